This design comes from an exercise in tuning for small area, a short achievable clock period and few clock cycles per item on the open sky130 flow, not from production work.
RTL that was checked went through simulation tests only; none was proved equivalent to the original.
Runs are listed by start time; runs that overlapped did not see each other's results, and the first one shown may already differ from the original design.
Not every run is shown, and edits may drop behaviour that the tests do not exercise.
Function not checked in run 14: the RTL went through the layout flow alone.

==> design/flow/design.v <==
module sstv_tone_alu (
    input  wire        clk,
    input  wire        rst,
    input  wire        in_valid,
    output wire        in_ready,
    input  wire [1:0]  in_op,
    input  wire [31:0] in_a,
    input  wire [37:0] in_b,
    output wire        out_valid,
    input  wire        out_ready,
    output wire [31:0] out_res,
    output wire [37:0] out_n
);
    localparam OP_PIXEL  = 2'd0;
    localparam OP_SCALE  = 2'd1;
    localparam OP_PIXDIV = 2'd2;
    localparam S_IDLE = 3'd0;
    localparam S_CALC = 3'd1;
    localparam S_PREP = 3'd2;
    localparam S_DIV  = 3'd3;
    localparam S_DONE = 3'd4;
    localparam [38:0] DN = 39'd510000000000;
    reg [2:0]  state;
    reg [1:0]  op_q;
    reg [31:0] a_q;
    reg [37:0] b_q;
    reg [38:0] rem;       
    reg [31:0] quo;       
    reg [38:0] dvsr;
    reg [4:0]  cnt;
    reg [31:0] res_q;
    reg [37:0] n_q;       
    reg [63:0] prod_q;    
    wire [7:0] r = a_q[23:16];
    wire [7:0] g = a_q[15:8];
    wire [7:0] b = a_q[7:0];
    wire [1:0] chan  = a_q[25:24];
    wire       blend = a_q[26];
    wire signed [40:0] rs = $signed({33'd0, r});
    wire signed [40:0] gs = $signed({33'd0, g});
    wire signed [40:0] bs = $signed({33'd0, b});
    wire signed [40:0] acc_y  =  65738 * rs + 129057 * gs +  25064 * bs;
    wire signed [40:0] acc_ry = 112439 * rs -  94154 * gs -  18285 * bs;
    wire signed [40:0] acc_by = -37945 * rs -  74494 * gs + 112439 * bs;
    wire signed [40:0] n_y  = 41'sd16000000000  + 41'sd3906 * acc_y;
    wire signed [40:0] n_ry = 41'sd128000000000 + 41'sd3906 * acc_ry;
    wire signed [40:0] n_by = 41'sd128000000000 + 41'sd3906 * acc_by;
    reg signed [40:0] n_sel;
    always @(*) begin
        case (chan)
            2'd1:    n_sel = n_ry;
            2'd2:    n_sel = n_by;
            default: n_sel = n_y;
        endcase
    end
    wire [39:0] m    = blend ? ({2'b00, n_q} + {2'b00, b_q})
                             : {1'b0, n_q, 1'b0};
    wire [39:0] mc   = (m > {1'b0, DN}) ? {1'b0, DN} : m;
    wire [71:0] fdividend = (72'd1500 * {33'd0, DN} + 72'd800 * {32'd0, mc}) << 16;
    wire [63:0] product = {32'd0, a_q} * {32'd0, b_q[31:0]};
    wire [39:0] trial    = {rem, quo[31]};
    wire        trial_ge = trial >= {1'b0, dvsr};
    wire [39:0] trial_d  = trial - {1'b0, dvsr};
    assign in_ready  = (state == S_IDLE);
    assign out_valid = (state == S_DONE);
    assign out_res   = res_q;
    assign out_n     = n_q;
    always @(posedge clk) begin
        if (rst) begin
            state <= S_IDLE;
        end else begin
            case (state)
                S_IDLE: begin
                    if (in_valid) begin
                        op_q  <= in_op;
                        a_q   <= in_a;
                        b_q   <= in_b;
                        state <= S_CALC;
                    end
                end
                S_CALC: begin
                    n_q    <= n_sel[37:0];
                    prod_q <= product;
                    state  <= S_PREP;
                end
                S_PREP: begin
                    cnt <= 5'd0;
                    if (op_q == OP_SCALE) begin
                        res_q <= prod_q[47:16];
                        n_q   <= 38'd0;
                        state <= S_DONE;
                    end else if (op_q == OP_PIXDIV) begin
                        rem   <= 39'd0;
                        quo   <= a_q;
                        dvsr  <= {23'd0, b_q[15:0]};
                        n_q   <= 38'd0;
                        state <= S_DIV;
                    end else begin
                        rem   <= fdividend[70:32];
                        quo   <= fdividend[31:0];
                        dvsr  <= DN;
                        state <= S_DIV;
                    end
                end
                S_DIV: begin
                    rem <= trial_ge ? trial_d[38:0] : trial[38:0];
                    quo <= {quo[30:0], trial_ge};
                    cnt <= cnt + 5'd1;
                    if (cnt == 5'd31) begin
                        res_q <= {quo[30:0], trial_ge};
                        state <= S_DONE;
                    end
                end
                S_DONE: begin
                    if (out_ready)
                        state <= S_IDLE;
                end
            endcase
        end
    end
endmodule
==> design/flow/run.sh <==
#!/bin/bash
# synth_recipe.tcl (not shown) runs the flow's synth.tcl, then flattens the netlist and writes it again
# the make line also repeats each setting of config.mk as NAME=value (left out here)
make -C /OpenROAD-flow-scripts/flow DESIGN_CONFIG=/design/flow/config.mk WORK_HOME=/design/flow/orfs CLKGATE_MAP_FILE= SYNTH_SCRIPT=/design/flow/synth_recipe.tcl finish
==> design/flow/config.mk <==
export PLATFORM = sky130hd
export DESIGN_NAME = sstv_tone_alu
export DESIGN_NICKNAME = sstv_tone_alu
export VERILOG_FILES = /design/flow/design.v
export SDC_FILE = /design/flow/constraint.sdc
export NUM_CORES = 4
export LEC_CHECK = 0
export CAP_MARGIN = 20
export CORE_MARGIN = 2
export CORE_UTILIZATION = 40
export PLACE_DENSITY = 0.6
export SLEW_MARGIN = 20
==> design/flow/constraint.sdc <==
create_clock -name core_clock -period 18.0 [get_ports {clk}]
set_input_delay 3.6000 -clock core_clock [delete_from_list [all_inputs] [get_ports {clk}]]
set_output_delay 3.6000 -clock core_clock [all_outputs]
set_load 0.01 [all_outputs]
==> results.txt, run 1 <==
* Cell mode on critical path: inv_1
* Worst Clk Skew at 0.0298 ns
* Root buf cell: clkbuf_16
* Initial DRC count at 4103
* Placer Congestion at 0.933
* GRT Total Usage at 0.238
* Vias in the first global route at 66755
* Final-stage net count at 12098
* Main combinational cell family by area after synthesis: adder cells
* Post-cts hold buffer count at 0
* IO buf count at 146
* Drt wl/cell at 21.0 um
* Status: no timing/DRC/antenna violations
* Fin. Hold Viols at 0
* Slew headroom at 0.268
* Worst-Margin Slew at 1.08 ns
* Post-synthesis mux area share at 0.00715
* Commonest non-fill, non-tap cell in the layout: inv_1
* Main area contributors after synthesis: fa_1, ha_1, inv_1, edfxtp_1, nand2_1
* # fillers at 20817
* Reg2reg end: n_q[37]
* Drt drc at 0
* Die area at 217000 sq um
* Crit share post-route at 0.873
* Max Cap Viol at 0
* First-pass DRT Iterations at 6
* Number of library cell types mapped by synthesis at 93
* Wirelength, routed at 256 mm
* Gr ovfl total at 0
* #FFs+latches synth at 269
* Fmax at 0.0636 GHz
* HP Class: register to register
* Commonest cells after routing, fill and taps aside: inv_1, fa_1, ha_1, nand2_1, xnor2_1
* Largest area contributor in the synthesized netlist: fa_1
* First-pass GRT wire length at 395 mm
* Setup TNS at 0 ns
* R2r worst-path depth at 60
* Area after DPL at 90100 sq um
* Main synth FF type: edfxtp_1
* Via/cell ratio at 5.28
* Reg-to-reg slack, setup at 2.28 ns
* Warnings from Yosys at 1
* Ratio of cells with drive above 1 in the final layout at 0.0287
* Post-synthesis sequential area ratio at 0.0944
* Finished Cell Area at 91400 sq um
* Synthesized area at 85200 sq um
* CP endpoint kind: register
* Slowest stage cell, crit path: edfxtp_1
* Chip width at 466 um
* Final setup vio count at 0
* Dpl hpwl at 208 mm
* Post-CTS sizing at 0
* Arrival time at the worst endpoint at 16.08 ns
* Clock Latency Late Sink at 0.63 ns
* Largest net degree at the start of global routing at 74
* Post-synthesis net count at 12068
* CTS clk-pin slew, worst paths at 0.06 ns
* Starting density of the core at 0.402
* CP Capture Point: n_q[37]
* Total CTS buffers at 38
* RSZ-0062 raised after global routing: false
* R2r startpoint: a_q[8]
* Compound-cell area share of the yosys netlist at 0.0987
* Final antenna-violating net count at 0
* Vert. Die Dim at 466 um
* XOR/XNOR Fraction of Synth Area at 0.0477
* H-tree lvl count at 2
* EDFF count, synth at 266
* Synth Instances at 9294
* CP peak stage delay at 0.69 ns
* Initial antenna violation count at 11
* CTS tree: done
* Simple logic cell fraction of the synthesized area at 0.119
* Crit path time final at 15.72 ns
* Core Footprint at 212000 sq um
* CP required at 18.36 ns
* Post-CTS Setup Inserts at 0
* Io pins at 148
* Clock buffer depth at 3
* Startpoint Class: register
* Critical path class: register to register
* Adder-Cell Fraction of Synth Area at 0.527
* Syn Area/Cell at 9.17 sq um
* Largest fanout on the critical path at 9
* Vias at 64372
* Row cnt at 169
* Slew Viols, Final at 0
* Post-synth top area share at 0.350
* Ys async rst share at 0
* Critical path origin: a_q[8]
* Area Overhead vs Synth at 7.30%
* Sink Count at 269
## state kept, by name (all words and copies together), names as in the netlist
signal,cells
a_q,32
b_q,38
cnt,5
dvsr,17
n_q,37
op_q,2
prod_q,32
quo,32
rem,39
res_q,32
state,3
## area by class of cell
type	instances	area (sq um)	area share
inverter	2135	8010	0.0876
sequential	269	8050	0.0880
timing repair buffer	254	2280	0.0250
tap	2821	3530	0.0386
antenna	8	20.0	0.000219
clock buffer	42	966	0.0106
clock inverter	28	369	0.00404
multi-input combinational	6626	68200	0.746
## cells in the mapped netlist (all sizes together), types with 22 or more instances
library cell,count
edfxtp,266
nand2b,63
fa,1489
o21a,77
a21o,123
nand2,999
and2,289
xor2,153
o21bai,76
or3,44
xnor2,311
nand4,33
nand3,101
mux2i,53
clkbuf,250
nor2b,54
o21ai,204
o211ai,36
ha,1209
or2,41
nor2,306
o22ai,34
inv,2133
a211oi,58
o2111ai,22
a21oi,296
o31ai,28
a2111oi,23
nor3,116
and3,40
a31oi,50
## through the flow
step	worst slack, ns	hold slack, ns	util	cells
3_3_place_gp	2.29	0.508	0.425	12105
5_1_grt	1.18	0.534	0.432	12179
4_1_cts	2.25	0.522	0.432	12175
3_5_place_dp	2.27	0.507	0.425	12105
2_1_floorplan	3.43	0.491	-	9294
6_report	2.28	0.520	0.432	12183
## routing by layer
layer | global-route usage | part of all wire
met1 | 0.326 | 0.43
met2 | 0.393 | 0.47
met3 | 0.0297 | 0.063
met4 | 0.0670 | 0.032
met5 | 0 | 0
## critical path: cells and delay by family (launching register included)
| kind | cells | cell delay [ns] |
|---|---|---|
| AOI/OAI and AO/OA | 18 | 3.92 |
| and+or+nand+nor | 10 | 1.65 |
| adders and majority gates | 16 | 7.03 |
| xor gates and xnor gates | 4 | 1.17 |
| DFF | 1 | 0.69 |
| buffers and inverters | 12 | 1.02 |
## worst min-delay path by stage
| stage | startpoint | endpoint | slack [ns] | cells past startpoint |
|---|---|---|---|---|
| 2_1_floorplan | prod_q[46] | res_q[30] | 0.49 | 2 |
| 3_3_place_gp | prod_q[25] | res_q[9] | 0.51 | 2 |
| 3_5_place_dp | prod_q[26] | res_q[10] | 0.51 | 2 |
| 4_1_cts | prod_q[26] | res_q[10] | 0.52 | 2 |
| 5_1_grt | prod_q[26] | res_q[10] | 0.53 | 2 |
| 6_report | prod_q[26] | res_q[10] | 0.52 | 2 |
## logic make-up after synthesis
logic type	after synthesis
simple gates	2164
compound gates	1239
buf+inv	2399
mux	60
fa+ha+maj	2698
xor+xnor	464
other cells	1
flops	269
Testbench counts, summed over its fixed seeds: cycles 150,368, items 4,312.
Power of run 1 is left out: the tool's default activity adds up to more than one toggle a clock period on the data nets, which glitch-free logic cannot reach.
## Run 2: large edit since run 1, in outline
design/flow/design.v: 121 -> 1810 lines; modules unchanged: 0
  sstv_tone_alu: edited, 121 -> 1810 lines, shown in part
==> module sstv_tone_alu as of run 2, first 53 of 1810 lines <==
module sstv_tone_alu (
    input  wire        clk,
    input  wire        rst,
    input  wire        in_valid,
    output wire        in_ready,
    input  wire [1:0]  in_op,
    input  wire [31:0] in_a,
    input  wire [37:0] in_b,
    output wire        out_valid,
    input  wire        out_ready,
    output wire [31:0] out_res,
    output wire [37:0] out_n
);
    reg        v0;
    reg [1:0]  op0;
    reg [31:0] a_q;
    reg [37:0] b_q;
    reg [2:0]  cnt;
    reg        v1;
    reg        pix1;
    reg [37:0] n1;
    reg [38:0] m1;
    reg        vo;
    reg [31:0] res_o;
    reg [37:0] n_o;
    reg        vk;
    reg [31:0] res_k;
    reg [37:0] n_k;
    wire adv      = ~vk;
    wire pix0     = ~(op0[0] ^ op0[1]);      
    wire scale0   = op0 == 2'd1;
    wire last     = scale0 ? (cnt == 3'd3) : (cnt == 3'd7);
    wire first    = cnt == 3'd0;
    assign in_ready  = adv & (~v0 | pix0 | last);
    assign out_valid = vo;
    assign out_res   = res_o;
    assign out_n     = n_o;
    wire sel_ry = ~a_q[25] &  a_q[24];
    wire sel_by =  a_q[25] & ~a_q[24];
    wire sel_y  = ~(sel_ry | sel_by);
    wire blend  = a_q[26];
    wire np1 = ((sel_ry | sel_by) & ~a_q[16]) | (sel_y & a_q[8]);
    wire np2 = ((sel_ry | sel_by) & ~a_q[0]);
    wire np3 = ((sel_ry | sel_by) & ~a_q[1]) | (sel_y & a_q[16]);
    wire np4 = ((sel_ry | sel_by) & ~a_q[17]) | (sel_y & a_q[9]);
    wire np5 = (sel_ry & ~a_q[8]) | (sel_by & a_q[8]);
    wire np6 = sel_by;
    wire np7 = ((sel_ry | sel_by) & ~a_q[2]) | (sel_y & a_q[17]);
    wire np8 = ((sel_ry | sel_by) & ~a_q[18]) | (sel_y & a_q[10]);
    wire np9 = (sel_ry & ~a_q[9]) | (sel_by & a_q[9]);
    wire np10 = (sel_ry & a_q[0]);
    wire np11 = sel_ry;
    wire np12 = ((sel_ry | sel_by) & ~a_q[3]) | (sel_y & a_q[18]);
==> run 2 against run 1 <==
  * Highest routed layer is now met5
  * Synthesized area decreased by 43%
  * Sequential share of layout area up 7.9 points
  * Routed wire length is 25% lower
  * Still clean
  * Die area down 43%
  * Critical endpoint is now b_q[21]
==> results.txt, run 2 <==
* Reg2reg end: b_q[21]
* First-pass DRT Iterations at 6 (unchanged)
* RSZ-0062 raised after global routing: false
* #FFs+latches synth at 297 (+10%)
* Most frequent cell after synthesis: inv_1
* Reg-to-reg slack, setup at 4.09 ns (+1.81 ns)
* Fin Hold WS at 0.507 ns (-0.0123 ns)
* Clock Latency Late Sink at 0.63 ns (about the same)
* Largest net degree at the start of global routing at 87 (+18%)
* Synth Instances at 4996 (-46%)
* Critical path class: register to register
* Vert. Die Dim at 352 um (-24%)
* HP Class: register to register
* Fin. Hold Viols at 0 (unchanged)
* Io pins at 148 (unchanged)
* Commonest cells after routing, fill and taps aside: inv_1, fa_1, nand2_1, ha_1, edfxtp_1
* Largest reg by FF count: m1
* Final antenna-violating net count at 0 (unchanged)
* Largest fanout on the critical path at 54 (+45)
* Area Overhead vs Synth at 9.52%
* Via/cell ratio at 5.68 (+7.5%)
* CP peak stage delay at 0.83 ns (+0.14 ns)
* CTS tree: done
* Main synth FF type: edfxtp_1
* Arrival time at the worst endpoint at 14.23 ns (-1.85 ns)
* EDFF count, synth at 293 (+10%)
* Status: no timing/DRC/antenna violations
* Core Footprint at 120000 sq um (-43%)
* Total CTS buffers at 38 (unchanged)
* Hold EP: v0
* Main area contributors after synthesis: fa_1, edfxtp_1, ha_1, inv_1, nand2_1
* Slew headroom at 0.223 (-0.0456)
* Die area at 124000 sq um (-43%)
* Slew Viols, Final at 0 (unchanged)
* Slowest stage cell, crit path: a2111oi_0
* CTS clk-pin slew, worst paths at 0.05 ns (about the same)
* H-tree lvl count at 2 (unchanged)
* Vias at 38176 (-41%)
* Synthesized area at 48600 sq um (-43%)
* Drt wl/cell at 28.4 um (+35%)
* Wirelength, routed at 191 mm (-25%)
* Drt drc at 0 (unchanged)
* Initial DRC count at 3557 (-13%)
* Placer Congestion at 1.04 (+11%)
* IO buf count at 147 (+0.68%)
* Setup TNS at 0 ns (unchanged)
* Syn Area/Cell at 9.72 sq um (+6.0%)
* Max Cap Viol at 0 (unchanged)
* Post-cts hold buffer count at 0 (unchanged)
* Post-CTS Setup Inserts at 0 (unchanged)
* Largest register FFs at 39 (unchanged)
* CP required at 18.32 ns (-0.04 ns)
* R2r worst-path depth at 46 (-23%)
* Commonest non-fill, non-tap cell in the layout: inv_1
* Post-synthesis sequential area ratio at 0.183 (+0.0884)
* Number of library cell types mapped by synthesis at 90 (-3.2%)
* Root buf cell: clkbuf_16
* Worst Clk Skew at 0.0650 ns (+0.0353 ns)
* Sink Count at 297 (+10%)
* Dpl hpwl at 154 mm (-26%)
* Initial antenna violation count at 3 (-8)
* Final setup vio count at 0 (unchanged)
* Final-stage net count at 6366 (-47%)
* Crit path time final at 13.91 ns (-1.81 ns)
* Largest area contributor in the synthesized netlist: fa_1
* Worst-Margin Slew at 1.17 ns (+0.0822 ns)
* Gr ovfl total at 0 (unchanged)
* Vias in the first global route at 39973 (-40%)
* Post-synth top area share at 0.347 (-0.00267)
* Ys async rst share at 0 (unchanged)
* Startpoint Class: register
* Worst Hold Launch: v0
* Crit share post-route at 0.773 (-0.101)
* Synth cell count leaders: inv_1, fa_1, nand2_1
* Post-CTS sizing at 0 (unchanged)
* Hold path depth at 2 (unchanged)
* Fmax at 0.0719 GHz (+13%)
* Row cnt at 127 (-25%)
* Post-synthesis net count at 6282 (-48%)
* CP endpoint kind: register
* First-pass GRT wire length at 279 mm (-29%)
* R2r startpoint: cnt[0]
* Starting density of the core at 0.404 (+0.00201)
* Clock buffer depth at 3 (unchanged)
* Warnings from Yosys at 1 (unchanged)
* Chip width at 352 um (-24%)
* Ratio of cells with drive above 1 in the final layout at 0.0556 (+0.0269)
* GRT Total Usage at 0.309 (+0.0711)
==> run 2: worst max path at each step <==
stage	slack, ns	end	start	cells past startpoint
6_report	4.09	b_q[21]	cnt[0]	46
3_5_place_dp	4.39	b_q[21]	cnt[0]	46
5_1_grt	3.48	b_q[20]	cnt[0]	46
2_1_floorplan	6.63	b_q[22]	cnt[0]	52
4_1_cts	4.32	b_q[21]	cnt[0]	46
3_3_place_gp	4.46	b_q[21]	cnt[0]	45
==> run 2: kinds of logic after synthesis <==
| group | Yosys count | share of synthesized area |
|---|---|---|
| flops | 297 | 0.183 |
| xor+xnor | 162 | 0.0292 |
| buf+inv | 1048 | 0.0818 |
| mux | 173 | 0.0388 |
| simple gates | 1222 | 0.111 |
| compound gates | 884 | 0.114 |
| fa+ha+maj | 1210 | 0.442 |
==> run 2: cell type report <==
class	instances	area (sq um)
fillers	11723	66900
multi-input cells	3651	35700
flip-flops and latches	297	8880
inverters	873	3280
repair buffers	219	2020
well taps	1612	2020
clock buffers	51	1000
clock inverters	18	248
diodes	2	5.00
==> run 2: critical path: cells and delay by family, from the launching register on <==
kind / cells / cell delay (ns)
and+or+nand+nor: 8 / 1.51
buffers and inverters: 4 / 1.25
muxes: 2 / 0.69
AOI/OAI and AO/OA: 25 / 7.79
xor gates and xnor gates: 2 / 0.46
DFF: 1 / 0.37
adders and majority gates: 5 / 1.41
==> run 2: through the flow <==
| step | cells | setup slack, ns | cell area, sq um | utilization |
|---|---|---|---|---|
| floorplan | 4996 | 6.63 | 48600 | - |
| global placement | 6652 | 4.46 | 51900 | 0.432 |
| CTS | 6721 | 4.32 | 53200 | 0.443 |
| detailed placement | 6652 | 4.39 | 51900 | 0.432 |
| global route | 6721 | 3.48 | 53200 | 0.443 |
| finish | 6723 | 4.09 | 53200 | 0.443 |
==> run 2: per-layer routing <==
metal / wire (um) / vias up / part of all wire / track usage
met3: 14500 / 472 / 0.076 / 0.0517
met5: 12 / - / 0.000063 / 0
met2: 85900 / 1875 / 0.45 / 0.486
li1: - / 16478 / - / -
met4: 14400 / 2 / 0.075 / 0.188
met1: 76200 / 19349 / 0.40 / 0.398
Testbench counts for the RTL of run 2, summed over its fixed seeds: cycles 5,240, items 4,312.
Power of run 2 is left out for the same reason.
## Run 3: large edit since run 2, in outline
design/flow/design.v: 1810 -> 3302 lines; modules unchanged: 0
  sstv_tone_alu: edited, 1810 -> 3302 lines, shown in part
==> module sstv_tone_alu, changes in run 3, first 41 of 1628 lines <==
@@ -16,5 +16,5 @@
     reg [31:0] a_q;
     reg [37:0] b_q;
-    reg [2:0]  cnt;
+    reg [3:0]  cnt;
     reg        v1;
     reg        pix1;
@@ -24,12 +24,9 @@
     reg [31:0] res_o;
     reg [37:0] n_o;
-    reg        vk;
-    reg [31:0] res_k;
-    reg [37:0] n_k;
-    wire adv      = ~vk;
+    wire adv      = ~vo | out_ready;
     wire pix0     = ~(op0[0] ^ op0[1]);      
     wire scale0   = op0 == 2'd1;
-    wire last     = scale0 ? (cnt == 3'd3) : (cnt == 3'd7);
-    wire first    = cnt == 3'd0;
+    wire last     = scale0 ? (cnt == 4'd3) : (cnt == 4'd15);
+    wire first    = cnt == 4'd0;
     assign in_ready  = adv & (~v0 | pix0 | last);
     assign out_valid = vo;
@@ -834,13 +831,1074 @@
     wire [38:0] ns = {1'b1, nt499, nt497, nt495, nt493, nt491, nt489, nt487, nt485, nt483, nt481, nt479, nt477, nt475, nt473, nt471, nt469, nt467, nt465, nt463, nt461, nt459, nt457, nt455, nt453, nt451, nt449, nt447, nt445, nt443, nt441, nt439, nt437, nt435, nt433, nt431, nt359, np1, 1'b0};
     wire [38:0] nc = {nt500, nt498, nt496, nt494, nt492, nt490, nt488, nt486, nt484, nt482, nt480, nt478, nt476, nt474, nt472, nt470, nt468, nt466, nt464, nt462, nt460, nt458, nt456, nt454, nt452, nt450, nt448, nt446, nt444, nt442, nt440, nt438, nt436, nt434, nt432, nt430, nt429, np2, 1'b0};
-    wire [38:0] n_full = ns + nc;
+    wire nap0 = ns[0] ^ nc[0];
+    wire nag0 = ns[0] & nc[0];
+    wire nap1 = ns[1] ^ nc[1];
+    wire nag1 = ns[1] & nc[1];
+    wire nap2 = ns[2] ^ nc[2];
+    wire nag2 = ns[2] & nc[2];
+    wire nap3 = ns[3] ^ nc[3];
+    wire nag3 = ns[3] & nc[3];
+    wire nap4 = ns[4] ^ nc[4];
+    wire nag4 = ns[4] & nc[4];
+    wire nap5 = ns[5] ^ nc[5];
+    wire nag5 = ns[5] & nc[5];
+    wire nap6 = ns[6] ^ nc[6];
+    wire nag6 = ns[6] & nc[6];
==> run 3 against run 2 <==
  * Still clean on timing, DRC and antenna
  * Core utilization grew 0.16 points
  * Critical path depth shrank 40
  * Clock-buffer cell count shrank 22
  * Sequential cell count shrank 70
  * Synthesized area shrank 14%
  * Maximum frequency grew 40%
  * Routed wire length shrank 12%
  * Clock skew shrank 0.013 ns
  * Cell count shrank 13%
  * Critical path type is now input pin to output pin
==> results.txt, run 3 <==
* CP required at 14.40 ns (-3.92 ns)
* H-tree lvl count at 1 (-1)
* Ratio of cells with drive above 1 in the final layout at 0.0432 (-0.0124)
* Row cnt at 118 (-7.1%)
* Area Overhead vs Synth at 9.92%
* EDFF count, synth at 224 (-24%)
* Arrival time at the worst endpoint at 6.32 ns (-7.91 ns)
* Synthesized area at 42000 sq um (-14%)
* Synth cell count leaders: fa_1, inv_1, nand2_1
* # fillers at 10110 (-14%)
* Chip width at 328 um (-7.0%)
* Placer Congestion at 1.01 (-2.5%)
* Critical path class: input pin to output pin
* Clock Latency Late Sink at 0.63 ns (about the same)
* HP Class: register to register
* Register area at 6790 sq um (-24%)
* Via/cell ratio at 5.67 (about the same)
* Dpl hpwl at 133 mm (-13%)
* Worst-Margin Slew at 1.07 ns (-0.0995 ns)
* Commonest non-fill, non-tap cell in the layout: fa_1
* Post-CTS sizing at 0 (unchanged)
* Root buf cell: clkbuf_16
* Total CTS buffers at 27 (-29%)
* Vert. Die Dim at 328 um (-7.0%)
* Max Cap Viol at 0 (unchanged)
* Slew headroom at 0.289 (+0.0663)
* CP endpoint kind: output pin
* Status: no timing/DRC/antenna violations
* Die area at 108000 sq um (-13%)
* Commonest cells after routing, fill and taps aside: fa_1, inv_1, nand2_1, ha_1, nor2_1
* Fin Hold WS at 0.407 ns (-0.101 ns)
* Post-synth top area share at 0.406 (+0.0594)
* Critical path origin: out_ready
* CTS clk-pin slew, worst paths at 0.07 ns (+0.02 ns)
* R2r startpoint: a_q[24]
* Post-synthesis net count at 5548 (-12%)
* Vias at 33073 (-13%)
* Main area contributors after synthesis: fa_1, edfxtp_1, ha_1, inv_1, nand2_1
* CTS tree: done
* IO buf count at 147 (unchanged)
* Startpoint Class: input pin
* Gr ovfl total at 0 (unchanged)
* Final antenna-violating net count at 0 (unchanged)
* Final-stage net count at 5641 (-11%)
* Largest register FFs at 39 (unchanged)
* Main synth FF type: edfxtp_1
* First-pass DRT Iterations at 9 (+3)
* Final setup vio count at 0 (unchanged)
* Area after DPL at 45200 sq um (-13%)
* Drt drc at 0 (unchanged)
* Setup TNS at 0 ns (unchanged)
* Drt wl/cell at 28.8 um (+1.3%)
* Fin. Hold Viols at 0 (unchanged)
* Largest area contributor in the synthesized netlist: fa_1
* Largest net degree at the start of global routing at 80 (-8.0%)
* Crit share post-route at 0.551 (-0.221)
* Wirelength, routed at 168 mm (-12%)
* Largest fanout on the critical path at 37 (-31%)
* Worst Hold Launch: n1[36]
* Clock buffer depth at 3 (unchanged)
* Ys async rst share at 0 (unchanged)
* Io pins at 148 (unchanged)
* Fmax at 0.101 GHz (+40%)
* Crit path time final at 9.92 ns (-3.98 ns)
* Post-synthesis sequential area ratio at 0.162 (-0.0211)
* Number of library cell types mapped by synthesis at 83 (-7.8%)
* Syn Area/Cell at 9.68 sq um (-0.42%)
* Sink Count at 227 (-24%)
* Initial DRC count at 3672 (+3.2%)
* Area of the multi-input gates at 31400 sq um (-12%)
* Slew Viols, Final at 0 (unchanged)
* Vias in the first global route at 34544 (-14%)
* Initial antenna violation count at 4 (+1)
* RSZ-0062 raised after global routing: false
* Most frequent cell after synthesis: fa_1
* Starting density of the core at 0.404 (about the same)
* Reg-to-reg slack, setup at 8.32 ns (+4.23 ns)
* GRT Total Usage at 0.315 (+0.00674)
* Worst Clk Skew at 0.0521 ns (-0.0130 ns)
* #FFs+latches synth at 227 (-24%)
* Largest reg by FF count: m1
* Post-CTS Setup Inserts at 0 (unchanged)
* Core Footprint at 104000 sq um (-14%)
* Synth Instances at 4335 (-13%)
* Post-cts hold buffer count at 0 (unchanged)
* Warnings from Yosys at 1 (unchanged)
* First-pass GRT wire length at 242 mm (-13%)
* Finished Cell Area at 46100 sq um (-13%)
run 3: logic make-up (layout without fill, tap and decap cells):
group,count (synthesis),after routing,share of synthesized area
compound gates,715,715,0.105
xor+xnor,90,90,0.0188
fa+ha+maj,1137,1137,0.491
buf+inv,1007,1119,0.0906
flops,227,227,0.162
mux,68,68,0.0169
other cells,0,1,0
simple gates,1091,1091,0.116
run 3: final cells by class:
type / instances / area share
Clock buffer: 29 / 0.0148
Timing Repair Buffer: 239 / 0.0469
Sequential cell: 227 / 0.147
Multi-Input combinational cell: 3101 / 0.681
Antenna cell: 1 / 0.0000543
Clock inverter: 19 / 0.00496
Inverter: 832 / 0.0677
Tap cell: 1380 / 0.0374
run 3: worst paths after layout:
path / cells past startpoint / endpoint
hold / removal: 0 / n_o[36]
setup reg to reg: 27 / m1[29]
setup / recovery: 6 / in_ready
hold reg to reg: 0 / n_o[36]
run 3: worst max-delay path: stages:
cell             delay, ns
clkdlybuf4s50_1       0.40
nor2b_1               0.42
a21o_1                0.14
buf_4                 0.42
clkinv_2              0.64
clkdlybuf4s50_1       0.66
run 3: metrics by stage:
step,instances,worst slack [ns],util
6_report,5828,8.08,0.444
2_1_floorplan,4335,5.61,-
5_1_grt,5827,7.96,0.444
3_3_place_gp,5779,8.18,0.436
3_5_place_dp,5779,8.13,0.436
4_1_cts,5827,8.13,0.444
run 3: per-layer routing:
metal,global-route usage,part of all wire,wire length (um),vias to the layer above
met4,0.177,0.070,11700,0
li1,-,-,-,13973
met1,0.424,0.39,66000,16869
met2,0.483,0.44,73800,1811
met5,0,0,0,-
met3,0.0558,0.097,16200,420
Testbench counts for the RTL of run 3, summed over its fixed seeds: cycles 5,752, items 4,312.
Power of run 3 is left out for the same reason.
==> run 4: too many edits to list; what changed since run 3 <==
design/flow/design.v: 3302 -> 2833 lines; modules unchanged: 0
  sstv_tone_alu: edited, 3302 -> 2833 lines, shown in part
==> module sstv_tone_alu, changes in run 4, first 59 of 5420 lines <==
@@ -13,5 +13,7 @@
 );
     reg        v0;
-    reg [1:0]  op0;
+    reg        pix0;        
+    reg        scale0;      
+    reg        sel_y, sel_ry, sel_by;    
     reg [31:0] a_q;
     reg [37:0] b_q;
@@ -19,892 +21,1077 @@
     reg        v1;
     reg        pix1;
-    reg [37:0] n1;
-    reg [38:0] m1;
+    reg        scale1;
+    reg        blend1;
+    reg [39:0] ns1;
+    reg [39:0] nc1;
+    reg        cin1;
+    reg [37:0] h1;
+    reg        v2;
+    reg        pix2;
+    reg [37:0] n2;
+    reg [38:0] m2;
+    reg        v3;
+    reg        pix3;
+    reg        clamp3;
+    reg [37:0] n3;
+    reg [27:0] q3;
+    reg [14:0] ml3;
     reg        vo;
     reg [31:0] res_o;
     reg [37:0] n_o;
-    wire adv      = ~vo | out_ready;
-    wire pix0     = ~(op0[0] ^ op0[1]);      
-    wire scale0   = op0 == 2'd1;
-    wire last     = scale0 ? (cnt == 4'd3) : (cnt == 4'd15);
-    wire first    = cnt == 4'd0;
+    reg        vk;
+    reg [31:0] res_k;
+    reg [37:0] n_k;
+    wire adv   = ~vk;
+    wire last  = scale0 ? (cnt == 4'd3) : (cnt == 4'd15);
+    wire first = cnt == 4'd0;
     assign in_ready  = adv & (~v0 | pix0 | last);
     assign out_valid = vo;
     assign out_res   = res_o;
     assign out_n     = n_o;
-    wire sel_ry = ~a_q[25] &  a_q[24];
-    wire sel_by =  a_q[25] & ~a_q[24];
-    wire sel_y  = ~(sel_ry | sel_by);
-    wire blend  = a_q[26];
-    wire np1 = ((sel_ry | sel_by) & ~a_q[16]) | (sel_y & a_q[8]);
-    wire np2 = ((sel_ry | sel_by) & ~a_q[0]);
-    wire np3 = ((sel_ry | sel_by) & ~a_q[1]) | (sel_y & a_q[16]);
-    wire np4 = ((sel_ry | sel_by) & ~a_q[17]) | (sel_y & a_q[9]);
-    wire np5 = (sel_ry & ~a_q[8]) | (sel_by & a_q[8]);
-    wire np6 = sel_by;
-    wire np7 = ((sel_ry | sel_by) & ~a_q[2]) | (sel_y & a_q[17]);
==> run 4 against run 3 <==
  * Still clean
  * Cell area grew 4.4%
  * Non-clock buffer count is 14 lower
  * Clock skew shrank 0.0011 ns
  * Via count is 3.1% lower
  * Synthesized area is 2.4% higher
  * Clock-buffer cell count rose by 42
  * Critical path depth rose by 3
  * Hold slack better by 0.011 ns
  * First-iteration DRC count fell by 1.9%
  * Sequential cell count rose by 280
  * Critical path type is now register to output pin
  * Critical endpoint unchanged
==> results.txt, run 4 <==
* Dpl hpwl at 116 mm (-13%)
* Starting density of the core at 0.403 (-0.00161)
* Largest net degree at the start of global routing at 112 (+40%)
* Startpoint Class: register
* Synth cell count leaders: inv_1, fa_1, edfxtp_1
* EDFF count, synth at 431 (+92%)
* Vias in the first global route at 32409 (-6.2%)
* Post-CTS sizing at 0 (unchanged)
* Final antenna-violating net count at 0 (unchanged)
* Fin. Hold Viols at 0 (unchanged)
* First-pass GRT wire length at 221 mm (-8.6%)
* GRT Total Usage at 0.273 (-0.0419)
* Row cnt at 120 (+1.7%)
* Total CTS buffers at 57 (+110%)
* CTS tree: done
* Drt wl/cell at 27.1 um (-5.8%)
* Commonest cells after routing, fill and taps aside: inv_1, fa_1, edfxtp_1, nand2_1, ha_1
* CP required at 14.40 ns (about the same)
* Clock buffer depth at 3 (unchanged)
* IO buf count at 147 (unchanged)
* Slew headroom at 0.207 (-0.0820)
* Clock Latency Late Sink at 0.72 ns (+0.09 ns)
* Main area contributors after synthesis: edfxtp_1, fa_1, ha_1, inv_1, dfxtp_1
* Post-place setup slack at 11.22 ns (+3.08 ns)
* Sink Count at 507 (+120%)
* Crit share post-route at 0.421 (-0.131)
* Final setup vio count at 0 (unchanged)
* First-pass DRT Iterations at 9 (unchanged)
* R2r worst-path depth at 23 (-15%)
* Io pins at 148 (unchanged)
* Initial DRC count at 3601 (-1.9%)
* Worst Slack Setup Final at 10.43 ns (+2.35 ns)
* Fmax at 0.132 GHz (+31%)
* Largest reg by FF count: ns1
* Final-stage net count at 4944 (-12%)
* Max Cap Viol at 0 (unchanged)
* Warnings from Yosys at 1 (unchanged)
* Synthesized area at 43000 sq um (+2.4%)
* Arrival time at the worst endpoint at 3.97 ns (-2.35 ns)
* Number of library cell types mapped by synthesis at 75 (-9.6%)
* Commonest non-fill, non-tap cell in the layout: inv_1
* Via/cell ratio at 5.75 (+1.4%)
* Ratio of cells with drive above 1 in the final layout at 0.0624 (+0.0192)
* Largest register FFs at 40 (+2.6%)
* Main synth FF type: edfxtp_1
* Root buf cell: clkbuf_16
* Largest area contributor in the synthesized netlist: edfxtp_1
* Critical path class: register to output pin
* CTS clk-pin slew, worst paths at 0.06 ns (about the same)
* #FFs+latches synth at 507 (+120%)
* Crit path time final at 7.57 ns (-2.35 ns)
* Top Registers: ns1 x40, m2 x39, nc1 x39
* H-tree lvl count at 2 (+1)
* Core Util, Final at 0.451 (+0.00663)
* Ys async rst share at 0 (unchanged)
* Post-synth top area share at 0.301 (-0.105)
* CP endpoint kind: output pin
* Setup TNS at 0 ns (unchanged)
* RSZ-0062 raised after global routing: false
* Post-synthesis sequential area ratio at 0.336 (+0.175)
* Wirelength, routed at 151 mm (-9.9%)
* Placer Congestion at 1.03 (+1.9%)
* Vert. Die Dim at 332 um (+1.2%)
* Slew Viols, Final at 0 (unchanged)
* HP Class: register to register
* Syn Area/Cell at 10.6 sq um (+9.8%)
* Post-CTS Setup Inserts at 0 (unchanged)
* Synth Instances at 4046 (-6.7%)
* Drt drc at 0 (unchanged)
* Area Overhead vs Synth at 12.0%
* Chip width at 332 um (+1.2%)
* Initial antenna violation count at 6 (+2)
* Status: no timing/DRC/antenna violations
* Vias at 32061 (-3.1%)
* Most frequent cell after synthesis: inv_1
* Worst-Margin Slew at 1.16 ns (+0.0930 ns)
* Core Footprint at 107000 sq um (+2.9%)
* Post-cts hold buffer count at 0 (unchanged)
* Largest fanout on the critical path at 63 (+70%)
* Hold path depth at 0 (unchanged)
* Worst Clk Skew at 0.0510 ns (-0.00110 ns)
* Gr ovfl total at 0 (unchanged)
* Die area at 110000 sq um (+2.4%)
* Post-synthesis net count at 4871 (-12%)
==> run 4: cell count changes after synthesis, sizes merged, moves of 35 or more <==
cell / before / now
clkbuf: 146 / 181
mux2i: 47 / 102
a211oi: 16 / 87
a2111oi: 1 / 40
ha: 285 / 243
fa: 852 / 506
xnor2: 49 / 99
a21oi: 264 / 174
o21ai: 182 / 234
edfxtp: 224 / 431
inv: 822 / 561
nor2: 269 / 216
dfxtp: 3 / 76
nand2: 498 / 376
==> run 4: worst paths after layout <==
check | startpoint | end | slack, ns
worst max-delay path | scale0 | in_ready | 10.43
worst min-delay path | m2[5] | ml3[5] | 0.42
worst max register to register | cnt[0] | b_q[24] | 11.20
worst min register to register | m2[5] | ml3[5] | 0.42
==> run 4: worst max-delay path: stages (launching register included) <==
cell             delay, ns
edfxtp_1              0.38
buf_4                 0.45
buf_4                 0.57
o21ai_0               0.18
a21oi_1               0.28
nand2_1               0.12
nand2_2               0.08
buf_4                 0.53
inv_2                 0.07
clkdlybuf4s50_1       0.52
==> run 4: metal layers <==
metal,part of all wire,wire length [um],up-vias,global-route usage
met3,0.094,14200,500,0.0631
met1,0.40,60300,15767,0.358
met2,0.45,67700,1790,0.429
met4,0.059,8980,4,0.132
met5,0.00016,24,-,0
li1,-,-,14000,-
==> run 4: layout make-up <==
| type | instances | area (sq um) |
|---|---|---|
| fillers | 9996 | 58600 |
| multi-input cells | 2765 | 25600 |
| flip-flops and latches | 507 | 14500 |
| inverters | 563 | 2120 |
| repair buffers | 225 | 2070 |
| well taps | 1403 | 1760 |
| clock buffers | 71 | 1560 |
| clock inverters | 37 | 529 |
| diodes | 2 | 5.00 |
==> run 4: kinds of logic after synthesis <==
| kind of cell | synth area share |
|---|---|
| DFF | 0.336 |
| and+or+nand+nor | 0.0946 |
| AOI/OAI and AO/OA | 0.128 |
| adders and majority gates | 0.306 |
| xor gates and xnor gates | 0.0287 |
| buffers and inverters | 0.0680 |
| muxes | 0.0379 |
==> run 4: through the flow <==
stage | cells | hold slack [ns] | cell area, sq um
floorplan | 4046 | 0.400 | 43000
global placement | 5461 | 0.403 | 46000
detailed placement | 5461 | 0.405 | 46000
CTS | 5569 | 0.418 | 48100
global route | 5571 | 0.424 | 48100
finish | 5573 | 0.418 | 48100
Testbench counts for the RTL of run 4, summed over its fixed seeds: cycles 5,768, items 4,312.
Power of run 4 is left out for the same reason.
==> inputs of run 5 (changes only) <==
--- a/design/flow/design.v
+++ b/design/flow/design.v
@@ -19,4 +19,6 @@
     reg [37:0] b_q;
     reg [3:0]  cnt;
+    reg        acc_on;      
+    reg        rdy_q;       
     reg        v1;
     reg        pix1;
@@ -45,6 +47,12 @@
     wire adv   = ~vk;
     wire last  = scale0 ? (cnt == 4'd3) : (cnt == 4'd15);
-    wire first = cnt == 4'd0;
-    assign in_ready  = adv & (~v0 | pix0 | last);
+    wire ld    = adv & rdy_q;        
+    wire it    = adv & ~rdy_q;       
+    wire vk_n   = (~vo | out_ready) ? 1'b0 : (adv & v3) ? 1'b1 : vk;
+    wire v0_n   = ld ? in_valid : v0;
+    wire pix0_n = ld ? in_pix : pix0;
+    wire last_n = ld ? 1'b0 : it ? (scale0 ? (cnt == 4'd2) : (cnt == 4'd14)) : last;
+    wire rdy_n  = ~vk_n & (~v0_n | pix0_n | last_n);
+    assign in_ready  = rdy_q;
     assign out_valid = vo;
     assign out_res   = res_o;
@@ -53,5 +61,4 @@
     wire pixs = pix0;
     wire [7:0] bd = b_q[7:0] & {8{scale0}};
-    wire        acc_on = scale0 & ~first;
     wire [31:0] acc_a = ns1[39:8] & {32{acc_on}};
     wire [31:0] acc_b = nc1[39:8] & {32{acc_on}};
@@ -1006,5 +1013,5 @@
     wire       lo_c = laG12;
     wire [15:0] dw = b_q[15:0];
-    wire [15:0] r0 = first ? 16'd0 : b_q[31:16];
+    wire [15:0] r0 = b_q[31:16];       
     wire [31:0] q0 = a_q;
     wire [16:0] t0 = {r0, q0[31]};
@@ -2761,5 +2768,7 @@
     wire [27:0] q3p1 = {ias27, ias26, ias25, ias24, ias23, ias22, ias21, ias20, ias19, ias18, ias17, ias16, ias15, ias14, ias13, ias12, ias11, ias10, ias9, ias8, ias7, ias6, ias5, ias4, ias3, ias2, ias1, ias0};
     wire [27:0] fword = xneg ? q3 : q3p1;
-    wire [31:0] res_in = ~pix3 ? n3[31:0] : clamp3 ? 32'd150732800 : {4'd0, fword};
+    wire [31:0] res_q0 = ~pix3 ? n3[31:0] : clamp3 ? 32'd150732800 : {4'd0, q3};
+    wire [31:0] res_q1 = ~pix3 ? n3[31:0] : clamp3 ? 32'd150732800 : {4'd0, q3p1};
+    wire [31:0] res_in = xneg ? res_q0 : res_q1;
     always @(posedge clk) begin
         if (rst) begin
@@ -2770,7 +2779,9 @@
             vo <= 1'b0;
             vk <= 1'b0;
+            rdy_q <= 1'b1;
         end else begin
+            rdy_q <= rdy_n;
             if (adv) begin
-                if (in_ready)
+                if (rdy_q)
                     v0 <= in_valid;
                 v1 <= v0 & (pix0 | last);
@@ -2788,5 +2799,6 @@
     always @(posedge clk) begin
         if (adv) begin
-            if (in_ready) begin
+            acc_on <= ~rdy_q & scale0;
+            if (rdy_q) begin
                 pix0   <= in_pix;
                 scale0 <= in_op == 2'd1;
@@ -2795,5 +2807,5 @@
                 sel_y  <= in_pix & ~(in_a[25] ^ in_a[24]);
                 a_q    <= in_a;
-                b_q    <= in_b;
+                b_q    <= {in_b[37:32], in_b[31:16] & {16{in_op != 2'd2}}, in_b[15:0]};
                 cnt    <= 4'd0;
             end else begin
==> run 5 against run 4 <==
  * Still clean
  * Cell count is 1.8% lower
  * Core utilization shrank 0.12 points
  * Sequential cell count grew 2
  * First-iteration DRC count shrank 5.1%
  * Non-clock buffer count decreased by 9
  * Clock-buffer cell count rose by 9
  * Global-route usage about the same
  * Setup slack gained 1.1 ns
  * Synthesized cell count is 2.4% lower
  * Via count down 2.3%
  * Register-to-register slack improved by 0.33 ns
  * Critical endpoint is now b_q[31]
==> results.txt, run 5 <==
* Status: no timing/DRC/antenna violations
* #FFs+latches synth at 509 (+0.39%)
* Vert. Die Dim at 332 um (about the same)
* Initial antenna violation count at 6 (unchanged)
* Synthesized area at 43100 sq um (+0.16%)
* Largest register FFs at 40 (unchanged)
* Max Cap Viol at 0 (unchanged)
* CP required at 18.40 ns (+4.00 ns)
* Slew Viols, Final at 0 (unchanged)
* Drt wl/cell at 27.5 um (+1.3%)
* Core Footprint at 107000 sq um (+0.14%)
* First-pass DRT Iterations at 7 (-2)
* Post-synthesis sequential area ratio at 0.337 (+0.000615)
* Vias in the first global route at 32360 (-0.15%)
* GRT Total Usage at 0.273 (about the same)
* Via/cell ratio at 5.72 (-0.55%)
* Largest reg by FF count: ns1
* Ratio of cells with drive above 1 in the final layout at 0.0688 (+0.00643)
* Final-stage net count at 4849 (-1.9%)
* RSZ-0062 raised after global routing: false
* Final setup vio count at 0 (unchanged)
* Dpl hpwl at 115 mm (-0.99%)
* Post-place setup slack at 11.72 ns (+0.509 ns)
* Compound-cell area share of the yosys netlist at 0.133 (+0.00467)
* CTS tree: done
* Slew headroom at 0.0867 (-0.120)
* Crit path time final at 6.47 ns (-1.10 ns)
* Crit share post-route at 0.359 (-0.0613)
* Setup TNS at 0 ns (unchanged)
* Die area at 110000 sq um (+0.16%)
* Arrival time at the worst endpoint at 6.87 ns (+2.90 ns)
* HP Class: register to register
* Clock buffer depth at 3 (unchanged)
* Post-CTS sizing at 0 (unchanged)
* XOR/XNOR Fraction of Synth Area at 0.0264 (-0.00228)
* Critical path class: register to register
* Startpoint Class: register
* Post-synth top area share at 0.301 (about the same)
* CP endpoint kind: register
* Post-synthesis mux area share at 0.0496 (+0.0117)
* Post-Place Cells at 5363 (-1.8%)
* Gr ovfl total at 0 (unchanged)
* Final antenna-violating net count at 0 (unchanged)
* Top Registers: ns1 x40, m2 x39, nc1 x39
* Starting density of the core at 0.403 (about the same)
* Worst-Margin Slew at 1.34 ns (+0.176 ns)
* Vias at 31311 (-2.3%)
* Io pins at 148 (unchanged)
* Wirelength, routed at 150 mm (-0.49%)
* Post-CTS Setup Inserts at 0 (unchanged)
* IO buf count at 147 (unchanged)
* Main area contributors after synthesis: edfxtp_1, fa_1, ha_1, inv_1, dfxtp_1
* Post-synthesis net count at 4776 (-2.0%)
* Placer Congestion at 1.02 (-1.2%)
* Ys async rst share at 0 (unchanged)
* Fin. Hold Viols at 0 (unchanged)
* Root buf cell: clkbuf_16
* Total CTS buffers at 58 (+1.8%)
* Main combinational cell family by area after synthesis: adder cells
* Largest net degree at the start of global routing at 151 (+35%)
* Clock Latency Late Sink at 0.67 ns (-0.05 ns)
* Warnings from Yosys at 1 (unchanged)
* EDFF count, synth at 432 (+0.23%)
* Worst Clk Skew at 0.0381 ns (-0.0129 ns)
* Number of library cell types mapped by synthesis at 81 (+8.0%)
* Sink Count at 509 (+0.39%)
* Syn Area/Cell at 10.9 sq um (+2.6%)
* Chip width at 332 um (about the same)
* Synth cell count leaders: inv_1, fa_1, edfxtp_1
* CTS clk-pin slew, worst paths at 0.06 ns (about the same)
* Row cnt at 120 (unchanged)
* First-pass GRT wire length at 222 mm (+0.31%)
* Area Overhead vs Synth at 11.7%
* Synth Instances at 3948 (-2.4%)
* Worst Slack Setup Final at 11.53 ns (+1.10 ns)
* Finished Layout Cells at 5473 (-1.8%)
* Commonest non-fill, non-tap cell in the layout: inv_1
* Fmax at 0.155 GHz (+17%)
* Commonest cells after routing, fill and taps aside: inv_1, fa_1, edfxtp_1, nand2_1, ha_1
* Initial DRC count at 3419 (-5.1%)
* Most frequent cell after synthesis: inv_1
* Post-cts hold buffer count at 0 (unchanged)
* Largest area contributor in the synthesized netlist: edfxtp_1
* Simple logic cell fraction of the synthesized area at 0.0770 (-0.0175)
* Main synth FF type: edfxtp_1
* H-tree lvl count at 2 (unchanged)
* Drt drc at 0 (unchanged)
* Adder-Cell Fraction of Synth Area at 0.307 (+0.000548)
* Largest fanout on the critical path at 59 (-6.3%)
run 5: path summary, 6_finish.rpt:
path | start | endpoint | slack (ns) | cells after the start
setup / recovery | sel_ry | b_q[31] | 11.53 | 19
hold / removal | n2[36] | n3[36] | 0.40 | 0
setup reg to reg | sel_ry | b_q[31] | 11.53 | 19
hold reg to reg | n2[36] | n3[36] | 0.40 | 0
run 5: stage by stage:
stage,hold slack (ns),util,instance area (sq um)
floorplan,0.400,-,43100
global placement,0.401,0.431,46100
detailed placement,0.405,0.431,46100
CTS,0.386,0.450,48100
global route,0.408,0.450,48100
finish,0.397,0.450,48100
run 5: layer usage:
| metal | part of all wire | GRT usage |
|---|---|---|
| met5 | 0.00042 | 0 |
| met4 | 0.058 | 0.128 |
| met3 | 0.089 | 0.0627 |
| met2 | 0.44 | 0.424 |
| met1 | 0.41 | 0.363 |
run 5: layout make-up:
type,count,area [sq um]
antenna,1,2.50
clock buffer,80,1690
clock inverter,28,309
fill,10091,58800
inverter,595,2240
multi-input combinational,2641,25600
sequential,509,14500
tap,1403,1760
timing repair buffer,216,2000
run 5: worst max-delay path, cell delays in order, from the launching register on:
cell	delay, ns
edfxtp_1	0.32
buf_4	0.58
clkinv_1	1.15
nor2_1	0.76
a211oi_1	0.10
nand2_1	0.14
fa_1	0.47
fa_1	0.52
inv_1	0.05
fa_1	0.51
inv_1	0.06
ha_1	0.32
a21o_1	0.20
a21o_1	0.19
a21oi_1	0.24
nor2b_1	0.10
nor2_1	0.13
xnor2_1	0.10
a22oi_1	0.15
o21ai_1	0.09
run 5: cells by family after synthesis:
kind of cell	Yosys count
xor+xnor	130
fa+ha+maj	752
mux	203
compound gates	829
simple gates	727
buf+inv	798
flops	509
Testbench counts for the RTL of run 5, summed over its fixed seeds: cycles 5,768, items 4,312.
Power of run 5 is left out for the same reason.
==> inputs of run 6 (changes only) <==
--- a/design/flow/config.mk
+++ b/design/flow/config.mk
@@ -8,5 +8,5 @@
 export CAP_MARGIN = 20
 export CORE_MARGIN = 2
-export CORE_UTILIZATION = 40
-export PLACE_DENSITY = 0.6
+export CORE_UTILIZATION = 60
+export PLACE_DENSITY = 0.75
 export SLEW_MARGIN = 20
==> run 6 against run 5 <==
  * Still clean
  * Clock skew rose by 0.0036 ns
  * First-iteration DRC count grew 32%
  * Sequential cell count unchanged
  * Clock-buffer cell count decreased by 15
  * Highest routed layer unchanged
==> results.txt, run 6 <==
* Clock buffer depth at 3 (unchanged)
* Warnings from Yosys at 1 (unchanged)
* Synth Instances at 3948 (unchanged)
* # fillers at 5531 (-45%)
* Largest register FFs at 40 (unchanged)
* Main area contributors after synthesis: edfxtp_1, fa_1, ha_1, inv_1, dfxtp_1
* Number of library cell types mapped by synthesis at 81 (unchanged)
* CP endpoint kind: register
* Post-synthesis mux area share at 0.0496 (unchanged)
* R2r startpoint: a_q[31]
* Critical path origin: a_q[31]
* Worst-path cell chain: inv_1 > ha_1 > inv_1 > fa_1 > a211oi_1 > o21a_1 > o21ai_2 > a22o_1 > o2bb2ai_2 > buf_4 > mux2_2 > ha_1 > nor2b_4 > o31a_1 > o211ai_2 > a21oi_2 > o41ai_2 > a21oi_1 > a2111oi_4 > buf_4 > mux2i_1 > a221o_1
* Largest net degree at the start of global routing at 131 (-13%)
* Row cnt at 98 (-18%)
* GRT Total Usage at 0.381 (+0.108)
* Vias in the first global route at 32491 (+0.40%)
* Io pins at 148 (unchanged)
* Startpoint Class: register
* Top Registers: ns1 x40, m2 x39, nc1 x39
* Placer Congestion at 1.09 (+6.6%)
* Ys async rst share at 0 (unchanged)
* Main synth FF type: edfxtp_1
* Commonest non-fill, non-tap cell in the layout: inv_1
* Final-stage net count at 4835 (-0.29%)
* Core Footprint at 71200 sq um (-33%)
* CP required at 18.40 ns (about the same)
* Max Cap Viol at 0 (unchanged)
* #FFs+latches synth at 509 (unchanged)
* Slew Viols, Final at 0 (unchanged)
* Post-cts hold buffer count at 0 (unchanged)
* Crit share post-route at 0.353 (-0.00651)
* Largest area contributor in the synthesized netlist: edfxtp_1
* Buf/Inv on CP at 4 (unchanged)
* First-pass DRT Iterations at 10 (+3)
* Via/cell ratio at 6.41 (+12%)
* Setup TNS at 0 ns (unchanged)
* Largest reg by FF count: ns1
* Crit path time final at 6.35 ns (-0.117 ns)
* Root buf cell: clkbuf_16
* Hold path depth at 0 (unchanged)
* Reg2reg end: b_q[16]
* Drt wl/cell at 27.9 um (+1.5%)
* Fmax at 0.157 GHz (+1.8%)
* Post-synth top area share at 0.301 (unchanged)
* Total CTS buffers at 55 (-5.2%)
* Simple logic cell fraction of the synthesized area at 0.0770 (unchanged)
* IO buf count at 147 (unchanged)
* H-tree lvl count at 2 (unchanged)
* Final antenna-violating net count at 0 (unchanged)
* Worst-Margin Slew at 1.25 ns (-0.0889 ns)
* Fin. Hold Viols at 0 (unchanged)
* Finished Layout Cells at 5001 (-8.6%)
* CP peak stage delay at 0.64 ns (-0.51 ns)
* Commonest cells after routing, fill and taps aside: inv_1, fa_1, edfxtp_1, nand2_1, ha_1
* Status: no timing/DRC/antenna violations
* Top delay family on crit path: compound AO/OA/AOI/OAI gates
* Slowest stage cell, crit path: a2111oi_4
* Compound-cell area share of the yosys netlist at 0.133 (unchanged)
* Die area at 73900 sq um (-33%)
* Post-CTS sizing at 0 (unchanged)
* Adder-Cell Fraction of Synth Area at 0.307 (unchanged)
* Critical path class: register to register
* EDFF count, synth at 432 (unchanged)
* Slew headroom at 0.164 (+0.0773)
* ANT cells at 0 (-1)
* Synthesized area at 43100 sq um (unchanged)
* Initial antenna violation count at 3 (-3)
* Largest fanout on the critical path at 30 (-49%)
* Post-CTS Setup Inserts at 0 (unchanged)
* Vias at 32053 (+2.4%)
* Area Overhead vs Synth at 9.94%
* R2r worst-path depth at 22 (+3)
* Clock Latency Late Sink at 0.65 ns (-0.02 ns)
* Ratio of cells with drive above 1 in the final layout at 0.0686 (-0.000188)
* Starting density of the core at 0.604 (+0.202)
* Synth cell count leaders: inv_1, fa_1, edfxtp_1
* Vert. Die Dim at 272 um (-18%)
* CTS clk-pin slew, worst paths at 0.07 ns (about the same)
* RSZ-0062 raised after global routing: false
* First-pass GRT wire length at 207 mm (-6.8%)
* Worst Hold Launch: m2[8]
* Worst Clk Skew at 0.0417 ns (+0.00356 ns)
* Sink Count at 509 (unchanged)
* Wirelength, routed at 140 mm (-7.2%)
* Gr ovfl total at 0 (unchanged)
* XOR/XNOR Fraction of Synth Area at 0.0264 (unchanged)
* HP Class: register to register
* Most frequent cell after synthesis: inv_1
* Drt drc at 0 (unchanged)
* Chip width at 272 um (-18%)
* Hold EP: ml3[8]
* Reg-to-reg slack, setup at 11.65 ns (+0.12 ns)
* Dpl hpwl at 105 mm (-8.6%)
* Post-Place Cells at 4897 (-8.7%)
* Final setup vio count at 0 (unchanged)
* CTS tree: done
* Syn Area/Cell at 10.9 sq um (unchanged)
* Post-synthesis net count at 4776 (unchanged)
* Initial DRC count at 4499 (+32%)
* Main combinational cell family by area after synthesis: adder cells
* Post-synthesis sequential area ratio at 0.337 (unchanged)
* Arrival time at the worst endpoint at 6.75 ns (-0.12 ns)
## run 6: cell counts after synthesis
Identical to the previous run, type by type.
## run 6: per-layer routing
layer	vias up	GRT usage	part of all wire
met3	639	0.112	0.12
li1	13723	-	-
met5	-	0.00706	0.00061
met1	15718	0.481	0.37
met2	1969	0.584	0.44
met4	4	0.229	0.077
## run 6: worst max-delay path by stage
stage                 to  cells past startpoint
3_5_place_dp     b_q[16]                     22
2_1_floorplan  res_o[18]                      5
4_1_cts          b_q[16]                     22
3_3_place_gp     b_q[16]                     22
5_1_grt          b_q[16]                     22
6_report         b_q[16]                     22
## run 6: per-stage QoR
| stage | setup slack (ns) | util | hold WS, ns | area (sq um) |
|---|---|---|---|---|
| floorplan | 6.92 | - | 0.400 | 43100 |
| detailed placement | 11.72 | 0.637 | 0.405 | 45400 |
| global placement | 11.75 | 0.637 | 0.401 | 45400 |
| finish | 11.65 | 0.664 | 0.419 | 47300 |
| global route | 11.26 | 0.664 | 0.425 | 47300 |
| CTS | 11.67 | 0.664 | 0.419 | 47300 |
## run 6: cell type report
cell class / instances / area, sq um / share of cell area
Inverter: 595 / 2240 / 0.0473
Sequential cell: 509 / 14500 / 0.307
Timing Repair Buffer: 205 / 1900 / 0.0402
Multi-Input combinational cell: 2641 / 25600 / 0.540
Clock buffer: 65 / 1500 / 0.0316
Clock inverter: 36 / 419 / 0.00885
Tap cell: 950 / 1190 / 0.0251
## run 6: logic make-up after synthesis
group | count (synthesis)
compound gates | 829
buf+inv | 798
fa+ha+maj | 752
simple gates | 727
flops | 509
mux | 203
xor+xnor | 130
Power of run 6 is left out for the same reason.
==> inputs of run 7 (changes only) <==
--- a/design/flow/design.v
+++ b/design/flow/design.v
@@ -21,4 +21,5 @@
     reg        acc_on;      
     reg        rdy_q;       
+    reg [7:0]  bd;          
     reg        v1;
     reg        pix1;
@@ -60,5 +61,4 @@
     wire in_pix = ~(in_op[0] ^ in_op[1]);
     wire pixs = pix0;
-    wire [7:0] bd = b_q[7:0] & {8{scale0}};
     wire [31:0] acc_a = ns1[39:8] & {32{acc_on}};
     wire [31:0] acc_b = nc1[39:8] & {32{acc_on}};
@@ -1016,12 +1016,248 @@
     wire [31:0] q0 = a_q;
     wire [16:0] t0 = {r0, q0[31]};
-    wire [16:0] d0 = t0 - {1'b0, dw};
-    wire        g0 = t0[16] | ~d0[16];
-    wire [15:0] r1 = g0 ? d0[15:0] : t0[15:0];
+    wire [16:0] nw0 = {1'b1, ~dw};
+    wire dv0p0 = t0[0] ^ nw0[0];
+    wire dv0g0 = (t0[0] & nw0[0]) | (dv0p0 & 1'b1);
+    wire dv0p1 = t0[1] ^ nw0[1];
+    wire dv0g1 = t0[1] & nw0[1];
+    wire dv0p2 = t0[2] ^ nw0[2];
+    wire dv0g2 = t0[2] & nw0[2];
+    wire dv0p3 = t0[3] ^ nw0[3];
+    wire dv0g3 = t0[3] & nw0[3];
+    wire dv0p4 = t0[4] ^ nw0[4];
+    wire dv0g4 = t0[4] & nw0[4];
+    wire dv0p5 = t0[5] ^ nw0[5];
+    wire dv0g5 = t0[5] & nw0[5];
+    wire dv0p6 = t0[6] ^ nw0[6];
+    wire dv0g6 = t0[6] & nw0[6];
+    wire dv0p7 = t0[7] ^ nw0[7];
+    wire dv0g7 = t0[7] & nw0[7];
+    wire dv0p8 = t0[8] ^ nw0[8];
+    wire dv0g8 = t0[8] & nw0[8];
+    wire dv0p9 = t0[9] ^ nw0[9];
+    wire dv0g9 = t0[9] & nw0[9];
+    wire dv0p10 = t0[10] ^ nw0[10];
+    wire dv0g10 = t0[10] & nw0[10];
+    wire dv0p11 = t0[11] ^ nw0[11];
+    wire dv0g11 = t0[11] & nw0[11];
+    wire dv0p12 = t0[12] ^ nw0[12];
+    wire dv0g12 = t0[12] & nw0[12];
+    wire dv0p13 = t0[13] ^ nw0[13];
+    wire dv0g13 = t0[13] & nw0[13];
+    wire dv0p14 = t0[14] ^ nw0[14];
+    wire dv0g14 = t0[14] & nw0[14];
+    wire dv0p15 = t0[15] ^ nw0[15];
+    wire dv0g15 = t0[15] & nw0[15];
+    wire dv0p16 = t0[16] ^ nw0[16];
+    wire dv0g16 = t0[16] & nw0[16];
+    wire dv0G1 = dv0g1 | (dv0p1 & dv0g0);
+    wire dv0P1 = dv0p1 & dv0p0;
+    wire dv0G2 = dv0g3 | (dv0p3 & dv0g2);
+    wire dv0P2 = dv0p3 & dv0p2;
+    wire dv0G3 = dv0g5 | (dv0p5 & dv0g4);
+    wire dv0P3 = dv0p5 & dv0p4;
+    wire dv0G4 = dv0g7 | (dv0p7 & dv0g6);
+    wire dv0P4 = dv0p7 & dv0p6;
+    wire dv0G5 = dv0g9 | (dv0p9 & dv0g8);
+    wire dv0P5 = dv0p9 & dv0p8;
+    wire dv0G6 = dv0g11 | (dv0p11 & dv0g10);
+    wire dv0P6 = dv0p11 & dv0p10;
+    wire dv0G7 = dv0g13 | (dv0p13 & dv0g12);
+    wire dv0P7 = dv0p13 & dv0p12;
+    wire dv0G8 = dv0g15 | (dv0p15 & dv0g14);
+    wire dv0P8 = dv0p15 & dv0p14;
+    wire dv0G9 = dv0g2 | (dv0p2 & dv0G1);
+    wire dv0P9 = dv0p2 & dv0P1;
+    wire dv0G10 = dv0G2 | (dv0P2 & dv0G1);
+    wire dv0P10 = dv0P2 & dv0P1;
+    wire dv0G11 = dv0g6 | (dv0p6 & dv0G3);
+    wire dv0P11 = dv0p6 & dv0P3;
+    wire dv0G12 = dv0G4 | (dv0P4 & dv0G3);
+    wire dv0P12 = dv0P4 & dv0P3;
+    wire dv0G13 = dv0g10 | (dv0p10 & dv0G5);
+    wire dv0P13 = dv0p10 & dv0P5;
+    wire dv0G14 = dv0G6 | (dv0P6 & dv0G5);
+    wire dv0P14 = dv0P6 & dv0P5;
+    wire dv0G15 = dv0g14 | (dv0p14 & dv0G7);
+    wire dv0P15 = dv0p14 & dv0P7;
+    wire dv0G16 = dv0G8 | (dv0P8 & dv0G7);
+    wire dv0P16 = dv0P8 & dv0P7;
+    wire dv0G17 = dv0g4 | (dv0p4 & dv0G10);
+    wire dv0P17 = dv0p4 & dv0P10;
+    wire dv0G18 = dv0G3 | (dv0P3 & dv0G10);
+    wire dv0P18 = dv0P3 & dv0P10;
+    wire dv0G19 = dv0G11 | (dv0P11 & dv0G10);
+    wire dv0P19 = dv0P11 & dv0P10;
+    wire dv0G20 = dv0G12 | (dv0P12 & dv0G10);
+    wire dv0P20 = dv0P12 & dv0P10;
+    wire dv0G21 = dv0g12 | (dv0p12 & dv0G14);
+    wire dv0P21 = dv0p12 & dv0P14;
+    wire dv0G22 = dv0G7 | (dv0P7 & dv0G14);
+    wire dv0P22 = dv0P7 & dv0P14;
+    wire dv0G23 = dv0G15 | (dv0P15 & dv0G14);
+    wire dv0P23 = dv0P15 & dv0P14;
+    wire dv0G24 = dv0G16 | (dv0P16 & dv0G14);
+    wire dv0P24 = dv0P16 & dv0P14;
+    wire dv0G25 = dv0g8 | (dv0p8 & dv0G20);
+    wire dv0P25 = dv0p8 & dv0P20;
+    wire dv0G26 = dv0G5 | (dv0P5 & dv0G20);
+    wire dv0P26 = dv0P5 & dv0P20;
+    wire dv0G27 = dv0G13 | (dv0P13 & dv0G20);
+    wire dv0P27 = dv0P13 & dv0P20;
+    wire dv0G28 = dv0G14 | (dv0P14 & dv0G20);
+    wire dv0P28 = dv0P14 & dv0P20;
+    wire dv0G29 = dv0G21 | (dv0P21 & dv0G20);
+    wire dv0P29 = dv0P21 & dv0P20;
+    wire dv0G30 = dv0G22 | (dv0P22 & dv0G20);
+    wire dv0P30 = dv0P22 & dv0P20;
+    wire dv0G31 = dv0G23 | (dv0P23 & dv0G20);
+    wire dv0P31 = dv0P23 & dv0P20;
+    wire dv0G32 = dv0G24 | (dv0P24 & dv0G20);
+    wire dv0P32 = dv0P24 & dv0P20;
+    wire dv0G33 = dv0g16 | (dv0p16 & dv0G32);
+    wire dv0P33 = dv0p16 & dv0P32;
+    wire dv0s0 = dv0p0 ^ 1'b1;
+    wire dv0s1 = dv0p1 ^ dv0g0;
+    wire dv0s2 = dv0p2 ^ dv0G1;
+    wire dv0s3 = dv0p3 ^ dv0G9;
+    wire dv0s4 = dv0p4 ^ dv0G10;
+    wire dv0s5 = dv0p5 ^ dv0G17;
+    wire dv0s6 = dv0p6 ^ dv0G18;
+    wire dv0s7 = dv0p7 ^ dv0G19;
+    wire dv0s8 = dv0p8 ^ dv0G20;
+    wire dv0s9 = dv0p9 ^ dv0G25;
+    wire dv0s10 = dv0p10 ^ dv0G26;
+    wire dv0s11 = dv0p11 ^ dv0G27;
+    wire dv0s12 = dv0p12 ^ dv0G28;
+    wire dv0s13 = dv0p13 ^ dv0G29;
+    wire dv0s14 = dv0p14 ^ dv0G30;
+    wire dv0s15 = dv0p15 ^ dv0G31;
+    wire dv0s16 = dv0p16 ^ dv0G32;
+    wire [15:0] d0 = {dv0s15, dv0s14, dv0s13, dv0s12, dv0s11, dv0s10, dv0s9, dv0s8, dv0s7, dv0s6, dv0s5, dv0s4, dv0s3, dv0s2, dv0s1, dv0s0};
+    wire        g0 = dv0G33;           
+    wire [15:0] r1 = g0 ? d0 : t0[15:0];
     wire [31:0] q1 = {q0[30:0], g0};
     wire [16:0] t1 = {r1, q1[31]};
-    wire [16:0] d1 = t1 - {1'b0, dw};
-    wire        g1 = t1[16] | ~d1[16];
-    wire [15:0] r2 = g1 ? d1[15:0] : t1[15:0];
+    wire [16:0] nw1 = {1'b1, ~dw};
+    wire dv1p0 = t1[0] ^ nw1[0];
+    wire dv1g0 = (t1[0] & nw1[0]) | (dv1p0 & 1'b1);
+    wire dv1p1 = t1[1] ^ nw1[1];
+    wire dv1g1 = t1[1] & nw1[1];
+    wire dv1p2 = t1[2] ^ nw1[2];
+    wire dv1g2 = t1[2] & nw1[2];
+    wire dv1p3 = t1[3] ^ nw1[3];
+    wire dv1g3 = t1[3] & nw1[3];
+    wire dv1p4 = t1[4] ^ nw1[4];
+    wire dv1g4 = t1[4] & nw1[4];
+    wire dv1p5 = t1[5] ^ nw1[5];
+    wire dv1g5 = t1[5] & nw1[5];
+    wire dv1p6 = t1[6] ^ nw1[6];
+    wire dv1g6 = t1[6] & nw1[6];
+    wire dv1p7 = t1[7] ^ nw1[7];
+    wire dv1g7 = t1[7] & nw1[7];
+    wire dv1p8 = t1[8] ^ nw1[8];
+    wire dv1g8 = t1[8] & nw1[8];
+    wire dv1p9 = t1[9] ^ nw1[9];
+    wire dv1g9 = t1[9] & nw1[9];
+    wire dv1p10 = t1[10] ^ nw1[10];
+    wire dv1g10 = t1[10] & nw1[10];
+    wire dv1p11 = t1[11] ^ nw1[11];
+    wire dv1g11 = t1[11] & nw1[11];
+    wire dv1p12 = t1[12] ^ nw1[12];
+    wire dv1g12 = t1[12] & nw1[12];
+    wire dv1p13 = t1[13] ^ nw1[13];
+    wire dv1g13 = t1[13] & nw1[13];
+    wire dv1p14 = t1[14] ^ nw1[14];
+    wire dv1g14 = t1[14] & nw1[14];
+    wire dv1p15 = t1[15] ^ nw1[15];
+    wire dv1g15 = t1[15] & nw1[15];
+    wire dv1p16 = t1[16] ^ nw1[16];
+    wire dv1g16 = t1[16] & nw1[16];
+    wire dv1G1 = dv1g1 | (dv1p1 & dv1g0);
+    wire dv1P1 = dv1p1 & dv1p0;
+    wire dv1G2 = dv1g3 | (dv1p3 & dv1g2);
+    wire dv1P2 = dv1p3 & dv1p2;
+    wire dv1G3 = dv1g5 | (dv1p5 & dv1g4);
+    wire dv1P3 = dv1p5 & dv1p4;
+    wire dv1G4 = dv1g7 | (dv1p7 & dv1g6);
+    wire dv1P4 = dv1p7 & dv1p6;
+    wire dv1G5 = dv1g9 | (dv1p9 & dv1g8);
+    wire dv1P5 = dv1p9 & dv1p8;
+    wire dv1G6 = dv1g11 | (dv1p11 & dv1g10);
+    wire dv1P6 = dv1p11 & dv1p10;
+    wire dv1G7 = dv1g13 | (dv1p13 & dv1g12);
+    wire dv1P7 = dv1p13 & dv1p12;
+    wire dv1G8 = dv1g15 | (dv1p15 & dv1g14);
+    wire dv1P8 = dv1p15 & dv1p14;
+    wire dv1G9 = dv1g2 | (dv1p2 & dv1G1);
+    wire dv1P9 = dv1p2 & dv1P1;
+    wire dv1G10 = dv1G2 | (dv1P2 & dv1G1);
+    wire dv1P10 = dv1P2 & dv1P1;
+    wire dv1G11 = dv1g6 | (dv1p6 & dv1G3);
+    wire dv1P11 = dv1p6 & dv1P3;
+    wire dv1G12 = dv1G4 | (dv1P4 & dv1G3);
+    wire dv1P12 = dv1P4 & dv1P3;
+    wire dv1G13 = dv1g10 | (dv1p10 & dv1G5);
+    wire dv1P13 = dv1p10 & dv1P5;
+    wire dv1G14 = dv1G6 | (dv1P6 & dv1G5);
+    wire dv1P14 = dv1P6 & dv1P5;
+    wire dv1G15 = dv1g14 | (dv1p14 & dv1G7);
+    wire dv1P15 = dv1p14 & dv1P7;
+    wire dv1G16 = dv1G8 | (dv1P8 & dv1G7);
+    wire dv1P16 = dv1P8 & dv1P7;
+    wire dv1G17 = dv1g4 | (dv1p4 & dv1G10);
+    wire dv1P17 = dv1p4 & dv1P10;
+    wire dv1G18 = dv1G3 | (dv1P3 & dv1G10);
+    wire dv1P18 = dv1P3 & dv1P10;
+    wire dv1G19 = dv1G11 | (dv1P11 & dv1G10);
+    wire dv1P19 = dv1P11 & dv1P10;
+    wire dv1G20 = dv1G12 | (dv1P12 & dv1G10);
+    wire dv1P20 = dv1P12 & dv1P10;
+    wire dv1G21 = dv1g12 | (dv1p12 & dv1G14);
+    wire dv1P21 = dv1p12 & dv1P14;
+    wire dv1G22 = dv1G7 | (dv1P7 & dv1G14);
+    wire dv1P22 = dv1P7 & dv1P14;
+    wire dv1G23 = dv1G15 | (dv1P15 & dv1G14);
+    wire dv1P23 = dv1P15 & dv1P14;
+    wire dv1G24 = dv1G16 | (dv1P16 & dv1G14);
+    wire dv1P24 = dv1P16 & dv1P14;
+    wire dv1G25 = dv1g8 | (dv1p8 & dv1G20);
+    wire dv1P25 = dv1p8 & dv1P20;
+    wire dv1G26 = dv1G5 | (dv1P5 & dv1G20);
+    wire dv1P26 = dv1P5 & dv1P20;
+    wire dv1G27 = dv1G13 | (dv1P13 & dv1G20);
+    wire dv1P27 = dv1P13 & dv1P20;
+    wire dv1G28 = dv1G14 | (dv1P14 & dv1G20);
+    wire dv1P28 = dv1P14 & dv1P20;
+    wire dv1G29 = dv1G21 | (dv1P21 & dv1G20);
+    wire dv1P29 = dv1P21 & dv1P20;
+    wire dv1G30 = dv1G22 | (dv1P22 & dv1G20);
+    wire dv1P30 = dv1P22 & dv1P20;
+    wire dv1G31 = dv1G23 | (dv1P23 & dv1G20);
+    wire dv1P31 = dv1P23 & dv1P20;
+    wire dv1G32 = dv1G24 | (dv1P24 & dv1G20);
+    wire dv1P32 = dv1P24 & dv1P20;
+    wire dv1G33 = dv1g16 | (dv1p16 & dv1G32);
+    wire dv1P33 = dv1p16 & dv1P32;
+    wire dv1s0 = dv1p0 ^ 1'b1;
+    wire dv1s1 = dv1p1 ^ dv1g0;
+    wire dv1s2 = dv1p2 ^ dv1G1;
+    wire dv1s3 = dv1p3 ^ dv1G9;
+    wire dv1s4 = dv1p4 ^ dv1G10;
+    wire dv1s5 = dv1p5 ^ dv1G17;
+    wire dv1s6 = dv1p6 ^ dv1G18;
+    wire dv1s7 = dv1p7 ^ dv1G19;
+    wire dv1s8 = dv1p8 ^ dv1G20;
+    wire dv1s9 = dv1p9 ^ dv1G25;
+    wire dv1s10 = dv1p10 ^ dv1G26;
+    wire dv1s11 = dv1p11 ^ dv1G27;
+    wire dv1s12 = dv1p12 ^ dv1G28;
+    wire dv1s13 = dv1p13 ^ dv1G29;
+    wire dv1s14 = dv1p14 ^ dv1G30;
+    wire dv1s15 = dv1p15 ^ dv1G31;
+    wire dv1s16 = dv1p16 ^ dv1G32;
+    wire [15:0] d1 = {dv1s15, dv1s14, dv1s13, dv1s12, dv1s11, dv1s10, dv1s9, dv1s8, dv1s7, dv1s6, dv1s5, dv1s4, dv1s3, dv1s2, dv1s1, dv1s0};
+    wire        g1 = dv1G33;           
+    wire [15:0] r2 = g1 ? d1 : t1[15:0];
     wire [31:0] q2 = {q1[30:0], g1};
     wire nap0 = ns1[0] ^ nc1[0];
@@ -1327,85 +1563,195 @@
     wire [38:0] bx = ns1[38:0] ^ nc1[38:0] ^ {1'b0, h1};
     wire [38:0] by = (ns1[38:0] & nc1[38:0]) | ({1'b0, h1} & (ns1[38:0] ^ nc1[38:0]));
-    wire [38:0] mop_a = scale1 ? {7'd0, ns1[39:8]} : blend1 ? bx : {ns1[37:0], 1'b0};
-    wire [38:0] mop_b = scale1 ? {7'd0, nc1[39:8]} : blend1 ? {by[37:0], 1'b0} : {nc1[37:0], 1'b0};
-    wire        mcin  = scale1 & cin1;
-    wire map0 = mop_a[0] ^ mop_b[0];
-    wire mag0 = (mop_a[0] & mop_b[0]) | (map0 & mcin);
-    wire map1 = mop_a[1] ^ mop_b[1];
-    wire mag1 = mop_a[1] & mop_b[1];
-    wire map2 = mop_a[2] ^ mop_b[2];
-    wire mag2 = mop_a[2] & mop_b[2];
-    wire map3 = mop_a[3] ^ mop_b[3];
-    wire mag3 = mop_a[3] & mop_b[3];
-    wire map4 = mop_a[4] ^ mop_b[4];
-    wire mag4 = mop_a[4] & mop_b[4];
-    wire map5 = mop_a[5] ^ mop_b[5];
-    wire mag5 = mop_a[5] & mop_b[5];
-    wire map6 = mop_a[6] ^ mop_b[6];
-    wire mag6 = mop_a[6] & mop_b[6];
-    wire map7 = mop_a[7] ^ mop_b[7];
-    wire mag7 = mop_a[7] & mop_b[7];
-    wire map8 = mop_a[8] ^ mop_b[8];
-    wire mag8 = mop_a[8] & mop_b[8];
-    wire map9 = mop_a[9] ^ mop_b[9];
-    wire mag9 = mop_a[9] & mop_b[9];
-    wire map10 = mop_a[10] ^ mop_b[10];
-    wire mag10 = mop_a[10] & mop_b[10];
-    wire map11 = mop_a[11] ^ mop_b[11];
-    wire mag11 = mop_a[11] & mop_b[11];
-    wire map12 = mop_a[12] ^ mop_b[12];
-    wire mag12 = mop_a[12] & mop_b[12];
-    wire map13 = mop_a[13] ^ mop_b[13];
-    wire mag13 = mop_a[13] & mop_b[13];
-    wire map14 = mop_a[14] ^ mop_b[14];
-    wire mag14 = mop_a[14] & mop_b[14];
-    wire map15 = mop_a[15] ^ mop_b[15];
-    wire mag15 = mop_a[15] & mop_b[15];
-    wire map16 = mop_a[16] ^ mop_b[16];
-    wire mag16 = mop_a[16] & mop_b[16];
-    wire map17 = mop_a[17] ^ mop_b[17];
-    wire mag17 = mop_a[17] & mop_b[17];
-    wire map18 = mop_a[18] ^ mop_b[18];
-    wire mag18 = mop_a[18] & mop_b[18];
-    wire map19 = mop_a[19] ^ mop_b[19];
-    wire mag19 = mop_a[19] & mop_b[19];
-    wire map20 = mop_a[20] ^ mop_b[20];
-    wire mag20 = mop_a[20] & mop_b[20];
-    wire map21 = mop_a[21] ^ mop_b[21];
-    wire mag21 = mop_a[21] & mop_b[21];
-    wire map22 = mop_a[22] ^ mop_b[22];
-    wire mag22 = mop_a[22] & mop_b[22];
-    wire map23 = mop_a[23] ^ mop_b[23];
-    wire mag23 = mop_a[23] & mop_b[23];
-    wire map24 = mop_a[24] ^ mop_b[24];
-    wire mag24 = mop_a[24] & mop_b[24];
-    wire map25 = mop_a[25] ^ mop_b[25];
-    wire mag25 = mop_a[25] & mop_b[25];
-    wire map26 = mop_a[26] ^ mop_b[26];
-    wire mag26 = mop_a[26] & mop_b[26];
-    wire map27 = mop_a[27] ^ mop_b[27];
-    wire mag27 = mop_a[27] & mop_b[27];
-    wire map28 = mop_a[28] ^ mop_b[28];
-    wire mag28 = mop_a[28] & mop_b[28];
-    wire map29 = mop_a[29] ^ mop_b[29];
-    wire mag29 = mop_a[29] & mop_b[29];
-    wire map30 = mop_a[30] ^ mop_b[30];
-    wire mag30 = mop_a[30] & mop_b[30];
-    wire map31 = mop_a[31] ^ mop_b[31];
-    wire mag31 = mop_a[31] & mop_b[31];
-    wire map32 = mop_a[32] ^ mop_b[32];
-    wire mag32 = mop_a[32] & mop_b[32];
-    wire map33 = mop_a[33] ^ mop_b[33];
-    wire mag33 = mop_a[33] & mop_b[33];
-    wire map34 = mop_a[34] ^ mop_b[34];
-    wire mag34 = mop_a[34] & mop_b[34];
-    wire map35 = mop_a[35] ^ mop_b[35];
-    wire mag35 = mop_a[35] & mop_b[35];
-    wire map36 = mop_a[36] ^ mop_b[36];
-    wire mag36 = mop_a[36] & mop_b[36];
-    wire map37 = mop_a[37] ^ mop_b[37];
-    wire mag37 = mop_a[37] & mop_b[37];
-    wire map38 = mop_a[38] ^ mop_b[38];
-    wire mag38 = mop_a[38] & mop_b[38];
+    wire sap0 = ns1[8] ^ nc1[8];
+    wire sag0 = (ns1[8] & nc1[8]) | (sap0 & cin1);
+    wire sap1 = ns1[9] ^ nc1[9];
+    wire sag1 = ns1[9] & nc1[9];
+    wire sap2 = ns1[10] ^ nc1[10];
+    wire sag2 = ns1[10] & nc1[10];
+    wire sap3 = ns1[11] ^ nc1[11];
+    wire sag3 = ns1[11] & nc1[11];
+    wire sap4 = ns1[12] ^ nc1[12];
+    wire sag4 = ns1[12] & nc1[12];
+    wire sap5 = ns1[13] ^ nc1[13];
+    wire sag5 = ns1[13] & nc1[13];
+    wire sap6 = ns1[14] ^ nc1[14];
+    wire sag6 = ns1[14] & nc1[14];
+    wire sap7 = ns1[15] ^ nc1[15];
+    wire sag7 = ns1[15] & nc1[15];
+    wire sap8 = ns1[16] ^ nc1[16];
+    wire sag8 = ns1[16] & nc1[16];
+    wire sap9 = ns1[17] ^ nc1[17];
+    wire sag9 = ns1[17] & nc1[17];
+    wire sap10 = ns1[18] ^ nc1[18];
+    wire sag10 = ns1[18] & nc1[18];
+    wire sap11 = ns1[19] ^ nc1[19];
+    wire sag11 = ns1[19] & nc1[19];
+    wire sap12 = ns1[20] ^ nc1[20];
+    wire sag12 = ns1[20] & nc1[20];
+    wire sap13 = ns1[21] ^ nc1[21];
+    wire sag13 = ns1[21] & nc1[21];
+    wire sap14 = ns1[22] ^ nc1[22];
+    wire sag14 = ns1[22] & nc1[22];
+    wire sap15 = ns1[23] ^ nc1[23];
+    wire sag15 = ns1[23] & nc1[23];
+    wire saG1 = sag1 | (sap1 & sag0);
+    wire saP1 = sap1 & sap0;
+    wire saG2 = sag3 | (sap3 & sag2);
+    wire saP2 = sap3 & sap2;
+    wire saG3 = sag5 | (sap5 & sag4);
+    wire saP3 = sap5 & sap4;
+    wire saG4 = sag7 | (sap7 & sag6);
+    wire saP4 = sap7 & sap6;
+    wire saG5 = sag9 | (sap9 & sag8);
+    wire saP5 = sap9 & sap8;
+    wire saG6 = sag11 | (sap11 & sag10);
+    wire saP6 = sap11 & sap10;
+    wire saG7 = sag13 | (sap13 & sag12);
+    wire saP7 = sap13 & sap12;
+    wire saG8 = sag15 | (sap15 & sag14);
+    wire saP8 = sap15 & sap14;
+    wire saG9 = sag2 | (sap2 & saG1);
+    wire saP9 = sap2 & saP1;
+    wire saG10 = saG2 | (saP2 & saG1);
+    wire saP10 = saP2 & saP1;
+    wire saG11 = sag6 | (sap6 & saG3);
+    wire saP11 = sap6 & saP3;
+    wire saG12 = saG4 | (saP4 & saG3);
+    wire saP12 = saP4 & saP3;
+    wire saG13 = sag10 | (sap10 & saG5);
+    wire saP13 = sap10 & saP5;
+    wire saG14 = saG6 | (saP6 & saG5);
+    wire saP14 = saP6 & saP5;
+    wire saG15 = sag14 | (sap14 & saG7);
+    wire saP15 = sap14 & saP7;
+    wire saG16 = saG8 | (saP8 & saG7);
+    wire saP16 = saP8 & saP7;
+    wire saG17 = sag4 | (sap4 & saG10);
+    wire saP17 = sap4 & saP10;
+    wire saG18 = saG3 | (saP3 & saG10);
+    wire saP18 = saP3 & saP10;
+    wire saG19 = saG11 | (saP11 & saG10);
+    wire saP19 = saP11 & saP10;
+    wire saG20 = saG12 | (saP12 & saG10);
+    wire saP20 = saP12 & saP10;
+    wire saG21 = sag12 | (sap12 & saG14);
+    wire saP21 = sap12 & saP14;
+    wire saG22 = saG7 | (saP7 & saG14);
+    wire saP22 = saP7 & saP14;
+    wire saG23 = saG15 | (saP15 & saG14);
+    wire saP23 = saP15 & saP14;
+    wire saG24 = saG16 | (saP16 & saG14);
+    wire saP24 = saP16 & saP14;
+    wire saG25 = sag8 | (sap8 & saG20);
+    wire saP25 = sap8 & saP20;
+    wire saG26 = saG5 | (saP5 & saG20);
+    wire saP26 = saP5 & saP20;
+    wire saG27 = saG13 | (saP13 & saG20);
+    wire saP27 = saP13 & saP20;
+    wire saG28 = saG14 | (saP14 & saG20);
+    wire saP28 = saP14 & saP20;
+    wire saG29 = saG21 | (saP21 & saG20);
+    wire saP29 = saP21 & saP20;
+    wire saG30 = saG22 | (saP22 & saG20);
+    wire saP30 = saP22 & saP20;
+    wire saG31 = saG23 | (saP23 & saG20);
+    wire saP31 = saP23 & saP20;
+    wire saG32 = saG24 | (saP24 & saG20);
+    wire saP32 = saP24 & saP20;
+    wire sas0 = sap0 ^ cin1;
+    wire sas1 = sap1 ^ sag0;
+    wire sas2 = sap2 ^ saG1;
+    wire sas3 = sap3 ^ saG9;
+    wire sas4 = sap4 ^ saG10;
+    wire sas5 = sap5 ^ saG17;
+    wire sas6 = sap6 ^ saG18;
+    wire sas7 = sap7 ^ saG19;
+    wire sas8 = sap8 ^ saG20;
+    wire sas9 = sap9 ^ saG25;
+    wire sas10 = sap10 ^ saG26;
+    wire sas11 = sap11 ^ saG27;
+    wire sas12 = sap12 ^ saG28;
+    wire sas13 = sap13 ^ saG29;
+    wire sas14 = sap14 ^ saG30;
+    wire sas15 = sap15 ^ saG31;
+    wire [15:0] ssum = {sas15, sas14, sas13, sas12, sas11, sas10, sas9, sas8, sas7, sas6, sas5, sas4, sas3, sas2, sas1, sas0};
+    wire map0 = bx[0] ^ 1'b0;
+    wire mag0 = bx[0] & 1'b0;
+    wire map1 = bx[1] ^ by[0];
+    wire mag1 = bx[1] & by[0];
+    wire map2 = bx[2] ^ by[1];
+    wire mag2 = bx[2] & by[1];
+    wire map3 = bx[3] ^ by[2];
+    wire mag3 = bx[3] & by[2];
+    wire map4 = bx[4] ^ by[3];
+    wire mag4 = bx[4] & by[3];
+    wire map5 = bx[5] ^ by[4];
+    wire mag5 = bx[5] & by[4];
+    wire map6 = bx[6] ^ by[5];
+    wire mag6 = bx[6] & by[5];
+    wire map7 = bx[7] ^ by[6];
+    wire mag7 = bx[7] & by[6];
+    wire map8 = bx[8] ^ by[7];
+    wire mag8 = bx[8] & by[7];
+    wire map9 = bx[9] ^ by[8];
+    wire mag9 = bx[9] & by[8];
+    wire map10 = bx[10] ^ by[9];
+    wire mag10 = bx[10] & by[9];
+    wire map11 = bx[11] ^ by[10];
+    wire mag11 = bx[11] & by[10];
+    wire map12 = bx[12] ^ by[11];
+    wire mag12 = bx[12] & by[11];
+    wire map13 = bx[13] ^ by[12];
+    wire mag13 = bx[13] & by[12];
+    wire map14 = bx[14] ^ by[13];
+    wire mag14 = bx[14] & by[13];
+    wire map15 = bx[15] ^ by[14];
+    wire mag15 = bx[15] & by[14];
+    wire map16 = bx[16] ^ by[15];
+    wire mag16 = bx[16] & by[15];
+    wire map17 = bx[17] ^ by[16];
+    wire mag17 = bx[17] & by[16];
+    wire map18 = bx[18] ^ by[17];
+    wire mag18 = bx[18] & by[17];
+    wire map19 = bx[19] ^ by[18];
+    wire mag19 = bx[19] & by[18];
+    wire map20 = bx[20] ^ by[19];
+    wire mag20 = bx[20] & by[19];
+    wire map21 = bx[21] ^ by[20];
+    wire mag21 = bx[21] & by[20];
+    wire map22 = bx[22] ^ by[21];
+    wire mag22 = bx[22] & by[21];
+    wire map23 = bx[23] ^ by[22];
+    wire mag23 = bx[23] & by[22];
+    wire map24 = bx[24] ^ by[23];
+    wire mag24 = bx[24] & by[23];
+    wire map25 = bx[25] ^ by[24];
+    wire mag25 = bx[25] & by[24];
+    wire map26 = bx[26] ^ by[25];
+    wire mag26 = bx[26] & by[25];
+    wire map27 = bx[27] ^ by[26];
+    wire mag27 = bx[27] & by[26];
+    wire map28 = bx[28] ^ by[27];
+    wire mag28 = bx[28] & by[27];
+    wire map29 = bx[29] ^ by[28];
+    wire mag29 = bx[29] & by[28];
+    wire map30 = bx[30] ^ by[29];
+    wire mag30 = bx[30] & by[29];
+    wire map31 = bx[31] ^ by[30];
+    wire mag31 = bx[31] & by[30];
+    wire map32 = bx[32] ^ by[31];
+    wire mag32 = bx[32] & by[31];
+    wire map33 = bx[33] ^ by[32];
+    wire mag33 = bx[33] & by[32];
+    wire map34 = bx[34] ^ by[33];
+    wire mag34 = bx[34] & by[33];
+    wire map35 = bx[35] ^ by[34];
+    wire mag35 = bx[35] & by[34];
+    wire map36 = bx[36] ^ by[35];
+    wire mag36 = bx[36] & by[35];
+    wire map37 = bx[37] ^ by[36];
+    wire mag37 = bx[37] & by[36];
+    wire map38 = bx[38] ^ by[37];
+    wire mag38 = bx[38] & by[37];
     wire maG1 = mag1 | (map1 & mag0);
     wire maP1 = map1 & map0;
@@ -1600,5 +1946,4 @@
     wire maG96 = maG57 | (maP57 & maG89);
     wire maP96 = maP57 & maP89;
-    wire mas0 = map0 ^ mcin;
     wire mas1 = map1 ^ mag0;
     wire mas2 = map2 ^ maG1;
@@ -1639,6 +1984,7 @@
     wire mas37 = map37 ^ maG94;
     wire mas38 = map38 ^ maG95;
-    wire [38:0] msum = {mas38, mas37, mas36, mas35, mas34, mas33, mas32, mas31, mas30, mas29, mas28, mas27, mas26, mas25, mas24, mas23, mas22, mas21, mas20, mas19, mas18, mas17, mas16, mas15, mas14, mas13, mas12, mas11, mas10, mas9, mas8, mas7, mas6, mas5, mas4, mas3, mas2, mas1, mas0};
-    wire [37:0] n_b  = pix1 ? n_full : scale1 ? {6'd0, msum[15:0], h1[15:0]} : h1;
+    wire [38:0] msum = {mas38, mas37, mas36, mas35, mas34, mas33, mas32, mas31, mas30, mas29, mas28, mas27, mas26, mas25, mas24, mas23, mas22, mas21, mas20, mas19, mas18, mas17, mas16, mas15, mas14, mas13, mas12, mas11, mas10, mas9, mas8, mas7, mas6, mas5, mas4, mas3, mas2, mas1, map0};
+    wire [38:0] m_b  = blend1 ? msum : {n_full, 1'b0};
+    wire [37:0] n_b  = pix1 ? n_full : scale1 ? {6'd0, ssum, h1[15:0]} : h1;
     wire clamp = m2 >= 39'd510000000000;
     wire ct1 = ~m2[31] ^ ~m2[29];
@@ -2806,4 +3152,5 @@
                 sel_by <= in_pix &  in_a[25] & ~in_a[24];
                 sel_y  <= in_pix & ~(in_a[25] ^ in_a[24]);
+                bd     <= in_b[7:0] & {8{in_op == 2'd1}};
                 a_q    <= in_a;
                 b_q    <= {in_b[37:32], in_b[31:16] & {16{in_op != 2'd2}}, in_b[15:0]};
@@ -2811,4 +3158,5 @@
             end else begin
                 cnt <= cnt + 4'd1;
+                bd <= b_q[15:8] & {8{scale0}};
                 if (scale0) begin
                     b_q[31:0] <= {lo, b_q[31:8]};
@@ -2827,5 +3175,5 @@
             pix2 <= pix1;
             n2   <= n_b;
-            m2   <= msum;
+            m2   <= m_b;
             pix3   <= pix2;
             clamp3 <= clamp;
--- a/design/flow/config.mk
+++ b/design/flow/config.mk
@@ -8,5 +8,5 @@
 export CAP_MARGIN = 20
 export CORE_MARGIN = 2
-export CORE_UTILIZATION = 60
-export PLACE_DENSITY = 0.75
+export CORE_UTILIZATION = 40
+export PLACE_DENSITY = 0.6
 export SLEW_MARGIN = 20
==> run 7 against run 6 <==
  * Still clean
  * Synthesized cell count decreased by 3.8%
  * Clock-buffer cell count increased by 7
  * Routed wire length increased by 5.4%
  * Hold slack got worse by 0.014 ns
  * Maximum frequency decreased by 8.2%
  * Sequential share of layout area increased by 0.33 points
  * Register-to-register slack got worse by 0.57 ns
  * Core utilization decreased by 21 points
  * Cell area increased by 0.59%
  * Largest cell class unchanged
  * Highest routed layer unchanged
==> results.txt, run 7 <==
* Status: no timing/DRC/antenna violations
* Root buf cell: clkbuf_16
* Cell mode on critical path: a21o_1
* Starting density of the core at 0.403 (-0.201)
* CTS tree: done
* Largest reg by FF count: ns1
* Io pins at 148 (unchanged)
* Clock Latency Late Sink at 0.70 ns (+0.05 ns)
* Top Registers: ns1 x40, m2 x39, nc1 x39
* Post-synthesis sequential area ratio at 0.348 (+0.0112)
* Top delay family on crit path: compound AO/OA/AOI/OAI gates
* Syn Area/Cell at 11.2 sq um (+2.3%)
* Slew Viols, Final at 0 (unchanged)
* Post-CTS Setup Inserts at 0 (unchanged)
* Most frequent cell after synthesis: inv_1
* Worst Clk Skew at 0.0439 ns (+0.00225 ns)
* Worst-path cell chain: inv_1 > ha_1 > inv_1 > fa_1 > a21o_1 > a21o_1 > a2111o_1 > a211oi_2 > a21oi_1 > a31o_2 > nor2_1 > a21oi_1 > fa_1 > a21o_1 > a21o_1 > a311o_1 > o311ai_1 > a21oi_1 > o31ai_1 > o31ai_4 > buf_4 > mux2_2 > o21ai_0 > o21ai_0
* Largest register FFs at 40 (unchanged)
* Arrival time at the worst endpoint at 7.35 ns (+0.60 ns)
* Die area at 109000 sq um (+47%)
* Post-place setup slack at 11.17 ns (-0.546 ns)
* Max Cap Viol at 0 (unchanged)
* H-tree lvl count at 2 (unchanged)
* Synth cell count leaders: inv_1, fa_1, edfxtp_1
* GRT Total Usage at 0.273 (-0.108)
* CTS clk-pin slew, worst paths at 0.06 ns (about the same)
* Reg2reg end: b_q[26]
* Dpl hpwl at 113 mm (+7.4%)
* #FFs+latches synth at 517 (+1.6%)
* Ys async rst share at 0 (unchanged)
* Crit share post-route at 0.384 (+0.0317)
* Reg-to-reg slack, setup at 11.08 ns (-0.57 ns)
* Core Footprint at 105000 sq um (+48%)
* Number of library cell types mapped by synthesis at 79 (-2.5%)
* Drt drc at 0 (unchanged)
* Synthesized area at 42400 sq um (-1.6%)
* Worst-Margin Slew at 1.15 ns (-0.0923 ns)
* Area Overhead vs Synth at 12.4%
* Slew headroom at 0.226 (+0.0619)
* Via/cell ratio at 5.68 (-11%)
* Largest area contributor in the synthesized netlist: edfxtp_1
* Drt wl/cell at 27.6 um (-1.3%)
* Initial antenna violation count at 6 (+3)
* Sink Count at 517 (+1.6%)
* Main area contributors after synthesis: edfxtp_1, fa_1, ha_1, inv_1, dfxtp_1
* ANT cells at 0 (unchanged)
* Vias at 30316 (-5.4%)
* Chip width at 329 um (+21%)
* Commonest non-fill, non-tap cell in the layout: inv_1
* Commonest cells after routing, fill and taps aside: inv_1, fa_1, edfxtp_1, ha_1, nand2_1
* Post-cts hold buffer count at 0 (unchanged)
* Final antenna-violating net count at 0 (unchanged)
* # fillers at 10020 (+81%)
* Gr ovfl total at 0 (unchanged)
* Post-synth top area share at 0.312 (+0.0106)
* Buf/Inv on CP at 3 (-1)
* Startpoint Class: register
* Critical path class: register to register
* Warnings from Yosys at 1 (unchanged)
* Crit path time final at 6.92 ns (+0.571 ns)
* Vias in the first global route at 30996 (-4.6%)
* Synth Instances at 3798 (-3.8%)
* Setup TNS at 0 ns (unchanged)
* Vert. Die Dim at 329 um (+21%)
* Slowest stage cell, crit path: edfxtp_1
* First-pass GRT wire length at 214 mm (+3.7%)
* Largest net degree at the start of global routing at 83 (-37%)
* Final setup vio count at 0 (unchanged)
* CP required at 18.43 ns (+0.03 ns)
* R2r startpoint: a_q[31]
* Fmax at 0.145 GHz (-8.2%)
* Fin. Hold Viols at 0 (unchanged)
* Initial DRC count at 3013 (-33%)
* Final-stage net count at 4733 (-2.1%)
* Worst Slack Setup Final at 11.08 ns (-0.571 ns)
* RSZ-0062 raised after global routing: false
* Worst Hold Launch: n2[37]
* EDFF count, synth at 440 (+1.9%)
* Post-CTS sizing at 0 (unchanged)
* Row cnt at 119 (+21%)
* Wirelength, routed at 147 mm (+5.4%)
* R2r worst-path depth at 24 (+9.1%)
* Ratio of cells with drive above 1 in the final layout at 0.0788 (+0.0102)
* CP endpoint kind: register
* Hold EP: n3[37]
* Largest fanout on the critical path at 24 (-20%)
* IO buf count at 147 (unchanged)
* First-pass DRT Iterations at 8 (-2)
* Placer Congestion at 1.02 (-5.9%)
* Clock buffer depth at 3 (unchanged)
* Main synth FF type: edfxtp_1
* Total CTS buffers at 59 (+7.3%)
* CP peak stage delay at 0.67 ns (+0.03 ns)
* HP Class: register to register
* Hold path depth at 0 (unchanged)
* Post-synthesis net count at 4634 (-3.0%)
## run 7: area by class of cell
class                   count  area (sq um)  share of cell area
clock buffers              72          1600              0.0336
clock inverters            39           573              0.0120
repair buffers            223          2040              0.0429
well taps                1391          1740              0.0366
inverters                 616          2320              0.0487
flip-flops and latches    517         14800               0.310
multi-input cells        2480         24600               0.516
## run 7: how the worst max path moves through the flow
stage               to     from  slack, ns  cells after the start
2_1_floorplan   b_q[0]       vk       7.44                      3
3_3_place_gp   b_q[26]  a_q[31]      11.20                     24
3_5_place_dp   b_q[26]  a_q[31]      11.17                     24
4_1_cts        b_q[26]  a_q[31]      11.15                     24
5_1_grt        b_q[26]  a_q[31]      10.73                     24
6_report       b_q[26]  a_q[31]      11.08                     24
## run 7: layer usage
layer / wire length (um) / global-route usage
met2: 65900 / 0.424
met4: 8500 / 0.135
met5: 80 / 0
met1: 60800 / 0.363
met3: 11800 / 0.0558
## run 7: worst register-to-register path: cells and delay by family (launching register included)
family / cells / cell delay [ns]
AOI/OAI and AO/OA: 16 / 4.06
and+or+nand+nor: 1 / 0.18
DFF: 1 / 0.67
adders and majority gates: 3 / 1.01
muxes: 1 / 0.31
buffers and inverters: 3 / 0.45
## run 7: logic make-up (layout without fill, tap and decap cells)
group / Yosys count / after routing / synth area share
AO/OA/AOI/OAI: 767 / 767 / 0.124
XOR/XNOR: 136 / 136 / 0.0286
adder cells (fa/ha/maj): 760 / 760 / 0.316
buffers and inverters: 801 / 950 / 0.0721
flip-flops: 517 / 517 / 0.348
multiplexers: 138 / 138 / 0.0356
AND/OR/NAND/NOR: 679 / 679 / 0.0754
## run 7: through the flow
stage / instances / cell area [sq um] / hold WS, ns / util
final: 5338 / 47600 / 0.404 / 0.453
after global placement: 5226 / 45400 / 0.401 / 0.432
after CTS: 5337 / 47600 / 0.396 / 0.453
after global routing: 5338 / 47600 / 0.407 / 0.453
after detailed placement: 5226 / 45400 / 0.405 / 0.432
after floorplan: 3798 / 42400 / 0.400 / -
Testbench counts for the RTL of run 7, summed over its fixed seeds: cycles 5,768, items 4,312.
Power of run 7 is left out for the same reason.
==> inputs of run 8 (changes only) <==
--- a/design/flow/design.v
+++ b/design/flow/design.v
@@ -28,5 +28,4 @@
     reg [39:0] ns1;
     reg [39:0] nc1;
-    reg        cin1;
     reg [37:0] h1;
     reg        v2;
@@ -63,5 +62,54 @@
     wire [31:0] acc_a = ns1[39:8] & {32{acc_on}};
     wire [31:0] acc_b = nc1[39:8] & {32{acc_on}};
-    wire        acc_c = cin1 & acc_on;
+    wire        acc_c = lo_c & acc_on;
+    wire lap0 = ns1[0] ^ nc1[0];
+    wire lag0 = ns1[0] & nc1[0];
+    wire lap1 = ns1[1] ^ nc1[1];
+    wire lag1 = ns1[1] & nc1[1];
+    wire lap2 = ns1[2] ^ nc1[2];
+    wire lag2 = ns1[2] & nc1[2];
+    wire lap3 = ns1[3] ^ nc1[3];
+    wire lag3 = ns1[3] & nc1[3];
+    wire lap4 = ns1[4] ^ nc1[4];
+    wire lag4 = ns1[4] & nc1[4];
+    wire lap5 = ns1[5] ^ nc1[5];
+    wire lag5 = ns1[5] & nc1[5];
+    wire lap6 = ns1[6] ^ nc1[6];
+    wire lag6 = ns1[6] & nc1[6];
+    wire lap7 = ns1[7] ^ nc1[7];
+    wire lag7 = ns1[7] & nc1[7];
+    wire laG1 = lag1 | (lap1 & lag0);
+    wire laP1 = lap1 & lap0;
+    wire laG2 = lag3 | (lap3 & lag2);
+    wire laP2 = lap3 & lap2;
+    wire laG3 = lag5 | (lap5 & lag4);
+    wire laP3 = lap5 & lap4;
+    wire laG4 = lag7 | (lap7 & lag6);
+    wire laP4 = lap7 & lap6;
+    wire laG5 = lag2 | (lap2 & laG1);
+    wire laP5 = lap2 & laP1;
+    wire laG6 = laG2 | (laP2 & laG1);
+    wire laP6 = laP2 & laP1;
+    wire laG7 = lag6 | (lap6 & laG3);
+    wire laP7 = lap6 & laP3;
+    wire laG8 = laG4 | (laP4 & laG3);
+    wire laP8 = laP4 & laP3;
+    wire laG9 = lag4 | (lap4 & laG6);
+    wire laP9 = lap4 & laP6;
+    wire laG10 = laG3 | (laP3 & laG6);
+    wire laP10 = laP3 & laP6;
+    wire laG11 = laG7 | (laP7 & laG6);
+    wire laP11 = laP7 & laP6;
+    wire laG12 = laG8 | (laP8 & laG6);
+    wire laP12 = laP8 & laP6;
+    wire las1 = lap1 ^ lag0;
+    wire las2 = lap2 ^ laG1;
+    wire las3 = lap3 ^ laG5;
+    wire las4 = lap4 ^ laG6;
+    wire las5 = lap5 ^ laG9;
+    wire las6 = lap6 ^ laG10;
+    wire las7 = lap7 ^ laG11;
+    wire [7:0] lo = {las7, las6, las5, las4, las3, las2, las1, lap0};
+    wire       lo_c = laG12;
     wire tp1 = (a_q[0] & bd[0]);
     wire tp2 = acc_a[0];
@@ -963,53 +1011,4 @@
     wire [39:0] ta = {at566, at565, at563, at561, at559, at557, at555, at553, at551, at549, at547, at545, at543, at541, at539, at537, at535, at533, at531, at529, at527, at525, at523, at521, at519, at517, at515, at513, at511, at509, at507, at505, at503, at501, at499, at497, at495, at493, at491, at413};
     wire [39:0] tb = {1'b0, at564, at562, at560, at558, at556, at554, at552, at550, at548, at546, at544, at542, at540, at538, at536, at534, at532, at530, at528, at526, at524, at522, at520, at518, at516, at514, at512, at510, at508, at506, at504, at502, at500, at498, at496, at494, at492, at490, at489};
-    wire lap0 = ta[0] ^ tb[0];
-    wire lag0 = ta[0] & tb[0];
-    wire lap1 = ta[1] ^ tb[1];
-    wire lag1 = ta[1] & tb[1];
-    wire lap2 = ta[2] ^ tb[2];
-    wire lag2 = ta[2] & tb[2];
-    wire lap3 = ta[3] ^ tb[3];
-    wire lag3 = ta[3] & tb[3];
-    wire lap4 = ta[4] ^ tb[4];
-    wire lag4 = ta[4] & tb[4];
-    wire lap5 = ta[5] ^ tb[5];
-    wire lag5 = ta[5] & tb[5];
-    wire lap6 = ta[6] ^ tb[6];
-    wire lag6 = ta[6] & tb[6];
-    wire lap7 = ta[7] ^ tb[7];
-    wire lag7 = ta[7] & tb[7];
-    wire laG1 = lag1 | (lap1 & lag0);
-    wire laP1 = lap1 & lap0;
-    wire laG2 = lag3 | (lap3 & lag2);
-    wire laP2 = lap3 & lap2;
-    wire laG3 = lag5 | (lap5 & lag4);
-    wire laP3 = lap5 & lap4;
-    wire laG4 = lag7 | (lap7 & lag6);
-    wire laP4 = lap7 & lap6;
-    wire laG5 = lag2 | (lap2 & laG1);
-    wire laP5 = lap2 & laP1;
-    wire laG6 = laG2 | (laP2 & laG1);
-    wire laP6 = laP2 & laP1;
-    wire laG7 = lag6 | (lap6 & laG3);
-    wire laP7 = lap6 & laP3;
-    wire laG8 = laG4 | (laP4 & laG3);
-    wire laP8 = laP4 & laP3;
-    wire laG9 = lag4 | (lap4 & laG6);
-    wire laP9 = lap4 & laP6;
-    wire laG10 = laG3 | (laP3 & laG6);
-    wire laP10 = laP3 & laP6;
-    wire laG11 = laG7 | (laP7 & laG6);
-    wire laP11 = laP7 & laP6;
-    wire laG12 = laG8 | (laP8 & laG6);
-    wire laP12 = laP8 & laP6;
-    wire las1 = lap1 ^ lag0;
-    wire las2 = lap2 ^ laG1;
-    wire las3 = lap3 ^ laG5;
-    wire las4 = lap4 ^ laG6;
-    wire las5 = lap5 ^ laG9;
-    wire las6 = lap6 ^ laG10;
-    wire las7 = lap7 ^ laG11;
-    wire [7:0] lo = {las7, las6, las5, las4, las3, las2, las1, lap0};
-    wire       lo_c = laG12;
     wire [15:0] dw = b_q[15:0];
     wire [15:0] r0 = b_q[31:16];       
@@ -1563,36 +1562,52 @@
     wire [38:0] bx = ns1[38:0] ^ nc1[38:0] ^ {1'b0, h1};
     wire [38:0] by = (ns1[38:0] & nc1[38:0]) | ({1'b0, h1} & (ns1[38:0] ^ nc1[38:0]));
-    wire sap0 = ns1[8] ^ nc1[8];
-    wire sag0 = (ns1[8] & nc1[8]) | (sap0 & cin1);
-    wire sap1 = ns1[9] ^ nc1[9];
-    wire sag1 = ns1[9] & nc1[9];
-    wire sap2 = ns1[10] ^ nc1[10];
-    wire sag2 = ns1[10] & nc1[10];
-    wire sap3 = ns1[11] ^ nc1[11];
-    wire sag3 = ns1[11] & nc1[11];
-    wire sap4 = ns1[12] ^ nc1[12];
-    wire sag4 = ns1[12] & nc1[12];
-    wire sap5 = ns1[13] ^ nc1[13];
-    wire sag5 = ns1[13] & nc1[13];
-    wire sap6 = ns1[14] ^ nc1[14];
-    wire sag6 = ns1[14] & nc1[14];
-    wire sap7 = ns1[15] ^ nc1[15];
-    wire sag7 = ns1[15] & nc1[15];
-    wire sap8 = ns1[16] ^ nc1[16];
-    wire sag8 = ns1[16] & nc1[16];
-    wire sap9 = ns1[17] ^ nc1[17];
-    wire sag9 = ns1[17] & nc1[17];
-    wire sap10 = ns1[18] ^ nc1[18];
-    wire sag10 = ns1[18] & nc1[18];
-    wire sap11 = ns1[19] ^ nc1[19];
-    wire sag11 = ns1[19] & nc1[19];
-    wire sap12 = ns1[20] ^ nc1[20];
-    wire sag12 = ns1[20] & nc1[20];
-    wire sap13 = ns1[21] ^ nc1[21];
-    wire sag13 = ns1[21] & nc1[21];
-    wire sap14 = ns1[22] ^ nc1[22];
-    wire sag14 = ns1[22] & nc1[22];
-    wire sap15 = ns1[23] ^ nc1[23];
-    wire sag15 = ns1[23] & nc1[23];
+    wire sap0 = ns1[0] ^ nc1[0];
+    wire sag0 = ns1[0] & nc1[0];
+    wire sap1 = ns1[1] ^ nc1[1];
+    wire sag1 = ns1[1] & nc1[1];
+    wire sap2 = ns1[2] ^ nc1[2];
+    wire sag2 = ns1[2] & nc1[2];
+    wire sap3 = ns1[3] ^ nc1[3];
+    wire sag3 = ns1[3] & nc1[3];
+    wire sap4 = ns1[4] ^ nc1[4];
+    wire sag4 = ns1[4] & nc1[4];
+    wire sap5 = ns1[5] ^ nc1[5];
+    wire sag5 = ns1[5] & nc1[5];
+    wire sap6 = ns1[6] ^ nc1[6];
+    wire sag6 = ns1[6] & nc1[6];
+    wire sap7 = ns1[7] ^ nc1[7];
+    wire sag7 = ns1[7] & nc1[7];
+    wire sap8 = ns1[8] ^ nc1[8];
+    wire sag8 = ns1[8] & nc1[8];
+    wire sap9 = ns1[9] ^ nc1[9];
+    wire sag9 = ns1[9] & nc1[9];
+    wire sap10 = ns1[10] ^ nc1[10];
+    wire sag10 = ns1[10] & nc1[10];
+    wire sap11 = ns1[11] ^ nc1[11];
+    wire sag11 = ns1[11] & nc1[11];
+    wire sap12 = ns1[12] ^ nc1[12];
+    wire sag12 = ns1[12] & nc1[12];
+    wire sap13 = ns1[13] ^ nc1[13];
+    wire sag13 = ns1[13] & nc1[13];
+    wire sap14 = ns1[14] ^ nc1[14];
+    wire sag14 = ns1[14] & nc1[14];
+    wire sap15 = ns1[15] ^ nc1[15];
+    wire sag15 = ns1[15] & nc1[15];
+    wire sap16 = ns1[16] ^ nc1[16];
+    wire sag16 = ns1[16] & nc1[16];
+    wire sap17 = ns1[17] ^ nc1[17];
+    wire sag17 = ns1[17] & nc1[17];
+    wire sap18 = ns1[18] ^ nc1[18];
+    wire sag18 = ns1[18] & nc1[18];
+    wire sap19 = ns1[19] ^ nc1[19];
+    wire sag19 = ns1[19] & nc1[19];
+    wire sap20 = ns1[20] ^ nc1[20];
+    wire sag20 = ns1[20] & nc1[20];
+    wire sap21 = ns1[21] ^ nc1[21];
+    wire sag21 = ns1[21] & nc1[21];
+    wire sap22 = ns1[22] ^ nc1[22];
+    wire sag22 = ns1[22] & nc1[22];
+    wire sap23 = ns1[23] ^ nc1[23];
+    wire sag23 = ns1[23] & nc1[23];
     wire saG1 = sag1 | (sap1 & sag0);
     wire saP1 = sap1 & sap0;
@@ -1611,69 +1626,116 @@
     wire saG8 = sag15 | (sap15 & sag14);
     wire saP8 = sap15 & sap14;
-    wire saG9 = sag2 | (sap2 & saG1);
-    wire saP9 = sap2 & saP1;
-    wire saG10 = saG2 | (saP2 & saG1);
-    wire saP10 = saP2 & saP1;
-    wire saG11 = sag6 | (sap6 & saG3);
-    wire saP11 = sap6 & saP3;
-    wire saG12 = saG4 | (saP4 & saG3);
-    wire saP12 = saP4 & saP3;
-    wire saG13 = sag10 | (sap10 & saG5);
-    wire saP13 = sap10 & saP5;
-    wire saG14 = saG6 | (saP6 & saG5);
-    wire saP14 = saP6 & saP5;
-    wire saG15 = sag14 | (sap14 & saG7);
-    wire saP15 = sap14 & saP7;
-    wire saG16 = saG8 | (saP8 & saG7);
-    wire saP16 = saP8 & saP7;
-    wire saG17 = sag4 | (sap4 & saG10);
-    wire saP17 = sap4 & saP10;
-    wire saG18 = saG3 | (saP3 & saG10);
-    wire saP18 = saP3 & saP10;
-    wire saG19 = saG11 | (saP11 & saG10);
-    wire saP19 = saP11 & saP10;
-    wire saG20 = saG12 | (saP12 & saG10);
-    wire saP20 = saP12 & saP10;
-    wire saG21 = sag12 | (sap12 & saG14);
-    wire saP21 = sap12 & saP14;
-    wire saG22 = saG7 | (saP7 & saG14);
-    wire saP22 = saP7 & saP14;
-    wire saG23 = saG15 | (saP15 & saG14);
-    wire saP23 = saP15 & saP14;
-    wire saG24 = saG16 | (saP16 & saG14);
-    wire saP24 = saP16 & saP14;
-    wire saG25 = sag8 | (sap8 & saG20);
-    wire saP25 = sap8 & saP20;
-    wire saG26 = saG5 | (saP5 & saG20);
-    wire saP26 = saP5 & saP20;
-    wire saG27 = saG13 | (saP13 & saG20);
-    wire saP27 = saP13 & saP20;
-    wire saG28 = saG14 | (saP14 & saG20);
-    wire saP28 = saP14 & saP20;
-    wire saG29 = saG21 | (saP21 & saG20);
-    wire saP29 = saP21 & saP20;
-    wire saG30 = saG22 | (saP22 & saG20);
-    wire saP30 = saP22 & saP20;
-    wire saG31 = saG23 | (saP23 & saG20);
-    wire saP31 = saP23 & saP20;
-    wire saG32 = saG24 | (saP24 & saG20);
-    wire saP32 = saP24 & saP20;
-    wire sas0 = sap0 ^ cin1;
+    wire saG9 = sag17 | (sap17 & sag16);
+    wire saP9 = sap17 & sap16;
+    wire saG10 = sag19 | (sap19 & sag18);
+    wire saP10 = sap19 & sap18;
+    wire saG11 = sag21 | (sap21 & sag20);
+    wire saP11 = sap21 & sap20;
+    wire saG12 = sag23 | (sap23 & sag22);
+    wire saP12 = sap23 & sap22;
+    wire saG13 = sag2 | (sap2 & saG1);
+    wire saP13 = sap2 & saP1;
+    wire saG14 = saG2 | (saP2 & saG1);
+    wire saP14 = saP2 & saP1;
+    wire saG15 = sag6 | (sap6 & saG3);
+    wire saP15 = sap6 & saP3;
+    wire saG16 = saG4 | (saP4 & saG3);
+    wire saP16 = saP4 & saP3;
+    wire saG17 = sag10 | (sap10 & saG5);
+    wire saP17 = sap10 & saP5;
+    wire saG18 = saG6 | (saP6 & saG5);
+    wire saP18 = saP6 & saP5;
+    wire saG19 = sag14 | (sap14 & saG7);
+    wire saP19 = sap14 & saP7;
+    wire saG20 = saG8 | (saP8 & saG7);
+    wire saP20 = saP8 & saP7;
+    wire saG21 = sag18 | (sap18 & saG9);
+    wire saP21 = sap18 & saP9;
+    wire saG22 = saG10 | (saP10 & saG9);
+    wire saP22 = saP10 & saP9;
+    wire saG23 = sag22 | (sap22 & saG11);
+    wire saP23 = sap22 & saP11;
+    wire saG24 = saG12 | (saP12 & saG11);
+    wire saP24 = saP12 & saP11;
+    wire saG25 = sag4 | (sap4 & saG14);
+    wire saP25 = sap4 & saP14;
+    wire saG26 = saG3 | (saP3 & saG14);
+    wire saP26 = saP3 & saP14;
+    wire saG27 = saG15 | (saP15 & saG14);
+    wire saP27 = saP15 & saP14;
+    wire saG28 = saG16 | (saP16 & saG14);
+    wire saP28 = saP16 & saP14;
+    wire saG29 = sag12 | (sap12 & saG18);
+    wire saP29 = sap12 & saP18;
+    wire saG30 = saG7 | (saP7 & saG18);
+    wire saP30 = saP7 & saP18;
+    wire saG31 = saG19 | (saP19 & saG18);
+    wire saP31 = saP19 & saP18;
+    wire saG32 = saG20 | (saP20 & saG18);
+    wire saP32 = saP20 & saP18;
+    wire saG33 = sag20 | (sap20 & saG22);
+    wire saP33 = sap20 & saP22;
+    wire saG34 = saG11 | (saP11 & saG22);
+    wire saP34 = saP11 & saP22;
+    wire saG35 = saG23 | (saP23 & saG22);
+    wire saP35 = saP23 & saP22;
+    wire saG36 = saG24 | (saP24 & saG22);
+    wire saP36 = saP24 & saP22;
+    wire saG37 = sag8 | (sap8 & saG28);
+    wire saP37 = sap8 & saP28;
+    wire saG38 = saG5 | (saP5 & saG28);
+    wire saP38 = saP5 & saP28;
+    wire saG39 = saG17 | (saP17 & saG28);
+    wire saP39 = saP17 & saP28;
+    wire saG40 = saG18 | (saP18 & saG28);
+    wire saP40 = saP18 & saP28;
+    wire saG41 = saG29 | (saP29 & saG28);
+    wire saP41 = saP29 & saP28;
+    wire saG42 = saG30 | (saP30 & saG28);
+    wire saP42 = saP30 & saP28;
+    wire saG43 = saG31 | (saP31 & saG28);
+    wire saP43 = saP31 & saP28;
+    wire saG44 = saG32 | (saP32 & saG28);
+    wire saP44 = saP32 & saP28;
+    wire saG45 = sag16 | (sap16 & saG44);
+    wire saP45 = sap16 & saP44;
+    wire saG46 = saG9 | (saP9 & saG44);
+    wire saP46 = saP9 & saP44;
+    wire saG47 = saG21 | (saP21 & saG44);
+    wire saP47 = saP21 & saP44;
+    wire saG48 = saG22 | (saP22 & saG44);
+    wire saP48 = saP22 & saP44;
+    wire saG49 = saG33 | (saP33 & saG44);
+    wire saP49 = saP33 & saP44;
+    wire saG50 = saG34 | (saP34 & saG44);
+    wire saP50 = saP34 & saP44;
+    wire saG51 = saG35 | (saP35 & saG44);
+    wire saP51 = saP35 & saP44;
+    wire saG52 = saG36 | (saP36 & saG44);
+    wire saP52 = saP36 & saP44;
     wire sas1 = sap1 ^ sag0;
     wire sas2 = sap2 ^ saG1;
-    wire sas3 = sap3 ^ saG9;
-    wire sas4 = sap4 ^ saG10;
-    wire sas5 = sap5 ^ saG17;
-    wire sas6 = sap6 ^ saG18;
-    wire sas7 = sap7 ^ saG19;
-    wire sas8 = sap8 ^ saG20;
-    wire sas9 = sap9 ^ saG25;
-    wire sas10 = sap10 ^ saG26;
-    wire sas11 = sap11 ^ saG27;
-    wire sas12 = sap12 ^ saG28;
-    wire sas13 = sap13 ^ saG29;
-    wire sas14 = sap14 ^ saG30;
-    wire sas15 = sap15 ^ saG31;
-    wire [15:0] ssum = {sas15, sas14, sas13, sas12, sas11, sas10, sas9, sas8, sas7, sas6, sas5, sas4, sas3, sas2, sas1, sas0};
+    wire sas3 = sap3 ^ saG13;
+    wire sas4 = sap4 ^ saG14;
+    wire sas5 = sap5 ^ saG25;
+    wire sas6 = sap6 ^ saG26;
+    wire sas7 = sap7 ^ saG27;
+    wire sas8 = sap8 ^ saG28;
+    wire sas9 = sap9 ^ saG37;
+    wire sas10 = sap10 ^ saG38;
+    wire sas11 = sap11 ^ saG39;
+    wire sas12 = sap12 ^ saG40;
+    wire sas13 = sap13 ^ saG41;
+    wire sas14 = sap14 ^ saG42;
+    wire sas15 = sap15 ^ saG43;
+    wire sas16 = sap16 ^ saG44;
+    wire sas17 = sap17 ^ saG45;
+    wire sas18 = sap18 ^ saG46;
+    wire sas19 = sap19 ^ saG47;
+    wire sas20 = sap20 ^ saG48;
+    wire sas21 = sap21 ^ saG49;
+    wire sas22 = sap22 ^ saG50;
+    wire sas23 = sap23 ^ saG51;
+    wire [23:0] ssum = {sas23, sas22, sas21, sas20, sas19, sas18, sas17, sas16, sas15, sas14, sas13, sas12, sas11, sas10, sas9, sas8, sas7, sas6, sas5, sas4, sas3, sas2, sas1, sap0};
     wire map0 = bx[0] ^ 1'b0;
     wire mag0 = bx[0] & 1'b0;
@@ -1986,5 +2048,5 @@
     wire [38:0] msum = {mas38, mas37, mas36, mas35, mas34, mas33, mas32, mas31, mas30, mas29, mas28, mas27, mas26, mas25, mas24, mas23, mas22, mas21, mas20, mas19, mas18, mas17, mas16, mas15, mas14, mas13, mas12, mas11, mas10, mas9, mas8, mas7, mas6, mas5, mas4, mas3, mas2, mas1, map0};
     wire [38:0] m_b  = blend1 ? msum : {n_full, 1'b0};
-    wire [37:0] n_b  = pix1 ? n_full : scale1 ? {6'd0, ssum, h1[15:0]} : h1;
+    wire [37:0] n_b  = pix1 ? n_full : scale1 ? {6'd0, ssum, h1[7:0]} : h1;
     wire clamp = m2 >= 39'd510000000000;
     wire ct1 = ~m2[31] ^ ~m2[29];
@@ -3171,6 +3233,5 @@
             ns1    <= ta;
             nc1    <= tb;
-            cin1   <= lo_c;
-            h1     <= pix0 ? b_q : scale0 ? {22'd0, lo, b_q[31:24]} : {6'd0, q2};
+            h1     <= pix0 ? b_q : scale0 ? {30'd0, lo} : {6'd0, q2};
             pix2 <= pix1;
             n2   <= n_b;
==> run 8 against run 7 <==
  * Still clean on timing, DRC and antenna
  * Routed wire length up 1.6%
  * Synthesized area down 1.3%
  * Non-clock buffer count down 13
  * Core utilization down 0.18 points
  * Hold slack better by 0.0075 ns
  * First-iteration DRC count up 16%
  * Register-to-register slack better by 0.08 ns
  * Sequential cell count down 1
  * Critical path depth down 1
==> results.txt, run 8 <==
* Status: no timing/DRC/antenna violations
* Io pins at 148 (unchanged)
* Area Overhead vs Synth at 11.9%
* CP peak stage delay at 0.60 ns (-0.07 ns)
* Clock Latency Late Sink at 0.68 ns (-0.02 ns)
* Via/cell ratio at 5.69 (+0.14%)
* GRT Total Usage at 0.279 (+0.00618)
* Most frequent cell after synthesis: inv_1
* CTS clk-pin slew, worst paths at 0.06 ns (about the same)
* R2r worst-path depth at 23 (-4.2%)
* Root buf cell: clkbuf_16
* Number of library cell types mapped by synthesis at 77 (-2.5%)
* Drt wl/cell at 28.0 um (+1.5%)
* Largest fanout on the critical path at 14 (-42%)
* Synthesized area at 41800 sq um (-1.3%)
* First-pass GRT wire length at 216 mm (+0.94%)
* Largest net degree at the start of global routing at 128 (+54%)
* Crit share post-route at 0.380 (-0.00432)
* Total CTS buffers at 58 (-1.7%)
* Grt met3 use at 0.0529 (-0.00296)
* IO buf count at 147 (unchanged)
* Top Registers: ns1 x40, m2 x39, nc1 x39
* EDFF count, synth at 439 (-0.23%)
* Synth cell count leaders: inv_1, fa_1, edfxtp_1
* HP Class: register to register
* Wirelength, routed at 149 mm (+1.6%)
* Final antenna-violating net count at 0 (unchanged)
* Slew Viols, Final at 0 (unchanged)
* Worst Clk Skew at 0.0217 ns (-0.0222 ns)
* Worst-Margin Slew at 1.22 ns (+0.0683 ns)
* Fmax at 0.146 GHz (+1.1%)
* Initial antenna violation count at 4 (-2)
* Clock buffer depth at 3 (unchanged)
* Post-synthesis sequential area ratio at 0.352 (+0.00401)
* Drt drc at 0 (unchanged)
* Dpl hpwl at 116 mm (+2.5%)
* CP endpoint kind: register
* RSZ-0062 raised after global routing: false
* Largest register FFs at 40 (unchanged)
* Vert. Die Dim at 327 um (-0.66%)
* Worst Hold Launch: n2[31]
* Initial DRC count at 3481 (+16%)
* Post-CTS Setup Inserts at 0 (unchanged)
* Starting density of the core at 0.403 (about the same)
* Routing usage on met1 at 0.363 (-0.000511)
* Final setup vio count at 0 (unchanged)
* Reg-to-reg slack, setup at 11.16 ns (+0.08 ns)
* Warnings from Yosys at 1 (unchanged)
* Slowest stage cell, crit path: a22oi_1
* Most Crowded Layer GR: met2
* Max Cap Viol at 0 (unchanged)
* Syn Area/Cell at 10.9 sq um (-2.0%)
* Fin. Hold Viols at 0 (unchanged)
* Placer Congestion at 1.03 (+0.40%)
* #FFs+latches synth at 516 (-0.19%)
* Post-cts hold buffer count at 0 (unchanged)
* Gr ovfl total at 0 (unchanged)
* Row cnt at 118 (-0.84%)
* Slew headroom at 0.182 (-0.0439)
* Die area at 107000 sq um (-1.3%)
* Core Footprint at 104000 sq um (-1.4%)
* Post-CTS sizing at 0 (unchanged)
* M2 GR Usage at 0.447 (+0.0229)
* H-tree lvl count at 2 (unchanged)
* Critical path class: register to register
* Commonest cells after routing, fill and taps aside: inv_1, fa_1, edfxtp_1, nand2_1, ha_1
* Top delay family on crit path: compound AO/OA/AOI/OAI gates
* Arrival time at the worst endpoint at 7.37 ns (+0.02 ns)
* Worst-path cell chain: inv_1 > ha_1 > inv_1 > fa_1 > a211oi_1 > o21ai_1 > nand4_1 > a311o_1 > o21a_1 > a22oi_1 > buf_4 > mux2i_1 > inv_1 > ha_1 > a21oi_1 > nor2_1 > nor3_1 > o21ai_1 > a21o_1 > a41oi_1 > and2_1 > mux2_2 > o21ai_1
* Post-synthesis net count at 4644 (+0.22%)
* Reg2reg end: b_q[18]
* Ys async rst share at 0 (unchanged)
* Synth Instances at 3823 (+0.66%)
* Hold EP: n3[31]
* Vias at 30377 (+0.20%)
* Main area contributors after synthesis: edfxtp_1, fa_1, ha_1, inv_1, dfxtp_1
* Final-stage net count at 4732 (-0.021%)
* First-pass DRT Iterations at 7 (-1)
* R2r startpoint: a_q[31]
* Largest reg by FF count: ns1
* Chip width at 327 um (-0.66%)
* Vias in the first global route at 31234 (+0.77%)
* Buf/Inv on CP at 4 (+1)
* CP required at 18.53 ns (+0.10 ns)
* Main synth FF type: edfxtp_1
* Ratio of cells with drive above 1 in the final layout at 0.0659 (-0.0129)
* Hold path depth at 0 (unchanged)
* Post-synth top area share at 0.315 (+0.00351)
* Sink Count at 516 (-0.19%)
* Commonest non-fill, non-tap cell in the layout: inv_1
* Startpoint Class: register
* CTS tree: done
* Crit path time final at 6.84 ns (-0.0778 ns)
* Setup TNS at 0 ns (unchanged)
* Largest area contributor in the synthesized netlist: edfxtp_1
## run 8: cell types whose count changed in the layout (fill, tap and decap cells not counted), sizes merged, moves of 10 or more
cell     change
nand2       +93
a21oi       +35
xnor2       -24
a21o        -23
mux2        -23
inv         -19
nor3        -17
a22oi       -13
buf         -13
xor2        +13
a2111oi     +11
o21a        -11
nor2        +10
o21ai       +10
## run 8: worst max-delay path by stage
stage,endpoint,start,cells after the start,slack [ns]
CTS,b_q[18],a_q[31],23,11.22
global route,b_q[18],a_q[31],23,10.71
detailed placement,b_q[18],a_q[31],23,11.24
global placement,b_q[18],a_q[31],23,11.31
finish,b_q[18],a_q[31],23,11.16
floorplan,res_o[18],vk,4,7.60
## run 8: through the flow
stage | area (sq um) | hold slack, ns | std cells | util | setup WS (ns)
2_1_floorplan | 41800 | 0.400 | 3823 | - | 7.60
3_3_place_gp | 44800 | 0.402 | 5231 | 0.432 | 11.31
3_5_place_dp | 44800 | 0.405 | 5231 | 0.432 | 11.24
4_1_cts | 46800 | 0.414 | 5340 | 0.451 | 11.22
5_1_grt | 46800 | 0.426 | 5340 | 0.451 | 10.71
6_report | 46800 | 0.412 | 5341 | 0.451 | 11.16
## run 8: cells by family after synthesis
logic type      after synthesis  share of synthesized area
mux                         111                     0.0289
xor+xnor                    125                     0.0262
compound gates              772                      0.125
fa+ha+maj                   745                      0.314
flops                       516                      0.352
simple gates                772                     0.0829
buf+inv                     782                     0.0705
## run 8: final cells by class
type,count,area [sq um]
inverter,600,2260
sequential,516,14700
antenna,1,2.50
clock buffer,78,1630
timing repair buffer,210,1940
clock inverter,31,315
multi-input combinational,2525,24200
tap,1380,1730
fill,9773,56900
## run 8: routing by layer
metal,share of wire,vias up,routed length (um)
met5,0,-,0
met2,0.46,1534,68100
met4,0.059,0,8770
met1,0.41,15122,60500
met3,0.081,438,12100
li1,-,13283,-
Testbench counts for the RTL of run 8, summed over its fixed seeds: cycles 5,768, items 4,312.
Power of run 8 is left out for the same reason.
==> inputs of run 9 (changes only) <==
--- a/design/flow/design.v
+++ b/design/flow/design.v
@@ -1015,248 +1015,12 @@
     wire [31:0] q0 = a_q;
     wire [16:0] t0 = {r0, q0[31]};
-    wire [16:0] nw0 = {1'b1, ~dw};
-    wire dv0p0 = t0[0] ^ nw0[0];
-    wire dv0g0 = (t0[0] & nw0[0]) | (dv0p0 & 1'b1);
-    wire dv0p1 = t0[1] ^ nw0[1];
-    wire dv0g1 = t0[1] & nw0[1];
-    wire dv0p2 = t0[2] ^ nw0[2];
-    wire dv0g2 = t0[2] & nw0[2];
-    wire dv0p3 = t0[3] ^ nw0[3];
-    wire dv0g3 = t0[3] & nw0[3];
-    wire dv0p4 = t0[4] ^ nw0[4];
-    wire dv0g4 = t0[4] & nw0[4];
-    wire dv0p5 = t0[5] ^ nw0[5];
-    wire dv0g5 = t0[5] & nw0[5];
-    wire dv0p6 = t0[6] ^ nw0[6];
-    wire dv0g6 = t0[6] & nw0[6];
-    wire dv0p7 = t0[7] ^ nw0[7];
-    wire dv0g7 = t0[7] & nw0[7];
-    wire dv0p8 = t0[8] ^ nw0[8];
-    wire dv0g8 = t0[8] & nw0[8];
-    wire dv0p9 = t0[9] ^ nw0[9];
-    wire dv0g9 = t0[9] & nw0[9];
-    wire dv0p10 = t0[10] ^ nw0[10];
-    wire dv0g10 = t0[10] & nw0[10];
-    wire dv0p11 = t0[11] ^ nw0[11];
-    wire dv0g11 = t0[11] & nw0[11];
-    wire dv0p12 = t0[12] ^ nw0[12];
-    wire dv0g12 = t0[12] & nw0[12];
-    wire dv0p13 = t0[13] ^ nw0[13];
-    wire dv0g13 = t0[13] & nw0[13];
-    wire dv0p14 = t0[14] ^ nw0[14];
-    wire dv0g14 = t0[14] & nw0[14];
-    wire dv0p15 = t0[15] ^ nw0[15];
-    wire dv0g15 = t0[15] & nw0[15];
-    wire dv0p16 = t0[16] ^ nw0[16];
-    wire dv0g16 = t0[16] & nw0[16];
-    wire dv0G1 = dv0g1 | (dv0p1 & dv0g0);
-    wire dv0P1 = dv0p1 & dv0p0;
-    wire dv0G2 = dv0g3 | (dv0p3 & dv0g2);
-    wire dv0P2 = dv0p3 & dv0p2;
-    wire dv0G3 = dv0g5 | (dv0p5 & dv0g4);
-    wire dv0P3 = dv0p5 & dv0p4;
-    wire dv0G4 = dv0g7 | (dv0p7 & dv0g6);
-    wire dv0P4 = dv0p7 & dv0p6;
-    wire dv0G5 = dv0g9 | (dv0p9 & dv0g8);
-    wire dv0P5 = dv0p9 & dv0p8;
-    wire dv0G6 = dv0g11 | (dv0p11 & dv0g10);
-    wire dv0P6 = dv0p11 & dv0p10;
-    wire dv0G7 = dv0g13 | (dv0p13 & dv0g12);
-    wire dv0P7 = dv0p13 & dv0p12;
-    wire dv0G8 = dv0g15 | (dv0p15 & dv0g14);
-    wire dv0P8 = dv0p15 & dv0p14;
-    wire dv0G9 = dv0g2 | (dv0p2 & dv0G1);
-    wire dv0P9 = dv0p2 & dv0P1;
-    wire dv0G10 = dv0G2 | (dv0P2 & dv0G1);
-    wire dv0P10 = dv0P2 & dv0P1;
-    wire dv0G11 = dv0g6 | (dv0p6 & dv0G3);
-    wire dv0P11 = dv0p6 & dv0P3;
-    wire dv0G12 = dv0G4 | (dv0P4 & dv0G3);
-    wire dv0P12 = dv0P4 & dv0P3;
-    wire dv0G13 = dv0g10 | (dv0p10 & dv0G5);
-    wire dv0P13 = dv0p10 & dv0P5;
-    wire dv0G14 = dv0G6 | (dv0P6 & dv0G5);
-    wire dv0P14 = dv0P6 & dv0P5;
-    wire dv0G15 = dv0g14 | (dv0p14 & dv0G7);
-    wire dv0P15 = dv0p14 & dv0P7;
-    wire dv0G16 = dv0G8 | (dv0P8 & dv0G7);
-    wire dv0P16 = dv0P8 & dv0P7;
-    wire dv0G17 = dv0g4 | (dv0p4 & dv0G10);
-    wire dv0P17 = dv0p4 & dv0P10;
-    wire dv0G18 = dv0G3 | (dv0P3 & dv0G10);
-    wire dv0P18 = dv0P3 & dv0P10;
-    wire dv0G19 = dv0G11 | (dv0P11 & dv0G10);
-    wire dv0P19 = dv0P11 & dv0P10;
-    wire dv0G20 = dv0G12 | (dv0P12 & dv0G10);
-    wire dv0P20 = dv0P12 & dv0P10;
-    wire dv0G21 = dv0g12 | (dv0p12 & dv0G14);
-    wire dv0P21 = dv0p12 & dv0P14;
-    wire dv0G22 = dv0G7 | (dv0P7 & dv0G14);
-    wire dv0P22 = dv0P7 & dv0P14;
-    wire dv0G23 = dv0G15 | (dv0P15 & dv0G14);
-    wire dv0P23 = dv0P15 & dv0P14;
-    wire dv0G24 = dv0G16 | (dv0P16 & dv0G14);
-    wire dv0P24 = dv0P16 & dv0P14;
-    wire dv0G25 = dv0g8 | (dv0p8 & dv0G20);
-    wire dv0P25 = dv0p8 & dv0P20;
-    wire dv0G26 = dv0G5 | (dv0P5 & dv0G20);
-    wire dv0P26 = dv0P5 & dv0P20;
-    wire dv0G27 = dv0G13 | (dv0P13 & dv0G20);
-    wire dv0P27 = dv0P13 & dv0P20;
-    wire dv0G28 = dv0G14 | (dv0P14 & dv0G20);
-    wire dv0P28 = dv0P14 & dv0P20;
-    wire dv0G29 = dv0G21 | (dv0P21 & dv0G20);
-    wire dv0P29 = dv0P21 & dv0P20;
-    wire dv0G30 = dv0G22 | (dv0P22 & dv0G20);
-    wire dv0P30 = dv0P22 & dv0P20;
-    wire dv0G31 = dv0G23 | (dv0P23 & dv0G20);
-    wire dv0P31 = dv0P23 & dv0P20;
-    wire dv0G32 = dv0G24 | (dv0P24 & dv0G20);
-    wire dv0P32 = dv0P24 & dv0P20;
-    wire dv0G33 = dv0g16 | (dv0p16 & dv0G32);
-    wire dv0P33 = dv0p16 & dv0P32;
-    wire dv0s0 = dv0p0 ^ 1'b1;
-    wire dv0s1 = dv0p1 ^ dv0g0;
-    wire dv0s2 = dv0p2 ^ dv0G1;
-    wire dv0s3 = dv0p3 ^ dv0G9;
-    wire dv0s4 = dv0p4 ^ dv0G10;
-    wire dv0s5 = dv0p5 ^ dv0G17;
-    wire dv0s6 = dv0p6 ^ dv0G18;
-    wire dv0s7 = dv0p7 ^ dv0G19;
-    wire dv0s8 = dv0p8 ^ dv0G20;
-    wire dv0s9 = dv0p9 ^ dv0G25;
-    wire dv0s10 = dv0p10 ^ dv0G26;
-    wire dv0s11 = dv0p11 ^ dv0G27;
-    wire dv0s12 = dv0p12 ^ dv0G28;
-    wire dv0s13 = dv0p13 ^ dv0G29;
-    wire dv0s14 = dv0p14 ^ dv0G30;
-    wire dv0s15 = dv0p15 ^ dv0G31;
-    wire dv0s16 = dv0p16 ^ dv0G32;
-    wire [15:0] d0 = {dv0s15, dv0s14, dv0s13, dv0s12, dv0s11, dv0s10, dv0s9, dv0s8, dv0s7, dv0s6, dv0s5, dv0s4, dv0s3, dv0s2, dv0s1, dv0s0};
-    wire        g0 = dv0G33;           
-    wire [15:0] r1 = g0 ? d0 : t0[15:0];
+    wire [16:0] d0 = t0 - {1'b0, dw};
+    wire        g0 = t0[16] | ~d0[16];
+    wire [15:0] r1 = g0 ? d0[15:0] : t0[15:0];
     wire [31:0] q1 = {q0[30:0], g0};
     wire [16:0] t1 = {r1, q1[31]};
-    wire [16:0] nw1 = {1'b1, ~dw};
-    wire dv1p0 = t1[0] ^ nw1[0];
-    wire dv1g0 = (t1[0] & nw1[0]) | (dv1p0 & 1'b1);
-    wire dv1p1 = t1[1] ^ nw1[1];
-    wire dv1g1 = t1[1] & nw1[1];
-    wire dv1p2 = t1[2] ^ nw1[2];
-    wire dv1g2 = t1[2] & nw1[2];
-    wire dv1p3 = t1[3] ^ nw1[3];
-    wire dv1g3 = t1[3] & nw1[3];
-    wire dv1p4 = t1[4] ^ nw1[4];
-    wire dv1g4 = t1[4] & nw1[4];
-    wire dv1p5 = t1[5] ^ nw1[5];
-    wire dv1g5 = t1[5] & nw1[5];
-    wire dv1p6 = t1[6] ^ nw1[6];
-    wire dv1g6 = t1[6] & nw1[6];
-    wire dv1p7 = t1[7] ^ nw1[7];
-    wire dv1g7 = t1[7] & nw1[7];
-    wire dv1p8 = t1[8] ^ nw1[8];
-    wire dv1g8 = t1[8] & nw1[8];
-    wire dv1p9 = t1[9] ^ nw1[9];
-    wire dv1g9 = t1[9] & nw1[9];
-    wire dv1p10 = t1[10] ^ nw1[10];
-    wire dv1g10 = t1[10] & nw1[10];
-    wire dv1p11 = t1[11] ^ nw1[11];
-    wire dv1g11 = t1[11] & nw1[11];
-    wire dv1p12 = t1[12] ^ nw1[12];
-    wire dv1g12 = t1[12] & nw1[12];
-    wire dv1p13 = t1[13] ^ nw1[13];
-    wire dv1g13 = t1[13] & nw1[13];
-    wire dv1p14 = t1[14] ^ nw1[14];
-    wire dv1g14 = t1[14] & nw1[14];
-    wire dv1p15 = t1[15] ^ nw1[15];
-    wire dv1g15 = t1[15] & nw1[15];
-    wire dv1p16 = t1[16] ^ nw1[16];
-    wire dv1g16 = t1[16] & nw1[16];
-    wire dv1G1 = dv1g1 | (dv1p1 & dv1g0);
-    wire dv1P1 = dv1p1 & dv1p0;
-    wire dv1G2 = dv1g3 | (dv1p3 & dv1g2);
-    wire dv1P2 = dv1p3 & dv1p2;
-    wire dv1G3 = dv1g5 | (dv1p5 & dv1g4);
-    wire dv1P3 = dv1p5 & dv1p4;
-    wire dv1G4 = dv1g7 | (dv1p7 & dv1g6);
-    wire dv1P4 = dv1p7 & dv1p6;
-    wire dv1G5 = dv1g9 | (dv1p9 & dv1g8);
-    wire dv1P5 = dv1p9 & dv1p8;
-    wire dv1G6 = dv1g11 | (dv1p11 & dv1g10);
-    wire dv1P6 = dv1p11 & dv1p10;
-    wire dv1G7 = dv1g13 | (dv1p13 & dv1g12);
-    wire dv1P7 = dv1p13 & dv1p12;
-    wire dv1G8 = dv1g15 | (dv1p15 & dv1g14);
-    wire dv1P8 = dv1p15 & dv1p14;
-    wire dv1G9 = dv1g2 | (dv1p2 & dv1G1);
-    wire dv1P9 = dv1p2 & dv1P1;
-    wire dv1G10 = dv1G2 | (dv1P2 & dv1G1);
-    wire dv1P10 = dv1P2 & dv1P1;
-    wire dv1G11 = dv1g6 | (dv1p6 & dv1G3);
-    wire dv1P11 = dv1p6 & dv1P3;
-    wire dv1G12 = dv1G4 | (dv1P4 & dv1G3);
-    wire dv1P12 = dv1P4 & dv1P3;
-    wire dv1G13 = dv1g10 | (dv1p10 & dv1G5);
-    wire dv1P13 = dv1p10 & dv1P5;
-    wire dv1G14 = dv1G6 | (dv1P6 & dv1G5);
-    wire dv1P14 = dv1P6 & dv1P5;
-    wire dv1G15 = dv1g14 | (dv1p14 & dv1G7);
-    wire dv1P15 = dv1p14 & dv1P7;
-    wire dv1G16 = dv1G8 | (dv1P8 & dv1G7);
-    wire dv1P16 = dv1P8 & dv1P7;
-    wire dv1G17 = dv1g4 | (dv1p4 & dv1G10);
-    wire dv1P17 = dv1p4 & dv1P10;
-    wire dv1G18 = dv1G3 | (dv1P3 & dv1G10);
-    wire dv1P18 = dv1P3 & dv1P10;
-    wire dv1G19 = dv1G11 | (dv1P11 & dv1G10);
-    wire dv1P19 = dv1P11 & dv1P10;
-    wire dv1G20 = dv1G12 | (dv1P12 & dv1G10);
-    wire dv1P20 = dv1P12 & dv1P10;
-    wire dv1G21 = dv1g12 | (dv1p12 & dv1G14);
-    wire dv1P21 = dv1p12 & dv1P14;
-    wire dv1G22 = dv1G7 | (dv1P7 & dv1G14);
-    wire dv1P22 = dv1P7 & dv1P14;
-    wire dv1G23 = dv1G15 | (dv1P15 & dv1G14);
-    wire dv1P23 = dv1P15 & dv1P14;
-    wire dv1G24 = dv1G16 | (dv1P16 & dv1G14);
-    wire dv1P24 = dv1P16 & dv1P14;
-    wire dv1G25 = dv1g8 | (dv1p8 & dv1G20);
-    wire dv1P25 = dv1p8 & dv1P20;
-    wire dv1G26 = dv1G5 | (dv1P5 & dv1G20);
-    wire dv1P26 = dv1P5 & dv1P20;
-    wire dv1G27 = dv1G13 | (dv1P13 & dv1G20);
-    wire dv1P27 = dv1P13 & dv1P20;
-    wire dv1G28 = dv1G14 | (dv1P14 & dv1G20);
-    wire dv1P28 = dv1P14 & dv1P20;
-    wire dv1G29 = dv1G21 | (dv1P21 & dv1G20);
-    wire dv1P29 = dv1P21 & dv1P20;
-    wire dv1G30 = dv1G22 | (dv1P22 & dv1G20);
-    wire dv1P30 = dv1P22 & dv1P20;
-    wire dv1G31 = dv1G23 | (dv1P23 & dv1G20);
-    wire dv1P31 = dv1P23 & dv1P20;
-    wire dv1G32 = dv1G24 | (dv1P24 & dv1G20);
-    wire dv1P32 = dv1P24 & dv1P20;
-    wire dv1G33 = dv1g16 | (dv1p16 & dv1G32);
-    wire dv1P33 = dv1p16 & dv1P32;
-    wire dv1s0 = dv1p0 ^ 1'b1;
-    wire dv1s1 = dv1p1 ^ dv1g0;
-    wire dv1s2 = dv1p2 ^ dv1G1;
-    wire dv1s3 = dv1p3 ^ dv1G9;
-    wire dv1s4 = dv1p4 ^ dv1G10;
-    wire dv1s5 = dv1p5 ^ dv1G17;
-    wire dv1s6 = dv1p6 ^ dv1G18;
-    wire dv1s7 = dv1p7 ^ dv1G19;
-    wire dv1s8 = dv1p8 ^ dv1G20;
-    wire dv1s9 = dv1p9 ^ dv1G25;
-    wire dv1s10 = dv1p10 ^ dv1G26;
-    wire dv1s11 = dv1p11 ^ dv1G27;
-    wire dv1s12 = dv1p12 ^ dv1G28;
-    wire dv1s13 = dv1p13 ^ dv1G29;
-    wire dv1s14 = dv1p14 ^ dv1G30;
-    wire dv1s15 = dv1p15 ^ dv1G31;
-    wire dv1s16 = dv1p16 ^ dv1G32;
-    wire [15:0] d1 = {dv1s15, dv1s14, dv1s13, dv1s12, dv1s11, dv1s10, dv1s9, dv1s8, dv1s7, dv1s6, dv1s5, dv1s4, dv1s3, dv1s2, dv1s1, dv1s0};
-    wire        g1 = dv1G33;           
-    wire [15:0] r2 = g1 ? d1 : t1[15:0];
+    wire [16:0] d1 = t1 - {1'b0, dw};
+    wire        g1 = t1[16] | ~d1[16];
+    wire [15:0] r2 = g1 ? d1[15:0] : t1[15:0];
     wire [31:0] q2 = {q1[30:0], g1};
     wire nap0 = ns1[0] ^ nc1[0];
--- a/design/flow/config.mk
+++ b/design/flow/config.mk
@@ -8,5 +8,5 @@
 export CAP_MARGIN = 20
 export CORE_MARGIN = 2
-export CORE_UTILIZATION = 40
-export PLACE_DENSITY = 0.6
+export CORE_UTILIZATION = 60
+export PLACE_DENSITY = 0.75
 export SLEW_MARGIN = 20
==> run 9 against run 8 <==
  * Core utilization grew 22 points
  * Hold slack lost 0.0041 ns
  * Clock skew grew 0.0078 ns
  * Critical path type unchanged
  * Critical endpoint is now b_q[25]
==> results.txt, run 9 <==
* Status: no timing/DRC/antenna violations
* Post-CTS Setup Inserts at 0 (unchanged)
* Root buf cell: clkbuf_16
* RSZ-0062 raised after global routing: false
* Syn Area/Cell at 11.1 sq um (+2.0%)
* Vias in the first global route at 31024 (-0.67%)
* R2r startpoint: a_q[31]
* Slew Viols, Final at 0 (unchanged)
* Crit share post-route at 0.368 (-0.0122)
* Crit path time final at 6.62 ns (-0.220 ns)
* Drt drc at 0 (unchanged)
* Drt wl/cell at 29.3 um (+4.6%)
* Area Overhead vs Synth at 10.3%
* Post-CTS sizing at 0 (unchanged)
* CP Capture Point: b_q[25]
* Max Cap Viol at 0 (unchanged)
* Largest area contributor in the synthesized netlist: edfxtp_1
* Commonest non-fill, non-tap cell in the layout: inv_1
* Placer Congestion at 1.06 (+3.5%)
* Post-synthesis sequential area ratio at 0.354 (+0.00117)
* Slew headroom at 0.128 (-0.0538)
* Die area at 71500 sq um (-33%)
* Main synth FF type: edfxtp_1
* Clock Latency Late Sink at 0.64 ns (-0.04 ns)
* Synth Instances at 3737 (-2.2%)
* Gr ovfl total at 0 (unchanged)
* Synth cell count leaders: inv_1, fa_1, edfxtp_1
* Synthesized area at 41600 sq um (-0.33%)
* CTS tree: done
* GRT Total Usage at 0.402 (+0.124)
* # fillers at 5401 (-45%)
* Adder-Cell Fraction of Synth Area at 0.313 (-0.00123)
* Wirelength, routed at 140 mm (-6.0%)
* Final-stage net count at 4640 (-1.9%)
* CP required at 18.35 ns (-0.18 ns)
* First-pass GRT wire length at 206 mm (-4.9%)
* Row cnt at 96 (-19%)
* Worst-Margin Slew at 1.30 ns (+0.0803 ns)
* Compound-cell area share of the yosys netlist at 0.128 (+0.00351)
* Fmax at 0.151 GHz (+3.3%)
* EDFF count, synth at 439 (unchanged)
* CTS clk-pin slew, worst paths at 0.06 ns (about the same)
* First-pass DRT Iterations at 7 (unchanged)
* Reg2reg end: b_q[25]
* Vert. Die Dim at 267 um (-18%)
* Ys async rst share at 0 (unchanged)
* Starting density of the core at 0.606 (+0.203)
* R2r worst-path depth at 23 (unchanged)
* Clock buffer depth at 3 (unchanged)
* Post-synthesis mux area share at 0.0337 (+0.00475)
* Main area contributors after synthesis: edfxtp_1, fa_1, ha_1, inv_1, dfxtp_1
* Fin. Hold Viols at 0 (unchanged)
* Final setup vio count at 0 (unchanged)
* CP endpoint kind: register
* Largest net degree at the start of global routing at 152 (+19%)
* Warnings from Yosys at 1 (unchanged)
* Total CTS buffers at 54 (-6.9%)
* Io pins at 148 (unchanged)
* HP Class: register to register
* Initial DRC count at 3956 (+14%)
* Post-cts hold buffer count at 0 (unchanged)
* Reg-to-reg slack, setup at 11.38 ns (+0.22 ns)
* Arrival time at the worst endpoint at 6.98 ns (-0.39 ns)
* Largest reg by FF count: ns1
* Chip width at 267 um (-18%)
* Commonest cells after routing, fill and taps aside: inv_1, fa_1, edfxtp_1, nand2_1, ha_1
* Dpl hpwl at 107 mm (-7.3%)
* Ratio of cells with drive above 1 in the final layout at 0.0724 (+0.00646)
* Sink Count at 516 (unchanged)
* Startpoint Class: register
* Vias at 30309 (-0.22%)
* Worst Hold Launch: n2[34]
* Main combinational cell family by area after synthesis: adder cells
* Simple logic cell fraction of the synthesized area at 0.0740 (-0.00895)
* Setup TNS at 0 ns (unchanged)
* Critical path origin: a_q[31]
* Post-synth top area share at 0.317 (+0.00105)
* Largest fanout on the critical path at 31 (+17)
* IO buf count at 147 (unchanged)
* Most frequent cell after synthesis: inv_1
* Critical path class: register to register
* H-tree lvl count at 2 (unchanged)
* Final antenna-violating net count at 0 (unchanged)
* XOR/XNOR Fraction of Synth Area at 0.0286 (+0.00240)
* Worst Clk Skew at 0.0295 ns (+0.00781 ns)
* Core Footprint at 68700 sq um (-34%)
* Initial antenna violation count at 3 (-1)
* #FFs+latches synth at 516 (unchanged)
* Number of library cell types mapped by synthesis at 77 (unchanged)
* Top Registers: ns1 x40, m2 x39, nc1 x39
* Via/cell ratio at 6.31 (+11%)
* Largest register FFs at 40 (unchanged)
* Post-synthesis net count at 4554 (-1.9%)
[run 9: metrics by stage]
| stage | hold WS (ns) | util | instances | setup slack, ns | instance area (sq um) |
|---|---|---|---|---|---|
| 2_1_floorplan | 0.400 | - | 3737 | 7.50 | 41600 |
| 3_3_place_gp | 0.401 | 0.642 | 4697 | 11.47 | 44100 |
| 3_5_place_dp | 0.405 | 0.642 | 4697 | 11.42 | 44100 |
| 4_1_cts | 0.417 | 0.668 | 4799 | 11.39 | 45900 |
| 5_1_grt | 0.423 | 0.668 | 4800 | 11.06 | 45900 |
| 6_report | 0.407 | 0.669 | 4802 | 11.38 | 45900 |
[run 9: logic make-up after synthesis]
logic type      after synthesis
flops                       516
xor+xnor                    136
compound gates              781
simple gates                672
fa+ha+maj                   741
buf+inv                     763
mux                         128
[run 9: worst min-delay path by stage]
| stage | end | slack [ns] | cells after the start |
|---|---|---|---|
| final | n3[34] | 0.41 | 0 |
| after global routing | n3[34] | 0.42 | 0 |
| after CTS | n3[8] | 0.42 | 0 |
| after detailed placement | n3[22] | 0.40 | 0 |
| after global placement | n3[18] | 0.40 | 0 |
| after floorplan | ml3[0] | 0.40 | 0 |
[run 9: per-layer routing]
metal	wire length, um	GRT usage	share of wire	vias up
met3	14200	0.0921	0.10	544
met1	52300	0.512	0.37	14850
met2	63500	0.632	0.45	1912
met4	10500	0.242	0.075	4
li1	-	-	-	12999
met5	25	0	0.00018	-
[run 9: final cells by class]
class	instances	area, sq um	area share
sequential	516	14700	0.321
inverter	581	2190	0.0476
multi-input combinational	2458	24100	0.525
tap	931	1160	0.0254
antenna	2	5.00	0.000109
clock buffer	65	1420	0.0310
timing repair buffer	212	1980	0.0430
clock inverter	37	350	0.00763
[run 9: worst max-delay path, cell delays in order, from the launching register on]
cell	delay, ns
edfxtp_1	0.56
inv_1	0.12
ha_1	0.19
inv_1	0.06
fa_1	0.42
a21o_1	0.18
a21oi_1	0.27
nor2b_1	0.14
o31ai_1	0.33
a21oi_1	0.16
o21ai_2	0.25
buf_4	0.38
o21ai_0	0.19
ha_1	0.34
o21a_1	0.13
o21a_1	0.20
o211ai_1	0.27
a21oi_1	0.15
o21ai_0	0.35
a31o_2	0.22
o211a_2	0.55
inv_1	0.34
o311ai_0	0.44
o21ai_1	0.10
Testbench counts for the RTL of run 9, summed over its fixed seeds: cycles 5,768, items 4,312.
Power of run 9 is left out for the same reason.
==> inputs of run 10 (changes only) <==
==> design/flow/flow/run.sh (new file) <==
#!/bin/bash
# Standard layout, with one netlist clean-up between synthesis and floorplan:
# flow/fapol.py picks the polarity of each full-adder cell so that fewer
# inverters sit between full adders (a full adder is self-dual).  Registers
# and every other cell are left as the standard synthesis made them.
set -euo pipefail
R=orfs/results/${FLOW_PLATFORM}/sstv_tone_alu/base
bash standard.sh synth > synth.log 2>&1
cp "$R/1_2_yosys.v" "$R/1_2_yosys.std.v"
python3 flow/fapol.py "$R/1_2_yosys.std.v" "$R/1_2_yosys.v" > fapol.log 2>&1
rm -f "$R/1_synth.odb" "$R/1_synth.sdc"
bash standard.sh > layout.log 2>&1
==> design/flow/flow/fapol.py (new file) <==
#!/usr/bin/env python3
"""Remove inverters between full adders of a flat sky130hd Yosys netlist.

A full adder is self-dual: FA(~a, ~b, ~c) = (~sum, ~cout).  This script
chooses, for every full-adder cell, whether it computes its signals in true
or complemented form, so that as few inverters as possible are needed, and
rewrites the netlist.  Registers, ports and every other cell are untouched;
the function at every register input and output port is unchanged.

usage: fapol.py IN.v OUT.v
"""
import re
import sys
import collections

src = open(sys.argv[1]).read()

cell_re = re.compile(r'^(\s*)(sky130_fd_sc_hd__\w+)\s+(\S+)\s*\((.*?)\);\n', re.S | re.M)
pin_re = re.compile(r'\.(\w+)\(([^()]*)\)')
OUTP = {'X', 'Y', 'SUM', 'COUT', 'Q', 'Q_N', 'HI', 'LO'}

cells = []
for m in cell_re.finditer(src):
    typ, name, body = m.group(2), m.group(3), m.group(4)
    pins = [(p, n.strip()) for p, n in pin_re.findall(body)]
    cells.append({'type': typ, 'name': name, 'pins': pins, 'span': m.span()})

# module ports
hdr = re.search(r'module\s+\w+\s*\((.*?)\);', src, re.S)
outputs = set()
for m in re.finditer(r'^\s*output\s+(\[\d+:\d+\]\s*)?(\S+)\s*;', src, re.M):
    rng, nm = m.group(1), m.group(2)
    if rng:
        hi, lo = map(int, re.findall(r'\d+', rng))
        for i in range(lo, hi + 1):
            outputs.add(f'{nm}[{i}]')
    else:
        outputs.add(nm)


def esc(n):
    return n + ' ' if n.startswith('\\') else n


def is_inv(c):
    return re.match(r'sky130_fd_sc_hd__(inv|clkinv)_\d+$', c['type']) is not None


def is_fa(c):
    return re.match(r'sky130_fd_sc_hd__fa_\d+$', c['type']) is not None


driver = {}
loads = collections.defaultdict(list)   # net -> [(cell index, pin)]
for ci, c in enumerate(cells):
    for p, n in c['pins']:
        if p in OUTP:
            driver[n] = (ci, p)
        else:
            loads[n].append((ci, p))


def norm(n):
    # "\b_q[23] " style names keep their form; outputs listed as out_res[3]
    return n


# signal classes: follow inverter chains back to a root net
root = {}
par = {}


def find(n):
    if n in root:
        return root[n], par[n]
    d = driver.get(n)
    if d is not None and is_inv(cells[d[0]]):
        a = dict(cells[d[0]]['pins'])['A']
        r, p = find(a)
        root[n], par[n] = r, p ^ 1
    else:
        root[n], par[n] = n, 0
    return root[n], par[n]


allnets = set(driver) | set(loads)
for n in allnets:
    find(n)

# consumers of each class: (kind, cell index or net, pin, required parity w.r.t. root)
cons = collections.defaultdict(list)
for n in allnets:
    r, p = root[n], par[n]
    for ci, pin in loads[n]:
        if is_inv(cells[ci]):
            continue
        cons[r].append((ci, pin, p))
    if n in outputs or ('\\' + n) in outputs or n.replace('\\', '').strip() in outputs:
        cons[r].append((None, n, p))

fa_idx = [ci for ci, c in enumerate(cells) if is_fa(c)]
x = {ci: 0 for ci in fa_idx}
drv_fa = {}
for r in cons:
    d = driver.get(r)
    if d is not None and is_fa(cells[d[0]]):
        drv_fa[r] = d[0]


def need(r):
    f = drv_fa.get(r)
    base = x[f] if f is not None else 0
    for ci, pin, p in cons[r]:
        q = p ^ base ^ (x[ci] if ci is not None and ci in x else 0)
        if q:
            return 1
    return 0


# classes touched by flipping each FA
touch = collections.defaultdict(set)
for r in cons:
    if r in drv_fa:
        touch[drv_fa[r]].add(r)
    for ci, pin, p in cons[r]:
        if ci is not None and ci in x:
            touch[ci].add(r)

before = sum(need(r) for r in cons)
improved = True
rounds = 0
while improved and rounds < 50:
    improved = False
    rounds += 1
    for f in fa_idx:
        cs = touch[f]
        old = sum(need(r) for r in cs)
        x[f] ^= 1
        new = sum(need(r) for r in cs)
        if new < old:
            improved = True
        else:
            x[f] ^= 1
after = sum(need(r) for r in cons)
print(f'inverted classes: {before} -> {after} ({rounds} rounds)', file=sys.stderr)

# ----------------------------------------------------------------------
# rebuild: every class r has a true net (its root name) and, if needed,
# a complement net driven by one inverter.
# ----------------------------------------------------------------------
newcells = []      # (type, name, pins)
compl_name = {}
inv_names = [cells[ci]['name'] for ci, c in enumerate(cells) if is_inv(c)]
inv_types = {}
extra = 0
new_wires = []


def cname(r):
    global extra
    if r not in compl_name:
        extra += 1
        nm = f'_fapol_{extra}_'
        compl_name[r] = nm
        new_wires.append(nm)
    return compl_name[r]


# net that carries (root value ^ q) as seen physically: for a flipped driver
# the driver pin produces root ^ 1
def phys(r, q):
    """name of a net carrying value(root) ^ q"""
    f = drv_fa.get(r)
    flipped = x[f] if f is not None else 0
    # the driver output net carries root ^ flipped.  keep root name on the
    # driver output; if flipped, the name r carries ~value.
    if q == flipped:
        return r
    return cname(r)


pin_map = {}   # (ci, pin) -> new net
for r in cons:
    for ci, pin, p in cons[r]:
        if ci is None:
            continue
        q = p ^ (x[ci] if ci in x else 0)
        pin_map[(ci, pin)] = phys(r, q)

# output ports: they must carry their original value; port net name n
# equals some class member; if the physical net differs, drive the port
# through a buffer-free rename is impossible, so insert an inverter or keep.
port_fix = []
for r in cons:
    for ci, pin, p in cons[r]:
        if ci is None:
            n = pin
            want = phys(r, p)
            if want != n:
                port_fix.append((n, want))

# inverters needed: for each class with a complement net, one inverter
# from the driver net to the complement net
inv_needed = []
for r, nm in compl_name.items():
    inv_needed.append((r, nm))

# now emit: drop all old inverters, re-pin other cells
out = []
last = 0
n_inv = 0
for ci, c in enumerate(cells):
    s, e = c['span']
    out.append(src[last:s])
    last = e
    if is_inv(c):
        continue
    pins = []
    for p, n in c['pins']:
        if p in OUTP:
            pins.append((p, n))
        else:
            pins.append((p, pin_map.get((ci, p), n)))
    ind = re.match(r'\s*', src[s:e]).group(0)
    body = ',\n'.join(f'    .{p}({esc(n)})' for p, n in pins)
    out.append(f'{ind}{c["type"]} {c["name"]} (\n{body}\n  );\n')
tail = src[last:]
# complement nets and their inverters
decl = ''.join(f'  wire {w};\n' for w in new_wires)
invs = ''
k = 0
for r, nm in inv_needed:
    k += 1
    invs += f'  sky130_fd_sc_hd__inv_1 _fapol_inv_{k}_ (\n    .A({esc(r)}),\n    .Y({esc(nm)})\n  );\n'
# ports driven by a complement: the port net name must stay; an output port
# that now would need the other polarity gets an inverter from the class net
for n, want in port_fix:
    raise SystemExit(f'port {n} needs rewiring: not handled')
body = ''.join(out)
m = re.search(r'\n(\s*)wire ', body)
body = body[:m.start() + 1] + decl + body[m.start() + 1:]
body = body + ''
tail = tail.replace('endmodule', invs + 'endmodule', 1)
open(sys.argv[2], 'w').write(body + tail)
print(f'inverters: {len(inv_names)} -> {k}', file=sys.stderr)
==> design/flow/standard.sh (new file) <==
#!/bin/bash
# synth_recipe.tcl (not shown) runs the flow's synth.tcl, then flattens the netlist and writes it again
# the make line also repeats each setting of config.mk as NAME=value (left out here)
make -C /OpenROAD-flow-scripts/flow DESIGN_CONFIG=/design/flow/config.mk WORK_HOME=/design/flow/orfs CLKGATE_MAP_FILE= SYNTH_SCRIPT=/design/flow/synth_recipe.tcl "${@:-finish}"
removed: design/flow/run.sh
==> run 10 against run 9 <==
  * Still clean on timing, DRC and antenna
  * First-iteration DRC count is 19% higher
  * Sequential cell count stayed put
  * Register-to-register slack better by 0.13 ns
  * Setup slack better by 0.13 ns
  * Global-route usage is 4.6 points higher
  * Routed wire length is 11% higher
  * Core utilization is 0.18 points higher
  * Critical path type unchanged
  * Largest cell class unchanged
==> results.txt, run 10 <==
* Status: no timing/DRC/antenna violations
* Crit share post-route at 0.361 (-0.00704)
* Arrival time at the worst endpoint at 6.90 ns (-0.08 ns)
* Largest fanout on the critical path at 8 (-74%)
* Worst Clk Skew at 0.0307 ns (+0.00124 ns)
* Ratio of cells with drive above 1 in the final layout at 0.0774 (+0.00500)
* Syn Area/Cell at 11.7 sq um (+5.2%)
* Fmax at 0.154 GHz (+2.0%)
* Largest net degree at the start of global routing at 169 (+11%)
* Drt wl/cell at 34.8 um (+19%)
* RSZ-0062 raised after global routing: false
* Total CTS buffers at 55 (+1.9%)
* Final antenna-violating net count at 0 (unchanged)
* Clock Latency Late Sink at 0.66 ns (+0.02 ns)
* Core Util, Final at 0.670 (+0.00177)
* Commonest cells after routing, fill and taps aside: fa_1, edfxtp_1, inv_1, nand2_1, ha_1
* Drt drc at 0 (unchanged)
* Io pins at 148 (unchanged)
* Post-cts hold buffer count at 0 (unchanged)
* Core Footprint at 67200 sq um (-2.3%)
* Dpl hpwl at 115 mm (+7.1%)
* Setup TNS at 0 ns (unchanged)
* Synthesized area at 40600 sq um (-2.5%)
* CTS clk-pin slew, worst paths at 0.07 ns (about the same)
* Commonest non-fill, non-tap cell in the layout: fa_1
* Vias at 31417 (+3.7%)
* Sink Count at 516 (unchanged)
* HP Class: register to register
* Crit path time final at 6.50 ns (-0.127 ns)
* Largest register FFs at 40 (unchanged)
* Worst Slack Setup Final at 11.50 ns (+0.127 ns)
* H-tree lvl count at 2 (unchanged)
* Initial DRC count at 4696 (+19%)
* Initial antenna violation count at 10 (+7)
* Starting density of the core at 0.605 (-0.00123)
* IO buf count at 147 (unchanged)
* Largest reg by FF count: ns1
* Startpoint Class: register
* CP endpoint kind: register
* GRT Total Usage at 0.449 (+0.0463)
* Top Registers: ns1 x40, m2 x39, nc1 x39
* Slew Viols, Final at 0 (unchanged)
* Warnings from Yosys at 1 (unchanged)
* Post-CTS Setup Inserts at 0 (unchanged)
* Via/cell ratio at 7.03 (+11%)
* First-pass GRT wire length at 224 mm (+8.7%)
* Worst-Margin Slew at 1.31 ns (+0.00215 ns)
* Vert. Die Dim at 264 um (-1.2%)
* Final-stage net count at 4363 (-6.0%)
* Placer Congestion at 1.09 (+2.4%)
* Max Cap Viol at 0 (unchanged)
* Wirelength, routed at 156 mm (+11%)
* Post-CTS sizing at 0 (unchanged)
* First-pass DRT Iterations at 9 (+2)
* Row cnt at 95 (-1.0%)
* Final setup vio count at 0 (unchanged)
* Post-place setup slack at 11.56 ns (+0.145 ns)
* Root buf cell: clkbuf_16
* Chip width at 264 um (-1.2%)
* Gr ovfl total at 0 (unchanged)
* Fin. Hold Viols at 0 (unchanged)
* Slew headroom at 0.125 (-0.00348)
* Die area at 69800 sq um (-2.4%)
* CP required at 18.40 ns (+0.05 ns)
* Area Overhead vs Synth at 10.8%
* Post-synthesis net count at 4282 (-6.0%)
* Vias in the first global route at 32351 (+4.3%)
* Clock buffer depth at 3 (unchanged)
* Synth Instances at 3465 (-7.3%)
* Critical path class: register to register
* CTS tree: done
-- run 10: worst paths after layout --
kind / from / slack (ns) / cells after the start / to
worst min register to register: pix2 / 0.41 / 0 / pix3
worst max register to register: m2[38] / 11.50 / 17 / q3[27]
worst max-delay path: m2[38] / 11.50 / 17 / q3[27]
worst min-delay path: pix2 / 0.41 / 0 / pix3
-- run 10: per-layer routing --
layer	GRT usage	share of wire	vias to the layer above
li1	-	-	12436
met1	0.542	0.34	15472
met2	0.679	0.44	2678
met3	0.133	0.13	817
met4	0.345	0.10	14
met5	0.00277	0.00075	-
-- run 10: worst max-delay path, stage by stage (launching register included) --
cell	delay (ns)
edfxtp_1	0.56
inv_1	0.33
fa_1	0.50
fa_1	0.55
fa_1	0.46
fa_1	0.58
fa_1	0.43
ha_1	0.25
or3_1	0.44
o22ai_1	0.19
a211o_1	0.18
o31a_1	0.26
o31ai_1	0.17
and4_1	0.27
o211a_1	0.29
a31o_1	0.25
or3_1	0.38
and2_1	0.18
-- run 10: metrics by stage --
stage	hold slack, ns	cells	instance area [sq um]
finish	0.409	4469	45000
global route	0.416	4466	45000
CTS	0.412	4466	45000
detailed placement	0.405	4362	43000
global placement	0.402	4362	43000
floorplan	0.400	3465	40600
-- run 10: layout make-up --
| type | instances | area [sq um] |
|---|---|---|
| multi-input combinational | 2458 | 24100 |
| clock buffer | 71 | 1520 |
| antenna | 3 | 7.51 |
| inverter | 309 | 1170 |
| fill | 4695 | 22100 |
| clock inverter | 33 | 472 |
| sequential | 516 | 14700 |
| tap | 873 | 1090 |
| timing repair buffer | 206 | 1930 |
Power of run 10 is left out for the same reason.
==> inputs of run 11 (changes only) <==
--- a/design/flow/config.mk
+++ b/design/flow/config.mk
@@ -9,4 +9,5 @@
 export CORE_MARGIN = 2
 export CORE_UTILIZATION = 60
+export CTS_BUF_LIST = sky130_fd_sc_hd__clkbuf_4 sky130_fd_sc_hd__clkbuf_8
 export PLACE_DENSITY = 0.75
 export SLEW_MARGIN = 20
==> run 11 against run 10 <==
  * Die area stayed put
  * Hold slack got worse by 0.023 ns
  * Via count decreased by 0.31%
  * Non-clock buffer count increased by 6
  * Clock-buffer cell count up 51
  * Critical path type unchanged
==> results.txt, run 11 <==
* Reg2reg end: b_q[25]
* Setup TNS at 0 ns (unchanged)
* Levels on crit path at 24 (+7)
* Core Footprint at 67200 sq um (unchanged)
* First-pass DRT Iterations at 8 (-1)
* # fillers at 4641 (-1.2%)
* Largest register FFs at 40 (unchanged)
* CTS tree: done
* Post-place setup slack at 11.49 ns (-0.0690 ns)
* Syn Area/Cell at 11.7 sq um (unchanged)
* R2r worst-path depth at 24 (+7)
* Ratio of cells with drive above 1 in the final layout at 0.0934 (+0.0161)
* Fin Hold WS at 0.386 ns (-0.0231 ns)
* Clock Latency Late Sink at 0.76 ns (+0.10 ns)
* Slew headroom at 0.158 (+0.0337)
* Sink Count at 516 (unchanged)
* Commonest non-fill, non-tap cell in the layout: fa_1
* Crit path time final at 6.62 ns (+0.120 ns)
* Post-cts hold buffer count at 0 (unchanged)
* Critical path class: register to register
* Post-synthesis net count at 4282 (unchanged)
* CP Capture Point: b_q[25]
* Starting density of the core at 0.605 (unchanged)
* Register area at 14700 sq um (unchanged)
* HP Class: register to register
* Worst-path cell chain: inv_1 > ha_1 > inv_1 > fa_1 > a21o_1 > a21oi_1 > nor2b_1 > o31ai_1 > a21oi_1 > o21ai_2 > buf_4 > mux2_2 > ha_1 > nor2b_1 > o21a_1 > o21a_1 > o211ai_1 > a21oi_1 > o21ai_0 > a31o_2 > o211a_2 > inv_1 > o311ai_0 > o21ai_1
* Drt wl/cell at 33.9 um (-2.8%)
* H-tree lvl count at 3 (+1)
* CP endpoint kind: register
* Top delay family on crit path: compound AO/OA/AOI/OAI gates
* Dpl hpwl at 115 mm (about the same)
* Drt drc at 0 (unchanged)
* Initial antenna violation count at 12 (+2)
* Worst Hold Launch: n2[15]
* CP required at 18.44 ns (+0.04 ns)
* Io pins at 148 (unchanged)
* GRT Total Usage at 0.444 (-0.00460)
* Wirelength, routed at 154 mm (-1.4%)
* Chip width at 264 um (unchanged)
* Vias in the first global route at 32608 (+0.79%)
* Area of the multi-input gates at 24100 sq um (about the same)
* Top Registers: ns1 x40, m2 x39, nc1 x39
* IO buf count at 147 (unchanged)
* Clock buffer depth at 3 (unchanged)
* Vias at 31319 (-0.31%)
* Warnings from Yosys at 1 (unchanged)
* R2r startpoint: a_q[31]
* Largest net degree at the start of global routing at 87 (-49%)
* Synthesized area at 40600 sq um (unchanged)
* Commonest cells after routing, fill and taps aside: fa_1, edfxtp_1, inv_1, nand2_1, ha_1
* Crit share post-route at 0.368 (+0.00666)
* Arrival time at the worst endpoint at 7.05 ns (+0.15 ns)
* Post-CTS Setup Inserts at 0 (unchanged)
* Max Cap Viol at 0 (unchanged)
* Placer Congestion at 1.06 (-2.4%)
* Final antenna-violating net count at 0 (unchanged)
* Worst Slack Setup Final at 11.38 ns (-0.120 ns)
* Final setup vio count at 0 (unchanged)
* Post-CTS sizing at 0 (unchanged)
* Reg-to-reg slack, setup at 11.38 ns (-0.12 ns)
* Total CTS buffers at 86 (+56%)
* Startpoint Class: register
* Buf/Inv on CP at 4 (+3)
* Initial DRC count at 4209 (-10%)
* Final-stage net count at 4400 (+0.85%)
* Worst Clk Skew at 0.0712 ns (+0.0404 ns)
* Root buf cell: clkbuf_8
* Gr ovfl total at 0 (unchanged)
* Largest fanout on the critical path at 32 (+24)
* Die area at 69800 sq um (unchanged)
* CP peak stage delay at 0.55 ns (-0.03 ns)
* First-pass GRT wire length at 222 mm (-0.83%)
* Worst-Margin Slew at 1.26 ns (-0.0473 ns)
* Critical path origin: a_q[31]
* Slowest stage cell, crit path: edfxtp_1
* CTS clk-pin slew, worst paths at 0.07 ns (about the same)
* Slew Viols, Final at 0 (unchanged)
* Via/cell ratio at 6.91 (-1.7%)
* RSZ-0062 raised after global routing: false
* Row cnt at 95 (unchanged)
* Vert. Die Dim at 264 um (unchanged)
* Status: no timing/DRC/antenna violations
* Fmax at 0.151 GHz (-1.8%)
* Area Overhead vs Synth at 10.6%
* Synth Instances at 3465 (unchanged)
* Core Util, Final at 0.669 (-0.00119)
* Fin. Hold Viols at 0 (unchanged)
* Largest reg by FF count: ns1
run 11: cell count changes in the layout (fill, tap and decap cells not counted), moves of 3 or more:
cell	delta
clkinv_1	+6
clkbuf_1	-10
buf_4	+4
clkinv_4	-3
clkinv_2	+5
clkbuf_16	-57
clkbuf_4	+26
bufinv_16	-5
diode_2	+7
clkbuf_8	+92
run 11: stage by stage:
step	cells	cell area, sq um
floorplan	3465	40600
global placement	4365	43000
detailed placement	4365	43000
CTS	4520	44800
global route	4524	44900
finish	4533	44900
run 11: how the worst min path moves through the flow:
stage | to | cells past startpoint
after floorplan | ml3[0] | 0
after detailed placement | n3[17] | 0
after CTS | n3[15] | 0
after global routing | n3[15] | 0
final | n3[15] | 0
after global placement | pix3 | 0
run 11: area by class of cell:
type,instances,share of cell area
sequential,516,0.328
tap,873,0.0243
antenna,10,0.000557
multi-input combinational,2458,0.536
clock buffer,122,0.0337
inverter,309,0.0260
clock inverter,33,0.00649
timing repair buffer,212,0.0447
run 11: worst register-to-register path, cell delays in order (launching register included):
cell	delay, ns
edfxtp_1	0.55
inv_1	0.12
ha_1	0.17
inv_1	0.06
fa_1	0.41
a21o_1	0.18
a21oi_1	0.21
nor2b_1	0.11
o31ai_1	0.37
a21oi_1	0.16
o21ai_2	0.16
buf_4	0.31
mux2_2	0.40
ha_1	0.30
nor2b_1	0.15
o21a_1	0.18
o21a_1	0.20
o211ai_1	0.23
a21oi_1	0.15
o21ai_0	0.39
a31o_2	0.23
o211a_2	0.53
inv_1	0.28
o311ai_0	0.41
o21ai_1	0.09
run 11: metal layers:
metal | routed length (um) | up-vias | track usage
met5 | 71 | - | 0
met1 | 53100 | 15557 | 0.540
met2 | 69200 | 2447 | 0.688
li1 | - | 12553 | -
met4 | 12800 | 10 | 0.294
met3 | 18400 | 752 | 0.136
Power of run 11 is left out for the same reason.
==> inputs of run 12 (changes only) <==
==> design/flow/flow/run.sh (replaced) <==
#!/bin/bash
# Standard layout, with two changes:
# - between synthesis and floorplan, flow/fapol.py picks the polarity of each
#   full-adder cell so that fewer inverters sit between full adders (a full
#   adder is self-dual); registers and every other cell are left as the
#   standard synthesis made them;
# - the port buffers are plain buffers (sky130_fd_sc_hd__buf_1) instead of
#   delay buffers.
set -euo pipefail
R=orfs/results/${FLOW_PLATFORM}/sstv_tone_alu/base
bash standard.sh synth > synth.log 2>&1
cp "$R/1_2_yosys.v" "$R/1_2_yosys.std.v"
python3 flow/fapol.py "$R/1_2_yosys.std.v" "$R/1_2_yosys.v" > fapol.log 2>&1
rm -f "$R/1_synth.odb" "$R/1_synth.sdc"
export BUFFER_PORTS_ARGS="-buffer_cell sky130_fd_sc_hd__buf_1"
bash standard.sh > layout.log 2>&1
==> run 12 against run 11 <==
  * Still clean
  * Sequential share of layout area up 0.56 points
  * Non-clock buffer count down 8
  * Register-to-register slack better by 0.13 ns
  * Die area unchanged
  * Core utilization down 1.1 points
  * Cell area down 1.7%
  * Clock-buffer cell count down 4
==> results.txt, run 12 <==
* Slowest stage cell, crit path: edfxtp_1
* Core Footprint at 67200 sq um (unchanged)
* Reg-to-reg slack, setup at 11.51 ns (+0.13 ns)
* Warnings from Yosys at 1 (unchanged)
* CP peak stage delay at 0.58 ns (+0.03 ns)
* Post-synthesis net count at 4282 (unchanged)
* Area after DPL at 42100 sq um (-2.2%)
* Post-Place Cells at 4359 (-0.14%)
* Clock buffer depth at 3 (unchanged)
* Finished Cell Area at 44200 sq um (-1.7%)
* Critical path class: register to register
* Worst Slack Setup Final at 11.51 ns (+0.129 ns)
* Worst-Margin Slew at 1.29 ns (+0.0328 ns)
* Crit share post-route at 0.360 (-0.00717)
* Commonest cells after routing, fill and taps aside: fa_1, edfxtp_1, inv_1, nand2_1, ha_1
* Vias at 29779 (-4.9%)
* Post-place setup slack at 11.59 ns (+0.102 ns)
* Drt drc at 0 (unchanged)
* CP endpoint kind: register
* Initial antenna violation count at 5 (-7)
* Crit path time final at 6.49 ns (-0.129 ns)
* IO buf count at 147 (unchanged)
* Largest fanout on the critical path at 32 (unchanged)
* Reg2reg end: b_q[25]
* First-pass GRT wire length at 201 mm (-9.4%)
* Post-CTS sizing at 0 (unchanged)
* Hold EP: ml3[7]
* # fillers at 5036 (+8.5%)
* Post-CTS Setup Inserts at 0 (unchanged)
* Worst Clk Skew at 0.0697 ns (-0.00141 ns)
* CP required at 18.44 ns (about the same)
* Vias in the first global route at 30484 (-6.5%)
* Largest register FFs at 40 (unchanged)
* Ratio of cells with drive above 1 in the final layout at 0.0926 (-0.000822)
* First-pass DRT Iterations at 9 (+1)
* Chip width at 264 um (unchanged)
* CTS tree: done
* Placer Congestion at 1.05 (-0.93%)
* Clock Latency Late Sink at 0.75 ns (about the same)
* CTS clk-pin slew, worst paths at 0.07 ns (about the same)
* Final setup vio count at 0 (unchanged)
* Worst-path cell chain: inv_1 > ha_1 > inv_1 > fa_1 > a21o_1 > a21oi_1 > nor2b_1 > o31ai_1 > a21oi_1 > o21ai_2 > buf_4 > mux2_2 > ha_1 > nor2b_1 > o21a_1 > o21a_1 > o211ai_1 > a21oi_1 > o21ai_0 > a31o_2 > o211a_2 > inv_1 > o311ai_0 > o21ai_1
* Slew headroom at 0.140 (-0.0188)
* Io pins at 148 (unchanged)
* Buf/Inv on CP at 4 (unchanged)
* Fin. Hold Viols at 0 (unchanged)
* Vert. Die Dim at 264 um (unchanged)
* Max Cap Viol at 0 (unchanged)
* Worst Hold Launch: m2[7]
* Drt wl/cell at 30.4 um (-10%)
* RSZ-0062 raised after global routing: false
* Synth Instances at 3465 (unchanged)
* Arrival time at the worst endpoint at 6.93 ns (-0.12 ns)
* Gr ovfl total at 0 (unchanged)
* Starting density of the core at 0.605 (unchanged)
* Fmax at 0.154 GHz (+2.0%)
* Row cnt at 95 (unchanged)
* Initial DRC count at 4084 (-3.0%)
* Syn Area/Cell at 11.7 sq um (unchanged)
* Slew Viols, Final at 0 (unchanged)
* Root buf cell: clkbuf_8
* Wirelength, routed at 138 mm (-10%)
* Hold path depth at 0 (unchanged)
* Startpoint Class: register
* Largest reg by FF count: ns1
* Top delay family on crit path: compound AO/OA/AOI/OAI gates
* H-tree lvl count at 3 (unchanged)
* R2r worst-path depth at 24 (unchanged)
* Sink Count at 516 (unchanged)
* Final-stage net count at 4393 (-0.16%)
* Finished Layout Cells at 4526 (-0.15%)
* Die area at 69800 sq um (unchanged)
* Dpl hpwl at 105 mm (-9.0%)
* Status: no timing/DRC/antenna violations
* Final antenna-violating net count at 0 (unchanged)
* Area Overhead vs Synth at 8.73%
* R2r startpoint: a_q[31]
* Synthesized area at 40600 sq um (unchanged)
* Commonest non-fill, non-tap cell in the layout: fa_1
* Setup TNS at 0 ns (unchanged)
* Top Registers: ns1 x40, m2 x39, nc1 x39
* Via/cell ratio at 6.58 (-4.8%)
* GRT Total Usage at 0.399 (-0.0456)
* Largest net degree at the start of global routing at 146 (+68%)
* Post-cts hold buffer count at 0 (unchanged)
* Total CTS buffers at 87 (+1.2%)
* HP Class: register to register
==> run 12: cell count changes in the layout (fill, tap and decap cells not counted), moves of 4 or more <==
| cell | change |
|---|---|
| a2111oi_1 | -4 |
| bufinv_16 | +7 |
| buf_4 | -7 |
| buf_1 | +147 |
| clkdlybuf4s50_1 | -147 |
| clkbuf_4 | -7 |
| diode_2 | -7 |
==> run 12: worst register-to-register path, stage by stage, from the launching register on <==
cell	delay [ns]
edfxtp_1	0.58
inv_1	0.12
ha_1	0.17
inv_1	0.05
fa_1	0.40
a21o_1	0.18
a21oi_1	0.22
nor2b_1	0.11
o31ai_1	0.32
a21oi_1	0.15
o21ai_2	0.14
buf_4	0.31
mux2_2	0.39
ha_1	0.31
nor2b_1	0.16
o21a_1	0.20
o21a_1	0.20
o211ai_1	0.20
a21oi_1	0.11
o21ai_0	0.35
a31o_2	0.21
o211a_2	0.52
inv_1	0.28
o311ai_0	0.42
o21ai_1	0.09
==> run 12: per-stage QoR <==
stage,hold slack [ns],util
2_1_floorplan,0.400,-
3_3_place_gp,0.402,0.626
3_5_place_dp,0.405,0.626
4_1_cts,0.403,0.657
5_1_grt,0.423,0.658
6_report,0.403,0.658
==> run 12: worst max path at each step <==
stage	startpoint	to	slack [ns]	depth (start not counted)
2_1_floorplan	vk	b_q[0]	7.50	3
3_3_place_gp	m2[31]	q3[27]	11.73	17
3_5_place_dp	m2[31]	q3[27]	11.59	17
4_1_cts	m2[31]	q3[27]	11.56	17
5_1_grt	a_q[31]	b_q[25]	11.04	24
6_report	a_q[31]	b_q[25]	11.51	24
==> run 12: per-layer routing <==
| layer | global-route usage | up-vias | wire, um |
|---|---|---|---|
| li1 | - | 12539 | - |
| met1 | 0.495 | 14645 | 49800 |
| met2 | 0.624 | 1968 | 62800 |
| met3 | 0.121 | 621 | 15200 |
| met4 | 0.227 | 6 | 9930 |
| met5 | 0 | - | 38 |
==> run 12: layout make-up <==
| class | count | area, sq um | area share |
|---|---|---|---|
| repair buffers | 204 | 990 | 0.0224 |
| well taps | 873 | 1090 | 0.0247 |
| flip-flops and latches | 516 | 14700 | 0.333 |
| diodes | 3 | 7.51 | 0.000170 |
| clock inverters | 45 | 578 | 0.0131 |
| clock buffers | 118 | 1510 | 0.0341 |
| inverters | 309 | 1170 | 0.0264 |
| multi-input cells | 2458 | 24100 | 0.546 |
Power of run 12 is left out for the same reason.
==> inputs of run 13 (changes only) <==
--- a/design/flow/flow/run.sh
+++ b/design/flow/flow/run.sh
@@ -5,4 +5,6 @@
 #   adder is self-dual); registers and every other cell are left as the
 #   standard synthesis made them;
+# - timing repair aims for 11.5 ns of setup slack at the design's 18 ns clock
+#   (the constraints themselves are unchanged);
 # - the port buffers are plain buffers (sky130_fd_sc_hd__buf_1) instead of
 #   delay buffers.
@@ -13,4 +15,5 @@
 python3 flow/fapol.py "$R/1_2_yosys.std.v" "$R/1_2_yosys.v" > fapol.log 2>&1
 rm -f "$R/1_synth.odb" "$R/1_synth.sdc"
+export SETUP_SLACK_MARGIN=11.5
 export BUFFER_PORTS_ARGS="-buffer_cell sky130_fd_sc_hd__buf_1"
 bash standard.sh > layout.log 2>&1
==> run 13 against run 12 <==
  * Sequential cell count unchanged
  * First-iteration DRC count decreased by 2.3%
  * Core utilization decreased by 0.073 points
  * Die area unchanged
  * Clock skew decreased by 0.0068 ns
  * Via count increased by 0.47%
  * Register-to-register slack improved by 0.18 ns
  * Maximum frequency increased by 2.8%
  * Largest cell class unchanged
  * Setup slack improved by 0.18 ns
  * Critical endpoint is now q3[27]
==> results.txt, run 13 <==
* GRT Total Usage at 0.394 (-0.00449)
* Crit share post-route at 0.351 (-0.00983)
* Vert. Die Dim at 264 um (unchanged)
* Worst-Margin Slew at 1.38 ns (+0.0863 ns)
* Fmax at 0.158 GHz (+2.8%)
* Max Cap Viol at 0 (unchanged)
* Drt drc at 0 (unchanged)
* Total CTS buffers at 85 (-2.3%)
* R2r startpoint: m2[33]
* Drt wl/cell at 30.0 um (-1.4%)
* H-tree lvl count at 3 (unchanged)
* Final-stage net count at 4407 (+0.32%)
* Core Footprint at 67200 sq um (unchanged)
* Worst Clk Skew at 0.0629 ns (-0.00682 ns)
* Clock Latency Late Sink at 0.75 ns (about the same)
* CTS clk-pin slew, worst paths at 0.07 ns (about the same)
* Final setup vio count at 0 (unchanged)
* Reg2reg end: q3[27]
* Wirelength, routed at 136 mm (-1.2%)
* R2r worst-path depth at 17 (-29%)
* Syn Area/Cell at 11.7 sq um (unchanged)
* Critical path origin: m2[33]
* Row cnt at 95 (unchanged)
* Synth Instances at 3465 (unchanged)
* Setup TNS at 0 ns (unchanged)
* RSZ-0062 raised after global routing: false
* Die area at 69800 sq um (unchanged)
* CP required at 18.47 ns (+0.03 ns)
* Vias at 29920 (+0.47%)
* First-pass DRT Iterations at 8 (-1)
* Via/cell ratio at 6.59 (+0.23%)
* Largest reg by FF count: ns1
* Top Registers: ns1 x40, m2 x39, nc1 x39
* Critical path class: register to register
* Slew Viols, Final at 0 (unchanged)
* Initial antenna violation count at 2 (-3)
* HP Class: register to register
* Synthesized area at 40600 sq um (unchanged)
* Placer Congestion at 1.06 (+1.1%)
* Area Overhead vs Synth at 8.61%
* Vias in the first global route at 30334 (-0.49%)
* Reg-to-reg slack, setup at 11.69 ns (+0.18 ns)
* # fillers at 5150 (+2.3%)
* Status: no timing/DRC/antenna violations
* Dpl hpwl at 102 mm (-2.2%)
* CP endpoint kind: register
* Commonest non-fill, non-tap cell in the layout: fa_1
* Commonest cells after routing, fill and taps aside: fa_1, edfxtp_1, inv_1, nand2_1, ha_1
* Initial DRC count at 3990 (-2.3%)
* Root buf cell: clkbuf_8
* Crit path time final at 6.31 ns (-0.177 ns)
* Post-cts hold buffer count at 0 (unchanged)
* Post-synthesis net count at 4282 (unchanged)
* Gr ovfl total at 0 (unchanged)
* Arrival time at the worst endpoint at 6.78 ns (-0.15 ns)
* Worst Hold Launch: m2[7]
* Startpoint Class: register
* Hold path depth at 0 (unchanged)
* Largest fanout on the critical path at 6 (-81%)
* Chip width at 264 um (unchanged)
* Warnings from Yosys at 1 (unchanged)
* Largest net degree at the start of global routing at 156 (+6.8%)
* IO buf count at 147 (unchanged)
* Slew headroom at 0.0787 (-0.0609)
* Sink Count at 516 (unchanged)
* Hold EP: ml3[7]
* Fin. Hold Viols at 0 (unchanged)
* Ratio of cells with drive above 1 in the final layout at 0.0972 (+0.00459)
* Starting density of the core at 0.605 (unchanged)
* Clock buffer depth at 3 (unchanged)
* Io pins at 148 (unchanged)
* CTS tree: done
* Final antenna-violating net count at 0 (unchanged)
* First-pass GRT wire length at 198 mm (-1.3%)
* Largest register FFs at 40 (unchanged)
-- run 13: cell count changes in the layout (fill, tap and decap cells not counted), sizes merged --
cell,before,now
buf,204,220
clkinvlp,2,8
bufinv,10,5
inv,312,309
clkinv,30,28
diode,3,1
clkbuf,118,119
-- run 13: repair_timing --
action                                  4_1_cts  5_1_grt
hold endpoints to repair                      0        0
resized for setup                             0        7
endpoints found under the setup margin        0       11
setup buffers                                 0       14
-- run 13: how the worst max path moves through the flow --
stage | slack, ns | end | cells past startpoint
after global routing | 11.49 | q3[27] | 17
after floorplan | 12.21 | n_o[0] | 1
after global placement | 11.70 | q3[27] | 17
after CTS | 11.58 | q3[27] | 17
after detailed placement | 11.61 | q3[27] | 17
final | 11.69 | q3[27] | 17
-- run 13: per-layer routing --
layer | vias up | global-route usage | share of wire
li1 | 12559 | - | -
met1 | 14644 | 0.498 | 0.36
met2 | 2049 | 0.605 | 0.45
met3 | 666 | 0.108 | 0.11
met4 | 2 | 0.248 | 0.081
met5 | - | 0 | 0.00012
-- run 13: through the flow --
step                utilization  worst slack [ns]  area (sq um)  std cells  hold slack (ns)
floorplan                     -             12.21         40600       3465            0.400
global placement          0.627             11.70         42100       4362            0.401
detailed placement        0.627             11.61         42100       4362            0.405
CTS                       0.655             11.58         44000       4522            0.382
global route              0.657             11.49         44100       4537            0.403
finish                    0.657             11.69         44100       4537            0.382
-- run 13: cell type report --
type	instances	area [sq um]	share of cell area
Tap cell	873	1090	0.0248
Timing Repair Buffer	220	1110	0.0252
Inverter	309	1180	0.0268
Antenna cell	1	2.50	0.0000567
Sequential cell	516	14700	0.334
Clock buffer	119	1470	0.0333
Multi-Input combinational cell	2458	24100	0.546
Clock inverter	41	425	0.00964
-- run 13: worst max-delay path, stage by stage (launching register included) --
cell and delay, ns:
edfxtp_1 0.54, inv_1 0.38, fa_1 0.53, fa_1 0.55
fa_1 0.44, fa_1 0.58, fa_1 0.42, ha_1 0.31
a21o_1 0.18, a21oi_2 0.18, a211o_1 0.20, o31a_1 0.25
o31ai_2 0.14, and4_1 0.26, o211a_1 0.27, a31o_1 0.25
or3_1 0.39, and2_1 0.19
Power of run 13 is left out for the same reason.
==> inputs of run 14 (changes only) <==
--- a/design/flow/design.v
+++ b/design/flow/design.v
@@ -18,5 +18,5 @@
     reg [31:0] a_q;
     reg [37:0] b_q;
-    reg [3:0]  cnt;
+    reg [4:0]  cnt;
     reg        acc_on;      
     reg        rdy_q;       
@@ -33,4 +33,5 @@
     reg [37:0] n2;
     reg [38:0] m2;
+    reg [38:0] m2n;         
     reg        v3;
     reg        pix3;
@@ -46,5 +47,5 @@
     reg [37:0] n_k;
     wire adv   = ~vk;
-    wire last  = scale0 ? (cnt == 4'd3) : (cnt == 4'd15);
+    wire last  = scale0 ? (cnt == 5'd3) : (cnt == 5'd16);
     wire ld    = adv & rdy_q;        
     wire it    = adv & ~rdy_q;       
@@ -52,5 +53,5 @@
     wire v0_n   = ld ? in_valid : v0;
     wire pix0_n = ld ? in_pix : pix0;
-    wire last_n = ld ? 1'b0 : it ? (scale0 ? (cnt == 4'd2) : (cnt == 4'd14)) : last;
+    wire last_n = ld ? 1'b0 : it ? (scale0 ? (cnt == 5'd2) : (cnt == 5'd15)) : last;
     wire rdy_n  = ~vk_n & (~v0_n | pix0_n | last_n);
     assign in_ready  = rdy_q;
@@ -1011,17 +1012,514 @@
     wire [39:0] ta = {at566, at565, at563, at561, at559, at557, at555, at553, at551, at549, at547, at545, at543, at541, at539, at537, at535, at533, at531, at529, at527, at525, at523, at521, at519, at517, at515, at513, at511, at509, at507, at505, at503, at501, at499, at497, at495, at493, at491, at413};
     wire [39:0] tb = {1'b0, at564, at562, at560, at558, at556, at554, at552, at550, at548, at546, at544, at542, at540, at538, at536, at534, at532, at530, at528, at526, at524, at522, at520, at518, at516, at514, at512, at510, at508, at506, at504, at502, at500, at498, at496, at494, at492, at490, at489};
-    wire [15:0] dw = b_q[15:0];
-    wire [15:0] r0 = b_q[31:16];       
-    wire [31:0] q0 = a_q;
-    wire [16:0] t0 = {r0, q0[31]};
-    wire [16:0] d0 = t0 - {1'b0, dw};
-    wire        g0 = t0[16] | ~d0[16];
-    wire [15:0] r1 = g0 ? d0[15:0] : t0[15:0];
-    wire [31:0] q1 = {q0[30:0], g0};
-    wire [16:0] t1 = {r1, q1[31]};
-    wire [16:0] d1 = t1 - {1'b0, dw};
-    wire        g1 = t1[16] | ~d1[16];
-    wire [15:0] r2 = g1 ? d1[15:0] : t1[15:0];
-    wire [31:0] q2 = {q1[30:0], g1};
+    wire [15:0] dw  = b_q[15:0];
+    wire [17:0] w3  = h1[17:0];
+    wire [17:0] dx  = {b_q[31:16], a_q[31:30]};      
+    wire [17:0] nw1 = ~{2'b0, dw};
+    wire [17:0] nw2 = ~{1'b0, dw, 1'b0};
+    wire [17:0] nw3 = ~w3;
+    wire dv1p0 = dx[0] ^ nw1[0];
+    wire dv1g0 = (dx[0] & nw1[0]) | (dv1p0 & 1'b1);
+    wire dv1p1 = dx[1] ^ nw1[1];
+    wire dv1g1 = dx[1] & nw1[1];
+    wire dv1p2 = dx[2] ^ nw1[2];
+    wire dv1g2 = dx[2] & nw1[2];
+    wire dv1p3 = dx[3] ^ nw1[3];
+    wire dv1g3 = dx[3] & nw1[3];
+    wire dv1p4 = dx[4] ^ nw1[4];
+    wire dv1g4 = dx[4] & nw1[4];
+    wire dv1p5 = dx[5] ^ nw1[5];
+    wire dv1g5 = dx[5] & nw1[5];
+    wire dv1p6 = dx[6] ^ nw1[6];
+    wire dv1g6 = dx[6] & nw1[6];
+    wire dv1p7 = dx[7] ^ nw1[7];
+    wire dv1g7 = dx[7] & nw1[7];
+    wire dv1p8 = dx[8] ^ nw1[8];
+    wire dv1g8 = dx[8] & nw1[8];
+    wire dv1p9 = dx[9] ^ nw1[9];
+    wire dv1g9 = dx[9] & nw1[9];
+    wire dv1p10 = dx[10] ^ nw1[10];
+    wire dv1g10 = dx[10] & nw1[10];
+    wire dv1p11 = dx[11] ^ nw1[11];
+    wire dv1g11 = dx[11] & nw1[11];
+    wire dv1p12 = dx[12] ^ nw1[12];
+    wire dv1g12 = dx[12] & nw1[12];
+    wire dv1p13 = dx[13] ^ nw1[13];
+    wire dv1g13 = dx[13] & nw1[13];
+    wire dv1p14 = dx[14] ^ nw1[14];
+    wire dv1g14 = dx[14] & nw1[14];
+    wire dv1p15 = dx[15] ^ nw1[15];
+    wire dv1g15 = dx[15] & nw1[15];
+    wire dv1p16 = dx[16] ^ nw1[16];
+    wire dv1g16 = dx[16] & nw1[16];
+    wire dv1p17 = dx[17] ^ nw1[17];
+    wire dv1g17 = dx[17] & nw1[17];
+    wire dv1G1 = dv1g1 | (dv1p1 & dv1g0);
+    wire dv1P1 = dv1p1 & dv1p0;
+    wire dv1G2 = dv1g3 | (dv1p3 & dv1g2);
+    wire dv1P2 = dv1p3 & dv1p2;
+    wire dv1G3 = dv1g5 | (dv1p5 & dv1g4);
+    wire dv1P3 = dv1p5 & dv1p4;
+    wire dv1G4 = dv1g7 | (dv1p7 & dv1g6);
+    wire dv1P4 = dv1p7 & dv1p6;
+    wire dv1G5 = dv1g9 | (dv1p9 & dv1g8);
+    wire dv1P5 = dv1p9 & dv1p8;
+    wire dv1G6 = dv1g11 | (dv1p11 & dv1g10);
+    wire dv1P6 = dv1p11 & dv1p10;
+    wire dv1G7 = dv1g13 | (dv1p13 & dv1g12);
+    wire dv1P7 = dv1p13 & dv1p12;
+    wire dv1G8 = dv1g15 | (dv1p15 & dv1g14);
+    wire dv1P8 = dv1p15 & dv1p14;
+    wire dv1G9 = dv1g17 | (dv1p17 & dv1g16);
+    wire dv1P9 = dv1p17 & dv1p16;
+    wire dv1G10 = dv1g2 | (dv1p2 & dv1G1);
+    wire dv1P10 = dv1p2 & dv1P1;
+    wire dv1G11 = dv1G2 | (dv1P2 & dv1G1);
+    wire dv1P11 = dv1P2 & dv1P1;
+    wire dv1G12 = dv1g6 | (dv1p6 & dv1G3);
+    wire dv1P12 = dv1p6 & dv1P3;
+    wire dv1G13 = dv1G4 | (dv1P4 & dv1G3);
+    wire dv1P13 = dv1P4 & dv1P3;
+    wire dv1G14 = dv1g10 | (dv1p10 & dv1G5);
+    wire dv1P14 = dv1p10 & dv1P5;
+    wire dv1G15 = dv1G6 | (dv1P6 & dv1G5);
+    wire dv1P15 = dv1P6 & dv1P5;
+    wire dv1G16 = dv1g14 | (dv1p14 & dv1G7);
+    wire dv1P16 = dv1p14 & dv1P7;
+    wire dv1G17 = dv1G8 | (dv1P8 & dv1G7);
+    wire dv1P17 = dv1P8 & dv1P7;
+    wire dv1G18 = dv1g4 | (dv1p4 & dv1G11);
+    wire dv1P18 = dv1p4 & dv1P11;
+    wire dv1G19 = dv1G3 | (dv1P3 & dv1G11);
+    wire dv1P19 = dv1P3 & dv1P11;
+    wire dv1G20 = dv1G12 | (dv1P12 & dv1G11);
+    wire dv1P20 = dv1P12 & dv1P11;
+    wire dv1G21 = dv1G13 | (dv1P13 & dv1G11);
+    wire dv1P21 = dv1P13 & dv1P11;
+    wire dv1G22 = dv1g12 | (dv1p12 & dv1G15);
+    wire dv1P22 = dv1p12 & dv1P15;
+    wire dv1G23 = dv1G7 | (dv1P7 & dv1G15);
+    wire dv1P23 = dv1P7 & dv1P15;
+    wire dv1G24 = dv1G16 | (dv1P16 & dv1G15);
+    wire dv1P24 = dv1P16 & dv1P15;
+    wire dv1G25 = dv1G17 | (dv1P17 & dv1G15);
+    wire dv1P25 = dv1P17 & dv1P15;
+    wire dv1G26 = dv1g8 | (dv1p8 & dv1G21);
+    wire dv1P26 = dv1p8 & dv1P21;
+    wire dv1G27 = dv1G5 | (dv1P5 & dv1G21);
+    wire dv1P27 = dv1P5 & dv1P21;
+    wire dv1G28 = dv1G14 | (dv1P14 & dv1G21);
+    wire dv1P28 = dv1P14 & dv1P21;
+    wire dv1G29 = dv1G15 | (dv1P15 & dv1G21);
+    wire dv1P29 = dv1P15 & dv1P21;
+    wire dv1G30 = dv1G22 | (dv1P22 & dv1G21);
+    wire dv1P30 = dv1P22 & dv1P21;
+    wire dv1G31 = dv1G23 | (dv1P23 & dv1G21);
+    wire dv1P31 = dv1P23 & dv1P21;
+    wire dv1G32 = dv1G24 | (dv1P24 & dv1G21);
+    wire dv1P32 = dv1P24 & dv1P21;
+    wire dv1G33 = dv1G25 | (dv1P25 & dv1G21);
+    wire dv1P33 = dv1P25 & dv1P21;
+    wire dv1G34 = dv1g16 | (dv1p16 & dv1G33);
+    wire dv1P34 = dv1p16 & dv1P33;
+    wire dv1G35 = dv1G9 | (dv1P9 & dv1G33);
+    wire dv1P35 = dv1P9 & dv1P33;
+    wire dv1s0 = dv1p0 ^ 1'b1;
+    wire dv1s1 = dv1p1 ^ dv1g0;
+    wire dv1s2 = dv1p2 ^ dv1G1;
+    wire dv1s3 = dv1p3 ^ dv1G10;
+    wire dv1s4 = dv1p4 ^ dv1G11;
+    wire dv1s5 = dv1p5 ^ dv1G18;
+    wire dv1s6 = dv1p6 ^ dv1G19;
+    wire dv1s7 = dv1p7 ^ dv1G20;
+    wire dv1s8 = dv1p8 ^ dv1G21;
+    wire dv1s9 = dv1p9 ^ dv1G26;
+    wire dv1s10 = dv1p10 ^ dv1G27;
+    wire dv1s11 = dv1p11 ^ dv1G28;
+    wire dv1s12 = dv1p12 ^ dv1G29;
+    wire dv1s13 = dv1p13 ^ dv1G30;
+    wire dv1s14 = dv1p14 ^ dv1G31;
+    wire dv1s15 = dv1p15 ^ dv1G32;
+    wire dv1s16 = dv1p16 ^ dv1G33;
+    wire dv1s17 = dv1p17 ^ dv1G34;
+    wire [15:0] ds1 = {dv1s15, dv1s14, dv1s13, dv1s12, dv1s11, dv1s10, dv1s9, dv1s8, dv1s7, dv1s6, dv1s5, dv1s4, dv1s3, dv1s2, dv1s1, dv1s0};
+    wire        dc1 = dv1G35;           
+    wire dv2p0 = dx[0] ^ nw2[0];
+    wire dv2g0 = (dx[0] & nw2[0]) | (dv2p0 & 1'b1);
+    wire dv2p1 = dx[1] ^ nw2[1];
+    wire dv2g1 = dx[1] & nw2[1];
+    wire dv2p2 = dx[2] ^ nw2[2];
+    wire dv2g2 = dx[2] & nw2[2];
+    wire dv2p3 = dx[3] ^ nw2[3];
+    wire dv2g3 = dx[3] & nw2[3];
+    wire dv2p4 = dx[4] ^ nw2[4];
+    wire dv2g4 = dx[4] & nw2[4];
+    wire dv2p5 = dx[5] ^ nw2[5];
+    wire dv2g5 = dx[5] & nw2[5];
+    wire dv2p6 = dx[6] ^ nw2[6];
+    wire dv2g6 = dx[6] & nw2[6];
+    wire dv2p7 = dx[7] ^ nw2[7];
+    wire dv2g7 = dx[7] & nw2[7];
+    wire dv2p8 = dx[8] ^ nw2[8];
+    wire dv2g8 = dx[8] & nw2[8];
+    wire dv2p9 = dx[9] ^ nw2[9];
+    wire dv2g9 = dx[9] & nw2[9];
+    wire dv2p10 = dx[10] ^ nw2[10];
+    wire dv2g10 = dx[10] & nw2[10];
+    wire dv2p11 = dx[11] ^ nw2[11];
+    wire dv2g11 = dx[11] & nw2[11];
+    wire dv2p12 = dx[12] ^ nw2[12];
+    wire dv2g12 = dx[12] & nw2[12];
+    wire dv2p13 = dx[13] ^ nw2[13];
+    wire dv2g13 = dx[13] & nw2[13];
+    wire dv2p14 = dx[14] ^ nw2[14];
+    wire dv2g14 = dx[14] & nw2[14];
+    wire dv2p15 = dx[15] ^ nw2[15];
+    wire dv2g15 = dx[15] & nw2[15];
+    wire dv2p16 = dx[16] ^ nw2[16];
+    wire dv2g16 = dx[16] & nw2[16];
+    wire dv2p17 = dx[17] ^ nw2[17];
+    wire dv2g17 = dx[17] & nw2[17];
+    wire dv2G1 = dv2g1 | (dv2p1 & dv2g0);
+    wire dv2P1 = dv2p1 & dv2p0;
+    wire dv2G2 = dv2g3 | (dv2p3 & dv2g2);
+    wire dv2P2 = dv2p3 & dv2p2;
+    wire dv2G3 = dv2g5 | (dv2p5 & dv2g4);
+    wire dv2P3 = dv2p5 & dv2p4;
+    wire dv2G4 = dv2g7 | (dv2p7 & dv2g6);
+    wire dv2P4 = dv2p7 & dv2p6;
+    wire dv2G5 = dv2g9 | (dv2p9 & dv2g8);
+    wire dv2P5 = dv2p9 & dv2p8;
+    wire dv2G6 = dv2g11 | (dv2p11 & dv2g10);
+    wire dv2P6 = dv2p11 & dv2p10;
+    wire dv2G7 = dv2g13 | (dv2p13 & dv2g12);
+    wire dv2P7 = dv2p13 & dv2p12;
+    wire dv2G8 = dv2g15 | (dv2p15 & dv2g14);
+    wire dv2P8 = dv2p15 & dv2p14;
+    wire dv2G9 = dv2g17 | (dv2p17 & dv2g16);
+    wire dv2P9 = dv2p17 & dv2p16;
+    wire dv2G10 = dv2g2 | (dv2p2 & dv2G1);
+    wire dv2P10 = dv2p2 & dv2P1;
+    wire dv2G11 = dv2G2 | (dv2P2 & dv2G1);
+    wire dv2P11 = dv2P2 & dv2P1;
+    wire dv2G12 = dv2g6 | (dv2p6 & dv2G3);
+    wire dv2P12 = dv2p6 & dv2P3;
+    wire dv2G13 = dv2G4 | (dv2P4 & dv2G3);
+    wire dv2P13 = dv2P4 & dv2P3;
+    wire dv2G14 = dv2g10 | (dv2p10 & dv2G5);
+    wire dv2P14 = dv2p10 & dv2P5;
+    wire dv2G15 = dv2G6 | (dv2P6 & dv2G5);
+    wire dv2P15 = dv2P6 & dv2P5;
+    wire dv2G16 = dv2g14 | (dv2p14 & dv2G7);
+    wire dv2P16 = dv2p14 & dv2P7;
+    wire dv2G17 = dv2G8 | (dv2P8 & dv2G7);
+    wire dv2P17 = dv2P8 & dv2P7;
+    wire dv2G18 = dv2g4 | (dv2p4 & dv2G11);
+    wire dv2P18 = dv2p4 & dv2P11;
+    wire dv2G19 = dv2G3 | (dv2P3 & dv2G11);
+    wire dv2P19 = dv2P3 & dv2P11;
+    wire dv2G20 = dv2G12 | (dv2P12 & dv2G11);
+    wire dv2P20 = dv2P12 & dv2P11;
+    wire dv2G21 = dv2G13 | (dv2P13 & dv2G11);
+    wire dv2P21 = dv2P13 & dv2P11;
+    wire dv2G22 = dv2g12 | (dv2p12 & dv2G15);
+    wire dv2P22 = dv2p12 & dv2P15;
+    wire dv2G23 = dv2G7 | (dv2P7 & dv2G15);
+    wire dv2P23 = dv2P7 & dv2P15;
+    wire dv2G24 = dv2G16 | (dv2P16 & dv2G15);
+    wire dv2P24 = dv2P16 & dv2P15;
+    wire dv2G25 = dv2G17 | (dv2P17 & dv2G15);
+    wire dv2P25 = dv2P17 & dv2P15;
+    wire dv2G26 = dv2g8 | (dv2p8 & dv2G21);
+    wire dv2P26 = dv2p8 & dv2P21;
+    wire dv2G27 = dv2G5 | (dv2P5 & dv2G21);
+    wire dv2P27 = dv2P5 & dv2P21;
+    wire dv2G28 = dv2G14 | (dv2P14 & dv2G21);
+    wire dv2P28 = dv2P14 & dv2P21;
+    wire dv2G29 = dv2G15 | (dv2P15 & dv2G21);
+    wire dv2P29 = dv2P15 & dv2P21;
+    wire dv2G30 = dv2G22 | (dv2P22 & dv2G21);
+    wire dv2P30 = dv2P22 & dv2P21;
+    wire dv2G31 = dv2G23 | (dv2P23 & dv2G21);
+    wire dv2P31 = dv2P23 & dv2P21;
+    wire dv2G32 = dv2G24 | (dv2P24 & dv2G21);
+    wire dv2P32 = dv2P24 & dv2P21;
+    wire dv2G33 = dv2G25 | (dv2P25 & dv2G21);
+    wire dv2P33 = dv2P25 & dv2P21;
+    wire dv2G34 = dv2g16 | (dv2p16 & dv2G33);
+    wire dv2P34 = dv2p16 & dv2P33;
+    wire dv2G35 = dv2G9 | (dv2P9 & dv2G33);
+    wire dv2P35 = dv2P9 & dv2P33;
+    wire dv2s0 = dv2p0 ^ 1'b1;
+    wire dv2s1 = dv2p1 ^ dv2g0;
+    wire dv2s2 = dv2p2 ^ dv2G1;
+    wire dv2s3 = dv2p3 ^ dv2G10;
+    wire dv2s4 = dv2p4 ^ dv2G11;
+    wire dv2s5 = dv2p5 ^ dv2G18;
+    wire dv2s6 = dv2p6 ^ dv2G19;
+    wire dv2s7 = dv2p7 ^ dv2G20;
+    wire dv2s8 = dv2p8 ^ dv2G21;
+    wire dv2s9 = dv2p9 ^ dv2G26;
+    wire dv2s10 = dv2p10 ^ dv2G27;
+    wire dv2s11 = dv2p11 ^ dv2G28;
+    wire dv2s12 = dv2p12 ^ dv2G29;
+    wire dv2s13 = dv2p13 ^ dv2G30;
+    wire dv2s14 = dv2p14 ^ dv2G31;
+    wire dv2s15 = dv2p15 ^ dv2G32;
+    wire dv2s16 = dv2p16 ^ dv2G33;
+    wire dv2s17 = dv2p17 ^ dv2G34;
+    wire [15:0] ds2 = {dv2s15, dv2s14, dv2s13, dv2s12, dv2s11, dv2s10, dv2s9, dv2s8, dv2s7, dv2s6, dv2s5, dv2s4, dv2s3, dv2s2, dv2s1, dv2s0};
+    wire        dc2 = dv2G35;           
+    wire dv3p0 = dx[0] ^ nw3[0];
+    wire dv3g0 = (dx[0] & nw3[0]) | (dv3p0 & 1'b1);
+    wire dv3p1 = dx[1] ^ nw3[1];
+    wire dv3g1 = dx[1] & nw3[1];
+    wire dv3p2 = dx[2] ^ nw3[2];
+    wire dv3g2 = dx[2] & nw3[2];
+    wire dv3p3 = dx[3] ^ nw3[3];
+    wire dv3g3 = dx[3] & nw3[3];
+    wire dv3p4 = dx[4] ^ nw3[4];
+    wire dv3g4 = dx[4] & nw3[4];
+    wire dv3p5 = dx[5] ^ nw3[5];
+    wire dv3g5 = dx[5] & nw3[5];
+    wire dv3p6 = dx[6] ^ nw3[6];
+    wire dv3g6 = dx[6] & nw3[6];
+    wire dv3p7 = dx[7] ^ nw3[7];
+    wire dv3g7 = dx[7] & nw3[7];
+    wire dv3p8 = dx[8] ^ nw3[8];
+    wire dv3g8 = dx[8] & nw3[8];
+    wire dv3p9 = dx[9] ^ nw3[9];
+    wire dv3g9 = dx[9] & nw3[9];
+    wire dv3p10 = dx[10] ^ nw3[10];
+    wire dv3g10 = dx[10] & nw3[10];
+    wire dv3p11 = dx[11] ^ nw3[11];
+    wire dv3g11 = dx[11] & nw3[11];
+    wire dv3p12 = dx[12] ^ nw3[12];
+    wire dv3g12 = dx[12] & nw3[12];
+    wire dv3p13 = dx[13] ^ nw3[13];
+    wire dv3g13 = dx[13] & nw3[13];
+    wire dv3p14 = dx[14] ^ nw3[14];
+    wire dv3g14 = dx[14] & nw3[14];
+    wire dv3p15 = dx[15] ^ nw3[15];
+    wire dv3g15 = dx[15] & nw3[15];
+    wire dv3p16 = dx[16] ^ nw3[16];
+    wire dv3g16 = dx[16] & nw3[16];
+    wire dv3p17 = dx[17] ^ nw3[17];
+    wire dv3g17 = dx[17] & nw3[17];
+    wire dv3G1 = dv3g1 | (dv3p1 & dv3g0);
+    wire dv3P1 = dv3p1 & dv3p0;
+    wire dv3G2 = dv3g3 | (dv3p3 & dv3g2);
+    wire dv3P2 = dv3p3 & dv3p2;
+    wire dv3G3 = dv3g5 | (dv3p5 & dv3g4);
+    wire dv3P3 = dv3p5 & dv3p4;
+    wire dv3G4 = dv3g7 | (dv3p7 & dv3g6);
+    wire dv3P4 = dv3p7 & dv3p6;
+    wire dv3G5 = dv3g9 | (dv3p9 & dv3g8);
+    wire dv3P5 = dv3p9 & dv3p8;
+    wire dv3G6 = dv3g11 | (dv3p11 & dv3g10);
+    wire dv3P6 = dv3p11 & dv3p10;
+    wire dv3G7 = dv3g13 | (dv3p13 & dv3g12);
+    wire dv3P7 = dv3p13 & dv3p12;
+    wire dv3G8 = dv3g15 | (dv3p15 & dv3g14);
+    wire dv3P8 = dv3p15 & dv3p14;
+    wire dv3G9 = dv3g17 | (dv3p17 & dv3g16);
+    wire dv3P9 = dv3p17 & dv3p16;
+    wire dv3G10 = dv3g2 | (dv3p2 & dv3G1);
+    wire dv3P10 = dv3p2 & dv3P1;
+    wire dv3G11 = dv3G2 | (dv3P2 & dv3G1);
+    wire dv3P11 = dv3P2 & dv3P1;
+    wire dv3G12 = dv3g6 | (dv3p6 & dv3G3);
+    wire dv3P12 = dv3p6 & dv3P3;
+    wire dv3G13 = dv3G4 | (dv3P4 & dv3G3);
+    wire dv3P13 = dv3P4 & dv3P3;
+    wire dv3G14 = dv3g10 | (dv3p10 & dv3G5);
+    wire dv3P14 = dv3p10 & dv3P5;
+    wire dv3G15 = dv3G6 | (dv3P6 & dv3G5);
+    wire dv3P15 = dv3P6 & dv3P5;
+    wire dv3G16 = dv3g14 | (dv3p14 & dv3G7);
+    wire dv3P16 = dv3p14 & dv3P7;
+    wire dv3G17 = dv3G8 | (dv3P8 & dv3G7);
+    wire dv3P17 = dv3P8 & dv3P7;
+    wire dv3G18 = dv3g4 | (dv3p4 & dv3G11);
+    wire dv3P18 = dv3p4 & dv3P11;
+    wire dv3G19 = dv3G3 | (dv3P3 & dv3G11);
+    wire dv3P19 = dv3P3 & dv3P11;
+    wire dv3G20 = dv3G12 | (dv3P12 & dv3G11);
+    wire dv3P20 = dv3P12 & dv3P11;
+    wire dv3G21 = dv3G13 | (dv3P13 & dv3G11);
+    wire dv3P21 = dv3P13 & dv3P11;
+    wire dv3G22 = dv3g12 | (dv3p12 & dv3G15);
+    wire dv3P22 = dv3p12 & dv3P15;
+    wire dv3G23 = dv3G7 | (dv3P7 & dv3G15);
+    wire dv3P23 = dv3P7 & dv3P15;
+    wire dv3G24 = dv3G16 | (dv3P16 & dv3G15);
+    wire dv3P24 = dv3P16 & dv3P15;
+    wire dv3G25 = dv3G17 | (dv3P17 & dv3G15);
+    wire dv3P25 = dv3P17 & dv3P15;
+    wire dv3G26 = dv3g8 | (dv3p8 & dv3G21);
+    wire dv3P26 = dv3p8 & dv3P21;
+    wire dv3G27 = dv3G5 | (dv3P5 & dv3G21);
+    wire dv3P27 = dv3P5 & dv3P21;
+    wire dv3G28 = dv3G14 | (dv3P14 & dv3G21);
+    wire dv3P28 = dv3P14 & dv3P21;
+    wire dv3G29 = dv3G15 | (dv3P15 & dv3G21);
+    wire dv3P29 = dv3P15 & dv3P21;
+    wire dv3G30 = dv3G22 | (dv3P22 & dv3G21);
+    wire dv3P30 = dv3P22 & dv3P21;
+    wire dv3G31 = dv3G23 | (dv3P23 & dv3G21);
+    wire dv3P31 = dv3P23 & dv3P21;
+    wire dv3G32 = dv3G24 | (dv3P24 & dv3G21);
+    wire dv3P32 = dv3P24 & dv3P21;
+    wire dv3G33 = dv3G25 | (dv3P25 & dv3G21);
+    wire dv3P33 = dv3P25 & dv3P21;
+    wire dv3G34 = dv3g16 | (dv3p16 & dv3G33);
+    wire dv3P34 = dv3p16 & dv3P33;
+    wire dv3G35 = dv3G9 | (dv3P9 & dv3G33);
+    wire dv3P35 = dv3P9 & dv3P33;
+    wire dv3s0 = dv3p0 ^ 1'b1;
+    wire dv3s1 = dv3p1 ^ dv3g0;
+    wire dv3s2 = dv3p2 ^ dv3G1;
+    wire dv3s3 = dv3p3 ^ dv3G10;
+    wire dv3s4 = dv3p4 ^ dv3G11;
+    wire dv3s5 = dv3p5 ^ dv3G18;
+    wire dv3s6 = dv3p6 ^ dv3G19;
+    wire dv3s7 = dv3p7 ^ dv3G20;
+    wire dv3s8 = dv3p8 ^ dv3G21;
+    wire dv3s9 = dv3p9 ^ dv3G26;
+    wire dv3s10 = dv3p10 ^ dv3G27;
+    wire dv3s11 = dv3p11 ^ dv3G28;
+    wire dv3s12 = dv3p12 ^ dv3G29;
+    wire dv3s13 = dv3p13 ^ dv3G30;
+    wire dv3s14 = dv3p14 ^ dv3G31;
+    wire dv3s15 = dv3p15 ^ dv3G32;
+    wire dv3s16 = dv3p16 ^ dv3G33;
+    wire dv3s17 = dv3p17 ^ dv3G34;
+    wire [15:0] ds3 = {dv3s15, dv3s14, dv3s13, dv3s12, dv3s11, dv3s10, dv3s9, dv3s8, dv3s7, dv3s6, dv3s5, dv3s4, dv3s3, dv3s2, dv3s1, dv3s0};
+    wire        dc3 = dv3G35;           
+    wire w3ap0 = 1'b0 ^ dw[0];
+    wire w3ag0 = 1'b0 & dw[0];
+    wire w3ap1 = dw[0] ^ dw[1];
+    wire w3ag1 = dw[0] & dw[1];
+    wire w3ap2 = dw[1] ^ dw[2];
+    wire w3ag2 = dw[1] & dw[2];
+    wire w3ap3 = dw[2] ^ dw[3];
+    wire w3ag3 = dw[2] & dw[3];
+    wire w3ap4 = dw[3] ^ dw[4];
+    wire w3ag4 = dw[3] & dw[4];
+    wire w3ap5 = dw[4] ^ dw[5];
+    wire w3ag5 = dw[4] & dw[5];
+    wire w3ap6 = dw[5] ^ dw[6];
+    wire w3ag6 = dw[5] & dw[6];
+    wire w3ap7 = dw[6] ^ dw[7];
+    wire w3ag7 = dw[6] & dw[7];
+    wire w3ap8 = dw[7] ^ dw[8];
+    wire w3ag8 = dw[7] & dw[8];
+    wire w3ap9 = dw[8] ^ dw[9];
+    wire w3ag9 = dw[8] & dw[9];
+    wire w3ap10 = dw[9] ^ dw[10];
+    wire w3ag10 = dw[9] & dw[10];
+    wire w3ap11 = dw[10] ^ dw[11];
+    wire w3ag11 = dw[10] & dw[11];
+    wire w3ap12 = dw[11] ^ dw[12];
+    wire w3ag12 = dw[11] & dw[12];
+    wire w3ap13 = dw[12] ^ dw[13];
+    wire w3ag13 = dw[12] & dw[13];
+    wire w3ap14 = dw[13] ^ dw[14];
+    wire w3ag14 = dw[13] & dw[14];
+    wire w3ap15 = dw[14] ^ dw[15];
+    wire w3ag15 = dw[14] & dw[15];
+    wire w3ap16 = dw[15] ^ 1'b0;
+    wire w3ag16 = dw[15] & 1'b0;
+    wire w3ap17 = 1'b0 ^ 1'b0;
+    wire w3ag17 = 1'b0 & 1'b0;
+    wire w3aG1 = w3ag1 | (w3ap1 & w3ag0);
+    wire w3aP1 = w3ap1 & w3ap0;
+    wire w3aG2 = w3ag3 | (w3ap3 & w3ag2);
+    wire w3aP2 = w3ap3 & w3ap2;
+    wire w3aG3 = w3ag5 | (w3ap5 & w3ag4);
+    wire w3aP3 = w3ap5 & w3ap4;
+    wire w3aG4 = w3ag7 | (w3ap7 & w3ag6);
+    wire w3aP4 = w3ap7 & w3ap6;
+    wire w3aG5 = w3ag9 | (w3ap9 & w3ag8);
+    wire w3aP5 = w3ap9 & w3ap8;
+    wire w3aG6 = w3ag11 | (w3ap11 & w3ag10);
+    wire w3aP6 = w3ap11 & w3ap10;
+    wire w3aG7 = w3ag13 | (w3ap13 & w3ag12);
+    wire w3aP7 = w3ap13 & w3ap12;
+    wire w3aG8 = w3ag15 | (w3ap15 & w3ag14);
+    wire w3aP8 = w3ap15 & w3ap14;
+    wire w3aG9 = w3ag17 | (w3ap17 & w3ag16);
+    wire w3aP9 = w3ap17 & w3ap16;
+    wire w3aG10 = w3ag2 | (w3ap2 & w3aG1);
+    wire w3aP10 = w3ap2 & w3aP1;
+    wire w3aG11 = w3aG2 | (w3aP2 & w3aG1);
+    wire w3aP11 = w3aP2 & w3aP1;
+    wire w3aG12 = w3ag6 | (w3ap6 & w3aG3);
+    wire w3aP12 = w3ap6 & w3aP3;
+    wire w3aG13 = w3aG4 | (w3aP4 & w3aG3);
+    wire w3aP13 = w3aP4 & w3aP3;
+    wire w3aG14 = w3ag10 | (w3ap10 & w3aG5);
+    wire w3aP14 = w3ap10 & w3aP5;
+    wire w3aG15 = w3aG6 | (w3aP6 & w3aG5);
+    wire w3aP15 = w3aP6 & w3aP5;
+    wire w3aG16 = w3ag14 | (w3ap14 & w3aG7);
+    wire w3aP16 = w3ap14 & w3aP7;
+    wire w3aG17 = w3aG8 | (w3aP8 & w3aG7);
+    wire w3aP17 = w3aP8 & w3aP7;
+    wire w3aG18 = w3ag4 | (w3ap4 & w3aG11);
+    wire w3aP18 = w3ap4 & w3aP11;
+    wire w3aG19 = w3aG3 | (w3aP3 & w3aG11);
+    wire w3aP19 = w3aP3 & w3aP11;
+    wire w3aG20 = w3aG12 | (w3aP12 & w3aG11);
+    wire w3aP20 = w3aP12 & w3aP11;
+    wire w3aG21 = w3aG13 | (w3aP13 & w3aG11);
+    wire w3aP21 = w3aP13 & w3aP11;
+    wire w3aG22 = w3ag12 | (w3ap12 & w3aG15);
+    wire w3aP22 = w3ap12 & w3aP15;
+    wire w3aG23 = w3aG7 | (w3aP7 & w3aG15);
+    wire w3aP23 = w3aP7 & w3aP15;
+    wire w3aG24 = w3aG16 | (w3aP16 & w3aG15);
+    wire w3aP24 = w3aP16 & w3aP15;
+    wire w3aG25 = w3aG17 | (w3aP17 & w3aG15);
+    wire w3aP25 = w3aP17 & w3aP15;
+    wire w3aG26 = w3ag8 | (w3ap8 & w3aG21);
+    wire w3aP26 = w3ap8 & w3aP21;
+    wire w3aG27 = w3aG5 | (w3aP5 & w3aG21);
+    wire w3aP27 = w3aP5 & w3aP21;
+    wire w3aG28 = w3aG14 | (w3aP14 & w3aG21);
+    wire w3aP28 = w3aP14 & w3aP21;
+    wire w3aG29 = w3aG15 | (w3aP15 & w3aG21);
+    wire w3aP29 = w3aP15 & w3aP21;
+    wire w3aG30 = w3aG22 | (w3aP22 & w3aG21);
+    wire w3aP30 = w3aP22 & w3aP21;
+    wire w3aG31 = w3aG23 | (w3aP23 & w3aG21);
+    wire w3aP31 = w3aP23 & w3aP21;
+    wire w3aG32 = w3aG24 | (w3aP24 & w3aG21);
+    wire w3aP32 = w3aP24 & w3aP21;
+    wire w3aG33 = w3aG25 | (w3aP25 & w3aG21);
+    wire w3aP33 = w3aP25 & w3aP21;
+    wire w3aG34 = w3ag16 | (w3ap16 & w3aG33);
+    wire w3aP34 = w3ap16 & w3aP33;
+    wire w3aG35 = w3aG9 | (w3aP9 & w3aG33);
+    wire w3aP35 = w3aP9 & w3aP33;
+    wire w3as1 = w3ap1 ^ w3ag0;
+    wire w3as2 = w3ap2 ^ w3aG1;
+    wire w3as3 = w3ap3 ^ w3aG10;
+    wire w3as4 = w3ap4 ^ w3aG11;
+    wire w3as5 = w3ap5 ^ w3aG18;
+    wire w3as6 = w3ap6 ^ w3aG19;
+    wire w3as7 = w3ap7 ^ w3aG20;
+    wire w3as8 = w3ap8 ^ w3aG21;
+    wire w3as9 = w3ap9 ^ w3aG26;
+    wire w3as10 = w3ap10 ^ w3aG27;
+    wire w3as11 = w3ap11 ^ w3aG28;
+    wire w3as12 = w3ap12 ^ w3aG29;
+    wire w3as13 = w3ap13 ^ w3aG30;
+    wire w3as14 = w3ap14 ^ w3aG31;
+    wire w3as15 = w3ap15 ^ w3aG32;
+    wire w3as16 = w3ap16 ^ w3aG33;
+    wire w3as17 = w3ap17 ^ w3aG34;
+    wire [17:0] w3n = {w3as17, w3as16, w3as15, w3as14, w3as13, w3as12, w3as11, w3as10, w3as9, w3as8, w3as7, w3as6, w3as5, w3as4, w3as3, w3as2, w3as1, w3ap0};
+    wire [15:0] dr  = dc3 ? ds3 : dc2 ? ds2 : dc1 ? ds1 : dx[15:0];
+    wire [31:0] dq  = {a_q[29:0], dc2, dc3 | (dc1 & ~dc2)};
     wire nap0 = ns1[0] ^ nc1[0];
     wire nag0 = ns1[0] & nc1[0];
@@ -1814,124 +2312,124 @@
     wire [37:0] n_b  = pix1 ? n_full : scale1 ? {6'd0, ssum, h1[7:0]} : h1;
     wire clamp = m2 >= 39'd510000000000;
-    wire ct1 = ~m2[31] ^ ~m2[29];
-    wire ct2 = ~m2[31] & ~m2[29];
-    wire ct3 = ~m2[32] ^ ~m2[30] ^ m2[28];
-    wire ct4 = (~m2[32] & ~m2[30]) | (m2[28] & (~m2[32] ^ ~m2[30]));
-    wire ct5 = ~m2[33] ^ ~m2[31] ^ m2[29];
-    wire ct6 = (~m2[33] & ~m2[31]) | (m2[29] & (~m2[33] ^ ~m2[31]));
-    wire ct7 = ~m2[34] ^ ~m2[32] ^ m2[30];
-    wire ct8 = (~m2[34] & ~m2[32]) | (m2[30] & (~m2[34] ^ ~m2[32]));
-    wire ct9 = ~m2[35] ^ ~m2[33] ^ m2[31];
-    wire ct10 = (~m2[35] & ~m2[33]) | (m2[31] & (~m2[35] ^ ~m2[33]));
-    wire ct11 = ~m2[36] ^ ~m2[34] ^ m2[32];
-    wire ct12 = (~m2[36] & ~m2[34]) | (m2[32] & (~m2[36] ^ ~m2[34]));
-    wire ct13 = ~m2[37] ^ ~m2[35] ^ m2[33];
-    wire ct14 = (~m2[37] & ~m2[35]) | (m2[33] & (~m2[37] ^ ~m2[35]));
-    wire ct15 = ~m2[38] ^ ~m2[36] ^ m2[34];
-    wire ct16 = (~m2[38] & ~m2[36]) | (m2[34] & (~m2[38] ^ ~m2[36]));
-    wire ct17 = ~m2[37] ^ m2[35] ^ ~m2[33];
-    wire ct18 = (~m2[37] & m2[35]) | (~m2[33] & (~m2[37] ^ m2[35]));
-    wire ct19 = ~m2[38] ^ m2[36] ^ ~m2[34];
-    wire ct20 = (~m2[38] & m2[36]) | (~m2[34] & (~m2[38] ^ m2[36]));
-    wire ct21 = m2[27] ^ ~m2[25] ^ ~m2[22];
-    wire ct22 = (m2[27] & ~m2[25]) | (~m2[22] & (m2[27] ^ ~m2[25]));
-    wire ct23 = m2[20] ^ ~m2[18];
-    wire ct24 = m2[20] & ~m2[18];
-    wire ct25 = ~m2[26] ^ ~m2[23] ^ m2[21];
-    wire ct26 = (~m2[26] & ~m2[23]) | (m2[21] & (~m2[26] ^ ~m2[23]));
-    wire ct27 = ~m2[19] ^ ~m2[15] ^ ~m2[13];
-    wire ct28 = (~m2[19] & ~m2[15]) | (~m2[13] & (~m2[19] ^ ~m2[15]));
+    wire ct1 = m2n[31] ^ m2n[29];
+    wire ct2 = m2n[31] & m2n[29];
+    wire ct3 = m2n[32] ^ m2n[30] ^ m2[28];
+    wire ct4 = (m2n[32] & m2n[30]) | (m2[28] & (m2n[32] ^ m2n[30]));
+    wire ct5 = m2n[33] ^ m2n[31] ^ m2[29];
+    wire ct6 = (m2n[33] & m2n[31]) | (m2[29] & (m2n[33] ^ m2n[31]));
+    wire ct7 = m2n[34] ^ m2n[32] ^ m2[30];
+    wire ct8 = (m2n[34] & m2n[32]) | (m2[30] & (m2n[34] ^ m2n[32]));
+    wire ct9 = m2n[35] ^ m2n[33] ^ m2[31];
+    wire ct10 = (m2n[35] & m2n[33]) | (m2[31] & (m2n[35] ^ m2n[33]));
+    wire ct11 = m2n[36] ^ m2n[34] ^ m2[32];
+    wire ct12 = (m2n[36] & m2n[34]) | (m2[32] & (m2n[36] ^ m2n[34]));
+    wire ct13 = m2n[37] ^ m2n[35] ^ m2[33];
+    wire ct14 = (m2n[37] & m2n[35]) | (m2[33] & (m2n[37] ^ m2n[35]));
+    wire ct15 = m2n[38] ^ m2n[36] ^ m2[34];
+    wire ct16 = (m2n[38] & m2n[36]) | (m2[34] & (m2n[38] ^ m2n[36]));
+    wire ct17 = m2n[37] ^ m2[35] ^ m2n[33];
+    wire ct18 = (m2n[37] & m2[35]) | (m2n[33] & (m2n[37] ^ m2[35]));
+    wire ct19 = m2n[38] ^ m2[36] ^ m2n[34];
+    wire ct20 = (m2n[38] & m2[36]) | (m2n[34] & (m2n[38] ^ m2[36]));
+    wire ct21 = m2[27] ^ m2n[25] ^ m2n[22];
+    wire ct22 = (m2[27] & m2n[25]) | (m2n[22] & (m2[27] ^ m2n[25]));
+    wire ct23 = m2[20] ^ m2n[18];
+    wire ct24 = m2[20] & m2n[18];
+    wire ct25 = m2n[26] ^ m2n[23] ^ m2[21];
+    wire ct26 = (m2n[26] & m2n[23]) | (m2[21] & (m2n[26] ^ m2n[23]));
+    wire ct27 = m2n[19] ^ m2n[15] ^ m2n[13];
+    wire ct28 = (m2n[19] & m2n[15]) | (m2n[13] & (m2n[19] ^ m2n[15]));
     wire ct29 = m2[10] ^ ct3;
     wire ct30 = m2[10] & ct3;
-    wire ct31 = ~m2[27] ^ ~m2[24] ^ m2[22];
-    wire ct32 = (~m2[27] & ~m2[24]) | (m2[22] & (~m2[27] ^ ~m2[24]));
-    wire ct33 = ~m2[20] ^ ~m2[16] ^ ~m2[14];
-    wire ct34 = (~m2[20] & ~m2[16]) | (~m2[14] & (~m2[20] ^ ~m2[16]));
+    wire ct31 = m2n[27] ^ m2n[24] ^ m2[22];
+    wire ct32 = (m2n[27] & m2n[24]) | (m2[22] & (m2n[27] ^ m2n[24]));
+    wire ct33 = m2n[20] ^ m2n[16] ^ m2n[14];
+    wire ct34 = (m2n[20] & m2n[16]) | (m2n[14] & (m2n[20] ^ m2n[16]));
     wire ct35 = m2[11] ^ ct5 ^ ct4;
     wire ct36 = (m2[11] & ct5) | (ct4 & (m2[11] ^ ct5));
-    wire ct37 = ~m2[28] ^ ~m2[25] ^ m2[23];
-    wire ct38 = (~m2[28] & ~m2[25]) | (m2[23] & (~m2[28] ^ ~m2[25]));
-    wire ct39 = ~m2[21] ^ ~m2[17] ^ ~m2[15];
-    wire ct40 = (~m2[21] & ~m2[17]) | (~m2[15] & (~m2[21] ^ ~m2[17]));
+    wire ct37 = m2n[28] ^ m2n[25] ^ m2[23];
+    wire ct38 = (m2n[28] & m2n[25]) | (m2[23] & (m2n[28] ^ m2n[25]));
+    wire ct39 = m2n[21] ^ m2n[17] ^ m2n[15];
+    wire ct40 = (m2n[21] & m2n[17]) | (m2n[15] & (m2n[21] ^ m2n[17]));
     wire ct41 = m2[12] ^ ct7 ^ ct6;
     wire ct42 = (m2[12] & ct7) | (ct6 & (m2[12] ^ ct7));
-    wire ct43 = ~m2[29] ^ ~m2[26] ^ m2[24];
-    wire ct44 = (~m2[29] & ~m2[26]) | (m2[24] & (~m2[29] ^ ~m2[26]));
-    wire ct45 = ~m2[22] ^ ~m2[18] ^ ~m2[16];
-    wire ct46 = (~m2[22] & ~m2[18]) | (~m2[16] & (~m2[22] ^ ~m2[18]));
+    wire ct43 = m2n[29] ^ m2n[26] ^ m2[24];
+    wire ct44 = (m2n[29] & m2n[26]) | (m2[24] & (m2n[29] ^ m2n[26]));
+    wire ct45 = m2n[22] ^ m2n[18] ^ m2n[16];
+    wire ct46 = (m2n[22] & m2n[18]) | (m2n[16] & (m2n[22] ^ m2n[18]));
     wire ct47 = m2[13] ^ ct9 ^ ct8;
     wire ct48 = (m2[13] & ct9) | (ct8 & (m2[13] ^ ct9));
-    wire ct49 = ~m2[30] ^ ~m2[27] ^ m2[25];
-    wire ct50 = (~m2[30] & ~m2[27]) | (m2[25] & (~m2[30] ^ ~m2[27]));
-    wire ct51 = ~m2[23] ^ ~m2[19] ^ ~m2[17];
-    wire ct52 = (~m2[23] & ~m2[19]) | (~m2[17] & (~m2[23] ^ ~m2[19]));
+    wire ct49 = m2n[30] ^ m2n[27] ^ m2[25];
+    wire ct50 = (m2n[30] & m2n[27]) | (m2[25] & (m2n[30] ^ m2n[27]));
+    wire ct51 = m2n[23] ^ m2n[19] ^ m2n[17];
+    wire ct52 = (m2n[23] & m2n[19]) | (m2n[17] & (m2n[23] ^ m2n[19]));
     wire ct53 = m2[14] ^ ct11 ^ ct10;
     wire ct54 = (m2[14] & ct11) | (ct10 & (m2[14] ^ ct11));
-    wire ct55 = ~m2[31] ^ ~m2[28] ^ m2[26];
-    wire ct56 = (~m2[31] & ~m2[28]) | (m2[26] & (~m2[31] ^ ~m2[28]));
-    wire ct57 = ~m2[24] ^ ~m2[20] ^ ~m2[18];
-    wire ct58 = (~m2[24] & ~m2[20]) | (~m2[18] & (~m2[24] ^ ~m2[20]));
+    wire ct55 = m2n[31] ^ m2n[28] ^ m2[26];
+    wire ct56 = (m2n[31] & m2n[28]) | (m2[26] & (m2n[31] ^ m2n[28]));
+    wire ct57 = m2n[24] ^ m2n[20] ^ m2n[18];
+    wire ct58 = (m2n[24] & m2n[20]) | (m2n[18] & (m2n[24] ^ m2n[20]));
     wire ct59 = m2[15] ^ ct13 ^ ct12;
     wire ct60 = (m2[15] & ct13) | (ct12 & (m2[15] ^ ct13));
-    wire ct61 = ~m2[32] ^ ~m2[29] ^ m2[27];
-    wire ct62 = (~m2[32] & ~m2[29]) | (m2[27] & (~m2[32] ^ ~m2[29]));
-    wire ct63 = ~m2[25] ^ ~m2[21] ^ ~m2[19];
-    wire ct64 = (~m2[25] & ~m2[21]) | (~m2[19] & (~m2[25] ^ ~m2[21]));
+    wire ct61 = m2n[32] ^ m2n[29] ^ m2[27];
+    wire ct62 = (m2n[32] & m2n[29]) | (m2[27] & (m2n[32] ^ m2n[29]));
+    wire ct63 = m2n[25] ^ m2n[21] ^ m2n[19];
+    wire ct64 = (m2n[25] & m2n[21]) | (m2n[19] & (m2n[25] ^ m2n[21]));
     wire ct65 = m2[16] ^ ct15 ^ ct14;
     wire ct66 = (m2[16] & ct15) | (ct14 & (m2[16] ^ ct15));
-    wire ct67 = ~m2[30] ^ m2[28] ^ ~m2[26];
-    wire ct68 = (~m2[30] & m2[28]) | (~m2[26] & (~m2[30] ^ m2[28]));
-    wire ct69 = ~m2[22] ^ ~m2[20] ^ m2[17];
-    wire ct70 = (~m2[22] & ~m2[20]) | (m2[17] & (~m2[22] ^ ~m2[20]));
+    wire ct67 = m2n[30] ^ m2[28] ^ m2n[26];
+    wire ct68 = (m2n[30] & m2[28]) | (m2n[26] & (m2n[30] ^ m2[28]));
+    wire ct69 = m2n[22] ^ m2n[20] ^ m2[17];
+    wire ct70 = (m2n[22] & m2n[20]) | (m2[17] & (m2n[22] ^ m2n[20]));
     wire ct71 = 1'b1 ^ ct17 ^ ct16;
     wire ct72 = (1'b1 & ct17) | (ct16 & (1'b1 ^ ct17));
-    wire ct73 = ~m2[31] ^ m2[29] ^ ~m2[27];
-    wire ct74 = (~m2[31] & m2[29]) | (~m2[27] & (~m2[31] ^ m2[29]));
-    wire ct75 = ~m2[23] ^ ~m2[21] ^ m2[18];
-    wire ct76 = (~m2[23] & ~m2[21]) | (m2[18] & (~m2[23] ^ ~m2[21]));
+    wire ct73 = m2n[31] ^ m2[29] ^ m2n[27];
+    wire ct74 = (m2n[31] & m2[29]) | (m2n[27] & (m2n[31] ^ m2[29]));
+    wire ct75 = m2n[23] ^ m2n[21] ^ m2[18];
+    wire ct76 = (m2n[23] & m2n[21]) | (m2[18] & (m2n[23] ^ m2n[21]));
     wire ct77 = 1'b1 ^ ct19 ^ ct18;
     wire ct78 = (1'b1 & ct19) | (ct18 & (1'b1 ^ ct19));
-    wire ct79 = m2[37] ^ ~m2[35] ^ ~m2[32];
-    wire ct80 = (m2[37] & ~m2[35]) | (~m2[32] & (m2[37] ^ ~m2[35]));
-    wire ct81 = m2[30] ^ ~m2[28] ^ ~m2[24];
-    wire ct82 = (m2[30] & ~m2[28]) | (~m2[24] & (m2[30] ^ ~m2[28]));
-    wire ct83 = ~m2[22] ^ m2[19] ^ ct20;
-    wire ct84 = (~m2[22] & m2[19]) | (ct20 & (~m2[22] ^ m2[19]));
-    wire ct85 = m2[38] ^ ~m2[36] ^ ~m2[33];
-    wire ct86 = (m2[38] & ~m2[36]) | (~m2[33] & (m2[38] ^ ~m2[36]));
-    wire ct87 = m2[31] ^ ~m2[29] ^ ~m2[25];
-    wire ct88 = (m2[31] & ~m2[29]) | (~m2[25] & (m2[31] ^ ~m2[29]));
-    wire ct89 = ~m2[23] ^ m2[20] ^ 1'b1;
-    wire ct90 = (~m2[23] & m2[20]) | (1'b1 & (~m2[23] ^ m2[20]));
-    wire ct91 = ~m2[37] ^ ~m2[34] ^ m2[32];
-    wire ct92 = (~m2[37] & ~m2[34]) | (m2[32] & (~m2[37] ^ ~m2[34]));
-    wire ct93 = ~m2[30] ^ ~m2[26] ^ ~m2[24];
-    wire ct94 = (~m2[30] & ~m2[26]) | (~m2[24] & (~m2[30] ^ ~m2[26]));
+    wire ct79 = m2[37] ^ m2n[35] ^ m2n[32];
+    wire ct80 = (m2[37] & m2n[35]) | (m2n[32] & (m2[37] ^ m2n[35]));
+    wire ct81 = m2[30] ^ m2n[28] ^ m2n[24];
+    wire ct82 = (m2[30] & m2n[28]) | (m2n[24] & (m2[30] ^ m2n[28]));
+    wire ct83 = m2n[22] ^ m2[19] ^ ct20;
+    wire ct84 = (m2n[22] & m2[19]) | (ct20 & (m2n[22] ^ m2[19]));
+    wire ct85 = m2[38] ^ m2n[36] ^ m2n[33];
+    wire ct86 = (m2[38] & m2n[36]) | (m2n[33] & (m2[38] ^ m2n[36]));
+    wire ct87 = m2[31] ^ m2n[29] ^ m2n[25];
+    wire ct88 = (m2[31] & m2n[29]) | (m2n[25] & (m2[31] ^ m2n[29]));
+    wire ct89 = m2n[23] ^ m2[20] ^ 1'b1;
+    wire ct90 = (m2n[23] & m2[20]) | (1'b1 & (m2n[23] ^ m2[20]));
+    wire ct91 = m2n[37] ^ m2n[34] ^ m2[32];
+    wire ct92 = (m2n[37] & m2n[34]) | (m2[32] & (m2n[37] ^ m2n[34]));
+    wire ct93 = m2n[30] ^ m2n[26] ^ m2n[24];
+    wire ct94 = (m2n[30] & m2n[26]) | (m2n[24] & (m2n[30] ^ m2n[26]));
     wire ct95 = m2[21] ^ 1'b1;
     wire ct96 = m2[21] & 1'b1;
-    wire ct97 = ~m2[38] ^ ~m2[35] ^ m2[33];
-    wire ct98 = (~m2[38] & ~m2[35]) | (m2[33] & (~m2[38] ^ ~m2[35]));
-    wire ct99 = ~m2[31] ^ ~m2[27] ^ ~m2[25];
-    wire ct100 = (~m2[31] & ~m2[27]) | (~m2[25] & (~m2[31] ^ ~m2[27]));
+    wire ct97 = m2n[38] ^ m2n[35] ^ m2[33];
+    wire ct98 = (m2n[38] & m2n[35]) | (m2[33] & (m2n[38] ^ m2n[35]));
+    wire ct99 = m2n[31] ^ m2n[27] ^ m2n[25];
+    wire ct100 = (m2n[31] & m2n[27]) | (m2n[25] & (m2n[31] ^ m2n[27]));
     wire ct101 = m2[22] ^ 1'b1;
     wire ct102 = m2[22] & 1'b1;
-    wire ct103 = ~m2[36] ^ m2[34] ^ ~m2[32];
-    wire ct104 = (~m2[36] & m2[34]) | (~m2[32] & (~m2[36] ^ m2[34]));
-    wire ct105 = ~m2[28] ^ ~m2[26];
-    wire ct106 = ~m2[28] & ~m2[26];
-    wire ct107 = ~m2[37] ^ m2[35] ^ ~m2[33];
-    wire ct108 = (~m2[37] & m2[35]) | (~m2[33] & (~m2[37] ^ m2[35]));
-    wire ct109 = ~m2[29] ^ ~m2[27];
-    wire ct110 = ~m2[29] & ~m2[27];
-    wire ct111 = ~m2[38] ^ m2[36] ^ ~m2[34];
-    wire ct112 = (~m2[38] & m2[36]) | (~m2[34] & (~m2[38] ^ m2[36]));
-    wire ct113 = ~m2[30] ^ ~m2[28];
-    wire ct114 = ~m2[30] & ~m2[28];
-    wire ct115 = m2[37] ^ ~m2[35];
-    wire ct116 = m2[37] & ~m2[35];
-    wire ct117 = m2[38] ^ ~m2[36];
-    wire ct118 = m2[38] & ~m2[36];
-    wire ct119 = ~m2[14] ^ ~m2[12] ^ m2[9];
-    wire ct120 = (~m2[14] & ~m2[12]) | (m2[9] & (~m2[14] ^ ~m2[12]));
+    wire ct103 = m2n[36] ^ m2[34] ^ m2n[32];
+    wire ct104 = (m2n[36] & m2[34]) | (m2n[32] & (m2n[36] ^ m2[34]));
+    wire ct105 = m2n[28] ^ m2n[26];
+    wire ct106 = m2n[28] & m2n[26];
+    wire ct107 = m2n[37] ^ m2[35] ^ m2n[33];
+    wire ct108 = (m2n[37] & m2[35]) | (m2n[33] & (m2n[37] ^ m2[35]));
+    wire ct109 = m2n[29] ^ m2n[27];
+    wire ct110 = m2n[29] & m2n[27];
+    wire ct111 = m2n[38] ^ m2[36] ^ m2n[34];
+    wire ct112 = (m2n[38] & m2[36]) | (m2n[34] & (m2n[38] ^ m2[36]));
+    wire ct113 = m2n[30] ^ m2n[28];
+    wire ct114 = m2n[30] & m2n[28];
+    wire ct115 = m2[37] ^ m2n[35];
+    wire ct116 = m2[37] & m2n[35];
+    wire ct117 = m2[38] ^ m2n[36];
+    wire ct118 = m2[38] & m2n[36];
+    wire ct119 = m2n[14] ^ m2n[12] ^ m2[9];
+    wire ct120 = (m2n[14] & m2n[12]) | (m2[9] & (m2n[14] ^ m2n[12]));
     wire ct121 = ct2 ^ ct25 ^ ct27;
     wire ct122 = (ct2 & ct25) | (ct27 & (ct2 ^ ct25));
@@ -1998,22 +2496,22 @@
     wire ct183 = ct113 ^ ct108 ^ ct110;
     wire ct184 = (ct113 & ct108) | (ct110 & (ct113 ^ ct108));
-    wire ct185 = ~m2[31] ^ ~m2[29] ^ m2[26];
-    wire ct186 = (~m2[31] & ~m2[29]) | (m2[26] & (~m2[31] ^ ~m2[29]));
+    wire ct185 = m2n[31] ^ m2n[29] ^ m2[26];
+    wire ct186 = (m2n[31] & m2n[29]) | (m2[26] & (m2n[31] ^ m2n[29]));
     wire ct187 = ct115 ^ ct112 ^ ct114;
     wire ct188 = (ct115 & ct112) | (ct114 & (ct115 ^ ct112));
-    wire ct189 = ~m2[32] ^ ~m2[30] ^ m2[27];
-    wire ct190 = (~m2[32] & ~m2[30]) | (m2[27] & (~m2[32] ^ ~m2[30]));
+    wire ct189 = m2n[32] ^ m2n[30] ^ m2[27];
+    wire ct190 = (m2n[32] & m2n[30]) | (m2[27] & (m2n[32] ^ m2n[30]));
     wire ct191 = 1'b1 ^ ct117 ^ ct116;
     wire ct192 = (1'b1 & ct117) | (ct116 & (1'b1 ^ ct117));
-    wire ct193 = ~m2[37] ^ ~m2[33] ^ ~m2[31];
-    wire ct194 = (~m2[37] & ~m2[33]) | (~m2[31] & (~m2[37] ^ ~m2[33]));
+    wire ct193 = m2n[37] ^ m2n[33] ^ m2n[31];
+    wire ct194 = (m2n[37] & m2n[33]) | (m2n[31] & (m2n[37] ^ m2n[33]));
     wire ct195 = m2[28] ^ 1'b1 ^ ct118;
     wire ct196 = (m2[28] & 1'b1) | (ct118 & (m2[28] ^ 1'b1));
-    wire ct197 = ~m2[38] ^ ~m2[34] ^ ~m2[32];
-    wire ct198 = (~m2[38] & ~m2[34]) | (~m2[32] & (~m2[38] ^ ~m2[34]));
+    wire ct197 = m2n[38] ^ m2n[34] ^ m2n[32];
+    wire ct198 = (m2n[38] & m2n[34]) | (m2n[32] & (m2n[38] ^ m2n[34]));
     wire ct199 = m2[29] ^ 1'b1;
     wire ct200 = m2[29] & 1'b1;
-    wire ct201 = ~m2[35] ^ ~m2[33];
-    wire ct202 = ~m2[35] & ~m2[33];
+    wire ct201 = m2n[35] ^ m2n[33];
+    wire ct202 = m2n[35] & m2n[33];
     wire ct203 = ct1 ^ ct21;
     wire ct204 = ct1 & ct21;
@@ -2060,12 +2558,12 @@
     wire ct245 = m2[30] ^ ct201 ^ ct198;
     wire ct246 = (m2[30] & ct201) | (ct198 & (m2[30] ^ ct201));
-    wire ct247 = ~m2[36] ^ ~m2[34] ^ m2[31];
-    wire ct248 = (~m2[36] & ~m2[34]) | (m2[31] & (~m2[36] ^ ~m2[34]));
-    wire ct249 = ~m2[37] ^ ~m2[35] ^ m2[32];
-    wire ct250 = (~m2[37] & ~m2[35]) | (m2[32] & (~m2[37] ^ ~m2[35]));
-    wire ct251 = ~m2[38] ^ ~m2[36] ^ m2[33];
-    wire ct252 = (~m2[38] & ~m2[36]) | (m2[33] & (~m2[38] ^ ~m2[36]));
-    wire ct253 = ~m2[37] ^ m2[34];
-    wire ct254 = ~m2[37] & m2[34];
+    wire ct247 = m2n[36] ^ m2n[34] ^ m2[31];
+    wire ct248 = (m2n[36] & m2n[34]) | (m2[31] & (m2n[36] ^ m2n[34]));
+    wire ct249 = m2n[37] ^ m2n[35] ^ m2[32];
+    wire ct250 = (m2n[37] & m2n[35]) | (m2[32] & (m2n[37] ^ m2n[35]));
+    wire ct251 = m2n[38] ^ m2n[36] ^ m2[33];
+    wire ct252 = (m2n[38] & m2n[36]) | (m2[33] & (m2n[38] ^ m2n[36]));
+    wire ct253 = m2n[37] ^ m2[34];
+    wire ct254 = m2n[37] & m2[34];
     wire ct255 = ct23 ^ ct119;
     wire ct256 = ct23 & ct119;
@@ -2120,6 +2618,6 @@
     wire ct305 = 1'b1 ^ ct253 ^ ct252;
     wire ct306 = (1'b1 & ct253) | (ct252 & (1'b1 ^ ct253));
-    wire ct307 = ~m2[38] ^ m2[35] ^ ct254;
-    wire ct308 = (~m2[38] & m2[35]) | (ct254 & (~m2[38] ^ m2[35]));
+    wire ct307 = m2n[38] ^ m2[35] ^ ct254;
+    wire ct308 = (m2n[38] & m2[35]) | (ct254 & (m2n[38] ^ m2[35]));
     wire [31:0] c1a = {1'b0, 1'b1, m2[38], m2[37], m2[36], ct307, ct305, ct303, ct301, ct299, ct297, ct295, ct293, ct291, ct289, ct287, ct285, ct283, ct281, ct279, ct277, ct275, ct273, ct271, ct269, ct267, ct265, ct263, ct261, ct259, ct257, ct203};
     wire [31:0] c1b = {1'b0, 1'b0, 1'b0, 1'b1, ct308, ct306, ct304, ct302, ct300, ct298, ct296, ct294, ct292, ct290, ct288, ct286, ct284, ct282, ct280, ct278, ct276, ct274, ct272, ct270, ct268, ct266, ct264, ct262, ct260, ct258, ct256, ct255};
@@ -2981,13 +3479,15 @@
                 a_q    <= in_a;
                 b_q    <= {in_b[37:32], in_b[31:16] & {16{in_op != 2'd2}}, in_b[15:0]};
-                cnt    <= 4'd0;
+                cnt    <= 5'd0;
             end else begin
-                cnt <= cnt + 4'd1;
+                cnt <= cnt + 5'd1;
                 bd <= b_q[15:8] & {8{scale0}};
                 if (scale0) begin
                     b_q[31:0] <= {lo, b_q[31:8]};
                 end else begin
-                    a_q <= q2;
-                    b_q[31:16] <= r2;
+                    if (cnt != 5'd0) begin
+                        a_q <= dq;
+                        b_q[31:16] <= dr;
+                    end
                 end
             end
@@ -2997,8 +3497,9 @@
             ns1    <= ta;
             nc1    <= tb;
-            h1     <= pix0 ? b_q : scale0 ? {30'd0, lo} : {6'd0, q2};
+            h1     <= pix0 ? b_q : scale0 ? {30'd0, lo} : last ? {6'd0, dq} : (cnt == 5'd0) ? {20'd0, w3n} : h1;
             pix2 <= pix1;
             n2   <= n_b;
             m2   <= m_b;
+            m2n  <= ~m_b;
             pix3   <= pix2;
             clamp3 <= clamp;
--- a/design/flow/flow/run.sh
+++ b/design/flow/flow/run.sh
@@ -5,6 +5,4 @@
 #   adder is self-dual); registers and every other cell are left as the
 #   standard synthesis made them;
-# - timing repair aims for 11.5 ns of setup slack at the design's 18 ns clock
-#   (the constraints themselves are unchanged);
 # - the port buffers are plain buffers (sky130_fd_sc_hd__buf_1) instead of
 #   delay buffers.
@@ -15,5 +13,4 @@
 python3 flow/fapol.py "$R/1_2_yosys.std.v" "$R/1_2_yosys.v" > fapol.log 2>&1
 rm -f "$R/1_synth.odb" "$R/1_synth.sdc"
-export SETUP_SLACK_MARGIN=11.5
 export BUFFER_PORTS_ARGS="-buffer_cell sky130_fd_sc_hd__buf_1"
 bash standard.sh > layout.log 2>&1
==> run 14 against run 13 <==
  * Highest routed layer unchanged
  * Critical path depth down 2
  * Clock-buffer cell count up 6
  * First-iteration DRC count up 2.6%
==> results.txt, run 14 <==
* First-pass GRT wire length at 211 mm (+6.3%)
* Placer Congestion at 1.09 (+2.2%)
* Sink Count at 544 (+5.4%)
* Die area at 73900 sq um (+5.9%)
* Vias at 31691 (+5.9%)
* Post-synthesis net count at 4568 (+6.7%)
* Commonest cells after routing, fill and taps aside: fa_1, edfxtp_1, inv_1, ha_1, nand2_1
* Starting density of the core at 0.604 (-0.000650)
* Core Footprint at 71200 sq um (+6.1%)
* Startpoint Class: register
* Critical path class: register to register
* Top Registers: ns1 x40, m2 x39, nc1 x39
* Max Cap Viol at 0 (unchanged)
* Fin. Hold Viols at 0 (unchanged)
* Initial DRC count at 4094 (+2.6%)
* Clock Latency Late Sink at 0.75 ns (about the same)
* Post-CTS sizing at 0 (unchanged)
* Register area at 15600 sq um (+5.7%)
* Largest reg by FF count: ns1
* Status: no timing/DRC/antenna violations
* Crit share post-route at 0.326 (-0.0244)
* Core Util, Final at 0.655 (-0.00218)
* Area of the multi-input gates at 25500 sq um (+5.9%)
* Synth Instances at 3710 (+7.1%)
* Root buf cell: clkbuf_8
* Largest net degree at the start of global routing at 175 (+12%)
* Dpl hpwl at 108 mm (+5.8%)
* Ratio of cells with drive above 1 in the final layout at 0.0919 (-0.00532)
* Initial antenna violation count at 3 (+1)
* Post-cts hold buffer count at 0 (unchanged)
* Worst Slack Setup Final at 12.13 ns (+0.439 ns)
* Final setup vio count at 0 (unchanged)
* Critical path origin: m2n[31]
* Syn Area/Cell at 11.6 sq um (-1.0%)
* Chip width at 272 um (+2.9%)
* Final-stage net count at 4680 (+6.2%)
* R2r startpoint: m2n[31]
* Row cnt at 98 (+3.2%)
* Finished Layout Cells at 4851 (+6.9%)
* Arrival time at the worst endpoint at 6.32 ns (-0.46 ns)
* Final antenna-violating net count at 0 (unchanged)
* DRT met1 WL at 53.7 mm (+9.2%)
* Warnings from Yosys at 1 (unchanged)
* Post-Place Cells at 4677 (+7.2%)
* Worst Clk Skew at 0.0479 ns (-0.0150 ns)
* Commonest non-fill, non-tap cell in the layout: fa_1
* Drt drc at 0 (unchanged)
* H-tree lvl count at 3 (unchanged)
* Met3 wire length at 16.2 mm (+6.6%)
* Area Overhead vs Synth at 8.36%
* Synthesized area at 43100 sq um (+6.0%)
* Via/cell ratio at 6.53 (-0.94%)
* Hold EP: ml3[8]
* Highest Signal Layer: met5
* CP endpoint kind: register
* CTS tree: done
* R2r worst-path depth at 15 (-2)
* Hold path depth at 0 (unchanged)
* CTS clk-pin slew, worst paths at 0.06 ns (about the same)
* CP required at 18.45 ns (-0.02 ns)
* Wirelength, routed at 144 mm (+5.6%)
* GRT Total Usage at 0.395 (+0.000794)
* Vias in the first global route at 32405 (+6.8%)
* # fillers at 5493 (+6.7%)
* Largest fanout on the critical path at 7 (+1)
* Clock buffer depth at 3 (unchanged)
* First-pass DRT Iterations at 9 (+1)
* HP Class: register to register
* Drt wl/cell at 29.6 um (-1.3%)
* Setup TNS at 0 ns (unchanged)
* Gr ovfl total at 0 (unchanged)
* Slew Viols, Final at 0 (unchanged)
* Worst-Margin Slew at 1.25 ns (-0.131 ns)
* Slew headroom at 0.168 (+0.0892)
* Fmax at 0.170 GHz (+7.5%)
* Worst Hold Launch: m2[8]
* Post-place setup slack at 12.14 ns (+0.526 ns)
* Total CTS buffers at 93 (+9.4%)
* IO buf count at 147 (unchanged)
* Io pins at 148 (unchanged)
* Crit path time final at 5.87 ns (-0.439 ns)
* DR WL met2 at 63.1 mm (+3.8%)
* Largest register FFs at 40 (unchanged)
* RSZ-0062 raised after global routing: false
* Reg-to-reg slack, setup at 12.13 ns (+0.44 ns)
* Reg2reg end: q3[25]
* Vert. Die Dim at 272 um (+2.9%)
* Post-CTS Setup Inserts at 0 (unchanged)
-- run 14: cell count changes in the layout (fill, tap and decap cells not counted), sizes merged, moves of 12 or more --
cell / delta
inv: +32
o211ai: +14
ha: +29
o21ai: +39
nor2: +30
xor2: +14
a21oi: +18
a21o: +14
fa: +12
edfxtp: +28
-- run 14: routing by layer --
layer | track usage | vias up
met1 | 0.509 | 15551
li1 | - | 13436
met4 | 0.239 | 2
met5 | 0.00706 | -
met3 | 0.115 | 596
met2 | 0.594 | 2106
-- run 14: stage by stage --
step	hold slack [ns]	instance area (sq um)
floorplan	0.400	43100
global placement	0.401	44600
detailed placement	0.405	44600
CTS	0.373	46600
global route	0.370	46600
finish	0.380	46700
-- run 14: worst max-delay path by stage --
stage / endpoint / slack (ns) / cells after the start
floorplan: res_o[27] / 7.54 / 9
CTS: q3[25] / 12.10 / 15
finish: q3[25] / 12.13 / 15
global placement: q3[25] / 12.20 / 15
global route: q3[25] / 11.88 / 15
detailed placement: q3[25] / 12.14 / 15
-- run 14: cell type report --
cell class,instances,area share
diodes,4,0.000215
flip-flops and latches,544,0.334
inverters,335,0.0271
clock buffers,125,0.0333
well taps,950,0.0255
repair buffers,209,0.0221
multi-input cells,2639,0.547
clock inverters,45,0.0109
-- run 14: worst max-delay path, stage by stage, from the launching register on --
cell	delay, ns
edfxtp_1	0.62
fa_1	0.66
fa_1	0.44
fa_1	0.48
fa_1	0.58
fa_1	0.43
ha_1	0.30
a21o_1	0.16
a21o_1	0.22
o311a_1	0.38
o2111ai_1	0.35
a21boi_1	0.20
o211ai_1	0.28
a21boi_1	0.14
nor3_2	0.22
xnor2_1	0.11
Power of run 14 is left out for the same reason.
==> inputs of run 15 (changes only) <==
--- a/design/flow/design.v
+++ b/design/flow/design.v
@@ -25,4 +25,5 @@
     reg        pix1;
     reg        scale1;
+    reg        early1;      
     reg        blend1;
     reg [39:0] ns1;
@@ -47,5 +48,5 @@
     reg [37:0] n_k;
     wire adv   = ~vk;
-    wire last  = scale0 ? (cnt == 5'd3) : (cnt == 5'd16);
+    wire last  = scale0 ? (cnt == 5'd3 | (cnt == 5'd2 & b_q[15:8] == 8'd0)) : (cnt == 5'd16);
     wire ld    = adv & rdy_q;        
     wire it    = adv & ~rdy_q;       
@@ -53,5 +54,5 @@
     wire v0_n   = ld ? in_valid : v0;
     wire pix0_n = ld ? in_pix : pix0;
-    wire last_n = ld ? 1'b0 : it ? (scale0 ? (cnt == 5'd2) : (cnt == 5'd15)) : last;
+    wire last_n = ld ? 1'b0 : it ? (scale0 ? (cnt == 5'd2 | (cnt == 5'd1 & b_q[23:16] == 8'd0)) : (cnt == 5'd15)) : last;
     wire rdy_n  = ~vk_n & (~v0_n | pix0_n | last_n);
     assign in_ready  = rdy_q;
@@ -1872,4 +1873,20 @@
     wire sap23 = ns1[23] ^ nc1[23];
     wire sag23 = ns1[23] & nc1[23];
+    wire sap24 = ns1[24] ^ nc1[24];
+    wire sag24 = ns1[24] & nc1[24];
+    wire sap25 = ns1[25] ^ nc1[25];
+    wire sag25 = ns1[25] & nc1[25];
+    wire sap26 = ns1[26] ^ nc1[26];
+    wire sag26 = ns1[26] & nc1[26];
+    wire sap27 = ns1[27] ^ nc1[27];
+    wire sag27 = ns1[27] & nc1[27];
+    wire sap28 = ns1[28] ^ nc1[28];
+    wire sag28 = ns1[28] & nc1[28];
+    wire sap29 = ns1[29] ^ nc1[29];
+    wire sag29 = ns1[29] & nc1[29];
+    wire sap30 = ns1[30] ^ nc1[30];
+    wire sag30 = ns1[30] & nc1[30];
+    wire sap31 = ns1[31] ^ nc1[31];
+    wire sag31 = ns1[31] & nc1[31];
     wire saG1 = sag1 | (sap1 & sag0);
     wire saP1 = sap1 & sap0;
@@ -1896,108 +1913,172 @@
     wire saG12 = sag23 | (sap23 & sag22);
     wire saP12 = sap23 & sap22;
-    wire saG13 = sag2 | (sap2 & saG1);
-    wire saP13 = sap2 & saP1;
-    wire saG14 = saG2 | (saP2 & saG1);
-    wire saP14 = saP2 & saP1;
-    wire saG15 = sag6 | (sap6 & saG3);
-    wire saP15 = sap6 & saP3;
-    wire saG16 = saG4 | (saP4 & saG3);
-    wire saP16 = saP4 & saP3;
-    wire saG17 = sag10 | (sap10 & saG5);
-    wire saP17 = sap10 & saP5;
-    wire saG18 = saG6 | (saP6 & saG5);
-    wire saP18 = saP6 & saP5;
-    wire saG19 = sag14 | (sap14 & saG7);
-    wire saP19 = sap14 & saP7;
-    wire saG20 = saG8 | (saP8 & saG7);
-    wire saP20 = saP8 & saP7;
-    wire saG21 = sag18 | (sap18 & saG9);
-    wire saP21 = sap18 & saP9;
-    wire saG22 = saG10 | (saP10 & saG9);
-    wire saP22 = saP10 & saP9;
-    wire saG23 = sag22 | (sap22 & saG11);
-    wire saP23 = sap22 & saP11;
-    wire saG24 = saG12 | (saP12 & saG11);
-    wire saP24 = saP12 & saP11;
-    wire saG25 = sag4 | (sap4 & saG14);
-    wire saP25 = sap4 & saP14;
-    wire saG26 = saG3 | (saP3 & saG14);
-    wire saP26 = saP3 & saP14;
-    wire saG27 = saG15 | (saP15 & saG14);
-    wire saP27 = saP15 & saP14;
-    wire saG28 = saG16 | (saP16 & saG14);
-    wire saP28 = saP16 & saP14;
-    wire saG29 = sag12 | (sap12 & saG18);
-    wire saP29 = sap12 & saP18;
-    wire saG30 = saG7 | (saP7 & saG18);
-    wire saP30 = saP7 & saP18;
-    wire saG31 = saG19 | (saP19 & saG18);
-    wire saP31 = saP19 & saP18;
-    wire saG32 = saG20 | (saP20 & saG18);
-    wire saP32 = saP20 & saP18;
-    wire saG33 = sag20 | (sap20 & saG22);
-    wire saP33 = sap20 & saP22;
-    wire saG34 = saG11 | (saP11 & saG22);
-    wire saP34 = saP11 & saP22;
-    wire saG35 = saG23 | (saP23 & saG22);
-    wire saP35 = saP23 & saP22;
-    wire saG36 = saG24 | (saP24 & saG22);
-    wire saP36 = saP24 & saP22;
-    wire saG37 = sag8 | (sap8 & saG28);
-    wire saP37 = sap8 & saP28;
-    wire saG38 = saG5 | (saP5 & saG28);
-    wire saP38 = saP5 & saP28;
-    wire saG39 = saG17 | (saP17 & saG28);
-    wire saP39 = saP17 & saP28;
-    wire saG40 = saG18 | (saP18 & saG28);
-    wire saP40 = saP18 & saP28;
-    wire saG41 = saG29 | (saP29 & saG28);
-    wire saP41 = saP29 & saP28;
-    wire saG42 = saG30 | (saP30 & saG28);
-    wire saP42 = saP30 & saP28;
-    wire saG43 = saG31 | (saP31 & saG28);
-    wire saP43 = saP31 & saP28;
-    wire saG44 = saG32 | (saP32 & saG28);
-    wire saP44 = saP32 & saP28;
-    wire saG45 = sag16 | (sap16 & saG44);
-    wire saP45 = sap16 & saP44;
-    wire saG46 = saG9 | (saP9 & saG44);
-    wire saP46 = saP9 & saP44;
-    wire saG47 = saG21 | (saP21 & saG44);
-    wire saP47 = saP21 & saP44;
-    wire saG48 = saG22 | (saP22 & saG44);
-    wire saP48 = saP22 & saP44;
-    wire saG49 = saG33 | (saP33 & saG44);
-    wire saP49 = saP33 & saP44;
-    wire saG50 = saG34 | (saP34 & saG44);
-    wire saP50 = saP34 & saP44;
-    wire saG51 = saG35 | (saP35 & saG44);
-    wire saP51 = saP35 & saP44;
-    wire saG52 = saG36 | (saP36 & saG44);
-    wire saP52 = saP36 & saP44;
+    wire saG13 = sag25 | (sap25 & sag24);
+    wire saP13 = sap25 & sap24;
+    wire saG14 = sag27 | (sap27 & sag26);
+    wire saP14 = sap27 & sap26;
+    wire saG15 = sag29 | (sap29 & sag28);
+    wire saP15 = sap29 & sap28;
+    wire saG16 = sag31 | (sap31 & sag30);
+    wire saP16 = sap31 & sap30;
+    wire saG17 = sag2 | (sap2 & saG1);
+    wire saP17 = sap2 & saP1;
+    wire saG18 = saG2 | (saP2 & saG1);
+    wire saP18 = saP2 & saP1;
+    wire saG19 = sag6 | (sap6 & saG3);
+    wire saP19 = sap6 & saP3;
+    wire saG20 = saG4 | (saP4 & saG3);
+    wire saP20 = saP4 & saP3;
+    wire saG21 = sag10 | (sap10 & saG5);
+    wire saP21 = sap10 & saP5;
+    wire saG22 = saG6 | (saP6 & saG5);
+    wire saP22 = saP6 & saP5;
+    wire saG23 = sag14 | (sap14 & saG7);
+    wire saP23 = sap14 & saP7;
+    wire saG24 = saG8 | (saP8 & saG7);
+    wire saP24 = saP8 & saP7;
+    wire saG25 = sag18 | (sap18 & saG9);
+    wire saP25 = sap18 & saP9;
+    wire saG26 = saG10 | (saP10 & saG9);
+    wire saP26 = saP10 & saP9;
+    wire saG27 = sag22 | (sap22 & saG11);
+    wire saP27 = sap22 & saP11;
+    wire saG28 = saG12 | (saP12 & saG11);
+    wire saP28 = saP12 & saP11;
+    wire saG29 = sag26 | (sap26 & saG13);
+    wire saP29 = sap26 & saP13;
+    wire saG30 = saG14 | (saP14 & saG13);
+    wire saP30 = saP14 & saP13;
+    wire saG31 = sag30 | (sap30 & saG15);
+    wire saP31 = sap30 & saP15;
+    wire saG32 = saG16 | (saP16 & saG15);
+    wire saP32 = saP16 & saP15;
+    wire saG33 = sag4 | (sap4 & saG18);
+    wire saP33 = sap4 & saP18;
+    wire saG34 = saG3 | (saP3 & saG18);
+    wire saP34 = saP3 & saP18;
+    wire saG35 = saG19 | (saP19 & saG18);
+    wire saP35 = saP19 & saP18;
+    wire saG36 = saG20 | (saP20 & saG18);
+    wire saP36 = saP20 & saP18;
+    wire saG37 = sag12 | (sap12 & saG22);
+    wire saP37 = sap12 & saP22;
+    wire saG38 = saG7 | (saP7 & saG22);
+    wire saP38 = saP7 & saP22;
+    wire saG39 = saG23 | (saP23 & saG22);
+    wire saP39 = saP23 & saP22;
+    wire saG40 = saG24 | (saP24 & saG22);
+    wire saP40 = saP24 & saP22;
+    wire saG41 = sag20 | (sap20 & saG26);
+    wire saP41 = sap20 & saP26;
+    wire saG42 = saG11 | (saP11 & saG26);
+    wire saP42 = saP11 & saP26;
+    wire saG43 = saG27 | (saP27 & saG26);
+    wire saP43 = saP27 & saP26;
+    wire saG44 = saG28 | (saP28 & saG26);
+    wire saP44 = saP28 & saP26;
+    wire saG45 = sag28 | (sap28 & saG30);
+    wire saP45 = sap28 & saP30;
+    wire saG46 = saG15 | (saP15 & saG30);
+    wire saP46 = saP15 & saP30;
+    wire saG47 = saG31 | (saP31 & saG30);
+    wire saP47 = saP31 & saP30;
+    wire saG48 = saG32 | (saP32 & saG30);
+    wire saP48 = saP32 & saP30;
+    wire saG49 = sag8 | (sap8 & saG36);
+    wire saP49 = sap8 & saP36;
+    wire saG50 = saG5 | (saP5 & saG36);
+    wire saP50 = saP5 & saP36;
+    wire saG51 = saG21 | (saP21 & saG36);
+    wire saP51 = saP21 & saP36;
+    wire saG52 = saG22 | (saP22 & saG36);
+    wire saP52 = saP22 & saP36;
+    wire saG53 = saG37 | (saP37 & saG36);
+    wire saP53 = saP37 & saP36;
+    wire saG54 = saG38 | (saP38 & saG36);
+    wire saP54 = saP38 & saP36;
+    wire saG55 = saG39 | (saP39 & saG36);
+    wire saP55 = saP39 & saP36;
+    wire saG56 = saG40 | (saP40 & saG36);
+    wire saP56 = saP40 & saP36;
+    wire saG57 = sag24 | (sap24 & saG44);
+    wire saP57 = sap24 & saP44;
+    wire saG58 = saG13 | (saP13 & saG44);
+    wire saP58 = saP13 & saP44;
+    wire saG59 = saG29 | (saP29 & saG44);
+    wire saP59 = saP29 & saP44;
+    wire saG60 = saG30 | (saP30 & saG44);
+    wire saP60 = saP30 & saP44;
+    wire saG61 = saG45 | (saP45 & saG44);
+    wire saP61 = saP45 & saP44;
+    wire saG62 = saG46 | (saP46 & saG44);
+    wire saP62 = saP46 & saP44;
+    wire saG63 = saG47 | (saP47 & saG44);
+    wire saP63 = saP47 & saP44;
+    wire saG64 = saG48 | (saP48 & saG44);
+    wire saP64 = saP48 & saP44;
+    wire saG65 = sag16 | (sap16 & saG56);
+    wire saP65 = sap16 & saP56;
+    wire saG66 = saG9 | (saP9 & saG56);
+    wire saP66 = saP9 & saP56;
+    wire saG67 = saG25 | (saP25 & saG56);
+    wire saP67 = saP25 & saP56;
+    wire saG68 = saG26 | (saP26 & saG56);
+    wire saP68 = saP26 & saP56;
+    wire saG69 = saG41 | (saP41 & saG56);
+    wire saP69 = saP41 & saP56;
+    wire saG70 = saG42 | (saP42 & saG56);
+    wire saP70 = saP42 & saP56;
+    wire saG71 = saG43 | (saP43 & saG56);
+    wire saP71 = saP43 & saP56;
+    wire saG72 = saG44 | (saP44 & saG56);
+    wire saP72 = saP44 & saP56;
+    wire saG73 = saG57 | (saP57 & saG56);
+    wire saP73 = saP57 & saP56;
+    wire saG74 = saG58 | (saP58 & saG56);
+    wire saP74 = saP58 & saP56;
+    wire saG75 = saG59 | (saP59 & saG56);
+    wire saP75 = saP59 & saP56;
+    wire saG76 = saG60 | (saP60 & saG56);
+    wire saP76 = saP60 & saP56;
+    wire saG77 = saG61 | (saP61 & saG56);
+    wire saP77 = saP61 & saP56;
+    wire saG78 = saG62 | (saP62 & saG56);
+    wire saP78 = saP62 & saP56;
+    wire saG79 = saG63 | (saP63 & saG56);
+    wire saP79 = saP63 & saP56;
+    wire saG80 = saG64 | (saP64 & saG56);
+    wire saP80 = saP64 & saP56;
     wire sas1 = sap1 ^ sag0;
     wire sas2 = sap2 ^ saG1;
-    wire sas3 = sap3 ^ saG13;
-    wire sas4 = sap4 ^ saG14;
-    wire sas5 = sap5 ^ saG25;
-    wire sas6 = sap6 ^ saG26;
-    wire sas7 = sap7 ^ saG27;
-    wire sas8 = sap8 ^ saG28;
-    wire sas9 = sap9 ^ saG37;
-    wire sas10 = sap10 ^ saG38;
-    wire sas11 = sap11 ^ saG39;
-    wire sas12 = sap12 ^ saG40;
-    wire sas13 = sap13 ^ saG41;
-    wire sas14 = sap14 ^ saG42;
-    wire sas15 = sap15 ^ saG43;
-    wire sas16 = sap16 ^ saG44;
-    wire sas17 = sap17 ^ saG45;
-    wire sas18 = sap18 ^ saG46;
-    wire sas19 = sap19 ^ saG47;
-    wire sas20 = sap20 ^ saG48;
-    wire sas21 = sap21 ^ saG49;
-    wire sas22 = sap22 ^ saG50;
-    wire sas23 = sap23 ^ saG51;
-    wire [23:0] ssum = {sas23, sas22, sas21, sas20, sas19, sas18, sas17, sas16, sas15, sas14, sas13, sas12, sas11, sas10, sas9, sas8, sas7, sas6, sas5, sas4, sas3, sas2, sas1, sap0};
+    wire sas3 = sap3 ^ saG17;
+    wire sas4 = sap4 ^ saG18;
+    wire sas5 = sap5 ^ saG33;
+    wire sas6 = sap6 ^ saG34;
+    wire sas7 = sap7 ^ saG35;
+    wire sas8 = sap8 ^ saG36;
+    wire sas9 = sap9 ^ saG49;
+    wire sas10 = sap10 ^ saG50;
+    wire sas11 = sap11 ^ saG51;
+    wire sas12 = sap12 ^ saG52;
+    wire sas13 = sap13 ^ saG53;
+    wire sas14 = sap14 ^ saG54;
+    wire sas15 = sap15 ^ saG55;
+    wire sas16 = sap16 ^ saG56;
+    wire sas17 = sap17 ^ saG65;
+    wire sas18 = sap18 ^ saG66;
+    wire sas19 = sap19 ^ saG67;
+    wire sas20 = sap20 ^ saG68;
+    wire sas21 = sap21 ^ saG69;
+    wire sas22 = sap22 ^ saG70;
+    wire sas23 = sap23 ^ saG71;
+    wire sas24 = sap24 ^ saG72;
+    wire sas25 = sap25 ^ saG73;
+    wire sas26 = sap26 ^ saG74;
+    wire sas27 = sap27 ^ saG75;
+    wire sas28 = sap28 ^ saG76;
+    wire sas29 = sap29 ^ saG77;
+    wire sas30 = sap30 ^ saG78;
+    wire sas31 = sap31 ^ saG79;
+    wire [31:0] ssum = {sas31, sas30, sas29, sas28, sas27, sas26, sas25, sas24, sas23, sas22, sas21, sas20, sas19, sas18, sas17, sas16, sas15, sas14, sas13, sas12, sas11, sas10, sas9, sas8, sas7, sas6, sas5, sas4, sas3, sas2, sas1, sap0};
     wire map0 = bx[0] ^ 1'b0;
     wire mag0 = bx[0] & 1'b0;
@@ -2310,5 +2391,5 @@
     wire [38:0] msum = {mas38, mas37, mas36, mas35, mas34, mas33, mas32, mas31, mas30, mas29, mas28, mas27, mas26, mas25, mas24, mas23, mas22, mas21, mas20, mas19, mas18, mas17, mas16, mas15, mas14, mas13, mas12, mas11, mas10, mas9, mas8, mas7, mas6, mas5, mas4, mas3, mas2, mas1, map0};
     wire [38:0] m_b  = blend1 ? msum : {n_full, 1'b0};
-    wire [37:0] n_b  = pix1 ? n_full : scale1 ? {6'd0, ssum, h1[7:0]} : h1;
+    wire [37:0] n_b  = pix1 ? n_full : scale1 ? {6'd0, early1 ? ssum : {ssum[23:0], h1[7:0]}} : h1;
     wire clamp = m2 >= 39'd510000000000;
     wire ct1 = m2n[31] ^ m2n[29];
@@ -3494,4 +3575,5 @@
             pix1   <= pix0;
             scale1 <= scale0;
+            early1 <= cnt != 5'd3;
             blend1 <= a_q[26];
             ns1    <= ta;
--- a/design/flow/flow/run.sh
+++ b/design/flow/flow/run.sh
@@ -1,8 +1,10 @@
 #!/bin/bash
-# Standard layout, with two changes:
+# Standard layout, with three changes:
 # - between synthesis and floorplan, flow/fapol.py picks the polarity of each
 #   full-adder cell so that fewer inverters sit between full adders (a full
 #   adder is self-dual); registers and every other cell are left as the
 #   standard synthesis made them;
+# - timing repair aims for 12.8 ns of setup slack at the design's 18 ns clock
+#   (the constraints themselves are unchanged);
 # - the port buffers are plain buffers (sky130_fd_sc_hd__buf_1) instead of
 #   delay buffers.
@@ -13,4 +15,5 @@
 python3 flow/fapol.py "$R/1_2_yosys.std.v" "$R/1_2_yosys.v" > fapol.log 2>&1
 rm -f "$R/1_synth.odb" "$R/1_synth.sdc"
+export SETUP_SLACK_MARGIN=12.8
 export BUFFER_PORTS_ARGS="-buffer_cell sky130_fd_sc_hd__buf_1"
 bash standard.sh > layout.log 2>&1
==> run 15 against run 14 <==
  * Via count up 3.2%
  * Clock-buffer cell count up 7
  * Register-to-register slack better by 0.54 ns
  * Cell count up 1.1%
  * Synthesized area up 0.61%
  * Sequential share of layout area down 0.66 points
  * Routed wire length up 7.6%
  * Synthesized cell count down 0.11%
  * Critical path depth up 3
  * Still clean on timing, DRC and antenna
  * Hold slack better by 0.0067 ns
  * Critical endpoint is now q3[26]
  * Clock skew up 0.030 ns
  * Sequential cell count up 1
==> results.txt, run 15 <==
* Synth Instances at 3706 (-0.11%)
* H-tree lvl count at 3 (unchanged)
* Dpl hpwl at 117 mm (+7.6%)
* Drt drc at 0 (unchanged)
* IO buf count at 147 (unchanged)
* Initial DRC count at 4298 (+5.0%)
* GRT Total Usage at 0.422 (+0.0267)
* Startpoint Class: register
* Slew headroom at 0.176 (+0.00819)
* CP required at 18.48 ns (+0.03 ns)
* Sink Count at 545 (+0.18%)
* CTS clk-pin slew, worst paths at 0.06 ns (about the same)
* Worst Clk Skew at 0.0775 ns (+0.0296 ns)
* Post-cts hold buffer count at 0 (unchanged)
* Arrival time at the worst endpoint at 5.82 ns (-0.50 ns)
* Area Overhead vs Synth at 10.1%
* Setup TNS at 0 ns (unchanged)
* Crit share post-route at 0.296 (-0.0298)
* CP endpoint kind: register
* First-pass DRT Iterations at 7 (-2)
* Final setup vio count at 0 (unchanged)
* Synthesized area at 43300 sq um (+0.61%)
* HP Class: register to register
* Ratio of cells with drive above 1 in the final layout at 0.113 (+0.0210)
* RSZ-0062 raised after global routing: true
* Slew Viols, Final at 0 (unchanged)
* Row cnt at 98 (unchanged)
* Worst-Margin Slew at 1.22 ns (-0.0226 ns)
* Clock Latency Late Sink at 0.79 ns (+0.04 ns)
* Starting density of the core at 0.606 (+0.00160)
* Vias at 32698 (+3.2%)
* Largest reg by FF count: ns1
* Gr ovfl total at 0 (unchanged)
* Post-synthesis net count at 4571 (+0.066%)
* First-pass GRT wire length at 224 mm (+6.1%)
* Commonest cells after routing, fill and taps aside: fa_1, edfxtp_1, inv_1, ha_1, nand2_1
* CTS tree: done
* Fmax at 0.187 GHz (+10%)
* Top Registers: ns1 x40, m2 x39, nc1 x39
* Root buf cell: clkbuf_8
* Vias in the first global route at 33347 (+2.9%)
* Placer Congestion at 1.10 (+1.2%)
* Critical path class: register to register
* Syn Area/Cell at 11.7 sq um (+0.72%)
* Total CTS buffers at 92 (-1.1%)
* Initial antenna violation count at 2 (-1)
* Die area at 74400 sq um (+0.60%)
* Io pins at 148 (unchanged)
* Warnings from Yosys at 1 (unchanged)
* Crit path time final at 5.34 ns (-0.536 ns)
* Status: no timing/DRC/antenna violations
* Commonest non-fill, non-tap cell in the layout: fa_1
* Final antenna-violating net count at 0 (unchanged)
* Final-stage net count at 4743 (+1.3%)
* Fin. Hold Viols at 0 (unchanged)
* Clock buffer depth at 3 (unchanged)
* Via/cell ratio at 6.67 (+2.0%)
* Core Footprint at 71500 sq um (+0.34%)
* Wirelength, routed at 155 mm (+7.6%)
* Vert. Die Dim at 273 um (+0.30%)
* Chip width at 273 um (+0.30%)
* Largest register FFs at 40 (unchanged)
* Largest fanout on the critical path at 4 (-3)
* Largest net degree at the start of global routing at 186 (+6.3%)
* Drt wl/cell at 31.5 um (+6.5%)
* Max Cap Viol at 0 (unchanged)
[run 15: repair_timing]
item,4_1_cts,5_1_grt
gates cloned,1,0
pin swaps,23,12
hold endpoints to repair,0,0
setup buffers,23,26
endpoints found under the setup margin,72,73
resized for setup,26,25
[run 15: area by class of cell]
cell class,count,area [sq um]
clock buffer,132,1650
tap,950,1190
multi-input combinational,2638,26100
antenna,3,7.51
fill,5383,23800
sequential,545,15600
timing repair buffer,271,1550
clock inverter,36,369
inverter,330,1250
[run 15: worst paths after layout]
path / to / slack (ns) / startpoint / cells past startpoint
worst min-delay path: pix3 / 0.39 / pix2 / 0
worst max register to register: q3[26] / 12.66 / m2n[33] / 18
worst min register to register: pix3 / 0.39 / pix2 / 0
worst max-delay path: q3[26] / 12.66 / m2n[33] / 18
[run 15: metrics by stage]
step | hold slack [ns] | instance area [sq um] | utilization | std cells | setup slack (ns)
after floorplan | 0.400 | 43400 | - | 3706 | 12.64
after global placement | 0.401 | 45000 | 0.629 | 4684 | 12.39
after detailed placement | 0.405 | 45000 | 0.629 | 4684 | 12.30
after CTS | 0.390 | 47400 | 0.663 | 4876 | 12.69
after global routing | 0.386 | 47700 | 0.667 | 4903 | 12.45
final | 0.387 | 47700 | 0.667 | 4905 | 12.66
[run 15: layer usage]
layer,GRT usage,routed length [um]
met4,0.273,12000
met1,0.536,56300
met2,0.643,69300
met5,0,17
met3,0.111,17100
[run 15: worst max-delay path, cell delays in order, from the launching register on]
cell and delay, ns:
edfxtp_1 0.49, buf_4 0.19, buf_4 0.14, fa_2 0.53, inv_1 0.06, ha_1 0.29, inv_1 0.07, fa_1 0.43
fa_1 0.57, fa_1 0.48, ha_1 0.31, inv_1 0.04, and4bb_2 0.34, o21ai_4 0.09, o41ai_4 0.33, a21o_1 0.22
a41o_1 0.28, nor3_4 0.07, nand2b_1 0.16
Testbench counts for the RTL of run 15, summed over its fixed seeds: cycles 5,680, items 4,312.
Power of run 15 is left out for the same reason.
==> inputs of run 16 (changes only) <==
--- a/design/flow/design.v
+++ b/design/flow/design.v
@@ -18,5 +18,5 @@
     reg [31:0] a_q;
     reg [37:0] b_q;
-    reg [4:0]  cnt;
+    reg [3:0]  cnt;
     reg        acc_on;      
     reg        rdy_q;       
@@ -34,5 +34,4 @@
     reg [37:0] n2;
     reg [38:0] m2;
-    reg [38:0] m2n;         
     reg        v3;
     reg        pix3;
@@ -48,5 +47,5 @@
     reg [37:0] n_k;
     wire adv   = ~vk;
-    wire last  = scale0 ? (cnt == 5'd3 | (cnt == 5'd2 & b_q[15:8] == 8'd0)) : (cnt == 5'd16);
+    wire last  = scale0 ? (cnt == 4'd3 | (cnt == 4'd2 & b_q[15:8] == 8'd0)) : (cnt == 4'd15);
     wire ld    = adv & rdy_q;        
     wire it    = adv & ~rdy_q;       
@@ -54,5 +53,5 @@
     wire v0_n   = ld ? in_valid : v0;
     wire pix0_n = ld ? in_pix : pix0;
-    wire last_n = ld ? 1'b0 : it ? (scale0 ? (cnt == 5'd2 | (cnt == 5'd1 & b_q[23:16] == 8'd0)) : (cnt == 5'd15)) : last;
+    wire last_n = ld ? 1'b0 : it ? (scale0 ? (cnt == 4'd2 | (cnt == 4'd1 & b_q[23:16] == 8'd0)) : (cnt == 4'd14)) : last;
     wire rdy_n  = ~vk_n & (~v0_n | pix0_n | last_n);
     assign in_ready  = rdy_q;
@@ -1013,514 +1012,17 @@
     wire [39:0] ta = {at566, at565, at563, at561, at559, at557, at555, at553, at551, at549, at547, at545, at543, at541, at539, at537, at535, at533, at531, at529, at527, at525, at523, at521, at519, at517, at515, at513, at511, at509, at507, at505, at503, at501, at499, at497, at495, at493, at491, at413};
     wire [39:0] tb = {1'b0, at564, at562, at560, at558, at556, at554, at552, at550, at548, at546, at544, at542, at540, at538, at536, at534, at532, at530, at528, at526, at524, at522, at520, at518, at516, at514, at512, at510, at508, at506, at504, at502, at500, at498, at496, at494, at492, at490, at489};
-    wire [15:0] dw  = b_q[15:0];
-    wire [17:0] w3  = h1[17:0];
-    wire [17:0] dx  = {b_q[31:16], a_q[31:30]};      
-    wire [17:0] nw1 = ~{2'b0, dw};
-    wire [17:0] nw2 = ~{1'b0, dw, 1'b0};
-    wire [17:0] nw3 = ~w3;
-    wire dv1p0 = dx[0] ^ nw1[0];
-    wire dv1g0 = (dx[0] & nw1[0]) | (dv1p0 & 1'b1);
-    wire dv1p1 = dx[1] ^ nw1[1];
-    wire dv1g1 = dx[1] & nw1[1];
-    wire dv1p2 = dx[2] ^ nw1[2];
-    wire dv1g2 = dx[2] & nw1[2];
-    wire dv1p3 = dx[3] ^ nw1[3];
-    wire dv1g3 = dx[3] & nw1[3];
-    wire dv1p4 = dx[4] ^ nw1[4];
-    wire dv1g4 = dx[4] & nw1[4];
-    wire dv1p5 = dx[5] ^ nw1[5];
-    wire dv1g5 = dx[5] & nw1[5];
-    wire dv1p6 = dx[6] ^ nw1[6];
-    wire dv1g6 = dx[6] & nw1[6];
-    wire dv1p7 = dx[7] ^ nw1[7];
-    wire dv1g7 = dx[7] & nw1[7];
-    wire dv1p8 = dx[8] ^ nw1[8];
-    wire dv1g8 = dx[8] & nw1[8];
-    wire dv1p9 = dx[9] ^ nw1[9];
-    wire dv1g9 = dx[9] & nw1[9];
-    wire dv1p10 = dx[10] ^ nw1[10];
-    wire dv1g10 = dx[10] & nw1[10];
-    wire dv1p11 = dx[11] ^ nw1[11];
-    wire dv1g11 = dx[11] & nw1[11];
-    wire dv1p12 = dx[12] ^ nw1[12];
-    wire dv1g12 = dx[12] & nw1[12];
-    wire dv1p13 = dx[13] ^ nw1[13];
-    wire dv1g13 = dx[13] & nw1[13];
-    wire dv1p14 = dx[14] ^ nw1[14];
-    wire dv1g14 = dx[14] & nw1[14];
-    wire dv1p15 = dx[15] ^ nw1[15];
-    wire dv1g15 = dx[15] & nw1[15];
-    wire dv1p16 = dx[16] ^ nw1[16];
-    wire dv1g16 = dx[16] & nw1[16];
-    wire dv1p17 = dx[17] ^ nw1[17];
-    wire dv1g17 = dx[17] & nw1[17];
-    wire dv1G1 = dv1g1 | (dv1p1 & dv1g0);
-    wire dv1P1 = dv1p1 & dv1p0;
-    wire dv1G2 = dv1g3 | (dv1p3 & dv1g2);
-    wire dv1P2 = dv1p3 & dv1p2;
-    wire dv1G3 = dv1g5 | (dv1p5 & dv1g4);
-    wire dv1P3 = dv1p5 & dv1p4;
-    wire dv1G4 = dv1g7 | (dv1p7 & dv1g6);
-    wire dv1P4 = dv1p7 & dv1p6;
-    wire dv1G5 = dv1g9 | (dv1p9 & dv1g8);
-    wire dv1P5 = dv1p9 & dv1p8;
-    wire dv1G6 = dv1g11 | (dv1p11 & dv1g10);
-    wire dv1P6 = dv1p11 & dv1p10;
-    wire dv1G7 = dv1g13 | (dv1p13 & dv1g12);
-    wire dv1P7 = dv1p13 & dv1p12;
-    wire dv1G8 = dv1g15 | (dv1p15 & dv1g14);
-    wire dv1P8 = dv1p15 & dv1p14;
-    wire dv1G9 = dv1g17 | (dv1p17 & dv1g16);
-    wire dv1P9 = dv1p17 & dv1p16;
-    wire dv1G10 = dv1g2 | (dv1p2 & dv1G1);
-    wire dv1P10 = dv1p2 & dv1P1;
-    wire dv1G11 = dv1G2 | (dv1P2 & dv1G1);
-    wire dv1P11 = dv1P2 & dv1P1;
-    wire dv1G12 = dv1g6 | (dv1p6 & dv1G3);
-    wire dv1P12 = dv1p6 & dv1P3;
-    wire dv1G13 = dv1G4 | (dv1P4 & dv1G3);
-    wire dv1P13 = dv1P4 & dv1P3;
-    wire dv1G14 = dv1g10 | (dv1p10 & dv1G5);
-    wire dv1P14 = dv1p10 & dv1P5;
-    wire dv1G15 = dv1G6 | (dv1P6 & dv1G5);
-    wire dv1P15 = dv1P6 & dv1P5;
-    wire dv1G16 = dv1g14 | (dv1p14 & dv1G7);
-    wire dv1P16 = dv1p14 & dv1P7;
-    wire dv1G17 = dv1G8 | (dv1P8 & dv1G7);
-    wire dv1P17 = dv1P8 & dv1P7;
-    wire dv1G18 = dv1g4 | (dv1p4 & dv1G11);
-    wire dv1P18 = dv1p4 & dv1P11;
-    wire dv1G19 = dv1G3 | (dv1P3 & dv1G11);
-    wire dv1P19 = dv1P3 & dv1P11;
-    wire dv1G20 = dv1G12 | (dv1P12 & dv1G11);
-    wire dv1P20 = dv1P12 & dv1P11;
-    wire dv1G21 = dv1G13 | (dv1P13 & dv1G11);
-    wire dv1P21 = dv1P13 & dv1P11;
-    wire dv1G22 = dv1g12 | (dv1p12 & dv1G15);
-    wire dv1P22 = dv1p12 & dv1P15;
-    wire dv1G23 = dv1G7 | (dv1P7 & dv1G15);
-    wire dv1P23 = dv1P7 & dv1P15;
-    wire dv1G24 = dv1G16 | (dv1P16 & dv1G15);
-    wire dv1P24 = dv1P16 & dv1P15;
-    wire dv1G25 = dv1G17 | (dv1P17 & dv1G15);
-    wire dv1P25 = dv1P17 & dv1P15;
-    wire dv1G26 = dv1g8 | (dv1p8 & dv1G21);
-    wire dv1P26 = dv1p8 & dv1P21;
-    wire dv1G27 = dv1G5 | (dv1P5 & dv1G21);
-    wire dv1P27 = dv1P5 & dv1P21;
-    wire dv1G28 = dv1G14 | (dv1P14 & dv1G21);
-    wire dv1P28 = dv1P14 & dv1P21;
-    wire dv1G29 = dv1G15 | (dv1P15 & dv1G21);
-    wire dv1P29 = dv1P15 & dv1P21;
-    wire dv1G30 = dv1G22 | (dv1P22 & dv1G21);
-    wire dv1P30 = dv1P22 & dv1P21;
-    wire dv1G31 = dv1G23 | (dv1P23 & dv1G21);
-    wire dv1P31 = dv1P23 & dv1P21;
-    wire dv1G32 = dv1G24 | (dv1P24 & dv1G21);
-    wire dv1P32 = dv1P24 & dv1P21;
-    wire dv1G33 = dv1G25 | (dv1P25 & dv1G21);
-    wire dv1P33 = dv1P25 & dv1P21;
-    wire dv1G34 = dv1g16 | (dv1p16 & dv1G33);
-    wire dv1P34 = dv1p16 & dv1P33;
-    wire dv1G35 = dv1G9 | (dv1P9 & dv1G33);
-    wire dv1P35 = dv1P9 & dv1P33;
-    wire dv1s0 = dv1p0 ^ 1'b1;
-    wire dv1s1 = dv1p1 ^ dv1g0;
-    wire dv1s2 = dv1p2 ^ dv1G1;
-    wire dv1s3 = dv1p3 ^ dv1G10;
-    wire dv1s4 = dv1p4 ^ dv1G11;
-    wire dv1s5 = dv1p5 ^ dv1G18;
-    wire dv1s6 = dv1p6 ^ dv1G19;
-    wire dv1s7 = dv1p7 ^ dv1G20;
-    wire dv1s8 = dv1p8 ^ dv1G21;
-    wire dv1s9 = dv1p9 ^ dv1G26;
-    wire dv1s10 = dv1p10 ^ dv1G27;
-    wire dv1s11 = dv1p11 ^ dv1G28;
-    wire dv1s12 = dv1p12 ^ dv1G29;
-    wire dv1s13 = dv1p13 ^ dv1G30;
-    wire dv1s14 = dv1p14 ^ dv1G31;
-    wire dv1s15 = dv1p15 ^ dv1G32;
-    wire dv1s16 = dv1p16 ^ dv1G33;
-    wire dv1s17 = dv1p17 ^ dv1G34;
-    wire [15:0] ds1 = {dv1s15, dv1s14, dv1s13, dv1s12, dv1s11, dv1s10, dv1s9, dv1s8, dv1s7, dv1s6, dv1s5, dv1s4, dv1s3, dv1s2, dv1s1, dv1s0};
-    wire        dc1 = dv1G35;           
-    wire dv2p0 = dx[0] ^ nw2[0];
-    wire dv2g0 = (dx[0] & nw2[0]) | (dv2p0 & 1'b1);
-    wire dv2p1 = dx[1] ^ nw2[1];
-    wire dv2g1 = dx[1] & nw2[1];
-    wire dv2p2 = dx[2] ^ nw2[2];
-    wire dv2g2 = dx[2] & nw2[2];
-    wire dv2p3 = dx[3] ^ nw2[3];
-    wire dv2g3 = dx[3] & nw2[3];
-    wire dv2p4 = dx[4] ^ nw2[4];
-    wire dv2g4 = dx[4] & nw2[4];
-    wire dv2p5 = dx[5] ^ nw2[5];
-    wire dv2g5 = dx[5] & nw2[5];
-    wire dv2p6 = dx[6] ^ nw2[6];
-    wire dv2g6 = dx[6] & nw2[6];
-    wire dv2p7 = dx[7] ^ nw2[7];
-    wire dv2g7 = dx[7] & nw2[7];
-    wire dv2p8 = dx[8] ^ nw2[8];
-    wire dv2g8 = dx[8] & nw2[8];
-    wire dv2p9 = dx[9] ^ nw2[9];
-    wire dv2g9 = dx[9] & nw2[9];
-    wire dv2p10 = dx[10] ^ nw2[10];
-    wire dv2g10 = dx[10] & nw2[10];
-    wire dv2p11 = dx[11] ^ nw2[11];
-    wire dv2g11 = dx[11] & nw2[11];
-    wire dv2p12 = dx[12] ^ nw2[12];
-    wire dv2g12 = dx[12] & nw2[12];
-    wire dv2p13 = dx[13] ^ nw2[13];
-    wire dv2g13 = dx[13] & nw2[13];
-    wire dv2p14 = dx[14] ^ nw2[14];
-    wire dv2g14 = dx[14] & nw2[14];
-    wire dv2p15 = dx[15] ^ nw2[15];
-    wire dv2g15 = dx[15] & nw2[15];
-    wire dv2p16 = dx[16] ^ nw2[16];
-    wire dv2g16 = dx[16] & nw2[16];
-    wire dv2p17 = dx[17] ^ nw2[17];
-    wire dv2g17 = dx[17] & nw2[17];
-    wire dv2G1 = dv2g1 | (dv2p1 & dv2g0);
-    wire dv2P1 = dv2p1 & dv2p0;
-    wire dv2G2 = dv2g3 | (dv2p3 & dv2g2);
-    wire dv2P2 = dv2p3 & dv2p2;
-    wire dv2G3 = dv2g5 | (dv2p5 & dv2g4);
-    wire dv2P3 = dv2p5 & dv2p4;
-    wire dv2G4 = dv2g7 | (dv2p7 & dv2g6);
-    wire dv2P4 = dv2p7 & dv2p6;
-    wire dv2G5 = dv2g9 | (dv2p9 & dv2g8);
-    wire dv2P5 = dv2p9 & dv2p8;
-    wire dv2G6 = dv2g11 | (dv2p11 & dv2g10);
-    wire dv2P6 = dv2p11 & dv2p10;
-    wire dv2G7 = dv2g13 | (dv2p13 & dv2g12);
-    wire dv2P7 = dv2p13 & dv2p12;
-    wire dv2G8 = dv2g15 | (dv2p15 & dv2g14);
-    wire dv2P8 = dv2p15 & dv2p14;
-    wire dv2G9 = dv2g17 | (dv2p17 & dv2g16);
-    wire dv2P9 = dv2p17 & dv2p16;
-    wire dv2G10 = dv2g2 | (dv2p2 & dv2G1);
-    wire dv2P10 = dv2p2 & dv2P1;
-    wire dv2G11 = dv2G2 | (dv2P2 & dv2G1);
-    wire dv2P11 = dv2P2 & dv2P1;
-    wire dv2G12 = dv2g6 | (dv2p6 & dv2G3);
-    wire dv2P12 = dv2p6 & dv2P3;
-    wire dv2G13 = dv2G4 | (dv2P4 & dv2G3);
-    wire dv2P13 = dv2P4 & dv2P3;
-    wire dv2G14 = dv2g10 | (dv2p10 & dv2G5);
-    wire dv2P14 = dv2p10 & dv2P5;
-    wire dv2G15 = dv2G6 | (dv2P6 & dv2G5);
-    wire dv2P15 = dv2P6 & dv2P5;
-    wire dv2G16 = dv2g14 | (dv2p14 & dv2G7);
-    wire dv2P16 = dv2p14 & dv2P7;
-    wire dv2G17 = dv2G8 | (dv2P8 & dv2G7);
-    wire dv2P17 = dv2P8 & dv2P7;
-    wire dv2G18 = dv2g4 | (dv2p4 & dv2G11);
-    wire dv2P18 = dv2p4 & dv2P11;
-    wire dv2G19 = dv2G3 | (dv2P3 & dv2G11);
-    wire dv2P19 = dv2P3 & dv2P11;
-    wire dv2G20 = dv2G12 | (dv2P12 & dv2G11);
-    wire dv2P20 = dv2P12 & dv2P11;
-    wire dv2G21 = dv2G13 | (dv2P13 & dv2G11);
-    wire dv2P21 = dv2P13 & dv2P11;
-    wire dv2G22 = dv2g12 | (dv2p12 & dv2G15);
-    wire dv2P22 = dv2p12 & dv2P15;
-    wire dv2G23 = dv2G7 | (dv2P7 & dv2G15);
-    wire dv2P23 = dv2P7 & dv2P15;
-    wire dv2G24 = dv2G16 | (dv2P16 & dv2G15);
-    wire dv2P24 = dv2P16 & dv2P15;
-    wire dv2G25 = dv2G17 | (dv2P17 & dv2G15);
-    wire dv2P25 = dv2P17 & dv2P15;
-    wire dv2G26 = dv2g8 | (dv2p8 & dv2G21);
-    wire dv2P26 = dv2p8 & dv2P21;
-    wire dv2G27 = dv2G5 | (dv2P5 & dv2G21);
-    wire dv2P27 = dv2P5 & dv2P21;
-    wire dv2G28 = dv2G14 | (dv2P14 & dv2G21);
-    wire dv2P28 = dv2P14 & dv2P21;
-    wire dv2G29 = dv2G15 | (dv2P15 & dv2G21);
-    wire dv2P29 = dv2P15 & dv2P21;
-    wire dv2G30 = dv2G22 | (dv2P22 & dv2G21);
-    wire dv2P30 = dv2P22 & dv2P21;
-    wire dv2G31 = dv2G23 | (dv2P23 & dv2G21);
-    wire dv2P31 = dv2P23 & dv2P21;
-    wire dv2G32 = dv2G24 | (dv2P24 & dv2G21);
-    wire dv2P32 = dv2P24 & dv2P21;
-    wire dv2G33 = dv2G25 | (dv2P25 & dv2G21);
-    wire dv2P33 = dv2P25 & dv2P21;
-    wire dv2G34 = dv2g16 | (dv2p16 & dv2G33);
-    wire dv2P34 = dv2p16 & dv2P33;
-    wire dv2G35 = dv2G9 | (dv2P9 & dv2G33);
-    wire dv2P35 = dv2P9 & dv2P33;
-    wire dv2s0 = dv2p0 ^ 1'b1;
-    wire dv2s1 = dv2p1 ^ dv2g0;
-    wire dv2s2 = dv2p2 ^ dv2G1;
-    wire dv2s3 = dv2p3 ^ dv2G10;
-    wire dv2s4 = dv2p4 ^ dv2G11;
-    wire dv2s5 = dv2p5 ^ dv2G18;
-    wire dv2s6 = dv2p6 ^ dv2G19;
-    wire dv2s7 = dv2p7 ^ dv2G20;
-    wire dv2s8 = dv2p8 ^ dv2G21;
-    wire dv2s9 = dv2p9 ^ dv2G26;
-    wire dv2s10 = dv2p10 ^ dv2G27;
-    wire dv2s11 = dv2p11 ^ dv2G28;
-    wire dv2s12 = dv2p12 ^ dv2G29;
-    wire dv2s13 = dv2p13 ^ dv2G30;
-    wire dv2s14 = dv2p14 ^ dv2G31;
-    wire dv2s15 = dv2p15 ^ dv2G32;
-    wire dv2s16 = dv2p16 ^ dv2G33;
-    wire dv2s17 = dv2p17 ^ dv2G34;
-    wire [15:0] ds2 = {dv2s15, dv2s14, dv2s13, dv2s12, dv2s11, dv2s10, dv2s9, dv2s8, dv2s7, dv2s6, dv2s5, dv2s4, dv2s3, dv2s2, dv2s1, dv2s0};
-    wire        dc2 = dv2G35;           
-    wire dv3p0 = dx[0] ^ nw3[0];
-    wire dv3g0 = (dx[0] & nw3[0]) | (dv3p0 & 1'b1);
-    wire dv3p1 = dx[1] ^ nw3[1];
-    wire dv3g1 = dx[1] & nw3[1];
-    wire dv3p2 = dx[2] ^ nw3[2];
-    wire dv3g2 = dx[2] & nw3[2];
-    wire dv3p3 = dx[3] ^ nw3[3];
-    wire dv3g3 = dx[3] & nw3[3];
-    wire dv3p4 = dx[4] ^ nw3[4];
-    wire dv3g4 = dx[4] & nw3[4];
-    wire dv3p5 = dx[5] ^ nw3[5];
-    wire dv3g5 = dx[5] & nw3[5];
-    wire dv3p6 = dx[6] ^ nw3[6];
-    wire dv3g6 = dx[6] & nw3[6];
-    wire dv3p7 = dx[7] ^ nw3[7];
-    wire dv3g7 = dx[7] & nw3[7];
-    wire dv3p8 = dx[8] ^ nw3[8];
-    wire dv3g8 = dx[8] & nw3[8];
-    wire dv3p9 = dx[9] ^ nw3[9];
-    wire dv3g9 = dx[9] & nw3[9];
-    wire dv3p10 = dx[10] ^ nw3[10];
-    wire dv3g10 = dx[10] & nw3[10];
-    wire dv3p11 = dx[11] ^ nw3[11];
-    wire dv3g11 = dx[11] & nw3[11];
-    wire dv3p12 = dx[12] ^ nw3[12];
-    wire dv3g12 = dx[12] & nw3[12];
-    wire dv3p13 = dx[13] ^ nw3[13];
-    wire dv3g13 = dx[13] & nw3[13];
-    wire dv3p14 = dx[14] ^ nw3[14];
-    wire dv3g14 = dx[14] & nw3[14];
-    wire dv3p15 = dx[15] ^ nw3[15];
-    wire dv3g15 = dx[15] & nw3[15];
-    wire dv3p16 = dx[16] ^ nw3[16];
-    wire dv3g16 = dx[16] & nw3[16];
-    wire dv3p17 = dx[17] ^ nw3[17];
-    wire dv3g17 = dx[17] & nw3[17];
-    wire dv3G1 = dv3g1 | (dv3p1 & dv3g0);
-    wire dv3P1 = dv3p1 & dv3p0;
-    wire dv3G2 = dv3g3 | (dv3p3 & dv3g2);
-    wire dv3P2 = dv3p3 & dv3p2;
-    wire dv3G3 = dv3g5 | (dv3p5 & dv3g4);
-    wire dv3P3 = dv3p5 & dv3p4;
-    wire dv3G4 = dv3g7 | (dv3p7 & dv3g6);
-    wire dv3P4 = dv3p7 & dv3p6;
-    wire dv3G5 = dv3g9 | (dv3p9 & dv3g8);
-    wire dv3P5 = dv3p9 & dv3p8;
-    wire dv3G6 = dv3g11 | (dv3p11 & dv3g10);
-    wire dv3P6 = dv3p11 & dv3p10;
-    wire dv3G7 = dv3g13 | (dv3p13 & dv3g12);
-    wire dv3P7 = dv3p13 & dv3p12;
-    wire dv3G8 = dv3g15 | (dv3p15 & dv3g14);
-    wire dv3P8 = dv3p15 & dv3p14;
-    wire dv3G9 = dv3g17 | (dv3p17 & dv3g16);
-    wire dv3P9 = dv3p17 & dv3p16;
-    wire dv3G10 = dv3g2 | (dv3p2 & dv3G1);
-    wire dv3P10 = dv3p2 & dv3P1;
-    wire dv3G11 = dv3G2 | (dv3P2 & dv3G1);
-    wire dv3P11 = dv3P2 & dv3P1;
-    wire dv3G12 = dv3g6 | (dv3p6 & dv3G3);
-    wire dv3P12 = dv3p6 & dv3P3;
-    wire dv3G13 = dv3G4 | (dv3P4 & dv3G3);
-    wire dv3P13 = dv3P4 & dv3P3;
-    wire dv3G14 = dv3g10 | (dv3p10 & dv3G5);
-    wire dv3P14 = dv3p10 & dv3P5;
-    wire dv3G15 = dv3G6 | (dv3P6 & dv3G5);
-    wire dv3P15 = dv3P6 & dv3P5;
-    wire dv3G16 = dv3g14 | (dv3p14 & dv3G7);
-    wire dv3P16 = dv3p14 & dv3P7;
-    wire dv3G17 = dv3G8 | (dv3P8 & dv3G7);
-    wire dv3P17 = dv3P8 & dv3P7;
-    wire dv3G18 = dv3g4 | (dv3p4 & dv3G11);
-    wire dv3P18 = dv3p4 & dv3P11;
-    wire dv3G19 = dv3G3 | (dv3P3 & dv3G11);
-    wire dv3P19 = dv3P3 & dv3P11;
-    wire dv3G20 = dv3G12 | (dv3P12 & dv3G11);
-    wire dv3P20 = dv3P12 & dv3P11;
-    wire dv3G21 = dv3G13 | (dv3P13 & dv3G11);
-    wire dv3P21 = dv3P13 & dv3P11;
-    wire dv3G22 = dv3g12 | (dv3p12 & dv3G15);
-    wire dv3P22 = dv3p12 & dv3P15;
-    wire dv3G23 = dv3G7 | (dv3P7 & dv3G15);
-    wire dv3P23 = dv3P7 & dv3P15;
-    wire dv3G24 = dv3G16 | (dv3P16 & dv3G15);
-    wire dv3P24 = dv3P16 & dv3P15;
-    wire dv3G25 = dv3G17 | (dv3P17 & dv3G15);
-    wire dv3P25 = dv3P17 & dv3P15;
-    wire dv3G26 = dv3g8 | (dv3p8 & dv3G21);
-    wire dv3P26 = dv3p8 & dv3P21;
-    wire dv3G27 = dv3G5 | (dv3P5 & dv3G21);
-    wire dv3P27 = dv3P5 & dv3P21;
-    wire dv3G28 = dv3G14 | (dv3P14 & dv3G21);
-    wire dv3P28 = dv3P14 & dv3P21;
-    wire dv3G29 = dv3G15 | (dv3P15 & dv3G21);
-    wire dv3P29 = dv3P15 & dv3P21;
-    wire dv3G30 = dv3G22 | (dv3P22 & dv3G21);
-    wire dv3P30 = dv3P22 & dv3P21;
-    wire dv3G31 = dv3G23 | (dv3P23 & dv3G21);
-    wire dv3P31 = dv3P23 & dv3P21;
-    wire dv3G32 = dv3G24 | (dv3P24 & dv3G21);
-    wire dv3P32 = dv3P24 & dv3P21;
-    wire dv3G33 = dv3G25 | (dv3P25 & dv3G21);
-    wire dv3P33 = dv3P25 & dv3P21;
-    wire dv3G34 = dv3g16 | (dv3p16 & dv3G33);
-    wire dv3P34 = dv3p16 & dv3P33;
-    wire dv3G35 = dv3G9 | (dv3P9 & dv3G33);
-    wire dv3P35 = dv3P9 & dv3P33;
-    wire dv3s0 = dv3p0 ^ 1'b1;
-    wire dv3s1 = dv3p1 ^ dv3g0;
-    wire dv3s2 = dv3p2 ^ dv3G1;
-    wire dv3s3 = dv3p3 ^ dv3G10;
-    wire dv3s4 = dv3p4 ^ dv3G11;
-    wire dv3s5 = dv3p5 ^ dv3G18;
-    wire dv3s6 = dv3p6 ^ dv3G19;
-    wire dv3s7 = dv3p7 ^ dv3G20;
-    wire dv3s8 = dv3p8 ^ dv3G21;
-    wire dv3s9 = dv3p9 ^ dv3G26;
-    wire dv3s10 = dv3p10 ^ dv3G27;
-    wire dv3s11 = dv3p11 ^ dv3G28;
-    wire dv3s12 = dv3p12 ^ dv3G29;
-    wire dv3s13 = dv3p13 ^ dv3G30;
-    wire dv3s14 = dv3p14 ^ dv3G31;
-    wire dv3s15 = dv3p15 ^ dv3G32;
-    wire dv3s16 = dv3p16 ^ dv3G33;
-    wire dv3s17 = dv3p17 ^ dv3G34;
-    wire [15:0] ds3 = {dv3s15, dv3s14, dv3s13, dv3s12, dv3s11, dv3s10, dv3s9, dv3s8, dv3s7, dv3s6, dv3s5, dv3s4, dv3s3, dv3s2, dv3s1, dv3s0};
-    wire        dc3 = dv3G35;           
-    wire w3ap0 = 1'b0 ^ dw[0];
-    wire w3ag0 = 1'b0 & dw[0];
-    wire w3ap1 = dw[0] ^ dw[1];
-    wire w3ag1 = dw[0] & dw[1];
-    wire w3ap2 = dw[1] ^ dw[2];
-    wire w3ag2 = dw[1] & dw[2];
-    wire w3ap3 = dw[2] ^ dw[3];
-    wire w3ag3 = dw[2] & dw[3];
-    wire w3ap4 = dw[3] ^ dw[4];
-    wire w3ag4 = dw[3] & dw[4];
-    wire w3ap5 = dw[4] ^ dw[5];
-    wire w3ag5 = dw[4] & dw[5];
-    wire w3ap6 = dw[5] ^ dw[6];
-    wire w3ag6 = dw[5] & dw[6];
-    wire w3ap7 = dw[6] ^ dw[7];
-    wire w3ag7 = dw[6] & dw[7];
-    wire w3ap8 = dw[7] ^ dw[8];
-    wire w3ag8 = dw[7] & dw[8];
-    wire w3ap9 = dw[8] ^ dw[9];
-    wire w3ag9 = dw[8] & dw[9];
-    wire w3ap10 = dw[9] ^ dw[10];
-    wire w3ag10 = dw[9] & dw[10];
-    wire w3ap11 = dw[10] ^ dw[11];
-    wire w3ag11 = dw[10] & dw[11];
-    wire w3ap12 = dw[11] ^ dw[12];
-    wire w3ag12 = dw[11] & dw[12];
-    wire w3ap13 = dw[12] ^ dw[13];
-    wire w3ag13 = dw[12] & dw[13];
-    wire w3ap14 = dw[13] ^ dw[14];
-    wire w3ag14 = dw[13] & dw[14];
-    wire w3ap15 = dw[14] ^ dw[15];
-    wire w3ag15 = dw[14] & dw[15];
-    wire w3ap16 = dw[15] ^ 1'b0;
-    wire w3ag16 = dw[15] & 1'b0;
-    wire w3ap17 = 1'b0 ^ 1'b0;
-    wire w3ag17 = 1'b0 & 1'b0;
-    wire w3aG1 = w3ag1 | (w3ap1 & w3ag0);
-    wire w3aP1 = w3ap1 & w3ap0;
-    wire w3aG2 = w3ag3 | (w3ap3 & w3ag2);
-    wire w3aP2 = w3ap3 & w3ap2;
-    wire w3aG3 = w3ag5 | (w3ap5 & w3ag4);
-    wire w3aP3 = w3ap5 & w3ap4;
-    wire w3aG4 = w3ag7 | (w3ap7 & w3ag6);
-    wire w3aP4 = w3ap7 & w3ap6;
-    wire w3aG5 = w3ag9 | (w3ap9 & w3ag8);
-    wire w3aP5 = w3ap9 & w3ap8;
-    wire w3aG6 = w3ag11 | (w3ap11 & w3ag10);
-    wire w3aP6 = w3ap11 & w3ap10;
-    wire w3aG7 = w3ag13 | (w3ap13 & w3ag12);
-    wire w3aP7 = w3ap13 & w3ap12;
-    wire w3aG8 = w3ag15 | (w3ap15 & w3ag14);
-    wire w3aP8 = w3ap15 & w3ap14;
-    wire w3aG9 = w3ag17 | (w3ap17 & w3ag16);
-    wire w3aP9 = w3ap17 & w3ap16;
-    wire w3aG10 = w3ag2 | (w3ap2 & w3aG1);
-    wire w3aP10 = w3ap2 & w3aP1;
-    wire w3aG11 = w3aG2 | (w3aP2 & w3aG1);
-    wire w3aP11 = w3aP2 & w3aP1;
-    wire w3aG12 = w3ag6 | (w3ap6 & w3aG3);
-    wire w3aP12 = w3ap6 & w3aP3;
-    wire w3aG13 = w3aG4 | (w3aP4 & w3aG3);
-    wire w3aP13 = w3aP4 & w3aP3;
-    wire w3aG14 = w3ag10 | (w3ap10 & w3aG5);
-    wire w3aP14 = w3ap10 & w3aP5;
-    wire w3aG15 = w3aG6 | (w3aP6 & w3aG5);
-    wire w3aP15 = w3aP6 & w3aP5;
-    wire w3aG16 = w3ag14 | (w3ap14 & w3aG7);
-    wire w3aP16 = w3ap14 & w3aP7;
-    wire w3aG17 = w3aG8 | (w3aP8 & w3aG7);
-    wire w3aP17 = w3aP8 & w3aP7;
-    wire w3aG18 = w3ag4 | (w3ap4 & w3aG11);
-    wire w3aP18 = w3ap4 & w3aP11;
-    wire w3aG19 = w3aG3 | (w3aP3 & w3aG11);
-    wire w3aP19 = w3aP3 & w3aP11;
-    wire w3aG20 = w3aG12 | (w3aP12 & w3aG11);
-    wire w3aP20 = w3aP12 & w3aP11;
-    wire w3aG21 = w3aG13 | (w3aP13 & w3aG11);
-    wire w3aP21 = w3aP13 & w3aP11;
-    wire w3aG22 = w3ag12 | (w3ap12 & w3aG15);
-    wire w3aP22 = w3ap12 & w3aP15;
-    wire w3aG23 = w3aG7 | (w3aP7 & w3aG15);
-    wire w3aP23 = w3aP7 & w3aP15;
-    wire w3aG24 = w3aG16 | (w3aP16 & w3aG15);
-    wire w3aP24 = w3aP16 & w3aP15;
-    wire w3aG25 = w3aG17 | (w3aP17 & w3aG15);
-    wire w3aP25 = w3aP17 & w3aP15;
-    wire w3aG26 = w3ag8 | (w3ap8 & w3aG21);
-    wire w3aP26 = w3ap8 & w3aP21;
-    wire w3aG27 = w3aG5 | (w3aP5 & w3aG21);
-    wire w3aP27 = w3aP5 & w3aP21;
-    wire w3aG28 = w3aG14 | (w3aP14 & w3aG21);
-    wire w3aP28 = w3aP14 & w3aP21;
-    wire w3aG29 = w3aG15 | (w3aP15 & w3aG21);
-    wire w3aP29 = w3aP15 & w3aP21;
-    wire w3aG30 = w3aG22 | (w3aP22 & w3aG21);
-    wire w3aP30 = w3aP22 & w3aP21;
-    wire w3aG31 = w3aG23 | (w3aP23 & w3aG21);
-    wire w3aP31 = w3aP23 & w3aP21;
-    wire w3aG32 = w3aG24 | (w3aP24 & w3aG21);
-    wire w3aP32 = w3aP24 & w3aP21;
-    wire w3aG33 = w3aG25 | (w3aP25 & w3aG21);
-    wire w3aP33 = w3aP25 & w3aP21;
-    wire w3aG34 = w3ag16 | (w3ap16 & w3aG33);
-    wire w3aP34 = w3ap16 & w3aP33;
-    wire w3aG35 = w3aG9 | (w3aP9 & w3aG33);
-    wire w3aP35 = w3aP9 & w3aP33;
-    wire w3as1 = w3ap1 ^ w3ag0;
-    wire w3as2 = w3ap2 ^ w3aG1;
-    wire w3as3 = w3ap3 ^ w3aG10;
-    wire w3as4 = w3ap4 ^ w3aG11;
-    wire w3as5 = w3ap5 ^ w3aG18;
-    wire w3as6 = w3ap6 ^ w3aG19;
-    wire w3as7 = w3ap7 ^ w3aG20;
-    wire w3as8 = w3ap8 ^ w3aG21;
-    wire w3as9 = w3ap9 ^ w3aG26;
-    wire w3as10 = w3ap10 ^ w3aG27;
-    wire w3as11 = w3ap11 ^ w3aG28;
-    wire w3as12 = w3ap12 ^ w3aG29;
-    wire w3as13 = w3ap13 ^ w3aG30;
-    wire w3as14 = w3ap14 ^ w3aG31;
-    wire w3as15 = w3ap15 ^ w3aG32;
-    wire w3as16 = w3ap16 ^ w3aG33;
-    wire w3as17 = w3ap17 ^ w3aG34;
-    wire [17:0] w3n = {w3as17, w3as16, w3as15, w3as14, w3as13, w3as12, w3as11, w3as10, w3as9, w3as8, w3as7, w3as6, w3as5, w3as4, w3as3, w3as2, w3as1, w3ap0};
-    wire [15:0] dr  = dc3 ? ds3 : dc2 ? ds2 : dc1 ? ds1 : dx[15:0];
-    wire [31:0] dq  = {a_q[29:0], dc2, dc3 | (dc1 & ~dc2)};
+    wire [15:0] dw = b_q[15:0];
+    wire [15:0] r0 = b_q[31:16];       
+    wire [31:0] q0 = a_q;
+    wire [16:0] t0 = {r0, q0[31]};
+    wire [16:0] d0 = t0 - {1'b0, dw};
+    wire        g0 = t0[16] | ~d0[16];
+    wire [15:0] r1 = g0 ? d0[15:0] : t0[15:0];
+    wire [31:0] q1 = {q0[30:0], g0};
+    wire [16:0] t1 = {r1, q1[31]};
+    wire [16:0] d1 = t1 - {1'b0, dw};
+    wire        g1 = t1[16] | ~d1[16];
+    wire [15:0] r2 = g1 ? d1[15:0] : t1[15:0];
+    wire [31:0] q2 = {q1[30:0], g1};
     wire nap0 = ns1[0] ^ nc1[0];
     wire nag0 = ns1[0] & nc1[0];
@@ -2393,124 +1895,124 @@
     wire [37:0] n_b  = pix1 ? n_full : scale1 ? {6'd0, early1 ? ssum : {ssum[23:0], h1[7:0]}} : h1;
     wire clamp = m2 >= 39'd510000000000;
-    wire ct1 = m2n[31] ^ m2n[29];
-    wire ct2 = m2n[31] & m2n[29];
-    wire ct3 = m2n[32] ^ m2n[30] ^ m2[28];
-    wire ct4 = (m2n[32] & m2n[30]) | (m2[28] & (m2n[32] ^ m2n[30]));
-    wire ct5 = m2n[33] ^ m2n[31] ^ m2[29];
-    wire ct6 = (m2n[33] & m2n[31]) | (m2[29] & (m2n[33] ^ m2n[31]));
-    wire ct7 = m2n[34] ^ m2n[32] ^ m2[30];
-    wire ct8 = (m2n[34] & m2n[32]) | (m2[30] & (m2n[34] ^ m2n[32]));
-    wire ct9 = m2n[35] ^ m2n[33] ^ m2[31];
-    wire ct10 = (m2n[35] & m2n[33]) | (m2[31] & (m2n[35] ^ m2n[33]));
-    wire ct11 = m2n[36] ^ m2n[34] ^ m2[32];
-    wire ct12 = (m2n[36] & m2n[34]) | (m2[32] & (m2n[36] ^ m2n[34]));
-    wire ct13 = m2n[37] ^ m2n[35] ^ m2[33];
-    wire ct14 = (m2n[37] & m2n[35]) | (m2[33] & (m2n[37] ^ m2n[35]));
-    wire ct15 = m2n[38] ^ m2n[36] ^ m2[34];
-    wire ct16 = (m2n[38] & m2n[36]) | (m2[34] & (m2n[38] ^ m2n[36]));
-    wire ct17 = m2n[37] ^ m2[35] ^ m2n[33];
-    wire ct18 = (m2n[37] & m2[35]) | (m2n[33] & (m2n[37] ^ m2[35]));
-    wire ct19 = m2n[38] ^ m2[36] ^ m2n[34];
-    wire ct20 = (m2n[38] & m2[36]) | (m2n[34] & (m2n[38] ^ m2[36]));
-    wire ct21 = m2[27] ^ m2n[25] ^ m2n[22];
-    wire ct22 = (m2[27] & m2n[25]) | (m2n[22] & (m2[27] ^ m2n[25]));
-    wire ct23 = m2[20] ^ m2n[18];
-    wire ct24 = m2[20] & m2n[18];
-    wire ct25 = m2n[26] ^ m2n[23] ^ m2[21];
-    wire ct26 = (m2n[26] & m2n[23]) | (m2[21] & (m2n[26] ^ m2n[23]));
-    wire ct27 = m2n[19] ^ m2n[15] ^ m2n[13];
-    wire ct28 = (m2n[19] & m2n[15]) | (m2n[13] & (m2n[19] ^ m2n[15]));
+    wire ct1 = ~m2[31] ^ ~m2[29];
+    wire ct2 = ~m2[31] & ~m2[29];
+    wire ct3 = ~m2[32] ^ ~m2[30] ^ m2[28];
+    wire ct4 = (~m2[32] & ~m2[30]) | (m2[28] & (~m2[32] ^ ~m2[30]));
+    wire ct5 = ~m2[33] ^ ~m2[31] ^ m2[29];
+    wire ct6 = (~m2[33] & ~m2[31]) | (m2[29] & (~m2[33] ^ ~m2[31]));
+    wire ct7 = ~m2[34] ^ ~m2[32] ^ m2[30];
+    wire ct8 = (~m2[34] & ~m2[32]) | (m2[30] & (~m2[34] ^ ~m2[32]));
+    wire ct9 = ~m2[35] ^ ~m2[33] ^ m2[31];
+    wire ct10 = (~m2[35] & ~m2[33]) | (m2[31] & (~m2[35] ^ ~m2[33]));
+    wire ct11 = ~m2[36] ^ ~m2[34] ^ m2[32];
+    wire ct12 = (~m2[36] & ~m2[34]) | (m2[32] & (~m2[36] ^ ~m2[34]));
+    wire ct13 = ~m2[37] ^ ~m2[35] ^ m2[33];
+    wire ct14 = (~m2[37] & ~m2[35]) | (m2[33] & (~m2[37] ^ ~m2[35]));
+    wire ct15 = ~m2[38] ^ ~m2[36] ^ m2[34];
+    wire ct16 = (~m2[38] & ~m2[36]) | (m2[34] & (~m2[38] ^ ~m2[36]));
+    wire ct17 = ~m2[37] ^ m2[35] ^ ~m2[33];
+    wire ct18 = (~m2[37] & m2[35]) | (~m2[33] & (~m2[37] ^ m2[35]));
+    wire ct19 = ~m2[38] ^ m2[36] ^ ~m2[34];
+    wire ct20 = (~m2[38] & m2[36]) | (~m2[34] & (~m2[38] ^ m2[36]));
+    wire ct21 = m2[27] ^ ~m2[25] ^ ~m2[22];
+    wire ct22 = (m2[27] & ~m2[25]) | (~m2[22] & (m2[27] ^ ~m2[25]));
+    wire ct23 = m2[20] ^ ~m2[18];
+    wire ct24 = m2[20] & ~m2[18];
+    wire ct25 = ~m2[26] ^ ~m2[23] ^ m2[21];
+    wire ct26 = (~m2[26] & ~m2[23]) | (m2[21] & (~m2[26] ^ ~m2[23]));
+    wire ct27 = ~m2[19] ^ ~m2[15] ^ ~m2[13];
+    wire ct28 = (~m2[19] & ~m2[15]) | (~m2[13] & (~m2[19] ^ ~m2[15]));
     wire ct29 = m2[10] ^ ct3;
     wire ct30 = m2[10] & ct3;
-    wire ct31 = m2n[27] ^ m2n[24] ^ m2[22];
-    wire ct32 = (m2n[27] & m2n[24]) | (m2[22] & (m2n[27] ^ m2n[24]));
-    wire ct33 = m2n[20] ^ m2n[16] ^ m2n[14];
-    wire ct34 = (m2n[20] & m2n[16]) | (m2n[14] & (m2n[20] ^ m2n[16]));
+    wire ct31 = ~m2[27] ^ ~m2[24] ^ m2[22];
+    wire ct32 = (~m2[27] & ~m2[24]) | (m2[22] & (~m2[27] ^ ~m2[24]));
+    wire ct33 = ~m2[20] ^ ~m2[16] ^ ~m2[14];
+    wire ct34 = (~m2[20] & ~m2[16]) | (~m2[14] & (~m2[20] ^ ~m2[16]));
     wire ct35 = m2[11] ^ ct5 ^ ct4;
     wire ct36 = (m2[11] & ct5) | (ct4 & (m2[11] ^ ct5));
-    wire ct37 = m2n[28] ^ m2n[25] ^ m2[23];
-    wire ct38 = (m2n[28] & m2n[25]) | (m2[23] & (m2n[28] ^ m2n[25]));
-    wire ct39 = m2n[21] ^ m2n[17] ^ m2n[15];
-    wire ct40 = (m2n[21] & m2n[17]) | (m2n[15] & (m2n[21] ^ m2n[17]));
+    wire ct37 = ~m2[28] ^ ~m2[25] ^ m2[23];
+    wire ct38 = (~m2[28] & ~m2[25]) | (m2[23] & (~m2[28] ^ ~m2[25]));
+    wire ct39 = ~m2[21] ^ ~m2[17] ^ ~m2[15];
+    wire ct40 = (~m2[21] & ~m2[17]) | (~m2[15] & (~m2[21] ^ ~m2[17]));
     wire ct41 = m2[12] ^ ct7 ^ ct6;
     wire ct42 = (m2[12] & ct7) | (ct6 & (m2[12] ^ ct7));
-    wire ct43 = m2n[29] ^ m2n[26] ^ m2[24];
-    wire ct44 = (m2n[29] & m2n[26]) | (m2[24] & (m2n[29] ^ m2n[26]));
-    wire ct45 = m2n[22] ^ m2n[18] ^ m2n[16];
-    wire ct46 = (m2n[22] & m2n[18]) | (m2n[16] & (m2n[22] ^ m2n[18]));
+    wire ct43 = ~m2[29] ^ ~m2[26] ^ m2[24];
+    wire ct44 = (~m2[29] & ~m2[26]) | (m2[24] & (~m2[29] ^ ~m2[26]));
+    wire ct45 = ~m2[22] ^ ~m2[18] ^ ~m2[16];
+    wire ct46 = (~m2[22] & ~m2[18]) | (~m2[16] & (~m2[22] ^ ~m2[18]));
     wire ct47 = m2[13] ^ ct9 ^ ct8;
     wire ct48 = (m2[13] & ct9) | (ct8 & (m2[13] ^ ct9));
-    wire ct49 = m2n[30] ^ m2n[27] ^ m2[25];
-    wire ct50 = (m2n[30] & m2n[27]) | (m2[25] & (m2n[30] ^ m2n[27]));
-    wire ct51 = m2n[23] ^ m2n[19] ^ m2n[17];
-    wire ct52 = (m2n[23] & m2n[19]) | (m2n[17] & (m2n[23] ^ m2n[19]));
+    wire ct49 = ~m2[30] ^ ~m2[27] ^ m2[25];
+    wire ct50 = (~m2[30] & ~m2[27]) | (m2[25] & (~m2[30] ^ ~m2[27]));
+    wire ct51 = ~m2[23] ^ ~m2[19] ^ ~m2[17];
+    wire ct52 = (~m2[23] & ~m2[19]) | (~m2[17] & (~m2[23] ^ ~m2[19]));
     wire ct53 = m2[14] ^ ct11 ^ ct10;
     wire ct54 = (m2[14] & ct11) | (ct10 & (m2[14] ^ ct11));
-    wire ct55 = m2n[31] ^ m2n[28] ^ m2[26];
-    wire ct56 = (m2n[31] & m2n[28]) | (m2[26] & (m2n[31] ^ m2n[28]));
-    wire ct57 = m2n[24] ^ m2n[20] ^ m2n[18];
-    wire ct58 = (m2n[24] & m2n[20]) | (m2n[18] & (m2n[24] ^ m2n[20]));
+    wire ct55 = ~m2[31] ^ ~m2[28] ^ m2[26];
+    wire ct56 = (~m2[31] & ~m2[28]) | (m2[26] & (~m2[31] ^ ~m2[28]));
+    wire ct57 = ~m2[24] ^ ~m2[20] ^ ~m2[18];
+    wire ct58 = (~m2[24] & ~m2[20]) | (~m2[18] & (~m2[24] ^ ~m2[20]));
     wire ct59 = m2[15] ^ ct13 ^ ct12;
     wire ct60 = (m2[15] & ct13) | (ct12 & (m2[15] ^ ct13));
-    wire ct61 = m2n[32] ^ m2n[29] ^ m2[27];
-    wire ct62 = (m2n[32] & m2n[29]) | (m2[27] & (m2n[32] ^ m2n[29]));
-    wire ct63 = m2n[25] ^ m2n[21] ^ m2n[19];
-    wire ct64 = (m2n[25] & m2n[21]) | (m2n[19] & (m2n[25] ^ m2n[21]));
+    wire ct61 = ~m2[32] ^ ~m2[29] ^ m2[27];
+    wire ct62 = (~m2[32] & ~m2[29]) | (m2[27] & (~m2[32] ^ ~m2[29]));
+    wire ct63 = ~m2[25] ^ ~m2[21] ^ ~m2[19];
+    wire ct64 = (~m2[25] & ~m2[21]) | (~m2[19] & (~m2[25] ^ ~m2[21]));
     wire ct65 = m2[16] ^ ct15 ^ ct14;
     wire ct66 = (m2[16] & ct15) | (ct14 & (m2[16] ^ ct15));
-    wire ct67 = m2n[30] ^ m2[28] ^ m2n[26];
-    wire ct68 = (m2n[30] & m2[28]) | (m2n[26] & (m2n[30] ^ m2[28]));
-    wire ct69 = m2n[22] ^ m2n[20] ^ m2[17];
-    wire ct70 = (m2n[22] & m2n[20]) | (m2[17] & (m2n[22] ^ m2n[20]));
+    wire ct67 = ~m2[30] ^ m2[28] ^ ~m2[26];
+    wire ct68 = (~m2[30] & m2[28]) | (~m2[26] & (~m2[30] ^ m2[28]));
+    wire ct69 = ~m2[22] ^ ~m2[20] ^ m2[17];
+    wire ct70 = (~m2[22] & ~m2[20]) | (m2[17] & (~m2[22] ^ ~m2[20]));
     wire ct71 = 1'b1 ^ ct17 ^ ct16;
     wire ct72 = (1'b1 & ct17) | (ct16 & (1'b1 ^ ct17));
-    wire ct73 = m2n[31] ^ m2[29] ^ m2n[27];
-    wire ct74 = (m2n[31] & m2[29]) | (m2n[27] & (m2n[31] ^ m2[29]));
-    wire ct75 = m2n[23] ^ m2n[21] ^ m2[18];
-    wire ct76 = (m2n[23] & m2n[21]) | (m2[18] & (m2n[23] ^ m2n[21]));
+    wire ct73 = ~m2[31] ^ m2[29] ^ ~m2[27];
+    wire ct74 = (~m2[31] & m2[29]) | (~m2[27] & (~m2[31] ^ m2[29]));
+    wire ct75 = ~m2[23] ^ ~m2[21] ^ m2[18];
+    wire ct76 = (~m2[23] & ~m2[21]) | (m2[18] & (~m2[23] ^ ~m2[21]));
     wire ct77 = 1'b1 ^ ct19 ^ ct18;
     wire ct78 = (1'b1 & ct19) | (ct18 & (1'b1 ^ ct19));
-    wire ct79 = m2[37] ^ m2n[35] ^ m2n[32];
-    wire ct80 = (m2[37] & m2n[35]) | (m2n[32] & (m2[37] ^ m2n[35]));
-    wire ct81 = m2[30] ^ m2n[28] ^ m2n[24];
-    wire ct82 = (m2[30] & m2n[28]) | (m2n[24] & (m2[30] ^ m2n[28]));
-    wire ct83 = m2n[22] ^ m2[19] ^ ct20;
-    wire ct84 = (m2n[22] & m2[19]) | (ct20 & (m2n[22] ^ m2[19]));
-    wire ct85 = m2[38] ^ m2n[36] ^ m2n[33];
-    wire ct86 = (m2[38] & m2n[36]) | (m2n[33] & (m2[38] ^ m2n[36]));
-    wire ct87 = m2[31] ^ m2n[29] ^ m2n[25];
-    wire ct88 = (m2[31] & m2n[29]) | (m2n[25] & (m2[31] ^ m2n[29]));
-    wire ct89 = m2n[23] ^ m2[20] ^ 1'b1;
-    wire ct90 = (m2n[23] & m2[20]) | (1'b1 & (m2n[23] ^ m2[20]));
-    wire ct91 = m2n[37] ^ m2n[34] ^ m2[32];
-    wire ct92 = (m2n[37] & m2n[34]) | (m2[32] & (m2n[37] ^ m2n[34]));
-    wire ct93 = m2n[30] ^ m2n[26] ^ m2n[24];
-    wire ct94 = (m2n[30] & m2n[26]) | (m2n[24] & (m2n[30] ^ m2n[26]));
+    wire ct79 = m2[37] ^ ~m2[35] ^ ~m2[32];
+    wire ct80 = (m2[37] & ~m2[35]) | (~m2[32] & (m2[37] ^ ~m2[35]));
+    wire ct81 = m2[30] ^ ~m2[28] ^ ~m2[24];
+    wire ct82 = (m2[30] & ~m2[28]) | (~m2[24] & (m2[30] ^ ~m2[28]));
+    wire ct83 = ~m2[22] ^ m2[19] ^ ct20;
+    wire ct84 = (~m2[22] & m2[19]) | (ct20 & (~m2[22] ^ m2[19]));
+    wire ct85 = m2[38] ^ ~m2[36] ^ ~m2[33];
+    wire ct86 = (m2[38] & ~m2[36]) | (~m2[33] & (m2[38] ^ ~m2[36]));
+    wire ct87 = m2[31] ^ ~m2[29] ^ ~m2[25];
+    wire ct88 = (m2[31] & ~m2[29]) | (~m2[25] & (m2[31] ^ ~m2[29]));
+    wire ct89 = ~m2[23] ^ m2[20] ^ 1'b1;
+    wire ct90 = (~m2[23] & m2[20]) | (1'b1 & (~m2[23] ^ m2[20]));
+    wire ct91 = ~m2[37] ^ ~m2[34] ^ m2[32];
+    wire ct92 = (~m2[37] & ~m2[34]) | (m2[32] & (~m2[37] ^ ~m2[34]));
+    wire ct93 = ~m2[30] ^ ~m2[26] ^ ~m2[24];
+    wire ct94 = (~m2[30] & ~m2[26]) | (~m2[24] & (~m2[30] ^ ~m2[26]));
     wire ct95 = m2[21] ^ 1'b1;
     wire ct96 = m2[21] & 1'b1;
-    wire ct97 = m2n[38] ^ m2n[35] ^ m2[33];
-    wire ct98 = (m2n[38] & m2n[35]) | (m2[33] & (m2n[38] ^ m2n[35]));
-    wire ct99 = m2n[31] ^ m2n[27] ^ m2n[25];
-    wire ct100 = (m2n[31] & m2n[27]) | (m2n[25] & (m2n[31] ^ m2n[27]));
+    wire ct97 = ~m2[38] ^ ~m2[35] ^ m2[33];
+    wire ct98 = (~m2[38] & ~m2[35]) | (m2[33] & (~m2[38] ^ ~m2[35]));
+    wire ct99 = ~m2[31] ^ ~m2[27] ^ ~m2[25];
+    wire ct100 = (~m2[31] & ~m2[27]) | (~m2[25] & (~m2[31] ^ ~m2[27]));
     wire ct101 = m2[22] ^ 1'b1;
     wire ct102 = m2[22] & 1'b1;
-    wire ct103 = m2n[36] ^ m2[34] ^ m2n[32];
-    wire ct104 = (m2n[36] & m2[34]) | (m2n[32] & (m2n[36] ^ m2[34]));
-    wire ct105 = m2n[28] ^ m2n[26];
-    wire ct106 = m2n[28] & m2n[26];
-    wire ct107 = m2n[37] ^ m2[35] ^ m2n[33];
-    wire ct108 = (m2n[37] & m2[35]) | (m2n[33] & (m2n[37] ^ m2[35]));
-    wire ct109 = m2n[29] ^ m2n[27];
-    wire ct110 = m2n[29] & m2n[27];
-    wire ct111 = m2n[38] ^ m2[36] ^ m2n[34];
-    wire ct112 = (m2n[38] & m2[36]) | (m2n[34] & (m2n[38] ^ m2[36]));
-    wire ct113 = m2n[30] ^ m2n[28];
-    wire ct114 = m2n[30] & m2n[28];
-    wire ct115 = m2[37] ^ m2n[35];
-    wire ct116 = m2[37] & m2n[35];
-    wire ct117 = m2[38] ^ m2n[36];
-    wire ct118 = m2[38] & m2n[36];
-    wire ct119 = m2n[14] ^ m2n[12] ^ m2[9];
-    wire ct120 = (m2n[14] & m2n[12]) | (m2[9] & (m2n[14] ^ m2n[12]));
+    wire ct103 = ~m2[36] ^ m2[34] ^ ~m2[32];
+    wire ct104 = (~m2[36] & m2[34]) | (~m2[32] & (~m2[36] ^ m2[34]));
+    wire ct105 = ~m2[28] ^ ~m2[26];
+    wire ct106 = ~m2[28] & ~m2[26];
+    wire ct107 = ~m2[37] ^ m2[35] ^ ~m2[33];
+    wire ct108 = (~m2[37] & m2[35]) | (~m2[33] & (~m2[37] ^ m2[35]));
+    wire ct109 = ~m2[29] ^ ~m2[27];
+    wire ct110 = ~m2[29] & ~m2[27];
+    wire ct111 = ~m2[38] ^ m2[36] ^ ~m2[34];
+    wire ct112 = (~m2[38] & m2[36]) | (~m2[34] & (~m2[38] ^ m2[36]));
+    wire ct113 = ~m2[30] ^ ~m2[28];
+    wire ct114 = ~m2[30] & ~m2[28];
+    wire ct115 = m2[37] ^ ~m2[35];
+    wire ct116 = m2[37] & ~m2[35];
+    wire ct117 = m2[38] ^ ~m2[36];
+    wire ct118 = m2[38] & ~m2[36];
+    wire ct119 = ~m2[14] ^ ~m2[12] ^ m2[9];
+    wire ct120 = (~m2[14] & ~m2[12]) | (m2[9] & (~m2[14] ^ ~m2[12]));
     wire ct121 = ct2 ^ ct25 ^ ct27;
     wire ct122 = (ct2 & ct25) | (ct27 & (ct2 ^ ct25));
@@ -2577,22 +2079,22 @@
     wire ct183 = ct113 ^ ct108 ^ ct110;
     wire ct184 = (ct113 & ct108) | (ct110 & (ct113 ^ ct108));
-    wire ct185 = m2n[31] ^ m2n[29] ^ m2[26];
-    wire ct186 = (m2n[31] & m2n[29]) | (m2[26] & (m2n[31] ^ m2n[29]));
+    wire ct185 = ~m2[31] ^ ~m2[29] ^ m2[26];
+    wire ct186 = (~m2[31] & ~m2[29]) | (m2[26] & (~m2[31] ^ ~m2[29]));
     wire ct187 = ct115 ^ ct112 ^ ct114;
     wire ct188 = (ct115 & ct112) | (ct114 & (ct115 ^ ct112));
-    wire ct189 = m2n[32] ^ m2n[30] ^ m2[27];
-    wire ct190 = (m2n[32] & m2n[30]) | (m2[27] & (m2n[32] ^ m2n[30]));
+    wire ct189 = ~m2[32] ^ ~m2[30] ^ m2[27];
+    wire ct190 = (~m2[32] & ~m2[30]) | (m2[27] & (~m2[32] ^ ~m2[30]));
     wire ct191 = 1'b1 ^ ct117 ^ ct116;
     wire ct192 = (1'b1 & ct117) | (ct116 & (1'b1 ^ ct117));
-    wire ct193 = m2n[37] ^ m2n[33] ^ m2n[31];
-    wire ct194 = (m2n[37] & m2n[33]) | (m2n[31] & (m2n[37] ^ m2n[33]));
+    wire ct193 = ~m2[37] ^ ~m2[33] ^ ~m2[31];
+    wire ct194 = (~m2[37] & ~m2[33]) | (~m2[31] & (~m2[37] ^ ~m2[33]));
     wire ct195 = m2[28] ^ 1'b1 ^ ct118;
     wire ct196 = (m2[28] & 1'b1) | (ct118 & (m2[28] ^ 1'b1));
-    wire ct197 = m2n[38] ^ m2n[34] ^ m2n[32];
-    wire ct198 = (m2n[38] & m2n[34]) | (m2n[32] & (m2n[38] ^ m2n[34]));
+    wire ct197 = ~m2[38] ^ ~m2[34] ^ ~m2[32];
+    wire ct198 = (~m2[38] & ~m2[34]) | (~m2[32] & (~m2[38] ^ ~m2[34]));
     wire ct199 = m2[29] ^ 1'b1;
     wire ct200 = m2[29] & 1'b1;
-    wire ct201 = m2n[35] ^ m2n[33];
-    wire ct202 = m2n[35] & m2n[33];
+    wire ct201 = ~m2[35] ^ ~m2[33];
+    wire ct202 = ~m2[35] & ~m2[33];
     wire ct203 = ct1 ^ ct21;
     wire ct204 = ct1 & ct21;
@@ -2639,12 +2141,12 @@
     wire ct245 = m2[30] ^ ct201 ^ ct198;
     wire ct246 = (m2[30] & ct201) | (ct198 & (m2[30] ^ ct201));
-    wire ct247 = m2n[36] ^ m2n[34] ^ m2[31];
-    wire ct248 = (m2n[36] & m2n[34]) | (m2[31] & (m2n[36] ^ m2n[34]));
-    wire ct249 = m2n[37] ^ m2n[35] ^ m2[32];
-    wire ct250 = (m2n[37] & m2n[35]) | (m2[32] & (m2n[37] ^ m2n[35]));
-    wire ct251 = m2n[38] ^ m2n[36] ^ m2[33];
-    wire ct252 = (m2n[38] & m2n[36]) | (m2[33] & (m2n[38] ^ m2n[36]));
-    wire ct253 = m2n[37] ^ m2[34];
-    wire ct254 = m2n[37] & m2[34];
+    wire ct247 = ~m2[36] ^ ~m2[34] ^ m2[31];
+    wire ct248 = (~m2[36] & ~m2[34]) | (m2[31] & (~m2[36] ^ ~m2[34]));
+    wire ct249 = ~m2[37] ^ ~m2[35] ^ m2[32];
+    wire ct250 = (~m2[37] & ~m2[35]) | (m2[32] & (~m2[37] ^ ~m2[35]));
+    wire ct251 = ~m2[38] ^ ~m2[36] ^ m2[33];
+    wire ct252 = (~m2[38] & ~m2[36]) | (m2[33] & (~m2[38] ^ ~m2[36]));
+    wire ct253 = ~m2[37] ^ m2[34];
+    wire ct254 = ~m2[37] & m2[34];
     wire ct255 = ct23 ^ ct119;
     wire ct256 = ct23 & ct119;
@@ -2699,6 +2201,6 @@
     wire ct305 = 1'b1 ^ ct253 ^ ct252;
     wire ct306 = (1'b1 & ct253) | (ct252 & (1'b1 ^ ct253));
-    wire ct307 = m2n[38] ^ m2[35] ^ ct254;
-    wire ct308 = (m2n[38] & m2[35]) | (ct254 & (m2n[38] ^ m2[35]));
+    wire ct307 = ~m2[38] ^ m2[35] ^ ct254;
+    wire ct308 = (~m2[38] & m2[35]) | (ct254 & (~m2[38] ^ m2[35]));
     wire [31:0] c1a = {1'b0, 1'b1, m2[38], m2[37], m2[36], ct307, ct305, ct303, ct301, ct299, ct297, ct295, ct293, ct291, ct289, ct287, ct285, ct283, ct281, ct279, ct277, ct275, ct273, ct271, ct269, ct267, ct265, ct263, ct261, ct259, ct257, ct203};
     wire [31:0] c1b = {1'b0, 1'b0, 1'b0, 1'b1, ct308, ct306, ct304, ct302, ct300, ct298, ct296, ct294, ct292, ct290, ct288, ct286, ct284, ct282, ct280, ct278, ct276, ct274, ct272, ct270, ct268, ct266, ct264, ct262, ct260, ct258, ct256, ct255};
@@ -3560,28 +3062,25 @@
                 a_q    <= in_a;
                 b_q    <= {in_b[37:32], in_b[31:16] & {16{in_op != 2'd2}}, in_b[15:0]};
-                cnt    <= 5'd0;
+                cnt    <= 4'd0;
             end else begin
-                cnt <= cnt + 5'd1;
+                cnt <= cnt + 4'd1;
                 bd <= b_q[15:8] & {8{scale0}};
                 if (scale0) begin
                     b_q[31:0] <= {lo, b_q[31:8]};
                 end else begin
-                    if (cnt != 5'd0) begin
-                        a_q <= dq;
-                        b_q[31:16] <= dr;
-                    end
+                    a_q <= q2;
+                    b_q[31:16] <= r2;
                 end
             end
             pix1   <= pix0;
             scale1 <= scale0;
-            early1 <= cnt != 5'd3;
+            early1 <= cnt != 4'd3;
             blend1 <= a_q[26];
             ns1    <= ta;
             nc1    <= tb;
-            h1     <= pix0 ? b_q : scale0 ? {30'd0, lo} : last ? {6'd0, dq} : (cnt == 5'd0) ? {20'd0, w3n} : h1;
+            h1     <= pix0 ? b_q : scale0 ? {30'd0, lo} : {6'd0, q2};
             pix2 <= pix1;
             n2   <= n_b;
             m2   <= m_b;
-            m2n  <= ~m_b;
             pix3   <= pix2;
             clamp3 <= clamp;
--- a/design/flow/flow/run.sh
+++ b/design/flow/flow/run.sh
@@ -5,5 +5,5 @@
 #   adder is self-dual); registers and every other cell are left as the
 #   standard synthesis made them;
-# - timing repair aims for 12.8 ns of setup slack at the design's 18 ns clock
+# - timing repair aims for 13.2 ns of setup slack at the design's 18 ns clock
 #   (the constraints themselves are unchanged);
 # - the port buffers are plain buffers (sky130_fd_sc_hd__buf_1) instead of
@@ -15,5 +15,5 @@
 python3 flow/fapol.py "$R/1_2_yosys.std.v" "$R/1_2_yosys.v" > fapol.log 2>&1
 rm -f "$R/1_synth.odb" "$R/1_synth.sdc"
-export SETUP_SLACK_MARGIN=12.8
+export SETUP_SLACK_MARGIN=13.2
 export BUFFER_PORTS_ARGS="-buffer_cell sky130_fd_sc_hd__buf_1"
 bash standard.sh > layout.log 2>&1
==> run 16 against run 15 <==
  * Still clean on timing, DRC and antenna
  * Global-route usage rose by 1.3 points
  * Cell area fell by 0.52%
  * Clock skew fell by 0.028 ns
  * Non-clock buffer count rose by 116
  * Routed wire length fell by 0.32%
  * Maximum frequency fell by 2.7%
  * Critical path type unchanged
  * Largest cell class unchanged
==> results.txt, run 16 <==
* Fin. Hold Viols at 0 (unchanged)
* Critical path class: register to register
* Syn Area/Cell at 11.6 sq um (-0.77%)
* Warnings from Yosys at 1 (unchanged)
* Clock Latency Late Sink at 0.74 ns (-0.05 ns)
* HP Class: register to register
* Commonest non-fill, non-tap cell in the layout: fa_1
* First-pass DRT Iterations at 8 (+1)
* Startpoint Class: register
* First-pass GRT wire length at 218 mm (-2.6%)
* Wirelength, routed at 154 mm (-0.32%)
* CP endpoint kind: register
* Arrival time at the worst endpoint at 5.95 ns (+0.13 ns)
* Die area at 70500 sq um (-5.2%)
* Placer Congestion at 1.05 (-4.2%)
* Status: no timing/DRC/antenna violations
* Vias in the first global route at 32562 (-2.4%)
* Largest reg by FF count: ns1
* Via/cell ratio at 6.71 (+0.62%)
* Vias at 32069 (-1.9%)
* Row cnt at 95 (-3.1%)
* Drt drc at 0 (unchanged)
* R2r startpoint: m2[38]
* Max Cap Viol at 0 (unchanged)
* Post-cts hold buffer count at 0 (unchanged)
* Worst-path cell chain: buf_4 > inv_4 > fa_1 > fa_1 > fa_1 > fa_2 > fa_2 > ha_4 > and4_4 > nand4_1 > a211oi_4 > o211a_1 > o2111ai_2 > a31oi_2 > nor2_2 > a21oi_2 > inv_1
* Slew headroom at 0.164 (-0.0118)
* Top Registers: ns1 x40, m2 x39, nc1 x39
* Top delay family on crit path: adder cells
* Worst Clk Skew at 0.0495 ns (-0.0280 ns)
* Synthesized area at 41000 sq um (-5.3%)
* Sink Count at 517 (-5.1%)
* Io pins at 148 (unchanged)
* R2r worst-path depth at 17 (-1)
* Post-synthesis net count at 4356 (-4.7%)
* CP required at 18.47 ns (about the same)
* Worst Hold Launch: n2[21]
* Initial DRC count at 3812 (-11%)
* H-tree lvl count at 3 (unchanged)
* Slew Viols, Final at 0 (unchanged)
* Setup TNS at 0 ns (unchanged)
* Worst-Margin Slew at 1.25 ns (+0.0306 ns)
* Area Overhead vs Synth at 15.6%
* Fin Hold WS at 0.412 ns (+0.0253 ns)
* Fmax at 0.182 GHz (-2.7%)
* Root buf cell: clkbuf_8
* Crit share post-route at 0.304 (+0.00807)
* IO buf count at 147 (unchanged)
* # fillers at 4743 (-12%)
* Starting density of the core at 0.609 (+0.00293)
* Drt wl/cell at 32.3 um (+2.3%)
* Hold path depth at 0 (unchanged)
* Clock buffer depth at 3 (unchanged)
* Area of the multi-input gates at 25500 sq um (-2.0%)
* Buf/Inv on CP at 3 (-2)
* Ratio of cells with drive above 1 in the final layout at 0.205 (+0.0919)
* Vert. Die Dim at 266 um (-2.6%)
* Gr ovfl total at 0 (unchanged)
* Register area at 14800 sq um (-5.4%)
* Final antenna-violating net count at 0 (unchanged)
* GRT Total Usage at 0.435 (+0.0132)
* Hold EP: n3[21]
* Final setup vio count at 0 (unchanged)
* Largest register FFs at 40 (unchanged)
* Reg2reg end: q3[26]
* Largest fanout on the critical path at 7 (+3)
* Chip width at 266 um (-2.6%)
* Core Footprint at 67400 sq um (-5.7%)
* CTS tree: done
* RSZ-0062 raised after global routing: true
* Slowest stage cell, crit path: fa_2
* CTS clk-pin slew, worst paths at 0.07 ns (about the same)
* Final-stage net count at 4646 (-2.0%)
* Crit path time final at 5.48 ns (+0.145 ns)
* CP peak stage delay at 0.56 ns (about the same)
* Cell mode on critical path: fa_1
* Largest net degree at the start of global routing at 104 (-44%)
* Total CTS buffers at 86 (-6.5%)
* Dpl hpwl at 111 mm (-5.2%)
* Commonest cells after routing, fill and taps aside: fa_1, edfxtp_1, inv_1, nand2_1, ha_1
* Reg-to-reg slack, setup at 12.52 ns (-0.15 ns)
* Initial antenna violation count at 10 (+8)
* Synth Instances at 3538 (-4.5%)
==> run 16: layer usage <==
| layer | GRT usage | vias up | wire, um |
|---|---|---|---|
| met5 | 0 | - | 44 |
| met4 | 0.314 | 6 | 13900 |
| met3 | 0.132 | 733 | 18200 |
| met2 | 0.667 | 2368 | 68200 |
| met1 | 0.524 | 15725 | 53800 |
| li1 | - | 13237 | - |
==> run 16: what timing repair did <==
| item | 4_1_cts | 5_1_grt |
|---|---|---|
| resized for setup | 291 | 169 |
| pin swaps | 104 | 93 |
| setup buffers | 99 | 55 |
| setup endpoints to repair | 220 | 198 |
| cloned | 7 | 0 |
==> run 16: how the worst max path moves through the flow <==
| stage | start | end | slack [ns] | depth (start not counted) |
|---|---|---|---|---|
| 2_1_floorplan | m2[34] | q3[26] | 12.97 | 17 |
| 3_3_place_gp | a_q[31] | b_q[16] | 11.82 | 23 |
| 3_5_place_dp | a_q[31] | b_q[16] | 11.73 | 23 |
| 4_1_cts | m2[38] | q3[25] | 12.64 | 18 |
| 5_1_grt | m2[34] | q3[26] | 12.36 | 18 |
| 6_report | m2[38] | q3[26] | 12.52 | 17 |
==> run 16: area by class of cell <==
class	count	area share
inverters	318	0.0259
diodes	10	0.000527
flip-flops and latches	517	0.311
well taps	873	0.0230
clock inverters	38	0.00702
clock buffers	120	0.0322
multi-input cells	2518	0.538
repair buffers	387	0.0617
==> run 16: stage by stage <==
stage / worst slack [ns] / util / std cells / cell area, sq um
2_1_floorplan: 12.97 / - / 3538 / 41200
3_3_place_gp: 11.82 / 0.634 / 4450 / 42700
3_5_place_dp: 11.73 / 0.634 / 4450 / 42700
4_1_cts: 12.64 / 0.689 / 4714 / 46500
5_1_grt: 12.36 / 0.704 / 4774 / 47400
6_report: 12.52 / 0.704 / 4781 / 47400
==> run 16: worst register-to-register path: cells and delay by family, from the launching register on <==
| family | cells | cell delay, ns |
|---|---|---|
| AO/OA/AOI/OAI | 5 | 1.13 |
| flip-flops | 1 | 0.44 |
| adder cells (fa/ha/maj) | 6 | 2.77 |
| AND/OR/NAND/NOR | 3 | 0.51 |
| buffers and inverters | 3 | 0.36 |
Testbench counts for the RTL of run 16, summed over its fixed seeds: cycles 5,616, items 4,312.
Power of run 16 is left out for the same reason.
==> inputs of run 17 (changes only) <==
--- a/design/flow/design.v
+++ b/design/flow/design.v
@@ -34,4 +34,5 @@
     reg [37:0] n2;
     reg [38:0] m2;
+    reg [38:0] m2n;         
     reg        v3;
     reg        pix3;
@@ -1895,124 +1896,124 @@
     wire [37:0] n_b  = pix1 ? n_full : scale1 ? {6'd0, early1 ? ssum : {ssum[23:0], h1[7:0]}} : h1;
     wire clamp = m2 >= 39'd510000000000;
-    wire ct1 = ~m2[31] ^ ~m2[29];
-    wire ct2 = ~m2[31] & ~m2[29];
-    wire ct3 = ~m2[32] ^ ~m2[30] ^ m2[28];
-    wire ct4 = (~m2[32] & ~m2[30]) | (m2[28] & (~m2[32] ^ ~m2[30]));
-    wire ct5 = ~m2[33] ^ ~m2[31] ^ m2[29];
-    wire ct6 = (~m2[33] & ~m2[31]) | (m2[29] & (~m2[33] ^ ~m2[31]));
-    wire ct7 = ~m2[34] ^ ~m2[32] ^ m2[30];
-    wire ct8 = (~m2[34] & ~m2[32]) | (m2[30] & (~m2[34] ^ ~m2[32]));
-    wire ct9 = ~m2[35] ^ ~m2[33] ^ m2[31];
-    wire ct10 = (~m2[35] & ~m2[33]) | (m2[31] & (~m2[35] ^ ~m2[33]));
-    wire ct11 = ~m2[36] ^ ~m2[34] ^ m2[32];
-    wire ct12 = (~m2[36] & ~m2[34]) | (m2[32] & (~m2[36] ^ ~m2[34]));
-    wire ct13 = ~m2[37] ^ ~m2[35] ^ m2[33];
-    wire ct14 = (~m2[37] & ~m2[35]) | (m2[33] & (~m2[37] ^ ~m2[35]));
-    wire ct15 = ~m2[38] ^ ~m2[36] ^ m2[34];
-    wire ct16 = (~m2[38] & ~m2[36]) | (m2[34] & (~m2[38] ^ ~m2[36]));
-    wire ct17 = ~m2[37] ^ m2[35] ^ ~m2[33];
-    wire ct18 = (~m2[37] & m2[35]) | (~m2[33] & (~m2[37] ^ m2[35]));
-    wire ct19 = ~m2[38] ^ m2[36] ^ ~m2[34];
-    wire ct20 = (~m2[38] & m2[36]) | (~m2[34] & (~m2[38] ^ m2[36]));
-    wire ct21 = m2[27] ^ ~m2[25] ^ ~m2[22];
-    wire ct22 = (m2[27] & ~m2[25]) | (~m2[22] & (m2[27] ^ ~m2[25]));
-    wire ct23 = m2[20] ^ ~m2[18];
-    wire ct24 = m2[20] & ~m2[18];
-    wire ct25 = ~m2[26] ^ ~m2[23] ^ m2[21];
-    wire ct26 = (~m2[26] & ~m2[23]) | (m2[21] & (~m2[26] ^ ~m2[23]));
-    wire ct27 = ~m2[19] ^ ~m2[15] ^ ~m2[13];
-    wire ct28 = (~m2[19] & ~m2[15]) | (~m2[13] & (~m2[19] ^ ~m2[15]));
+    wire ct1 = m2n[31] ^ m2n[29];
+    wire ct2 = m2n[31] & m2n[29];
+    wire ct3 = m2n[32] ^ m2n[30] ^ m2[28];
+    wire ct4 = (m2n[32] & m2n[30]) | (m2[28] & (m2n[32] ^ m2n[30]));
+    wire ct5 = m2n[33] ^ m2n[31] ^ m2[29];
+    wire ct6 = (m2n[33] & m2n[31]) | (m2[29] & (m2n[33] ^ m2n[31]));
+    wire ct7 = m2n[34] ^ m2n[32] ^ m2[30];
+    wire ct8 = (m2n[34] & m2n[32]) | (m2[30] & (m2n[34] ^ m2n[32]));
+    wire ct9 = m2n[35] ^ m2n[33] ^ m2[31];
+    wire ct10 = (m2n[35] & m2n[33]) | (m2[31] & (m2n[35] ^ m2n[33]));
+    wire ct11 = m2n[36] ^ m2n[34] ^ m2[32];
+    wire ct12 = (m2n[36] & m2n[34]) | (m2[32] & (m2n[36] ^ m2n[34]));
+    wire ct13 = m2n[37] ^ m2n[35] ^ m2[33];
+    wire ct14 = (m2n[37] & m2n[35]) | (m2[33] & (m2n[37] ^ m2n[35]));
+    wire ct15 = m2n[38] ^ m2n[36] ^ m2[34];
+    wire ct16 = (m2n[38] & m2n[36]) | (m2[34] & (m2n[38] ^ m2n[36]));
+    wire ct17 = m2n[37] ^ m2[35] ^ m2n[33];
+    wire ct18 = (m2n[37] & m2[35]) | (m2n[33] & (m2n[37] ^ m2[35]));
+    wire ct19 = m2n[38] ^ m2[36] ^ m2n[34];
+    wire ct20 = (m2n[38] & m2[36]) | (m2n[34] & (m2n[38] ^ m2[36]));
+    wire ct21 = m2[27] ^ m2n[25] ^ m2n[22];
+    wire ct22 = (m2[27] & m2n[25]) | (m2n[22] & (m2[27] ^ m2n[25]));
+    wire ct23 = m2[20] ^ m2n[18];
+    wire ct24 = m2[20] & m2n[18];
+    wire ct25 = m2n[26] ^ m2n[23] ^ m2[21];
+    wire ct26 = (m2n[26] & m2n[23]) | (m2[21] & (m2n[26] ^ m2n[23]));
+    wire ct27 = m2n[19] ^ m2n[15] ^ m2n[13];
+    wire ct28 = (m2n[19] & m2n[15]) | (m2n[13] & (m2n[19] ^ m2n[15]));
     wire ct29 = m2[10] ^ ct3;
     wire ct30 = m2[10] & ct3;
-    wire ct31 = ~m2[27] ^ ~m2[24] ^ m2[22];
-    wire ct32 = (~m2[27] & ~m2[24]) | (m2[22] & (~m2[27] ^ ~m2[24]));
-    wire ct33 = ~m2[20] ^ ~m2[16] ^ ~m2[14];
-    wire ct34 = (~m2[20] & ~m2[16]) | (~m2[14] & (~m2[20] ^ ~m2[16]));
+    wire ct31 = m2n[27] ^ m2n[24] ^ m2[22];
+    wire ct32 = (m2n[27] & m2n[24]) | (m2[22] & (m2n[27] ^ m2n[24]));
+    wire ct33 = m2n[20] ^ m2n[16] ^ m2n[14];
+    wire ct34 = (m2n[20] & m2n[16]) | (m2n[14] & (m2n[20] ^ m2n[16]));
     wire ct35 = m2[11] ^ ct5 ^ ct4;
     wire ct36 = (m2[11] & ct5) | (ct4 & (m2[11] ^ ct5));
-    wire ct37 = ~m2[28] ^ ~m2[25] ^ m2[23];
-    wire ct38 = (~m2[28] & ~m2[25]) | (m2[23] & (~m2[28] ^ ~m2[25]));
-    wire ct39 = ~m2[21] ^ ~m2[17] ^ ~m2[15];
-    wire ct40 = (~m2[21] & ~m2[17]) | (~m2[15] & (~m2[21] ^ ~m2[17]));
+    wire ct37 = m2n[28] ^ m2n[25] ^ m2[23];
+    wire ct38 = (m2n[28] & m2n[25]) | (m2[23] & (m2n[28] ^ m2n[25]));
+    wire ct39 = m2n[21] ^ m2n[17] ^ m2n[15];
+    wire ct40 = (m2n[21] & m2n[17]) | (m2n[15] & (m2n[21] ^ m2n[17]));
     wire ct41 = m2[12] ^ ct7 ^ ct6;
     wire ct42 = (m2[12] & ct7) | (ct6 & (m2[12] ^ ct7));
-    wire ct43 = ~m2[29] ^ ~m2[26] ^ m2[24];
-    wire ct44 = (~m2[29] & ~m2[26]) | (m2[24] & (~m2[29] ^ ~m2[26]));
-    wire ct45 = ~m2[22] ^ ~m2[18] ^ ~m2[16];
-    wire ct46 = (~m2[22] & ~m2[18]) | (~m2[16] & (~m2[22] ^ ~m2[18]));
+    wire ct43 = m2n[29] ^ m2n[26] ^ m2[24];
+    wire ct44 = (m2n[29] & m2n[26]) | (m2[24] & (m2n[29] ^ m2n[26]));
+    wire ct45 = m2n[22] ^ m2n[18] ^ m2n[16];
+    wire ct46 = (m2n[22] & m2n[18]) | (m2n[16] & (m2n[22] ^ m2n[18]));
     wire ct47 = m2[13] ^ ct9 ^ ct8;
     wire ct48 = (m2[13] & ct9) | (ct8 & (m2[13] ^ ct9));
-    wire ct49 = ~m2[30] ^ ~m2[27] ^ m2[25];
-    wire ct50 = (~m2[30] & ~m2[27]) | (m2[25] & (~m2[30] ^ ~m2[27]));
-    wire ct51 = ~m2[23] ^ ~m2[19] ^ ~m2[17];
-    wire ct52 = (~m2[23] & ~m2[19]) | (~m2[17] & (~m2[23] ^ ~m2[19]));
+    wire ct49 = m2n[30] ^ m2n[27] ^ m2[25];
+    wire ct50 = (m2n[30] & m2n[27]) | (m2[25] & (m2n[30] ^ m2n[27]));
+    wire ct51 = m2n[23] ^ m2n[19] ^ m2n[17];
+    wire ct52 = (m2n[23] & m2n[19]) | (m2n[17] & (m2n[23] ^ m2n[19]));
     wire ct53 = m2[14] ^ ct11 ^ ct10;
     wire ct54 = (m2[14] & ct11) | (ct10 & (m2[14] ^ ct11));
-    wire ct55 = ~m2[31] ^ ~m2[28] ^ m2[26];
-    wire ct56 = (~m2[31] & ~m2[28]) | (m2[26] & (~m2[31] ^ ~m2[28]));
-    wire ct57 = ~m2[24] ^ ~m2[20] ^ ~m2[18];
-    wire ct58 = (~m2[24] & ~m2[20]) | (~m2[18] & (~m2[24] ^ ~m2[20]));
+    wire ct55 = m2n[31] ^ m2n[28] ^ m2[26];
+    wire ct56 = (m2n[31] & m2n[28]) | (m2[26] & (m2n[31] ^ m2n[28]));
+    wire ct57 = m2n[24] ^ m2n[20] ^ m2n[18];
+    wire ct58 = (m2n[24] & m2n[20]) | (m2n[18] & (m2n[24] ^ m2n[20]));
     wire ct59 = m2[15] ^ ct13 ^ ct12;
     wire ct60 = (m2[15] & ct13) | (ct12 & (m2[15] ^ ct13));
-    wire ct61 = ~m2[32] ^ ~m2[29] ^ m2[27];
-    wire ct62 = (~m2[32] & ~m2[29]) | (m2[27] & (~m2[32] ^ ~m2[29]));
-    wire ct63 = ~m2[25] ^ ~m2[21] ^ ~m2[19];
-    wire ct64 = (~m2[25] & ~m2[21]) | (~m2[19] & (~m2[25] ^ ~m2[21]));
+    wire ct61 = m2n[32] ^ m2n[29] ^ m2[27];
+    wire ct62 = (m2n[32] & m2n[29]) | (m2[27] & (m2n[32] ^ m2n[29]));
+    wire ct63 = m2n[25] ^ m2n[21] ^ m2n[19];
+    wire ct64 = (m2n[25] & m2n[21]) | (m2n[19] & (m2n[25] ^ m2n[21]));
     wire ct65 = m2[16] ^ ct15 ^ ct14;
     wire ct66 = (m2[16] & ct15) | (ct14 & (m2[16] ^ ct15));
-    wire ct67 = ~m2[30] ^ m2[28] ^ ~m2[26];
-    wire ct68 = (~m2[30] & m2[28]) | (~m2[26] & (~m2[30] ^ m2[28]));
-    wire ct69 = ~m2[22] ^ ~m2[20] ^ m2[17];
-    wire ct70 = (~m2[22] & ~m2[20]) | (m2[17] & (~m2[22] ^ ~m2[20]));
+    wire ct67 = m2n[30] ^ m2[28] ^ m2n[26];
+    wire ct68 = (m2n[30] & m2[28]) | (m2n[26] & (m2n[30] ^ m2[28]));
+    wire ct69 = m2n[22] ^ m2n[20] ^ m2[17];
+    wire ct70 = (m2n[22] & m2n[20]) | (m2[17] & (m2n[22] ^ m2n[20]));
     wire ct71 = 1'b1 ^ ct17 ^ ct16;
     wire ct72 = (1'b1 & ct17) | (ct16 & (1'b1 ^ ct17));
-    wire ct73 = ~m2[31] ^ m2[29] ^ ~m2[27];
-    wire ct74 = (~m2[31] & m2[29]) | (~m2[27] & (~m2[31] ^ m2[29]));
-    wire ct75 = ~m2[23] ^ ~m2[21] ^ m2[18];
-    wire ct76 = (~m2[23] & ~m2[21]) | (m2[18] & (~m2[23] ^ ~m2[21]));
+    wire ct73 = m2n[31] ^ m2[29] ^ m2n[27];
+    wire ct74 = (m2n[31] & m2[29]) | (m2n[27] & (m2n[31] ^ m2[29]));
+    wire ct75 = m2n[23] ^ m2n[21] ^ m2[18];
+    wire ct76 = (m2n[23] & m2n[21]) | (m2[18] & (m2n[23] ^ m2n[21]));
     wire ct77 = 1'b1 ^ ct19 ^ ct18;
     wire ct78 = (1'b1 & ct19) | (ct18 & (1'b1 ^ ct19));
-    wire ct79 = m2[37] ^ ~m2[35] ^ ~m2[32];
-    wire ct80 = (m2[37] & ~m2[35]) | (~m2[32] & (m2[37] ^ ~m2[35]));
-    wire ct81 = m2[30] ^ ~m2[28] ^ ~m2[24];
-    wire ct82 = (m2[30] & ~m2[28]) | (~m2[24] & (m2[30] ^ ~m2[28]));
-    wire ct83 = ~m2[22] ^ m2[19] ^ ct20;
-    wire ct84 = (~m2[22] & m2[19]) | (ct20 & (~m2[22] ^ m2[19]));
-    wire ct85 = m2[38] ^ ~m2[36] ^ ~m2[33];
-    wire ct86 = (m2[38] & ~m2[36]) | (~m2[33] & (m2[38] ^ ~m2[36]));
-    wire ct87 = m2[31] ^ ~m2[29] ^ ~m2[25];
-    wire ct88 = (m2[31] & ~m2[29]) | (~m2[25] & (m2[31] ^ ~m2[29]));
-    wire ct89 = ~m2[23] ^ m2[20] ^ 1'b1;
-    wire ct90 = (~m2[23] & m2[20]) | (1'b1 & (~m2[23] ^ m2[20]));
-    wire ct91 = ~m2[37] ^ ~m2[34] ^ m2[32];
-    wire ct92 = (~m2[37] & ~m2[34]) | (m2[32] & (~m2[37] ^ ~m2[34]));
-    wire ct93 = ~m2[30] ^ ~m2[26] ^ ~m2[24];
-    wire ct94 = (~m2[30] & ~m2[26]) | (~m2[24] & (~m2[30] ^ ~m2[26]));
+    wire ct79 = m2[37] ^ m2n[35] ^ m2n[32];
+    wire ct80 = (m2[37] & m2n[35]) | (m2n[32] & (m2[37] ^ m2n[35]));
+    wire ct81 = m2[30] ^ m2n[28] ^ m2n[24];
+    wire ct82 = (m2[30] & m2n[28]) | (m2n[24] & (m2[30] ^ m2n[28]));
+    wire ct83 = m2n[22] ^ m2[19] ^ ct20;
+    wire ct84 = (m2n[22] & m2[19]) | (ct20 & (m2n[22] ^ m2[19]));
+    wire ct85 = m2[38] ^ m2n[36] ^ m2n[33];
+    wire ct86 = (m2[38] & m2n[36]) | (m2n[33] & (m2[38] ^ m2n[36]));
+    wire ct87 = m2[31] ^ m2n[29] ^ m2n[25];
+    wire ct88 = (m2[31] & m2n[29]) | (m2n[25] & (m2[31] ^ m2n[29]));
+    wire ct89 = m2n[23] ^ m2[20] ^ 1'b1;
+    wire ct90 = (m2n[23] & m2[20]) | (1'b1 & (m2n[23] ^ m2[20]));
+    wire ct91 = m2n[37] ^ m2n[34] ^ m2[32];
+    wire ct92 = (m2n[37] & m2n[34]) | (m2[32] & (m2n[37] ^ m2n[34]));
+    wire ct93 = m2n[30] ^ m2n[26] ^ m2n[24];
+    wire ct94 = (m2n[30] & m2n[26]) | (m2n[24] & (m2n[30] ^ m2n[26]));
     wire ct95 = m2[21] ^ 1'b1;
     wire ct96 = m2[21] & 1'b1;
-    wire ct97 = ~m2[38] ^ ~m2[35] ^ m2[33];
-    wire ct98 = (~m2[38] & ~m2[35]) | (m2[33] & (~m2[38] ^ ~m2[35]));
-    wire ct99 = ~m2[31] ^ ~m2[27] ^ ~m2[25];
-    wire ct100 = (~m2[31] & ~m2[27]) | (~m2[25] & (~m2[31] ^ ~m2[27]));
+    wire ct97 = m2n[38] ^ m2n[35] ^ m2[33];
+    wire ct98 = (m2n[38] & m2n[35]) | (m2[33] & (m2n[38] ^ m2n[35]));
+    wire ct99 = m2n[31] ^ m2n[27] ^ m2n[25];
+    wire ct100 = (m2n[31] & m2n[27]) | (m2n[25] & (m2n[31] ^ m2n[27]));
     wire ct101 = m2[22] ^ 1'b1;
     wire ct102 = m2[22] & 1'b1;
-    wire ct103 = ~m2[36] ^ m2[34] ^ ~m2[32];
-    wire ct104 = (~m2[36] & m2[34]) | (~m2[32] & (~m2[36] ^ m2[34]));
-    wire ct105 = ~m2[28] ^ ~m2[26];
-    wire ct106 = ~m2[28] & ~m2[26];
-    wire ct107 = ~m2[37] ^ m2[35] ^ ~m2[33];
-    wire ct108 = (~m2[37] & m2[35]) | (~m2[33] & (~m2[37] ^ m2[35]));
-    wire ct109 = ~m2[29] ^ ~m2[27];
-    wire ct110 = ~m2[29] & ~m2[27];
-    wire ct111 = ~m2[38] ^ m2[36] ^ ~m2[34];
-    wire ct112 = (~m2[38] & m2[36]) | (~m2[34] & (~m2[38] ^ m2[36]));
-    wire ct113 = ~m2[30] ^ ~m2[28];
-    wire ct114 = ~m2[30] & ~m2[28];
-    wire ct115 = m2[37] ^ ~m2[35];
-    wire ct116 = m2[37] & ~m2[35];
-    wire ct117 = m2[38] ^ ~m2[36];
-    wire ct118 = m2[38] & ~m2[36];
-    wire ct119 = ~m2[14] ^ ~m2[12] ^ m2[9];
-    wire ct120 = (~m2[14] & ~m2[12]) | (m2[9] & (~m2[14] ^ ~m2[12]));
+    wire ct103 = m2n[36] ^ m2[34] ^ m2n[32];
+    wire ct104 = (m2n[36] & m2[34]) | (m2n[32] & (m2n[36] ^ m2[34]));
+    wire ct105 = m2n[28] ^ m2n[26];
+    wire ct106 = m2n[28] & m2n[26];
+    wire ct107 = m2n[37] ^ m2[35] ^ m2n[33];
+    wire ct108 = (m2n[37] & m2[35]) | (m2n[33] & (m2n[37] ^ m2[35]));
+    wire ct109 = m2n[29] ^ m2n[27];
+    wire ct110 = m2n[29] & m2n[27];
+    wire ct111 = m2n[38] ^ m2[36] ^ m2n[34];
+    wire ct112 = (m2n[38] & m2[36]) | (m2n[34] & (m2n[38] ^ m2[36]));
+    wire ct113 = m2n[30] ^ m2n[28];
+    wire ct114 = m2n[30] & m2n[28];
+    wire ct115 = m2[37] ^ m2n[35];
+    wire ct116 = m2[37] & m2n[35];
+    wire ct117 = m2[38] ^ m2n[36];
+    wire ct118 = m2[38] & m2n[36];
+    wire ct119 = m2n[14] ^ m2n[12] ^ m2[9];
+    wire ct120 = (m2n[14] & m2n[12]) | (m2[9] & (m2n[14] ^ m2n[12]));
     wire ct121 = ct2 ^ ct25 ^ ct27;
     wire ct122 = (ct2 & ct25) | (ct27 & (ct2 ^ ct25));
@@ -2079,22 +2080,22 @@
     wire ct183 = ct113 ^ ct108 ^ ct110;
     wire ct184 = (ct113 & ct108) | (ct110 & (ct113 ^ ct108));
-    wire ct185 = ~m2[31] ^ ~m2[29] ^ m2[26];
-    wire ct186 = (~m2[31] & ~m2[29]) | (m2[26] & (~m2[31] ^ ~m2[29]));
+    wire ct185 = m2n[31] ^ m2n[29] ^ m2[26];
+    wire ct186 = (m2n[31] & m2n[29]) | (m2[26] & (m2n[31] ^ m2n[29]));
     wire ct187 = ct115 ^ ct112 ^ ct114;
     wire ct188 = (ct115 & ct112) | (ct114 & (ct115 ^ ct112));
-    wire ct189 = ~m2[32] ^ ~m2[30] ^ m2[27];
-    wire ct190 = (~m2[32] & ~m2[30]) | (m2[27] & (~m2[32] ^ ~m2[30]));
+    wire ct189 = m2n[32] ^ m2n[30] ^ m2[27];
+    wire ct190 = (m2n[32] & m2n[30]) | (m2[27] & (m2n[32] ^ m2n[30]));
     wire ct191 = 1'b1 ^ ct117 ^ ct116;
     wire ct192 = (1'b1 & ct117) | (ct116 & (1'b1 ^ ct117));
-    wire ct193 = ~m2[37] ^ ~m2[33] ^ ~m2[31];
-    wire ct194 = (~m2[37] & ~m2[33]) | (~m2[31] & (~m2[37] ^ ~m2[33]));
+    wire ct193 = m2n[37] ^ m2n[33] ^ m2n[31];
+    wire ct194 = (m2n[37] & m2n[33]) | (m2n[31] & (m2n[37] ^ m2n[33]));
     wire ct195 = m2[28] ^ 1'b1 ^ ct118;
     wire ct196 = (m2[28] & 1'b1) | (ct118 & (m2[28] ^ 1'b1));
-    wire ct197 = ~m2[38] ^ ~m2[34] ^ ~m2[32];
-    wire ct198 = (~m2[38] & ~m2[34]) | (~m2[32] & (~m2[38] ^ ~m2[34]));
+    wire ct197 = m2n[38] ^ m2n[34] ^ m2n[32];
+    wire ct198 = (m2n[38] & m2n[34]) | (m2n[32] & (m2n[38] ^ m2n[34]));
     wire ct199 = m2[29] ^ 1'b1;
     wire ct200 = m2[29] & 1'b1;
-    wire ct201 = ~m2[35] ^ ~m2[33];
-    wire ct202 = ~m2[35] & ~m2[33];
+    wire ct201 = m2n[35] ^ m2n[33];
+    wire ct202 = m2n[35] & m2n[33];
     wire ct203 = ct1 ^ ct21;
     wire ct204 = ct1 & ct21;
@@ -2141,12 +2142,12 @@
     wire ct245 = m2[30] ^ ct201 ^ ct198;
     wire ct246 = (m2[30] & ct201) | (ct198 & (m2[30] ^ ct201));
-    wire ct247 = ~m2[36] ^ ~m2[34] ^ m2[31];
-    wire ct248 = (~m2[36] & ~m2[34]) | (m2[31] & (~m2[36] ^ ~m2[34]));
-    wire ct249 = ~m2[37] ^ ~m2[35] ^ m2[32];
-    wire ct250 = (~m2[37] & ~m2[35]) | (m2[32] & (~m2[37] ^ ~m2[35]));
-    wire ct251 = ~m2[38] ^ ~m2[36] ^ m2[33];
-    wire ct252 = (~m2[38] & ~m2[36]) | (m2[33] & (~m2[38] ^ ~m2[36]));
-    wire ct253 = ~m2[37] ^ m2[34];
-    wire ct254 = ~m2[37] & m2[34];
+    wire ct247 = m2n[36] ^ m2n[34] ^ m2[31];
+    wire ct248 = (m2n[36] & m2n[34]) | (m2[31] & (m2n[36] ^ m2n[34]));
+    wire ct249 = m2n[37] ^ m2n[35] ^ m2[32];
+    wire ct250 = (m2n[37] & m2n[35]) | (m2[32] & (m2n[37] ^ m2n[35]));
+    wire ct251 = m2n[38] ^ m2n[36] ^ m2[33];
+    wire ct252 = (m2n[38] & m2n[36]) | (m2[33] & (m2n[38] ^ m2n[36]));
+    wire ct253 = m2n[37] ^ m2[34];
+    wire ct254 = m2n[37] & m2[34];
     wire ct255 = ct23 ^ ct119;
     wire ct256 = ct23 & ct119;
@@ -2201,6 +2202,6 @@
     wire ct305 = 1'b1 ^ ct253 ^ ct252;
     wire ct306 = (1'b1 & ct253) | (ct252 & (1'b1 ^ ct253));
-    wire ct307 = ~m2[38] ^ m2[35] ^ ct254;
-    wire ct308 = (~m2[38] & m2[35]) | (ct254 & (~m2[38] ^ m2[35]));
+    wire ct307 = m2n[38] ^ m2[35] ^ ct254;
+    wire ct308 = (m2n[38] & m2[35]) | (ct254 & (m2n[38] ^ m2[35]));
     wire [31:0] c1a = {1'b0, 1'b1, m2[38], m2[37], m2[36], ct307, ct305, ct303, ct301, ct299, ct297, ct295, ct293, ct291, ct289, ct287, ct285, ct283, ct281, ct279, ct277, ct275, ct273, ct271, ct269, ct267, ct265, ct263, ct261, ct259, ct257, ct203};
     wire [31:0] c1b = {1'b0, 1'b0, 1'b0, 1'b1, ct308, ct306, ct304, ct302, ct300, ct298, ct296, ct294, ct292, ct290, ct288, ct286, ct284, ct282, ct280, ct278, ct276, ct274, ct272, ct270, ct268, ct266, ct264, ct262, ct260, ct258, ct256, ct255};
@@ -3083,4 +3084,5 @@
             n2   <= n_b;
             m2   <= m_b;
+            m2n  <= ~m_b;
             pix3   <= pix2;
             clamp3 <= clamp;
--- a/design/flow/flow/run.sh
+++ b/design/flow/flow/run.sh
@@ -5,5 +5,5 @@
 #   adder is self-dual); registers and every other cell are left as the
 #   standard synthesis made them;
-# - timing repair aims for 13.2 ns of setup slack at the design's 18 ns clock
+# - timing repair aims for 12.8 ns of setup slack at the design's 18 ns clock
 #   (the constraints themselves are unchanged);
 # - the port buffers are plain buffers (sky130_fd_sc_hd__buf_1) instead of
@@ -15,5 +15,5 @@
 python3 flow/fapol.py "$R/1_2_yosys.std.v" "$R/1_2_yosys.v" > fapol.log 2>&1
 rm -f "$R/1_synth.odb" "$R/1_synth.sdc"
-export SETUP_SLACK_MARGIN=13.2
+export SETUP_SLACK_MARGIN=12.8
 export BUFFER_PORTS_ARGS="-buffer_cell sky130_fd_sc_hd__buf_1"
 bash standard.sh > layout.log 2>&1
==> run 17 against run 16 <==
  * Via count decreased by 2.7%
  * Clock-buffer cell count is 14 higher
  * Core utilization is 2.9 points lower
  * Maximum frequency fell by 2.8%
  * Highest routed layer unchanged
  * Cell count hardly changed
==> results.txt, run 17 <==
* Fin. Hold Viols at 0 (unchanged)
* Initial DRC count at 3983 (+4.5%)
* Ratio of cells with drive above 1 in the final layout at 0.121 (-0.0842)
* Vert. Die Dim at 268 um (+1.0%)
* Core Footprint at 68800 sq um (+2.1%)
* H-tree lvl count at 3 (unchanged)
* GRT Total Usage at 0.409 (-0.0256)
* First-pass DRT Iterations at 9 (+1)
* Slew Viols, Final at 0 (unchanged)
* Fmax at 0.177 GHz (-2.8%)
* Status: no timing/DRC/antenna violations
* Vias at 31207 (-2.7%)
* Io pins at 148 (unchanged)
* Post-Place Cells at 4546 (+2.2%)
* Max Cap Viol at 0 (unchanged)
* Post-synthesis net count at 4404 (+1.1%)
* Final setup vio count at 0 (unchanged)
* Commonest non-fill, non-tap cell in the layout: fa_1
* Worst-Margin Slew at 1.23 ns (-0.0215 ns)
* IO buf count at 147 (unchanged)
* Crit share post-route at 0.313 (+0.00881)
* Syn Area/Cell at 11.7 sq um (+0.58%)
* Via/cell ratio at 6.52 (-2.7%)
* Post-cts hold buffer count at 0 (unchanged)
* Root buf cell: clkbuf_8
* Clock Latency Late Sink at 0.75 ns (about the same)
* Arrival time at the worst endpoint at 6.12 ns (+0.17 ns)
* Placer Congestion at 1.05 (-0.58%)
* Warnings from Yosys at 1 (unchanged)
* Total CTS buffers at 91 (+5.8%)
* Clock buffer depth at 3 (unchanged)
* Row cnt at 96 (+1.1%)
* Wirelength, routed at 145 mm (-6.0%)
* Final antenna-violating net count at 0 (unchanged)
* Largest reg by FF count: ns1
* Sink Count at 544 (+5.2%)
* Chip width at 268 um (+1.0%)
* CP required at 18.48 ns (about the same)
* Starting density of the core at 0.608 (about the same)
* Dpl hpwl at 109 mm (-1.9%)
* Critical path class: register to register
* Startpoint Class: register
* HP Class: register to register
* Commonest cells after routing, fill and taps aside: fa_1, edfxtp_1, inv_1, nand2_1, ha_1
* CTS clk-pin slew, worst paths at 0.06 ns (about the same)
* Initial antenna violation count at 4 (-6)
* Vias in the first global route at 31619 (-2.9%)
* Final-stage net count at 4589 (-1.2%)
* Crit path time final at 5.64 ns (+0.159 ns)
* Synthesized area at 41900 sq um (+2.0%)
* First-pass GRT wire length at 210 mm (-3.8%)
* Die area at 71900 sq um (+2.0%)
* Post-place setup slack at 12.11 ns (+0.382 ns)
* Area Overhead vs Synth at 10.9%
* Drt drc at 0 (unchanged)
* Largest register FFs at 40 (unchanged)
* Finished Layout Cells at 4784 (+0.063%)
* Largest fanout on the critical path at 3 (-4)
* Setup TNS at 0 ns (unchanged)
* Worst Slack Setup Final at 12.36 ns (-0.159 ns)
* Gr ovfl total at 0 (unchanged)
* RSZ-0062 raised after global routing: true
* CTS tree: done
* Slew headroom at 0.175 (+0.0106)
* Drt wl/cell at 30.3 um (-6.1%)
* Largest net degree at the start of global routing at 118 (+13%)
* Area after DPL at 43500 sq um (+1.8%)
* Synth Instances at 3589 (+1.4%)
* Reg-to-reg slack, setup at 12.36 ns (-0.16 ns)
* Worst Clk Skew at 0.0611 ns (+0.0116 ns)
* Finished Cell Area at 46400 sq um (-2.2%)
* Top Registers: ns1 x40, m2 x39, nc1 x39
* CP endpoint kind: register
-- run 17: critical path, stage by stage (launching register included) --
cell and delay, ns:
edfxtp_1 0.49, fa_1 0.53, fa_1 0.57, fa_2 0.46, fa_1 0.53, fa_1 0.41
ha_1 0.23, nor3_2 0.25, o2bb2ai_4 0.15, a211oi_2 0.10, a221o_1 0.40, a211oi_4 0.33
buf_4 0.16, buf_6 0.10, buf_6 0.09, o21ai_4 0.06, a21o_1 0.24, a21oi_2 0.18
xnor2_1 0.13
-- run 17: timing repair --
action                     CTS  global route
gates cloned                 1             0
resized for setup           29            75
setup buffers               47            18
pin swaps                   13            47
setup endpoints to repair   86           111
-- run 17: final cells by class --
| class | count | area (sq um) |
|---|---|---|
| Sequential cell | 544 | 15600 |
| Fill cell | 5212 | 22400 |
| Multi-Input combinational cell | 2549 | 25000 |
| Antenna cell | 3 | 7.51 |
| Timing Repair Buffer | 275 | 1590 |
| Inverter | 313 | 1190 |
| Clock inverter | 35 | 317 |
| Tap cell | 931 | 1160 |
| Clock buffer | 134 | 1620 |
-- run 17: layer usage --
layer	GRT usage	vias to the layer above	share of wire	routed length, um
met5	0	-	0.00016	23
met4	0.261	4	0.078	11300
met3	0.118	579	0.11	16400
met2	0.613	2013	0.44	63200
met1	0.525	15375	0.37	53900
li1	-	13236	-	-
-- run 17: through the flow --
step            util  hold WS, ns
2_1_floorplan      -        0.400
3_3_place_gp   0.631        0.402
3_5_place_dp   0.632        0.405
4_1_cts        0.667        0.404
5_1_grt        0.674        0.415
6_report       0.674        0.399
-- run 17: worst paths after layout --
kind,cells after the start,to,startpoint
max,18,q3[18],m2n[33]
min,0,ml3[7],m2[7]
max reg2reg,18,q3[18],m2n[33]
min reg2reg,0,ml3[7],m2[7]
Testbench counts for the RTL of run 17, summed over its fixed seeds: cycles 5,616, items 4,312.
Power of run 17 is left out for the same reason.
==> inputs of run 18 (changes only) <==
==> design/flow/design.v: back to that of run 16 <==
--- a/design/flow/flow/run.sh
+++ b/design/flow/flow/run.sh
@@ -5,5 +5,5 @@
 #   adder is self-dual); registers and every other cell are left as the
 #   standard synthesis made them;
-# - timing repair aims for 12.8 ns of setup slack at the design's 18 ns clock
+# - timing repair aims for 12.5 ns of setup slack at the design's 18 ns clock
 #   (the constraints themselves are unchanged);
 # - the port buffers are plain buffers (sky130_fd_sc_hd__buf_1) instead of
@@ -15,5 +15,5 @@
 python3 flow/fapol.py "$R/1_2_yosys.std.v" "$R/1_2_yosys.v" > fapol.log 2>&1
 rm -f "$R/1_synth.odb" "$R/1_synth.sdc"
-export SETUP_SLACK_MARGIN=12.8
+export SETUP_SLACK_MARGIN=12.5
 export BUFFER_PORTS_ARGS="-buffer_cell sky130_fd_sc_hd__buf_1"
 bash standard.sh > layout.log 2>&1
==> run 18 against run 17 <==
  * Clock-buffer cell count fell by 6
  * Synthesized area is 2.0% lower
  * Via count shrank 0.32%
  * First-iteration DRC count shrank 9.4%
  * Register-to-register slack improved by 0.09 ns
==> results.txt, run 18 <==
* Largest register FFs at 40 (unchanged)
* CTS clk-pin slew, worst paths at 0.06 ns (about the same)
* Largest net degree at the start of global routing at 86 (-27%)
* Worst-path cell chain: clkinvlp_4 > buf_6 > fa_1 > fa_2 > fa_2 > fa_2 > fa_1 > ha_4 > and4_4 > nand4_1 > a211oi_4 > o211a_1 > o2111ai_4 > a31oi_4 > nor2_4 > a21oi_2 > inv_1
* IO buf count at 147 (unchanged)
* Gr ovfl total at 0 (unchanged)
* Clock buffer depth at 3 (unchanged)
* Critical path class: register to register
* RSZ-0062 raised after global routing: true
* Wirelength, routed at 149 mm (+2.9%)
* Post-cts hold buffer count at 0 (unchanged)
* Crit share post-route at 0.308 (-0.00524)
* Fin. Hold Viols at 0 (unchanged)
* Vias in the first global route at 31515 (-0.33%)
* Starting density of the core at 0.609 (about the same)
* Largest fanout on the critical path at 4 (+1)
* Total CTS buffers at 87 (-4.4%)
* CP peak stage delay at 0.56 ns (about the same)
* Slew headroom at 0.185 (+0.00989)
* Buf/Inv on CP at 3 (unchanged)
* CTS tree: done
* Crit path time final at 5.55 ns (-0.0944 ns)
* Core Footprint at 67400 sq um (-2.1%)
* Final-stage net count at 4521 (-1.5%)
* Synth Instances at 3538 (-1.4%)
* Max Cap Viol at 0 (unchanged)
* Clock Latency Late Sink at 0.72 ns (-0.03 ns)
* Sink Count at 517 (-5.0%)
* Ratio of cells with drive above 1 in the final layout at 0.118 (-0.00205)
* Chip width at 266 um (-0.99%)
* Fmax at 0.180 GHz (+1.7%)
* GRT Total Usage at 0.426 (+0.0172)
* Commonest non-fill, non-tap cell in the layout: fa_1
* Cell mode on critical path: fa_2
* Drt wl/cell at 32.0 um (+5.8%)
* Fin Hold WS at 0.406 ns (+0.00759 ns)
* HP Class: register to register
* Top delay family on crit path: adder cells
* Vert. Die Dim at 266 um (-0.99%)
* Largest reg by FF count: ns1
* Die area at 70500 sq um (-2.0%)
* Initial DRC count at 3607 (-9.4%)
* Root buf cell: clkbuf_8
* Worst Clk Skew at 0.0459 ns (-0.0152 ns)
* Row cnt at 95 (-1.0%)
* Vias at 31108 (-0.32%)
* # fillers at 5026 (-3.6%)
* Status: no timing/DRC/antenna violations
* Io pins at 148 (unchanged)
* Top Registers: ns1 x40, m2 x39, nc1 x39
* Commonest cells after routing, fill and taps aside: fa_1, edfxtp_1, inv_1, nand2_1, ha_1
* Initial antenna violation count at 11 (+7)
* Synthesized area at 41000 sq um (-2.0%)
* Post-synthesis net count at 4356 (-1.1%)
* H-tree lvl count at 3 (unchanged)
* Slew Viols, Final at 0 (unchanged)
* Setup TNS at 0 ns (unchanged)
* Arrival time at the worst endpoint at 6.01 ns (-0.11 ns)
* Startpoint Class: register
* Final setup vio count at 0 (unchanged)
* First-pass GRT wire length at 214 mm (+1.8%)
* Worst-Margin Slew at 1.19 ns (-0.0401 ns)
* Warnings from Yosys at 1 (unchanged)
* Syn Area/Cell at 11.6 sq um (-0.58%)
* Via/cell ratio at 6.68 (+2.5%)
* Final antenna-violating net count at 0 (unchanged)
* Placer Congestion at 1.05 (+0.26%)
* CP required at 18.47 ns (about the same)
* First-pass DRT Iterations at 10 (+1)
* Drt drc at 0 (unchanged)
* CP endpoint kind: register
* Dpl hpwl at 113 mm (+4.0%)
* Slowest stage cell, crit path: fa_2
* Area Overhead vs Synth at 10.3%
run 18: path summary, 6_finish.rpt:
path / start / end / slack, ns / cells after the start
max: m2[36] / q3[26] / 12.46 / 17
min reg2reg: n2[2] / n3[2] / 0.41 / 0
min: n2[2] / n3[2] / 0.41 / 0
max reg2reg: m2[36] / q3[26] / 12.46 / 17
run 18: routing by layer:
metal / global-route usage / wire [um] / share of wire / vias up
met2: 0.656 / 66600 / 0.45 / 2056
met4: 0.279 / 12200 / 0.082 / 4
met3: 0.122 / 16700 / 0.11 / 637
met5: 0 / 22 / 0.00015 / -
li1: - / - / - / 12979
met1: 0.530 / 53600 / 0.36 / 15432
run 18: through the flow:
| stage | utilization | setup WS, ns | std cells | cell area, sq um |
|---|---|---|---|---|
| final | 0.672 | 12.46 | 4654 | 45300 |
| after global routing | 0.671 | 12.30 | 4649 | 45200 |
| after CTS | 0.666 | 12.51 | 4624 | 44900 |
| after detailed placement | 0.631 | 11.67 | 4439 | 42500 |
| after global placement | 0.631 | 11.79 | 4439 | 42500 |
| after floorplan | - | 12.62 | 3538 | 41000 |
run 18: worst register-to-register path, stage by stage (launching register included):
cell and delay [ns]:
edfxtp_1 0.40, clkinvlp_4 0.17, buf_6 0.16, fa_1 0.50
fa_2 0.56, fa_2 0.45, fa_2 0.55, fa_1 0.45
ha_4 0.31, and4_4 0.25, nand4_1 0.19, a211oi_4 0.39
o211a_1 0.27, o2111ai_4 0.16, a31oi_4 0.25, nor2_4 0.06
a21oi_2 0.13, inv_1 0.05
run 18: layout make-up:
cell class	instances	area (sq um)	area share
antenna	8	20.0	0.000442
timing repair buffer	261	1430	0.0316
sequential	517	14800	0.326
tap	873	1090	0.0241
clock buffer	128	1560	0.0345
multi-input combinational	2518	24700	0.545
clock inverter	31	500	0.0111
inverter	318	1230	0.0271
run 18: repair_timing:
item | in CTS | in global routing
pin swaps | 14 | 25
endpoints found under the setup margin | 44 | 51
endpoints found under the hold margin | 0 | 0
resized for setup | 26 | 45
gates cloned | 1 | 0
setup buffers | 25 | 20
Testbench counts for the RTL of run 18, summed over its fixed seeds: cycles 5,616, items 4,312.
Power of run 18 is left out for the same reason.
==> inputs of run 19 (changes only) <==
--- a/design/flow/design.v
+++ b/design/flow/design.v
@@ -1015,4 +1015,5 @@
     wire [15:0] r0 = b_q[31:16];       
     wire [31:0] q0 = a_q;
+    wire dskip = ~scale0 & (cnt == 4'd0) & ({2'd0, a_q[31:18]} < dw);
     wire [16:0] t0 = {r0, q0[31]};
     wire [16:0] d0 = t0 - {1'b0, dw};
@@ -3064,8 +3065,11 @@
                 cnt    <= 4'd0;
             end else begin
-                cnt <= cnt + 4'd1;
+                cnt <= dskip ? 4'd7 : cnt + 4'd1;
                 bd <= b_q[15:8] & {8{scale0}};
                 if (scale0) begin
                     b_q[31:0] <= {lo, b_q[31:8]};
+                end else if (dskip) begin
+                    a_q <= {a_q[17:0], 14'd0};
+                    b_q[31:16] <= {2'd0, a_q[31:18]};
                 end else begin
                     a_q <= q2;
==> run 19 against run 18 <==
  * First-iteration DRC count increased by 19%
  * Via count increased by 5.9%
  * Core utilization about the same
  * Sequential cell count unchanged
  * Setup slack got worse by 0.0030 ns
==> results.txt, run 19 <==
* Total CTS buffers at 86 (-1.1%)
* Fmax at 0.180 GHz (about the same)
* Io pins at 148 (unchanged)
* Finished Cell Area at 46200 sq um (+2.1%)
* CP peak stage delay at 0.62 ns (+0.06 ns)
* Status: no timing/DRC/antenna violations
* Arrival time at the worst endpoint at 5.95 ns (-0.06 ns)
* Initial DRC count at 4288 (+19%)
* R2r startpoint: m2[32]
* CP required at 18.40 ns (-0.07 ns)
* Slowest stage cell, crit path: fa_2
* RSZ-0062 raised after global routing: true
* Final-stage net count at 4730 (+4.6%)
* CP endpoint kind: register
* Worst Hold Launch: n2[18]
* Drt wl/cell at 32.0 um (-0.21%)
* Final antenna-violating net count at 0 (unchanged)
* Vias in the first global route at 33152 (+5.2%)
* R2r worst-path depth at 18 (+1)
* Slew headroom at 0.0994 (-0.0854)
* Gr ovfl total at 0 (unchanged)
* Synthesized area at 41800 sq um (+2.0%)
* Drt drc at 0 (unchanged)
* Commonest cells after routing, fill and taps aside: fa_1, edfxtp_1, inv_1, nand2_1, ha_1
* Initial antenna violation count at 4 (-7)
* Critical path class: register to register
* Largest fanout on the critical path at 6 (+2)
* Startpoint Class: register
* Chip width at 268 um (+0.97%)
* Placer Congestion at 1.06 (+0.82%)
* Slew Viols, Final at 0 (unchanged)
* Ratio of cells with drive above 1 in the final layout at 0.116 (-0.00274)
* Core Footprint at 68800 sq um (+2.1%)
* HP Class: register to register
* CTS clk-pin slew, worst paths at 0.06 ns (about the same)
* Via/cell ratio at 6.72 (+0.52%)
* Worst-Margin Slew at 1.32 ns (+0.125 ns)
* Largest reg by FF count: ns1
* Crit share post-route at 0.308 (about the same)
* Wirelength, routed at 157 mm (+5.1%)
* IO buf count at 147 (unchanged)
* Worst Clk Skew at 0.0361 ns (-0.00981 ns)
* Vert. Die Dim at 268 um (+0.97%)
* Setup TNS at 0 ns (unchanged)
* GRT Total Usage at 0.441 (+0.0146)
* Warnings from Yosys at 1 (unchanged)
* Starting density of the core at 0.608 (-0.000889)
* Vias at 32937 (+5.9%)
* Row cnt at 96 (+1.1%)
* Max Cap Viol at 0 (unchanged)
* Crit path time final at 5.55 ns (+0.00300 ns)
* Die area at 71900 sq um (+1.9%)
* Final setup vio count at 0 (unchanged)
* H-tree lvl count at 3 (unchanged)
* Dpl hpwl at 117 mm (+3.7%)
* Root buf cell: clkbuf_8
* Fin. Hold Viols at 0 (unchanged)
* Worst-path cell chain: clkinvlp_4 > fa_2 > fa_1 > fa_1 > fa_1 > fa_1 > ha_2 > o21ai_2 > a22oi_2 > a41o_1 > buf_4 > buf_4 > nand2_1 > nand2_1 > nand3_1 > nand2_1 > a21oi_1 > xnor2_1
* CTS tree: done
* Largest register FFs at 40 (unchanged)
* Clock buffer depth at 3 (unchanged)
* Critical path origin: m2[32]
* Hold path depth at 0 (unchanged)
* First-pass GRT wire length at 224 mm (+5.1%)
* Syn Area/Cell at 11.3 sq um (-2.6%)
* Cell mode on critical path: fa_1
* Area after DPL at 43500 sq um (+2.3%)
* First-pass DRT Iterations at 8 (-2)
* Clock Latency Late Sink at 0.71 ns (about the same)
* Commonest non-fill, non-tap cell in the layout: fa_1
* Top Registers: ns1 x40, m2 x39, nc1 x39
* Post-synthesis net count at 4538 (+4.2%)
* Sink Count at 517 (unchanged)
* Largest net degree at the start of global routing at 114 (+33%)
* Synth Instances at 3705 (+4.7%)
* Area Overhead vs Synth at 10.5%
run 19: path summary, 6_finish.rpt:
path,to,slack (ns)
worst max-delay path,q3[7],12.45
worst min-delay path,n3[18],0.39
worst max register to register,q3[7],12.45
worst min register to register,n3[18],0.39
run 19: area by class of cell:
cell class | instances | area [sq um]
diodes | 5 | 12.5
clock buffers | 122 | 1480
clock inverters | 35 | 357
fillers | 5245 | 22600
inverters | 332 | 1270
multi-input cells | 2661 | 25500
flip-flops and latches | 517 | 14800
well taps | 931 | 1160
repair buffers | 299 | 1720
run 19: worst max-delay path, delay by kind of cell (launching register included):
kind            cells  cell delay, ns
simple gates        4            0.35
flops               1            0.41
buf+inv             3            0.44
xor+xnor            1            0.50
fa+ha+maj           6            2.92
compound gates      4            0.64
run 19: metal layers:
| metal | part of all wire | track usage | vias to the layer above |
|---|---|---|---|
| met2 | 0.44 | 0.675 | 2443 |
| met3 | 0.13 | 0.145 | 698 |
| li1 | - | - | 13631 |
| met4 | 0.081 | 0.284 | 2 |
| met1 | 0.35 | 0.539 | 16163 |
| met5 | 0.000083 | 0 | - |
run 19: through the flow:
stage,utilization,hold slack [ns],worst slack (ns),instances
final,0.672,0.391,12.45,4902
after global placement,0.632,0.401,11.65,4668
after floorplan,-,0.400,12.54,3705
after CTS,0.665,0.413,12.51,4868
after detailed placement,0.632,0.405,11.47,4668
after global routing,0.671,0.421,12.38,4898
run 19: repair_timing:
action | 4_1_cts | 5_1_grt
setup buffers | 41 | 28
pin swaps | 18 | 30
cloned | 2 | 1
resized for setup | 40 | 50
setup endpoints to repair | 73 | 84
hold buffers | 0 | 0
Testbench counts for the RTL of run 19, summed over its fixed seeds: cycles 5,232, items 4,312.
Power of run 19 is left out for the same reason.
==> inputs of run 20 (changes only) <==
--- a/design/flow/flow/run.sh
+++ b/design/flow/flow/run.sh
@@ -5,5 +5,5 @@
 #   adder is self-dual); registers and every other cell are left as the
 #   standard synthesis made them;
-# - timing repair aims for 12.5 ns of setup slack at the design's 18 ns clock
+# - timing repair aims for 12.2 ns of setup slack at the design's 18 ns clock
 #   (the constraints themselves are unchanged);
 # - the port buffers are plain buffers (sky130_fd_sc_hd__buf_1) instead of
@@ -15,5 +15,5 @@
 python3 flow/fapol.py "$R/1_2_yosys.std.v" "$R/1_2_yosys.v" > fapol.log 2>&1
 rm -f "$R/1_synth.odb" "$R/1_synth.sdc"
-export SETUP_SLACK_MARGIN=12.5
+export SETUP_SLACK_MARGIN=12.2
 export BUFFER_PORTS_ARGS="-buffer_cell sky130_fd_sc_hd__buf_1"
 bash standard.sh > layout.log 2>&1
==> run 20 against run 19 <==
  * Sequential cell count unchanged
  * Register-to-register slack got worse by 0.08 ns
  * Routed wire length decreased by 1.6%
  * First-iteration DRC count increased by 4.7%
  * Die area unchanged
  * Clock skew increased by 0.023 ns
  * Hold slack got worse by 0.0039 ns
  * Setup slack got worse by 0.076 ns
  * Non-clock buffer count decreased by 31
  * Global-route usage decreased by 0.53 points
  * Critical path type unchanged
==> results.txt, run 20 <==
* Starting density of the core at 0.608 (unchanged)
* Setup TNS at 0 ns (unchanged)
* Sink Count at 517 (unchanged)
* Max Cap Viol at 0 (unchanged)
* IO buf count at 147 (unchanged)
* Initial antenna violation count at 2 (-2)
* Warnings from Yosys at 1 (unchanged)
* Slowest stage cell, crit path: edfxtp_1
* H-tree lvl count at 3 (unchanged)
* Synth Instances at 3705 (unchanged)
* Fmax at 0.178 GHz (-1.4%)
* R2r startpoint: q3[13]
* Placer Congestion at 1.10 (+4.2%)
* Final-stage net count at 4699 (-0.66%)
* Worst-Margin Slew at 1.27 ns (-0.0464 ns)
* Crit share post-route at 0.312 (+0.00424)
* Largest net degree at the start of global routing at 135 (+18%)
* Vias at 32561 (-1.1%)
* Gr ovfl total at 0 (unchanged)
* First-pass DRT Iterations at 9 (+1)
* Vias in the first global route at 32093 (-3.2%)
* RSZ-0062 raised after global routing: false
* Largest reg by FF count: ns1
* Vert. Die Dim at 268 um (unchanged)
* Commonest non-fill, non-tap cell in the layout: fa_1
* Drt wl/cell at 31.7 um (-0.93%)
* Slew Viols, Final at 0 (unchanged)
* Critical path origin: q3[13]
* Dpl hpwl at 117 mm (-0.37%)
* Total CTS buffers at 87 (+1.2%)
* GRT Total Usage at 0.436 (-0.00527)
* Crit path time final at 5.62 ns (+0.0763 ns)
* Core Footprint at 68800 sq um (unchanged)
* First-pass GRT wire length at 221 mm (-1.5%)
* Via/cell ratio at 6.69 (-0.49%)
* Clock buffer depth at 3 (unchanged)
* Largest fanout on the critical path at 5 (-1)
* Worst Hold Launch: n2[17]
* Worst-path cell chain: fa_1 > fa_1 > fa_1 > fa_1 > ha_1 > a21o_1 > a211oi_1 > o21ai_0 > or3_4 > and3_4 > nor4b_4 > nand4_2 > or3_1 > a31oi_1
* Syn Area/Cell at 11.3 sq um (unchanged)
* Ratio of cells with drive above 1 in the final layout at 0.101 (-0.0146)
* Reg2reg end: res_o[27]
* CP required at 18.56 ns (+0.16 ns)
* Fin. Hold Viols at 0 (unchanged)
* Top Registers: ns1 x40, m2 x39, nc1 x39
* Initial DRC count at 4490 (+4.7%)
* Final setup vio count at 0 (unchanged)
* Hold EP: n3[17]
* CP endpoint kind: register
* Die area at 71900 sq um (unchanged)
* Chip width at 268 um (unchanged)
* CP peak stage delay at 0.76 ns (+0.14 ns)
* Worst Clk Skew at 0.0590 ns (+0.0229 ns)
* Status: no timing/DRC/antenna violations
* Reg-to-reg slack, setup at 12.38 ns (-0.08 ns)
* CTS tree: done
* Clock Latency Late Sink at 0.75 ns (+0.04 ns)
* Startpoint Class: register
* Top delay family on crit path: adder cells
* Arrival time at the worst endpoint at 6.19 ns (+0.24 ns)
* Drt drc at 0 (unchanged)
* Buf/Inv on CP at 0 (-3)
* Io pins at 148 (unchanged)
* Critical path class: register to register
* CTS clk-pin slew, worst paths at 0.06 ns (about the same)
* R2r worst-path depth at 14 (-4)
* Cell mode on critical path: fa_1
* Synthesized area at 41800 sq um (unchanged)
* Commonest cells after routing, fill and taps aside: fa_1, edfxtp_1, inv_1, nand2_1, ha_1
* Slew headroom at 0.153 (+0.0537)
* Area Overhead vs Synth at 9.79%
* Row cnt at 96 (unchanged)
* Wirelength, routed at 154 mm (-1.6%)
* Final antenna-violating net count at 0 (unchanged)
* Hold path depth at 0 (unchanged)
* HP Class: register to register
* Root buf cell: clkbuf_8
* Largest register FFs at 40 (unchanged)
* Post-synthesis net count at 4538 (unchanged)
-- run 20: layout make-up --
class	count	area, sq um
Antenna cell	4	10.0
Clock buffer	126	1570
Clock inverter	32	488
Fill cell	5274	22900
Inverter	332	1270
Multi-Input combinational cell	2660	25200
Sequential cell	517	14800
Tap cell	931	1160
Timing Repair Buffer	268	1480
-- run 20: worst reg2reg max path: cells and delay by family, from the launching register on --
kind                     cells  cell delay [ns]
AND/OR/NAND/NOR              5             1.53
flip-flops                   1             0.76
AO/OA/AOI/OAI                4             0.75
adder cells (fa/ha/maj)      5             2.42
-- run 20: what timing repair did --
item | 4_1_cts | 5_1_grt
endpoints found under the setup margin | 28 | 73
gates cloned | 0 | 1
setup buffers | 12 | 31
hold buffers | 0 | 0
gates resized for setup | 11 | 16
pin swaps | 0 | 1
-- run 20: through the flow --
| stage | setup WS [ns] | hold WS (ns) | util | cell area, sq um | cells |
|---|---|---|---|---|---|
| after CTS | 12.21 | 0.400 | 0.663 | 45600 | 4833 |
| after floorplan | 12.21 | 0.400 | - | 41800 | 3705 |
| after global placement | 11.74 | 0.401 | 0.631 | 43400 | 4663 |
| after global routing | 12.18 | 0.404 | 0.667 | 45900 | 4867 |
| final | 12.38 | 0.387 | 0.667 | 45900 | 4870 |
| after detailed placement | 11.71 | 0.405 | 0.631 | 43400 | 4663 |
-- run 20: metal layers --
layer / vias up / part of all wire / GRT usage
li1: 13566 / - / -
met1: 15976 / 0.36 / 0.546
met2: 2362 / 0.44 / 0.661
met3: 655 / 0.12 / 0.139
met4: 2 / 0.076 / 0.269
met5: - / 0.00013 / 0
-- run 20: worst max-delay path by stage --
stage	end	slack, ns	depth (start not counted)
after floorplan	n_o[0]	12.21	1
after global placement	q3[25]	11.74	16
after detailed placement	q3[25]	11.71	16
after CTS	q3[25]	12.21	16
after global routing	q3[25]	12.18	16
final	res_o[27]	12.38	14
Power of run 20 is left out for the same reason.
==> inputs of run 21 (changes only) <==
--- a/design/flow/flow/run.sh
+++ b/design/flow/flow/run.sh
@@ -5,5 +5,5 @@
 #   adder is self-dual); registers and every other cell are left as the
 #   standard synthesis made them;
-# - timing repair aims for 12.2 ns of setup slack at the design's 18 ns clock
+# - timing repair aims for 12.5 ns of setup slack at the design's 18 ns clock
 #   (the constraints themselves are unchanged);
 # - the port buffers are plain buffers (sky130_fd_sc_hd__buf_1) instead of
@@ -15,5 +15,5 @@
 python3 flow/fapol.py "$R/1_2_yosys.std.v" "$R/1_2_yosys.v" > fapol.log 2>&1
 rm -f "$R/1_synth.odb" "$R/1_synth.sdc"
-export SETUP_SLACK_MARGIN=12.2
+export SETUP_SLACK_MARGIN=12.5
 export BUFFER_PORTS_ARGS="-buffer_cell sky130_fd_sc_hd__buf_1"
 bash standard.sh > layout.log 2>&1
--- a/design/flow/config.mk
+++ b/design/flow/config.mk
@@ -8,6 +8,6 @@
 export CAP_MARGIN = 20
 export CORE_MARGIN = 2
-export CORE_UTILIZATION = 60
+export CORE_UTILIZATION = 65
 export CTS_BUF_LIST = sky130_fd_sc_hd__clkbuf_4 sky130_fd_sc_hd__clkbuf_8
-export PLACE_DENSITY = 0.75
+export PLACE_DENSITY = 0.8
 export SLEW_MARGIN = 20
==> run 21 against run 20 <==
  * Now fails the layout checks on capacitance limit, slew limit
  * Clock skew increased by 0.0048 ns
  * Global-route usage grew 3.7 points
  * Via count increased by 4.7%
  * Critical path type unchanged
  * Largest cell class unchanged
==> results.txt, run 21 <==
* Largest reg by FF count: ns1
* Critical path class: register to register
* Row cnt at 93 (-3.1%)
* Initial DRC count at 5147 (+15%)
* Final-stage net count at 4728 (+0.62%)
* GRT Total Usage at 0.473 (+0.0372)
* Fin Hold WS at 0.404 ns (+0.0167 ns)
* First-pass GRT wire length at 226 mm (+2.0%)
* Syn Area/Cell at 11.3 sq um (unchanged)
* Final antenna-violating net count at 0 (unchanged)
* Fmax at 0.162 GHz (-9.0%)
* Finished Cell Area at 46100 sq um (+0.45%)
* Core Footprint at 64000 sq um (-7.0%)
* Grt met3 use at 0.162 (+0.0236)
* Largest register FFs at 40 (unchanged)
* Area of the multi-input gates at 25500 sq um (+1.1%)
* IO buf count at 147 (unchanged)
* Fin. Hold Viols at 0 (unchanged)
* Routing usage on met1 at 0.572 (+0.0263)
* Ratio of cells with drive above 1 in the final layout at 0.118 (+0.0173)
* Io pins at 148 (unchanged)
* Initial antenna violation count at 7 (+5)
* Gr ovfl total at 0 (unchanged)
* Post-Place Cells at 4584 (-1.7%)
* Worst-Margin Slew at 2.56 ns (+1.29 ns)
* Total CTS buffers at 84 (-3.4%)
* Die area at 66400 sq um (-7.6%)
* Arrival time at the worst endpoint at 6.60 ns (+0.41 ns)
* Largest net degree at the start of global routing at 136 (+0.74%)
* Post-synthesis net count at 4538 (unchanged)
* Failed layout checks: capacitance limit, slew limit
* Slew headroom at -0.724 (-0.877)
* Top Registers: ns1 x40, m2 x39, nc1 x39
* Root buf cell: clkbuf_8
* CP endpoint kind: register
* Clock Latency Late Sink at 0.75 ns (about the same)
* Synth Instances at 3705 (unchanged)
* H-tree lvl count at 3 (unchanged)
* Drt wl/cell at 33.9 um (+7.0%)
* Dpl hpwl at 115 mm (-1.6%)
* Register area at 14800 sq um (unchanged)
* CP peak stage delay at 0.85 ns (+0.09 ns)
* CTS clk-pin slew, worst paths at 0.07 ns (about the same)
* Status: complete, but fails checks
* Final setup vio count at 0 (unchanged)
* Cell mode on critical path: fa_1
* RSZ-0062 raised after global routing: true
* Via/cell ratio at 7.08 (+5.8%)
* Chip width at 258 um (-3.9%)
* Clock buffer depth at 3 (unchanged)
* Sink Count at 517 (unchanged)
* Wirelength, routed at 163 mm (+5.8%)
* Vert. Die Dim at 258 um (-3.9%)
* Area after DPL at 43300 sq um (-0.18%)
* Worst-path cell chain: fa_1 > fa_1 > fa_1 > fa_1 > ha_1 > a21o_1 > a211oi_2 > o21ai_1 > buf_4 > o22a_2 > and3_4 > nor4b_4 > buf_4 > buf_6 > nand4_1 > xor2_1 > o21ai_1
* Worst Clk Skew at 0.0639 ns (+0.00482 ns)
* HP Class: register to register
* Finished Layout Cells at 4816 (-1.1%)
* Synthesized area at 41800 sq um (unchanged)
* Warnings from Yosys at 1 (unchanged)
* Most Crowded Layer GR: met2
* Commonest cells after routing, fill and taps aside: fa_1, edfxtp_1, inv_1, nand2_1, ha_1
* Max Cap Viol at 1 (+1)
* First-pass DRT Iterations at 15 (+6)
* Crit path time final at 6.18 ns (+0.554 ns)
* Crit share post-route at 0.343 (+0.0308)
* # fillers at 4358 (-17%)
* Slew Viols, Final at 2 (+2)
* Starting density of the core at 0.654 (+0.0459)
* M2 GR Usage at 0.711 (+0.0505)
* Largest fanout on the critical path at 6 (+1)
* Slowest stage cell, crit path: edfxtp_1
* CP required at 18.42 ns (-0.14 ns)
* Commonest non-fill, non-tap cell in the layout: fa_1
* Area Overhead vs Synth at 10.3%
* Vias at 34081 (+4.7%)
* Vias in the first global route at 33804 (+5.3%)
* Setup TNS at 0 ns (unchanged)
* CTS tree: done
* Startpoint Class: register
* Drt drc at 0 (unchanged)
* Placer Congestion at 1.11 (about the same)
==> run 21: cell count changes in the layout (fill, tap and decap cells not counted), sizes merged <==
cell      previous run  this run
buf                268       300
clkbuf             126       118
clkinvlp            10         5
inv                329       334
bufinv              11         7
clkinv              14        18
diode                4         2
==> run 21: area by class of cell <==
| type | count | share of cell area |
|---|---|---|
| antenna | 2 | 0.000108 |
| inverter | 332 | 0.0276 |
| tap | 855 | 0.0232 |
| multi-input combinational | 2660 | 0.552 |
| clock buffer | 118 | 0.0314 |
| sequential | 517 | 0.320 |
| timing repair buffer | 300 | 0.0378 |
| clock inverter | 32 | 0.00786 |
==> run 21: what timing repair did <==
action | 4_1_cts | 5_1_grt
endpoints found under the setup margin | 49 | 46
setup buffers | 37 | 42
gates resized for setup | 36 | 58
endpoints found under the hold margin | 0 | 0
pin swaps | 7 | 55
hold buffers | 0 | 0
==> run 21: final timing paths <==
| path | slack [ns] | endpoint | from | cells after the start |
|---|---|---|---|---|
| worst max-delay path | 11.82 | res_o[25] | q3[23] | 17 |
| worst min-delay path | 0.40 | n3[10] | n2[10] | 0 |
| worst max register to register | 11.82 | res_o[25] | q3[23] | 17 |
| worst min register to register | 0.40 | n3[10] | n2[10] | 0 |
==> run 21: worst max-delay path: cells and delay by family, from the launching register on <==
kind	cells	cell delay [ns]
adder cells (fa/ha/maj)	5	2.44
buffers and inverters	3	0.52
AND/OR/NAND/NOR	3	0.88
XOR/XNOR	1	0.37
AO/OA/AOI/OAI	5	0.83
flip-flops	1	0.85
==> run 21: metal layers <==
metal	share of wire	wire length, um
met3	0.14	23500
met2	0.43	69800
met5	0.00028	45
met1	0.33	53500
met4	0.10	16400
==> run 21: metrics by stage <==
stage / worst slack (ns) / util
after global routing: 11.74 / 0.721
after detailed placement: 11.67 / 0.677
final: 11.82 / 0.721
after floorplan: 12.54 / -
after CTS: 12.50 / 0.712
after global placement: 11.81 / 0.677
Power of run 21 is left out for the same reason.
==> inputs of run 22 (changes only) <==
--- a/design/flow/flow/run.sh
+++ b/design/flow/flow/run.sh
@@ -5,5 +5,5 @@
 #   adder is self-dual); registers and every other cell are left as the
 #   standard synthesis made them;
-# - timing repair aims for 12.5 ns of setup slack at the design's 18 ns clock
+# - timing repair aims for 12.8 ns of setup slack at the design's 18 ns clock
 #   (the constraints themselves are unchanged);
 # - the port buffers are plain buffers (sky130_fd_sc_hd__buf_1) instead of
@@ -15,5 +15,5 @@
 python3 flow/fapol.py "$R/1_2_yosys.std.v" "$R/1_2_yosys.v" > fapol.log 2>&1
 rm -f "$R/1_synth.odb" "$R/1_synth.sdc"
-export SETUP_SLACK_MARGIN=12.5
+export SETUP_SLACK_MARGIN=12.8
 export BUFFER_PORTS_ARGS="-buffer_cell sky130_fd_sc_hd__buf_1"
 bash standard.sh > layout.log 2>&1
--- a/design/flow/config.mk
+++ b/design/flow/config.mk
@@ -8,6 +8,6 @@
 export CAP_MARGIN = 20
 export CORE_MARGIN = 2
-export CORE_UTILIZATION = 65
+export CORE_UTILIZATION = 60
 export CTS_BUF_LIST = sky130_fd_sc_hd__clkbuf_4 sky130_fd_sc_hd__clkbuf_8
-export PLACE_DENSITY = 0.8
+export PLACE_DENSITY = 0.75
 export SLEW_MARGIN = 20
==> run 22 against run 21 <==
  * Now clean on timing, DRC and antenna
  * Hold slack got worse by 0.017 ns
  * Register-to-register slack improved by 0.73 ns
  * Routed wire length decreased by 5.3%
  * Sequential cell count unchanged
  * Synthesized cell count unchanged
  * Global-route usage is 3.9 points lower
==> results.txt, run 22 <==
* Via/cell ratio at 6.69 (-5.4%)
* IO buf count at 147 (unchanged)
* Largest fanout on the critical path at 3 (-3)
* Syn Area/Cell at 11.3 sq um (unchanged)
* Area Overhead vs Synth at 12.4%
* Largest register FFs at 40 (unchanged)
* Worst-Margin Slew at 1.26 ns (-1.30 ns)
* Vias in the first global route at 33208 (-1.8%)
* Commonest cells after routing, fill and taps aside: fa_1, edfxtp_1, inv_1, nand2_1, ha_1
* Vert. Die Dim at 268 um (+4.0%)
* Top Registers: ns1 x40, m2 x39, nc1 x39
* Vias at 33125 (-2.8%)
* Wirelength, routed at 155 mm (-5.3%)
* # fillers at 5144 (+18%)
* RSZ-0062 raised after global routing: true
* Worst Clk Skew at 0.0429 ns (-0.0210 ns)
* Cell mode on critical path: fa_1
* Row cnt at 96 (+3.2%)
* Starting density of the core at 0.608 (-0.0459)
* Die area at 71900 sq um (+8.2%)
* GRT Total Usage at 0.434 (-0.0388)
* Ratio of cells with drive above 1 in the final layout at 0.138 (+0.0198)
* Finished Layout Cells at 4950 (+2.8%)
* Largest net degree at the start of global routing at 118 (-13%)
* CTS clk-pin slew, worst paths at 0.06 ns (about the same)
* Initial DRC count at 4585 (-11%)
* Gr ovfl total at 0 (unchanged)
* Drt wl/cell at 31.2 um (-7.8%)
* Commonest non-fill, non-tap cell in the layout: fa_1
* Final-stage net count at 4774 (+0.97%)
* Chip width at 268 um (+4.0%)
* Final setup vio count at 0 (unchanged)
* Slew Viols, Final at 0 (-2)
* Io pins at 148 (unchanged)
* First-pass DRT Iterations at 10 (-5)
* Clock buffer depth at 3 (unchanged)
* Max Cap Viol at 0 (-1)
* Slowest stage cell, crit path: fa_1
* Placer Congestion at 1.10 (-0.64%)
* Root buf cell: clkbuf_8
* First-pass GRT wire length at 222 mm (-1.6%)
* Final antenna-violating net count at 0 (unchanged)
* Critical path class: register to register
* Startpoint Class: register
* Core Util, Final at 0.683 (-0.0376)
* Synthesized area at 41800 sq um (unchanged)
* Fmax at 0.184 GHz (+13%)
* CP peak stage delay at 0.57 ns (-0.28 ns)
* Post-Place Cells at 4660 (+1.7%)
* HP Class: register to register
* Buf/Inv on CP at 4 (+1)
* Largest reg by FF count: ns1
* Setup TNS at 0 ns (unchanged)
* Dpl hpwl at 114 mm (-1.0%)
* Fin. Hold Viols at 0 (unchanged)
* CP required at 18.45 ns (+0.03 ns)
* CTS tree: done
* Status: no timing/DRC/antenna violations
* Drt drc at 0 (unchanged)
* Synth Instances at 3705 (unchanged)
* Post-synthesis net count at 4538 (unchanged)
* Crit path time final at 5.45 ns (-0.729 ns)
* Worst-path cell chain: buf_6 > fa_1 > fa_1 > inv_1 > fa_1 > fa_1 > fa_1 > ha_4 > a21oi_2 > nor2b_1 > a41o_1 > a21bo_4 > a21oi_4 > buf_4 > buf_4 > o21ai_4 > a21oi_2 > o21bai_1 > xor2_1
* Initial antenna violation count at 7 (unchanged)
* Warnings from Yosys at 1 (unchanged)
* CP endpoint kind: register
* Slew headroom at 0.158 (+0.882)
* Crit share post-route at 0.303 (-0.0405)
* Arrival time at the worst endpoint at 5.90 ns (-0.70 ns)
* Top delay family on crit path: adder cells
* H-tree lvl count at 3 (unchanged)
* Total CTS buffers at 87 (+3.6%)
* Core Footprint at 68800 sq um (+7.5%)
* Sink Count at 517 (unchanged)
* Clock Latency Late Sink at 0.72 ns (-0.03 ns)
==> run 22: timing repair <==
item                       4_1_cts  5_1_grt
gates cloned                     2        1
setup endpoints to repair      101      111
resized for setup               63      107
hold buffers                     0        0
pin swaps                       40       51
setup buffers                   95       25
==> run 22: area by class of cell <==
class                   count  area [sq um]  share of cell area
repair buffers            342          2150              0.0457
clock buffers             119          1470              0.0312
clock inverters            42           405             0.00862
inverters                 332          1270              0.0270
well taps                 931          1160              0.0248
diodes                      6          15.0            0.000319
flip-flops and latches    517         14800               0.314
multi-input cells        2661         25800               0.549
==> run 22: layer usage <==
layer  vias up  wire length [um]  track usage  part of all wire
met3       732             19600        0.132              0.13
met5         -                13            0          0.000084
met2      2539             66700        0.647              0.43
met1     16122             54500        0.542              0.35
li1      13730                 -            -                 -
met4         2             13800        0.308             0.089
==> run 22: worst paths after layout <==
kind / start / endpoint / slack (ns) / cells after the start
setup reg to reg: m2[34] / q3[18] / 12.55 / 19
hold reg to reg: n2[17] / n3[17] / 0.39 / 0
setup / recovery: m2[34] / q3[18] / 12.55 / 19
hold / removal: n2[17] / n3[17] / 0.39 / 0
==> run 22: worst reg2reg max path, delay by kind of cell, from the launching register on <==
family          cells  cell delay, ns
buf+inv             4            0.48
xor+xnor            1            0.14
simple gates        1            0.06
compound gates      7            1.22
flops               1            0.47
fa+ha+maj           6            2.80
==> run 22: per-stage QoR <==
step           setup slack [ns]  hold WS (ns)  cell area, sq um
2_1_floorplan             12.81         0.400             42000
3_3_place_gp              11.91         0.401             43500
6_report                  12.55         0.387             47000
3_5_place_dp              11.86         0.405             43500
4_1_cts                   12.58         0.385             46400
5_1_grt                   12.41         0.397             47000
Power of run 22 is left out for the same reason.
==> inputs of run 23 (changes only) <==
--- a/design/flow/flow/run.sh
+++ b/design/flow/flow/run.sh
@@ -5,5 +5,5 @@
 #   adder is self-dual); registers and every other cell are left as the
 #   standard synthesis made them;
-# - timing repair aims for 12.8 ns of setup slack at the design's 18 ns clock
+# - timing repair aims for 12.5 ns of setup slack at the design's 18 ns clock
 #   (the constraints themselves are unchanged);
 # - the port buffers are plain buffers (sky130_fd_sc_hd__buf_1) instead of
@@ -15,5 +15,5 @@
 python3 flow/fapol.py "$R/1_2_yosys.std.v" "$R/1_2_yosys.v" > fapol.log 2>&1
 rm -f "$R/1_synth.odb" "$R/1_synth.sdc"
-export SETUP_SLACK_MARGIN=12.8
+export SETUP_SLACK_MARGIN=12.5
 export BUFFER_PORTS_ARGS="-buffer_cell sky130_fd_sc_hd__buf_1"
 bash standard.sh > layout.log 2>&1
--- a/design/flow/config.mk
+++ b/design/flow/config.mk
@@ -8,6 +8,6 @@
 export CAP_MARGIN = 20
 export CORE_MARGIN = 2
-export CORE_UTILIZATION = 60
+export CORE_UTILIZATION = 55
 export CTS_BUF_LIST = sky130_fd_sc_hd__clkbuf_4 sky130_fd_sc_hd__clkbuf_8
-export PLACE_DENSITY = 0.75
+export PLACE_DENSITY = 0.7
 export SLEW_MARGIN = 20
==> run 23 against run 22 <==
  * Setup slack better by 0.012 ns
  * Critical path depth is 8 lower
  * Register-to-register slack hardly changed
  * Highest routed layer unchanged
  * Global-route usage is 3.2 points lower
  * Critical path type unchanged
  * Clock-buffer cell count is 6 higher
  * Sequential cell count stayed put
  * Synthesized area stayed put
  * Non-clock buffer count is 46 lower
  * Clock skew is 0.016 ns higher
  * Core utilization is 7.0 points lower
==> results.txt, run 23 <==
* Root buf cell: clkbuf_8
* Core Footprint at 75600 sq um (+9.8%)
* Final antenna-violating net count at 0 (unchanged)
* Warnings from Yosys at 1 (unchanged)
* Crit path time final at 5.44 ns (-0.0124 ns)
* Area Overhead vs Synth at 10.7%
* CTS tree: done
* Hold path depth at 0 (unchanged)
* Fin. Hold Viols at 0 (unchanged)
* Io pins at 148 (unchanged)
* Commonest cells after routing, fill and taps aside: fa_1, edfxtp_1, inv_1, nand2_1, ha_1
* Post-cts hold buffer count at 0 (unchanged)
* Vert. Die Dim at 280 um (+4.4%)
* Largest net degree at the start of global routing at 164 (+39%)
* Vias in the first global route at 32577 (-1.9%)
* HP Class: register to register
* H-tree lvl count at 3 (unchanged)
* Hold EP: ml3[4]
* Starting density of the core at 0.554 (-0.0543)
* Fmax at 0.184 GHz (+0.23%)
* Gr ovfl total at 0 (unchanged)
* CP endpoint kind: register
* Setup TNS at 0 ns (unchanged)
* Initial antenna violation count at 6 (-1)
* Largest reg by FF count: ns1
* Status: no timing/DRC/antenna violations
* Max Cap Viol at 0 (unchanged)
* Crit share post-route at 0.302 (-0.000689)
* Final-stage net count at 4730 (-0.92%)
* Clock Latency Late Sink at 0.75 ns (+0.03 ns)
* Via/cell ratio at 6.55 (-2.1%)
* Worst-Margin Slew at 1.27 ns (+0.0122 ns)
* First-pass GRT wire length at 224 mm (+1.1%)
* CP required at 18.49 ns (+0.04 ns)
* Final setup vio count at 0 (unchanged)
* Die area at 78300 sq um (+9.0%)
* IO buf count at 147 (unchanged)
* Slew Viols, Final at 0 (unchanged)
* Critical path class: register to register
* Core Util, Final at 0.613 (-0.0703)
* Clock buffer depth at 3 (unchanged)
* Arrival time at the worst endpoint at 5.93 ns (+0.03 ns)
* Worst Hold Launch: m2[4]
* Post-synthesis net count at 4538 (unchanged)
* Worst Clk Skew at 0.0589 ns (+0.0160 ns)
* Total CTS buffers at 89 (+2.3%)
* Chip width at 280 um (+4.4%)
* Wirelength, routed at 157 mm (+1.2%)
* Slew headroom at 0.147 (-0.0113)
* GRT Total Usage at 0.402 (-0.0324)
* R2r worst-path depth at 11 (-8)
* Commonest non-fill, non-tap cell in the layout: fa_1
* Ratio of cells with drive above 1 in the final layout at 0.116 (-0.0219)
* Startpoint Class: register
* Reg-to-reg slack, setup at 12.56 ns (about the same)
* Vias at 32446 (-2.0%)
* Syn Area/Cell at 11.3 sq um (unchanged)
* Initial DRC count at 4096 (-11%)
* Drt wl/cell at 31.6 um (+1.2%)
* First-pass DRT Iterations at 9 (-1)
* Largest fanout on the critical path at 42 (+39)
* Dpl hpwl at 118 mm (+4.1%)
* Row cnt at 101 (+5.2%)
* Top Registers: ns1 x40, m2 x39, nc1 x39
* Placer Congestion at 1.08 (-1.8%)
* Drt drc at 0 (unchanged)
* Largest register FFs at 40 (unchanged)
* Sink Count at 517 (unchanged)
* Synthesized area at 41800 sq um (unchanged)
* R2r startpoint: sel_y
* Synth Instances at 3705 (unchanged)
* CTS clk-pin slew, worst paths at 0.08 ns (+0.02 ns)
* RSZ-0062 raised after global routing: true
* Reg2reg end: ns1[28]
## run 23: metrics by stage
stage	hold WS, ns	setup slack (ns)	instance area [sq um]	instances
2_1_floorplan	0.400	12.54	41900	3705
4_1_cts	0.413	12.50	45800	4908
5_1_grt	0.420	12.41	46300	4949
6_report	0.408	12.56	46300	4951
3_3_place_gp	0.402	11.84	43500	4708
3_5_place_dp	0.405	11.75	43500	4708
## run 23: how the worst max path moves through the flow
stage                end    start
2_1_floorplan     q3[25]   m2[31]
3_3_place_gp     b_q[17]  a_q[31]
3_5_place_dp     b_q[17]  a_q[31]
4_1_cts        res_o[15]    q3[2]
5_1_grt           q3[24]   m2[31]
6_report         ns1[28]    sel_y
## run 23: timing repair
item | in CTS | in global routing
pin swaps | 8 | 43
gates cloned | 0 | 2
endpoints found under the setup margin | 71 | 89
setup buffers | 36 | 37
resized for setup | 25 | 54
## run 23: metal layers
metal  track usage  part of all wire  vias up
li1              -                 -    13626
met1         0.502              0.37    15993
met2         0.621              0.44     2197
met3         0.110              0.11      626
met4         0.254             0.078        4
met5             0           0.00033        -
## run 23: layout make-up
class | instances | area (sq um)
clock buffer | 125 | 1550
multi-input combinational | 2661 | 25400
tap | 978 | 1220
inverter | 332 | 1270
clock inverter | 39 | 399
antenna | 3 | 7.51
timing repair buffer | 296 | 1730
sequential | 517 | 14800
fill | 6180 | 29200
## run 23: worst max-delay path: stages, from the launching register on
cell	delay, ns
edfxtp_1	0.33
buf_4	0.50
inv_1	0.08
buf_4	0.28
nor2_1	0.93
a2111oi_0	0.31
fa_1	0.61
fa_1	0.60
fa_1	0.45
fa_1	0.51
fa_1	0.52
inv_1	0.04
Power of run 23 is left out for the same reason.
==> inputs of run 24 (changes only) <==
--- a/design/flow/config.mk
+++ b/design/flow/config.mk
@@ -8,6 +8,6 @@
 export CAP_MARGIN = 20
 export CORE_MARGIN = 2
-export CORE_UTILIZATION = 55
+export CORE_UTILIZATION = 50
 export CTS_BUF_LIST = sky130_fd_sc_hd__clkbuf_4 sky130_fd_sc_hd__clkbuf_8
-export PLACE_DENSITY = 0.7
+export PLACE_DENSITY = 0.65
 export SLEW_MARGIN = 20
==> run 24 against run 23 <==
  * Critical endpoint is now q3[13]
  * Register-to-register slack lost 0.03 ns
  * Still clean
  * Non-clock buffer count is 8 higher
  * Synthesized cell count stayed put
==> results.txt, run 24 <==
* Worst Slack Setup Final at 12.53 ns (-0.0307 ns)
* Total CTS buffers at 90 (+1.1%)
* CP endpoint kind: register
* Wirelength, routed at 156 mm (-0.56%)
* Reg-to-reg slack, setup at 12.53 ns (-0.03 ns)
* Warnings from Yosys at 1 (unchanged)
* H-tree lvl count at 3 (unchanged)
* Crit share post-route at 0.304 (+0.00171)
* Core Footprint at 83300 sq um (+10%)
* Slew headroom at 0.119 (-0.0283)
* GRT Total Usage at 0.363 (-0.0383)
* Root buf cell: clkbuf_8
* Ratio of cells with drive above 1 in the final layout at 0.122 (+0.00574)
* Hold path depth at 0 (unchanged)
* Initial antenna violation count at 3 (-3)
* Core Util, Final at 0.560 (-0.0528)
* Vias at 32167 (-0.86%)
* First-pass DRT Iterations at 9 (unchanged)
* Max Cap Viol at 0 (unchanged)
* Clock Latency Late Sink at 0.75 ns (about the same)
* Slew Viols, Final at 0 (unchanged)
* Dpl hpwl at 119 mm (+0.60%)
* Io pins at 148 (unchanged)
* Largest net degree at the start of global routing at 112 (-32%)
* Worst Clk Skew at 0.0457 ns (-0.0132 ns)
* Die area at 86000 sq um (+9.9%)
* Starting density of the core at 0.502 (-0.0513)
* Via/cell ratio at 6.35 (-3.1%)
* Commonest cells after routing, fill and taps aside: fa_1, edfxtp_1, inv_1, nand2_1, ha_1
* Largest reg by FF count: ns1
* Largest fanout on the critical path at 4 (-90%)
* Commonest non-fill, non-tap cell in the layout: fa_1
* Post-cts hold buffer count at 0 (unchanged)
* Placer Congestion at 1.06 (-2.1%)
* Arrival time at the worst endpoint at 5.90 ns (-0.03 ns)
* Startpoint Class: register
* Crit path time final at 5.47 ns (+0.0307 ns)
* Worst-Margin Slew at 1.29 ns (+0.0138 ns)
* Status: no timing/DRC/antenna violations
* Area Overhead vs Synth at 11.5%
* Initial DRC count at 3592 (-12%)
* Vias in the first global route at 32374 (-0.62%)
* Fin. Hold Viols at 0 (unchanged)
* HP Class: register to register
* Post-place setup slack at 11.57 ns (-0.188 ns)
* Top Registers: ns1 x40, m2 x39, nc1 x39
* First-pass GRT wire length at 224 mm (-0.17%)
* Clock buffer depth at 3 (unchanged)
* Drt drc at 0 (unchanged)
* Sink Count at 517 (unchanged)
* Drt wl/cell at 30.7 um (-2.8%)
* Final setup vio count at 0 (unchanged)
* CTS tree: done
* RSZ-0062 raised after global routing: true
* CP required at 18.43 ns (-0.06 ns)
* Setup TNS at 0 ns (unchanged)
* R2r worst-path depth at 18 (+7)
* Post-synthesis net count at 4538 (unchanged)
* CTS clk-pin slew, worst paths at 0.06 ns (-0.02 ns)
* Final-stage net count at 4739 (+0.19%)
* Vert. Die Dim at 293 um (+4.8%)
* Largest register FFs at 40 (unchanged)
* Syn Area/Cell at 11.3 sq um (unchanged)
* IO buf count at 147 (unchanged)
* Chip width at 293 um (+4.8%)
* Gr ovfl total at 0 (unchanged)
* Synth Instances at 3705 (unchanged)
* Critical path class: register to register
* Final antenna-violating net count at 0 (unchanged)
* Fmax at 0.183 GHz (-0.56%)
* Synthesized area at 41800 sq um (unchanged)
* Row cnt at 106 (+5.0%)
-- run 24: cell types whose count changed in the layout (fill, tap and decap cells not counted), sizes merged, moves of 2 or more --
| cell | previous run | this run |
|---|---|---|
| clkbuf | 126 | 130 |
| clkinv | 24 | 18 |
| clkinvlp | 10 | 12 |
| buf | 295 | 303 |
| diode | 3 | 5 |
-- run 24: stage by stage --
stage               area [sq um]  hold WS [ns]  instances
finish                     46700         0.416       5065
global route               46700         0.418       5062
CTS                        46200         0.417       5027
detailed placement         43700         0.405       4817
global placement           43700         0.402       4817
floorplan                  41900         0.400       3705
-- run 24: layout make-up --
type	instances	area, sq um
timing repair buffer	304	1780
multi-input combinational	2661	25500
tap	1080	1350
sequential	517	14800
clock inverter	37	442
antenna	5	12.5
fill	7186	36600
inverter	332	1270
clock buffer	129	1590
-- run 24: path summary, 6_finish.rpt --
check                               to    from
worst max-delay path            q3[13]  m2[32]
worst min-delay path             n3[9]   n2[9]
worst min register to register   n3[9]   n2[9]
worst max register to register  q3[13]  m2[32]
-- run 24: worst max-delay path, stage by stage, from the launching register on --
cell and delay (ns):
edfxtp_1 0.41, clkinvlp_4 0.17, buf_6 0.15, fa_1 0.45, fa_1 0.51, inv_2 0.05
fa_1 0.48, fa_1 0.50, fa_1 0.57, ha_4 0.23, a21oi_2 0.12, nor2b_1 0.07
a41o_1 0.24, a21bo_2 0.24, and2_1 0.20, nand3_2 0.10, o21ai_2 0.07, fa_2 0.40
xor2_2 0.19
-- run 24: timing repair --
action,CTS,global route
resized for setup,41,54
setup endpoints to repair,60,63
pin swaps,17,36
setup buffers,42,32
gates cloned,2,0
-- run 24: per-layer routing --
metal  wire length (um)  GRT usage  vias to the layer above
li1                   -          -                    13666
met1              59100      0.459                    15898
met2              69600      0.564                     1998
met3              15200     0.0924                      601
met4              11800      0.223                        4
met5                 23          0                        -
Power of run 24 is left out for the same reason.
==> inputs of run 25 (changes only) <==
--- a/design/flow/flow/run.sh
+++ b/design/flow/flow/run.sh
@@ -5,5 +5,5 @@
 #   adder is self-dual); registers and every other cell are left as the
 #   standard synthesis made them;
-# - timing repair aims for 12.5 ns of setup slack at the design's 18 ns clock
+# - timing repair aims for 12.8 ns of setup slack at the design's 18 ns clock
 #   (the constraints themselves are unchanged);
 # - the port buffers are plain buffers (sky130_fd_sc_hd__buf_1) instead of
@@ -15,5 +15,5 @@
 python3 flow/fapol.py "$R/1_2_yosys.std.v" "$R/1_2_yosys.v" > fapol.log 2>&1
 rm -f "$R/1_synth.odb" "$R/1_synth.sdc"
-export SETUP_SLACK_MARGIN=12.5
+export SETUP_SLACK_MARGIN=12.8
 export BUFFER_PORTS_ARGS="-buffer_cell sky130_fd_sc_hd__buf_1"
 bash standard.sh > layout.log 2>&1
--- a/design/flow/config.mk
+++ b/design/flow/config.mk
@@ -8,6 +8,6 @@
 export CAP_MARGIN = 20
 export CORE_MARGIN = 2
-export CORE_UTILIZATION = 50
+export CORE_UTILIZATION = 55
 export CTS_BUF_LIST = sky130_fd_sc_hd__clkbuf_4 sky130_fd_sc_hd__clkbuf_8
-export PLACE_DENSITY = 0.65
+export PLACE_DENSITY = 0.7
 export SLEW_MARGIN = 20
==> run 25 against run 24 <==
  * Still clean on timing, DRC and antenna
  * Synthesized cell count stayed put
  * Sequential cell count stayed put
  * Clock-buffer cell count is 5 lower
  * Non-clock buffer count is 64 higher
  * Via count is 1.9% higher
  * Die area is 9.0% lower
  * Critical path type unchanged
  * Highest routed layer unchanged
==> results.txt, run 25 <==
* Status: no timing/DRC/antenna violations
* M2 GR Usage at 0.605 (+0.0415)
* Chip width at 280 um (-4.6%)
* Core Footprint at 75600 sq um (-9.3%)
* Gr ovfl total at 0 (unchanged)
* Slew headroom at 0.252 (+0.134)
* Post-synthesis net count at 4538 (unchanged)
* Drt drc at 0 (unchanged)
* Arrival time at the worst endpoint at 5.91 ns (about the same)
* Vert. Die Dim at 280 um (-4.6%)
* Initial DRC count at 4121 (+15%)
* Row cnt at 101 (-4.7%)
* Wirelength, routed at 155 mm (-0.17%)
* Core Util, Final at 0.627 (+0.0664)
* Synthesized area at 41800 sq um (unchanged)
* CP endpoint kind: register
* Grt met3 use at 0.103 (+0.0106)
* First-pass DRT Iterations at 8 (-1)
* GRT Total Usage at 0.394 (+0.0305)
* Crit path time final at 5.51 ns (+0.0403 ns)
* Root buf cell: clkbuf_8
* Ratio of cells with drive above 1 in the final layout at 0.153 (+0.0304)
* Synth Instances at 3705 (unchanged)
* Max Cap Viol at 0 (unchanged)
* Sink Count at 517 (unchanged)
* Slowest stage cell, crit path: edfxtp_1
* Final antenna-violating net count at 0 (unchanged)
* Largest net degree at the start of global routing at 108 (-3.6%)
* Starting density of the core at 0.554 (+0.0513)
* Crit share post-route at 0.306 (+0.00224)
* Commonest cells after routing, fill and taps aside: fa_1, edfxtp_1, inv_1, nand2_1, ha_1
* Cell mode on critical path: buf_4
* Total CTS buffers at 85 (-5.6%)
* Placer Congestion at 1.10 (+3.8%)
* Clock buffer depth at 3 (unchanged)
* CP required at 18.41 ns (-0.02 ns)
* Final setup vio count at 0 (unchanged)
* Commonest non-fill, non-tap cell in the layout: fa_1
* Largest fanout on the critical path at 2 (-2)
* Buf/Inv on CP at 36 (+33)
* Critical path class: register to register
* Dpl hpwl at 114 mm (-3.8%)
* First-pass GRT wire length at 221 mm (-1.5%)
* Reg-to-reg slack, setup at 12.49 ns (-0.04 ns)
* Largest register FFs at 40 (unchanged)
* Worst-Margin Slew at 1.12 ns (-0.170 ns)
* Via/cell ratio at 6.54 (+2.9%)
* IO buf count at 147 (unchanged)
* RSZ-0062 raised after global routing: true
* Most Crowded Layer GR: met2
* Final-stage net count at 4798 (+1.2%)
* Vias at 32787 (+1.9%)
* Vias in the first global route at 32595 (+0.68%)
* CTS tree: done
* H-tree lvl count at 3 (unchanged)
* CTS clk-pin slew, worst paths at 0.06 ns (about the same)
* Io pins at 148 (unchanged)
* Worst Clk Skew at 0.0747 ns (+0.0290 ns)
* Top Registers: ns1 x40, m2 x39, nc1 x39
* Die area at 78300 sq um (-9.0%)
* Fmax at 0.182 GHz (-0.73%)
* CP peak stage delay at 0.39 ns (-0.18 ns)
* Drt wl/cell at 31.0 um (+0.83%)
* Initial antenna violation count at 7 (+4)
* Clock Latency Late Sink at 0.73 ns (-0.02 ns)
* Fin. Hold Viols at 0 (unchanged)
* Setup TNS at 0 ns (unchanged)
* Largest reg by FF count: ns1
* Routing usage on met1 at 0.491 (+0.0321)
* Startpoint Class: register
* HP Class: register to register
* Syn Area/Cell at 11.3 sq um (unchanged)
* Top delay family on crit path: buffers and inverters
* Area Overhead vs Synth at 13.2%
* Slew Viols, Final at 0 (unchanged)
* Warnings from Yosys at 1 (unchanged)
-- run 25: what timing repair did --
action,in CTS,in global routing
setup buffers,104,39
setup endpoints to repair,101,104
hold buffers,0,0
gates resized for setup,65,152
gates cloned,3,0
pin swaps,36,59
-- run 25: path summary, 6_finish.rpt --
path / start / end / cells past startpoint
setup / recovery: q3[21] / res_o[21] / 38
hold / removal: n2[16] / n3[16] / 0
setup reg to reg: q3[21] / res_o[21] / 38
hold reg to reg: n2[16] / n3[16] / 0
-- run 25: worst register-to-register path, delay by kind of cell (launching register included) --
family / cells / cell delay (ns)
buffers and inverters: 36 / 4.53
flip-flops: 1 / 0.39
XOR/XNOR: 1 / 0.23
AO/OA/AOI/OAI: 1 / 0.10
-- run 25: routing by layer --
metal	vias to the layer above	wire, um
met5	-	23
met4	4	13700
met3	713	16900
met2	2269	68200
met1	16025	56500
li1	13776	-
-- run 25: final cells by class --
| type | count | area [sq um] |
|---|---|---|
| clock inverters | 30 | 292 |
| inverters | 332 | 1290 |
| fillers | 6066 | 28200 |
| clock buffers | 124 | 1510 |
| flip-flops and latches | 517 | 14800 |
| well taps | 978 | 1220 |
| diodes | 5 | 12.5 |
| repair buffers | 368 | 2340 |
| multi-input cells | 2661 | 25900 |
-- run 25: per-stage QoR --
step,cells,hold WS (ns),instance area [sq um],setup WS (ns)
after detailed placement,4708,0.405,43600,11.69
after floorplan,3705,0.400,42000,12.81
after CTS,4969,0.370,46400,12.62
after global routing,5011,0.381,47400,12.50
final,5015,0.358,47400,12.49
after global placement,4708,0.401,43600,11.77
Power of run 25 is left out for the same reason.

static timing again, ports no longer ideal:
Ports are ideal in the flow. The routed layouts listed here were re-timed in OpenROAD.
Step 1: set_driving_cell puts a clkbuf_16 on clk and a buf_2 on each other input, an assumption about the parent block.
Step 2 moves the port delays by t, midway between the first and last clock arrival at a register: inputs arrive t later, outputs are due t later. That takes back most of the time a late clock gives input paths.
Three values: no drivers, after step 1, after step 2; two values: the first two.
run	t (ns)	setup WS [ns]	hold slack, ns	worst setup path at the end	worst data-port slew with drivers (ns)
run 1	0.690	2.284 / 2.284 / 2.284	0.520 / 0.520 / 0.520	register to register	0.14
run 2	0.664	4.094 / 4.094 / 4.094	0.507 / 0.507 / 0.507	register to register	0.05
run 3	0.671	8.077 / 8.053 / 8.053	0.407 / 0.407 / 0.407	input to output	0.09
run 4	0.752	10.430 / 10.366 / 11.118	0.418 / 0.418 / 0.418	register to output	0.10
run 5	0.724	11.533 / 11.533 / 11.533	0.397 / 0.397 / 0.397	register to register	0.06
run 6	0.700	11.651 / 11.651 / 11.651	0.419 / 0.419 / 0.419	register to register	0.05
run 7	0.750	11.080 / 11.080 / 11.080	0.404 / 0.404 / 0.404	register to register	0.16
run 8	0.737	11.158 / 11.158 / 11.158	0.412 / 0.412 / 0.412	register to register	0.08
run 9	0.693	11.377 / 11.377 / 11.377	0.407 / 0.407 / 0.407	register to register	0.06
run 10	0.714	11.504 / 11.504 / 11.504	0.409 / 0.409 / 0.409	register to register	0.07
run 11	0.795	11.384 / 11.384 / 11.384	0.386 / 0.386 / 0.386	register to register	0.05
run 12	0.786	11.513 / 11.513 / 11.513	0.403 / 0.403 / 0.403	register to register	0.05
run 13	0.781	11.690 / 11.690 / 11.690	0.382 / 0.382 / 0.382	register to register	0.06
run 14	0.786	12.129 / 12.129 / 12.129	0.380 / 0.380 / 0.380	register to register	0.05
run 15	0.811	12.664 / 12.664 / 12.656	0.387 / 0.387 / 0.387	input to register	0.04
run 16	0.783	12.519 / 12.519 / 12.519	0.412 / 0.412 / 0.412	register to register	0.21
run 17	0.788	12.361 / 12.361 / 12.361	0.399 / 0.399 / 0.399	register to register	0.06
run 18	0.770	12.455 / 12.455 / 12.455	0.406 / 0.406 / 0.406	register to register	0.12
run 19	0.761	12.452 / 12.452 / 12.452	0.391 / 0.391 / 0.391	register to register	0.11
run 20	0.783	12.376 / 12.376 / 12.376	0.387 / 0.387 / 0.387	register to register	0.16
run 21	0.784	11.822 / 11.822 / 11.822	0.404 / 0.404 / 0.404	register to register	0.10
run 22	0.760	12.551 / 12.551 / 12.551	0.387 / 0.387 / 0.387	register to register	0.15
run 23	0.785	12.563 / 12.563 / 12.563	0.408 / 0.408 / 0.408	register to register	0.18
run 24	0.791	12.533 / 12.533 / 12.533	0.416 / 0.416 / 0.416	register to register	0.16
run 25	0.762	12.492 / 12.492 / 12.492	0.358 / 0.358 / 0.358	register to register	0.23
The setup slack of run 3, which loses most, moves by -0.024 ns with the drivers and by -0.024 ns with both steps.
